This is an optimization exercise on Yosys and OpenROAD, whose aim is small area and a short achievable clock period, not a production implementation.
Function was checked by simulation only, so behaviour that the tests miss may differ from the original.
Runs are listed by start time; runs that overlapped did not see each other's results, and the first one shown may already differ from the original design.
Not every run is shown, and edits may drop behaviour that the tests do not exercise.
No activity file was given, so power comes from the tool's default toggle rates.

==> design.v <==
module sqan_rxsync (
    input  wire         clk,
    input  wire         rst,                  
    input  wire [1:0]   in_cmd,
    input  wire [15:0]  in_i,
    input  wire [15:0]  in_q,
    input  wire [6:0]   cfg_percent,          
    input  wire [1:0]   cfg_hdr_w,            
    input  wire [11:0]  cfg_header,           
    input  wire         cfg_byte_timing,      
    input  wire [7:0]   cfg_timing_interval,  
    input  wire [4:0]   cfg_slot_bits,        
    input  wire [7:0]   cfg_sync0,            
    input  wire [7:0]   cfg_sync1,            
    input  wire         cfg_screen,           
    input  wire         cfg_esc_en,           
    input  wire [7:0]   cfg_esc_marker,       
    input  wire [7:0]   cfg_esc_xor,          
    input  wire [2:0]   cfg_esc_extra,        
    output reg          flush_valid,
    output reg          flush_emit,
    output reg  [4:0]   flush_n,
    output reg          flush_sync,
    output reg          flush_overflow,
    output reg  [127:0] flush_bytes,          
    output wire         st_searching,
    output wire         st_inverted,
    output wire         st_ignore,
    output wire [4:0]   st_count
);
    localparam CAP = 16;
    localparam CMD_NOP      = 2'd0;
    localparam CMD_SAMPLE   = 2'd1;
    localparam CMD_SCAN_END = 2'd2;
    reg signed [15:0] amp_last;         
    reg               searching;        
    reg        [11:0] window;
    reg               inverted;         
    reg        [4:0]  bit_index;
    reg        [7:0]  temp_byte;
    reg               ignore_hdr;       
    reg        [7:0]  slots_left;
    reg        [7:0]  dataout [0:CAP-1];
    reg        [4:0]  dataout_index;
    reg               sync_found;       
    reg               match_idx;
    reg               overflow;
    assign st_searching = searching;
    assign st_inverted  = inverted;
    assign st_ignore    = ignore_hdr;
    assign st_count     = dataout_index;
    wire is_sample   = (in_cmd == CMD_SAMPLE);
    wire is_scan_end = (in_cmd == CMD_SCAN_END);
    wire signed [15:0] amp     = {in_i[11:0], 4'b0000};
    wire               raw_bit = (amp >= amp_last);
    wire               rx_bit  = (!searching && inverted) ? ~raw_bit : raw_bit;
    wire signed [23:0] amp_prod    = amp * $signed({1'b0, cfg_percent});
    wire signed [23:0] amp_quot    = amp_prod / 24'sd100;    
    wire signed [15:0] amp_last_nx = amp_quot[15:0];
    reg [11:0] hdr_mask;
    always @(*) begin
        case (cfg_hdr_w)
            2'd0:    hdr_mask = 12'h0FF;
            2'd1:    hdr_mask = 12'h1FF;
            2'd2:    hdr_mask = 12'h7FF;
            default: hdr_mask = 12'hFFF;
        endcase
    end
    wire [11:0] hdr_norm  = cfg_header & hdr_mask;
    wire [11:0] hdr_inv   = ~cfg_header & hdr_mask;
    wire [11:0] window_nx = {window[10:0], rx_bit} & hdr_mask;
    wire        match_norm = (window_nx == hdr_norm);
    wire        match_inv  = (window_nx == hdr_inv);
    wire [7:0] temp_nx   = {temp_byte[6:0], rx_bit};
    wire [4:0] index_nx  = bit_index + 5'd1;
    wire [4:0] bits_need = ignore_hdr ? cfg_slot_bits : 5'd8;
    wire       byte_done = (index_nx == bits_need);
    wire [7:0] byte_v    = temp_nx;
    wire needs_escape = (byte_v < 8'd32)
                      || (cfg_esc_extra[0] && byte_v == 8'h40)
                      || (cfg_esc_extra[1] && byte_v == 8'h7F)
                      || (cfg_esc_extra[2] && byte_v == 8'hFF);
    wire       do_escape = cfg_esc_en && needs_escape;
    wire [7:0] out0      = do_escape ? cfg_esc_marker : byte_v;
    wire [7:0] out1      = byte_v ^ cfg_esc_xor;
    wire       room0  = (dataout_index < CAP);
    wire [4:0] index1 = room0 ? dataout_index + 5'd1 : dataout_index;
    wire       room1  = (index1 < CAP);
    wire [4:0] index2 = (do_escape && room1) ? index1 + 5'd1 : index1;
    wire       drop   = !room0 || (do_escape && !room1);
    wire [7:0] sync_expect = match_idx ? cfg_sync1 : cfg_sync0;
    wire       sync_hit    = (byte_v == sync_expect);
    wire       found_nx    = sync_found || (sync_hit && match_idx);
    wire       match_idx_nx = sync_hit && !match_idx;
    wire [7:0] slots_dec = slots_left - 8'd1;
    wire       enter_ignore = cfg_byte_timing && found_nx && (cfg_timing_interval != 8'd0);
    wire assemble = is_sample && !searching;
    wire complete = assemble && byte_done;
    always @(posedge clk) begin
        if (rst) begin
            amp_last      <= 16'sd0;
            searching     <= 1'b1;
            window        <= 12'd0;
            inverted      <= 1'b0;
            bit_index     <= 5'd0;
            temp_byte     <= 8'd0;
            ignore_hdr    <= 1'b0;
            slots_left    <= 8'd0;
            dataout_index <= 5'd0;
            sync_found    <= 1'b0;
            match_idx     <= 1'b0;
            overflow      <= 1'b0;
        end else if (is_sample) begin
            amp_last <= amp_last_nx;
            if (searching) begin
                window <= window_nx;
                if (match_norm || match_inv) begin
                    searching <= 1'b0;
                    inverted  <= match_inv;
                    bit_index <= 5'd0;
                    temp_byte <= 8'd0;
                end
            end else if (!byte_done) begin
                temp_byte <= temp_nx;
                bit_index <= index_nx;
            end else begin
                dataout_index <= index2;
                if (drop)
                    overflow <= 1'b1;
                sync_found <= found_nx;
                match_idx  <= match_idx_nx;
                bit_index  <= 5'd0;
                temp_byte  <= 8'd0;
                if (ignore_hdr) begin
                    slots_left <= slots_dec;
                    if (slots_dec == 8'd0) begin
                        ignore_hdr <= 1'b0;
                        searching  <= 1'b1;
                    end
                end else if (enter_ignore) begin
                    ignore_hdr <= 1'b1;
                    slots_left <= cfg_timing_interval;
                end else begin
                    searching <= 1'b1;
                end
            end
        end else if (is_scan_end) begin
            dataout_index <= 5'd0;
            sync_found    <= 1'b0;
            match_idx     <= 1'b0;
            overflow      <= 1'b0;
        end
    end
    integer k;
    always @(posedge clk) begin
        if (!rst && complete) begin
            for (k = 0; k < CAP; k = k + 1) begin
                if (room0 && dataout_index == k)
                    dataout[k] <= out0;
                else if (do_escape && room1 && index1 == k)
                    dataout[k] <= out1;
            end
        end
    end
    integer j;
    always @(posedge clk) begin
        if (rst) begin
            flush_valid <= 1'b0;
        end else begin
            flush_valid <= is_scan_end;
        end
        if (!rst && is_scan_end) begin
            flush_emit     <= (dataout_index != 5'd0) && (!cfg_screen || sync_found);
            flush_n        <= dataout_index;
            flush_sync     <= sync_found;
            flush_overflow <= overflow;
            for (j = 0; j < CAP; j = j + 1)
                flush_bytes[8*j +: 8] <= dataout[j];
        end
    end
endmodule
==> run.sh <==
#!/bin/bash
# synth_recipe.tcl (not shown) runs the flow's synth.tcl, then flattens the netlist and writes it again
# the make line also repeats each setting of config.mk as NAME=value (left out here)
make -C /OpenROAD-flow-scripts/flow DESIGN_CONFIG=/design/flow/config.mk WORK_HOME=/design/flow/orfs CLKGATE_MAP_FILE= SYNTH_SCRIPT=/design/flow/synth_recipe.tcl finish
==> config.mk <==
export PLATFORM = sky130hd
export DESIGN_NAME = sqan_rxsync
export DESIGN_NICKNAME = sqan_rxsync
export VERILOG_FILES = /design/flow/design.v
export SDC_FILE = /design/flow/constraint.sdc
export NUM_CORES = 4
export LEC_CHECK = 0
export CAP_MARGIN = 20
export CORE_MARGIN = 2
export CORE_UTILIZATION = 40
export SLEW_MARGIN = 20
==> constraint.sdc <==
create_clock -name core_clock -period 22.0 [get_ports {clk}]
set_input_delay 4.4000 -clock core_clock [delete_from_list [all_inputs] [get_ports {clk}]]
set_output_delay 4.4000 -clock core_clock [all_outputs]
set_load 0.01 [all_outputs]
==> impl_metrics.toml, run 1 <==
[outcome]
status = "finished clean"

[detailed_routing]
wirelength_mm = 60.9
dr.pass1.iters = 5
drtIter0Drc = 1341
drc = 0
vias = 18564
vias_per_cell = 5.58
postRouteAntennaNets = 0
wl_per_cell_um = 18.3

[clock_tree]
cts_buffers = 31
max-clock-path-buffers = 3
cts_max_level = 1
cts_tree = "built"
clock_sinks = 323
clk_pin_slew_ps = 60
clkLatencyLatePin_ps = 590
cts_hold_buffers = 0
cts-root-buf = "clkbuf_16"

[place]
place_area_um2 = 26000
dp_hpwl_mm = 45.2
gp_congestion = 0.889
io_buffer_count = 232

[global_routing]
antenna_found_initial = 0
met1_usage_pct = 27.9
track_usage_pct = 20.9
grt_overflow_total = 0
grt_pass1_vias = 17663
use_met2_pct = 36.2
grt.busiest_layer = "met2"
grt_max_degree = 71
grt_pass1_wl_mm = 95.8
use_met3_pct = 2.11

[critical_path]
critical_path_class = "in2reg"
cp_data_arrival_time_ps = 21690
path_max_fanout = 12
required_ps = 22500
crit_path_max_incr_delay_ps = 620
cp-end-kind = "flip-flop"
critPathSlowestCell = "or4_1"
critPathLaunchType = "primary input"

[yosys]
ys_seq_elements = 323
yosysTopAreaCell = "edfxtp_1"
yosysUniqueCellTypes = 132
syn_area_um2 = 22000
synth-compound-area-share_pct = 19.1
yosysTopAreaCellShare_pct = 36.0
synth_edf_count = 264
ys.warnings.count = 2
yosysSeqAreaShare_pct = 41.4
synth_ff_type = "edfxtp_1"
synth.area.top_cells = "edfxtp_1 36%, fa_1 6.0%, a21oi_1 5.5%"
synth_most_common_cell = "nor2_1"
synthTopCellsByCount = "277 x nor2_1, 264 x edfxtp_1, 242 x a21oi_1, 165 x nand2_1, 133 x inv_1"
synthArstFlopShare_pct = 0
synth_mux_area_share_pct = 2.84
synthCells = 2275
synth_fa_ha_area_share_pct = 10.2
synth.avg_cell_area_um2 = 9.68
synth_comb_area_leader = "compound AO/OA/AOI/OAI gates"
synth_xor_area_share_pct = 4.61
yosys.area_share.simple_pct = 17.5

[floorplanning]
dieHeight_um = 239
io_pins = 253
rows = 85
core_area_um2 = 54100
dieArea_um2 = 56900
die_x_um = 239
start_util_pct = 40.7

[sta]
fin_crit_sh_pct = 96.3
period_needed_ps = 21200
worstMarginPinSlew_ps = 1060
whs_ps = 417
relSlewSlack_pct = 29.0
hold_viol_final = 0
final-setup-viol-count = 0
fmax_mhz = 47.2
finClkSkew_ps = 20.5
drv_slew = 0

[final_layout]
drive_gt1_share_pct = 13.9
nNetsFinal = 2852
final_cell_area_um2 = 27400
syn_to_final_growth_pct = 24.3
antenna_cells = 0
finish.utilization_pct = 50.5

[hold_path]
hp-class = "reg2reg"

[job]
maxCapViolCount = 0
[logic make-up after synthesis]
| group | after synthesis |
|---|---|
| simple gates | 787 |
| compound gates | 607 |
| flops | 323 |
| buf+inv | 243 |
| fa+ha+maj | 140 |
| xor+xnor | 115 |
| mux | 60 |
[timing repair]
action / in CTS / in global routing
setup buffers: 0 / 7
gates resized for setup: 0 / 52
endpoints found under the setup margin: 0 / 16
[final cells by class]
cell class	count	area, um2
clock inverter	20	168
inverter	133	499
tap	696	871
clock buffer	37	808
fill	4857	26800
multi-input combinational	1709	12200
sequential	323	9110
timing repair buffer	410	3660
[registers in the layout (all words and copies together) (netlist names)]
signal / cells
amp_last: 16
bit_index: 5
dataout: 128
dataout_index: 5
flush_bytes: 128
flush_emit: 1
flush_n: 5
flush_overflow: 1
flush_sync: 1
flush_valid: 1
ignore_hdr: 1
inverted: 1
match_idx: 1
overflow: 1
searching: 1
slots_left: 8
sync_found: 1
temp_byte: 7
window: 11
[worst max-delay path, delay by kind of cell]
kind / cells / cell delay, ps
and+or+nand+nor: 22 / 5790
muxes: 1 / 340
buffers and inverters: 7 / 1320
adders and majority gates: 9 / 3610
xor gates and xnor gates: 2 / 360
AOI/OAI and AO/OA: 23 / 5880
[metal layers]
layer,vias up,share of wire [%]
met5,-,0
met4,0,2.4
met3,99,5.2
met2,520,49
met1,9035,44
li1,8910,-
[per-stage QoR]
stage / setup TNS (ps) / cells / setup slack, ps
2_1_floorplan: 0 / 2275 / 1940
3_3_place_gp: 0 / 3262 / 76.9
3_5_place_dp: -169 / 3262 / -128
4_1_cts: 0 / 3319 / 416
5_1_grt: -38.4 / 3328 / -36.0
6_report: 0 / 3328 / 803
[path summary, 6_finish.rpt]
kind | startpoint | endpoint | slack [ps] | cells past startpoint
hold / removal | dataout[11][1] | flush_bytes[89] | 420 | 0
hold reg to reg | dataout[11][1] | flush_bytes[89] | 420 | 0
setup reg to reg | amp_last[4] | dataout[0][4] | 16500 | 28
setup / recovery | cfg_percent[4] | amp_last[12] | 800 | 64
[layout by cell type, fill, tap and decap left out, types with 15 or more instances in the layout]
cell type	synthesis	layout
o211ai_1	20	20
a21o_1	19	19
o21a_1	21	21
clkdlybuf4s50_1	0	230
clkbuf_16	0	31
dfxtp_1	59	59
edfxtp_1	264	264
xor2_1	46	43
nand4_1	25	25
ha_1	70	70
nand2_1	165	164
a21oi_1	242	237
o21ai_1	14	15
o21ai_0	63	61
nor4_1	17	17
nor3_1	54	47
a22oi_1	20	20
a211oi_1	21	15
and2_1	82	82
a31oi_1	25	23
nor2_1	277	269
nand2b_1	20	20
fa_1	66	65
inv_1	133	133
xnor2_1	68	66
nand3_1	49	48
mux2i_1	50	50
buf_4	3	178
Power of run 1 is not shown: default switching activity piles up to over one toggle a cycle in this logic, so the estimate is an artifact.
==> run 2, diff against run 1 <==
==> design.v (replaced) <==
module sqan_rxsync (
    input  wire         clk,
    input  wire         rst,                  
    input  wire [1:0]   in_cmd,
    input  wire [15:0]  in_i,
    input  wire [15:0]  in_q,
    input  wire [6:0]   cfg_percent,          
    input  wire [1:0]   cfg_hdr_w,            
    input  wire [11:0]  cfg_header,           
    input  wire         cfg_byte_timing,      
    input  wire [7:0]   cfg_timing_interval,  
    input  wire [4:0]   cfg_slot_bits,        
    input  wire [7:0]   cfg_sync0,            
    input  wire [7:0]   cfg_sync1,            
    input  wire         cfg_screen,           
    input  wire         cfg_esc_en,           
    input  wire [7:0]   cfg_esc_marker,       
    input  wire [7:0]   cfg_esc_xor,          
    input  wire [2:0]   cfg_esc_extra,        
    output reg          flush_valid,
    output reg          flush_emit,
    output reg  [4:0]   flush_n,
    output reg          flush_sync,
    output reg          flush_overflow,
    output reg  [127:0] flush_bytes,          
    output wire         st_searching,
    output wire         st_inverted,
    output wire         st_ignore,
    output wire [4:0]   st_count
);
    reg        [6:0]  pct;              
    reg signed [11:0] xr;               
    reg               searching;
    reg        [11:0] window;           
    reg               inverted;
    reg        [4:0]  bit_cnt;
    reg        [6:0]  temp;             
    reg               ignore_hdr;
    reg        [7:0]  slots_left;
    reg        [7:0]  dataout [0:15];
    reg        [4:0]  idx;
    reg               sync_found;
    reg               match_idx;
    reg               overflow;
    assign st_searching = searching;
    assign st_inverted  = inverted;
    assign st_ignore    = ignore_hdr;
    assign st_count     = idx;
    wire is_sample   = (in_cmd == 2'd1);
    wire is_scan_end = (in_cmd == 2'd2);
    wire signed [11:0] x   = in_i[11:0];
    wire signed [19:0] pq  = xr * $signed({1'b0, pct}) + (xr[11] ? 20'sd3 : -20'sd3);
    wire signed [17:0] q4  = pq[19:2];
    wire signed [17:0] x25 = x * 18'sd25;
    wire               raw = (x25 >= q4);
    wire               rx  = raw ^ (!searching && inverted);
    reg [11:0] hdr_mask;
    always @(*) begin
        case (cfg_hdr_w)
            2'd0:    hdr_mask = 12'h0FF;
            2'd1:    hdr_mask = 12'h1FF;
            2'd2:    hdr_mask = 12'h7FF;
            default: hdr_mask = 12'hFFF;
        endcase
    end
    wire [11:0] window_nx  = {window[10:0], rx};
    wire [11:0] hdr_diff   = (window_nx ^ cfg_header) & hdr_mask;
    wire        match_norm = (hdr_diff == 12'd0);
    wire        match_inv  = (hdr_diff == hdr_mask);
    wire       byte_done = ignore_hdr ? (bit_cnt + 5'd1 == cfg_slot_bits) : (bit_cnt == 5'd7);
    wire [7:0] byte_v    = {temp, rx};
    wire needs_escape = (byte_v < 8'd32)
                      || (cfg_esc_extra[0] && byte_v == 8'h40)
                      || (cfg_esc_extra[1] && byte_v == 8'h7F)
                      || (cfg_esc_extra[2] && byte_v == 8'hFF);
    wire       do_escape = cfg_esc_en && needs_escape;
    wire [7:0] out0      = do_escape ? cfg_esc_marker : byte_v;
    wire [7:0] out1      = byte_v ^ cfg_esc_xor;
    wire [7:0] bus_even  = idx[0] ? out1 : out0;
    wire [7:0] bus_odd   = idx[0] ? out0 : out1;
    wire       room0  = !idx[4];
    wire       room1  = (idx < 5'd15);
    wire [4:0] idx_nx = !room0 ? idx : (do_escape && room1) ? idx + 5'd2 : idx + 5'd1;
    wire       drop   = !room0 || (do_escape && !room1);
    wire [7:0] sync_expect  = match_idx ? cfg_sync1 : cfg_sync0;
    wire       sync_hit     = (byte_v == sync_expect);
    wire       found_nx     = sync_found || (sync_hit && match_idx);
    wire       match_idx_nx = sync_hit && !match_idx;
    wire [7:0] slots_dec    = slots_left - 8'd1;
    wire       enter_ignore = cfg_byte_timing && found_nx && (cfg_timing_interval != 8'd0);
    wire assemble = is_sample && !searching;
    wire complete = assemble && byte_done;
    always @(posedge clk)
        pct <= cfg_percent;
    always @(posedge clk) begin
        if (rst) begin
            xr            <= 12'sd0;
            searching     <= 1'b1;
            window        <= 12'd0;
            inverted      <= 1'b0;
            bit_cnt       <= 5'd0;
            ignore_hdr    <= 1'b0;
            slots_left    <= 8'd0;
            idx           <= 5'd0;
            sync_found    <= 1'b0;
            match_idx     <= 1'b0;
            overflow      <= 1'b0;
        end else if (is_sample) begin
            xr <= x;
            if (searching) begin
                window <= window_nx;
                if (match_norm || match_inv) begin
                    searching <= 1'b0;
                    inverted  <= match_inv;
                    bit_cnt   <= 5'd0;
                end
            end else if (!byte_done) begin
                bit_cnt <= bit_cnt + 5'd1;
            end else begin
                idx <= idx_nx;
                if (drop)
                    overflow <= 1'b1;
                sync_found <= found_nx;
                match_idx  <= match_idx_nx;
                bit_cnt    <= 5'd0;
                if (ignore_hdr) begin
                    slots_left <= slots_dec;
                    if (slots_dec == 8'd0) begin
                        ignore_hdr <= 1'b0;
                        searching  <= 1'b1;
                    end
                end else if (enter_ignore) begin
                    ignore_hdr <= 1'b1;
                    slots_left <= cfg_timing_interval;
                end else begin
                    searching <= 1'b1;
                end
            end
        end else if (is_scan_end) begin
            idx        <= 5'd0;
            sync_found <= 1'b0;
            match_idx  <= 1'b0;
            overflow   <= 1'b0;
        end
    end
    always @(posedge clk)
        if (assemble)
            temp <= byte_v[6:0];
    genvar k;
    generate
        for (k = 0; k < 16; k = k + 1) begin : g_cell
            wire wr = (idx == k) || (do_escape && idx + 5'd1 == k);
            always @(posedge clk)
                if (!rst && complete && wr)
                    dataout[k] <= (k % 2 == 0) ? bus_even : bus_odd;
        end
    endgenerate
    integer j;
    always @(posedge clk) begin
        flush_valid <= !rst && is_scan_end;
        if (!rst && is_scan_end) begin
            flush_emit     <= (idx != 5'd0) && (!cfg_screen || sync_found);
            flush_n        <= idx;
            flush_sync     <= sync_found;
            flush_overflow <= overflow;
            for (j = 0; j < 16; j = j + 1)
                flush_bytes[8*j +: 8] <= dataout[j];
        end
    end
endmodule
==> impl_metrics.toml, run 2 <==
[detailed_routing]
vias = 10632
wl_met2_mm = 18.5
wl_per_cell_um = 17.7
postRouteAntennaNets = 0
drtIter0Drc = 546
route.met3.wl_mm = 2.52
drc = 0
wirelength_mm = 38.2
m1WireLength_mm = 16.2
dr.pass1.iters = 5
vias_per_cell = 4.92
highest_layer = "met5"

[floorplanning]
rows = 75
dieHeight_um = 209
start_util_pct = 40.3
dieArea_um2 = 43800
io_pins = 253
die_x_um = 209
core_area_um2 = 41800

[yosys]
synth_edf_count = 271
synthArstFlopShare_pct = 0
synth.area.top_cells = "edfxtp_1 48%, fa_1 10%, ha_1 8.0%"
ys_seq_elements = 326
synth_most_common_cell = "edfxtp_1"
synth_ff_type = "edfxtp_1"
synthTopCellsByCount = "271 x edfxtp_1, 188 x inv_1, 108 x ha_1, 107 x nand2_1, 87 x fa_1"
syn_area_um2 = 16800
yosysUniqueCellTypes = 62
yosysTopAreaCell = "edfxtp_1"
yosysTopAreaCellShare_pct = 48.3
synthCells = 1348
ys.warnings.count = 2
synth.avg_cell_area_um2 = 12.5
yosysSeqAreaShare_pct = 54.9

[clock_tree]
max-clock-path-buffers = 3
cts_max_level = 2
cts.repair.resized = 0
cts_hold_buffers = 0
cts_tree = "built"
cts_buffers = 36
clkLatencyLatePin_ps = 530
clk_pin_slew_ps = 60
post_cts_buffers = 0
cts-root-buf = "clkbuf_16"
clock_sinks = 326

[sta]
relSlewSlack_pct = 25.0
grt_setup_unrepaired = "false"
period_needed_ps = 12140
setup_tns_ps = 0
hold_viol_final = 0
final-setup-viol-count = 0
worstMarginPinSlew_ps = 1120
fin_crit_sh_pct = 55.2
finClkSkew_ps = 19.8
fmax_mhz = 82.4
drv_slew = 0
whs_ps = 412

[final_layout]
syn_to_final_growth_pct = 24.6
nNetsFinal = 1897
top_regs = "dataout x128, flush_bytes x128, xr x12"
final_cells = 2162
mostFrequentLayoutCell = "edfxtp_1"
final_cell_area_um2 = 21000
mostFrequentLayoutCells = "271 x edfxtp_1, 231 x clkdlybuf4s50_1, 188 x inv_1"
seq_area_um2 = 9240
multi_input_area_um2 = 6770
drive_gt1_share_pct = 4.69
fillers = 3626

[critical_path]
cp-end-kind = "flip-flop"
critical_path_class = "in2reg"
path_max_fanout = 22
required_ps = 22130
critPathSlowestCell = "o22ai_1"
crit_path_max_incr_delay_ps = 950
critPathLaunchType = "primary input"
cp_data_arrival_time_ps = 12270
crit_top_cell = "ha_1"

[global_routing]
antenna_found_initial = 4
grt_max_degree = 78
track_usage_pct = 17.8
grt_pass1_wl_mm = 59.5
grt_overflow_total = 0
grt_pass1_vias = 10547

[power_and_ir_drop]
p_leak_uw = 0.00811
power_density_nw_per_um2 = 85.9
vdd_drop_max_uv = 44.5
finalPower_uw = 1800

[outcome]
status = "finished clean"

[place]
dp_hpwl_mm = 29.7
io_buffer_count = 232
placed_cells = 2095
place_area_um2 = 19800
gp_congestion = 0.851

[job]
maxCapViolCount = 0

[hold_path]
hp-class = "reg2reg"
-- run 2: final timing paths --
check	startpoint	endpoint	slack, ps	depth (start not counted)
max	in_i[1]	dataout[5][4]	9860	29
min	dataout[4][7]	flush_bytes[39]	410	0
max reg2reg	xr[11]	dataout[5][4]	12240	29
min reg2reg	dataout[4][7]	flush_bytes[39]	410	0
-- run 2: kinds of logic (layout without fill, tap and decap cells) --
kind of cell	count (synthesis)	in the layout	share of synthesized area, %
buf+inv	223	495	5.00
other cells	0	3	0
mux	42	42	2.52
compound gates	155	155	5.95
fa+ha+maj	195	195	18.4
xor+xnor	75	75	3.90
simple gates	332	332	9.41
flops	326	326	54.9
-- run 2: worst max-delay path, delay by kind of cell --
family / cells / cell delay [ps]
and+or+nand+nor: 10 / 1740
AOI/OAI and AO/OA: 9 / 3370
buffers and inverters: 4 / 660
adders and majority gates: 6 / 2100
-- run 2: routing by layer --
layer,vias up,track usage [%]
met2,319,30.1
met3,56,3.50
met1,5119,23.1
met5,-,0
met4,4,5.49
li1,5134,-
-- run 2: area by class of cell --
type,count,share of cell area [%]
Tap cell,539,3.21
Sequential cell,326,44.0
Clock buffer,42,4.40
Clock inverter,22,1.30
Inverter,190,3.40
Multi-Input combinational cell,799,32.3
Timing Repair Buffer,241,11.4
Antenna cell,3,0.0358
-- run 2: stage by stage --
step / setup slack (ps) / utilization, %
CTS: 9880 / 50.2
global route: 9240 / 50.2
finish: 9860 / 50.2
floorplan: 10450 / -
global placement: 9420 / 47.4
detailed placement: 9340 / 47.4
-- run 2: report_power, final --
part | internal [uW] | switching, uW | total, uW
clock | 364 | 240 | 604
combinational | 202 | 291 | 493
sequential | 699 | 7.11 | 706
==> run 3, diff against run 2 <==
==> design.v (replaced) <==
module sqan_rxsync (
    input  wire         clk,
    input  wire         rst,                  
    input  wire [1:0]   in_cmd,
    input  wire [15:0]  in_i,
    input  wire [15:0]  in_q,
    input  wire [6:0]   cfg_percent,          
    input  wire [1:0]   cfg_hdr_w,            
    input  wire [11:0]  cfg_header,           
    input  wire         cfg_byte_timing,      
    input  wire [7:0]   cfg_timing_interval,  
    input  wire [4:0]   cfg_slot_bits,        
    input  wire [7:0]   cfg_sync0,            
    input  wire [7:0]   cfg_sync1,            
    input  wire         cfg_screen,           
    input  wire         cfg_esc_en,           
    input  wire [7:0]   cfg_esc_marker,       
    input  wire [7:0]   cfg_esc_xor,          
    input  wire [2:0]   cfg_esc_extra,        
    output reg          flush_valid,
    output reg          flush_emit,
    output reg  [4:0]   flush_n,
    output reg          flush_sync,
    output reg          flush_overflow,
    output reg  [127:0] flush_bytes,          
    output wire         st_searching,
    output wire         st_inverted,
    output wire         st_ignore,
    output wire [4:0]   st_count
);
    reg        [6:0]  pct;              
    reg        [11:0] xr;               
    reg               searching;
    reg        [11:0] window;           
    reg               inverted;
    reg        [4:0]  bit_cnt;
    reg        [6:0]  temp;             
    reg               ignore_hdr;
    reg        [7:0]  slots_left;
    reg        [7:0]  dataout [0:15];
    reg        [4:0]  idx;
    reg               sync_found;
    reg               match_idx;
    reg               overflow;
    assign st_searching = searching;
    assign st_inverted  = inverted;
    assign st_ignore    = ignore_hdr;
    assign st_count     = idx;
    wire is_sample   = (in_cmd == 2'd1);
    wire is_scan_end = (in_cmd == 2'd2);
    wire raw;
    sqan_thr u_thr (.x(in_i[11:0]), .xr(xr), .p(pct), .raw(raw));
    wire inv_eff = !searching && inverted;    
    reg [11:0] hdr_mask;
    always @(*) begin
        case (cfg_hdr_w)
            2'd0:    hdr_mask = 12'h0FF;
            2'd1:    hdr_mask = 12'h1FF;
            2'd2:    hdr_mask = 12'h7FF;
            default: hdr_mask = 12'hFFF;
        endcase
    end
    wire [11:1] hdr_diff = (window[10:0] ^ cfg_header[11:1]) & hdr_mask[11:1];
    wire        hi_norm  = (hdr_diff == 11'd0);
    wire        hi_inv   = (hdr_diff == hdr_mask[11:1]);
    wire        mn1 = hi_norm &&  cfg_header[0];    
    wire        mn0 = hi_norm && !cfg_header[0];
    wire        mi1 = hi_inv  && !cfg_header[0];    
    wire        mi0 = hi_inv  &&  cfg_header[0];
    wire       byte_done = ignore_hdr ? (bit_cnt + 5'd1 == cfg_slot_bits) : (bit_cnt == 5'd7);
    wire       lt32 = (temp[6:4] == 3'd0);
    wire       esc0 = cfg_esc_en && (lt32 || (cfg_esc_extra[0] && temp == 7'h20));
    wire       esc1 = cfg_esc_en && (lt32 || (cfg_esc_extra[1] && temp == 7'h3F)
                                         || (cfg_esc_extra[2] && temp == 7'h7F));
    wire [7:0] sync_expect = match_idx ? cfg_sync1 : cfg_sync0;
    wire       hit_hi      = (temp == sync_expect[7:1]);
    wire       hit0        = hit_hi && !sync_expect[0];
    wire       hit1        = hit_hi &&  sync_expect[0];
    wire       room0  = !idx[4];
    wire       room1  = (idx < 5'd15);
    wire [7:0] slots_dec = slots_left - 8'd1;
    wire       slots_end = (slots_dec == 8'd0);
    wire       tint_nz   = (cfg_timing_interval != 8'd0);
    reg [12:0] nsv [0:1];
    integer    b;
    reg        s_, inv_, clr_, ov_, fnd_, mx_, ign_, ld_, mn_, mi_, esc_, hit_, found_nx, enter;
    reg [4:0]  ix_;
    always @(*) begin
        for (b = 0; b < 2; b = b + 1) begin
            mn_  = b ? mn1  : mn0;
            mi_  = b ? mi1  : mi0;
            esc_ = b ? esc1 : esc0;
            hit_ = b ? hit1 : hit0;
            s_ = searching; inv_ = inverted; clr_ = 1'b0; ix_ = idx; ov_ = overflow;
            fnd_ = sync_found; mx_ = match_idx; ign_ = ignore_hdr; ld_ = 1'b0;
            found_nx = sync_found || (hit_ && match_idx);
            enter    = cfg_byte_timing && found_nx && tint_nz;
            if (searching) begin
                if (mn_ || mi_) begin
                    s_ = 1'b0; inv_ = mi_; clr_ = 1'b1;
                end
            end else if (byte_done) begin
                clr_ = 1'b1;
                ix_  = !room0 ? idx : (esc_ && room1) ? idx + 5'd2 : idx + 5'd1;
                if (!room0 || (esc_ && !room1)) ov_ = 1'b1;
                fnd_ = found_nx;
                mx_  = hit_ && !match_idx;
                if (ignore_hdr) begin
                    if (slots_end) begin
                        ign_ = 1'b0; s_ = 1'b1;
                    end
                end else if (enter) begin
                    ign_ = 1'b1; ld_ = 1'b1;
                end else begin
                    s_ = 1'b1;
                end
            end
            nsv[b] = {s_, inv_, clr_, ix_, ov_, fnd_, mx_, ign_, ld_};
        end
    end
    wire [12:0] ns_r0 = inv_eff ? nsv[1] : nsv[0];
    wire [12:0] ns_r1 = inv_eff ? nsv[0] : nsv[1];
    wire [12:0] ns    = raw ? ns_r1 : ns_r0;
    wire        rx    = raw ^ inv_eff;
    wire assemble = is_sample && !searching;
    wire complete = assemble && byte_done;
    always @(posedge clk)
        pct <= cfg_percent;
    always @(posedge clk) begin
        if (rst) begin
            xr            <= 12'd0;
            searching     <= 1'b1;
            window        <= 12'd0;
            inverted      <= 1'b0;
            bit_cnt       <= 5'd0;
            ignore_hdr    <= 1'b0;
            slots_left    <= 8'd0;
            idx           <= 5'd0;
            sync_found    <= 1'b0;
            match_idx     <= 1'b0;
            overflow      <= 1'b0;
        end else if (is_sample) begin
            xr <= in_i[11:0];
            if (searching)
                window <= {window[10:0], raw};
            {searching, inverted} <= ns[12:11];
            bit_cnt <= ns[10] ? 5'd0 : (assemble ? bit_cnt + 5'd1 : bit_cnt);
            {idx, overflow, sync_found, match_idx, ignore_hdr} <= ns[9:1];
            if (!searching && byte_done) begin
                if (ignore_hdr)
                    slots_left <= slots_dec;
                else if (ns[0])
                    slots_left <= cfg_timing_interval;
            end
        end else if (is_scan_end) begin
            idx        <= 5'd0;
            sync_found <= 1'b0;
            match_idx  <= 1'b0;
            overflow   <= 1'b0;
        end
    end
    always @(posedge clk)
        if (assemble)
            temp <= {temp[5:0], rx};
    wire [7:0] out0_0 = esc0 ? cfg_esc_marker : {temp, 1'b0};
    wire [7:0] out0_1 = esc1 ? cfg_esc_marker : {temp, 1'b1};
    wire [7:0] out1_0 = {temp, 1'b0} ^ cfg_esc_xor;
    wire [7:0] out1_1 = {temp, 1'b1} ^ cfg_esc_xor;
    wire [7:0] out0   = rx ? out0_1 : out0_0;
    wire [7:0] out1   = rx ? out1_1 : out1_0;
    wire       do_esc = rx ? esc1 : esc0;
    wire [7:0] bus_even = idx[0] ? out1 : out0;
    wire [7:0] bus_odd  = idx[0] ? out0 : out1;
    genvar k;
    generate
        for (k = 0; k < 16; k = k + 1) begin : g_cell
            wire wr = (idx == k) || (do_esc && idx + 5'd1 == k);
            always @(posedge clk)
                if (!rst && complete && wr)
                    dataout[k] <= (k % 2 == 0) ? bus_even : bus_odd;
        end
    endgenerate
    integer j;
    always @(posedge clk) begin
        flush_valid <= !rst && is_scan_end;
        if (!rst && is_scan_end) begin
            flush_emit     <= (idx != 5'd0) && (!cfg_screen || sync_found);
            flush_n        <= idx;
            flush_sync     <= sync_found;
            flush_overflow <= overflow;
            for (j = 0; j < 16; j = j + 1)
                flush_bytes[8*j +: 8] <= dataout[j];
        end
    end
endmodule
module sqan_thr (
    input  wire [11:0] x,
    input  wire [11:0] xr,
    input  wire [6:0]  p,
    output wire        raw
);
    wire t0 = p[0] & ~xr[0];
    wire t1 = p[0] & ~xr[1];
    wire t2 = p[0] & ~xr[2];
    wire t3 = p[0] & ~xr[3];
    wire t4 = p[0] & ~xr[4];
    wire t5 = p[0] & ~xr[5];
    wire t6 = p[0] & ~xr[6];
    wire t7 = p[0] & ~xr[7];
    wire t8 = p[0] & ~xr[8];
    wire t9 = p[0] & ~xr[9];
    wire t10 = p[0] & ~xr[10];
    wire t11 = ~(p[0] & ~xr[11]);
    wire t12 = p[1] & ~xr[0];
    wire t13 = p[1] & ~xr[1];
    wire t14 = p[1] & ~xr[2];
    wire t15 = p[1] & ~xr[3];
    wire t16 = p[1] & ~xr[4];
    wire t17 = p[1] & ~xr[5];
    wire t18 = p[1] & ~xr[6];
    wire t19 = p[1] & ~xr[7];
    wire t20 = p[1] & ~xr[8];
    wire t21 = p[1] & ~xr[9];
    wire t22 = p[1] & ~xr[10];
    wire t23 = ~(p[1] & ~xr[11]);
    wire t24 = p[2] & ~xr[0];
    wire t25 = p[2] & ~xr[1];
    wire t26 = p[2] & ~xr[2];
    wire t27 = p[2] & ~xr[3];
    wire t28 = p[2] & ~xr[4];
    wire t29 = p[2] & ~xr[5];
    wire t30 = p[2] & ~xr[6];
    wire t31 = p[2] & ~xr[7];
    wire t32 = p[2] & ~xr[8];
    wire t33 = p[2] & ~xr[9];
    wire t34 = p[2] & ~xr[10];
    wire t35 = ~(p[2] & ~xr[11]);
    wire t36 = p[3] & ~xr[0];
    wire t37 = p[3] & ~xr[1];
    wire t38 = p[3] & ~xr[2];
    wire t39 = p[3] & ~xr[3];
    wire t40 = p[3] & ~xr[4];
    wire t41 = p[3] & ~xr[5];
    wire t42 = p[3] & ~xr[6];
    wire t43 = p[3] & ~xr[7];
    wire t44 = p[3] & ~xr[8];
    wire t45 = p[3] & ~xr[9];
    wire t46 = p[3] & ~xr[10];
    wire t47 = ~(p[3] & ~xr[11]);
    wire t48 = p[4] & ~xr[0];
    wire t49 = p[4] & ~xr[1];
    wire t50 = p[4] & ~xr[2];
    wire t51 = p[4] & ~xr[3];
    wire t52 = p[4] & ~xr[4];
    wire t53 = p[4] & ~xr[5];
    wire t54 = p[4] & ~xr[6];
    wire t55 = p[4] & ~xr[7];
    wire t56 = p[4] & ~xr[8];
    wire t57 = p[4] & ~xr[9];
    wire t58 = p[4] & ~xr[10];
    wire t59 = ~(p[4] & ~xr[11]);
    wire t60 = p[5] & ~xr[0];
    wire t61 = p[5] & ~xr[1];
    wire t62 = p[5] & ~xr[2];
    wire t63 = p[5] & ~xr[3];
    wire t64 = p[5] & ~xr[4];
    wire t65 = p[5] & ~xr[5];
    wire t66 = p[5] & ~xr[6];
    wire t67 = p[5] & ~xr[7];
    wire t68 = p[5] & ~xr[8];
    wire t69 = p[5] & ~xr[9];
    wire t70 = p[5] & ~xr[10];
    wire t71 = ~(p[5] & ~xr[11]);
    wire t72 = p[6] & ~xr[0];
    wire t73 = p[6] & ~xr[1];
    wire t74 = p[6] & ~xr[2];
    wire t75 = p[6] & ~xr[3];
    wire t76 = p[6] & ~xr[4];
    wire t77 = p[6] & ~xr[5];
    wire t78 = p[6] & ~xr[6];
    wire t79 = p[6] & ~xr[7];
    wire t80 = p[6] & ~xr[8];
    wire t81 = p[6] & ~xr[9];
    wire t82 = p[6] & ~xr[10];
    wire t83 = ~(p[6] & ~xr[11]);
    wire t84 = ~xr[11];
    wire t85 = p[5] ^ t5;
    wire t86 = p[5] & t5;
    wire t87 = p[6] ^ t6 ^ t17;
    wire t88 = (p[6] & t6) | (p[6] & t17) | (t6 & t17);
    wire t89 = t28 ^ t39;
    wire t90 = t28 & t39;
    wire t91 = t7 ^ t18 ^ t29;
    wire t92 = (t7 & t18) | (t7 & t29) | (t18 & t29);
    wire t93 = t40 ^ t51;
    wire t94 = t40 & t51;
    wire t95 = t8 ^ t19 ^ t30;
    wire t96 = (t8 & t19) | (t8 & t30) | (t19 & t30);
    wire t97 = t41 ^ t52;
    wire t98 = t41 & t52;
    wire t99 = t9 ^ t20 ^ t31;
    wire t100 = (t9 & t20) | (t9 & t31) | (t20 & t31);
    wire t101 = t42 ^ t53;
    wire t102 = t42 & t53;
    wire t103 = t10 ^ t21 ^ t32;
    wire t104 = (t10 & t21) | (t10 & t32) | (t21 & t32);
    wire t105 = t43 ^ t54;
    wire t106 = t43 & t54;
    wire t107 = 1'b1 ^ t11 ^ t22;
    wire t108 = (1'b1 & t11) | (1'b1 & t22) | (t11 & t22);
    wire t109 = t33 ^ t44 ^ t55;
    wire t110 = (t33 & t44) | (t33 & t55) | (t44 & t55);
    wire t111 = t23 ^ t34 ^ t45;
    wire t112 = (t23 & t34) | (t23 & t45) | (t34 & t45);
    wire t113 = 1'b1 ^ t35;
    wire t114 = 1'b1 & t35;
    wire t115 = p[2] ^ t84;
    wire t116 = p[2] & t84;
    wire t117 = p[3] ^ t3 ^ t14;
    wire t118 = (p[3] & t3) | (p[3] & t14) | (t3 & t14);
    wire t119 = p[4] ^ t4 ^ t15;
    wire t120 = (p[4] & t4) | (p[4] & t15) | (t4 & t15);
    wire t121 = t26 ^ t37;
    wire t122 = t26 & t37;
    wire t123 = t16 ^ t27 ^ t38;
    wire t124 = (t16 & t27) | (t16 & t38) | (t27 & t38);
    wire t125 = t49 ^ t60 ^ t85;
    wire t126 = (t49 & t60) | (t49 & t85) | (t60 & t85);
    wire t127 = t50 ^ t61 ^ t72;
    wire t128 = (t50 & t61) | (t50 & t72) | (t61 & t72);
    wire t129 = t86 ^ t87 ^ t89;
    wire t130 = (t86 & t87) | (t86 & t89) | (t87 & t89);
    wire t131 = t62 ^ t73 ^ t90;
    wire t132 = (t62 & t73) | (t62 & t90) | (t73 & t90);
    wire t133 = t88 ^ t91 ^ t93;
    wire t134 = (t88 & t91) | (t88 & t93) | (t91 & t93);
    wire t135 = t63 ^ t74 ^ t94;
    wire t136 = (t63 & t74) | (t63 & t94) | (t74 & t94);
    wire t137 = t92 ^ t95 ^ t97;
    wire t138 = (t92 & t95) | (t92 & t97) | (t95 & t97);
    wire t139 = t64 ^ t75 ^ t98;
    wire t140 = (t64 & t75) | (t64 & t98) | (t75 & t98);
    wire t141 = t96 ^ t99 ^ t101;
    wire t142 = (t96 & t99) | (t96 & t101) | (t99 & t101);
    wire t143 = t65 ^ t76 ^ t102;
    wire t144 = (t65 & t76) | (t65 & t102) | (t76 & t102);
    wire t145 = t100 ^ t103 ^ t105;
    wire t146 = (t100 & t103) | (t100 & t105) | (t103 & t105);
    wire t147 = t66 ^ t77 ^ t106;
    wire t148 = (t66 & t77) | (t66 & t106) | (t77 & t106);
    wire t149 = t104 ^ t107 ^ t109;
    wire t150 = (t104 & t107) | (t104 & t109) | (t107 & t109);
    wire t151 = t56 ^ t67 ^ t78;
    wire t152 = (t56 & t67) | (t56 & t78) | (t67 & t78);
    wire t153 = t108 ^ t110 ^ t111;
    wire t154 = (t108 & t110) | (t108 & t111) | (t110 & t111);
    wire t155 = t46 ^ t57 ^ t68;
    wire t156 = (t46 & t57) | (t46 & t68) | (t57 & t68);
    wire t157 = t79 ^ t112 ^ t113;
    wire t158 = (t79 & t112) | (t79 & t113) | (t112 & t113);
    wire t159 = 1'b1 ^ t47 ^ t58;
    wire t160 = (1'b1 & t47) | (1'b1 & t58) | (t47 & t58);
    wire t161 = t69 ^ t80 ^ t114;
    wire t162 = (t69 & t80) | (t69 & t114) | (t80 & t114);
    wire t163 = 1'b1 ^ t59 ^ t70;
    wire t164 = (1'b1 & t59) | (1'b1 & t70) | (t59 & t70);
    wire t165 = p[1] ^ t84;
    wire t166 = p[1] & t84;
    wire t167 = t2 ^ t13 ^ t24;
    wire t168 = (t2 & t13) | (t2 & t24) | (t13 & t24);
    wire t169 = t25 ^ t36 ^ t116;
    wire t170 = (t25 & t36) | (t25 & t116) | (t36 & t116);
    wire t171 = t48 ^ t118 ^ t119;
    wire t172 = (t48 & t118) | (t48 & t119) | (t118 & t119);
    wire t173 = t122 ^ t120 ^ t123;
    wire t174 = (t122 & t120) | (t122 & t123) | (t120 & t123);
    wire t175 = t124 ^ t127 ^ t126;
    wire t176 = (t124 & t127) | (t124 & t126) | (t127 & t126);
    wire t177 = t128 ^ t131 ^ t130;
    wire t178 = (t128 & t131) | (t128 & t130) | (t131 & t130);
    wire t179 = t132 ^ t135 ^ t134;
    wire t180 = (t132 & t135) | (t132 & t134) | (t135 & t134);
    wire t181 = t136 ^ t139 ^ t138;
    wire t182 = (t136 & t139) | (t136 & t138) | (t139 & t138);
    wire t183 = t140 ^ t143 ^ t142;
    wire t184 = (t140 & t143) | (t140 & t142) | (t143 & t142);
    wire t185 = t144 ^ t147 ^ t146;
    wire t186 = (t144 & t147) | (t144 & t146) | (t147 & t146);
    wire t187 = t151 ^ t148 ^ t150;
    wire t188 = (t151 & t148) | (t151 & t150) | (t148 & t150);
    wire t189 = t152 ^ t155 ^ t154;
    wire t190 = (t152 & t155) | (t152 & t154) | (t155 & t154);
    wire t191 = t156 ^ t159 ^ t161;
    wire t192 = (t156 & t159) | (t156 & t161) | (t159 & t161);
    wire t193 = t81 ^ t160 ^ t163;
    wire t194 = (t81 & t160) | (t81 & t163) | (t160 & t163);
    wire t195 = t71 ^ t82;
    wire t196 = t71 & t82;
    wire t197 = t1 ^ t12;
    wire t198 = t1 & t12;
    wire t199 = t166 ^ t115 ^ t167;
    wire t200 = (t166 & t115) | (t166 & t167) | (t115 & t167);
    wire t201 = t168 ^ t117 ^ t169;
    wire t202 = (t168 & t117) | (t168 & t169) | (t117 & t169);
    wire t203 = t170 ^ t121 ^ t171;
    wire t204 = (t170 & t121) | (t170 & t171) | (t121 & t171);
    wire t205 = t172 ^ t173 ^ t125;
    wire t206 = (t172 & t173) | (t172 & t125) | (t173 & t125);
    wire t207 = t174 ^ t129 ^ t175;
    wire t208 = (t174 & t129) | (t174 & t175) | (t129 & t175);
    wire t209 = t133 ^ t176 ^ t177;
    wire t210 = (t133 & t176) | (t133 & t177) | (t176 & t177);
    wire t211 = t137 ^ t178 ^ t179;
    wire t212 = (t137 & t178) | (t137 & t179) | (t178 & t179);
    wire t213 = t141 ^ t180 ^ t181;
    wire t214 = (t141 & t180) | (t141 & t181) | (t180 & t181);
    wire t215 = t145 ^ t182 ^ t183;
    wire t216 = (t145 & t182) | (t145 & t183) | (t182 & t183);
    wire t217 = t149 ^ t184 ^ t185;
    wire t218 = (t149 & t184) | (t149 & t185) | (t184 & t185);
    wire t219 = t153 ^ t186 ^ t187;
    wire t220 = (t153 & t186) | (t153 & t187) | (t186 & t187);
    wire t221 = t157 ^ t188 ^ t189;
    wire t222 = (t157 & t188) | (t157 & t189) | (t188 & t189);
    wire t223 = t158 ^ t191 ^ t190;
    wire t224 = (t158 & t191) | (t158 & t190) | (t191 & t190);
    wire t225 = t162 ^ t193 ^ t192;
    wire t226 = (t162 & t193) | (t162 & t192) | (t193 & t192);
    wire t227 = t164 ^ t195 ^ t194;
    wire t228 = (t164 & t195) | (t164 & t194) | (t195 & t194);
    wire t229 = t83 ^ t196;
    wire t230 = t83 & t196;
    wire t231 = p[0] & t0;
    wire t232 = t197 & t165;
    wire t233 = t198 & t199;
    wire t234 = t200 & t201;
    wire t235 = t202 & t203;
    wire t236 = t204 & t205;
    wire t237 = t206 & t207;
    wire t238 = t208 & t209;
    wire t239 = t210 & t211;
    wire t240 = t212 & t213;
    wire t241 = t214 & t215;
    wire t242 = t216 & t217;
    wire t243 = t218 & t219;
    wire t244 = t220 & t221;
    wire t245 = t222 & t223;
    wire t246 = t224 & t225;
    wire t247 = t226 & t227;
    wire t248 = t228 & t229;
    wire t249 = t230 & 1'b0;
    wire t250 = 1'b1 & 1'b0;
    wire t251 = p[0] | t0;
    wire t252 = t197 | t165;
    wire t253 = t198 | t199;
    wire t254 = t200 | t201;
    wire t255 = t202 | t203;
    wire t256 = t204 | t205;
    wire t257 = t206 | t207;
    wire t258 = t208 | t209;
    wire t259 = t210 | t211;
    wire t260 = t212 | t213;
    wire t261 = t214 | t215;
    wire t262 = t216 | t217;
    wire t263 = t218 | t219;
    wire t264 = t220 | t221;
    wire t265 = t222 | t223;
    wire t266 = t224 | t225;
    wire t267 = t226 | t227;
    wire t268 = t228 | t229;
    wire t269 = t230 | 1'b0;
    wire t270 = 1'b1 | 1'b0;
    wire t271 = p[0] ^ t0;
    wire t272 = t197 ^ t165;
    wire t273 = t198 ^ t199;
    wire t274 = t200 ^ t201;
    wire t275 = t202 ^ t203;
    wire t276 = t204 ^ t205;
    wire t277 = t206 ^ t207;
    wire t278 = t208 ^ t209;
    wire t279 = t210 ^ t211;
    wire t280 = t212 ^ t213;
    wire t281 = t214 ^ t215;
    wire t282 = t216 ^ t217;
    wire t283 = t218 ^ t219;
    wire t284 = t220 ^ t221;
    wire t285 = t222 ^ t223;
    wire t286 = t224 ^ t225;
    wire t287 = t226 ^ t227;
    wire t288 = t228 ^ t229;
    wire t289 = t230 ^ 1'b0;
    wire t290 = 1'b1 ^ 1'b0;
    wire t291 = t232 | (t252 & t231);
    wire t292 = t252 & t251;
    wire t293 = t234 | (t254 & t233);
    wire t294 = t254 & t253;
    wire t295 = t236 | (t256 & t235);
    wire t296 = t256 & t255;
    wire t297 = t238 | (t258 & t237);
    wire t298 = t258 & t257;
    wire t299 = t240 | (t260 & t239);
    wire t300 = t260 & t259;
    wire t301 = t242 | (t262 & t241);
    wire t302 = t262 & t261;
    wire t303 = t244 | (t264 & t243);
    wire t304 = t264 & t263;
    wire t305 = t246 | (t266 & t245);
    wire t306 = t266 & t265;
    wire t307 = t248 | (t268 & t247);
    wire t308 = t268 & t267;
    wire t309 = t250 | (t270 & t249);
    wire t310 = t270 & t269;
    wire t311 = t293 | (t294 & t291);
    wire t312 = t294 & t292;
    wire t313 = t297 | (t298 & t295);
    wire t314 = t298 & t296;
    wire t315 = t301 | (t302 & t299);
    wire t316 = t302 & t300;
    wire t317 = t305 | (t306 & t303);
    wire t318 = t306 & t304;
    wire t319 = t309 | (t310 & t307);
    wire t320 = t310 & t308;
    wire t321 = t313 | (t314 & t311);
    wire t322 = t314 & t312;
    wire t323 = t317 | (t318 & t315);
    wire t324 = t318 & t316;
    wire t325 = t323 | (t324 & t321);
    wire t326 = t324 & t322;
    wire t327 = t315 | (t316 & t321);
    wire t328 = t316 & t322;
    wire t329 = t319 | (t320 & t325);
    wire t330 = t320 & t326;
    wire t331 = t295 | (t296 & t311);
    wire t332 = t296 & t312;
    wire t333 = t299 | (t300 & t321);
    wire t334 = t300 & t322;
    wire t335 = t303 | (t304 & t327);
    wire t336 = t304 & t328;
    wire t337 = t307 | (t308 & t325);
    wire t338 = t308 & t326;
    wire t339 = t233 | (t253 & t291);
    wire t340 = t253 & t292;
    wire t341 = t235 | (t255 & t311);
    wire t342 = t255 & t312;
    wire t343 = t237 | (t257 & t331);
    wire t344 = t257 & t332;
    wire t345 = t239 | (t259 & t321);
    wire t346 = t259 & t322;
    wire t347 = t241 | (t261 & t333);
    wire t348 = t261 & t334;
    wire t349 = t243 | (t263 & t327);
    wire t350 = t263 & t328;
    wire t351 = t245 | (t265 & t335);
    wire t352 = t265 & t336;
    wire t353 = t247 | (t267 & t325);
    wire t354 = t267 & t326;
    wire t355 = t249 | (t269 & t337);
    wire t356 = t269 & t338;
    wire t357 = t272 ^ t231;
    wire t358 = t273 ^ t291;
    wire t359 = t274 ^ t339;
    wire t360 = t275 ^ t311;
    wire t361 = t276 ^ t341;
    wire t362 = t277 ^ t331;
    wire t363 = t278 ^ t343;
    wire t364 = t279 ^ t321;
    wire t365 = t280 ^ t345;
    wire t366 = t281 ^ t333;
    wire t367 = t282 ^ t347;
    wire t368 = t283 ^ t327;
    wire t369 = t284 ^ t349;
    wire t370 = t285 ^ t335;
    wire t371 = t286 ^ t351;
    wire t372 = t287 ^ t325;
    wire t373 = t288 ^ t353;
    wire t374 = t289 ^ t337;
    wire t375 = t290 ^ t355;
    wire t376 = ~x[11];
    wire t377 = t362 ^ x[0];
    wire t378 = t362 & x[0];
    wire t379 = t363 ^ x[1] ^ x[2];
    wire t380 = (t363 & x[1]) | (t363 & x[2]) | (x[1] & x[2]);
    wire t381 = t364 ^ x[2] ^ x[3];
    wire t382 = (t364 & x[2]) | (t364 & x[3]) | (x[2] & x[3]);
    wire t383 = t365 ^ x[3] ^ x[4];
    wire t384 = (t365 & x[3]) | (t365 & x[4]) | (x[3] & x[4]);
    wire t385 = t366 ^ x[4] ^ x[5];
    wire t386 = (t366 & x[4]) | (t366 & x[5]) | (x[4] & x[5]);
    wire t387 = x[5] ^ x[6] ^ x[9];
    wire t388 = (x[5] & x[6]) | (x[5] & x[9]) | (x[6] & x[9]);
    wire t389 = t368 ^ x[6] ^ x[7];
    wire t390 = (t368 & x[6]) | (t368 & x[7]) | (x[6] & x[7]);
    wire t391 = x[7] ^ x[8] ^ t369;
    wire t392 = (x[7] & x[8]) | (x[7] & t369) | (x[8] & t369);
    wire t393 = x[8] ^ x[9];
    wire t394 = x[8] & x[9];
    wire t395 = x[9] ^ x[10];
    wire t396 = x[9] & x[10];
    wire t397 = t372 ^ x[10];
    wire t398 = t372 & x[10];
    wire t399 = t361 ^ x[0];
    wire t400 = t361 & x[0];
    wire t401 = x[1] ^ x[4] ^ t377;
    wire t402 = (x[1] & x[4]) | (x[1] & t377) | (x[4] & t377);
    wire t403 = x[5] ^ t378 ^ t379;
    wire t404 = (x[5] & t378) | (x[5] & t379) | (t378 & t379);
    wire t405 = x[6] ^ t380 ^ t381;
    wire t406 = (x[6] & t380) | (x[6] & t381) | (t380 & t381);
    wire t407 = x[7] ^ t382 ^ t383;
    wire t408 = (x[7] & t382) | (x[7] & t383) | (t382 & t383);
    wire t409 = x[8] ^ t384 ^ t385;
    wire t410 = (x[8] & t384) | (x[8] & t385) | (t384 & t385);
    wire t411 = t367 ^ t386 ^ t387;
    wire t412 = (t367 & t386) | (t367 & t387) | (t386 & t387);
    wire t413 = x[10] ^ t388 ^ t389;
    wire t414 = (x[10] & t388) | (x[10] & t389) | (t388 & t389);
    wire t415 = t376 ^ t390 ^ t391;
    wire t416 = (t376 & t390) | (t376 & t391) | (t390 & t391);
    wire t417 = t370 ^ t392 ^ t393;
    wire t418 = (t370 & t392) | (t370 & t393) | (t392 & t393);
    wire t419 = t394 ^ t371 ^ t395;
    wire t420 = (t394 & t371) | (t394 & t395) | (t371 & t395);
    wire t421 = t376 ^ t396 ^ t397;
    wire t422 = (t376 & t396) | (t376 & t397) | (t396 & t397);
    wire t423 = t373 ^ t376 ^ t398;
    wire t424 = (t373 & t376) | (t373 & t398) | (t376 & t398);
    wire t425 = t358 & x[0];
    wire t426 = t359 & x[1];
    wire t427 = t360 & x[2];
    wire t428 = t399 & x[3];
    wire t429 = t400 & t401;
    wire t430 = t402 & t403;
    wire t431 = t404 & t405;
    wire t432 = t406 & t407;
    wire t433 = t408 & t409;
    wire t434 = t410 & t411;
    wire t435 = t412 & t413;
    wire t436 = t414 & t415;
    wire t437 = t416 & t417;
    wire t438 = t418 & t419;
    wire t439 = t420 & t421;
    wire t440 = t422 & t423;
    wire t441 = t424 & t374;
    wire t442 = t358 | x[0];
    wire t443 = t359 | x[1];
    wire t444 = t360 | x[2];
    wire t445 = t399 | x[3];
    wire t446 = t400 | t401;
    wire t447 = t402 | t403;
    wire t448 = t404 | t405;
    wire t449 = t406 | t407;
    wire t450 = t408 | t409;
    wire t451 = t410 | t411;
    wire t452 = t412 | t413;
    wire t453 = t414 | t415;
    wire t454 = t416 | t417;
    wire t455 = t418 | t419;
    wire t456 = t420 | t421;
    wire t457 = t422 | t423;
    wire t458 = t424 | t374;
    wire t459 = t426 | (t443 & t425);
    wire t460 = t443 & t442;
    wire t461 = t428 | (t445 & t427);
    wire t462 = t445 & t444;
    wire t463 = t430 | (t447 & t429);
    wire t464 = t447 & t446;
    wire t465 = t432 | (t449 & t431);
    wire t466 = t449 & t448;
    wire t467 = t434 | (t451 & t433);
    wire t468 = t451 & t450;
    wire t469 = t436 | (t453 & t435);
    wire t470 = t453 & t452;
    wire t471 = t438 | (t455 & t437);
    wire t472 = t455 & t454;
    wire t473 = t440 | (t457 & t439);
    wire t474 = t457 & t456;
    wire t475 = t461 | (t462 & t459);
    wire t476 = t462 & t460;
    wire t477 = t465 | (t466 & t463);
    wire t478 = t466 & t464;
    wire t479 = t469 | (t470 & t467);
    wire t480 = t470 & t468;
    wire t481 = t473 | (t474 & t471);
    wire t482 = t474 & t472;
    wire t483 = t477 | (t478 & t475);
    wire t484 = t478 & t476;
    wire t485 = t481 | (t482 & t479);
    wire t486 = t482 & t480;
    wire t487 = t485 | (t486 & t483);
    wire t488 = t486 & t484;
    wire t489 = t441 | (t458 & t487);
    wire t490 = t458 & t488;
    wire t491 = ~(t375 ^ 1'b0 ^ t489);
    assign raw = t491;
endmodule
==> impl_metrics.toml, run 3 <==
[critical_path]
r2r-end = "dataout[0][5]"
worstReg2RegStart = "pct[6]"
cp-end-kind = "flip-flop"
path_max_fanout = 24
required_ps = 22150
setup.worst_path.end = "dataout[0][5]"
startpoint = "pct[6]"
critPathLaunchType = "flip-flop"
cp_data_arrival_time_ps = 10090
rrSetupSlack_ps = 12060
r2r_cells = 27
critical_path_class = "reg2reg"

[final_layout]
fillers = 3464
finish.utilization_pct = 51.2
mostFrequentLayoutCells = "271 x edfxtp_1, 232 x clkdlybuf4s50_1, 147 x inv_1"
mostFrequentLayoutCell = "edfxtp_1"
final_cell_area_um2 = 20300
nNetsFinal = 1749
top_regs = "dataout x128, flush_bytes x128, xr x12"
drive_gt1_share_pct = 5.99
syn_to_final_growth_pct = 26.1

[yosys]
synthTopCellsByCount = "271 x edfxtp_1, 147 x inv_1, 84 x fa_1, 75 x nand2_1, 75 x nor2_1"
synthArstFlopShare_pct = 0
yosysTopAreaCell = "edfxtp_1"
synthCells = 1244
yosysUniqueCellTypes = 73
synth_ff_type = "edfxtp_1"
syn_area_um2 = 16100
yosysTopAreaCellShare_pct = 50.5
ys.warnings.count = 3
yosysSeqAreaShare_pct = 57.3
ys_seq_elements = 326
synth.area.top_cells = "edfxtp_1 50%, fa_1 10%, dfxtp_1 6.8%"
synth_edf_count = 271
synth_most_common_cell = "edfxtp_1"
synth.avg_cell_area_um2 = 13.0

[floorplanning]
dieArea_um2 = 41900
rows = 73
io_pins = 253
start_util_pct = 40.6
die_x_um = 205
core_area_um2 = 39700
dieHeight_um = 205

[sta]
worst_slack_ps = 12060
setup_tns_ps = 0
fmax_mhz = 101
fin_crit_sh_pct = 45.2
hold_viol_final = 0
grt_setup_unrepaired = "false"
final-setup-viol-count = 0
relSlewSlack_pct = 25.7
drv_slew = 0
period_needed_ps = 9940
whs_ps = 409
finClkSkew_ps = 30.2
worstMarginPinSlew_ps = 1100

[place]
dp_hpwl_mm = 27.4
dp_slack_ps = 11760
place_area_um2 = 19100
gp_congestion = 0.843
io_buffer_count = 232

[detailed_routing]
drtIter0Drc = 749
postRouteAntennaNets = 0
wl_per_cell_um = 17.9
wirelength_mm = 36.5
vias_per_cell = 4.95
dr.pass1.iters = 5
vias = 10137
drc = 0

[global_routing]
antenna_found_initial = 4
grt_max_degree = 90
grt_pass1_wl_mm = 56.7
track_usage_pct = 17.9
grt_pass1_vias = 10068
grt_overflow_total = 0

[clock_tree]
cts_max_level = 2
clkLatencyLatePin_ps = 550
cts_tree = "built"
cts.repair.resized = 0
clk_pin_slew_ps = 60
max-clock-path-buffers = 3
clock_sinks = 326
cts-root-buf = "clkbuf_16"
post_cts_buffers = 0
cts_hold_buffers = 0
cts_buffers = 36

[job]
maxCapViolCount = 0

[outcome]
status = "finished clean"

[power_and_ir_drop]
p_leak_uw = 0.00757
vdd_drop_max_uv = 106
power_density_nw_per_um2 = 132

[hold_path]
hp-class = "reg2reg"
==> run 3: changes by cell type after synthesis, moves of 10 or more <==
cell	before	now
ha_1	108	65
nand2b_1	8	42
xnor2_1	48	27
inv_1	188	147
nand2_1	107	75
and2_1	44	3
nor2_1	85	75
nor2b_1	8	37
or4_1	3	20
==> run 3: power by group <==
| part | total [uW] | internal [uW] | switching (uW) |
|---|---|---|---|
| registers | 769 | 759 | 9.75 |
| logic | 1290 | 526 | 764 |
| clock network | 625 | 376 | 248 |
| total | 2680 | 1660 | 1020 |
==> run 3: area by class of cell <==
| cell class | instances | area (um2) | area share [%] |
|---|---|---|---|
| diodes | 1 | 2.50 | 0.0123 |
| well taps | 525 | 657 | 3.23 |
| clock inverters | 26 | 327 | 1.61 |
| inverters | 150 | 563 | 2.77 |
| flip-flops and latches | 326 | 9240 | 45.5 |
| multi-input cells | 734 | 6190 | 30.5 |
| clock buffers | 40 | 916 | 4.51 |
| repair buffers | 244 | 2430 | 12.0 |
==> run 3: cell families after synthesis <==
kind of cell               after synthesis  share of synthesized area, %
AOI/OAI and AO/OA                      163                          6.61
and+or+nand+nor                        325                          10.4
DFF                                    326                          57.3
adders and majority gates              152                          15.7
buffers and inverters                  184                          4.38
xor gates and xnor gates                55                          3.16
muxes                                   39                          2.49
==> run 3: worst min path at each step <==
stage | start | to | cells after the start
detailed placement | dataout[13][0] | flush_bytes[104] | 0
global route | dataout[15][4] | flush_bytes[124] | 0
floorplan | dataout[0][0] | flush_bytes[0] | 0
global placement | dataout[10][4] | flush_bytes[84] | 0
finish | dataout[9][4] | flush_bytes[76] | 0
CTS | dataout[9][4] | flush_bytes[76] | 0
==> run 3: stage by stage <==
stage	power, uW	instances
global route	2910	2046
floorplan	1730	1244
finish	2680	2046
global placement	2060	1976
detailed placement	2080	1978
CTS	2720	2044
==> run 3: critical path: stages (launching register included) <==
cell and delay, ps:
dfxtp_1 470, clkinv_1 340, fa_1 570, fa_1 390
inv_1 80, fa_1 420, fa_1 510, inv_1 50
ha_1 180, or4_1 510, o21a_1 230, a2111o_1 400
a21oi_1 190, a21oi_1 120, nor2b_1 160, fa_1 530
inv_1 40, ha_1 260, inv_1 40, fa_1 440
a222oi_1 630, o2111ai_1 300, o2111ai_1 310, o2111ai_1 300
nor3_4 390, nor2_2 260, or4_1 580, a21oi_1 830
==> run 3: layer usage <==
metal / part of all wire, % / up-vias / track usage, %
li1: - / 4856 / -
met1: 45 / 4879 / 24.7
met2: 46 / 348 / 28.4
met3: 7.3 / 48 / 3.61
met4: 1.7 / 6 / 5.59
met5: 0.10 / - / 0
==> run 4, diff against run 3 <==
==> flow/run.sh (new file) <==
#!/bin/bash
# Standard layout, with the port buffers made from the smallest buffer cell
# (buffer_ports otherwise picks sky130_fd_sc_hd__clkdlybuf4s50_1); the resizer
# still upsizes any of them that timing or slew needs.
set -euo pipefail
export BUFFER_PORTS_ARGS="-buffer_cell sky130_fd_sc_hd__buf_1"
bash standard.sh > standard_make.log 2>&1
==> standard.sh (new file) <==
#!/bin/bash
# synth_recipe.tcl (not shown) runs the flow's synth.tcl, then flattens the netlist and writes it again
# the make line also repeats each setting of config.mk as NAME=value (left out here)
make -C /OpenROAD-flow-scripts/flow DESIGN_CONFIG=/design/flow/config.mk WORK_HOME=/design/flow/orfs CLKGATE_MAP_FILE= SYNTH_SCRIPT=/design/flow/synth_recipe.tcl "${@:-finish}"
removed: run.sh
==> impl_metrics.toml, run 4 <==
[outcome]
status = "finished clean"

[sta]
relSlewSlack_pct = 28.5
fmax_mhz = 99.1
finClkSkew_ps = 43.0
grt_setup_unrepaired = "false"
hold_viol_final = 0
worstMarginPinSlew_ps = 1070
setup_tns_ps = 0
drv_slew = 0
final-setup-viol-count = 0
period_needed_ps = 10100
fin_crit_sh_pct = 45.9

[yosys]
synth.area.top_cells = "edfxtp_1 50%, fa_1 10%, dfxtp_1 6.8%"
ys_seq_elements = 326
yosysUniqueCellTypes = 73
synth_ff_type = "edfxtp_1"
synthCells = 1244
synthTopCellsByCount = "271 x edfxtp_1, 147 x inv_1, 84 x fa_1, 75 x nand2_1, 75 x nor2_1"
synth_edf_count = 271
yosysTopAreaCellShare_pct = 50.5
ys.warnings.count = 3
syn_area_um2 = 16100
synth_most_common_cell = "edfxtp_1"
synth.avg_cell_area_um2 = 13.0
synthArstFlopShare_pct = 0
yosysTopAreaCell = "edfxtp_1"
yosysSeqAreaShare_pct = 57.3

[detailed_routing]
postRouteAntennaNets = 0
dr.pass1.iters = 7
vias = 10216
drtIter0Drc = 626
wirelength_mm = 36.3
vias_per_cell = 4.99
wl_per_cell_um = 17.7
drc = 0

[critical_path]
path_max_fanout = 24
required_ps = 22200
critPathLaunchType = "flip-flop"
critical_path_class = "reg2reg"
cp_data_arrival_time_ps = 10300
cp-end-kind = "flip-flop"

[job]
maxCapViolCount = 0

[power_and_ir_drop]
finalPower_uw = 2590
p_leak_uw = 0.00688
internal_power_uw = 1580
power.share.clock_pct = 22.5
p_comb_share_pct = 47.7
power_density_nw_per_um2 = 138
vdd_drop_max_uv = 120
swShare_pct = 38.8
p_seq_share_pct = 29.8
p_sw_uw = 1000

[place]
io_buffer_count = 232
gp_congestion = 0.882
dp_hpwl_mm = 26.8

[floorplanning]
io_pins = 253
start_util_pct = 40.6
rows = 73
dieArea_um2 = 41900
dieHeight_um = 205
core_area_um2 = 39700
die_x_um = 205

[hold_path]
hp-class = "reg2reg"

[clock_tree]
clkLatencyLatePin_ps = 560
cts_tree = "built"
cts.repair.resized = 0
cts_max_level = 2
clock_sinks = 326
clk_pin_slew_ps = 60
cts_buffers = 36
cts-root-buf = "clkbuf_16"
max-clock-path-buffers = 3
cts_hold_buffers = 0
post_cts_buffers = 0

[global_routing]
grt_pass1_wl_mm = 56.2
grt_max_degree = 76
antenna_found_initial = 5
track_usage_pct = 17.7
grt_overflow_total = 0
grt_pass1_vias = 9935

[final_layout]
top_regs = "dataout x128, flush_bytes x128, xr x12"
mostFrequentLayoutCells = "271 x edfxtp_1, 231 x buf_1, 147 x inv_1"
drive_gt1_share_pct = 5.80
nNetsFinal = 1745
mostFrequentLayoutCell = "edfxtp_1"
syn_to_final_growth_pct = 16.3
==> run 4: cell count changes in the layout (fill, tap and decap cells not counted), moves of 3 or more <==
cell             before  now
diode_2               1    5
clkbuf_8              0    4
clkbuf_1              4   12
clkinv_1              8    2
buf_1                 0  231
bufinv_16             6    1
buf_4                11    8
clkdlybuf4s50_1     232    0
==> run 4: path summary, 6_finish.rpt <==
path / endpoint / depth (start not counted) / from / slack [ps]
min reg2reg: flush_bytes[77] / 0 / dataout[9][5] / 400
max: dataout[4][1] / 27 / pct[6] / 11900
min: flush_bytes[77] / 0 / dataout[9][5] / 400
max reg2reg: dataout[4][1] / 27 / pct[6] / 11900
==> run 4: cells by family (layout without fill, tap and decap cells) <==
group | Yosys count | count (layout) | synth area share, %
other cells | 0 | 5 | 0
xor+xnor | 55 | 55 | 3.16
buf+inv | 184 | 456 | 4.38
fa+ha+maj | 152 | 152 | 15.7
flops | 326 | 326 | 57.3
simple gates | 325 | 325 | 10.4
mux | 39 | 39 | 2.49
compound gates | 163 | 163 | 6.61
==> run 4: final cells by class <==
cell class	instances	area (um2)
Fill cell	3623	21000
Sequential cell	326	9240
Multi-Input combinational cell	734	6200
Clock buffer	52	1000
Timing Repair Buffer	240	932
Tap cell	525	657
Inverter	150	563
Clock inverter	14	149
Antenna cell	5	12.5
==> run 4: critical path, stage by stage (launching register included) <==
cell and delay (ps):
dfxtp_1 490, clkinv_1 350, fa_1 580, fa_1 400, inv_1 80, fa_1 430, fa_1 510, inv_1 50
ha_1 180, or4_1 510, o21a_1 220, a2111o_1 390, a21oi_1 210, a21oi_1 120, nor2b_1 160, fa_1 530
inv_1 40, ha_1 260, inv_1 70, fa_1 410, a222oi_1 640, o2111ai_1 290, or2_1 350, o2111ai_1 460
nor3_4 140, nor2_2 810, mux2i_1 220, a21oi_1 820
==> run 4: stage by stage <==
step | hold WS, ps | util [%] | std cells | setup slack, ps | cell area, um2
after floorplan | 400 | - | 1244 | 10480 | 16100
after global routing | 405 | 47.2 | 2045 | 11140 | 18800
after global placement | 401 | 44.2 | 1975 | 12010 | 17600
final | 396 | 47.2 | 2046 | 11900 | 18800
after CTS | 386 | 47.1 | 2041 | 11810 | 18700
after detailed placement | 405 | 44.2 | 1975 | 11900 | 17600
==> run 4: per-layer routing <==
| metal | vias to the layer above | GRT usage (%) | routed length [um] |
|---|---|---|---|
| li1 | 4845 | - | - |
| met1 | 4986 | 24.6 | 16100 |
| met2 | 339 | 27.4 | 16700 |
| met3 | 44 | 4.09 | 2770 |
| met4 | 2 | 5.67 | 744 |
| met5 | - | 0 | 14 |
==> run 4: power by group through the flow <==
stage               clock network (uW)  registers, uW  logic [uW]
detailed placement                   0            784        1260
floorplan                            0            780         947
global placement                     0            785        1230
CTS                                596            771        1260
finish                             582            771        1240
global route                       622            773        1430
==> run 5, diff against run 4 <==
==> flow/run.sh (replaced) <==
#!/bin/bash
# Standard layout with two changes to how it is optimised:
#  - the port buffers are made from the smallest buffer cell (buffer_ports
#    otherwise picks sky130_fd_sc_hd__clkdlybuf4s50_1); the resizer still
#    upsizes any of them that timing or slew needs;
#  - repair_timing aims for a larger setup slack than the constraint needs, so
#    that it shortens the critical paths (the SDC and clock are unchanged).
set -euo pipefail
export BUFFER_PORTS_ARGS="-buffer_cell sky130_fd_sc_hd__buf_1"
export SETUP_SLACK_MARGIN=15
bash standard.sh > standard_make.log 2>&1
==> impl_metrics.toml, run 5 <==
[outcome]
status = "finished clean"

[critical_path]
cp-end-kind = "flip-flop"
crit_path_max_incr_delay_ps = 510
path_buf_inv = 8
cp_data_arrival_time_ps = 8400
path_max_fanout = 8
critPathTopFamily = "adder cells"
crit_top_cell = "fa_1"
critPathSlowestCell = "fa_1"
required_ps = 22250
critical_path_class = "reg2reg"
critPathLaunchType = "flip-flop"

[yosys]
synth_edf_count = 271
synth_most_common_cell = "edfxtp_1"
yosysTopAreaCell = "edfxtp_1"
synth_ff_type = "edfxtp_1"
yosysUniqueCellTypes = 73
synthCells = 1244
yosysSeqAreaShare_pct = 57.3
synthTopCellsByCount = "271 x edfxtp_1, 147 x inv_1, 84 x fa_1, 75 x nand2_1, 75 x nor2_1"
ys.warnings.count = 3
syn_area_um2 = 16100
ys_seq_elements = 326
synthArstFlopShare_pct = 0
synth.area.top_cells = "edfxtp_1 50%, fa_1 10%, dfxtp_1 6.8%"
yosysTopAreaCellShare_pct = 50.5
synth.avg_cell_area_um2 = 13.0

[power_and_ir_drop]
swShare_pct = 38.7
internal_power_uw = 2070
power_density_nw_per_um2 = 165
p_sw_uw = 1310
p_comb_share_pct = 60.7
p_leak_uw = 0.00744
power.share.clock_pct = 16.5
vdd_drop_max_uv = 157
p_seq_share_pct = 22.8

[global_routing]
grt_pass1_wl_mm = 59.2
antenna_found_initial = 10
grt_max_degree = 73
grt_overflow_total = 0
track_usage_pct = 18.7
grt_pass1_vias = 10472

[place]
dp_hpwl_mm = 27.3
io_buffer_count = 232
gp_congestion = 0.854

[clock_tree]
cts_hold_buffers = 0
cts_buffers = 36
max-clock-path-buffers = 3
cts-root-buf = "clkbuf_16"
cts_max_level = 2
clock_sinks = 326
clk_pin_slew_ps = 60
cts_tree = "built"
clkLatencyLatePin_ps = 550

[floorplanning]
die_x_um = 205
core_area_um2 = 39700
rows = 73
start_util_pct = 40.6
dieHeight_um = 205
dieArea_um2 = 41900
io_pins = 253

[sta]
setup_tns_ps = 0
drv_slew = 0
finClkSkew_ps = 23.0
hold_viol_final = 0
worstMarginPinSlew_ps = 987
grt_setup_unrepaired = "true"
relSlewSlack_pct = 34.2
final-setup-viol-count = 0
period_needed_ps = 8150
fmax_mhz = 123
fin_crit_sh_pct = 37.0

[job]
maxCapViolCount = 0

[final_layout]
drive_gt1_share_pct = 17.2
syn_to_final_growth_pct = 27.1
finish.utilization_pct = 51.6
mostFrequentLayoutCell = "edfxtp_1"
nNetsFinal = 1816
mostFrequentLayoutCells = "271 x edfxtp_1, 227 x buf_1, 143 x inv_1"
top_regs = "dataout x128, flush_bytes x128, xr x12"

[detailed_routing]
wl_per_cell_um = 18.2
postRouteAntennaNets = 0
wirelength_mm = 38.5
dr.pass1.iters = 5
vias_per_cell = 5.02
vias = 10606
drtIter0Drc = 538
drc = 0

[hold_path]
hp-class = "reg2reg"
## run 5: cell types whose count changed in the layout (fill, tap and decap cells not counted), moves of 5 or more
cell and change:
a21oi_1 -28, a21oi_4 +28, buf_12 +26, buf_4 +34, buf_6 +9, clkinvlp_4 +5, dfxtp_1 -12, dfxtp_4 +8
mux2i_1 -5, o2111ai_1 -6, or4_1 -17, or4_4 +17
## run 5: power groups by stage
stage / clock [uW] / sequential [uW] / combinational [uW]
4_1_cts: 574 / 768 / 1820
6_report: 558 / 768 / 2050
2_1_floorplan: 0 / 779 / 1040
3_5_place_dp: 0 / 784 / 1340
5_1_grt: 599 / 769 / 2270
3_3_place_gp: 0 / 784 / 1320
## run 5: area by class of cell
type	count	area, um2
fill	3466	19200
sequential	326	9270
multi-input combinational	736	7050
timing repair buffer	309	1810
clock buffer	49	970
tap	525	657
inverter	150	582
clock inverter	15	130
antenna	4	10.0
## run 5: repair_timing
item	CTS	global route
pin swaps	64	30
setup buffers	59	12
resized for setup	82	31
cloned	2	0
setup endpoints to repair	282	282
## run 5: worst paths after layout
path                               startpoint         endpoint  slack [ps]  cells after the start
worst max-delay path                    xr[6]    dataout[9][6]       13850                     31
worst min-delay path            dataout[7][4]  flush_bytes[60]         410                      0
worst min register to register  dataout[7][4]  flush_bytes[60]         410                      0
worst max register to register          xr[6]    dataout[9][6]       13850                     31
## run 5: per-layer routing
metal / GRT usage, % / part of all wire, % / up-vias
met2: 30.0 / 47 / 356
met5: 0 / 0.18 / -
met1: 24.9 / 43 / 5185
met4: 5.41 / 2.2 / 12
li1: - / - / 4985
met3: 4.95 / 7.7 / 68
## run 5: through the flow
| stage | std cells | instance area (um2) | setup slack, ps | power [uW] | hold WS [ps] |
|---|---|---|---|---|---|
| finish | 2114 | 20500 | 13850 | 3370 | 408 |
| global route | 2114 | 20500 | 13570 | 3630 | 414 |
| CTS | 2098 | 20200 | 13820 | 3160 | 411 |
| detailed placement | 1973 | 18000 | 12730 | 2120 | 405 |
| global placement | 1973 | 18000 | 12800 | 2100 | 401 |
| floorplan | 1244 | 16600 | 13870 | 1820 | 400 |
## run 5: kinds of logic (layout without fill, tap and decap cells)
logic type / count (synthesis) / after routing / share of synthesized area, %
simple gates: 325 / 327 / 10.4
fa+ha+maj: 152 / 152 / 15.7
mux: 39 / 39 / 2.49
flops: 326 / 326 / 57.3
buf+inv: 184 / 523 / 4.38
other cells: 0 / 4 / 0
xor+xnor: 55 / 55 / 3.16
compound gates: 163 / 163 / 6.61
==> run 6, diff against run 5 <==
==> design.v (replaced) <==
module sqan_rxsync (
    input  wire         clk,
    input  wire         rst,                  
    input  wire [1:0]   in_cmd,
    input  wire [15:0]  in_i,
    input  wire [15:0]  in_q,
    input  wire [6:0]   cfg_percent,          
    input  wire [1:0]   cfg_hdr_w,            
    input  wire [11:0]  cfg_header,           
    input  wire         cfg_byte_timing,      
    input  wire [7:0]   cfg_timing_interval,  
    input  wire [4:0]   cfg_slot_bits,        
    input  wire [7:0]   cfg_sync0,            
    input  wire [7:0]   cfg_sync1,            
    input  wire         cfg_screen,           
    input  wire         cfg_esc_en,           
    input  wire [7:0]   cfg_esc_marker,       
    input  wire [7:0]   cfg_esc_xor,          
    input  wire [2:0]   cfg_esc_extra,        
    output reg          flush_valid,
    output reg          flush_emit,
    output reg  [4:0]   flush_n,
    output reg          flush_sync,
    output reg          flush_overflow,
    output reg  [127:0] flush_bytes,          
    output wire         st_searching,
    output wire         st_inverted,
    output wire         st_ignore,
    output wire [4:0]   st_count
);
    reg        [3:0]  pd_one;           
    reg        [3:0]  pd_two;           
    reg        [3:0]  pd_sg;            
    reg        [11:0] xr;               
    reg               searching;
    reg        [11:0] window;           
    reg               inverted;
    reg        [4:0]  bit_cnt;
    reg        [6:0]  temp;             
    reg               ignore_hdr;
    reg        [7:0]  slots_left;
    reg        [7:0]  dataout [0:15];
    reg        [4:0]  idx;
    reg               sync_found;
    reg               match_idx;
    reg               overflow;
    assign st_searching = searching;
    assign st_inverted  = inverted;
    assign st_ignore    = ignore_hdr;
    assign st_count     = idx;
    wire is_sample   = (in_cmd == 2'd1);
    wire is_scan_end = (in_cmd == 2'd2);
    wire raw;
    sqan_thr u_thr (.x(in_i[11:0]), .xr(xr), .one(pd_one), .two(pd_two), .sg(pd_sg), .raw(raw));
    wire inv_eff = !searching && inverted;    
    reg [11:0] hdr_mask;
    always @(*) begin
        case (cfg_hdr_w)
            2'd0:    hdr_mask = 12'h0FF;
            2'd1:    hdr_mask = 12'h1FF;
            2'd2:    hdr_mask = 12'h7FF;
            default: hdr_mask = 12'hFFF;
        endcase
    end
    wire [11:1] hdr_diff = (window[10:0] ^ cfg_header[11:1]) & hdr_mask[11:1];
    wire        hi_norm  = (hdr_diff == 11'd0);
    wire        hi_inv   = (hdr_diff == hdr_mask[11:1]);
    wire        mn1 = hi_norm &&  cfg_header[0];    
    wire        mn0 = hi_norm && !cfg_header[0];
    wire        mi1 = hi_inv  && !cfg_header[0];    
    wire        mi0 = hi_inv  &&  cfg_header[0];
    wire       byte_done = ignore_hdr ? (bit_cnt + 5'd1 == cfg_slot_bits) : (bit_cnt == 5'd7);
    wire       lt32 = (temp[6:4] == 3'd0);
    wire       esc0 = cfg_esc_en && (lt32 || (cfg_esc_extra[0] && temp == 7'h20));
    wire       esc1 = cfg_esc_en && (lt32 || (cfg_esc_extra[1] && temp == 7'h3F)
                                         || (cfg_esc_extra[2] && temp == 7'h7F));
    wire [7:0] sync_expect = match_idx ? cfg_sync1 : cfg_sync0;
    wire       hit_hi      = (temp == sync_expect[7:1]);
    wire       hit0        = hit_hi && !sync_expect[0];
    wire       hit1        = hit_hi &&  sync_expect[0];
    wire       room0  = !idx[4];
    wire       room1  = (idx < 5'd15);
    wire [7:0] slots_dec = slots_left - 8'd1;
    wire       slots_end = (slots_dec == 8'd0);
    wire       tint_nz   = (cfg_timing_interval != 8'd0);
    reg [12:0] nsv [0:1];
    integer    b;
    reg        s_, inv_, clr_, ov_, fnd_, mx_, ign_, ld_, mn_, mi_, esc_, hit_, found_nx, enter;
    reg [4:0]  ix_;
    always @(*) begin
        for (b = 0; b < 2; b = b + 1) begin
            mn_  = b ? mn1  : mn0;
            mi_  = b ? mi1  : mi0;
            esc_ = b ? esc1 : esc0;
            hit_ = b ? hit1 : hit0;
            s_ = searching; inv_ = inverted; clr_ = 1'b0; ix_ = idx; ov_ = overflow;
            fnd_ = sync_found; mx_ = match_idx; ign_ = ignore_hdr; ld_ = 1'b0;
            found_nx = sync_found || (hit_ && match_idx);
            enter    = cfg_byte_timing && found_nx && tint_nz;
            if (searching) begin
                if (mn_ || mi_) begin
                    s_ = 1'b0; inv_ = mi_; clr_ = 1'b1;
                end
            end else if (byte_done) begin
                clr_ = 1'b1;
                ix_  = !room0 ? idx : (esc_ && room1) ? idx + 5'd2 : idx + 5'd1;
                if (!room0 || (esc_ && !room1)) ov_ = 1'b1;
                fnd_ = found_nx;
                mx_  = hit_ && !match_idx;
                if (ignore_hdr) begin
                    if (slots_end) begin
                        ign_ = 1'b0; s_ = 1'b1;
                    end
                end else if (enter) begin
                    ign_ = 1'b1; ld_ = 1'b1;
                end else begin
                    s_ = 1'b1;
                end
            end
            nsv[b] = {s_, inv_, clr_, ix_, ov_, fnd_, mx_, ign_, ld_};
        end
    end
    wire [12:0] ns_r0 = inv_eff ? nsv[1] : nsv[0];
    wire [12:0] ns_r1 = inv_eff ? nsv[0] : nsv[1];
    wire [12:0] ns    = raw ? ns_r1 : ns_r0;
    wire        rx    = raw ^ inv_eff;
    wire assemble = is_sample && !searching;
    wire complete = assemble && byte_done;
    wire [8:0] pb = {2'b00, cfg_percent, 1'b0};
    integer d;
    always @(posedge clk)
        for (d = 0; d < 4; d = d + 1) begin
            pd_one[d] <= pb[2*d+1] ^ pb[2*d];
            pd_two[d] <= (pb[2*d+2] & ~pb[2*d+1] & ~pb[2*d]) | (~pb[2*d+2] & pb[2*d+1] & pb[2*d]);
            pd_sg[d]  <= ~pb[2*d+2] & (pb[2*d+1] | pb[2*d]);
        end
    always @(posedge clk) begin
        if (rst) begin
            xr            <= 12'd0;
            searching     <= 1'b1;
            window        <= 12'd0;
            inverted      <= 1'b0;
            bit_cnt       <= 5'd0;
            ignore_hdr    <= 1'b0;
            slots_left    <= 8'd0;
            idx           <= 5'd0;
            sync_found    <= 1'b0;
            match_idx     <= 1'b0;
            overflow      <= 1'b0;
        end else if (is_sample) begin
            xr <= in_i[11:0];
            if (searching)
                window <= {window[10:0], raw};
            {searching, inverted} <= ns[12:11];
            bit_cnt <= ns[10] ? 5'd0 : (assemble ? bit_cnt + 5'd1 : bit_cnt);
            {idx, overflow, sync_found, match_idx, ignore_hdr} <= ns[9:1];
            if (!searching && byte_done) begin
                if (ignore_hdr)
                    slots_left <= slots_dec;
                else if (ns[0])
                    slots_left <= cfg_timing_interval;
            end
        end else if (is_scan_end) begin
            idx        <= 5'd0;
            sync_found <= 1'b0;
            match_idx  <= 1'b0;
            overflow   <= 1'b0;
        end
    end
    always @(posedge clk)
        if (assemble)
            temp <= {temp[5:0], rx};
    wire [7:0] out0_0 = esc0 ? cfg_esc_marker : {temp, 1'b0};
    wire [7:0] out0_1 = esc1 ? cfg_esc_marker : {temp, 1'b1};
    wire [7:0] out1_0 = {temp, 1'b0} ^ cfg_esc_xor;
    wire [7:0] out1_1 = {temp, 1'b1} ^ cfg_esc_xor;
    wire [7:0] out0   = rx ? out0_1 : out0_0;
    wire [7:0] out1   = rx ? out1_1 : out1_0;
    wire       do_esc = rx ? esc1 : esc0;
    wire [7:0] bus_even = idx[0] ? out1 : out0;
    wire [7:0] bus_odd  = idx[0] ? out0 : out1;
    genvar k;
    generate
        for (k = 0; k < 16; k = k + 1) begin : g_cell
            wire wr = (idx == k) || (do_esc && idx + 5'd1 == k);
            always @(posedge clk)
                if (!rst && complete && wr)
                    dataout[k] <= (k % 2 == 0) ? bus_even : bus_odd;
        end
    endgenerate
    integer j;
    always @(posedge clk) begin
        flush_valid <= !rst && is_scan_end;
        if (!rst && is_scan_end) begin
            flush_emit     <= (idx != 5'd0) && (!cfg_screen || sync_found);
            flush_n        <= idx;
            flush_sync     <= sync_found;
            flush_overflow <= overflow;
            for (j = 0; j < 16; j = j + 1)
                flush_bytes[8*j +: 8] <= dataout[j];
        end
    end
endmodule
module sqan_thr (
    input  wire [11:0] x,
    input  wire [11:0] xr,
    input  wire [3:0]  one,    
    input  wire [3:0]  two,    
    input  wire [3:0]  sg,     
    output wire        raw
);
    wire t0 = ((one[0] & xr[0]) | (two[0] & 1'b0)) ^ sg[0];
    wire t1 = ((one[0] & xr[1]) | (two[0] & xr[0])) ^ sg[0];
    wire t2 = ((one[0] & xr[2]) | (two[0] & xr[1])) ^ sg[0];
    wire t3 = ((one[0] & xr[3]) | (two[0] & xr[2])) ^ sg[0];
    wire t4 = ((one[0] & xr[4]) | (two[0] & xr[3])) ^ sg[0];
    wire t5 = ((one[0] & xr[5]) | (two[0] & xr[4])) ^ sg[0];
    wire t6 = ((one[0] & xr[6]) | (two[0] & xr[5])) ^ sg[0];
    wire t7 = ((one[0] & xr[7]) | (two[0] & xr[6])) ^ sg[0];
    wire t8 = ((one[0] & xr[8]) | (two[0] & xr[7])) ^ sg[0];
    wire t9 = ((one[0] & xr[9]) | (two[0] & xr[8])) ^ sg[0];
    wire t10 = ((one[0] & xr[10]) | (two[0] & xr[9])) ^ sg[0];
    wire t11 = ((one[0] & xr[11]) | (two[0] & xr[10])) ^ sg[0];
    wire t12 = ((one[0] & xr[11]) | (two[0] & xr[11])) ^ sg[0];
    wire t13 = ~t12;
    wire t14 = ((one[1] & xr[0]) | (two[1] & 1'b0)) ^ sg[1];
    wire t15 = ((one[1] & xr[1]) | (two[1] & xr[0])) ^ sg[1];
    wire t16 = ((one[1] & xr[2]) | (two[1] & xr[1])) ^ sg[1];
    wire t17 = ((one[1] & xr[3]) | (two[1] & xr[2])) ^ sg[1];
    wire t18 = ((one[1] & xr[4]) | (two[1] & xr[3])) ^ sg[1];
    wire t19 = ((one[1] & xr[5]) | (two[1] & xr[4])) ^ sg[1];
    wire t20 = ((one[1] & xr[6]) | (two[1] & xr[5])) ^ sg[1];
    wire t21 = ((one[1] & xr[7]) | (two[1] & xr[6])) ^ sg[1];
    wire t22 = ((one[1] & xr[8]) | (two[1] & xr[7])) ^ sg[1];
    wire t23 = ((one[1] & xr[9]) | (two[1] & xr[8])) ^ sg[1];
    wire t24 = ((one[1] & xr[10]) | (two[1] & xr[9])) ^ sg[1];
    wire t25 = ((one[1] & xr[11]) | (two[1] & xr[10])) ^ sg[1];
    wire t26 = ((one[1] & xr[11]) | (two[1] & xr[11])) ^ sg[1];
    wire t27 = ~t26;
    wire t28 = ((one[2] & xr[0]) | (two[2] & 1'b0)) ^ sg[2];
    wire t29 = ((one[2] & xr[1]) | (two[2] & xr[0])) ^ sg[2];
    wire t30 = ((one[2] & xr[2]) | (two[2] & xr[1])) ^ sg[2];
    wire t31 = ((one[2] & xr[3]) | (two[2] & xr[2])) ^ sg[2];
    wire t32 = ((one[2] & xr[4]) | (two[2] & xr[3])) ^ sg[2];
    wire t33 = ((one[2] & xr[5]) | (two[2] & xr[4])) ^ sg[2];
    wire t34 = ((one[2] & xr[6]) | (two[2] & xr[5])) ^ sg[2];
    wire t35 = ((one[2] & xr[7]) | (two[2] & xr[6])) ^ sg[2];
    wire t36 = ((one[2] & xr[8]) | (two[2] & xr[7])) ^ sg[2];
    wire t37 = ((one[2] & xr[9]) | (two[2] & xr[8])) ^ sg[2];
    wire t38 = ((one[2] & xr[10]) | (two[2] & xr[9])) ^ sg[2];
    wire t39 = ((one[2] & xr[11]) | (two[2] & xr[10])) ^ sg[2];
    wire t40 = ((one[2] & xr[11]) | (two[2] & xr[11])) ^ sg[2];
    wire t41 = ~t40;
    wire t42 = ((one[3] & xr[0]) | (two[3] & 1'b0)) ^ sg[3];
    wire t43 = ((one[3] & xr[1]) | (two[3] & xr[0])) ^ sg[3];
    wire t44 = ((one[3] & xr[2]) | (two[3] & xr[1])) ^ sg[3];
    wire t45 = ((one[3] & xr[3]) | (two[3] & xr[2])) ^ sg[3];
    wire t46 = ((one[3] & xr[4]) | (two[3] & xr[3])) ^ sg[3];
    wire t47 = ((one[3] & xr[5]) | (two[3] & xr[4])) ^ sg[3];
    wire t48 = ((one[3] & xr[6]) | (two[3] & xr[5])) ^ sg[3];
    wire t49 = ((one[3] & xr[7]) | (two[3] & xr[6])) ^ sg[3];
    wire t50 = ((one[3] & xr[8]) | (two[3] & xr[7])) ^ sg[3];
    wire t51 = ((one[3] & xr[9]) | (two[3] & xr[8])) ^ sg[3];
    wire t52 = ((one[3] & xr[10]) | (two[3] & xr[9])) ^ sg[3];
    wire t53 = ((one[3] & xr[11]) | (two[3] & xr[10])) ^ sg[3];
    wire t54 = ((one[3] & xr[11]) | (two[3] & xr[11])) ^ sg[3];
    wire t55 = ~t54;
    wire t56 = ~xr[11];
    wire t57 = sg[3] ^ t6;
    wire t58 = sg[3] & t6;
    wire t59 = t7 ^ t19;
    wire t60 = t7 & t19;
    wire t61 = t8 ^ t20;
    wire t62 = t8 & t20;
    wire t63 = t9 ^ t21;
    wire t64 = t9 & t21;
    wire t65 = t10 ^ t22;
    wire t66 = t10 & t22;
    wire t67 = t11 ^ t23;
    wire t68 = t11 & t23;
    wire t69 = 1'b1 ^ t24 ^ t36;
    wire t70 = (1'b1 & t24) | (1'b1 & t36) | (t24 & t36);
    wire t71 = sg[1] ^ t56;
    wire t72 = sg[1] & t56;
    wire t73 = sg[2] ^ t4;
    wire t74 = sg[2] & t4;
    wire t75 = t5 ^ t17;
    wire t76 = t5 & t17;
    wire t77 = t18 ^ t30 ^ t42;
    wire t78 = (t18 & t30) | (t18 & t42) | (t30 & t42);
    wire t79 = t31 ^ t43 ^ t58;
    wire t80 = (t31 & t43) | (t31 & t58) | (t43 & t58);
    wire t81 = t32 ^ t44 ^ t60;
    wire t82 = (t32 & t44) | (t32 & t60) | (t44 & t60);
    wire t83 = t33 ^ t45 ^ t62;
    wire t84 = (t33 & t45) | (t33 & t62) | (t45 & t62);
    wire t85 = t34 ^ t46 ^ t64;
    wire t86 = (t34 & t46) | (t34 & t64) | (t46 & t64);
    wire t87 = t35 ^ t47 ^ t66;
    wire t88 = (t35 & t47) | (t35 & t66) | (t47 & t66);
    wire t89 = t48 ^ t13 ^ t68;
    wire t90 = (t48 & t13) | (t48 & t68) | (t13 & t68);
    wire t91 = t25 ^ t37 ^ t49;
    wire t92 = (t25 & t37) | (t25 & t49) | (t37 & t49);
    wire t93 = t38 ^ t50;
    wire t94 = t38 & t50;
    wire t95 = 1'b1 ^ t39;
    wire t96 = 1'b1 & t39;
    wire t97 = 1'b1 ^ t52;
    wire t98 = 1'b1 & t52;
    wire t99 = t2 ^ t14;
    wire t100 = t2 & t14;
    wire t101 = t72 ^ t3 ^ t15;
    wire t102 = (t72 & t3) | (t72 & t15) | (t3 & t15);
    wire t103 = t16 ^ t28 ^ t73;
    wire t104 = (t16 & t28) | (t16 & t73) | (t28 & t73);
    wire t105 = t29 ^ t74 ^ t75;
    wire t106 = (t29 & t74) | (t29 & t75) | (t74 & t75);
    wire t107 = t76 ^ t77 ^ t57;
    wire t108 = (t76 & t77) | (t76 & t57) | (t77 & t57);
    wire t109 = t78 ^ t59 ^ t79;
    wire t110 = (t78 & t59) | (t78 & t79) | (t59 & t79);
    wire t111 = t61 ^ t80 ^ t81;
    wire t112 = (t61 & t80) | (t61 & t81) | (t80 & t81);
    wire t113 = t63 ^ t82 ^ t83;
    wire t114 = (t63 & t82) | (t63 & t83) | (t82 & t83);
    wire t115 = t65 ^ t84 ^ t85;
    wire t116 = (t65 & t84) | (t65 & t85) | (t84 & t85);
    wire t117 = t67 ^ t86 ^ t87;
    wire t118 = (t67 & t86) | (t67 & t87) | (t86 & t87);
    wire t119 = t69 ^ t88 ^ t89;
    wire t120 = (t69 & t88) | (t69 & t89) | (t88 & t89);
    wire t121 = t70 ^ t91 ^ t90;
    wire t122 = (t70 & t91) | (t70 & t90) | (t91 & t90);
    wire t123 = t27 ^ t92 ^ t93;
    wire t124 = (t27 & t92) | (t27 & t93) | (t92 & t93);
    wire t125 = t51 ^ t94 ^ t95;
    wire t126 = (t51 & t94) | (t51 & t95) | (t94 & t95);
    wire t127 = t41 ^ t96 ^ t97;
    wire t128 = (t41 & t96) | (t41 & t97) | (t96 & t97);
    wire t129 = 1'b1 ^ t53 ^ t98;
    wire t130 = (1'b1 & t53) | (1'b1 & t98) | (t53 & t98);
    wire t131 = 1'b1 ^ t55;
    wire t132 = 1'b1 & t55;
    wire t133 = sg[0] & t0;
    wire t134 = t56 & t1;
    wire t135 = t99 & t71;
    wire t136 = t100 & t101;
    wire t137 = t102 & t103;
    wire t138 = t104 & t105;
    wire t139 = t106 & t107;
    wire t140 = t108 & t109;
    wire t141 = t110 & t111;
    wire t142 = t112 & t113;
    wire t143 = t114 & t115;
    wire t144 = t116 & t117;
    wire t145 = t118 & t119;
    wire t146 = t120 & t121;
    wire t147 = t122 & t123;
    wire t148 = t124 & t125;
    wire t149 = t126 & t127;
    wire t150 = t128 & t129;
    wire t151 = t130 & t131;
    wire t152 = t132 & 1'b0;
    wire t153 = sg[0] | t0;
    wire t154 = t56 | t1;
    wire t155 = t99 | t71;
    wire t156 = t100 | t101;
    wire t157 = t102 | t103;
    wire t158 = t104 | t105;
    wire t159 = t106 | t107;
    wire t160 = t108 | t109;
    wire t161 = t110 | t111;
    wire t162 = t112 | t113;
    wire t163 = t114 | t115;
    wire t164 = t116 | t117;
    wire t165 = t118 | t119;
    wire t166 = t120 | t121;
    wire t167 = t122 | t123;
    wire t168 = t124 | t125;
    wire t169 = t126 | t127;
    wire t170 = t128 | t129;
    wire t171 = t130 | t131;
    wire t172 = t132 | 1'b0;
    wire t173 = sg[0] ^ t0;
    wire t174 = t56 ^ t1;
    wire t175 = t99 ^ t71;
    wire t176 = t100 ^ t101;
    wire t177 = t102 ^ t103;
    wire t178 = t104 ^ t105;
    wire t179 = t106 ^ t107;
    wire t180 = t108 ^ t109;
    wire t181 = t110 ^ t111;
    wire t182 = t112 ^ t113;
    wire t183 = t114 ^ t115;
    wire t184 = t116 ^ t117;
    wire t185 = t118 ^ t119;
    wire t186 = t120 ^ t121;
    wire t187 = t122 ^ t123;
    wire t188 = t124 ^ t125;
    wire t189 = t126 ^ t127;
    wire t190 = t128 ^ t129;
    wire t191 = t130 ^ t131;
    wire t192 = t132 ^ 1'b0;
    wire t193 = t134 | (t154 & t133);
    wire t194 = t154 & t153;
    wire t195 = t136 | (t156 & t135);
    wire t196 = t156 & t155;
    wire t197 = t138 | (t158 & t137);
    wire t198 = t158 & t157;
    wire t199 = t140 | (t160 & t139);
    wire t200 = t160 & t159;
    wire t201 = t142 | (t162 & t141);
    wire t202 = t162 & t161;
    wire t203 = t144 | (t164 & t143);
    wire t204 = t164 & t163;
    wire t205 = t146 | (t166 & t145);
    wire t206 = t166 & t165;
    wire t207 = t148 | (t168 & t147);
    wire t208 = t168 & t167;
    wire t209 = t150 | (t170 & t149);
    wire t210 = t170 & t169;
    wire t211 = t152 | (t172 & t151);
    wire t212 = t172 & t171;
    wire t213 = t195 | (t196 & t193);
    wire t214 = t196 & t194;
    wire t215 = t199 | (t200 & t197);
    wire t216 = t200 & t198;
    wire t217 = t203 | (t204 & t201);
    wire t218 = t204 & t202;
    wire t219 = t207 | (t208 & t205);
    wire t220 = t208 & t206;
    wire t221 = t211 | (t212 & t209);
    wire t222 = t212 & t210;
    wire t223 = t215 | (t216 & t213);
    wire t224 = t216 & t214;
    wire t225 = t219 | (t220 & t217);
    wire t226 = t220 & t218;
    wire t227 = t225 | (t226 & t223);
    wire t228 = t226 & t224;
    wire t229 = t217 | (t218 & t223);
    wire t230 = t218 & t224;
    wire t231 = t221 | (t222 & t227);
    wire t232 = t222 & t228;
    wire t233 = t197 | (t198 & t213);
    wire t234 = t198 & t214;
    wire t235 = t201 | (t202 & t223);
    wire t236 = t202 & t224;
    wire t237 = t205 | (t206 & t229);
    wire t238 = t206 & t230;
    wire t239 = t209 | (t210 & t227);
    wire t240 = t210 & t228;
    wire t241 = t135 | (t155 & t193);
    wire t242 = t155 & t194;
    wire t243 = t137 | (t157 & t213);
    wire t244 = t157 & t214;
    wire t245 = t139 | (t159 & t233);
    wire t246 = t159 & t234;
    wire t247 = t141 | (t161 & t223);
    wire t248 = t161 & t224;
    wire t249 = t143 | (t163 & t235);
    wire t250 = t163 & t236;
    wire t251 = t145 | (t165 & t229);
    wire t252 = t165 & t230;
    wire t253 = t147 | (t167 & t237);
    wire t254 = t167 & t238;
    wire t255 = t149 | (t169 & t227);
    wire t256 = t169 & t228;
    wire t257 = t151 | (t171 & t239);
    wire t258 = t171 & t240;
    wire t259 = t174 ^ t133;
    wire t260 = t175 ^ t193;
    wire t261 = t176 ^ t241;
    wire t262 = t177 ^ t213;
    wire t263 = t178 ^ t243;
    wire t264 = t179 ^ t233;
    wire t265 = t180 ^ t245;
    wire t266 = t181 ^ t223;
    wire t267 = t182 ^ t247;
    wire t268 = t183 ^ t235;
    wire t269 = t184 ^ t249;
    wire t270 = t185 ^ t229;
    wire t271 = t186 ^ t251;
    wire t272 = t187 ^ t237;
    wire t273 = t188 ^ t253;
    wire t274 = t189 ^ t227;
    wire t275 = t190 ^ t255;
    wire t276 = t191 ^ t239;
    wire t277 = t192 ^ t257;
    wire t278 = ~x[11];
    wire t279 = t264 ^ x[0];
    wire t280 = t264 & x[0];
    wire t281 = t265 ^ x[1] ^ x[2];
    wire t282 = (t265 & x[1]) | (t265 & x[2]) | (x[1] & x[2]);
    wire t283 = t266 ^ x[2] ^ x[3];
    wire t284 = (t266 & x[2]) | (t266 & x[3]) | (x[2] & x[3]);
    wire t285 = t267 ^ x[3] ^ x[4];
    wire t286 = (t267 & x[3]) | (t267 & x[4]) | (x[3] & x[4]);
    wire t287 = t268 ^ x[4] ^ x[5];
    wire t288 = (t268 & x[4]) | (t268 & x[5]) | (x[4] & x[5]);
    wire t289 = t269 ^ x[5] ^ x[6];
    wire t290 = (t269 & x[5]) | (t269 & x[6]) | (x[5] & x[6]);
    wire t291 = t270 ^ x[6] ^ x[7];
    wire t292 = (t270 & x[6]) | (t270 & x[7]) | (x[6] & x[7]);
    wire t293 = t271 ^ x[7] ^ x[8];
    wire t294 = (t271 & x[7]) | (t271 & x[8]) | (x[7] & x[8]);
    wire t295 = t272 ^ x[8];
    wire t296 = t272 & x[8];
    wire t297 = t273 ^ x[9];
    wire t298 = t273 & x[9];
    wire t299 = t274 ^ x[10];
    wire t300 = t274 & x[10];
    wire t301 = t263 ^ x[0];
    wire t302 = t263 & x[0];
    wire t303 = x[1] ^ x[4] ^ t279;
    wire t304 = (x[1] & x[4]) | (x[1] & t279) | (x[4] & t279);
    wire t305 = x[5] ^ t280 ^ t281;
    wire t306 = (x[5] & t280) | (x[5] & t281) | (t280 & t281);
    wire t307 = x[6] ^ t282 ^ t283;
    wire t308 = (x[6] & t282) | (x[6] & t283) | (t282 & t283);
    wire t309 = x[7] ^ t284 ^ t285;
    wire t310 = (x[7] & t284) | (x[7] & t285) | (t284 & t285);
    wire t311 = x[8] ^ t286 ^ t287;
    wire t312 = (x[8] & t286) | (x[8] & t287) | (t286 & t287);
    wire t313 = x[9] ^ t288 ^ t289;
    wire t314 = (x[9] & t288) | (x[9] & t289) | (t288 & t289);
    wire t315 = x[10] ^ t290 ^ t291;
    wire t316 = (x[10] & t290) | (x[10] & t291) | (t290 & t291);
    wire t317 = t278 ^ t292 ^ t293;
    wire t318 = (t278 & t292) | (t278 & t293) | (t292 & t293);
    wire t319 = x[9] ^ t294 ^ t295;
    wire t320 = (x[9] & t294) | (x[9] & t295) | (t294 & t295);
    wire t321 = x[10] ^ t296 ^ t297;
    wire t322 = (x[10] & t296) | (x[10] & t297) | (t296 & t297);
    wire t323 = t278 ^ t298 ^ t299;
    wire t324 = (t278 & t298) | (t278 & t299) | (t298 & t299);
    wire t325 = t275 ^ t278 ^ t300;
    wire t326 = (t275 & t278) | (t275 & t300) | (t278 & t300);
    wire t327 = t260 & x[0];
    wire t328 = t261 & x[1];
    wire t329 = t262 & x[2];
    wire t330 = t301 & x[3];
    wire t331 = t302 & t303;
    wire t332 = t304 & t305;
    wire t333 = t306 & t307;
    wire t334 = t308 & t309;
    wire t335 = t310 & t311;
    wire t336 = t312 & t313;
    wire t337 = t314 & t315;
    wire t338 = t316 & t317;
    wire t339 = t318 & t319;
    wire t340 = t320 & t321;
    wire t341 = t322 & t323;
    wire t342 = t324 & t325;
    wire t343 = t326 & t276;
    wire t344 = t260 | x[0];
    wire t345 = t261 | x[1];
    wire t346 = t262 | x[2];
    wire t347 = t301 | x[3];
    wire t348 = t302 | t303;
    wire t349 = t304 | t305;
    wire t350 = t306 | t307;
    wire t351 = t308 | t309;
    wire t352 = t310 | t311;
    wire t353 = t312 | t313;
    wire t354 = t314 | t315;
    wire t355 = t316 | t317;
    wire t356 = t318 | t319;
    wire t357 = t320 | t321;
    wire t358 = t322 | t323;
    wire t359 = t324 | t325;
    wire t360 = t326 | t276;
    wire t361 = t328 | (t345 & t327);
    wire t362 = t345 & t344;
    wire t363 = t330 | (t347 & t329);
    wire t364 = t347 & t346;
    wire t365 = t332 | (t349 & t331);
    wire t366 = t349 & t348;
    wire t367 = t334 | (t351 & t333);
    wire t368 = t351 & t350;
    wire t369 = t336 | (t353 & t335);
    wire t370 = t353 & t352;
    wire t371 = t338 | (t355 & t337);
    wire t372 = t355 & t354;
    wire t373 = t340 | (t357 & t339);
    wire t374 = t357 & t356;
    wire t375 = t342 | (t359 & t341);
    wire t376 = t359 & t358;
    wire t377 = t363 | (t364 & t361);
    wire t378 = t364 & t362;
    wire t379 = t367 | (t368 & t365);
    wire t380 = t368 & t366;
    wire t381 = t371 | (t372 & t369);
    wire t382 = t372 & t370;
    wire t383 = t375 | (t376 & t373);
    wire t384 = t376 & t374;
    wire t385 = t379 | (t380 & t377);
    wire t386 = t380 & t378;
    wire t387 = t383 | (t384 & t381);
    wire t388 = t384 & t382;
    wire t389 = t387 | (t388 & t385);
    wire t390 = t388 & t386;
    wire t391 = t343 | (t360 & t389);
    wire t392 = t360 & t390;
    wire t393 = ~(t277 ^ 1'b0 ^ t391);
    assign raw = t393;
endmodule
==> impl_metrics.toml, run 6 <==
[outcome]
status = "finished clean"

[critical_path]
required_ps = 22280
path_max_fanout = 8
critPathLaunchType = "primary input"
cp_data_arrival_time_ps = 8370
critical_path_class = "in2reg"
startpoint = "in_i[8]"
cp-end-kind = "flip-flop"
worstReg2RegStart = "pd_one[1]"

[power_and_ir_drop]
power_density_nw_per_um2 = 133
p_seq_share_pct = 28.4
p_leak_uw = 0.00689
vdd_drop_max_uv = 219
p_comb_share_pct = 49.8
finalPower_uw = 2650
p_sw_uw = 915
internal_power_uw = 1730
swShare_pct = 34.6
power.share.clock_pct = 21.8

[sta]
finClkSkew_ps = 23.3
whs_ps = 411
final-setup-viol-count = 0
hold_viol_final = 0
fmax_mhz = 124
fin_crit_sh_pct = 36.8
period_needed_ps = 8090
relSlewSlack_pct = 22.8
setup_tns_ps = 0
grt_setup_unrepaired = "true"
worstMarginPinSlew_ps = 1160
drv_slew = 0

[floorplanning]
start_util_pct = 40.3
core_area_um2 = 39500
dieHeight_um = 203
dieArea_um2 = 41400
rows = 73
io_pins = 253
die_x_um = 203

[place]
placed_cells = 1960
gp_congestion = 0.792
place_area_um2 = 17400
io_buffer_count = 232
dp_hpwl_mm = 26.5

[global_routing]
grt_overflow_total = 0
antenna_found_initial = 4
track_usage_pct = 18.2
grt_max_degree = 73
grt_pass1_wl_mm = 57.9
grt_pass1_vias = 10168

[yosys]
yosysTopAreaCell = "edfxtp_1"
synth_ff_type = "edfxtp_1"
yosysTopAreaCellShare_pct = 51.1
synthCells = 1253
syn_area_um2 = 15900
synthArstFlopShare_pct = 0
synthTopCellsByCount = "271 x edfxtp_1, 117 x inv_1, 79 x nor2_1, 76 x nand2_1, 66 x ha_1"
yosysSeqAreaShare_pct = 58.7
ys_seq_elements = 331
synth.avg_cell_area_um2 = 12.7
synth_most_common_cell = "edfxtp_1"
ys.warnings.count = 3
synth.area.top_cells = "edfxtp_1 51%, dfxtp_1 7.5%, fa_1 6.3%"
synth_edf_count = 271
yosysUniqueCellTypes = 65

[hold_path]
hp-class = "reg2reg"
worstHoldStart = "dataout[3][6]"

[job]
maxCapViolCount = 0

[clock_tree]
cts_max_level = 2
max-clock-path-buffers = 3
clkLatencyLatePin_ps = 550
cts_tree = "built"
cts_buffers = 35
clock_sinks = 331
cts-root-buf = "clkbuf_16"
clk_pin_slew_ps = 60
cts_hold_buffers = 0

[detailed_routing]
dr.pass1.iters = 5
vias = 10470
drtIter0Drc = 537
wirelength_mm = 37.9
drc = 0
wl_per_cell_um = 18.3
postRouteAntennaNets = 0
vias_per_cell = 5.05

[final_layout]
top_regs = "dataout x128, flush_bytes x128, xr x12"
final_cells = 2072
drive_gt1_share_pct = 16.2
syn_to_final_growth_pct = 24.7
final_cell_area_um2 = 19800
mostFrequentLayoutCell = "edfxtp_1"
mostFrequentLayoutCells = "271 x edfxtp_1, 224 x buf_1, 107 x inv_1"
nNetsFinal = 1744
==> run 6: metrics by stage <==
step,setup WS (ps),utilization [%]
floorplan,13590,-
global placement,11790,44.2
detailed placement,11720,44.2
CTS,13870,49.2
global route,13790,50.3
finish,13910,50.3
==> run 6: timing repair <==
action / 4_1_cts / 5_1_grt
setup buffers: 26 / 19
pin swaps: 57 / 50
endpoints found under the hold margin: 0 / 0
gates resized for setup: 124 / 64
endpoints found under the setup margin: 282 / 282
gates cloned: 2 / 0
==> run 6: routing by layer <==
layer | GRT usage (%) | part of all wire (%)
met1 | 24.2 | 44
met3 | 3.18 | 6.1
met4 | 5.11 | 2.1
met2 | 30.7 | 48
met5 | 0 | 0.050
==> run 6: power by group through the flow <==
stage          Sequential (uW)  Clock, uW  Combinational [uW]
2_1_floorplan              755          0                 637
3_3_place_gp               765          0                 796
3_5_place_dp               765          0                 825
4_1_cts                    751        590                1120
5_1_grt                    752        614                1440
6_report                   751        578                1320
==> run 6: logic make-up (layout without fill, tap and decap cells) <==
| family | count (synthesis) | count (layout) | synth area share [%] |
|---|---|---|---|
| and+or+nand+nor | 282 | 282 | 8.62 |
| buffers and inverters | 176 | 466 | 4.22 |
| xor gates and xnor gates | 101 | 101 | 5.68 |
| DFF | 331 | 331 | 58.7 |
| adders and majority gates | 122 | 122 | 11.9 |
| AOI/OAI and AO/OA | 206 | 206 | 8.68 |
| muxes | 35 | 37 | 2.24 |
| other | 0 | 2 | 0 |
==> run 6: layout make-up <==
type	count	area, um2
fill	3455	19600
sequential	331	9390
clock inverter	17	206
multi-input combinational	748	6690
inverter	119	485
clock buffer	45	913
tap	525	657
timing repair buffer	285	1490
antenna	2	5.00
==> run 6: worst max-delay path, cell delays in order <==
cell and delay [ps]:
buf_8 80, inv_4 30, fa_1 520, inv_1 50, fa_1 450, nor2b_4 140, maj3_2 290, o31a_1 260
o211a_1 220, a211o_4 340, or2_4 290, xnor2_4 220, buf_4 210, mux2i_4 340, buf_4 170, nor4_2 30
o21a_2 330
==> run 6: worst paths after layout <==
check	depth (start not counted)	slack [ps]	end
min reg2reg	0	410	flush_bytes[30]
min	0	410	flush_bytes[30]
max	17	13910	dataout[9][5]
max reg2reg	29	14060	dataout[9][5]
==> run 7, diff against run 6 <==
--- a/design.v
+++ b/design.v
@@ -66,8 +66,4 @@
     wire        hi_norm  = (hdr_diff == 11'd0);
     wire        hi_inv   = (hdr_diff == hdr_mask[11:1]);
-    wire        mn1 = hi_norm &&  cfg_header[0];    
-    wire        mn0 = hi_norm && !cfg_header[0];
-    wire        mi1 = hi_inv  && !cfg_header[0];    
-    wire        mi0 = hi_inv  &&  cfg_header[0];
     wire       byte_done = ignore_hdr ? (bit_cnt + 5'd1 == cfg_slot_bits) : (bit_cnt == 5'd7);
     wire       lt32 = (temp[6:4] == 3'd0);
@@ -77,52 +73,78 @@
     wire [7:0] sync_expect = match_idx ? cfg_sync1 : cfg_sync0;
     wire       hit_hi      = (temp == sync_expect[7:1]);
-    wire       hit0        = hit_hi && !sync_expect[0];
-    wire       hit1        = hit_hi &&  sync_expect[0];
-    wire       room0  = !idx[4];
-    wire       room1  = (idx < 5'd15);
+    wire       room0     = !idx[4];
+    wire       room1     = (idx < 5'd15);
     wire [7:0] slots_dec = slots_left - 8'd1;
     wire       slots_end = (slots_dec == 8'd0);
     wire       tint_nz   = (cfg_timing_interval != 8'd0);
-    reg [12:0] nsv [0:1];
+    wire [4:0] cnt_inc   = bit_cnt + 5'd1;
+    reg        nv_s   [0:1];
+    reg        nv_inv [0:1];
+    reg [4:0]  nv_cnt [0:1];
+    reg [4:0]  nv_idx [0:1];
+    reg        nv_ov  [0:1];
+    reg        nv_fnd [0:1];
+    reg        nv_mx  [0:1];
+    reg        nv_ign [0:1];
+    reg [7:0]  nv_sl  [0:1];
+    reg [7:0]  nv_bus0 [0:1];           
+    reg [7:0]  nv_bus1 [0:1];           
     integer    b;
-    reg        s_, inv_, clr_, ov_, fnd_, mx_, ign_, ld_, mn_, mi_, esc_, hit_, found_nx, enter;
-    reg [4:0]  ix_;
+    reg        mn, mi, esc, hit, found_nx, enter;
+    reg [7:0]  byte_v, out0, out1;
     always @(*) begin
         for (b = 0; b < 2; b = b + 1) begin
-            mn_  = b ? mn1  : mn0;
-            mi_  = b ? mi1  : mi0;
-            esc_ = b ? esc1 : esc0;
-            hit_ = b ? hit1 : hit0;
-            s_ = searching; inv_ = inverted; clr_ = 1'b0; ix_ = idx; ov_ = overflow;
-            fnd_ = sync_found; mx_ = match_idx; ign_ = ignore_hdr; ld_ = 1'b0;
-            found_nx = sync_found || (hit_ && match_idx);
+            mn       = hi_norm && (cfg_header[0] == b[0]);
+            mi       = hi_inv  && (cfg_header[0] != b[0]);
+            esc      = b[0] ? esc1 : esc0;
+            hit      = hit_hi && (sync_expect[0] == b[0]);
+            found_nx = sync_found || (hit && match_idx);
             enter    = cfg_byte_timing && found_nx && tint_nz;
-            if (searching) begin
-                if (mn_ || mi_) begin
-                    s_ = 1'b0; inv_ = mi_; clr_ = 1'b1;
-                end
-            end else if (byte_done) begin
-                clr_ = 1'b1;
-                ix_  = !room0 ? idx : (esc_ && room1) ? idx + 5'd2 : idx + 5'd1;
-                if (!room0 || (esc_ && !room1)) ov_ = 1'b1;
-                fnd_ = found_nx;
-                mx_  = hit_ && !match_idx;
-                if (ignore_hdr) begin
-                    if (slots_end) begin
-                        ign_ = 1'b0; s_ = 1'b1;
+            byte_v   = {temp, b[0]};
+            out0     = esc ? cfg_esc_marker : byte_v;
+            out1     = byte_v ^ cfg_esc_xor;
+            nv_bus0[b] = idx[0] ? out1 : out0;
+            nv_bus1[b] = idx[0] ? out0 : out1;
+            nv_s[b] = searching; nv_inv[b] = inverted; nv_cnt[b] = bit_cnt;
+            nv_idx[b] = idx; nv_ov[b] = overflow; nv_fnd[b] = sync_found;
+            nv_mx[b] = match_idx; nv_ign[b] = ignore_hdr; nv_sl[b] = slots_left;
+            if (is_sample) begin
+                if (searching) begin
+                    if (mn || mi) begin
+                        nv_s[b] = 1'b0; nv_inv[b] = mi; nv_cnt[b] = 5'd0;
                     end
-                end else if (enter) begin
-                    ign_ = 1'b1; ld_ = 1'b1;
+                end else if (!byte_done) begin
+                    nv_cnt[b] = cnt_inc;
                 end else begin
-                    s_ = 1'b1;
+                    nv_cnt[b] = 5'd0;
+                    nv_idx[b] = !room0 ? idx : (esc && room1) ? idx + 5'd2 : idx + 5'd1;
+                    if (!room0 || (esc && !room1)) nv_ov[b] = 1'b1;
+                    nv_fnd[b] = found_nx;
+                    nv_mx[b]  = hit && !match_idx;
+                    if (ignore_hdr) begin
+                        nv_sl[b] = slots_dec;
+                        if (slots_end) begin
+                            nv_ign[b] = 1'b0; nv_s[b] = 1'b1;
+                        end
+                    end else if (enter) begin
+                        nv_ign[b] = 1'b1; nv_sl[b] = cfg_timing_interval;
+                    end else begin
+                        nv_s[b] = 1'b1;
+                    end
                 end
+            end else if (is_scan_end) begin
+                nv_idx[b] = 5'd0; nv_fnd[b] = 1'b0; nv_mx[b] = 1'b0; nv_ov[b] = 1'b0;
             end
-            nsv[b] = {s_, inv_, clr_, ix_, ov_, fnd_, mx_, ign_, ld_};
         end
     end
-    wire [12:0] ns_r0 = inv_eff ? nsv[1] : nsv[0];
-    wire [12:0] ns_r1 = inv_eff ? nsv[0] : nsv[1];
-    wire [12:0] ns    = raw ? ns_r1 : ns_r0;
-    wire        rx    = raw ^ inv_eff;
+    wire r1 = !inv_eff;    
+    wire r0 =  inv_eff;    
+    wire [4:0] cnt_0 = nv_cnt[r0], cnt_1 = nv_cnt[r1];
+    wire [4:0] idx_0 = nv_idx[r0], idx_1 = nv_idx[r1];
+    wire [7:0] sl_0  = nv_sl[r0],  sl_1  = nv_sl[r1];
+    wire [7:0] be_0  = nv_bus0[r0], be_1 = nv_bus0[r1];
+    wire [7:0] bo_0  = nv_bus1[r0], bo_1 = nv_bus1[r1];
+    wire [7:0] bus_even = raw ? be_1 : be_0;
+    wire [7:0] bus_odd  = raw ? bo_1 : bo_0;
     wire assemble = is_sample && !searching;
     wire complete = assemble && byte_done;
@@ -148,40 +170,28 @@
             match_idx     <= 1'b0;
             overflow      <= 1'b0;
-        end else if (is_sample) begin
-            xr <= in_i[11:0];
-            if (searching)
-                window <= {window[10:0], raw};
-            {searching, inverted} <= ns[12:11];
-            bit_cnt <= ns[10] ? 5'd0 : (assemble ? bit_cnt + 5'd1 : bit_cnt);
-            {idx, overflow, sync_found, match_idx, ignore_hdr} <= ns[9:1];
-            if (!searching && byte_done) begin
-                if (ignore_hdr)
-                    slots_left <= slots_dec;
-                else if (ns[0])
-                    slots_left <= cfg_timing_interval;
+        end else begin
+            if (is_sample) begin
+                xr <= in_i[11:0];
+                if (searching)
+                    window <= {window[10:0], raw};
             end
-        end else if (is_scan_end) begin
-            idx        <= 5'd0;
-            sync_found <= 1'b0;
-            match_idx  <= 1'b0;
-            overflow   <= 1'b0;
+            searching  <= raw ? nv_s[r1]   : nv_s[r0];
+            inverted   <= raw ? nv_inv[r1] : nv_inv[r0];
+            bit_cnt    <= raw ? cnt_1      : cnt_0;
+            idx        <= raw ? idx_1      : idx_0;
+            overflow   <= raw ? nv_ov[r1]  : nv_ov[r0];
+            sync_found <= raw ? nv_fnd[r1] : nv_fnd[r0];
+            match_idx  <= raw ? nv_mx[r1]  : nv_mx[r0];
+            ignore_hdr <= raw ? nv_ign[r1] : nv_ign[r0];
+            slots_left <= raw ? sl_1       : sl_0;
         end
     end
     always @(posedge clk)
         if (assemble)
-            temp <= {temp[5:0], rx};
-    wire [7:0] out0_0 = esc0 ? cfg_esc_marker : {temp, 1'b0};
-    wire [7:0] out0_1 = esc1 ? cfg_esc_marker : {temp, 1'b1};
-    wire [7:0] out1_0 = {temp, 1'b0} ^ cfg_esc_xor;
-    wire [7:0] out1_1 = {temp, 1'b1} ^ cfg_esc_xor;
-    wire [7:0] out0   = rx ? out0_1 : out0_0;
-    wire [7:0] out1   = rx ? out1_1 : out1_0;
-    wire       do_esc = rx ? esc1 : esc0;
-    wire [7:0] bus_even = idx[0] ? out1 : out0;
-    wire [7:0] bus_odd  = idx[0] ? out0 : out1;
+            temp <= {temp[5:0], raw ^ inv_eff};
     genvar k;
     generate
         for (k = 0; k < 16; k = k + 1) begin : g_cell
-            wire wr = (idx == k) || (do_esc && idx + 5'd1 == k);
+            wire wr = (idx == k) || (idx + 5'd1 == k);
             always @(posedge clk)
                 if (!rst && complete && wr)
@@ -489,86 +499,86 @@
     wire t277 = t192 ^ t257;
     wire t278 = ~x[11];
-    wire t279 = t264 ^ x[0];
-    wire t280 = t264 & x[0];
-    wire t281 = t265 ^ x[1] ^ x[2];
-    wire t282 = (t265 & x[1]) | (t265 & x[2]) | (x[1] & x[2]);
-    wire t283 = t266 ^ x[2] ^ x[3];
-    wire t284 = (t266 & x[2]) | (t266 & x[3]) | (x[2] & x[3]);
-    wire t285 = t267 ^ x[3] ^ x[4];
-    wire t286 = (t267 & x[3]) | (t267 & x[4]) | (x[3] & x[4]);
-    wire t287 = t268 ^ x[4] ^ x[5];
-    wire t288 = (t268 & x[4]) | (t268 & x[5]) | (x[4] & x[5]);
-    wire t289 = t269 ^ x[5] ^ x[6];
-    wire t290 = (t269 & x[5]) | (t269 & x[6]) | (x[5] & x[6]);
-    wire t291 = t270 ^ x[6] ^ x[7];
-    wire t292 = (t270 & x[6]) | (t270 & x[7]) | (x[6] & x[7]);
-    wire t293 = t271 ^ x[7] ^ x[8];
-    wire t294 = (t271 & x[7]) | (t271 & x[8]) | (x[7] & x[8]);
-    wire t295 = t272 ^ x[8];
-    wire t296 = t272 & x[8];
-    wire t297 = t273 ^ x[9];
-    wire t298 = t273 & x[9];
-    wire t299 = t274 ^ x[10];
-    wire t300 = t274 & x[10];
-    wire t301 = t263 ^ x[0];
-    wire t302 = t263 & x[0];
-    wire t303 = x[1] ^ x[4] ^ t279;
-    wire t304 = (x[1] & x[4]) | (x[1] & t279) | (x[4] & t279);
-    wire t305 = x[5] ^ t280 ^ t281;
-    wire t306 = (x[5] & t280) | (x[5] & t281) | (t280 & t281);
-    wire t307 = x[6] ^ t282 ^ t283;
-    wire t308 = (x[6] & t282) | (x[6] & t283) | (t282 & t283);
-    wire t309 = x[7] ^ t284 ^ t285;
-    wire t310 = (x[7] & t284) | (x[7] & t285) | (t284 & t285);
-    wire t311 = x[8] ^ t286 ^ t287;
-    wire t312 = (x[8] & t286) | (x[8] & t287) | (t286 & t287);
-    wire t313 = x[9] ^ t288 ^ t289;
-    wire t314 = (x[9] & t288) | (x[9] & t289) | (t288 & t289);
-    wire t315 = x[10] ^ t290 ^ t291;
-    wire t316 = (x[10] & t290) | (x[10] & t291) | (t290 & t291);
-    wire t317 = t278 ^ t292 ^ t293;
-    wire t318 = (t278 & t292) | (t278 & t293) | (t292 & t293);
-    wire t319 = x[9] ^ t294 ^ t295;
-    wire t320 = (x[9] & t294) | (x[9] & t295) | (t294 & t295);
-    wire t321 = x[10] ^ t296 ^ t297;
-    wire t322 = (x[10] & t296) | (x[10] & t297) | (t296 & t297);
-    wire t323 = t278 ^ t298 ^ t299;
-    wire t324 = (t278 & t298) | (t278 & t299) | (t298 & t299);
-    wire t325 = t275 ^ t278 ^ t300;
-    wire t326 = (t275 & t278) | (t275 & t300) | (t278 & t300);
+    wire t279 = x[0] ^ x[3];
+    wire t280 = x[0] & x[3];
+    wire t281 = (x[0] & x[1]) | (x[0] & x[4]) | (x[1] & x[4]);
+    wire t282 = x[0] ^ x[1] ^ x[4];
+    wire t283 = (x[1] & x[2]) | (x[1] & x[5]) | (x[2] & x[5]);
+    wire t284 = x[1] ^ x[2] ^ x[5];
+    wire t285 = (x[2] & x[3]) | (x[2] & x[6]) | (x[3] & x[6]);
+    wire t286 = x[2] ^ x[3] ^ x[6];
+    wire t287 = (x[3] & x[4]) | (x[3] & x[7]) | (x[4] & x[7]);
+    wire t288 = x[3] ^ x[4] ^ x[7];
+    wire t289 = (x[4] & x[5]) | (x[4] & x[8]) | (x[5] & x[8]);
+    wire t290 = x[4] ^ x[5] ^ x[8];
+    wire t291 = (x[5] & x[6]) | (x[5] & x[9]) | (x[6] & x[9]);
+    wire t292 = x[5] ^ x[6] ^ x[9];
+    wire t293 = (x[6] & x[7]) | (x[6] & x[10]) | (x[7] & x[10]);
+    wire t294 = x[6] ^ x[7] ^ x[10];
+    wire t295 = (x[7] & x[8]) | (x[7] & t278) | (x[8] & t278);
+    wire t296 = x[7] ^ x[8] ^ t278;
+    wire t297 = x[8] ^ x[9];
+    wire t298 = x[8] & x[9];
+    wire t299 = x[9] ^ x[10];
+    wire t300 = x[9] & x[10];
+    wire t301 = x[10] ^ t278;
+    wire t302 = x[10] & t278;
+    wire t303 = (t264 & t280) | (t264 & t282) | (t280 & t282);
+    wire t304 = t264 ^ t280 ^ t282;
+    wire t305 = (t265 & t281) | (t265 & t284) | (t281 & t284);
+    wire t306 = t265 ^ t281 ^ t284;
+    wire t307 = (t266 & t283) | (t266 & t286) | (t283 & t286);
+    wire t308 = t266 ^ t283 ^ t286;
+    wire t309 = (t267 & t285) | (t267 & t288) | (t285 & t288);
+    wire t310 = t267 ^ t285 ^ t288;
+    wire t311 = (t268 & t287) | (t268 & t290) | (t287 & t290);
+    wire t312 = t268 ^ t287 ^ t290;
+    wire t313 = (t269 & t289) | (t269 & t292) | (t289 & t292);
+    wire t314 = t269 ^ t289 ^ t292;
+    wire t315 = (t270 & t291) | (t270 & t294) | (t291 & t294);
+    wire t316 = t270 ^ t291 ^ t294;
+    wire t317 = (t271 & t293) | (t271 & t296) | (t293 & t296);
+    wire t318 = t271 ^ t293 ^ t296;
+    wire t319 = (t272 & t295) | (t272 & t297) | (t295 & t297);
+    wire t320 = t272 ^ t295 ^ t297;
+    wire t321 = (t273 & t298) | (t273 & t299) | (t298 & t299);
+    wire t322 = t273 ^ t298 ^ t299;
+    wire t323 = (t274 & t300) | (t274 & t301) | (t300 & t301);
+    wire t324 = t274 ^ t300 ^ t301;
+    wire t325 = (t275 & t278) | (t275 & t302) | (t278 & t302);
+    wire t326 = t275 ^ t278 ^ t302;
     wire t327 = t260 & x[0];
     wire t328 = t261 & x[1];
     wire t329 = t262 & x[2];
-    wire t330 = t301 & x[3];
-    wire t331 = t302 & t303;
-    wire t332 = t304 & t305;
-    wire t333 = t306 & t307;
-    wire t334 = t308 & t309;
-    wire t335 = t310 & t311;
-    wire t336 = t312 & t313;
-    wire t337 = t314 & t315;
-    wire t338 = t316 & t317;
-    wire t339 = t318 & t319;
-    wire t340 = t320 & t321;
-    wire t341 = t322 & t323;
-    wire t342 = t324 & t325;
-    wire t343 = t326 & t276;
+    wire t330 = t263 & t279;
+    wire t331 = t304 & 1'b0;
+    wire t332 = t306 & t303;
+    wire t333 = t308 & t305;
+    wire t334 = t310 & t307;
+    wire t335 = t312 & t309;
+    wire t336 = t314 & t311;
+    wire t337 = t316 & t313;
+    wire t338 = t318 & t315;
+    wire t339 = t320 & t317;
+    wire t340 = t322 & t319;
+    wire t341 = t324 & t321;
+    wire t342 = t326 & t323;
+    wire t343 = t276 & t325;
     wire t344 = t260 | x[0];
     wire t345 = t261 | x[1];
     wire t346 = t262 | x[2];
-    wire t347 = t301 | x[3];
-    wire t348 = t302 | t303;
-    wire t349 = t304 | t305;
-    wire t350 = t306 | t307;
-    wire t351 = t308 | t309;
-    wire t352 = t310 | t311;
-    wire t353 = t312 | t313;
-    wire t354 = t314 | t315;
-    wire t355 = t316 | t317;
-    wire t356 = t318 | t319;
-    wire t357 = t320 | t321;
-    wire t358 = t322 | t323;
-    wire t359 = t324 | t325;
-    wire t360 = t326 | t276;
+    wire t347 = t263 | t279;
+    wire t348 = t304 | 1'b0;
+    wire t349 = t306 | t303;
+    wire t350 = t308 | t305;
+    wire t351 = t310 | t307;
+    wire t352 = t312 | t309;
+    wire t353 = t314 | t311;
+    wire t354 = t316 | t313;
+    wire t355 = t318 | t315;
+    wire t356 = t320 | t317;
+    wire t357 = t322 | t319;
+    wire t358 = t324 | t321;
+    wire t359 = t326 | t323;
+    wire t360 = t276 | t325;
     wire t361 = t328 | (t345 & t327);
     wire t362 = t345 & t344;
==> impl_metrics.toml, run 7 <==
[place]
io_buffer_count = 232
dp_hpwl_mm = 26.0
placed_cells = 1985
gp_congestion = 0.865

[clock_tree]
cts_max_level = 2
clk_pin_slew_ps = 60
cts-root-buf = "clkbuf_16"
clock_sinks = 331
cts_buffers = 37
max-clock-path-buffers = 3
cts_hold_buffers = 0
clkLatencyLatePin_ps = 550
cts_tree = "built"

[final_layout]
syn_to_final_growth_pct = 24.9
mostFrequentLayoutCells = "271 x edfxtp_1, 222 x buf_1, 104 x inv_1"
top_regs = "dataout x128, flush_bytes x128, xr x12"
finish.utilization_pct = 50.4
drive_gt1_share_pct = 17.8
nNetsFinal = 1774
mostFrequentLayoutCell = "edfxtp_1"
final_cells = 2106

[floorplanning]
dieHeight_um = 204
core_area_um2 = 39500
rows = 73
start_util_pct = 40.4
dieArea_um2 = 41500
die_x_um = 204
io_pins = 253

[yosys]
yosysSeqAreaShare_pct = 58.5
synthArstFlopShare_pct = 0
synthTopCellsByCount = "271 x edfxtp_1, 110 x inv_1, 105 x nand2_1, 74 x a21oi_1, 73 x nor2_1"
synth_most_common_cell = "edfxtp_1"
yosysUniqueCellTypes = 74
synth_ff_type = "edfxtp_1"
synth.avg_cell_area_um2 = 12.5
syn_area_um2 = 16000
synth.area.top_cells = "edfxtp_1 51%, dfxtp_1 7.5%, fa_1 6.3%"
yosysTopAreaCell = "edfxtp_1"
yosysTopAreaCellShare_pct = 51.0
synthCells = 1278
ys_seq_elements = 331
ys.warnings.count = 13
synth_edf_count = 271

[global_routing]
track_usage_pct = 17.8
grt_max_degree = 86
antenna_found_initial = 2
grt_pass1_vias = 10278
grt_overflow_total = 0
grt_pass1_wl_mm = 56.9

[sta]
drv_slew = 0
fmax_mhz = 126
setup_tns_ps = 0
worstMarginPinSlew_ps = 1050
grt_setup_unrepaired = "true"
relSlewSlack_pct = 29.3
period_needed_ps = 7910
final-setup-viol-count = 0
finClkSkew_ps = 29.6
hold_viol_final = 0
fin_crit_sh_pct = 36.0

[outcome]
status = "finished clean"

[detailed_routing]
drc = 0
dr.pass1.iters = 5
postRouteAntennaNets = 0
drtIter0Drc = 541
vias_per_cell = 5.08
wirelength_mm = 37.7
wl_per_cell_um = 17.9
vias = 10699

[critical_path]
critPathSlowestCell = "fa_2"
critPathLaunchType = "primary input"
cp-end-kind = "flip-flop"
cp_data_arrival_time_ps = 8300
critical_path.cell_chain = "buf_4, inv_1, fa_2, fa_2, o21ai_2, a2111oi_4, o31a_1, o32a_1, and2_4, xnor3_4, o21a_4, buf_6, o21ai_4, buf_4, a21oi_4, a21oi_4, buf_12"
critical_path_class = "in2reg"
path_max_fanout = 8
required_ps = 22390
crit_path_max_incr_delay_ps = 590

[job]
maxCapViolCount = 0

[power_and_ir_drop]
vdd_drop_max_uv = 147
power_density_nw_per_um2 = 118
p_leak_uw = 0.00693

[hold_path]
hp-class = "reg2reg"
-- run 7: layer usage --
metal	vias up	global-route usage, %	routed length, um
li1	5098	-	-
met1	5178	23.8	16400
met2	352	28.6	17600
met3	67	3.84	2540
met4	4	6.88	1060
met5	-	0	29
-- run 7: worst paths after layout --
kind	startpoint	to	slack, ps	cells after the start
worst max-delay path	in_i[7]	dataout[0][2]	14090	17
worst min-delay path	dataout[4][1]	flush_bytes[33]	420	0
worst min register to register	dataout[4][1]	flush_bytes[33]	420	0
worst max register to register	xr[6]	dataout[0][2]	14230	30
-- run 7: cells by family (layout without fill, tap and decap cells) --
| family | count (synthesis) | in the layout | synth area share (%) |
|---|---|---|---|
| adder cells (fa/ha/maj) | 115 | 115 | 11.4 |
| other | 0 | 1 | 0 |
| buffers and inverters | 169 | 471 | 4.04 |
| AO/OA/AOI/OAI | 248 | 248 | 10.5 |
| XOR/XNOR | 100 | 100 | 5.58 |
| multiplexers | 23 | 23 | 1.49 |
| AND/OR/NAND/NOR | 292 | 292 | 8.56 |
| flip-flops | 331 | 331 | 58.5 |
-- run 7: what timing repair did --
item                       4_1_cts  5_1_grt
setup buffers                   23       31
pin swaps                       29       57
setup endpoints to repair      202      268
gates resized for setup         95      111
-- run 7: cell type report --
type                    instances  area, um2
diodes                          1       2.50
clock inverters                21        210
inverters                     111        417
fillers                      3464      19600
multi-input cells             778       6790
repair buffers                294       1490
well taps                     525        657
flip-flops and latches        331       9390
clock buffers                  45        986
-- run 7: report_power, final --
group | total [uW] | switching, uW | leakage (uW) | internal (uW)
clock network | 605 | 247 | 0.000589 | 358
registers | 740 | 12.6 | 0.00296 | 728
logic | 1010 | 531 | 0.00338 | 483
total | 2360 | 791 | 0.00693 | 1570
-- run 7: through the flow --
stage               setup WS [ps]  area, um2  hold slack, ps  power, uW
floorplan                   14030      16100             400       1250
global placement            12660      17400             401       1400
detailed placement          12580      17400             405       1410
CTS                         14080      19300             418       2200
global route                13980      19900             421       2480
finish                      14090      19900             416       2360
-- run 7: worst max-delay path, delay by kind of cell --
kind | cells | cell delay, ps
XOR/XNOR | 1 | 360
AO/OA/AOI/OAI | 8 | 1660
adder cells (fa/ha/maj) | 2 | 1020
AND/OR/NAND/NOR | 1 | 180
buffers and inverters | 5 | 680
==> run 8, diff against run 7 <==
--- a/design.v
+++ b/design.v
@@ -140,11 +140,22 @@
     wire r1 = !inv_eff;    
     wire r0 =  inv_eff;    
-    wire [4:0] cnt_0 = nv_cnt[r0], cnt_1 = nv_cnt[r1];
-    wire [4:0] idx_0 = nv_idx[r0], idx_1 = nv_idx[r1];
-    wire [7:0] sl_0  = nv_sl[r0],  sl_1  = nv_sl[r1];
-    wire [7:0] be_0  = nv_bus0[r0], be_1 = nv_bus0[r1];
-    wire [7:0] bo_0  = nv_bus1[r0], bo_1 = nv_bus1[r1];
-    wire [7:0] bus_even = raw ? be_1 : be_0;
-    wire [7:0] bus_odd  = raw ? bo_1 : bo_0;
+    wire [40:0] cand0 = {nv_s[r0], nv_inv[r0], nv_cnt[r0], nv_idx[r0], nv_ov[r0], nv_fnd[r0],
+                         nv_mx[r0], nv_ign[r0], nv_sl[r0], nv_bus0[r0], nv_bus1[r0], r0};
+    wire [40:0] cand1 = {nv_s[r1], nv_inv[r1], nv_cnt[r1], nv_idx[r1], nv_ov[r1], nv_fnd[r1],
+                         nv_mx[r1], nv_ign[r1], nv_sl[r1], nv_bus0[r1], nv_bus1[r1], r1};
+    wire [40:0] sel;
+    sqan_sel #(.W(41)) u_sel (.s(raw), .a(cand0), .b(cand1), .y(sel));
+    wire       s_nx     = sel[40];
+    wire       inv_nx   = sel[39];
+    wire [4:0] cnt_nx   = sel[38:34];
+    wire [4:0] idx_nx   = sel[33:29];
+    wire       ov_nx    = sel[28];
+    wire       fnd_nx   = sel[27];
+    wire       mx_nx    = sel[26];
+    wire       ign_nx   = sel[25];
+    wire [7:0] sl_nx    = sel[24:17];
+    wire [7:0] bus_even = sel[16:9];
+    wire [7:0] bus_odd  = sel[8:1];
+    wire       rx       = sel[0];
     wire assemble = is_sample && !searching;
     wire complete = assemble && byte_done;
@@ -176,18 +187,18 @@
                     window <= {window[10:0], raw};
             end
-            searching  <= raw ? nv_s[r1]   : nv_s[r0];
-            inverted   <= raw ? nv_inv[r1] : nv_inv[r0];
-            bit_cnt    <= raw ? cnt_1      : cnt_0;
-            idx        <= raw ? idx_1      : idx_0;
-            overflow   <= raw ? nv_ov[r1]  : nv_ov[r0];
-            sync_found <= raw ? nv_fnd[r1] : nv_fnd[r0];
-            match_idx  <= raw ? nv_mx[r1]  : nv_mx[r0];
-            ignore_hdr <= raw ? nv_ign[r1] : nv_ign[r0];
-            slots_left <= raw ? sl_1       : sl_0;
+            searching  <= s_nx;
+            inverted   <= inv_nx;
+            bit_cnt    <= cnt_nx;
+            idx        <= idx_nx;
+            overflow   <= ov_nx;
+            sync_found <= fnd_nx;
+            match_idx  <= mx_nx;
+            ignore_hdr <= ign_nx;
+            slots_left <= sl_nx;
         end
     end
     always @(posedge clk)
         if (assemble)
-            temp <= {temp[5:0], raw ^ inv_eff};
+            temp <= {temp[5:0], rx};
     genvar k;
     generate
@@ -212,4 +223,12 @@
     end
 endmodule
+module sqan_sel #(parameter W = 1) (
+    input  wire         s,
+    input  wire [W-1:0] a,
+    input  wire [W-1:0] b,
+    output wire [W-1:0] y
+);
+    assign y = s ? b : a;
+endmodule
 module sqan_thr (
     input  wire [11:0] x,
@@ -220,4 +239,26 @@
     output wire        raw
 );
+    wire [19:0] u_add_s;
+    wire t173 = u_add_s[0];
+    wire t259 = u_add_s[1];
+    wire t260 = u_add_s[2];
+    wire t261 = u_add_s[3];
+    wire t262 = u_add_s[4];
+    wire t263 = u_add_s[5];
+    wire t264 = u_add_s[6];
+    wire t265 = u_add_s[7];
+    wire t266 = u_add_s[8];
+    wire t267 = u_add_s[9];
+    wire t268 = u_add_s[10];
+    wire t269 = u_add_s[11];
+    wire t270 = u_add_s[12];
+    wire t271 = u_add_s[13];
+    wire t272 = u_add_s[14];
+    wire t273 = u_add_s[15];
+    wire t274 = u_add_s[16];
+    wire t275 = u_add_s[17];
+    wire t276 = u_add_s[18];
+    wire t277 = u_add_s[19];
+    wire t393;
     wire t0 = ((one[0] & xr[0]) | (two[0] & 1'b0)) ^ sg[0];
     wire t1 = ((one[0] & xr[1]) | (two[0] & xr[0])) ^ sg[0];
@@ -353,149 +394,4 @@
     wire t131 = 1'b1 ^ t55;
     wire t132 = 1'b1 & t55;
-    wire t133 = sg[0] & t0;
-    wire t134 = t56 & t1;
-    wire t135 = t99 & t71;
-    wire t136 = t100 & t101;
-    wire t137 = t102 & t103;
-    wire t138 = t104 & t105;
-    wire t139 = t106 & t107;
-    wire t140 = t108 & t109;
-    wire t141 = t110 & t111;
-    wire t142 = t112 & t113;
-    wire t143 = t114 & t115;
-    wire t144 = t116 & t117;
-    wire t145 = t118 & t119;
-    wire t146 = t120 & t121;
-    wire t147 = t122 & t123;
-    wire t148 = t124 & t125;
-    wire t149 = t126 & t127;
-    wire t150 = t128 & t129;
-    wire t151 = t130 & t131;
-    wire t152 = t132 & 1'b0;
-    wire t153 = sg[0] | t0;
-    wire t154 = t56 | t1;
-    wire t155 = t99 | t71;
-    wire t156 = t100 | t101;
-    wire t157 = t102 | t103;
-    wire t158 = t104 | t105;
-    wire t159 = t106 | t107;
-    wire t160 = t108 | t109;
-    wire t161 = t110 | t111;
-    wire t162 = t112 | t113;
-    wire t163 = t114 | t115;
-    wire t164 = t116 | t117;
-    wire t165 = t118 | t119;
-    wire t166 = t120 | t121;
-    wire t167 = t122 | t123;
-    wire t168 = t124 | t125;
-    wire t169 = t126 | t127;
-    wire t170 = t128 | t129;
-    wire t171 = t130 | t131;
-    wire t172 = t132 | 1'b0;
-    wire t173 = sg[0] ^ t0;
-    wire t174 = t56 ^ t1;
-    wire t175 = t99 ^ t71;
-    wire t176 = t100 ^ t101;
-    wire t177 = t102 ^ t103;
-    wire t178 = t104 ^ t105;
-    wire t179 = t106 ^ t107;
-    wire t180 = t108 ^ t109;
-    wire t181 = t110 ^ t111;
-    wire t182 = t112 ^ t113;
-    wire t183 = t114 ^ t115;
-    wire t184 = t116 ^ t117;
-    wire t185 = t118 ^ t119;
-    wire t186 = t120 ^ t121;
-    wire t187 = t122 ^ t123;
-    wire t188 = t124 ^ t125;
-    wire t189 = t126 ^ t127;
-    wire t190 = t128 ^ t129;
-    wire t191 = t130 ^ t131;
-    wire t192 = t132 ^ 1'b0;
-    wire t193 = t134 | (t154 & t133);
-    wire t194 = t154 & t153;
-    wire t195 = t136 | (t156 & t135);
-    wire t196 = t156 & t155;
-    wire t197 = t138 | (t158 & t137);
-    wire t198 = t158 & t157;
-    wire t199 = t140 | (t160 & t139);
-    wire t200 = t160 & t159;
-    wire t201 = t142 | (t162 & t141);
-    wire t202 = t162 & t161;
-    wire t203 = t144 | (t164 & t143);
-    wire t204 = t164 & t163;
-    wire t205 = t146 | (t166 & t145);
-    wire t206 = t166 & t165;
-    wire t207 = t148 | (t168 & t147);
-    wire t208 = t168 & t167;
-    wire t209 = t150 | (t170 & t149);
-    wire t210 = t170 & t169;
-    wire t211 = t152 | (t172 & t151);
-    wire t212 = t172 & t171;
-    wire t213 = t195 | (t196 & t193);
-    wire t214 = t196 & t194;
-    wire t215 = t199 | (t200 & t197);
-    wire t216 = t200 & t198;
-    wire t217 = t203 | (t204 & t201);
-    wire t218 = t204 & t202;
-    wire t219 = t207 | (t208 & t205);
-    wire t220 = t208 & t206;
-    wire t221 = t211 | (t212 & t209);
-    wire t222 = t212 & t210;
-    wire t223 = t215 | (t216 & t213);
-    wire t224 = t216 & t214;
-    wire t225 = t219 | (t220 & t217);
-    wire t226 = t220 & t218;
-    wire t227 = t225 | (t226 & t223);
-    wire t228 = t226 & t224;
-    wire t229 = t217 | (t218 & t223);
-    wire t230 = t218 & t224;
-    wire t231 = t221 | (t222 & t227);
-    wire t232 = t222 & t228;
-    wire t233 = t197 | (t198 & t213);
-    wire t234 = t198 & t214;
-    wire t235 = t201 | (t202 & t223);
-    wire t236 = t202 & t224;
-    wire t237 = t205 | (t206 & t229);
-    wire t238 = t206 & t230;
-    wire t239 = t209 | (t210 & t227);
-    wire t240 = t210 & t228;
-    wire t241 = t135 | (t155 & t193);
-    wire t242 = t155 & t194;
-    wire t243 = t137 | (t157 & t213);
-    wire t244 = t157 & t214;
-    wire t245 = t139 | (t159 & t233);
-    wire t246 = t159 & t234;
-    wire t247 = t141 | (t161 & t223);
-    wire t248 = t161 & t224;
-    wire t249 = t143 | (t163 & t235);
-    wire t250 = t163 & t236;
-    wire t251 = t145 | (t165 & t229);
-    wire t252 = t165 & t230;
-    wire t253 = t147 | (t167 & t237);
-    wire t254 = t167 & t238;
-    wire t255 = t149 | (t169 & t227);
-    wire t256 = t169 & t228;
-    wire t257 = t151 | (t171 & t239);
-    wire t258 = t171 & t240;
-    wire t259 = t174 ^ t133;
-    wire t260 = t175 ^ t193;
-    wire t261 = t176 ^ t241;
-    wire t262 = t177 ^ t213;
-    wire t263 = t178 ^ t243;
-    wire t264 = t179 ^ t233;
-    wire t265 = t180 ^ t245;
-    wire t266 = t181 ^ t223;
-    wire t267 = t182 ^ t247;
-    wire t268 = t183 ^ t235;
-    wire t269 = t184 ^ t249;
-    wire t270 = t185 ^ t229;
-    wire t271 = t186 ^ t251;
-    wire t272 = t187 ^ t237;
-    wire t273 = t188 ^ t253;
-    wire t274 = t189 ^ t227;
-    wire t275 = t190 ^ t255;
-    wire t276 = t191 ^ t239;
-    wire t277 = t192 ^ t257;
     wire t278 = ~x[11];
     wire t279 = x[0] ^ x[3];
@@ -547,71 +443,25 @@
     wire t325 = (t275 & t278) | (t275 & t302) | (t278 & t302);
     wire t326 = t275 ^ t278 ^ t302;
-    wire t327 = t260 & x[0];
-    wire t328 = t261 & x[1];
-    wire t329 = t262 & x[2];
-    wire t330 = t263 & t279;
-    wire t331 = t304 & 1'b0;
-    wire t332 = t306 & t303;
-    wire t333 = t308 & t305;
-    wire t334 = t310 & t307;
-    wire t335 = t312 & t309;
-    wire t336 = t314 & t311;
-    wire t337 = t316 & t313;
-    wire t338 = t318 & t315;
-    wire t339 = t320 & t317;
-    wire t340 = t322 & t319;
-    wire t341 = t324 & t321;
-    wire t342 = t326 & t323;
-    wire t343 = t276 & t325;
-    wire t344 = t260 | x[0];
-    wire t345 = t261 | x[1];
-    wire t346 = t262 | x[2];
-    wire t347 = t263 | t279;
-    wire t348 = t304 | 1'b0;
-    wire t349 = t306 | t303;
-    wire t350 = t308 | t305;
-    wire t351 = t310 | t307;
-    wire t352 = t312 | t309;
-    wire t353 = t314 | t311;
-    wire t354 = t316 | t313;
-    wire t355 = t318 | t315;
-    wire t356 = t320 | t317;
-    wire t357 = t322 | t319;
-    wire t358 = t324 | t321;
-    wire t359 = t326 | t323;
-    wire t360 = t276 | t325;
-    wire t361 = t328 | (t345 & t327);
-    wire t362 = t345 & t344;
-    wire t363 = t330 | (t347 & t329);
-    wire t364 = t347 & t346;
-    wire t365 = t332 | (t349 & t331);
-    wire t366 = t349 & t348;
-    wire t367 = t334 | (t351 & t333);
-    wire t368 = t351 & t350;
-    wire t369 = t336 | (t353 & t335);
-    wire t370 = t353 & t352;
-    wire t371 = t338 | (t355 & t337);
-    wire t372 = t355 & t354;
-    wire t373 = t340 | (t357 & t339);
-    wire t374 = t357 & t356;
-    wire t375 = t342 | (t359 & t341);
-    wire t376 = t359 & t358;
-    wire t377 = t363 | (t364 & t361);
-    wire t378 = t364 & t362;
-    wire t379 = t367 | (t368 & t365);
-    wire t380 = t368 & t366;
-    wire t381 = t371 | (t372 & t369);
-    wire t382 = t372 & t370;
-    wire t383 = t375 | (t376 & t373);
-    wire t384 = t376 & t374;
-    wire t385 = t379 | (t380 & t377);
-    wire t386 = t380 & t378;
-    wire t387 = t383 | (t384 & t381);
-    wire t388 = t384 & t382;
-    wire t389 = t387 | (t388 & t385);
-    wire t390 = t388 & t386;
-    wire t391 = t343 | (t360 & t389);
-    wire t392 = t360 & t390;
-    wire t393 = ~(t277 ^ 1'b0 ^ t391);
+    wire [19:0] u_add_a = {t132, t130, t128, t126, t124, t122, t120, t118, t116, t114, t112, t110, t108, t106, t104, t102, t100, t99, t56, sg[0]};
+    wire [19:0] u_add_b = {1'b0, t131, t129, t127, t125, t123, t121, t119, t117, t115, t113, t111, t109, t107, t105, t103, t101, t71, t1, t0};
+    sqan_thr_add u_add (.a(u_add_a), .b(u_add_b), .s(u_add_s));
+    wire [17:0] u_sign_a = {t277, t276, t326, t324, t322, t320, t318, t316, t314, t312, t310, t308, t306, t304, t263, t262, t261, t260};
+    wire [17:0] u_sign_b = {1'b0, t325, t323, t321, t319, t317, t315, t313, t311, t309, t307, t305, t303, 1'b0, t279, x[2], x[1], x[0]};
+    sqan_thr_sign u_sign (.a(u_sign_a), .b(u_sign_b), .ge(t393));
     assign raw = t393;
 endmodule
+module sqan_thr_add (
+    input  wire [19:0] a,
+    input  wire [19:0] b,
+    output wire [19:0] s
+);
+    assign s = a + b;
+endmodule
+module sqan_thr_sign (
+    input  wire [17:0] a,
+    input  wire [17:0] b,
+    output wire        ge
+);
+    wire [17:0] s = a + b;
+    assign ge = ~s[17];
+endmodule
--- a/config.mk
+++ b/config.mk
@@ -10,2 +10,3 @@
 export CORE_UTILIZATION = 40
 export SLEW_MARGIN = 20
+export SYNTH_HIERARCHICAL = 1
==> impl_metrics.toml, run 8 <==
[critical_path]
critPathTopFamily = "adder cells"
critPathSlowestCell = "fa_2"
worstReg2RegStart = "pd_one[1]"
rrSetupSlack_ps = 15490
critical_path_class = "in2reg"
required_ps = 22290
critPathLaunchType = "primary input"
cp_num_cells = 13
cp-end-kind = "flip-flop"
path_buf_inv = 4
r2r_cells = 24
crit_path_max_incr_delay_ps = 580
setup.worst_path.end = "dataout[10][0]"
startpoint = "in_i[5]"
cp_data_arrival_time_ps = 7420
path_max_fanout = 8
critical_path.cell_chain = "buf_2, fa_2, fa_1, ha_1, a21oi_2, nor2_2, a211oi_2, o211ai_1, xnor2_2, buf_6, buf_12, buf_16, mux2_4"
r2r-end = "dataout[10][0]"

[global_routing]
antenna_found_initial = 2
grt_pass1_wl_mm = 66.2
grt_pass1_vias = 11694
grt_max_degree = 85
track_usage_pct = 18.5
grt_overflow_total = 0

[sta]
setup_tns_ps = 0
fmax_mhz = 140
hold_viol_final = 0
relSlewSlack_pct = 31.7
final-setup-viol-count = 0
finClkSkew_ps = 30.1
worstMarginPinSlew_ps = 1030
grt_setup_unrepaired = "true"
drv_slew = 0
period_needed_ps = 7140
fin_crit_sh_pct = 32.4

[final_layout]
syn_to_final_growth_pct = 16.7
mostFrequentLayoutCell = "edfxtp_1"
nNetsFinal = 1899
mostFrequentLayoutCells = "271 x edfxtp_1, 219 x buf_1, 148 x nand2_1"
finish.utilization_pct = 47.1
drive_gt1_share_pct = 13.4
antenna_cells = 0
top_regs = "dataout x128, flush_bytes x128, xr x12"

[clock_tree]
cts_max_level = 2
clk_pin_slew_ps = 60
cts_hold_buffers = 0
max-clock-path-buffers = 3
cts_buffers = 35
cts-root-buf = "clkbuf_16"
clkLatencyLatePin_ps = 560
clock_sinks = 331
cts_tree = "built"

[yosys]
ys_seq_elements = 331
synth_mux_area_share_pct = 6.46
yosysTopAreaCellShare_pct = 45.9
synthCells = 1463
synthTopCellsByCount = "271 x edfxtp_1, 149 x nand2_1, 93 x nor2_1, 91 x a21oi_1, 78 x inv_1"
synth.avg_cell_area_um2 = 12.1
synth_edf_count = 271
synth_comb_area_leader = "compound AO/OA/AOI/OAI gates"
yosysTopAreaCell = "edfxtp_1"
synthArstFlopShare_pct = 0
synth_most_common_cell = "edfxtp_1"
yosysSeqAreaShare_pct = 52.7
synth_xor_area_share_pct = 5.63
yosys.area_share.simple_pct = 9.42
synth_fa_ha_area_share_pct = 9.47
yosysUniqueCellTypes = 74
ys.warnings.count = 19
syn_area_um2 = 17700
synth_ff_type = "edfxtp_1"
synth-compound-area-share_pct = 11.9
synth.area.top_cells = "edfxtp_1 46%, dfxtp_1 6.8%, fa_1 4.7%"

[detailed_routing]
vias = 11800
vias_per_cell = 5.14
wirelength_mm = 42.9
drc = 0
drtIter0Drc = 798
wl_per_cell_um = 18.7
dr.pass1.iters = 7
postRouteAntennaNets = 0

[place]
io_buffer_count = 232
gp_congestion = 0.850
dp_hpwl_mm = 30.2

[power_and_ir_drop]
internal_power_uw = 1760
swShare_pct = 33.8
p_comb_share_pct = 46.9
p_sw_uw = 898
power_density_nw_per_um2 = 128
p_leak_uw = 0.00732
p_seq_share_pct = 30.5
power.share.clock_pct = 22.7
vdd_drop_max_uv = 136

[floorplanning]
io_pins = 253
rows = 77
core_area_um2 = 43900
die_x_um = 215
dieArea_um2 = 46000
start_util_pct = 40.3
dieHeight_um = 215

[hold_path]
hp-class = "reg2reg"

[job]
maxCapViolCount = 0

[outcome]
status = "finished clean"
## run 8: logic make-up after synthesis
group,Yosys count
other,1
adders and majority gates,109
AOI/OAI and AO/OA,294
xor gates and xnor gates,114
DFF,331
buffers and inverters,159
and+or+nand+nor,362
muxes,93
## run 8: Yosys stat by module (local to each module, per instance), a selection
module,times used,cell area (um2),flops+latches
sqan_thr_sign,1,352,0
sqan_thr_add,1,928,0
sqan_thr,1,2460,0
sqan_rxsync,1,13300,331
## run 8: worst reg2reg max path, stage by stage, from the launching register on
cell      delay, ps
dfxtp_1         740
a22oi_2         190
xnor2_1         190
fa_1            600
fa_1            460
ha_1            390
a21oi_1         230
nand2b_1         90
o22a_1          250
a21oi_1         360
o21bai_1        120
xor2_1          170
inv_1            90
fa_1            480
inv_1            50
ha_1            280
nand4_1         180
nor2_2           60
a31oi_1         180
o211ai_1        150
xnor2_2         190
buf_6           160
buf_12          160
buf_16          140
mux2_4          350
## run 8: cell type report
class | instances | area (um2)
Fill cell | 4029 | 23300
Sequential cell | 331 | 9340
Multi-Input combinational cell | 975 | 7830
Timing Repair Buffer | 257 | 1290
Clock buffer | 40 | 895
Tap cell | 592 | 741
Inverter | 82 | 308
Clock inverter | 20 | 275
## run 8: timing repair
| item | 4_1_cts | 5_1_grt |
|---|---|---|
| setup buffers | 6 | 2 |
| gates cloned | 5 | 1 |
| endpoints found under the setup margin | 154 | 154 |
| gates resized for setup | 34 | 38 |
| pin swaps | 16 | 17 |
## run 8: metrics by stage
stage | std cells | setup slack, ps | instance area (um2) | hold slack (ps) | power (uW)
2_1_floorplan | 1465 | 14630 | 17800 | 400 | 1530
3_3_place_gp | 2222 | 13680 | 19000 | 401 | 1670
3_5_place_dp | 2222 | 13700 | 19000 | 405 | 1680
4_1_cts | 2293 | 14940 | 20400 | 418 | 2570
5_1_grt | 2297 | 14800 | 20700 | 421 | 2790
6_report | 2297 | 14860 | 20700 | 414 | 2650
## run 8: power by group through the flow
stage / logic (uW) / clock network, uW / registers, uW
after floorplan: 715 / 0 / 812
after global placement: 849 / 0 / 821
after detailed placement: 862 / 0 / 821
after CTS: 1140 / 617 / 808
after global routing: 1340 / 640 / 809
final: 1240 / 601 / 808
## run 8: worst min-delay path by stage
stage                        start                to  slack (ps)  cells after the start
global route         dataout[4][5]   flush_bytes[37]         420                      0
floorplan            dataout[0][0]    flush_bytes[0]         400                      0
finish              dataout[10][6]   flush_bytes[86]         410                      0
global placement    dataout[13][6]  flush_bytes[110]         400                      0
CTS                  dataout[4][5]   flush_bytes[37]         420                      0
detailed placement  dataout[12][6]  flush_bytes[102]         400                      0
## run 8: per-layer routing
metal	GRT usage, %	vias up	routed length, um
li1	-	5698	-
met1	23.8	5664	18600
met2	30.3	352	20300
met3	4.00	82	2630
met4	7.52	4	1420
met5	0	-	28
==> run 9, diff against run 8 <==
--- a/design.v
+++ b/design.v
@@ -140,22 +140,11 @@
     wire r1 = !inv_eff;    
     wire r0 =  inv_eff;    
-    wire [40:0] cand0 = {nv_s[r0], nv_inv[r0], nv_cnt[r0], nv_idx[r0], nv_ov[r0], nv_fnd[r0],
-                         nv_mx[r0], nv_ign[r0], nv_sl[r0], nv_bus0[r0], nv_bus1[r0], r0};
-    wire [40:0] cand1 = {nv_s[r1], nv_inv[r1], nv_cnt[r1], nv_idx[r1], nv_ov[r1], nv_fnd[r1],
-                         nv_mx[r1], nv_ign[r1], nv_sl[r1], nv_bus0[r1], nv_bus1[r1], r1};
-    wire [40:0] sel;
-    sqan_sel #(.W(41)) u_sel (.s(raw), .a(cand0), .b(cand1), .y(sel));
-    wire       s_nx     = sel[40];
-    wire       inv_nx   = sel[39];
-    wire [4:0] cnt_nx   = sel[38:34];
-    wire [4:0] idx_nx   = sel[33:29];
-    wire       ov_nx    = sel[28];
-    wire       fnd_nx   = sel[27];
-    wire       mx_nx    = sel[26];
-    wire       ign_nx   = sel[25];
-    wire [7:0] sl_nx    = sel[24:17];
-    wire [7:0] bus_even = sel[16:9];
-    wire [7:0] bus_odd  = sel[8:1];
-    wire       rx       = sel[0];
+    wire [4:0] cnt_0 = nv_cnt[r0], cnt_1 = nv_cnt[r1];
+    wire [4:0] idx_0 = nv_idx[r0], idx_1 = nv_idx[r1];
+    wire [7:0] sl_0  = nv_sl[r0],  sl_1  = nv_sl[r1];
+    wire [7:0] be_0  = nv_bus0[r0], be_1 = nv_bus0[r1];
+    wire [7:0] bo_0  = nv_bus1[r0], bo_1 = nv_bus1[r1];
+    wire [7:0] bus_even = raw ? be_1 : be_0;
+    wire [7:0] bus_odd  = raw ? bo_1 : bo_0;
     wire assemble = is_sample && !searching;
     wire complete = assemble && byte_done;
@@ -187,18 +176,18 @@
                     window <= {window[10:0], raw};
             end
-            searching  <= s_nx;
-            inverted   <= inv_nx;
-            bit_cnt    <= cnt_nx;
-            idx        <= idx_nx;
-            overflow   <= ov_nx;
-            sync_found <= fnd_nx;
-            match_idx  <= mx_nx;
-            ignore_hdr <= ign_nx;
-            slots_left <= sl_nx;
+            searching  <= raw ? nv_s[r1]   : nv_s[r0];
+            inverted   <= raw ? nv_inv[r1] : nv_inv[r0];
+            bit_cnt    <= raw ? cnt_1      : cnt_0;
+            idx        <= raw ? idx_1      : idx_0;
+            overflow   <= raw ? nv_ov[r1]  : nv_ov[r0];
+            sync_found <= raw ? nv_fnd[r1] : nv_fnd[r0];
+            match_idx  <= raw ? nv_mx[r1]  : nv_mx[r0];
+            ignore_hdr <= raw ? nv_ign[r1] : nv_ign[r0];
+            slots_left <= raw ? sl_1       : sl_0;
         end
     end
     always @(posedge clk)
         if (assemble)
-            temp <= {temp[5:0], rx};
+            temp <= {temp[5:0], raw ^ inv_eff};
     genvar k;
     generate
@@ -223,12 +212,4 @@
     end
 endmodule
-module sqan_sel #(parameter W = 1) (
-    input  wire         s,
-    input  wire [W-1:0] a,
-    input  wire [W-1:0] b,
-    output wire [W-1:0] y
-);
-    assign y = s ? b : a;
-endmodule
 module sqan_thr (
     input  wire [11:0] x,
==> impl_metrics.toml, run 9 <==
[place]
dp_slack_ps = 12440
io_buffer_count = 232
gp_congestion = 0.853
dp_hpwl_mm = 27.9

[detailed_routing]
wirelength_mm = 39.0
postRouteAntennaNets = 0
wl_per_cell_um = 18.5
vias_per_cell = 5.18
dr.pass1.iters = 5
vias = 10910
drc = 0
drtIter0Drc = 667

[sta]
fmax_mhz = 128
grt_setup_unrepaired = "true"
worstMarginPinSlew_ps = 997
period_needed_ps = 7810
finClkSkew_ps = 17.3
final-setup-viol-count = 0
drv_slew = 0
relSlewSlack_pct = 33.6
setup_tns_ps = 0
worst_slack_ps = 14190
fin_crit_sh_pct = 35.5
hold_viol_final = 0

[job]
maxCapViolCount = 0

[clock_tree]
cts_max_level = 2
cts_hold_buffers = 0
cts_tree = "built"
cts-root-buf = "clkbuf_16"
clk_pin_slew_ps = 60
clock_sinks = 331
max-clock-path-buffers = 3
cts_buffers = 36
clkLatencyLatePin_ps = 540

[floorplanning]
die_x_um = 206
dieHeight_um = 206
dieArea_um2 = 42300
core_area_um2 = 39900
io_pins = 253
start_util_pct = 40.7
rows = 73

[global_routing]
antenna_found_initial = 3
grt_overflow_total = 0
track_usage_pct = 18.4
grt_pass1_wl_mm = 59.6
grt_max_degree = 77
grt_pass1_vias = 10576

[final_layout]
fillers = 3513
drive_gt1_share_pct = 14.6
mostFrequentLayoutCell = "edfxtp_1"
mostFrequentLayoutCells = "271 x edfxtp_1, 220 x buf_1, 98 x nor2_1, 98 x nand2_1, 81 x inv_1"
top_regs = "dataout x128, flush_bytes x128, xr x12"
nNetsFinal = 1765
syn_to_final_growth_pct = 21.4

[yosys]
synthArstFlopShare_pct = 0
ys_seq_elements = 331
yosysTopAreaCellShare_pct = 50.1
syn_area_um2 = 16300
synthTopCellsByCount = "271 x edfxtp_1, 107 x nor2_1, 101 x nand2_1, 83 x inv_1, 73 x a21oi_1"
synth.avg_cell_area_um2 = 12.6
synth_ff_type = "edfxtp_1"
ys.warnings.count = 19
yosysUniqueCellTypes = 79
synth_edf_count = 271
yosysSeqAreaShare_pct = 57.5
synthCells = 1293
yosysTopAreaCell = "edfxtp_1"
synth.area.top_cells = "edfxtp_1 50%, dfxtp_1 7.4%, fa_1 5.2%"
synth_most_common_cell = "edfxtp_1"

[critical_path]
required_ps = 22290
worstReg2RegStart = "pd_one[1]"
cp_data_arrival_time_ps = 8100
critical_path_class = "in2reg"
rrSetupSlack_ps = 14800
setup.worst_path.end = "dataout[10][3]"
cp-end-kind = "flip-flop"
critPathLaunchType = "primary input"
r2r_cells = 28
startpoint = "in_i[0]"
path_max_fanout = 8
r2r-end = "dataout[10][3]"

[power_and_ir_drop]
p_leak_uw = 0.00683
power_density_nw_per_um2 = 134
vdd_drop_max_uv = 91.5

[outcome]
status = "finished clean"

[hold_path]
worstHoldStart = "dataout[13][6]"
hp-class = "reg2reg"
-- run 9: changes by cell type in the layout (fill, tap and decap cells not counted), sizes merged, moves of 10 or more --
cell	previous run	this run
a21o	18	8
a21oi	91	73
buf	254	274
mux2	51	3
mux2i	42	15
nand2	149	101
nor2	93	107
nor2b	29	10
-- run 9: cell families after synthesis --
logic type | share of synthesized area (%)
flops | 57.5
simple gates | 8.85
mux | 1.13
other cells | 0.0231
xor+xnor | 6.24
compound gates | 11.9
fa+ha+maj | 10.3
buf+inv | 4.07
-- run 9: Yosys stat by module (local to each module, per instance) --
| module | cell area (um2) | cells inside | flops+latches | copies in the design |
|---|---|---|---|---|
| sqan_thr_sign | 352 | 41 | 0 | 1 |
| sqan_thr | 2480 | 252 | 0 | 1 |
| sqan_thr_add | 928 | 128 | 0 | 1 |
| sqan_rxsync | 12500 | 872 | 331 | 1 |
-- run 9: repair_timing --
action                                  4_1_cts  5_1_grt
setup buffers                                33        2
endpoints found under the setup margin      152      151
cloned                                        0        0
resized for setup                            81       26
pin swaps                                    39       27
-- run 9: worst max-delay path, cell delays in order --
cell	delay [ps]
buf_6	110
fa_1	520
inv_1	50
fa_1	520
inv_2	50
ha_4	220
a22oi_2	150
nand4b_1	160
nand3_1	110
o211ai_1	130
xnor2_2	170
buf_6	140
xnor2_4	180
inv_4	70
and2_4	140
or2_4	310
nor2_1	330
a221oi_4	140
buf_12	180
-- run 9: metal layers --
layer / part of all wire, % / global-route usage (%)
met4: 2.6 / 6.04
met2: 49 / 30.9
met3: 5.5 / 2.90
met1: 43 / 24.4
met5: 0 / 0
-- run 9: per-stage QoR --
| stage | power (uW) | area, um2 | hold WS (ps) | instances | utilization [%] |
|---|---|---|---|---|---|
| finish | 2650 | 19700 | 409 | 2105 | 49.4 |
| floorplan | 1420 | 16500 | 400 | 1295 | - |
| global placement | 1640 | 17700 | 400 | 2000 | 44.4 |
| global route | 2800 | 19700 | 416 | 2101 | 49.4 |
| detailed placement | 1650 | 17700 | 405 | 2000 | 44.4 |
| CTS | 2620 | 19600 | 402 | 2099 | 49.1 |
-- run 9: area by class of cell --
cell class	instances	area (um2)	share of cell area [%]
Antenna cell	4	10.0	0.0507
Clock buffer	47	992	5.03
Clock inverter	19	159	0.806
Inverter	86	325	1.65
Multi-Input combinational cell	816	6810	34.5
Sequential cell	331	9340	47.3
Tap cell	525	657	3.33
Timing Repair Buffer	277	1430	7.27
-- run 9: power by group --
| group | total (uW) | internal, uW | switching (uW) |
|---|---|---|---|
| clock | 581 | 334 | 247 |
| combinational | 1270 | 613 | 661 |
| sequential | 793 | 769 | 24.0 |
-- run 9: how the worst min path moves through the flow --
stage / to / slack, ps / depth (start not counted)
after floorplan: flush_bytes[0] / 400 / 0
after global placement: flush_bytes[30] / 400 / 0
after detailed placement: flush_bytes[0] / 400 / 0
after CTS: flush_bytes[42] / 400 / 0
after global routing: flush_bytes[24] / 420 / 0
final: flush_bytes[110] / 410 / 0
==> run 10, diff against run 9 <==
==> design.v: back to that of run 8 <==
--- a/config.mk
+++ b/config.mk
@@ -9,4 +9,5 @@
 export CORE_MARGIN = 2
 export CORE_UTILIZATION = 40
+export CTS_BUF_LIST = sky130_fd_sc_hd__clkbuf_4 sky130_fd_sc_hd__clkbuf_8
 export SLEW_MARGIN = 20
 export SYNTH_HIERARCHICAL = 1
==> impl_metrics.toml, run 10 <==
[yosys]
yosysSeqAreaShare_pct = 52.7
yosysUniqueCellTypes = 74
ys.warnings.count = 19
yosysTopAreaCellShare_pct = 45.9
synth_most_common_cell = "edfxtp_1"
synthCells = 1463
synthArstFlopShare_pct = 0
synth.avg_cell_area_um2 = 12.1
ys_seq_elements = 331
syn_area_um2 = 17700
synth.area.top_cells = "edfxtp_1 46%, dfxtp_1 6.8%, fa_1 4.7%"
synth_ff_type = "edfxtp_1"
synth_edf_count = 271
synthTopCellsByCount = "271 x edfxtp_1, 149 x nand2_1, 93 x nor2_1, 91 x a21oi_1, 78 x inv_1"
yosysTopAreaCell = "edfxtp_1"

[global_routing]
grt_pass1_wl_mm = 66.6
grt_max_degree = 85
grt.busiest_layer = "met2"
use_met2_pct = 31.1
antenna_found_initial = 2
grt_overflow_total = 0
track_usage_pct = 18.5
use_met3_pct = 4.57
grt_pass1_vias = 11797
met1_usage_pct = 23.7

[sta]
drv_slew = 0
hold_viol_final = 0
setup_tns_ps = 0
grt_setup_unrepaired = "true"
fmax_mhz = 141
period_needed_ps = 7090
fin_crit_sh_pct = 32.2
relSlewSlack_pct = 31.3
final-setup-viol-count = 0
worstMarginPinSlew_ps = 1030
finClkSkew_ps = 58.8

[final_layout]
drive_gt1_share_pct = 15.0
nNetsFinal = 1919
syn_to_final_growth_pct = 16.7
antenna_cells = 0
top_regs = "dataout x128, flush_bytes x128, xr x12"
mostFrequentLayoutCell = "edfxtp_1"
finish.utilization_pct = 47.1
mostFrequentLayoutCells = "271 x edfxtp_1, 220 x buf_1, 148 x nand2_1"

[critical_path]
setup.worst_path.end = "dataout[5][3]"
path_max_fanout = 8
r2r_cells = 24
cp_data_arrival_time_ps = 7430
rrSetupSlack_ps = 15440
r2r-end = "dataout[5][3]"
critical_path_class = "in2reg"
cp-end-kind = "flip-flop"
critPathLaunchType = "primary input"
required_ps = 22340
startpoint = "in_i[1]"
worstReg2RegStart = "pd_one[1]"

[clock_tree]
clkLatencyLatePin_ps = 670
max-clock-path-buffers = 3
clk_pin_slew_ps = 60
cts_max_level = 2
cts-root-buf = "clkbuf_8"
cts_tree = "built"
cts_buffers = 55
clock_sinks = 331

[place]
dp_hpwl_mm = 30.2
io_buffer_count = 232
gp_congestion = 0.850

[detailed_routing]
drtIter0Drc = 875
wirelength_mm = 43.2
postRouteAntennaNets = 0
dr.pass1.iters = 5
vias = 11994
wl_per_cell_um = 18.5
vias_per_cell = 5.13
drc = 0

[floorplanning]
core_area_um2 = 43900
dieArea_um2 = 46000
dieHeight_um = 215
io_pins = 253
start_util_pct = 40.3
die_x_um = 215
rows = 77

[power_and_ir_drop]
vdd_drop_max_uv = 136
power_density_nw_per_um2 = 127
p_leak_uw = 0.00737

[hold_path]
hold_depth = 0
hp-class = "reg2reg"

[job]
maxCapViolCount = 0

[outcome]
status = "finished clean"
[run 10: cell count changes after synthesis, moves of 10 or more]
cell     change
nand2_1     +48
nor2_1      -14
a21o_1      +10
mux2_4      +40
mux2i_1     +27
nor2b_1     +20
a21oi_1     +18
[run 10: cells by family after synthesis]
family	Yosys count	share of synthesized area, %
simple gates	362	9.42
flops	331	52.7
compound gates	294	11.9
buf+inv	159	4.43
xor+xnor	114	5.63
fa+ha+maj	109	9.47
mux	93	6.46
other cells	1	0.0212
[run 10: layout make-up]
| class | instances | area [um2] |
|---|---|---|
| well taps | 592 | 741 |
| clock inverters | 27 | 287 |
| inverters | 82 | 308 |
| clock buffers | 73 | 911 |
| repair buffers | 257 | 1270 |
| fillers | 4053 | 23300 |
| flip-flops and latches | 331 | 9340 |
| multi-input cells | 975 | 7820 |
[run 10: worst min-delay path by stage]
stage | start | end | slack, ps
final | dataout[11][1] | flush_bytes[89] | 420
after global routing | dataout[4][5] | flush_bytes[37] | 420
after CTS | dataout[7][4] | flush_bytes[60] | 410
after detailed placement | dataout[12][6] | flush_bytes[102] | 400
after global placement | dataout[13][6] | flush_bytes[110] | 400
after floorplan | dataout[0][0] | flush_bytes[0] | 400
[run 10: per-layer routing]
| metal | wire length (um) | up-vias | part of all wire, % |
|---|---|---|---|
| li1 | - | 5752 | - |
| met1 | 18600 | 5821 | 43 |
| met2 | 21000 | 345 | 49 |
| met3 | 2630 | 72 | 6.1 |
| met4 | 947 | 4 | 2.2 |
| met5 | 28 | - | 0.065 |
[run 10: where the power goes]
group	total, uW	switching [uW]	internal [uW]	leakage, uW
clock network	583	251	332	0.000609
logic	1240	631	613	0.00381
registers	808	15.8	792	0.00295
[run 10: what timing repair did]
item / 4_1_cts / 5_1_grt
cloned: 3 / 4
endpoints found under the setup margin: 154 / 153
setup buffers: 1 / 6
pin swaps: 4 / 11
gates resized for setup: 16 / 47
hold buffers: 0 / 0
[run 10: metrics by stage]
step / hold slack, ps / total power (uW) / instance area, um2 / setup slack, ps / instances
finish: 415 / 2640 / 20700 / 14910 / 2337
global route: 419 / 2780 / 20700 / 14860 / 2337
CTS: 414 / 2440 / 20300 / 14940 / 2326
detailed placement: 405 / 1680 / 19000 / 13700 / 2222
global placement: 401 / 1670 / 19000 / 13680 / 2222
floorplan: 400 / 1530 / 17800 / 14630 / 1465
[run 10: critical path: stages]
cell and delay (ps):
buf_2 150, fa_1 450, fa_1 490, ha_1 330, a21o_1 160, a21o_1 150, a31oi_1 160, o211ai_1 150
xnor2_2 190, buf_6 180, buf_12 120, buf_16 120, mux2_4 370
[run 10: modules after synthesis (local to each module, per instance), excerpt]
module | cell area (um2) | flip-flops and latches
sqan_thr | 2460 | 0
sqan_rxsync | 13300 | 331
sqan_thr_add | 928 | 0
sqan_thr_sign | 352 | 0
==> run 11, diff against run 10 <==
--- a/flow/run.sh
+++ b/flow/run.sh
@@ -8,4 +8,4 @@
 set -euo pipefail
 export BUFFER_PORTS_ARGS="-buffer_cell sky130_fd_sc_hd__buf_1"
-export SETUP_SLACK_MARGIN=15
+export SETUP_SLACK_MARGIN=17
 bash standard.sh > standard_make.log 2>&1
--- a/config.mk
+++ b/config.mk
@@ -9,5 +9,4 @@
 export CORE_MARGIN = 2
 export CORE_UTILIZATION = 40
-export CTS_BUF_LIST = sky130_fd_sc_hd__clkbuf_4 sky130_fd_sc_hd__clkbuf_8
 export SLEW_MARGIN = 20
 export SYNTH_HIERARCHICAL = 1
==> impl_metrics.toml, run 11 <==
[yosys]
synth_most_common_cell = "edfxtp_1"
yosysTopAreaCell = "edfxtp_1"
ys_seq_elements = 331
synthTopCellsByCount = "271 x edfxtp_1, 149 x nand2_1, 93 x nor2_1, 91 x a21oi_1, 78 x inv_1"
synth_comb_area_leader = "compound AO/OA/AOI/OAI gates"
synth.area.top_cells = "edfxtp_1 46%, dfxtp_1 6.8%, fa_1 4.7%"
synth_ff_type = "edfxtp_1"
yosys.area_share.simple_pct = 9.42
yosysUniqueCellTypes = 74
synth-compound-area-share_pct = 11.9
synth_mux_area_share_pct = 6.46
synth_edf_count = 271
yosysSeqAreaShare_pct = 52.7
yosysTopAreaCellShare_pct = 45.9
synth_xor_area_share_pct = 5.63
synth.avg_cell_area_um2 = 12.1
syn_area_um2 = 17700
synth_fa_ha_area_share_pct = 9.47
synthArstFlopShare_pct = 0
synthCells = 1463
ys.warnings.count = 19

[sta]
hold_viol_final = 0
final-setup-viol-count = 0
relSlewSlack_pct = 36.3
whs_ps = 413
setup_tns_ps = 0
drv_slew = 0
grt_setup_unrepaired = "true"
fin_crit_sh_pct = 32.9
finClkSkew_ps = 14.4
worstMarginPinSlew_ps = 950
period_needed_ps = 7230
fmax_mhz = 138

[power_and_ir_drop]
p_leak_uw = 0.00821
vdd_drop_max_uv = 114
power_density_nw_per_um2 = 122

[final_layout]
syn_to_final_growth_pct = 24.5
fillers = 3921
drive_gt1_share_pct = 24.1
multi_input_area_um2 = 7930
seq_area_um2 = 9370
top_regs = "dataout x128, flush_bytes x128, xr x12"
mostFrequentLayoutCells = "271 x edfxtp_1, 148 x nand2_1, 98 x clkbuf_2"
antenna_cells = 0
nNetsFinal = 1949
mostFrequentLayoutCell = "edfxtp_1"

[floorplanning]
io_pins = 253
die_x_um = 215
dieArea_um2 = 46000
start_util_pct = 40.3
dieHeight_um = 215
core_area_um2 = 43900
rows = 77

[hold_path]
hp-class = "reg2reg"

[detailed_routing]
wl_met2_mm = 21.8
drc = 0
vias_per_cell = 5.14
drtIter0Drc = 797
m1WireLength_mm = 20.2
vias = 12079
highest_layer = "met4"
wl_per_cell_um = 19.2
dr.pass1.iters = 7
wirelength_mm = 45.0
route.met3.wl_mm = 2.16
postRouteAntennaNets = 0

[critical_path]
path_max_fanout = 8
rrSetupSlack_ps = 15410
cp_data_arrival_time_ps = 7490
critical_path_class = "in2reg"
required_ps = 22260
critPathLaunchType = "primary input"
cp-end-kind = "flip-flop"

[clock_tree]
clock_sinks = 331
cts_tree = "built"
cts_max_level = 2
cts-root-buf = "clkbuf_16"
clkLatencyLatePin_ps = 540
max-clock-path-buffers = 3
cts_buffers = 36
clk_pin_slew_ps = 60

[global_routing]
grt_max_degree = 59
grt_pass1_vias = 11929
grt_pass1_wl_mm = 67.2
grt_overflow_total = 0
track_usage_pct = 18.7
antenna_found_initial = 0

[outcome]
status = "finished clean"

[place]
gp_congestion = 0.837
io_buffer_count = 232
dp_hpwl_mm = 29.6

[job]
maxCapViolCount = 0
run 11: logic make-up (layout without fill, tap and decap cells):
logic type / after synthesis / in the layout
flops: 331 / 331
mux: 93 / 93
buf+inv: 159 / 451
other cells: 1 / 3
simple gates: 362 / 362
xor+xnor: 114 / 114
compound gates: 294 / 294
fa+ha+maj: 109 / 109
run 11: repair_timing:
action,CTS,global route
hold buffers,0,0
setup buffers,38,5
gates cloned,10,14
resized for setup,111,148
setup endpoints to repair,581,573
pin swaps,29,15
run 11: modules after synthesis (local to each module, per instance), excerpt:
module	cell area [um2]	times used	cells	flops+latches
sqan_thr_sign	352	1	41	0
sqan_rxsync	13300	1	996	331
sqan_thr	2460	1	252	0
sqan_thr_add	928	1	128	0
run 11: cell type report:
cell class	count	share of cell area, %
Sequential cell	331	42.5
Multi-Input combinational cell	975	35.9
Timing Repair Buffer	306	11.3
Clock buffer	41	4.17
Tap cell	592	3.36
Inverter	82	1.42
Clock inverter	22	1.41
run 11: per-layer routing:
metal | GRT usage [%] | up-vias
met5 | 0 | -
met4 | 4.95 | 0
met3 | 3.25 | 60
met2 | 31.8 | 326
met1 | 24.8 | 5874
li1 | - | 5819
run 11: path summary, 6_finish.rpt:
| path | start | endpoint | cells past startpoint |
|---|---|---|---|
| min reg2reg | dataout[5][0] | flush_bytes[40] | 0 |
| min | dataout[5][0] | flush_bytes[40] | 0 |
| max | in_i[7] | dataout[1][4] | 15 |
| max reg2reg | pd_one[1] | dataout[1][4] | 24 |
run 11: worst max-delay path: stages:
cell and delay (ps):
buf_6 90, inv_1 50, fa_1 530, inv_1 50
fa_1 600, ha_4 220, nand2_1 50, nor2_1 40
a211oi_1 210, o211ai_1 200, xnor2_2 230, buf_6 170
buf_6 110, buf_12 120, mux2_4 380
run 11: metrics by stage:
step	power (uW)	cells	area, um2	util, %	setup slack (ps)
2_1_floorplan	1530	1465	18000	-	14630
3_3_place_gp	1670	2219	19100	43.5	13710
3_5_place_dp	1690	2219	19100	43.5	13670
4_1_cts	2620	2330	21400	48.8	14750
5_1_grt	2820	2349	22100	50.2	14660
6_report	2680	2349	22100	50.2	14770
run 11: report_power, final:
group | total, uW | switching [uW] | internal [uW]
logic | 1250 | 628 | 618
registers | 808 | 16.5 | 791
clock network | 630 | 246 | 384
==> run 12, diff against run 11 <==
--- a/design.v
+++ b/design.v
@@ -51,7 +51,8 @@
     wire is_sample   = (in_cmd == 2'd1);
     wire is_scan_end = (in_cmd == 2'd2);
-    wire raw;
-    sqan_thr u_thr (.x(in_i[11:0]), .xr(xr), .one(pd_one), .two(pd_two), .sg(pd_sg), .raw(raw));
     wire inv_eff = !searching && inverted;    
+    wire rx;
+    sqan_thr u_thr (.x(in_i[11:0]), .xr(xr), .one(pd_one), .two(pd_two), .sg(pd_sg),
+                    .inv(inv_eff), .rx(rx));
     reg [11:0] hdr_mask;
     always @(*) begin
@@ -79,13 +80,13 @@
     wire       tint_nz   = (cfg_timing_interval != 8'd0);
     wire [4:0] cnt_inc   = bit_cnt + 5'd1;
-    reg        nv_s   [0:1];
-    reg        nv_inv [0:1];
-    reg [4:0]  nv_cnt [0:1];
-    reg [4:0]  nv_idx [0:1];
-    reg        nv_ov  [0:1];
-    reg        nv_fnd [0:1];
-    reg        nv_mx  [0:1];
-    reg        nv_ign [0:1];
-    reg [7:0]  nv_sl  [0:1];
+    reg        nv_s   [0:1];            
+    reg        nv_inv [0:1];            
+    reg        nv_clr [0:1];            
+    reg [4:0]  nv_idx [0:1];            
+    reg        nv_ov  [0:1];            
+    reg        nv_fnd [0:1];            
+    reg        nv_mx  [0:1];            
+    reg        nv_ign [0:1];            
+    reg        nv_sld [0:1];            
     reg [7:0]  nv_bus0 [0:1];           
     reg [7:0]  nv_bus1 [0:1];           
@@ -106,16 +107,14 @@
             nv_bus0[b] = idx[0] ? out1 : out0;
             nv_bus1[b] = idx[0] ? out0 : out1;
-            nv_s[b] = searching; nv_inv[b] = inverted; nv_cnt[b] = bit_cnt;
+            nv_s[b] = searching; nv_inv[b] = inverted; nv_clr[b] = 1'b0;
             nv_idx[b] = idx; nv_ov[b] = overflow; nv_fnd[b] = sync_found;
-            nv_mx[b] = match_idx; nv_ign[b] = ignore_hdr; nv_sl[b] = slots_left;
+            nv_mx[b] = match_idx; nv_ign[b] = ignore_hdr; nv_sld[b] = 1'b0;
             if (is_sample) begin
                 if (searching) begin
                     if (mn || mi) begin
-                        nv_s[b] = 1'b0; nv_inv[b] = mi; nv_cnt[b] = 5'd0;
+                        nv_s[b] = 1'b0; nv_inv[b] = mi; nv_clr[b] = 1'b1;
                     end
-                end else if (!byte_done) begin
-                    nv_cnt[b] = cnt_inc;
-                end else begin
-                    nv_cnt[b] = 5'd0;
+                end else if (byte_done) begin
+                    nv_clr[b] = 1'b1;
                     nv_idx[b] = !room0 ? idx : (esc && room1) ? idx + 5'd2 : idx + 5'd1;
                     if (!room0 || (esc && !room1)) nv_ov[b] = 1'b1;
@@ -123,10 +122,10 @@
                     nv_mx[b]  = hit && !match_idx;
                     if (ignore_hdr) begin
-                        nv_sl[b] = slots_dec;
+                        nv_sld[b] = 1'b1;
                         if (slots_end) begin
                             nv_ign[b] = 1'b0; nv_s[b] = 1'b1;
                         end
                     end else if (enter) begin
-                        nv_ign[b] = 1'b1; nv_sl[b] = cfg_timing_interval;
+                        nv_ign[b] = 1'b1; nv_sld[b] = 1'b1;
                     end else begin
                         nv_s[b] = 1'b1;
@@ -138,24 +137,23 @@
         end
     end
-    wire r1 = !inv_eff;    
-    wire r0 =  inv_eff;    
-    wire [40:0] cand0 = {nv_s[r0], nv_inv[r0], nv_cnt[r0], nv_idx[r0], nv_ov[r0], nv_fnd[r0],
-                         nv_mx[r0], nv_ign[r0], nv_sl[r0], nv_bus0[r0], nv_bus1[r0], r0};
-    wire [40:0] cand1 = {nv_s[r1], nv_inv[r1], nv_cnt[r1], nv_idx[r1], nv_ov[r1], nv_fnd[r1],
-                         nv_mx[r1], nv_ign[r1], nv_sl[r1], nv_bus0[r1], nv_bus1[r1], r1};
-    wire [40:0] sel;
-    sqan_sel #(.W(41)) u_sel (.s(raw), .a(cand0), .b(cand1), .y(sel));
-    wire       s_nx     = sel[40];
-    wire       inv_nx   = sel[39];
-    wire [4:0] cnt_nx   = sel[38:34];
-    wire [4:0] idx_nx   = sel[33:29];
-    wire       ov_nx    = sel[28];
-    wire       fnd_nx   = sel[27];
-    wire       mx_nx    = sel[26];
-    wire       ign_nx   = sel[25];
-    wire [7:0] sl_nx    = sel[24:17];
-    wire [7:0] bus_even = sel[16:9];
-    wire [7:0] bus_odd  = sel[8:1];
-    wire       rx       = sel[0];
+    wire [28:0] cand0 = {nv_s[0], nv_inv[0], nv_clr[0], nv_idx[0], nv_ov[0], nv_fnd[0],
+                         nv_mx[0], nv_ign[0], nv_sld[0], nv_bus0[0], nv_bus1[0]};
+    wire [28:0] cand1 = {nv_s[1], nv_inv[1], nv_clr[1], nv_idx[1], nv_ov[1], nv_fnd[1],
+                         nv_mx[1], nv_ign[1], nv_sld[1], nv_bus0[1], nv_bus1[1]};
+    wire [28:0] sel;
+    sqan_sel #(.W(29)) u_sel (.s(rx), .a(cand0), .b(cand1), .y(sel));
+    wire       s_nx     = sel[28];
+    wire       inv_nx   = sel[27];
+    wire       clr_cnt  = sel[26];
+    wire [4:0] idx_nx   = sel[25:21];
+    wire       ov_nx    = sel[20];
+    wire       fnd_nx   = sel[19];
+    wire       mx_nx    = sel[18];
+    wire       ign_nx   = sel[17];
+    wire       ld_slots = sel[16];
+    wire [7:0] bus_even = sel[15:8];
+    wire [7:0] bus_odd  = sel[7:0];
+    wire [4:0] cnt_keep = (is_sample && !searching) ? cnt_inc : bit_cnt;
+    wire [7:0] sl_load  = ignore_hdr ? slots_dec : cfg_timing_interval;
     wire assemble = is_sample && !searching;
     wire complete = assemble && byte_done;
@@ -185,9 +183,11 @@
                 xr <= in_i[11:0];
                 if (searching)
-                    window <= {window[10:0], raw};
+                    window <= {window[10:0], rx};    
             end
             searching  <= s_nx;
             inverted   <= inv_nx;
-            bit_cnt    <= cnt_nx;
+            bit_cnt    <= clr_cnt ? 5'd0 : cnt_keep;
+            if (ld_slots)
+                slots_left <= sl_load;
             idx        <= idx_nx;
             overflow   <= ov_nx;
@@ -195,5 +195,4 @@
             match_idx  <= mx_nx;
             ignore_hdr <= ign_nx;
-            slots_left <= sl_nx;
         end
     end
@@ -237,5 +236,6 @@
     input  wire [3:0]  two,    
     input  wire [3:0]  sg,     
-    output wire        raw
+    input  wire        inv,    
+    output wire        rx
 );
     wire [19:0] u_add_s;
@@ -260,5 +260,5 @@
     wire t276 = u_add_s[18];
     wire t277 = u_add_s[19];
-    wire t393;
+    wire t394;
     wire t0 = ((one[0] & xr[0]) | (two[0] & 1'b0)) ^ sg[0];
     wire t1 = ((one[0] & xr[1]) | (two[0] & xr[0])) ^ sg[0];
@@ -443,11 +443,12 @@
     wire t325 = (t275 & t278) | (t275 & t302) | (t278 & t302);
     wire t326 = t275 ^ t278 ^ t302;
+    wire t327 = t277 ^ inv;
     wire [19:0] u_add_a = {t132, t130, t128, t126, t124, t122, t120, t118, t116, t114, t112, t110, t108, t106, t104, t102, t100, t99, t56, sg[0]};
     wire [19:0] u_add_b = {1'b0, t131, t129, t127, t125, t123, t121, t119, t117, t115, t113, t111, t109, t107, t105, t103, t101, t71, t1, t0};
     sqan_thr_add u_add (.a(u_add_a), .b(u_add_b), .s(u_add_s));
-    wire [17:0] u_sign_a = {t277, t276, t326, t324, t322, t320, t318, t316, t314, t312, t310, t308, t306, t304, t263, t262, t261, t260};
+    wire [17:0] u_sign_a = {t327, t276, t326, t324, t322, t320, t318, t316, t314, t312, t310, t308, t306, t304, t263, t262, t261, t260};
     wire [17:0] u_sign_b = {1'b0, t325, t323, t321, t319, t317, t315, t313, t311, t309, t307, t305, t303, 1'b0, t279, x[2], x[1], x[0]};
-    sqan_thr_sign u_sign (.a(u_sign_a), .b(u_sign_b), .ge(t393));
-    assign raw = t393;
+    sqan_thr_sign u_sign (.a(u_sign_a), .b(u_sign_b), .ge(t394));
+    assign rx = t394;
 endmodule
 module sqan_thr_add (
--- a/flow/run.sh
+++ b/flow/run.sh
@@ -8,4 +8,4 @@
 set -euo pipefail
 export BUFFER_PORTS_ARGS="-buffer_cell sky130_fd_sc_hd__buf_1"
-export SETUP_SLACK_MARGIN=17
+export SETUP_SLACK_MARGIN=15
 bash standard.sh > standard_make.log 2>&1
==> impl_metrics.toml, run 12 <==
[outcome]
status = "finished clean"

[yosys]
synth_ff_type = "edfxtp_1"
synth.avg_cell_area_um2 = 12.8
synth_most_common_cell = "edfxtp_1"
synth_xor_area_share_pct = 6.17
synth_mux_area_share_pct = 4.88
synth_edf_count = 271
yosysTopAreaCellShare_pct = 48.6
yosysUniqueCellTypes = 71
yosysSeqAreaShare_pct = 55.7
synthArstFlopShare_pct = 0
syn_area_um2 = 16800
synthTopCellsByCount = "271 x edfxtp_1, 108 x nand2_1, 79 x a21oi_1, 77 x inv_1, 72 x xnor2_1"
yosysTopAreaCell = "edfxtp_1"
synth-compound-area-share_pct = 11.1
synth.area.top_cells = "edfxtp_1 49%, dfxtp_1 7.2%, fa_1 5.0%"
ys_seq_elements = 331
synth_fa_ha_area_share_pct = 10.0
yosys.area_share.simple_pct = 8.04
synth_comb_area_leader = "compound AO/OA/AOI/OAI gates"
ys.warnings.count = 19
synthCells = 1312

[floorplanning]
start_util_pct = 40.8
dieHeight_um = 209
dieArea_um2 = 43500
io_pins = 253
rows = 74
core_area_um2 = 41100
die_x_um = 209

[critical_path]
startpoint = "in_i[8]"
worstReg2RegStart = "pd_one[1]"
critical_path_class = "in2reg"
required_ps = 22250
cp_data_arrival_time_ps = 7470
critPathTopFamily = "adder cells"
crit_path_max_incr_delay_ps = 540
cp-end-kind = "flip-flop"
critical_path.cell_chain = "buf_6, inv_2, fa_1, inv_2, fa_1, ha_4, nand2_1, nor2_2, a211oi_2, o211ai_1, xnor2_2, buf_6, buf_12, buf_16, mux2_4"
critPathSlowestCell = "fa_1"
path_buf_inv = 6
path_max_fanout = 8
critPathLaunchType = "primary input"

[place]
gp_congestion = 0.839
place_area_um2 = 18100
io_buffer_count = 232
dp_slack_ps = 13680
dp_hpwl_mm = 27.4

[global_routing]
antenna_found_initial = 3
grt_overflow_total = 0
grt_pass1_wl_mm = 61.3
grt_max_degree = 78
grt_pass1_vias = 10506
track_usage_pct = 18.1

[clock_tree]
clkLatencyLatePin_ps = 550
cts_tree = "built"
cts_max_level = 2
clk_pin_slew_ps = 60
cts_buffers = 35
clock_sinks = 331
cts-root-buf = "clkbuf_16"
max-clock-path-buffers = 3

[sta]
drv_slew = 0
relSlewSlack_pct = 35.7
worst_slack_ps = 14790
fmax_mhz = 139
worstMarginPinSlew_ps = 963
hold_viol_final = 0
final-setup-viol-count = 0
fin_crit_sh_pct = 32.8
finClkSkew_ps = 19.7
setup_tns_ps = 0
grt_setup_unrepaired = "true"
period_needed_ps = 7210

[detailed_routing]
wirelength_mm = 39.2
dr.pass1.iters = 5
drtIter0Drc = 661
vias_per_cell = 5.16
vias = 10846
drc = 0
wl_per_cell_um = 18.7
postRouteAntennaNets = 0

[final_layout]
multi_input_area_um2 = 6970
mostFrequentLayoutCell = "edfxtp_1"
syn_to_final_growth_pct = 17.5
mostFrequentLayoutCells = "271 x edfxtp_1, 220 x buf_1, 107 x nand2_1"
final_cell_area_um2 = 19700
nNetsFinal = 1758
seq_area_um2 = 9340
top_regs = "dataout x128, flush_bytes x128, xr x12"
drive_gt1_share_pct = 13.1
fillers = 3723

[power_and_ir_drop]
power_density_nw_per_um2 = 127
finalPower_uw = 2510
vdd_drop_max_uv = 104
p_leak_uw = 0.00693

[hold_path]
hp-class = "reg2reg"
worstHoldStart = "dataout[5][1]"

[job]
maxCapViolCount = 0
[run 12: changes by cell type in the layout (fill, tap and decap cells not counted), sizes merged, moves of 10 or more]
cell	before	now
mux2	51	33
nor3	9	20
a21oi	91	80
nand2	149	108
clkbuf	148	50
buf	197	257
and2	9	20
nor2b	29	18
nor2	93	49
a21o	18	8
[run 12: worst paths after layout]
kind | endpoint | slack (ps) | cells after the start
hold / removal | flush_bytes[41] | 410 | 0
hold reg to reg | flush_bytes[41] | 410 | 0
setup reg to reg | dataout[15][3] | 15350 | 24
setup / recovery | dataout[15][3] | 14790 | 15
[run 12: power by group]
group / internal (uW) / leakage (uW) / switching [uW]
registers: 792 / 0.00295 / 17.7
logic: 555 / 0.00345 / 572
clock network: 325 / 0.000524 / 246
[run 12: cells by family after synthesis]
family	Yosys count
muxes	74
AOI/OAI and AO/OA	253
xor gates and xnor gates	118
DFF	331
buffers and inverters	148
adders and majority gates	109
and+or+nand+nor	278
other	1
[run 12: final cells by class]
type / instances / share of cell area [%]
repair buffers: 260 / 6.64
flip-flops and latches: 331 / 47.5
diodes: 2 / 0.0254
multi-input cells: 836 / 35.4
clock inverters: 17 / 0.890
clock buffers: 47 / 4.73
well taps: 532 / 3.38
inverters: 77 / 1.47
[run 12: modules after synthesis, one instance, submodules excluded, excerpt]
module	cells inside	flops+latches
sqan_thr_sign	41	0
sqan_rxsync	858	331
sqan_thr	253	0
sqan_thr_add	128	0
[run 12: timing repair]
action / 4_1_cts / 5_1_grt
pin swaps: 13 / 12
hold buffers: 0 / 0
gates cloned: 4 / 1
endpoints found under the setup margin: 266 / 241
setup buffers: 7 / 6
gates resized for setup: 47 / 27
[run 12: worst register-to-register path, cell delays in order, from the launching register on]
cell and delay, ps:
dfxtp_1 810, a22oi_2 180, xnor2_1 200, fa_1 600, fa_1 460, ha_1 390, a21oi_1 200, nand2b_1 80
o22a_1 240, a21oi_1 370, o21bai_1 120, xor2_1 170, inv_1 90, fa_1 530, inv_1 40, ha_1 280
nand4_1 140, nor2_2 70, a31oi_1 160, o211ai_1 200, xnor2_2 200, buf_6 190, buf_12 130, buf_16 130
mux2_4 380
[run 12: routing by layer]
metal / global-route usage [%] / vias up / routed length, um
met3: 4.45 / 64 / 2530
met2: 28.3 / 311 / 17900
met5: 0 / - / 27
met1: 25.2 / 5263 / 18000
met4: 5.05 / 4 / 843
li1: - / 5204 / -
[run 12: through the flow]
stage                     util, %  cells  hold WS (ps)
after floorplan                 -   1314           400
after global placement       44.0   2018           401
after detailed placement     44.0   2018           405
after CTS                    47.4   2093           412
after global routing         47.9   2100           418
final                        47.9   2102           412
==> run 13, diff against run 12 <==
--- a/design.v
+++ b/design.v
@@ -52,7 +52,7 @@
     wire is_scan_end = (in_cmd == 2'd2);
     wire inv_eff = !searching && inverted;    
-    wire rx;
+    wire rx, rx_n;
     sqan_thr u_thr (.x(in_i[11:0]), .xr(xr), .one(pd_one), .two(pd_two), .sg(pd_sg),
-                    .inv(inv_eff), .rx(rx));
+                    .inv(inv_eff), .rx(rx), .rx_n(rx_n));
     reg [11:0] hdr_mask;
     always @(*) begin
@@ -137,21 +137,27 @@
         end
     end
-    wire [28:0] cand0 = {nv_s[0], nv_inv[0], nv_clr[0], nv_idx[0], nv_ov[0], nv_fnd[0],
-                         nv_mx[0], nv_ign[0], nv_sld[0], nv_bus0[0], nv_bus1[0]};
-    wire [28:0] cand1 = {nv_s[1], nv_inv[1], nv_clr[1], nv_idx[1], nv_ov[1], nv_fnd[1],
-                         nv_mx[1], nv_ign[1], nv_sld[1], nv_bus0[1], nv_bus1[1]};
-    wire [28:0] sel;
-    sqan_sel #(.W(29)) u_sel (.s(rx), .a(cand0), .b(cand1), .y(sel));
-    wire       s_nx     = sel[28];
-    wire       inv_nx   = sel[27];
-    wire       clr_cnt  = sel[26];
-    wire [4:0] idx_nx   = sel[25:21];
-    wire       ov_nx    = sel[20];
-    wire       fnd_nx   = sel[19];
-    wire       mx_nx    = sel[18];
-    wire       ign_nx   = sel[17];
-    wire       ld_slots = sel[16];
-    wire [7:0] bus_even = sel[15:8];
-    wire [7:0] bus_odd  = sel[7:0];
+    wire [12:0] sel_a;
+    wire [15:0] sel_b;
+    sqan_sel #(.W(13)) u_sel_a (
+        .s(rx),
+        .a({nv_s[0], nv_inv[0], nv_clr[0], nv_ov[0], nv_fnd[0], nv_bus0[0]}),
+        .b({nv_s[1], nv_inv[1], nv_clr[1], nv_ov[1], nv_fnd[1], nv_bus0[1]}),
+        .y(sel_a));
+    sqan_sel #(.W(16)) u_sel_b (
+        .s(rx_n),
+        .a({nv_idx[1], nv_mx[1], nv_ign[1], nv_sld[1], nv_bus1[1]}),
+        .b({nv_idx[0], nv_mx[0], nv_ign[0], nv_sld[0], nv_bus1[0]}),
+        .y(sel_b));
+    wire       s_nx     = sel_a[12];
+    wire       inv_nx   = sel_a[11];
+    wire       clr_cnt  = sel_a[10];
+    wire       ov_nx    = sel_a[9];
+    wire       fnd_nx   = sel_a[8];
+    wire [7:0] bus_even = sel_a[7:0];
+    wire [4:0] idx_nx   = sel_b[15:11];
+    wire       mx_nx    = sel_b[10];
+    wire       ign_nx   = sel_b[9];
+    wire       ld_slots = sel_b[8];
+    wire [7:0] bus_odd  = sel_b[7:0];
     wire [4:0] cnt_keep = (is_sample && !searching) ? cnt_inc : bit_cnt;
     wire [7:0] sl_load  = ignore_hdr ? slots_dec : cfg_timing_interval;
@@ -237,5 +243,6 @@
     input  wire [3:0]  sg,     
     input  wire        inv,    
-    output wire        rx
+    output wire        rx,
+    output wire        rx_n    
 );
     wire [19:0] u_add_s;
@@ -449,5 +456,5 @@
     wire [17:0] u_sign_a = {t327, t276, t326, t324, t322, t320, t318, t316, t314, t312, t310, t308, t306, t304, t263, t262, t261, t260};
     wire [17:0] u_sign_b = {1'b0, t325, t323, t321, t319, t317, t315, t313, t311, t309, t307, t305, t303, 1'b0, t279, x[2], x[1], x[0]};
-    sqan_thr_sign u_sign (.a(u_sign_a), .b(u_sign_b), .ge(t394));
+    sqan_thr_sign u_sign (.a(u_sign_a), .b(u_sign_b), .ge(t394), .lt(rx_n));
     assign rx = t394;
 endmodule
@@ -462,7 +469,9 @@
     input  wire [17:0] a,
     input  wire [17:0] b,
-    output wire        ge
+    output wire        ge,
+    output wire        lt
 );
     wire [17:0] s = a + b;
     assign ge = ~s[17];
+    assign lt = s[17];
 endmodule
==> impl_metrics.toml, run 13 <==
[outcome]
status = "finished clean"

[final_layout]
mostFrequentLayoutCell = "edfxtp_1"
fillers = 3679
seq_area_um2 = 9340
top_regs = "dataout x128, flush_bytes x128, xr x12"
syn_to_final_growth_pct = 17.5
mostFrequentLayoutCells = "271 x edfxtp_1, 220 x buf_1, 107 x nand2_1"
multi_input_area_um2 = 6940
final_cells = 2101
nNetsFinal = 1755
drive_gt1_share_pct = 12.6

[critical_path]
cp-end-kind = "flip-flop"
crit_path_max_incr_delay_ps = 540
cp_data_arrival_time_ps = 7400
critical_path_class = "in2reg"
critPathLaunchType = "primary input"
critical_path.cell_chain = "buf_12, inv_4, fa_1, inv_2, fa_1, ha_1, nand2_1, nor2_2, a211oi_2, o211ai_4, xor2_4, buf_12, buf_16, mux2_4"
critPathTopFamily = "adder cells"
path_buf_inv = 5
required_ps = 22270
path_max_fanout = 8
critPathSlowestCell = "fa_1"
cp_num_cells = 14
r2r_cells = 22

[detailed_routing]
drc = 0
wirelength_mm = 39.7
wl_met2_mm = 18.5
drtIter0Drc = 604
wl_per_cell_um = 18.9
route.met3.wl_mm = 2.48
vias_per_cell = 5.22
m1WireLength_mm = 18.0
highest_layer = "met5"
dr.pass1.iters = 7
vias = 10972
postRouteAntennaNets = 0

[yosys]
yosysUniqueCellTypes = 72
synthArstFlopShare_pct = 0
yosysSeqAreaShare_pct = 55.9
synthCells = 1313
yosysTopAreaCellShare_pct = 48.7
ys_seq_elements = 331
synth_ff_type = "edfxtp_1"
yosysTopAreaCell = "edfxtp_1"
synth_most_common_cell = "edfxtp_1"
synthTopCellsByCount = "271 x edfxtp_1, 108 x nand2_1, 79 x a21oi_1, 77 x inv_1, 72 x xnor2_1"
synth_edf_count = 271
synth.area.top_cells = "edfxtp_1 49%, dfxtp_1 7.2%, fa_1 5.0%"
synth.avg_cell_area_um2 = 12.7
ys.warnings.count = 19
syn_area_um2 = 16700

[global_routing]
grt_pass1_vias = 10783
grt_pass1_wl_mm = 61.5
grt_max_degree = 74
track_usage_pct = 18.2
grt_overflow_total = 0
antenna_found_initial = 8

[sta]
final-setup-viol-count = 0
worstMarginPinSlew_ps = 921
grt_setup_unrepaired = "true"
relSlewSlack_pct = 37.0
finClkSkew_ps = 23.2
period_needed_ps = 7140
worst_slack_ps = 14860
setup_tns_ps = 0
hold_viol_final = 0
fmax_mhz = 140
whs_ps = 413
fin_crit_sh_pct = 32.4
drv_slew = 0

[clock_tree]
clk_pin_slew_ps = 60
cts_tree = "built"
cts-root-buf = "clkbuf_16"
clkLatencyLatePin_ps = 550
max-clock-path-buffers = 3
clock_sinks = 331
cts_hold_buffers = 0
cts_max_level = 2
cts_buffers = 35

[floorplanning]
dieArea_um2 = 43400
core_area_um2 = 41000
die_x_um = 208
io_pins = 253
start_util_pct = 40.7
rows = 74
dieHeight_um = 208

[place]
dp_slack_ps = 13750
placed_cells = 2018
gp_congestion = 0.859
dp_hpwl_mm = 28.5
io_buffer_count = 232

[power_and_ir_drop]
p_comb_share_pct = 43.2
p_sw_uw = 848
finalPower_uw = 2490
internal_power_uw = 1650
vdd_drop_max_uv = 81.6
power_density_nw_per_um2 = 127
swShare_pct = 34.0
power.share.clock_pct = 24.4
p_leak_uw = 0.00691
p_seq_share_pct = 32.4

[job]
maxCapViolCount = 0

[hold_path]
hp-class = "reg2reg"
hold_depth = 0
-- run 13: cell types whose count changed in the layout (fill, tap and decap cells not counted), moves of 3 or more --
cell / previous run / this run
bufinv_16: 2 / 5
buf_2: 2 / 6
mux2_2: 3 / 6
clkinv_2: 3 / 7
buf_6: 7 / 2
diode_2: 2 / 5
clkbuf_1: 11 / 4
mux2_4: 30 / 27
clkinvlp_4: 3 / 0
a22oi_2: 47 / 29
a22oi_1: 1 / 20
-- run 13: area by class of cell --
| class | instances | share of cell area [%] |
|---|---|---|
| multi-input combinational | 837 | 35.4 |
| antenna | 5 | 0.0638 |
| timing repair buffer | 256 | 5.99 |
| sequential | 331 | 47.6 |
| clock inverter | 20 | 1.32 |
| clock buffer | 43 | 4.79 |
| inverter | 77 | 1.49 |
| tap | 532 | 3.39 |
-- run 13: power groups by stage --
stage               sequential [uW]  combinational (uW)  clock, uW
finish                          808                1080        609
floorplan                       812                 611          0
global route                    809                1180        648
CTS                             808                1060        626
global placement                821                 823          0
detailed placement              821                 837          0
-- run 13: path summary, 6_finish.rpt --
kind,slack (ps),start,end
setup / recovery,14860,in_i[7],dataout[1][2]
hold / removal,410,dataout[3][3],flush_bytes[27]
setup reg to reg,15400,pd_one[2],dataout[1][2]
hold reg to reg,410,dataout[3][3],flush_bytes[27]
-- run 13: timing repair --
action,in CTS,in global routing
endpoints found under the setup margin,272,256
setup buffers,9,3
gates resized for setup,62,12
gates cloned,2,0
pin swaps,18,14
-- run 13: per-module statistics from Yosys, one instance, submodules excluded, excerpt --
module,area (um2),flip-flops and latches,times used
sqan_rxsync,12500,331,1
sqan_thr_add,928,0,1
sqan_thr,2450,0,1
sqan_thr_sign,369,0,1
-- run 13: kinds of logic (layout without fill, tap and decap cells) --
| logic type | count (synthesis) | count (layout) | synth area share, % |
|---|---|---|---|
| AND/OR/NAND/NOR | 278 | 278 | 8.07 |
| adder cells (fa/ha/maj) | 109 | 109 | 10.1 |
| AO/OA/AOI/OAI | 253 | 253 | 10.6 |
| buffers and inverters | 148 | 396 | 4.02 |
| multiplexers | 74 | 75 | 5.12 |
| flip-flops | 331 | 331 | 55.9 |
| XOR/XNOR | 119 | 119 | 6.24 |
| other | 1 | 8 | 0.0225 |
-- run 13: worst reg2reg max path, cell delays in order, from the launching register on --
cell and delay [ps]:
dfxtp_1 760, a22oi_2 170, xnor2_1 240, fa_1 500, fa_1 480, ha_1 380
a21oi_1 210, nand2b_1 70, o22a_1 230, a21oi_1 440, o21bai_1 130, xor2_1 140
inv_1 80, fa_1 530, inv_1 40, ha_1 270, nand4_1 210, buf_4 230
o211ai_4 300, xor2_4 240, buf_12 140, buf_16 120, mux2_4 380
-- run 13: routing by layer --
| layer | global-route usage [%] | up-vias |
|---|---|---|
| met5 | 0 | - |
| met4 | 5.81 | 6 |
| met3 | 4.30 | 60 |
| met2 | 28.8 | 342 |
| met1 | 24.7 | 5368 |
| li1 | - | 5196 |
-- run 13: metrics by stage --
step,instance area (um2),util [%]
2_1_floorplan,16800,-
3_3_place_gp,18000,43.9
3_5_place_dp,18000,43.9
4_1_cts,19500,47.6
5_1_grt,19600,47.8
6_report,19600,47.8
==> run 14, diff against run 13 <==
--- a/config.mk
+++ b/config.mk
@@ -9,4 +9,6 @@
 export CORE_MARGIN = 2
 export CORE_UTILIZATION = 40
+export CTS_CLUSTER_DIAMETER = 60
+export CTS_CLUSTER_SIZE = 24
 export SLEW_MARGIN = 20
 export SYNTH_HIERARCHICAL = 1
==> impl_metrics.toml, run 14 <==
[power_and_ir_drop]
vdd_drop_max_uv = 92.3
p_leak_uw = 0.00675
power_density_nw_per_um2 = 123

[detailed_routing]
route.met3.wl_mm = 2.42
vias_per_cell = 5.22
drc = 0
vias = 10884
highest_layer = "met5"
wl_met2_mm = 18.3
wirelength_mm = 39.3
wl_per_cell_um = 18.8
m1WireLength_mm = 17.8
dr.pass1.iters = 5
drtIter0Drc = 695
postRouteAntennaNets = 0

[critical_path]
required_ps = 22280
cp-end-kind = "flip-flop"
startpoint = "in_i[7]"
rrSetupSlack_ps = 15320
critical_path_class = "in2reg"
cp_data_arrival_time_ps = 7400
worstReg2RegStart = "pd_one[2]"
critPathLaunchType = "primary input"
path_max_fanout = 8
r2r_cells = 23
r2r-end = "dataout[3][2]"

[place]
gp_congestion = 0.859
io_buffer_count = 232
dp_hpwl_mm = 28.5

[clock_tree]
clk_pin_slew_ps = 80
cts_buffers = 26
cts_hold_buffers = 0
cts_tree = "built"
max-clock-path-buffers = 3
clock_sinks = 331
cts_max_level = 1
clkLatencyLatePin_ps = 570
cts-root-buf = "clkbuf_16"

[hold_path]
worstHoldStart = "dataout[15][1]"
whs_endpoint = "flush_bytes[121]"
hold_depth = 0
hp-class = "reg2reg"

[yosys]
ys_seq_elements = 331
yosysTopAreaCell = "edfxtp_1"
yosysTopAreaCellShare_pct = 48.7
synth_edf_count = 271
synth.area.top_cells = "edfxtp_1 49%, dfxtp_1 7.2%, fa_1 5.0%"
synth_ff_type = "edfxtp_1"
synth.avg_cell_area_um2 = 12.7
synthTopCellsByCount = "271 x edfxtp_1, 108 x nand2_1, 79 x a21oi_1, 77 x inv_1, 72 x xnor2_1"
ys.warnings.count = 19
synth_most_common_cell = "edfxtp_1"
yosysUniqueCellTypes = 72
synthArstFlopShare_pct = 0
syn_area_um2 = 16700
yosysSeqAreaShare_pct = 55.9
synthCells = 1313

[final_layout]
fillers = 3731
mostFrequentLayoutCell = "edfxtp_1"
syn_to_final_growth_pct = 15.5
mostFrequentLayoutCells = "271 x edfxtp_1, 220 x buf_1, 107 x nand2_1"
top_regs = "dataout x128, flush_bytes x128, xr x12"
nNetsFinal = 1749
drive_gt1_share_pct = 12.0

[global_routing]
antenna_found_initial = 6
grt_max_degree = 74
track_usage_pct = 17.8
grt_pass1_wl_mm = 60.6
grt_overflow_total = 0
grt_pass1_vias = 10574

[sta]
fin_crit_sh_pct = 32.4
drv_slew = 0
finClkSkew_ps = 16.5
relSlewSlack_pct = 25.5
final-setup-viol-count = 0
hold_viol_final = 0
whs_ps = 413
grt_setup_unrepaired = "true"
setup_tns_ps = 0
worstMarginPinSlew_ps = 1120
fmax_mhz = 140
period_needed_ps = 7120

[floorplanning]
dieHeight_um = 208
dieArea_um2 = 43400
die_x_um = 208
rows = 74
core_area_um2 = 41000
io_pins = 253
start_util_pct = 40.7

[outcome]
status = "finished clean"

[job]
maxCapViolCount = 0
run 14: cell count changes in the layout (fill, tap and decap cells not counted), moves of 3 or more:
cell and delta:
bufinv_16 -5, mux2_4 -3, clkinv_1 -5, buf_4 +3, clkbuf_16 -9, clkbuf_8 -3
clkinv_2 -6, clkbuf_1 -3, mux2_2 +3, inv_8 +6
run 14: cell type report:
type / instances / area, um2 / area share, %
inverter: 77 / 292 / 1.51
timing repair buffer: 259 / 1220 / 6.34
antenna: 4 / 10.0 / 0.0519
tap: 532 / 666 / 3.45
clock buffer: 27 / 654 / 3.39
clock inverter: 17 / 200 / 1.04
sequential: 331 / 9340 / 48.4
multi-input combinational: 837 / 6910 / 35.8
run 14: logic make-up after synthesis:
kind of cell	after synthesis	share of synthesized area [%]
DFF	331	55.9
and+or+nand+nor	278	8.07
AOI/OAI and AO/OA	253	10.6
buffers and inverters	148	4.02
xor gates and xnor gates	119	6.24
adders and majority gates	109	10.1
muxes	74	5.12
other	1	0.0225
run 14: routing by layer:
layer,GRT usage (%),vias up
met5,0,-
met3,3.46,52
met2,28.6,347
met4,4.29,4
met1,24.8,5311
li1,-,5170
run 14: through the flow:
step / area, um2 / worst slack, ps / utilization, % / instances / total power [uW]
floorplan: 16800 / 14550 / - / 1315 / 1420
global placement: 18000 / 13870 / 43.9 / 2018 / 1640
detailed placement: 18000 / 13750 / 43.9 / 2018 / 1660
CTS: 19200 / 14840 / 46.7 / 2073 / 2320
global route: 19300 / 14780 / 47.0 / 2083 / 2510
finish: 19300 / 14880 / 47.0 / 2084 / 2370
run 14: critical path, cell delays in order:
cell	delay, ps
buf_8	90
inv_4	30
fa_1	540
inv_2	40
fa_1	450
ha_1	320
nand2_1	90
nor2_2	40
a211oi_2	290
o211ai_4	140
xor2_2	210
buf_4	160
buf_12	120
mux2_2	460
run 14: how the worst max path moves through the flow:
stage,to,cells past startpoint,slack [ps]
finish,dataout[3][2],14,14880
global route,bit_cnt[1],15,14780
CTS,slots_left[2],17,14840
detailed placement,dataout[3][2],6,13750
global placement,dataout[3][1],6,13870
floorplan,slots_left[3],14,14550
run 14: per-module statistics from Yosys (local to each module, per instance), a selection:
module         flip-flops and latches  copies in the design
sqan_thr_add                        0                     1
sqan_rxsync                       331                     1
sqan_thr_sign                       0                     1
sqan_thr                            0                     1
run 14: what timing repair did:
item                       CTS  global route
gates cloned                 2             0
pin swaps                   22            17
gates resized for setup     54            17
setup buffers                9             7
setup endpoints to repair  272           246
run 14: power breakdown:
part | internal, uW | switching [uW] | leakage [uW]
combinational | 510 | 582 | 0.00338
clock | 232 | 242 | 0.000418
sequential | 791 | 15.6 | 0.00295
==> run 15, diff against run 14 <==
--- a/config.mk
+++ b/config.mk
@@ -8,7 +8,5 @@
 export CAP_MARGIN = 20
 export CORE_MARGIN = 2
-export CORE_UTILIZATION = 40
-export CTS_CLUSTER_DIAMETER = 60
-export CTS_CLUSTER_SIZE = 24
+export CORE_UTILIZATION = 60
 export SLEW_MARGIN = 20
 export SYNTH_HIERARCHICAL = 1
==> impl_metrics.toml, run 15 <==
[yosys]
synth.avg_cell_area_um2 = 12.7
yosysTopAreaCell = "edfxtp_1"
synth_comb_area_leader = "compound AO/OA/AOI/OAI gates"
yosysUniqueCellTypes = 72
synthArstFlopShare_pct = 0
synth_fa_ha_area_share_pct = 10.1
syn_area_um2 = 16700
synth_most_common_cell = "edfxtp_1"
ys_seq_elements = 331
synth_edf_count = 271
synth-compound-area-share_pct = 10.6
synthCells = 1313
synth_ff_type = "edfxtp_1"
ys.warnings.count = 19
synth_xor_area_share_pct = 6.24
yosys.area_share.simple_pct = 8.07
yosysTopAreaCellShare_pct = 48.7
synthTopCellsByCount = "271 x edfxtp_1, 108 x nand2_1, 79 x a21oi_1, 77 x inv_1, 72 x xnor2_1"
synth_mux_area_share_pct = 5.12
synth.area.top_cells = "edfxtp_1 49%, dfxtp_1 7.2%, fa_1 5.0%"
yosysSeqAreaShare_pct = 55.9

[sta]
period_needed_ps = 7230
fin_crit_sh_pct = 32.9
worstMarginPinSlew_ps = 1030
relSlewSlack_pct = 31.4
final-setup-viol-count = 0
fmax_mhz = 138
setup_tns_ps = 0
whs_ps = 414
drv_slew = 0
grt_setup_unrepaired = "true"
finClkSkew_ps = 21.8
hold_viol_final = 0

[final_layout]
mostFrequentLayoutCells = "271 x edfxtp_1, 219 x buf_1, 108 x nand2_1"
nNetsFinal = 1752
drive_gt1_share_pct = 11.7
mostFrequentLayoutCell = "edfxtp_1"
top_regs = "dataout x128, flush_bytes x128, xr x12"
final_cell_area_um2 = 19300
fillers = 2080
syn_to_final_growth_pct = 15.4
final_cells = 1941

[clock_tree]
cts_hold_buffers = 0
cts_max_level = 2
clkLatencyLatePin_ps = 520
clock_sinks = 331
cts-root-buf = "clkbuf_16"
max-clock-path-buffers = 3
cts_tree = "built"
clk_pin_slew_ps = 60
cts_buffers = 34

[outcome]
status = "finished clean"

[power_and_ir_drop]
power.share.clock_pct = 22.8
p_comb_share_pct = 43.6
p_sw_uw = 830
swShare_pct = 34.6
power_density_nw_per_um2 = 125
p_leak_uw = 0.00685
finalPower_uw = 2400
vdd_drop_max_uv = 153
internal_power_uw = 1570
p_seq_share_pct = 33.6

[floorplanning]
rows = 61
dieArea_um2 = 29200
io_pins = 253
dieHeight_um = 171
core_area_um2 = 27600
die_x_um = 171
start_util_pct = 60.5

[hold_path]
hp-class = "reg2reg"

[critical_path]
required_ps = 22250
cp_data_arrival_time_ps = 7480
critical_path_class = "in2reg"
cp-end-kind = "flip-flop"
critPathLaunchType = "primary input"
path_max_fanout = 8

[detailed_routing]
drtIter0Drc = 840
dr.pass1.iters = 5
postRouteAntennaNets = 0
wirelength_mm = 35.4
drc = 0
wl_per_cell_um = 18.2
vias_per_cell = 5.51
vias = 10686

[global_routing]
grt_max_degree = 138
track_usage_pct = 24.2
grt_overflow_total = 0
antenna_found_initial = 3
grt_pass1_vias = 9973
grt_pass1_wl_mm = 54.6

[place]
gp_congestion = 0.883
placed_cells = 1864
place_area_um2 = 17800
io_buffer_count = 232
dp_hpwl_mm = 24.4

[job]
maxCapViolCount = 0
## run 15: cells by family (layout without fill, tap and decap cells)
logic type / after synthesis / in the layout
adder cells (fa/ha/maj): 109 / 109
XOR/XNOR: 119 / 119
AND/OR/NAND/NOR: 278 / 278
AO/OA/AOI/OAI: 253 / 253
flip-flops: 331 / 331
other: 1 / 5
multiplexers: 74 / 75
buffers and inverters: 148 / 393
## run 15: per-module statistics from Yosys, one instance, submodules excluded, excerpt
module         flip-flops and latches  area [um2]
sqan_thr                            0        2450
sqan_thr_add                        0         928
sqan_thr_sign                       0         369
sqan_rxsync                       331       12500
## run 15: worst paths after layout
| kind | slack, ps | from | cells past startpoint | endpoint |
|---|---|---|---|---|
| worst max-delay path | 14770 | in_i[3] | 12 | dataout[7][4] |
| worst min-delay path | 410 | dataout[2][3] | 0 | flush_bytes[19] |
| worst max register to register | 15360 | pd_one[2] | 22 | dataout[7][4] |
| worst min register to register | 410 | dataout[2][3] | 0 | flush_bytes[19] |
## run 15: layer usage
layer / vias to the layer above / track usage [%] / share of wire [%]
li1: 5189 / - / -
met1: 5061 / 35.7 / 46
met2: 375 / 38.0 / 46
met4: 2 / 6.19 / 1.9
met3: 59 / 3.89 / 5.9
met5: - / 0 / 0.031
## run 15: area by class of cell
cell class                 count  area [um2]  area share [%]
sequential                   331        9340            48.5
clock buffer                  43         885            4.59
timing repair buffer         254        1190            6.19
clock inverter                19         188           0.974
tap                          378         473            2.45
multi-input combinational    837        6900            35.8
inverter                      77         289            1.50
antenna                        2        5.00          0.0260
## run 15: stage by stage
step	setup WS, ps	utilization (%)
after floorplan	14550	-
after global routing	14680	69.7
after detailed placement	13670	64.5
final	14770	69.7
after global placement	13680	64.4
after CTS	14860	69.1
## run 15: timing repair
| item | 4_1_cts | 5_1_grt |
|---|---|---|
| setup endpoints to repair | 258 | 248 |
| resized for setup | 34 | 38 |
| hold endpoints to repair | 0 | 0 |
| gates cloned | 1 | 1 |
| setup buffers | 7 | 4 |
| pin swaps | 10 | 14 |
## run 15: critical path, cell delays in order
cell,delay [ps]
buf_8,100
fa_1,560
fa_1,420
ha_1,340
a21o_1,200
a21o_1,180
a31oi_4,200
o211ai_4,160
xor2_4,260
buf_12,180
buf_4,120
mux2_4,350
## run 15: power groups by stage
stage	Sequential, uW	Combinational [uW]	Clock, uW
2_1_floorplan	812	611	0
3_3_place_gp	822	810	0
3_5_place_dp	822	816	0
4_1_cts	808	952	558
5_1_grt	810	1140	582
6_report	808	1050	547
==> run 16, diff against run 15 <==
--- a/design.v
+++ b/design.v
@@ -472,6 +472,35 @@
     output wire        lt
 );
-    wire [17:0] s = a + b;
-    assign ge = ~s[17];
-    assign lt = s[17];
+    wire [16:0] g = a[16:0] & b[16:0];
+    wire [16:0] t = a[16:0] | b[16:0];
+    wire g0_0 = g[1] | (t[1] & g[0]);
+    wire g0_1 = g[3] | (t[3] & g[2]);
+    wire t0_1 = t[3] & t[2];
+    wire g0_2 = g[5] | (t[5] & g[4]);
+    wire t0_2 = t[5] & t[4];
+    wire g0_3 = g[7] | (t[7] & g[6]);
+    wire t0_3 = t[7] & t[6];
+    wire g0_4 = g[9] | (t[9] & g[8]);
+    wire t0_4 = t[9] & t[8];
+    wire g0_5 = g[11] | (t[11] & g[10]);
+    wire t0_5 = t[11] & t[10];
+    wire g0_6 = g[13] | (t[13] & g[12]);
+    wire t0_6 = t[13] & t[12];
+    wire g0_7 = g[15] | (t[15] & g[14]);
+    wire t0_7 = t[15] & t[14];
+    wire g1_0 = g0_1 | (t0_1 & g0_0);
+    wire g1_1 = g0_3 | (t0_3 & g0_2);
+    wire t1_1 = t0_3 & t0_2;
+    wire g1_2 = g0_5 | (t0_5 & g0_4);
+    wire t1_2 = t0_5 & t0_4;
+    wire g1_3 = g0_7 | (t0_7 & g0_6);
+    wire t1_3 = t0_7 & t0_6;
+    wire g2_0 = g1_1 | (t1_1 & g1_0);
+    wire g2_1 = g1_3 | (t1_3 & g1_2);
+    wire t2_1 = t1_3 & t1_2;
+    wire g3_0 = g2_1 | (t2_1 & g2_0);
+    wire g4_0 = g[16] | (t[16] & g3_0);
+    wire c = g4_0;
+    assign lt = a[17] ^ b[17] ^ c;
+    assign ge = ~lt;
 endmodule
--- a/config.mk
+++ b/config.mk
@@ -8,5 +8,7 @@
 export CAP_MARGIN = 20
 export CORE_MARGIN = 2
-export CORE_UTILIZATION = 60
+export CORE_UTILIZATION = 40
+export CTS_CLUSTER_DIAMETER = 60
+export CTS_CLUSTER_SIZE = 24
 export SLEW_MARGIN = 20
 export SYNTH_HIERARCHICAL = 1
==> impl_metrics.toml, run 16 <==
[critical_path]
cp-end-kind = "flip-flop"
worstReg2RegStart = "pd_one[0]"
path_max_fanout = 8
critical_path_class = "in2reg"
required_ps = 22280
rrSetupSlack_ps = 15420
critPathLaunchType = "primary input"
r2r-end = "dataout[5][2]"
r2r_cells = 21
cp_data_arrival_time_ps = 7330

[sta]
drv_slew = 0
hold_viol_final = 0
worstMarginPinSlew_ps = 964
fmax_mhz = 142
finClkSkew_ps = 20.4
final-setup-viol-count = 0
grt_setup_unrepaired = "true"
relSlewSlack_pct = 34.0
worst_slack_ps = 14950
period_needed_ps = 7050
setup_tns_ps = 0
fin_crit_sh_pct = 32.0

[clock_tree]
cts_tree = "built"
cts_buffers = 25
cts-root-buf = "clkbuf_16"
clk_pin_slew_ps = 90
max-clock-path-buffers = 3
cts_hold_buffers = 0
clkLatencyLatePin_ps = 570
clock_sinks = 331
cts_max_level = 1

[global_routing]
met1_usage_pct = 25.3
use_met3_pct = 2.99
grt_pass1_wl_mm = 61.3
grt.busiest_layer = "met2"
grt_max_degree = 73
grt_pass1_vias = 10577
track_usage_pct = 17.8
antenna_found_initial = 8
grt_overflow_total = 0
use_met2_pct = 28.1

[final_layout]
mostFrequentLayoutCells = "271 x edfxtp_1, 223 x buf_1, 109 x nand2_1"
final_cell_area_um2 = 19400
syn_to_final_growth_pct = 14.4
finish.utilization_pct = 46.3
fillers = 3852
drive_gt1_share_pct = 11.3
nNetsFinal = 1755
mostFrequentLayoutCell = "edfxtp_1"
top_regs = "dataout x128, flush_bytes x128, xr x12"

[yosys]
yosysSeqAreaShare_pct = 55.1
synth_edf_count = 271
synth_most_common_cell = "edfxtp_1"
yosysUniqueCellTypes = 91
ys_seq_elements = 331
synthCells = 1343
synthArstFlopShare_pct = 0
yosysTopAreaCell = "edfxtp_1"
ys.warnings.count = 19
synth.avg_cell_area_um2 = 12.6
synthTopCellsByCount = "271 x edfxtp_1, 109 x nand2_1, 78 x a21oi_1, 76 x inv_1, 63 x xnor2_1"
syn_area_um2 = 16900
yosysTopAreaCellShare_pct = 48.0
synth_ff_type = "edfxtp_1"
synth.area.top_cells = "edfxtp_1 48%, dfxtp_1 7.1%, fa_1 5.0%"

[detailed_routing]
wl_per_cell_um = 19.0
vias = 11172
drtIter0Drc = 794
dr.pass1.iters = 5
postRouteAntennaNets = 0
wirelength_mm = 40.1
vias_per_cell = 5.28
drc = 0

[power_and_ir_drop]
vdd_drop_max_uv = 97.1
power_density_nw_per_um2 = 122
p_leak_uw = 0.00675
finalPower_uw = 2370

[place]
place_area_um2 = 18200
gp_congestion = 0.880
dp_slack_ps = 14100
io_buffer_count = 232
dp_hpwl_mm = 29.0

[job]
maxCapViolCount = 0

[hold_path]
worstHoldStart = "dataout[12][6]"
whs_endpoint = "flush_bytes[102]"
hold_depth = 0
hp-class = "reg2reg"

[floorplanning]
io_pins = 253
die_x_um = 210
core_area_um2 = 41900
rows = 75
start_util_pct = 40.5
dieHeight_um = 210
dieArea_um2 = 44000

[outcome]
status = "finished clean"
run 16: cell types whose count changed after synthesis, moves of 7 or more:
cell,previous run,this run
o21ai_0,33,22
buf_2,20,27
o21ai_1,5,13
xnor2_1,72,63
nor2_1,48,55
ha_1,67,51
a22oi_1,23,12
a22oi_2,26,39
run 16: worst max-delay path, cell delays in order:
cell and delay, ps:
buf_8 80, inv_2 30, fa_1 540, inv_2 40, fa_1 560, o22ai_2 110
nor3_2 230, o2111ai_2 160, or3_4 430, nand3_4 120, buf_12 150, mux2_2 480
run 16: worst max path at each step:
stage | start | to | slack, ps | cells past startpoint
after floorplan | in_i[1] | slots_left[7] | 14630 | 13
after global placement | in_i[2] | dataout[0][0] | 14110 | 9
after detailed placement | in_i[2] | searching | 14100 | 10
after CTS | in_i[7] | slots_left[7] | 14970 | 14
after global routing | in_i[1] | slots_left[6] | 14890 | 13
final | in_i[8] | dataout[5][2] | 14950 | 12
run 16: what timing repair did:
action / CTS / global route
setup buffers: 4 / 11
cloned: 0 / 2
hold endpoints to repair: 0 / 0
pin swaps: 0 / 10
gates resized for setup: 10 / 34
endpoints found under the setup margin: 152 / 161
run 16: stage by stage:
step	cells	hold slack [ps]
6_report	2114	412
5_1_grt	2112	408
4_1_cts	2095	416
3_5_place_dp	2049	405
3_3_place_gp	2049	401
2_1_floorplan	1346	400
run 16: kinds of logic (layout without fill, tap and decap cells):
logic type                 after synthesis  count (layout)  synth area share, %
AOI/OAI and AO/OA                      286             286                 12.5
and+or+nand+nor                        292             292                 8.56
buffers and inverters                  155             377                 4.29
DFF                                    331             331                 55.1
muxes                                   72              73                 4.92
adders and majority gates               94              94                 8.80
xor gates and xnor gates               112             112                 5.79
other                                    1              10               0.0221
run 16: modules after synthesis, one instance, submodules excluded, a selection:
module / cell area [um2] / flip-flops and latches
sqan_rxsync: 12600 / 331
sqan_thr: 2520 / 0
sqan_thr_add: 1130 / 0
sqan_thr_sign: 283 / 0
run 16: area by class of cell:
cell class / instances / area (um2) / share of cell area (%)
sequential: 331 / 9340 / 48.2
multi-input combinational: 861 / 7000 / 36.1
timing repair buffer: 258 / 1170 / 6.01
tap: 539 / 674 / 3.48
clock buffer: 27 / 633 / 3.27
inverter: 77 / 292 / 1.50
clock inverter: 15 / 273 / 1.41
antenna: 6 / 15.0 / 0.0774
run 16: report_power, final:
group          leakage (uW)  internal [uW]  total (uW)  switching (uW)
Sequential          0.00296            795         812            17.2
Clock              0.000435            243         500             256
Combinational       0.00336            481        1060             579
run 16: routing by layer:
layer / vias up / part of all wire (%)
li1: 5322 / -
met1: 5465 / 46
met2: 330 / 46
met3: 51 / 5.9
met4: 4 / 2.2
met5: - / 0.055
==> run 17, diff against run 16 <==
--- a/config.mk
+++ b/config.mk
@@ -9,6 +9,6 @@
 export CORE_MARGIN = 2
 export CORE_UTILIZATION = 40
-export CTS_CLUSTER_DIAMETER = 60
-export CTS_CLUSTER_SIZE = 24
+export CTS_CLUSTER_DIAMETER = 70
+export CTS_CLUSTER_SIZE = 30
 export SLEW_MARGIN = 20
 export SYNTH_HIERARCHICAL = 1
==> impl_metrics.toml, run 17 <==
[place]
dp_hpwl_mm = 29.0
gp_congestion = 0.880
io_buffer_count = 232
place_area_um2 = 18200

[critical_path]
cp_data_arrival_time_ps = 7300
r2r_cells = 24
r2r-end = "dataout[11][2]"
required_ps = 22270
cp-end-kind = "flip-flop"
startpoint = "in_i[7]"
rrSetupSlack_ps = 15370
crit_top_cell = "buf_4"
critPathSlowestCell = "fa_1"
critPathLaunchType = "primary input"
critical_path_class = "in2reg"
path_max_fanout = 8
critical_path.cell_chain = "buf_12, inv_4, fa_1, inv_1, fa_1, buf_4, a21oi_1, o31ai_1, a21oi_1, o211ai_1, buf_4, nand3_4, buf_12, buf_4, mux2_4"
setup.worst_path.end = "dataout[11][2]"
worstReg2RegStart = "pd_one[0]"
crit_path_max_incr_delay_ps = 550

[yosys]
synth_ff_type = "edfxtp_1"
synth.area.top_cells = "edfxtp_1 48%, dfxtp_1 7.1%, fa_1 5.0%"
yosysUniqueCellTypes = 91
syn_area_um2 = 16900
synth_edf_count = 271
synth_most_common_cell = "edfxtp_1"
yosysTopAreaCellShare_pct = 48.0
synthTopCellsByCount = "271 x edfxtp_1, 109 x nand2_1, 78 x a21oi_1, 76 x inv_1, 63 x xnor2_1"
ys.warnings.count = 19
synth.avg_cell_area_um2 = 12.6
ys_seq_elements = 331
synthCells = 1343
yosysSeqAreaShare_pct = 55.1
synthArstFlopShare_pct = 0
yosysTopAreaCell = "edfxtp_1"

[final_layout]
nNetsFinal = 1753
mostFrequentLayoutCell = "edfxtp_1"
syn_to_final_growth_pct = 13.8
top_regs = "dataout x128, flush_bytes x128, xr x12"
final_cell_area_um2 = 19300
mostFrequentLayoutCells = "271 x edfxtp_1, 222 x buf_1, 109 x nand2_1"
drive_gt1_share_pct = 10.9

[sta]
worstMarginPinSlew_ps = 979
fin_crit_sh_pct = 32.0
setup_tns_ps = 0
fmax_mhz = 142
hold_viol_final = 0
grt_setup_unrepaired = "true"
drv_slew = 0
relSlewSlack_pct = 33.1
finClkSkew_ps = 34.0
final-setup-viol-count = 0
period_needed_ps = 7030

[detailed_routing]
drtIter0Drc = 841
vias_per_cell = 5.28
wirelength_mm = 40.2
postRouteAntennaNets = 0
drc = 0
vias = 11110
dr.pass1.iters = 5
wl_per_cell_um = 19.1

[clock_tree]
clk_pin_slew_ps = 110
cts-root-buf = "clkbuf_16"
cts_max_level = 1
cts_buffers = 21
max-clock-path-buffers = 3
clkLatencyLatePin_ps = 560
clock_sinks = 331
cts_tree = "built"
cts_hold_buffers = 0

[floorplanning]
io_pins = 253
core_area_um2 = 41900
start_util_pct = 40.5
dieHeight_um = 210
dieArea_um2 = 44000
rows = 75
die_x_um = 210

[global_routing]
track_usage_pct = 17.9
use_met3_pct = 3.02
antenna_found_initial = 6
grt_overflow_total = 0
use_met2_pct = 28.8
grt_pass1_wl_mm = 61.5
met1_usage_pct = 25.3
grt.busiest_layer = "met2"
grt_pass1_vias = 10579
grt_max_degree = 73

[job]
maxCapViolCount = 0

[power_and_ir_drop]
vdd_drop_max_uv = 123
power_density_nw_per_um2 = 120
p_leak_uw = 0.00671

[hold_path]
hp-class = "reg2reg"

[outcome]
status = "finished clean"
## run 17: cell counts after synthesis
Identical to the previous run, type by type.
## run 17: where the power goes
| group | switching [uW] | leakage, uW | internal (uW) |
|---|---|---|---|
| clock | 246 | 0.000366 | 198 |
| sequential | 17.3 | 0.00296 | 795 |
| combinational | 577 | 0.00338 | 477 |
| total | 841 | 0.00671 | 1470 |
## run 17: metal layers
metal  share of wire [%]  vias up
met3                 5.9       42
met1                  46     5434
met4                 1.7        4
met2                  46      324
li1                    -     5306
met5               0.055        -
## run 17: cell families (layout without fill, tap and decap cells)
kind of cell / after synthesis / after routing / synth area share, %
flip-flops: 331 / 331 / 55.1
XOR/XNOR: 112 / 112 / 5.79
AO/OA/AOI/OAI: 286 / 286 / 12.5
other: 1 / 8 / 0.0221
buffers and inverters: 155 / 371 / 4.29
AND/OR/NAND/NOR: 292 / 292 / 8.56
adder cells (fa/ha/maj): 94 / 94 / 8.80
multiplexers: 72 / 73 / 4.92
## run 17: per-stage QoR
step	worst slack, ps	hold slack (ps)	power [uW]	cells	utilization (%)
floorplan	14630	400	1470	1346	-
global placement	14110	401	1650	2049	43.4
detailed placement	14100	405	1670	2049	43.4
CTS	14990	418	2210	2092	45.5
global route	14870	419	2440	2104	46.0
finish	14970	411	2310	2106	46.1
## run 17: what timing repair did
action / CTS / global route
endpoints found under the setup margin: 152 / 173
cloned: 1 / 1
pin swaps: 0 / 8
resized for setup: 12 / 36
setup buffers: 8 / 9
endpoints found under the hold margin: 0 / 0
## run 17: final cells by class
cell class              count  area [um2]
fillers                  3862       22600
flip-flops and latches    331        9340
multi-input cells         861        6990
repair buffers            260        1200
well taps                 539         674
clock buffers              21         526
inverters                  77         292
clock inverters            13         248
diodes                      4        10.0
## run 17: Yosys stat by module, one instance, submodules excluded, excerpt
module | cell area (um2) | times used | flops+latches
sqan_thr | 2520 | 1 | 0
sqan_thr_sign | 283 | 1 | 0
sqan_thr_add | 1130 | 1 | 0
sqan_rxsync | 12600 | 1 | 331
## run 17: critical path: cells and delay by family
kind	cells	cell delay, ps
buf+inv	7	760
simple gates	1	100
fa+ha+maj	2	1070
mux	1	390
compound gates	4	580
## run 17: worst min-delay path by stage
| stage | startpoint | endpoint | cells after the start |
|---|---|---|---|
| 5_1_grt | dataout[13][4] | flush_bytes[108] | 0 |
| 6_report | dataout[12][6] | flush_bytes[102] | 0 |
| 2_1_floorplan | dataout[0][0] | flush_bytes[0] | 0 |
| 3_3_place_gp | dataout[13][0] | flush_bytes[104] | 0 |
| 3_5_place_dp | dataout[13][4] | flush_bytes[108] | 0 |
| 4_1_cts | dataout[13][4] | flush_bytes[108] | 0 |
==> run 18, diff against run 17 <==
--- a/design.v
+++ b/design.v
@@ -137,27 +137,29 @@
         end
     end
-    wire [12:0] sel_a;
-    wire [15:0] sel_b;
-    sqan_sel #(.W(13)) u_sel_a (
+    wire [20:0] sel_a;
+    wire [23:0] sel_b;
+    sqan_sel #(.W(21)) u_sel_a (
         .s(rx),
-        .a({nv_s[0], nv_inv[0], nv_clr[0], nv_ov[0], nv_fnd[0], nv_bus0[0]}),
-        .b({nv_s[1], nv_inv[1], nv_clr[1], nv_ov[1], nv_fnd[1], nv_bus0[1]}),
+        .a({nv_s[0], nv_inv[0], nv_clr[0], nv_ov[0], nv_fnd[0], nv_bus0[0], nv_bus1[0]}),
+        .b({nv_s[1], nv_inv[1], nv_clr[1], nv_ov[1], nv_fnd[1], nv_bus0[1], nv_bus1[1]}),
         .y(sel_a));
-    sqan_sel #(.W(16)) u_sel_b (
+    sqan_sel #(.W(24)) u_sel_b (
         .s(rx_n),
-        .a({nv_idx[1], nv_mx[1], nv_ign[1], nv_sld[1], nv_bus1[1]}),
-        .b({nv_idx[0], nv_mx[0], nv_ign[0], nv_sld[0], nv_bus1[0]}),
+        .a({nv_idx[1], nv_mx[1], nv_ign[1], nv_sld[1], nv_bus0[1], nv_bus1[1]}),
+        .b({nv_idx[0], nv_mx[0], nv_ign[0], nv_sld[0], nv_bus0[0], nv_bus1[0]}),
         .y(sel_b));
-    wire       s_nx     = sel_a[12];
-    wire       inv_nx   = sel_a[11];
-    wire       clr_cnt  = sel_a[10];
-    wire       ov_nx    = sel_a[9];
-    wire       fnd_nx   = sel_a[8];
-    wire [7:0] bus_even = sel_a[7:0];
-    wire [4:0] idx_nx   = sel_b[15:11];
-    wire       mx_nx    = sel_b[10];
-    wire       ign_nx   = sel_b[9];
-    wire       ld_slots = sel_b[8];
-    wire [7:0] bus_odd  = sel_b[7:0];
+    wire       s_nx     = sel_a[20];
+    wire       inv_nx   = sel_a[19];
+    wire       clr_cnt  = sel_a[18];
+    wire       ov_nx    = sel_a[17];
+    wire       fnd_nx   = sel_a[16];
+    wire [7:0] bus_even_lo = sel_a[15:8];
+    wire [7:0] bus_odd_lo  = sel_a[7:0];
+    wire [4:0] idx_nx   = sel_b[23:19];
+    wire       mx_nx    = sel_b[18];
+    wire       ign_nx   = sel_b[17];
+    wire       ld_slots = sel_b[16];
+    wire [7:0] bus_even_hi = sel_b[15:8];
+    wire [7:0] bus_odd_hi  = sel_b[7:0];
     wire [4:0] cnt_keep = (is_sample && !searching) ? cnt_inc : bit_cnt;
     wire [7:0] sl_load  = ignore_hdr ? slots_dec : cfg_timing_interval;
@@ -212,5 +214,6 @@
             always @(posedge clk)
                 if (!rst && complete && wr)
-                    dataout[k] <= (k % 2 == 0) ? bus_even : bus_odd;
+                    dataout[k] <= (k < 8) ? ((k % 2 == 0) ? bus_even_lo : bus_odd_lo)
+                                          : ((k % 2 == 0) ? bus_even_hi : bus_odd_hi);
         end
     endgenerate
==> impl_metrics.toml, run 18 <==
[yosys]
synth_most_common_cell = "edfxtp_1"
synth_edf_count = 271
ys_seq_elements = 331
ys.warnings.count = 19
synth.area.top_cells = "edfxtp_1 47%, dfxtp_1 7.0%, fa_1 4.9%"
synthArstFlopShare_pct = 0
synth_ff_type = "edfxtp_1"
yosysTopAreaCell = "edfxtp_1"
yosysSeqAreaShare_pct = 54.2
syn_area_um2 = 17200
yosysUniqueCellTypes = 91
synth.avg_cell_area_um2 = 12.7
yosysTopAreaCellShare_pct = 47.2
synthCells = 1361
synthTopCellsByCount = "271 x edfxtp_1, 109 x nand2_1, 78 x a21oi_1, 76 x inv_1, 63 x xnor2_1"

[detailed_routing]
postRouteAntennaNets = 0
dr.pass1.iters = 5
wirelength_mm = 41.1
vias_per_cell = 5.28
vias = 11247
drc = 0
drtIter0Drc = 637
wl_per_cell_um = 19.3

[sta]
whs_ps = 402
grt_setup_unrepaired = "true"
period_needed_ps = 6970
drv_slew = 0
fmax_mhz = 143
fin_crit_sh_pct = 31.7
setup_tns_ps = 0
hold_viol_final = 0
final-setup-viol-count = 0
relSlewSlack_pct = 36.3
worstMarginPinSlew_ps = 952
finClkSkew_ps = 33.0

[final_layout]
mostFrequentLayoutCell = "edfxtp_1"
drive_gt1_share_pct = 12.7
top_regs = "dataout x128, flush_bytes x128, xr x12"
syn_to_final_growth_pct = 14.5
nNetsFinal = 1769
finish.utilization_pct = 46.1
fillers = 3952
mostFrequentLayoutCells = "271 x edfxtp_1, 222 x buf_1, 109 x nand2_1"

[job]
maxCapViolCount = 0

[floorplanning]
core_area_um2 = 42800
dieArea_um2 = 44700
dieHeight_um = 212
start_util_pct = 40.3
io_pins = 253
die_x_um = 212
rows = 76

[global_routing]
grt_pass1_vias = 10924
grt_overflow_total = 0
track_usage_pct = 18.1
grt_pass1_wl_mm = 62.3
grt_max_degree = 61
antenna_found_initial = 7

[clock_tree]
clkLatencyLatePin_ps = 570
clk_pin_slew_ps = 100
cts_max_level = 1
cts_tree = "built"
max-clock-path-buffers = 3
cts_buffers = 24
cts_hold_buffers = 0
cts-root-buf = "clkbuf_16"
clock_sinks = 331

[power_and_ir_drop]
power_density_nw_per_um2 = 128
p_leak_uw = 0.00692
finalPower_uw = 2530
vdd_drop_max_uv = 116

[hold_path]
hp-class = "reg2reg"

[critical_path]
critical_path_class = "in2reg"
required_ps = 22320
cp_data_arrival_time_ps = 7290
cp-end-kind = "flip-flop"
path_max_fanout = 6
critPathLaunchType = "primary input"

[place]
dp_hpwl_mm = 29.6
io_buffer_count = 232
gp_congestion = 0.849

[outcome]
status = "finished clean"
==> run 18: cell types whose count changed after synthesis <==
| cell | delta |
|---|---|
| buf_12 | +1 |
| buf_6 | +1 |
| mux2_2 | -4 |
| mux2_4 | +20 |
==> run 18: kinds of logic after synthesis <==
logic type,count (synthesis),share of synthesized area [%]
other cells,1,0.0218
xor+xnor,112,5.69
flops,331,54.2
fa+ha+maj,94,8.65
buf+inv,157,4.40
simple gates,292,8.42
compound gates,286,12.3
mux,88,6.32
==> run 18: Yosys stat by module (local to each module, per instance), excerpt <==
| module | cell area, um2 | times used | cells |
|---|---|---|---|
| sqan_thr_add | 1130 | 1 | 151 |
| sqan_thr | 2520 | 1 | 253 |
| sqan_rxsync | 12600 | 1 | 862 |
| sqan_thr_sign | 283 | 1 | 45 |
==> run 18: repair_timing <==
action                                  CTS  global route
gates cloned                              2             2
pin swaps                                 4             7
endpoints found under the setup margin  154           152
setup buffers                             8             5
endpoints found under the hold margin     0             0
resized for setup                        14            40
==> run 18: final cells by class <==
cell class	count	area, um2	area share (%)
Tap cell	546	683	3.46
Multi-Input combinational cell	879	7290	36.9
Antenna cell	1	2.50	0.0127
Clock buffer	24	601	3.04
Inverter	77	294	1.49
Clock inverter	19	328	1.66
Sequential cell	331	9340	47.3
Timing Repair Buffer	255	1190	6.04
==> run 18: metrics by stage <==
step	setup WS (ps)	instances	area (um2)
6_report	15030	2132	19700
5_1_grt	14920	2132	19700
4_1_cts	15020	2124	19500
3_5_place_dp	13400	2071	18400
3_3_place_gp	13470	2071	18400
2_1_floorplan	14620	1364	17300
==> run 18: power breakdown <==
part	switching (uW)	leakage, uW	internal (uW)
Sequential	16.9	0.00296	794
Combinational	640	0.00353	584
Clock	266	0.000433	228
==> run 18: worst max-delay path: stages <==
cell,delay [ps]
buf_12,110
fa_1,550
fa_1,430
or2_1,240
maj3_2,310
o2111ai_2,200
o211ai_1,110
buf_4,180
nand3_4,180
buf_12,170
mux2_2,390
==> run 18: routing by layer <==
metal | vias up | wire (um) | share of wire [%] | GRT usage (%)
li1 | 5368 | - | - | -
met1 | 5534 | 18800 | 46 | 24.7
met2 | 272 | 19300 | 47 | 30.2
met3 | 61 | 2070 | 5.0 | 2.98
met4 | 12 | 864 | 2.1 | 4.54
met5 | - | 85 | 0.21 | 0
==> run 18: final timing paths <==
check	cells past startpoint	slack, ps	to	startpoint
max	11	15030	dataout[13][1]	in_i[2]
max reg2reg	24	15510	searching	pd_one[0]
min reg2reg	0	400	flush_bytes[102]	dataout[12][6]
min	0	400	flush_bytes[102]	dataout[12][6]
==> run 19, diff against run 18 <==
--- a/design.v
+++ b/design.v
@@ -137,29 +137,27 @@
         end
     end
-    wire [20:0] sel_a;
-    wire [23:0] sel_b;
-    sqan_sel #(.W(21)) u_sel_a (
+    wire [12:0] sel_a;
+    wire [15:0] sel_b;
+    sqan_sel #(.W(13)) u_sel_a (
         .s(rx),
-        .a({nv_s[0], nv_inv[0], nv_clr[0], nv_ov[0], nv_fnd[0], nv_bus0[0], nv_bus1[0]}),
-        .b({nv_s[1], nv_inv[1], nv_clr[1], nv_ov[1], nv_fnd[1], nv_bus0[1], nv_bus1[1]}),
+        .a({nv_s[0], nv_inv[0], nv_clr[0], nv_ov[0], nv_fnd[0], nv_bus0[0]}),
+        .b({nv_s[1], nv_inv[1], nv_clr[1], nv_ov[1], nv_fnd[1], nv_bus0[1]}),
         .y(sel_a));
-    sqan_sel #(.W(24)) u_sel_b (
+    sqan_sel #(.W(16)) u_sel_b (
         .s(rx_n),
-        .a({nv_idx[1], nv_mx[1], nv_ign[1], nv_sld[1], nv_bus0[1], nv_bus1[1]}),
-        .b({nv_idx[0], nv_mx[0], nv_ign[0], nv_sld[0], nv_bus0[0], nv_bus1[0]}),
+        .a({nv_idx[1], nv_mx[1], nv_ign[1], nv_sld[1], nv_bus1[1]}),
+        .b({nv_idx[0], nv_mx[0], nv_ign[0], nv_sld[0], nv_bus1[0]}),
         .y(sel_b));
-    wire       s_nx     = sel_a[20];
-    wire       inv_nx   = sel_a[19];
-    wire       clr_cnt  = sel_a[18];
-    wire       ov_nx    = sel_a[17];
-    wire       fnd_nx   = sel_a[16];
-    wire [7:0] bus_even_lo = sel_a[15:8];
-    wire [7:0] bus_odd_lo  = sel_a[7:0];
-    wire [4:0] idx_nx   = sel_b[23:19];
-    wire       mx_nx    = sel_b[18];
-    wire       ign_nx   = sel_b[17];
-    wire       ld_slots = sel_b[16];
-    wire [7:0] bus_even_hi = sel_b[15:8];
-    wire [7:0] bus_odd_hi  = sel_b[7:0];
+    wire       s_nx     = sel_a[12];
+    wire       inv_nx   = sel_a[11];
+    wire       clr_cnt  = sel_a[10];
+    wire       ov_nx    = sel_a[9];
+    wire       fnd_nx   = sel_a[8];
+    wire [7:0] bus_even = sel_a[7:0];
+    wire [4:0] idx_nx   = sel_b[15:11];
+    wire       mx_nx    = sel_b[10];
+    wire       ign_nx   = sel_b[9];
+    wire       ld_slots = sel_b[8];
+    wire [7:0] bus_odd  = sel_b[7:0];
     wire [4:0] cnt_keep = (is_sample && !searching) ? cnt_inc : bit_cnt;
     wire [7:0] sl_load  = ignore_hdr ? slots_dec : cfg_timing_interval;
@@ -213,7 +211,6 @@
             wire wr = (idx == k) || (idx + 5'd1 == k);
             always @(posedge clk)
-                if (!rst && complete && wr)
-                    dataout[k] <= (k < 8) ? ((k % 2 == 0) ? bus_even_lo : bus_odd_lo)
-                                          : ((k % 2 == 0) ? bus_even_hi : bus_odd_hi);
+                if (complete && wr)
+                    dataout[k] <= (k % 2 == 0) ? bus_even : bus_odd;
         end
     endgenerate
@@ -221,5 +218,5 @@
     always @(posedge clk) begin
         flush_valid <= !rst && is_scan_end;
-        if (!rst && is_scan_end) begin
+        if (is_scan_end) begin
             flush_emit     <= (idx != 5'd0) && (!cfg_screen || sync_found);
             flush_n        <= idx;
==> impl_metrics.toml, run 19 <==
[clock_tree]
cts_hold_buffers = 0
clk_pin_slew_ps = 90
cts_tree = "built"
max-clock-path-buffers = 3
cts_max_level = 1
clock_sinks = 331
cts_buffers = 23
cts-root-buf = "clkbuf_16"
clkLatencyLatePin_ps = 570

[power_and_ir_drop]
swShare_pct = 36.9
p_seq_share_pct = 34.2
finalPower_uw = 2380
p_leak_uw = 0.00670
internal_power_uw = 1500
power_density_nw_per_um2 = 123
p_sw_uw = 879
p_comb_share_pct = 45.7
vdd_drop_max_uv = 138
power.share.clock_pct = 20.1

[global_routing]
met1_usage_pct = 25.6
grt_pass1_vias = 10549
use_met2_pct = 28.8
grt_overflow_total = 0
use_met3_pct = 2.73
antenna_found_initial = 4
grt_pass1_wl_mm = 61.4
track_usage_pct = 17.9
grt_max_degree = 79
grt.busiest_layer = "met2"

[yosys]
yosysTopAreaCellShare_pct = 47.9
synthCells = 1351
yosysTopAreaCell = "edfxtp_1"
synth_edf_count = 271
synth_most_common_cell = "edfxtp_1"
synth_ff_type = "edfxtp_1"
synthTopCellsByCount = "271 x edfxtp_1, 102 x nand2_1, 92 x a21oi_1, 79 x inv_1, 74 x nor2_1"
yosysUniqueCellTypes = 92
ys.warnings.count = 19
ys_seq_elements = 331
syn_area_um2 = 17000
synthArstFlopShare_pct = 0
synth.area.top_cells = "edfxtp_1 48%, dfxtp_1 7.1%, fa_1 5.0%"
yosysSeqAreaShare_pct = 55.0
synth.avg_cell_area_um2 = 12.6

[place]
io_buffer_count = 232
dp_hpwl_mm = 28.8
gp_congestion = 0.882

[critical_path]
path_max_fanout = 8
critPathLaunchType = "primary input"
cp-end-kind = "flip-flop"
worstReg2RegStart = "pd_one[0]"
setup.worst_path.end = "dataout[14][2]"
required_ps = 22290
rrSetupSlack_ps = 15440
r2r-end = "dataout[14][2]"
startpoint = "in_i[5]"
r2r_cells = 21
critical_path_class = "in2reg"
cp_data_arrival_time_ps = 7300

[sta]
hold_viol_final = 0
setup_tns_ps = 0
drv_slew = 0
grt_setup_unrepaired = "true"
fin_crit_sh_pct = 31.9
finClkSkew_ps = 22.1
period_needed_ps = 7010
fmax_mhz = 143
final-setup-viol-count = 0
relSlewSlack_pct = 29.3
worstMarginPinSlew_ps = 1060

[job]
maxCapViolCount = 0

[detailed_routing]
drc = 0
vias_per_cell = 5.24
wl_per_cell_um = 19.0
dr.pass1.iters = 5
postRouteAntennaNets = 0
vias = 11084
wirelength_mm = 40.2
drtIter0Drc = 694

[final_layout]
mostFrequentLayoutCells = "271 x edfxtp_1, 224 x buf_1, 102 x nand2_1"
mostFrequentLayoutCell = "edfxtp_1"
syn_to_final_growth_pct = 14.2
drive_gt1_share_pct = 11.2
top_regs = "dataout x128, flush_bytes x128, xr x12"
fillers = 3795
nNetsFinal = 1758

[floorplanning]
dieHeight_um = 210
dieArea_um2 = 44100
io_pins = 253
start_util_pct = 40.5
rows = 75
core_area_um2 = 41900
die_x_um = 210

[outcome]
status = "finished clean"

[hold_path]
hp-class = "reg2reg"
hold_depth = 0
run 19: power groups by stage:
stage | logic [uW] | registers (uW) | clock network, uW
2_1_floorplan | 653 | 820 | 0
3_3_place_gp | 833 | 830 | 0
3_5_place_dp | 845 | 830 | 0
4_1_cts | 997 | 816 | 496
5_1_grt | 1180 | 817 | 517
6_report | 1090 | 815 | 478
run 19: worst max-delay path, stage by stage:
cell and delay (ps):
buf_12 110, fa_1 570, fa_1 450, or2_1 240
maj3_2 320, o2111ai_4 190, o211ai_1 120, buf_4 160
and3_4 200, buf_12 150, mux2_4 380
run 19: final cells by class:
| cell class | instances | area, um2 | share of cell area [%] |
|---|---|---|---|
| inverters | 81 | 313 | 1.61 |
| multi-input cells | 870 | 7040 | 36.3 |
| diodes | 2 | 5.00 | 0.0258 |
| flip-flops and latches | 331 | 9340 | 48.1 |
| clock inverters | 18 | 300 | 1.55 |
| well taps | 539 | 674 | 3.48 |
| clock buffers | 23 | 576 | 2.97 |
| repair buffers | 250 | 1150 | 5.95 |
run 19: routing by layer:
layer / wire length, um / part of all wire (%) / vias to the layer above
met5: 26 / 0.065 / -
met4: 696 / 1.7 / 4
met3: 2310 / 5.7 / 47
met2: 18200 / 45 / 332
met1: 19000 / 47 / 5401
li1: - / - / 5300
run 19: repair_timing:
item,CTS,global route
hold endpoints to repair,0,0
cloned,2,1
setup endpoints to repair,152,155
gates resized for setup,17,32
pin swaps,1,14
setup buffers,4,5
run 19: worst min-delay path by stage:
| stage | slack [ps] | startpoint | to |
|---|---|---|---|
| after global placement | 400 | dataout[2][4] | flush_bytes[20] |
| final | 420 | dataout[11][6] | flush_bytes[94] |
| after CTS | 420 | dataout[11][6] | flush_bytes[94] |
| after global routing | 420 | dataout[11][6] | flush_bytes[94] |
| after detailed placement | 400 | dataout[14][1] | flush_bytes[113] |
| after floorplan | 400 | dataout[0][0] | flush_bytes[0] |
run 19: per-module statistics from Yosys, one instance, submodules excluded, excerpt:
module | times used | cell area [um2]
sqan_thr_add | 1 | 1130
sqan_thr_sign | 1 | 283
sqan_thr | 1 | 2520
sqan_rxsync | 1 | 12600
run 19: through the flow:
| stage | cells | hold slack [ps] | util (%) | cell area, um2 | setup slack [ps] |
|---|---|---|---|---|---|
| floorplan | 1354 | 400 | - | 17000 | 14660 |
| global placement | 2059 | 401 | 43.4 | 18200 | 14050 |
| detailed placement | 2059 | 405 | 43.4 | 18200 | 14030 |
| CTS | 2106 | 418 | 45.8 | 19200 | 15000 |
| global route | 2114 | 422 | 46.2 | 19400 | 14900 |
| finish | 2114 | 415 | 46.2 | 19400 | 14990 |
run 19: cells by family (layout without fill, tap and decap cells):
logic type	Yosys count	after routing	synth area share, %
DFF	331	331	55.0
and+or+nand+nor	308	308	9.01
AOI/OAI and AO/OA	277	277	12.1
buffers and inverters	154	372	4.26
xor gates and xnor gates	111	111	5.77
adders and majority gates	94	94	8.77
muxes	75	76	5.11
other	1	6	0.0221
==> run 20, diff against run 19 <==
--- a/design.v
+++ b/design.v
@@ -464,5 +464,73 @@
     output wire [19:0] s
 );
-    assign s = a + b;
+    wire [19:0] g = a & b;
+    wire [19:0] p = a ^ b;
+    wire c0 = g[1] | (p[1] & g[0]);
+    wire c1 = g[3] | (p[3] & g[2]);
+    wire q1 = p[3] & p[2];
+    wire c2 = g[5] | (p[5] & g[4]);
+    wire q2 = p[5] & p[4];
+    wire c3 = g[7] | (p[7] & g[6]);
+    wire q3 = p[7] & p[6];
+    wire c4 = g[9] | (p[9] & g[8]);
+    wire q4 = p[9] & p[8];
+    wire c5 = g[11] | (p[11] & g[10]);
+    wire q5 = p[11] & p[10];
+    wire c6 = g[13] | (p[13] & g[12]);
+    wire q6 = p[13] & p[12];
+    wire c7 = g[15] | (p[15] & g[14]);
+    wire q7 = p[15] & p[14];
+    wire c8 = g[17] | (p[17] & g[16]);
+    wire q8 = p[17] & p[16];
+    wire c9 = g[19] | (p[19] & g[18]);
+    wire q9 = p[19] & p[18];
+    wire c10 = c1 | (q1 & c0);
+    wire c11 = c3 | (q3 & c2);
+    wire q11 = q3 & q2;
+    wire c12 = c5 | (q5 & c4);
+    wire q12 = q5 & q4;
+    wire c13 = c7 | (q7 & c6);
+    wire q13 = q7 & q6;
+    wire c14 = c9 | (q9 & c8);
+    wire q14 = q9 & q8;
+    wire c15 = c11 | (q11 & c10);
+    wire c16 = c13 | (q13 & c12);
+    wire q16 = q13 & q12;
+    wire c17 = c16 | (q16 & c15);
+    wire c18 = c12 | (q12 & c15);
+    wire c19 = c14 | (q14 & c17);
+    wire c20 = c2 | (q2 & c10);
+    wire c21 = c4 | (q4 & c15);
+    wire c22 = c6 | (q6 & c18);
+    wire c23 = c8 | (q8 & c17);
+    wire c24 = g[2] | (p[2] & c0);
+    wire c25 = g[4] | (p[4] & c10);
+    wire c26 = g[6] | (p[6] & c20);
+    wire c27 = g[8] | (p[8] & c15);
+    wire c28 = g[10] | (p[10] & c21);
+    wire c29 = g[12] | (p[12] & c18);
+    wire c30 = g[14] | (p[14] & c22);
+    wire c31 = g[16] | (p[16] & c17);
+    wire c32 = g[18] | (p[18] & c23);
+    assign s[0] = p[0];
+    assign s[1] = p[1] ^ g[0];
+    assign s[2] = p[2] ^ c0;
+    assign s[3] = p[3] ^ c24;
+    assign s[4] = p[4] ^ c10;
+    assign s[5] = p[5] ^ c25;
+    assign s[6] = p[6] ^ c20;
+    assign s[7] = p[7] ^ c26;
+    assign s[8] = p[8] ^ c15;
+    assign s[9] = p[9] ^ c27;
+    assign s[10] = p[10] ^ c21;
+    assign s[11] = p[11] ^ c28;
+    assign s[12] = p[12] ^ c18;
+    assign s[13] = p[13] ^ c29;
+    assign s[14] = p[14] ^ c22;
+    assign s[15] = p[15] ^ c30;
+    assign s[16] = p[16] ^ c17;
+    assign s[17] = p[17] ^ c31;
+    assign s[18] = p[18] ^ c23;
+    assign s[19] = p[19] ^ c32;
 endmodule
 module sqan_thr_sign (
==> impl_metrics.toml, run 20 <==
[outcome]
status = "finished clean"

[global_routing]
track_usage_pct = 17.4
grt_pass1_wl_mm = 58.9
antenna_found_initial = 10
grt_max_degree = 73
grt_pass1_vias = 10187
grt_overflow_total = 0

[final_layout]
drive_gt1_share_pct = 12.5
top_regs = "dataout x128, flush_bytes x128, xr x12"
final_cells = 2051
syn_to_final_growth_pct = 15.2
mostFrequentLayoutCell = "edfxtp_1"
final_cell_area_um2 = 19100
mostFrequentLayoutCells = "271 x edfxtp_1, 220 x buf_1, 97 x nand2_1"
nNetsFinal = 1703

[sta]
worstMarginPinSlew_ps = 1030
fmax_mhz = 141
fin_crit_sh_pct = 32.1
drv_slew = 0
setup_tns_ps = 0
relSlewSlack_pct = 30.9
final-setup-viol-count = 0
grt_setup_unrepaired = "true"
hold_viol_final = 0
period_needed_ps = 7070
worst_slack_ps = 14930
finClkSkew_ps = 22.5

[power_and_ir_drop]
internal_power_uw = 1450
p_sw_uw = 790
p_seq_share_pct = 36.3
power.share.clock_pct = 20.8
swShare_pct = 35.3
p_leak_uw = 0.00662
p_comb_share_pct = 43.0
vdd_drop_max_uv = 85.1
power_density_nw_per_um2 = 117

[clock_tree]
clock_sinks = 331
cts_buffers = 22
cts_hold_buffers = 0
clkLatencyLatePin_ps = 560
clk_pin_slew_ps = 100
max-clock-path-buffers = 3
cts_max_level = 1
cts-root-buf = "clkbuf_16"
cts_tree = "built"

[critical_path]
critPathLaunchType = "primary input"
rrSetupSlack_ps = 15310
path_max_fanout = 8
cp_data_arrival_time_ps = 7360
critical_path_class = "in2reg"
required_ps = 22290
cp-end-kind = "flip-flop"

[detailed_routing]
dr.pass1.iters = 4
highest_layer = "met5"
postRouteAntennaNets = 0
route.met3.wl_mm = 2.26
wl_met2_mm = 17.7
vias_per_cell = 5.07
m1WireLength_mm = 17.2
drtIter0Drc = 531
wirelength_mm = 37.9
drc = 0
vias = 10407
wl_per_cell_um = 18.5

[yosys]
synth.avg_cell_area_um2 = 13.0
synthCells = 1276
ys.warnings.count = 19
syn_area_um2 = 16600

[floorplanning]
rows = 74
core_area_um2 = 40800
start_util_pct = 40.5
dieHeight_um = 207
io_pins = 253
die_x_um = 207
dieArea_um2 = 43000

[place]
place_area_um2 = 17900
io_buffer_count = 232
gp_congestion = 0.862
placed_cells = 1986
dp_slack_ps = 13940
dp_hpwl_mm = 27.1

[job]
maxCapViolCount = 0

[hold_path]
hp-class = "reg2reg"
-- run 20: through the flow --
step | power [uW] | hold WS (ps) | utilization (%)
2_1_floorplan | 1410 | 400 | -
3_3_place_gp | 1590 | 400 | 43.8
3_5_place_dp | 1600 | 405 | 43.8
4_1_cts | 2180 | 413 | 46.2
5_1_grt | 2360 | 414 | 46.7
6_report | 2240 | 407 | 46.7
-- run 20: layout make-up --
| class | count | area, um2 |
|---|---|---|
| clock inverter | 18 | 295 |
| multi-input combinational | 794 | 6670 |
| fill | 3699 | 21800 |
| tap | 532 | 666 |
| antenna | 8 | 20.0 |
| clock buffer | 22 | 551 |
| timing repair buffer | 256 | 1180 |
| inverter | 90 | 344 |
| sequential | 331 | 9340 |
-- run 20: layer usage --
metal / track usage [%] / vias to the layer above
met2: 28.1 / 271
met4: 5.02 / 4
met5: 0 / -
met3: 3.34 / 43
met1: 23.8 / 5090
li1: - / 4999
-- run 20: critical path, stage by stage --
cell and delay (ps):
buf_8 90, inv_4 30, fa_1 540, inv_2 40, fa_1 570, o22ai_2 100
nor3_2 230, o2111ai_2 150, or3_4 370, nand3_4 80, buf_12 130, buf_12 130
buf_12 110, mux2_4 380
-- run 20: what timing repair did --
item                                    4_1_cts  5_1_grt
hold endpoints to repair                      0        0
resized for setup                            13       39
endpoints found under the setup margin      152      145
setup buffers                                 9        7
pin swaps                                     0       16
gates cloned                                  1        0
-- run 20: final timing paths --
| kind | start | end | cells past startpoint |
|---|---|---|---|
| max reg2reg | pd_two[0] | dataout[1][4] | 27 |
| min | dataout[11][3] | flush_bytes[91] | 0 |
| max | in_i[8] | dataout[1][4] | 14 |
| min reg2reg | dataout[11][3] | flush_bytes[91] | 0 |
-- run 20: power groups by stage --
stage	clock network [uW]	logic (uW)	registers (uW)
4_1_cts	477	890	811
2_1_floorplan	0	592	816
3_5_place_dp	0	775	825
6_report	464	961	811
3_3_place_gp	0	763	825
5_1_grt	502	1050	813
==> run 21, diff against run 20 <==
==> flow/run.sh (replaced) <==
#!/bin/bash
# Standard layout with three changes to how it is optimised:
#  - the port buffers are made from the smallest buffer cell (buffer_ports
#    otherwise picks sky130_fd_sc_hd__clkdlybuf4s50_1); the resizer still
#    upsizes any of them that timing or slew needs;
#  - the buffers that synthesis (ABC) put in are removed at floorplan, and the
#    resizer buffers the nets as placement needs;
#  - repair_timing aims for a larger setup slack than the constraint needs, so
#    that it shortens the critical paths (the SDC and clock are unchanged).
set -euo pipefail
export BUFFER_PORTS_ARGS="-buffer_cell sky130_fd_sc_hd__buf_1"
export REMOVE_ABC_BUFFERS=1
export SETUP_SLACK_MARGIN=15
bash standard.sh > standard_make.log 2>&1
==> impl_metrics.toml, run 21 <==
[power_and_ir_drop]
internal_power_uw = 1490
power_density_nw_per_um2 = 119
power.share.clock_pct = 21.0
p_leak_uw = 0.00662
vdd_drop_max_uv = 128
p_seq_share_pct = 35.7
p_comb_share_pct = 43.2
swShare_pct = 34.3
p_sw_uw = 779

[final_layout]
multi_input_area_um2 = 6690
mostFrequentLayoutCells = "271 x edfxtp_1, 220 x buf_1, 97 x nand2_1"
mostFrequentLayoutCell = "edfxtp_1"
syn_to_final_growth_pct = 15.4
drive_gt1_share_pct = 12.8
finish.utilization_pct = 46.8
seq_area_um2 = 9340
top_regs = "dataout x128, flush_bytes x128, xr x12"
nNetsFinal = 1703
final_cells = 2046
fillers = 3686

[place]
placed_cells = 1986
dp_slack_ps = 13570
dp_hpwl_mm = 27.1
gp_congestion = 0.899
io_buffer_count = 232

[global_routing]
track_usage_pct = 17.3
use_met3_pct = 3.07
grt_overflow_total = 0
grt.busiest_layer = "met2"
use_met2_pct = 27.2
grt_pass1_wl_mm = 58.4
grt_pass1_vias = 10131
grt_max_degree = 81
antenna_found_initial = 6
met1_usage_pct = 24.5

[yosys]
ys.warnings.count = 19
synth.avg_cell_area_um2 = 13.0
syn_area_um2 = 16600
synthCells = 1276

[floorplanning]
dieHeight_um = 207
die_x_um = 207
start_util_pct = 40.5
core_area_um2 = 40800
rows = 74
dieArea_um2 = 43000
io_pins = 253

[sta]
fmax_mhz = 143
fin_crit_sh_pct = 31.8
relSlewSlack_pct = 28.7
drv_slew = 0
hold_viol_final = 0
period_needed_ps = 7000
grt_setup_unrepaired = "true"
final-setup-viol-count = 0
finClkSkew_ps = 36.7
worst_slack_ps = 15000
whs_ps = 415
worstMarginPinSlew_ps = 1070
setup_tns_ps = 0

[detailed_routing]
postRouteAntennaNets = 0
vias = 10335
wl_per_cell_um = 18.5
wirelength_mm = 37.8
dr.pass1.iters = 5
vias_per_cell = 5.05
drtIter0Drc = 573
drc = 0

[clock_tree]
clkLatencyLatePin_ps = 570
cts_max_level = 1
max-clock-path-buffers = 3
cts_buffers = 22
clock_sinks = 331
clk_pin_slew_ps = 100
cts_tree = "built"
cts-root-buf = "clkbuf_16"

[critical_path]
setup.worst_path.end = "dataout[4][2]"
path_max_fanout = 8
worstReg2RegStart = "pd_one[1]"
startpoint = "in_i[6]"
critical_path_class = "in2reg"
required_ps = 22260
critical_path.cell_chain = "buf_2, fa_1, fa_1, o22ai_2, nor3_2, o2111ai_2, o211ai_1, and3_4, buf_12, mux2_4"
critPathLaunchType = "primary input"
crit_top_cell = "fa_1"
cp_data_arrival_time_ps = 7260
critPathSlowestCell = "fa_1"
r2r-end = "dataout[4][2]"
cp-end-kind = "flip-flop"
crit_path_max_incr_delay_ps = 570
r2r_cells = 24
rrSetupSlack_ps = 15440

[job]
maxCapViolCount = 0

[outcome]
status = "finished clean"

[hold_path]
hp-class = "reg2reg"
-- run 21: timing repair --
| action | 4_1_cts | 5_1_grt |
|---|---|---|
| hold buffers | 0 | 0 |
| setup buffers | 8 | 7 |
| resized for setup | 25 | 47 |
| gates cloned | 2 | 0 |
| pin swaps | 4 | 20 |
| endpoints found under the setup margin | 154 | 152 |
-- run 21: layer usage --
metal	vias to the layer above	routed length, um	share of wire, %
li1	4984	-	-
met1	5016	17500	46
met2	282	17100	45
met3	47	2270	6.0
met4	6	934	2.5
met5	-	39	0.10
-- run 21: worst min-delay path by stage --
stage                   start          endpoint  slack, ps  depth (start not counted)
5_1_grt         dataout[3][2]   flush_bytes[26]        420                          0
3_5_place_dp   dataout[12][5]  flush_bytes[101]        400                          0
2_1_floorplan   dataout[0][0]    flush_bytes[0]        400                          0
3_3_place_gp   dataout[11][6]   flush_bytes[94]        400                          0
6_report        dataout[3][2]   flush_bytes[26]        420                          0
4_1_cts         dataout[3][2]   flush_bytes[26]        420                          0
-- run 21: power by group through the flow --
| stage | logic [uW] | clock network (uW) | registers, uW |
|---|---|---|---|
| after floorplan | 511 | 0 | 825 |
| after global routing | 1070 | 514 | 813 |
| after global placement | 736 | 0 | 826 |
| after CTS | 928 | 493 | 811 |
| after detailed placement | 744 | 0 | 826 |
| final | 980 | 477 | 811 |
-- run 21: through the flow --
step	cell area [um2]	total power [uW]
3_5_place_dp	17800	1570
5_1_grt	19100	2400
4_1_cts	18900	2230
6_report	19100	2270
3_3_place_gp	17800	1560
2_1_floorplan	16200	1340
-- run 21: layout make-up --
| class | count | share of cell area [%] |
|---|---|---|
| flip-flops and latches | 331 | 48.9 |
| multi-input cells | 794 | 35.1 |
| repair buffers | 256 | 6.21 |
| well taps | 532 | 3.49 |
| clock buffers | 23 | 2.90 |
| inverters | 90 | 1.81 |
| clock inverters | 17 | 1.58 |
| diodes | 3 | 0.0393 |
-- run 21: critical path, delay by kind of cell --
family	cells	cell delay (ps)
compound gates	3	580
fa+ha+maj	2	1080
buf+inv	2	300
mux	1	380
simple gates	2	520
==> run 22, diff against run 21 <==
==> flow/run.sh (replaced) <==
#!/bin/bash
# Standard layout with two changes to how it is optimised:
#  - the port buffers are made from the smallest buffer cell (buffer_ports
#    otherwise picks sky130_fd_sc_hd__clkdlybuf4s50_1); the resizer still
#    upsizes any of them that timing or slew needs;
#  - repair_timing aims for a larger setup slack than the constraint needs, so
#    that it shortens the critical paths (the SDC and clock are unchanged).
set -euo pipefail
export BUFFER_PORTS_ARGS="-buffer_cell sky130_fd_sc_hd__buf_1"
export SETUP_SLACK_MARGIN=14
bash standard.sh > standard_make.log 2>&1
==> impl_metrics.toml, run 22 <==
[outcome]
status = "finished clean"

[detailed_routing]
wl_per_cell_um = 18.2
drtIter0Drc = 620
drc = 0
dr.pass1.iters = 5
vias_per_cell = 5.05
vias = 10264
postRouteAntennaNets = 0
wirelength_mm = 37.1

[clock_tree]
cts-root-buf = "clkbuf_16"
cts_hold_buffers = 0
cts_tree = "built"
cts.repair.resized = 0
cts_buffers = 24
clk_pin_slew_ps = 100
clkLatencyLatePin_ps = 570
max-clock-path-buffers = 3
clock_sinks = 331
post_cts_buffers = 0
cts_max_level = 1

[final_layout]
syn_to_final_growth_pct = 13.4
drive_gt1_share_pct = 9.48
finish.utilization_pct = 46.0
mostFrequentLayoutCell = "edfxtp_1"
nNetsFinal = 1688
top_regs = "dataout x128, flush_bytes x128, xr x12"
mostFrequentLayoutCells = "271 x edfxtp_1, 231 x buf_1, 98 x nand2_1"
final_cells = 2033

[yosys]
ys.warnings.count = 19
syn_area_um2 = 16600
synth.avg_cell_area_um2 = 13.0
synthCells = 1276

[floorplanning]
start_util_pct = 40.5
die_x_um = 207
dieHeight_um = 207
dieArea_um2 = 43000
core_area_um2 = 40800
rows = 74
io_pins = 253

[global_routing]
grt_max_degree = 89
track_usage_pct = 17.0
grt_pass1_vias = 10023
grt_overflow_total = 0
grt_pass1_wl_mm = 57.4
antenna_found_initial = 4

[sta]
fin_crit_sh_pct = 35.3
final-setup-viol-count = 0
drv_slew = 0
fmax_mhz = 129
grt_setup_unrepaired = "false"
relSlewSlack_pct = 28.0
whs_ps = 402
hold_viol_final = 0
setup_tns_ps = 0
finClkSkew_ps = 30.7
worstMarginPinSlew_ps = 1080
period_needed_ps = 7770

[power_and_ir_drop]
finalPower_uw = 2060
power_density_nw_per_um2 = 110
vdd_drop_max_uv = 82.0
p_leak_uw = 0.00647

[hold_path]
whs_endpoint = "flush_bytes[122]"
hold_depth = 0
worstHoldStart = "dataout[15][2]"
hp-class = "reg2reg"

[critical_path]
required_ps = 22300
r2r_cells = 23
r2r-end = "dataout[6][0]"
cp_data_arrival_time_ps = 8060
rrSetupSlack_ps = 14790
cp-end-kind = "flip-flop"
worstReg2RegStart = "pd_one[0]"
path_max_fanout = 15
critical_path_class = "in2reg"
critPathLaunchType = "primary input"

[place]
dp_hpwl_mm = 27.0
gp_congestion = 0.840
io_buffer_count = 232
placed_cells = 1986

[job]
maxCapViolCount = 0
## run 22: worst max-delay path by stage
stage / startpoint / endpoint / cells after the start
final: in_i[7] / dataout[6][0] / 11
after global routing: in_i[7] / bit_cnt[1] / 12
after global placement: in_i[2] / searching / 10
after CTS: in_i[7] / searching / 12
after floorplan: in_cmd[0] / idx[1] / 6
after detailed placement: in_i[7] / searching / 12
## run 22: worst max-delay path, stage by stage
cell	delay [ps]
buf_1	280
inv_1	120
fa_1	550
inv_1	50
fa_1	540
o22ai_1	100
nor3_2	210
o2111ai_1	160
o211ai_1	230
and3_1	910
mux2_2	510
## run 22: final cells by class
class | instances | area (um2)
multi-input cells | 793 | 6500
repair buffers | 240 | 936
clock inverters | 20 | 377
inverters | 90 | 342
flip-flops and latches | 331 | 9340
fillers | 3737 | 22100
well taps | 532 | 666
diodes | 3 | 7.51
clock buffers | 24 | 601
## run 22: power breakdown
| group | internal (uW) | switching [uW] |
|---|---|---|
| Combinational | 283 | 451 |
| Clock | 251 | 263 |
| Sequential | 794 | 16.9 |
| Total | 1330 | 730 |
## run 22: layer usage
layer | GRT usage (%) | part of all wire [%]
met2 | 27.5 | 46
met5 | 0 | 0.035
met1 | 23.5 | 45
met4 | 5.20 | 2.3
met3 | 2.89 | 5.9
## run 22: through the flow
| step | cell area, um2 | setup slack (ps) |
|---|---|---|
| 2_1_floorplan | 16600 | 14260 |
| 3_3_place_gp | 17800 | 13640 |
| 3_5_place_dp | 17800 | 13600 |
| 4_1_cts | 18800 | 14220 |
| 5_1_grt | 18800 | 14060 |
| 6_report | 18800 | 14230 |
==> run 23, diff against run 22 <==
==> flow/run.sh (replaced) <==
#!/bin/bash
# Standard layout with three changes to how it is optimised:
#  - the port buffers are made from the smallest buffer cell (buffer_ports
#    otherwise picks sky130_fd_sc_hd__clkdlybuf4s50_1); the resizer still
#    upsizes any of them that timing or slew needs;
#  - the buffers that synthesis (ABC) put in are removed at floorplan, and the
#    resizer buffers the nets as placement needs;
#  - repair_timing aims for a larger setup slack than the constraint needs, so
#    that it shortens the critical paths (the SDC and clock are unchanged).
set -euo pipefail
export BUFFER_PORTS_ARGS="-buffer_cell sky130_fd_sc_hd__buf_1"
export REMOVE_ABC_BUFFERS=1
export SETUP_SLACK_MARGIN=15
bash standard.sh > standard_make.log 2>&1
--- a/config.mk
+++ b/config.mk
@@ -11,4 +11,5 @@
 export CTS_CLUSTER_DIAMETER = 70
 export CTS_CLUSTER_SIZE = 30
+export PLACE_DENSITY = 0.75
 export SLEW_MARGIN = 20
 export SYNTH_HIERARCHICAL = 1
==> impl_metrics.toml, run 23 <==
[detailed_routing]
dr.pass1.iters = 6
vias_per_cell = 5.19
postRouteAntennaNets = 0
wl_per_cell_um = 18.7
wirelength_mm = 38.3
drc = 0
vias = 10604
drtIter0Drc = 644

[sta]
period_needed_ps = 7070
grt_setup_unrepaired = "true"
final-setup-viol-count = 0
setup_tns_ps = 0
fmax_mhz = 141
relSlewSlack_pct = 30.9
finClkSkew_ps = 33.7
hold_viol_final = 0
worstMarginPinSlew_ps = 1040
fin_crit_sh_pct = 32.2
drv_slew = 0

[place]
io_buffer_count = 232
dp_hpwl_mm = 27.4
placed_cells = 1987
gp_congestion = 0.866
place_area_um2 = 17800

[clock_tree]
cts_buffers = 21
clk_pin_slew_ps = 100
cts-root-buf = "clkbuf_16"
max-clock-path-buffers = 3
cts_max_level = 1
clock_sinks = 331
clkLatencyLatePin_ps = 560
cts_hold_buffers = 0
cts_tree = "built"

[global_routing]
grt_max_degree = 84
grt_pass1_wl_mm = 59.5
antenna_found_initial = 7
grt_pass1_vias = 10421
track_usage_pct = 17.4
grt_overflow_total = 0

[yosys]
ys.warnings.count = 19
syn_area_um2 = 16600
synth.avg_cell_area_um2 = 13.0
synthCells = 1276

[final_layout]
fillers = 3601
drive_gt1_share_pct = 11.9
nNetsFinal = 1702
final_cells = 2044
syn_to_final_growth_pct = 14.9
seq_area_um2 = 9340
mostFrequentLayoutCells = "271 x edfxtp_1, 219 x buf_1, 98 x nand2_1"
mostFrequentLayoutCell = "edfxtp_1"
top_regs = "dataout x128, flush_bytes x128, xr x12"
final_cell_area_um2 = 19000
multi_input_area_um2 = 6610

[power_and_ir_drop]
vdd_drop_max_uv = 96.8
power_density_nw_per_um2 = 121
p_leak_uw = 0.00660

[critical_path]
required_ps = 22280
rrSetupSlack_ps = 15360
r2r_cells = 25
cp_data_arrival_time_ps = 7360
cp-end-kind = "flip-flop"
path_max_fanout = 8
r2r-end = "dataout[15][4]"
startpoint = "in_i[8]"
worstReg2RegStart = "pd_one[0]"
setup.worst_path.end = "dataout[15][4]"
critPathLaunchType = "primary input"
critical_path_class = "in2reg"

[floorplanning]
start_util_pct = 40.5
core_area_um2 = 40800
io_pins = 253
rows = 74
dieHeight_um = 207
dieArea_um2 = 43000
die_x_um = 207

[hold_path]
hp-class = "reg2reg"

[outcome]
status = "finished clean"

[job]
maxCapViolCount = 0
[run 23: power breakdown]
part / switching (uW) / internal (uW) / total, uW / leakage, uW
clock network: 243 / 204 / 447 / 0.000378
logic: 546 / 503 / 1050 / 0.00324
registers: 16.8 / 794 / 811 / 0.00298
[run 23: timing repair]
action / 4_1_cts / 5_1_grt
setup endpoints to repair: 152 / 151
setup buffers: 6 / 6
pin swaps: 9 / 12
resized for setup: 39 / 27
cloned: 3 / 1
[run 23: final cells by class]
class,instances,area share (%)
clock inverters,12,1.33
repair buffers,256,6.54
diodes,3,0.0395
well taps,532,3.50
clock buffers,26,2.91
inverters,90,1.82
flip-flops and latches,331,49.1
multi-input cells,794,34.8
[run 23: routing by layer]
metal  global-route usage [%]  vias to the layer above  part of all wire (%)
met5                        0                        -                  0.12
met4                     5.10                        8                   2.3
met3                     3.37                       62                   6.9
met2                     29.1                      366                    48
met1                     23.1                     5181                    43
li1                         -                     4987                     -
[run 23: stage by stage]
step | setup WS, ps | total power [uW] | hold WS [ps] | util (%)
5_1_grt | 14810 | 2420 | 376 | 46.6
3_5_place_dp | 13890 | 1570 | 405 | 43.6
6_report | 14930 | 2310 | 391 | 46.6
4_1_cts | 15000 | 2220 | 394 | 46.1
2_1_floorplan | 13600 | 1340 | 400 | -
3_3_place_gp | 13930 | 1550 | 400 | 43.6
[run 23: worst min path at each step]
stage / from / to / slack, ps / cells after the start
after global routing: dataout[9][1] / flush_bytes[73] / 380 / 0
after CTS: dataout[9][1] / flush_bytes[73] / 390 / 0
after floorplan: dataout[0][0] / flush_bytes[0] / 400 / 0
final: dataout[9][1] / flush_bytes[73] / 390 / 0
after detailed placement: dataout[12][4] / flush_bytes[100] / 400 / 0
after global placement: dataout[5][4] / flush_bytes[44] / 400 / 0
[run 23: worst max-delay path, stage by stage]
cell       delay [ps]
buf_12             80
inv_4              30
fa_1              520
inv_1              50
fa_1              580
o22ai_2           120
nor3_2            230
o2111ai_2         160
o211ai_1          230
buf_4             150
nand3_4           110
buf_12            160
buf_16            140
mux2_4            370
==> run 24, diff against run 23 <==
--- a/design.v
+++ b/design.v
@@ -52,7 +52,12 @@
     wire is_scan_end = (in_cmd == 2'd2);
     wire inv_eff = !searching && inverted;    
-    wire rx, rx_n;
+    wire top, cy;
     sqan_thr u_thr (.x(in_i[11:0]), .xr(xr), .one(pd_one), .two(pd_two), .sg(pd_sg),
-                    .inv(inv_eff), .rx(rx), .rx_n(rx_n));
+                    .inv(inv_eff), .top(top), .cy(cy));
+    wire rx_a, rx_b, rx_c, rx_d;
+    sqan_rxbit u_rx_a (.top(top), .cy(cy), .rx(rx_a));
+    sqan_rxbit u_rx_b (.top(top), .cy(cy), .rx(rx_b));
+    sqan_rxbit u_rx_c (.top(top), .cy(cy), .rx(rx_c));
+    sqan_rxbit u_rx_d (.top(top), .cy(cy), .rx(rx_d));
     reg [11:0] hdr_mask;
     always @(*) begin
@@ -137,27 +142,24 @@
         end
     end
-    wire [12:0] sel_a;
-    wire [15:0] sel_b;
-    sqan_sel #(.W(13)) u_sel_a (
-        .s(rx),
-        .a({nv_s[0], nv_inv[0], nv_clr[0], nv_ov[0], nv_fnd[0], nv_bus0[0]}),
-        .b({nv_s[1], nv_inv[1], nv_clr[1], nv_ov[1], nv_fnd[1], nv_bus0[1]}),
+    wire [7:0] sel_a;
+    wire [4:0] sel_b;
+    wire [7:0] bus_even, bus_odd;
+    sqan_sel #(.W(8)) u_sel_a (
+        .s(rx_a),
+        .a({nv_s[0], nv_inv[0], nv_clr[0], nv_ov[0], nv_fnd[0], nv_mx[0], nv_ign[0], nv_sld[0]}),
+        .b({nv_s[1], nv_inv[1], nv_clr[1], nv_ov[1], nv_fnd[1], nv_mx[1], nv_ign[1], nv_sld[1]}),
         .y(sel_a));
-    sqan_sel #(.W(16)) u_sel_b (
-        .s(rx_n),
-        .a({nv_idx[1], nv_mx[1], nv_ign[1], nv_sld[1], nv_bus1[1]}),
-        .b({nv_idx[0], nv_mx[0], nv_ign[0], nv_sld[0], nv_bus1[0]}),
-        .y(sel_b));
-    wire       s_nx     = sel_a[12];
-    wire       inv_nx   = sel_a[11];
-    wire       clr_cnt  = sel_a[10];
-    wire       ov_nx    = sel_a[9];
-    wire       fnd_nx   = sel_a[8];
-    wire [7:0] bus_even = sel_a[7:0];
-    wire [4:0] idx_nx   = sel_b[15:11];
-    wire       mx_nx    = sel_b[10];
-    wire       ign_nx   = sel_b[9];
-    wire       ld_slots = sel_b[8];
-    wire [7:0] bus_odd  = sel_b[7:0];
+    sqan_sel #(.W(5)) u_sel_b (.s(rx_b), .a(nv_idx[0]), .b(nv_idx[1]), .y(sel_b));
+    sqan_sel #(.W(8)) u_sel_c (.s(rx_c), .a(nv_bus0[0]), .b(nv_bus0[1]), .y(bus_even));
+    sqan_sel #(.W(8)) u_sel_d (.s(rx_d), .a(nv_bus1[0]), .b(nv_bus1[1]), .y(bus_odd));
+    wire       s_nx     = sel_a[7];
+    wire       inv_nx   = sel_a[6];
+    wire       clr_cnt  = sel_a[5];
+    wire       ov_nx    = sel_a[4];
+    wire       fnd_nx   = sel_a[3];
+    wire       mx_nx    = sel_a[2];
+    wire       ign_nx   = sel_a[1];
+    wire       ld_slots = sel_a[0];
+    wire [4:0] idx_nx   = sel_b;
     wire [4:0] cnt_keep = (is_sample && !searching) ? cnt_inc : bit_cnt;
     wire [7:0] sl_load  = ignore_hdr ? slots_dec : cfg_timing_interval;
@@ -189,5 +191,5 @@
                 xr <= in_i[11:0];
                 if (searching)
-                    window <= {window[10:0], rx};    
+                    window <= {window[10:0], rx_b};    
             end
             searching  <= s_nx;
@@ -205,5 +207,5 @@
     always @(posedge clk)
         if (assemble)
-            temp <= {temp[5:0], rx};
+            temp <= {temp[5:0], rx_b};
     genvar k;
     generate
@@ -228,4 +230,11 @@
     end
 endmodule
+module sqan_rxbit (
+    input  wire top,
+    input  wire cy,
+    output wire rx
+);
+    assign rx = top ^ cy;
+endmodule
 module sqan_sel #(parameter W = 1) (
     input  wire         s,
@@ -243,6 +252,6 @@
     input  wire [3:0]  sg,     
     input  wire        inv,    
-    output wire        rx,
-    output wire        rx_n    
+    output wire        top,    
+    output wire        cy
 );
     wire [19:0] u_add_s;
@@ -267,5 +276,4 @@
     wire t276 = u_add_s[18];
     wire t277 = u_add_s[19];
-    wire t394;
     wire t0 = ((one[0] & xr[0]) | (two[0] & 1'b0)) ^ sg[0];
     wire t1 = ((one[0] & xr[1]) | (two[0] & xr[0])) ^ sg[0];
@@ -456,6 +464,6 @@
     wire [17:0] u_sign_a = {t327, t276, t326, t324, t322, t320, t318, t316, t314, t312, t310, t308, t306, t304, t263, t262, t261, t260};
     wire [17:0] u_sign_b = {1'b0, t325, t323, t321, t319, t317, t315, t313, t311, t309, t307, t305, t303, 1'b0, t279, x[2], x[1], x[0]};
-    sqan_thr_sign u_sign (.a(u_sign_a), .b(u_sign_b), .ge(t394), .lt(rx_n));
-    assign rx = t394;
+    sqan_thr_carry u_sign (.a(u_sign_a[16:0]), .b(u_sign_b[16:0]), .cy(cy));
+    assign top = ~(u_sign_a[17] ^ u_sign_b[17]);
 endmodule
 module sqan_thr_add (
@@ -534,12 +542,11 @@
     assign s[19] = p[19] ^ c32;
 endmodule
-module sqan_thr_sign (
-    input  wire [17:0] a,
-    input  wire [17:0] b,
-    output wire        ge,
-    output wire        lt
+module sqan_thr_carry (
+    input  wire [16:0] a,
+    input  wire [16:0] b,
+    output wire        cy
 );
-    wire [16:0] g = a[16:0] & b[16:0];
-    wire [16:0] t = a[16:0] | b[16:0];
+    wire [16:0] g = a & b;
+    wire [16:0] t = a | b;
     wire g0_0 = g[1] | (t[1] & g[0]);
     wire g0_1 = g[3] | (t[3] & g[2]);
@@ -569,6 +576,4 @@
     wire g3_0 = g2_1 | (t2_1 & g2_0);
     wire g4_0 = g[16] | (t[16] & g3_0);
-    wire c = g4_0;
-    assign lt = a[17] ^ b[17] ^ c;
-    assign ge = ~lt;
+    assign cy = g4_0;
 endmodule
--- a/config.mk
+++ b/config.mk
@@ -11,5 +11,4 @@
 export CTS_CLUSTER_DIAMETER = 70
 export CTS_CLUSTER_SIZE = 30
-export PLACE_DENSITY = 0.75
 export SLEW_MARGIN = 20
 export SYNTH_HIERARCHICAL = 1
==> impl_metrics.toml, run 24 <==
[outcome]
status = "finished clean"

[sta]
fin_crit_sh_pct = 32.2
setup_tns_ps = 0
finClkSkew_ps = 29.7
drv_slew = 0
period_needed_ps = 7090
fmax_mhz = 141
worstMarginPinSlew_ps = 965
hold_viol_final = 0
final-setup-viol-count = 0
relSlewSlack_pct = 35.5
grt_setup_unrepaired = "true"

[final_layout]
drive_gt1_share_pct = 12.8
syn_to_final_growth_pct = 15.7
finish.utilization_pct = 46.8
seq_area_um2 = 9340
nNetsFinal = 1698
final_cells = 2038
mostFrequentLayoutCell = "edfxtp_1"
top_regs = "dataout x128, flush_bytes x128, xr x12"
antenna_cells = 0
fillers = 3696
multi_input_area_um2 = 6720
mostFrequentLayoutCells = "271 x edfxtp_1, 219 x buf_1, 100 x nand2_1"

[critical_path]
rrSetupSlack_ps = 15300
path_max_fanout = 8
r2r_cells = 27
r2r-end = "slots_left[4]"
cp-end-kind = "flip-flop"
setup.worst_path.end = "slots_left[4]"
critPathLaunchType = "primary input"
critical_path_class = "in2reg"
startpoint = "in_i[2]"
required_ps = 22430
cp_data_arrival_time_ps = 7510
worstReg2RegStart = "pd_two[1]"

[floorplanning]
die_x_um = 207
core_area_um2 = 40800
dieHeight_um = 207
dieArea_um2 = 42900
io_pins = 253
start_util_pct = 40.4
rows = 74

[detailed_routing]
dr.pass1.iters = 5
postRouteAntennaNets = 0
route.met3.wl_mm = 2.68
highest_layer = "met5"
m1WireLength_mm = 17.1
wl_met2_mm = 17.2
vias_per_cell = 5.10
drtIter0Drc = 623
wl_per_cell_um = 18.4
wirelength_mm = 37.6
vias = 10388
drc = 0

[clock_tree]
cts_buffers = 22
cts_tree = "built"
clkLatencyLatePin_ps = 570
clk_pin_slew_ps = 100
cts_max_level = 1
cts-root-buf = "clkbuf_16"
cts_hold_buffers = 0
max-clock-path-buffers = 3
clock_sinks = 331

[global_routing]
grt_pass1_vias = 10241
grt_pass1_wl_mm = 58.4
grt_max_degree = 77
track_usage_pct = 17.2
grt_overflow_total = 0
antenna_found_initial = 8

[power_and_ir_drop]
p_sw_uw = 873
power.share.clock_pct = 19.0
vdd_drop_max_uv = 139
power_density_nw_per_um2 = 128
internal_power_uw = 1580
p_comb_share_pct = 46.8
p_seq_share_pct = 34.2
swShare_pct = 35.6
p_leak_uw = 0.00663

[hold_path]
worstHoldStart = "dataout[3][2]"
hp-class = "reg2reg"

[yosys]
synth.avg_cell_area_um2 = 13.0
syn_area_um2 = 16500
ys.warnings.count = 31
synthCells = 1272

[place]
dp_hpwl_mm = 26.6
io_buffer_count = 232
gp_congestion = 0.858
placed_cells = 1981

[job]
maxCapViolCount = 0
-- run 24: through the flow --
step / hold WS [ps] / total power [uW] / worst slack (ps) / area, um2
2_1_floorplan: 400 / 1430 / 13600 / 16200
3_3_place_gp: 401 / 1690 / 13110 / 17800
3_5_place_dp: 405 / 1710 / 13060 / 17800
4_1_cts: 413 / 2460 / 14890 / 19000
5_1_grt: 421 / 2600 / 14810 / 19100
6_report: 410 / 2450 / 14910 / 19100
-- run 24: final cells by class --
| type | count | area share [%] |
|---|---|---|
| Multi-Input combinational cell | 789 | 35.1 |
| Clock buffer | 23 | 2.90 |
| Sequential cell | 331 | 48.9 |
| Inverter | 91 | 1.83 |
| Clock inverter | 17 | 1.45 |
| Tap cell | 532 | 3.48 |
| Timing Repair Buffer | 255 | 6.32 |
-- run 24: worst min-delay path by stage --
stage                            end  slack (ps)  depth (start not counted)
global placement    flush_bytes[110]         400                          0
finish               flush_bytes[26]         410                          0
detailed placement  flush_bytes[111]         400                          0
floorplan             flush_bytes[0]         400                          0
CTS                  flush_bytes[26]         410                          0
global route        flush_bytes[123]         420                          0
-- run 24: timing repair --
| item | in CTS | in global routing |
|---|---|---|
| setup buffers | 13 | 3 |
| gates resized for setup | 64 | 20 |
| gates cloned | 1 | 0 |
| pin swaps | 21 | 10 |
| endpoints found under the setup margin | 154 | 153 |
-- run 24: worst max-delay path: stages --
cell and delay (ps):
buf_8 110, fa_1 540, fa_1 430, a222oi_1 310, o21ai_1 180, a211oi_4 250
o32ai_4 140, buf_12 170, xor2_2 170, buf_6 180, mux2_4 380, a21oi_4 180
a211oi_2 50
-- run 24: per-layer routing --
layer / vias up / GRT usage, %
met5: - / 0
met4: 16 / 3.25
met3: 49 / 4.17
met2: 294 / 27.3
met1: 5070 / 24.1
li1: 4959 / -
-- run 24: power groups by stage --
stage,registers (uW),clock network (uW),logic (uW)
floorplan,854,0,578
global placement,855,0,836
detailed placement,855,0,854
CTS,841,483,1130
global route,843,505,1250
finish,841,466,1150
==> run 25, diff against run 24 <==
==> design.v: back to that of run 20 <==
--- a/flow/run.sh
+++ b/flow/run.sh
@@ -11,4 +11,4 @@
 export BUFFER_PORTS_ARGS="-buffer_cell sky130_fd_sc_hd__buf_1"
 export REMOVE_ABC_BUFFERS=1
-export SETUP_SLACK_MARGIN=15
+export SETUP_SLACK_MARGIN=16
 bash standard.sh > standard_make.log 2>&1
--- a/config.mk
+++ b/config.mk
@@ -11,4 +11,5 @@
 export CTS_CLUSTER_DIAMETER = 70
 export CTS_CLUSTER_SIZE = 30
+export PLACE_DENSITY = 0.75
 export SLEW_MARGIN = 20
 export SYNTH_HIERARCHICAL = 1
==> impl_metrics.toml, run 25 <==
[critical_path]
r2r-end = "overflow"
critPathLaunchType = "primary input"
cp_data_arrival_time_ps = 7300
critical_path.cell_chain = "buf_12, fa_1, fa_1, or2_1, maj3_2, o2111ai_2, o211ai_1, buf_4, nand3_4, buf_12, buf_16, mux2_4"
critPathSlowestCell = "fa_1"
critical_path_class = "in2reg"
crit_path_max_incr_delay_ps = 540
rrSetupSlack_ps = 15390
path_max_fanout = 8
cp-end-kind = "flip-flop"
r2r_cells = 26
worstReg2RegStart = "pd_one[0]"
required_ps = 22280

[clock_tree]
clkLatencyLatePin_ps = 560
clock_sinks = 331
cts-root-buf = "clkbuf_16"
clk_pin_slew_ps = 100
cts_buffers = 21
max-clock-path-buffers = 3
cts_tree = "built"
cts_max_level = 1

[place]
placed_cells = 1987
gp_congestion = 0.866
io_buffer_count = 232
dp_hpwl_mm = 27.4

[sta]
final-setup-viol-count = 0
whs_ps = 395
setup_tns_ps = 0
finClkSkew_ps = 32.7
period_needed_ps = 7010
relSlewSlack_pct = 33.2
fin_crit_sh_pct = 31.9
fmax_mhz = 143
hold_viol_final = 0
drv_slew = 0
grt_setup_unrepaired = "true"
worstMarginPinSlew_ps = 1000

[detailed_routing]
vias = 10636
wirelength_mm = 38.3
wl_per_cell_um = 18.6
postRouteAntennaNets = 0
dr.pass1.iters = 7
drc = 0
drtIter0Drc = 716
vias_per_cell = 5.18

[yosys]
synth.avg_cell_area_um2 = 13.0
ys.warnings.count = 19
synthCells = 1276
syn_area_um2 = 16600

[global_routing]
grt_pass1_vias = 10485
antenna_found_initial = 7
grt_max_degree = 84
grt_overflow_total = 0
grt_pass1_wl_mm = 59.8
track_usage_pct = 17.5

[final_layout]
nNetsFinal = 1711
syn_to_final_growth_pct = 16.8
mostFrequentLayoutCell = "edfxtp_1"
top_regs = "dataout x128, flush_bytes x128, xr x12"
final_cells = 2053
mostFrequentLayoutCells = "271 x edfxtp_1, 219 x buf_1, 97 x nand2_1"
drive_gt1_share_pct = 13.8

[hold_path]
hold_depth = 0
whs_endpoint = "flush_bytes[73]"
hp-class = "reg2reg"
worstHoldStart = "dataout[9][1]"

[power_and_ir_drop]
p_leak_uw = 0.00669
power_density_nw_per_um2 = 120
finalPower_uw = 2320
vdd_drop_max_uv = 95.2

[floorplanning]
core_area_um2 = 40800
rows = 74
dieHeight_um = 207
die_x_um = 207
dieArea_um2 = 43000
start_util_pct = 40.5
io_pins = 253

[outcome]
status = "finished clean"

[job]
maxCapViolCount = 0
## run 25: layer usage
metal	global-route usage (%)	part of all wire (%)	wire, um	vias to the layer above
met1	23.1	43	16400	5210
met2	29.5	48	18300	348
met3	3.34	6.7	2550	67
li1	-	-	-	5003
met4	5.05	2.6	983	8
met5	0	0.12	47	-
## run 25: repair_timing
| item | 4_1_cts | 5_1_grt |
|---|---|---|
| pin swaps | 15 | 15 |
| hold buffers | 0 | 0 |
| gates cloned | 3 | 1 |
| setup buffers | 10 | 11 |
| hold endpoints to repair | 0 | 0 |
| gates resized for setup | 87 | 20 |
| endpoints found under the setup margin | 365 | 365 |
## run 25: per-stage QoR
stage               area, um2  worst slack [ps]  utilization [%]
finish                  19300             14990             47.3
CTS                     19100             14980             46.7
detailed placement      17800             13890             43.6
global placement        17800             13930             43.6
global route            19300             14900             47.3
floorplan               16200             13600                -
## run 25: how the worst max path moves through the flow
stage	from	end	slack [ps]	depth (start not counted)
6_report	in_i[2]	dataout[15][4]	14990	12
5_1_grt	in_i[2]	dataout[13][2]	14900	12
4_1_cts	in_i[2]	dataout[15][4]	14980	12
3_5_place_dp	in_i[7]	slots_left[2]	13890	15
3_3_place_gp	in_i[7]	slots_left[2]	13930	15
2_1_floorplan	in_cmd[0]	idx[2]	13600	6
## run 25: area by class of cell
class	instances	area, um2
fillers	3552	21500
flip-flops and latches	331	9340
multi-input cells	794	6740
repair buffers	265	1410
well taps	532	666
clock buffers	26	554
inverters	90	352
clock inverters	12	253
diodes	3	7.51
## run 25: worst max-delay path, delay by kind of cell
| family | cells | cell delay, ps |
|---|---|---|
| adder cells (fa/ha/maj) | 3 | 1280 |
| buffers and inverters | 4 | 520 |
| multiplexers | 1 | 370 |
| AND/OR/NAND/NOR | 2 | 360 |
| AO/OA/AOI/OAI | 2 | 340 |
## run 25: power breakdown
part	internal, uW	switching (uW)
sequential	794	16.8
combinational	523	544
clock	204	243
==> run 26, diff against run 25 <==
==> design.v: back to that of run 24 <==
--- a/config.mk
+++ b/config.mk
@@ -11,5 +11,4 @@
 export CTS_CLUSTER_DIAMETER = 70
 export CTS_CLUSTER_SIZE = 30
-export PLACE_DENSITY = 0.75
 export SLEW_MARGIN = 20
 export SYNTH_HIERARCHICAL = 1
==> impl_metrics.toml, run 26 <==
[detailed_routing]
dr.pass1.iters = 5
wirelength_mm = 37.6
postRouteAntennaNets = 0
vias = 10458
drtIter0Drc = 659
vias_per_cell = 5.11
wl_per_cell_um = 18.4
drc = 0

[final_layout]
seq_area_um2 = 9340
top_regs = "dataout x128, flush_bytes x128, xr x12"
mostFrequentLayoutCell = "edfxtp_1"
multi_input_area_um2 = 6840
drive_gt1_share_pct = 14.4
syn_to_final_growth_pct = 17.9
mostFrequentLayoutCells = "271 x edfxtp_1, 220 x buf_1, 100 x nand2_1"
antenna_cells = 0
fillers = 3647
nNetsFinal = 1708
final_cells = 2048

[clock_tree]
clock_sinks = 331
max-clock-path-buffers = 3
cts-root-buf = "clkbuf_16"
cts_max_level = 1
cts_buffers = 22
cts_tree = "built"
clk_pin_slew_ps = 100
clkLatencyLatePin_ps = 570

[sta]
worstMarginPinSlew_ps = 936
finClkSkew_ps = 30.8
fin_crit_sh_pct = 32.2
relSlewSlack_pct = 37.5
hold_viol_final = 0
final-setup-viol-count = 0
fmax_mhz = 141
grt_setup_unrepaired = "true"
setup_tns_ps = 0
drv_slew = 0
period_needed_ps = 7080

[power_and_ir_drop]
p_sw_uw = 876
p_seq_share_pct = 34.1
p_leak_uw = 0.00673
power.share.clock_pct = 18.9
power_density_nw_per_um2 = 126
p_comb_share_pct = 46.9
vdd_drop_max_uv = 155
swShare_pct = 35.6
internal_power_uw = 1590

[critical_path]
setup.worst_path.end = "slots_left[4]"
startpoint = "in_i[2]"
cp_data_arrival_time_ps = 7500
path_max_fanout = 8
worstReg2RegStart = "pd_one[1]"
critical_path_class = "in2reg"
r2r-end = "slots_left[4]"
r2r_cells = 27
critPathLaunchType = "primary input"
required_ps = 22420
cp-end-kind = "flip-flop"
rrSetupSlack_ps = 15260

[place]
placed_cells = 1981
dp_hpwl_mm = 26.6
io_buffer_count = 232
gp_congestion = 0.858

[global_routing]
grt_overflow_total = 0
grt_max_degree = 77
antenna_found_initial = 8
track_usage_pct = 17.2
grt_pass1_wl_mm = 58.6
grt_pass1_vias = 10260

[yosys]
syn_area_um2 = 16500
synth.avg_cell_area_um2 = 13.0
ys.warnings.count = 31
synthCells = 1272

[floorplanning]
dieHeight_um = 207
start_util_pct = 40.4
dieArea_um2 = 42900
io_pins = 253
core_area_um2 = 40800
rows = 74
die_x_um = 207

[hold_path]
hp-class = "reg2reg"

[outcome]
status = "finished clean"

[job]
maxCapViolCount = 0
-- run 26: how the worst min path moves through the flow --
stage | start | to | cells past startpoint | slack [ps]
2_1_floorplan | dataout[0][0] | flush_bytes[0] | 0 | 400
3_3_place_gp | dataout[13][6] | flush_bytes[110] | 0 | 400
3_5_place_dp | dataout[13][7] | flush_bytes[111] | 0 | 400
4_1_cts | dataout[3][2] | flush_bytes[26] | 0 | 410
5_1_grt | dataout[15][3] | flush_bytes[123] | 0 | 420
6_report | dataout[3][2] | flush_bytes[26] | 0 | 410
-- run 26: layout make-up --
cell class	instances	area share [%]
sequential	331	48.0
multi-input combinational	789	35.1
timing repair buffer	265	7.37
tap	532	3.42
clock buffer	23	2.85
inverter	91	1.82
clock inverter	17	1.42
-- run 26: worst max-delay path, cell delays in order --
cell,delay [ps]
buf_8,110
fa_1,540
fa_1,430
a222oi_1,310
o21ai_1,180
a211oi_4,250
o32ai_4,140
buf_12,170
xor2_2,170
buf_6,180
mux2_4,370
a21oi_2,170
a211oi_1,60
-- run 26: power groups by stage --
stage                     Sequential (uW)  Combinational (uW)  Clock [uW]
after CTS                             841                1150         483
after global routing                  842                1260         505
final                                 841                1160         466
after floorplan                       854                 578           0
after global placement                855                 836           0
after detailed placement              855                 854           0
-- run 26: per-stage QoR --
stage	utilization, %	setup slack [ps]	hold WS [ps]	total power [uW]	cell area (um2)
4_1_cts	46.9	14890	413	2470	19200
5_1_grt	47.7	14800	421	2600	19500
3_3_place_gp	43.5	13110	401	1690	17800
2_1_floorplan	-	13600	400	1430	16200
6_report	47.7	14920	409	2460	19500
3_5_place_dp	43.5	13060	405	1710	17800
-- run 26: per-layer routing --
| layer | vias to the layer above | track usage, % | share of wire (%) |
|---|---|---|---|
| met5 | - | 0 | 0.28 |
| met1 | 5097 | 24.2 | 45 |
| li1 | 4977 | - | - |
| met2 | 315 | 27.4 | 46 |
| met3 | 53 | 4.15 | 7.3 |
| met4 | 16 | 3.13 | 1.4 |
-- run 26: timing repair --
action	4_1_cts	5_1_grt
setup endpoints to repair	358	360
hold buffers	0	0
pin swaps	22	23
setup buffers	13	13
gates cloned	1	0
resized for setup	104	16
==> run 27, diff against run 26 <==
--- a/design.v
+++ b/design.v
@@ -52,12 +52,18 @@
     wire is_scan_end = (in_cmd == 2'd2);
     wire inv_eff = !searching && inverted;    
-    wire top, cy;
-    sqan_thr u_thr (.x(in_i[11:0]), .xr(xr), .one(pd_one), .two(pd_two), .sg(pd_sg),
-                    .inv(inv_eff), .top(top), .cy(cy));
-    wire rx_a, rx_b, rx_c, rx_d;
-    sqan_rxbit u_rx_a (.top(top), .cy(cy), .rx(rx_a));
-    sqan_rxbit u_rx_b (.top(top), .cy(cy), .rx(rx_b));
-    sqan_rxbit u_rx_c (.top(top), .cy(cy), .rx(rx_c));
-    sqan_rxbit u_rx_d (.top(top), .cy(cy), .rx(rx_d));
+    wire rx, rx_n;
+    wire [51:0] pp;
+    genvar bi, bb;
+    generate
+        for (bi = 0; bi < 4; bi = bi + 1) begin : g_row
+            for (bb = 0; bb < 13; bb = bb + 1) begin : g_bit
+                wire lo = xr[(bb < 12) ? bb : 11];
+                wire hi = (bb >= 1) ? xr[bb - 1] : 1'b0;
+                assign pp[13*bi + bb] = ((pd_one[bi] & lo) | (pd_two[bi] & hi)) ^ pd_sg[bi];
+            end
+        end
+    endgenerate
+    sqan_thr u_thr (.x(in_i[11:0]), .xr(xr), .pp(pp), .sg(pd_sg),
+                    .inv(inv_eff), .rx(rx), .rx_n(rx_n));
     reg [11:0] hdr_mask;
     always @(*) begin
@@ -142,24 +148,27 @@
         end
     end
-    wire [7:0] sel_a;
-    wire [4:0] sel_b;
-    wire [7:0] bus_even, bus_odd;
-    sqan_sel #(.W(8)) u_sel_a (
-        .s(rx_a),
-        .a({nv_s[0], nv_inv[0], nv_clr[0], nv_ov[0], nv_fnd[0], nv_mx[0], nv_ign[0], nv_sld[0]}),
-        .b({nv_s[1], nv_inv[1], nv_clr[1], nv_ov[1], nv_fnd[1], nv_mx[1], nv_ign[1], nv_sld[1]}),
+    wire [12:0] sel_a;
+    wire [15:0] sel_b;
+    sqan_sel #(.W(13)) u_sel_a (
+        .s(rx),
+        .a({nv_s[0], nv_inv[0], nv_clr[0], nv_ov[0], nv_fnd[0], nv_bus0[0]}),
+        .b({nv_s[1], nv_inv[1], nv_clr[1], nv_ov[1], nv_fnd[1], nv_bus0[1]}),
         .y(sel_a));
-    sqan_sel #(.W(5)) u_sel_b (.s(rx_b), .a(nv_idx[0]), .b(nv_idx[1]), .y(sel_b));
-    sqan_sel #(.W(8)) u_sel_c (.s(rx_c), .a(nv_bus0[0]), .b(nv_bus0[1]), .y(bus_even));
-    sqan_sel #(.W(8)) u_sel_d (.s(rx_d), .a(nv_bus1[0]), .b(nv_bus1[1]), .y(bus_odd));
-    wire       s_nx     = sel_a[7];
-    wire       inv_nx   = sel_a[6];
-    wire       clr_cnt  = sel_a[5];
-    wire       ov_nx    = sel_a[4];
-    wire       fnd_nx   = sel_a[3];
-    wire       mx_nx    = sel_a[2];
-    wire       ign_nx   = sel_a[1];
-    wire       ld_slots = sel_a[0];
-    wire [4:0] idx_nx   = sel_b;
+    sqan_sel #(.W(16)) u_sel_b (
+        .s(rx_n),
+        .a({nv_idx[1], nv_mx[1], nv_ign[1], nv_sld[1], nv_bus1[1]}),
+        .b({nv_idx[0], nv_mx[0], nv_ign[0], nv_sld[0], nv_bus1[0]}),
+        .y(sel_b));
+    wire       s_nx     = sel_a[12];
+    wire       inv_nx   = sel_a[11];
+    wire       clr_cnt  = sel_a[10];
+    wire       ov_nx    = sel_a[9];
+    wire       fnd_nx   = sel_a[8];
+    wire [7:0] bus_even = sel_a[7:0];
+    wire [4:0] idx_nx   = sel_b[15:11];
+    wire       mx_nx    = sel_b[10];
+    wire       ign_nx   = sel_b[9];
+    wire       ld_slots = sel_b[8];
+    wire [7:0] bus_odd  = sel_b[7:0];
     wire [4:0] cnt_keep = (is_sample && !searching) ? cnt_inc : bit_cnt;
     wire [7:0] sl_load  = ignore_hdr ? slots_dec : cfg_timing_interval;
@@ -191,5 +200,5 @@
                 xr <= in_i[11:0];
                 if (searching)
-                    window <= {window[10:0], rx_b};    
+                    window <= {window[10:0], rx};    
             end
             searching  <= s_nx;
@@ -207,5 +216,5 @@
     always @(posedge clk)
         if (assemble)
-            temp <= {temp[5:0], rx_b};
+            temp <= {temp[5:0], rx};
     genvar k;
     generate
@@ -230,11 +239,4 @@
     end
 endmodule
-module sqan_rxbit (
-    input  wire top,
-    input  wire cy,
-    output wire rx
-);
-    assign rx = top ^ cy;
-endmodule
 module sqan_sel #(parameter W = 1) (
     input  wire         s,
@@ -248,10 +250,9 @@
     input  wire [11:0] x,
     input  wire [11:0] xr,
-    input  wire [3:0]  one,    
-    input  wire [3:0]  two,    
+    input  wire [51:0] pp,     
     input  wire [3:0]  sg,     
     input  wire        inv,    
-    output wire        top,    
-    output wire        cy
+    output wire        rx,
+    output wire        rx_n    
 );
     wire [19:0] u_add_s;
@@ -276,59 +277,60 @@
     wire t276 = u_add_s[18];
     wire t277 = u_add_s[19];
-    wire t0 = ((one[0] & xr[0]) | (two[0] & 1'b0)) ^ sg[0];
-    wire t1 = ((one[0] & xr[1]) | (two[0] & xr[0])) ^ sg[0];
-    wire t2 = ((one[0] & xr[2]) | (two[0] & xr[1])) ^ sg[0];
-    wire t3 = ((one[0] & xr[3]) | (two[0] & xr[2])) ^ sg[0];
-    wire t4 = ((one[0] & xr[4]) | (two[0] & xr[3])) ^ sg[0];
-    wire t5 = ((one[0] & xr[5]) | (two[0] & xr[4])) ^ sg[0];
-    wire t6 = ((one[0] & xr[6]) | (two[0] & xr[5])) ^ sg[0];
-    wire t7 = ((one[0] & xr[7]) | (two[0] & xr[6])) ^ sg[0];
-    wire t8 = ((one[0] & xr[8]) | (two[0] & xr[7])) ^ sg[0];
-    wire t9 = ((one[0] & xr[9]) | (two[0] & xr[8])) ^ sg[0];
-    wire t10 = ((one[0] & xr[10]) | (two[0] & xr[9])) ^ sg[0];
-    wire t11 = ((one[0] & xr[11]) | (two[0] & xr[10])) ^ sg[0];
-    wire t12 = ((one[0] & xr[11]) | (two[0] & xr[11])) ^ sg[0];
+    wire t394;
+    wire t0 = pp[0];
+    wire t1 = pp[1];
+    wire t2 = pp[2];
+    wire t3 = pp[3];
+    wire t4 = pp[4];
+    wire t5 = pp[5];
+    wire t6 = pp[6];
+    wire t7 = pp[7];
+    wire t8 = pp[8];
+    wire t9 = pp[9];
+    wire t10 = pp[10];
+    wire t11 = pp[11];
+    wire t12 = pp[12];
     wire t13 = ~t12;
-    wire t14 = ((one[1] & xr[0]) | (two[1] & 1'b0)) ^ sg[1];
-    wire t15 = ((one[1] & xr[1]) | (two[1] & xr[0])) ^ sg[1];
-    wire t16 = ((one[1] & xr[2]) | (two[1] & xr[1])) ^ sg[1];
-    wire t17 = ((one[1] & xr[3]) | (two[1] & xr[2])) ^ sg[1];
-    wire t18 = ((one[1] & xr[4]) | (two[1] & xr[3])) ^ sg[1];
-    wire t19 = ((one[1] & xr[5]) | (two[1] & xr[4])) ^ sg[1];
-    wire t20 = ((one[1] & xr[6]) | (two[1] & xr[5])) ^ sg[1];
-    wire t21 = ((one[1] & xr[7]) | (two[1] & xr[6])) ^ sg[1];
-    wire t22 = ((one[1] & xr[8]) | (two[1] & xr[7])) ^ sg[1];
-    wire t23 = ((one[1] & xr[9]) | (two[1] & xr[8])) ^ sg[1];
-    wire t24 = ((one[1] & xr[10]) | (two[1] & xr[9])) ^ sg[1];
-    wire t25 = ((one[1] & xr[11]) | (two[1] & xr[10])) ^ sg[1];
-    wire t26 = ((one[1] & xr[11]) | (two[1] & xr[11])) ^ sg[1];
+    wire t14 = pp[13];
+    wire t15 = pp[14];
+    wire t16 = pp[15];
+    wire t17 = pp[16];
+    wire t18 = pp[17];
+    wire t19 = pp[18];
+    wire t20 = pp[19];
+    wire t21 = pp[20];
+    wire t22 = pp[21];
+    wire t23 = pp[22];
+    wire t24 = pp[23];
+    wire t25 = pp[24];
+    wire t26 = pp[25];
     wire t27 = ~t26;
-    wire t28 = ((one[2] & xr[0]) | (two[2] & 1'b0)) ^ sg[2];
-    wire t29 = ((one[2] & xr[1]) | (two[2] & xr[0])) ^ sg[2];
-    wire t30 = ((one[2] & xr[2]) | (two[2] & xr[1])) ^ sg[2];
-    wire t31 = ((one[2] & xr[3]) | (two[2] & xr[2])) ^ sg[2];
-    wire t32 = ((one[2] & xr[4]) | (two[2] & xr[3])) ^ sg[2];
-    wire t33 = ((one[2] & xr[5]) | (two[2] & xr[4])) ^ sg[2];
-    wire t34 = ((one[2] & xr[6]) | (two[2] & xr[5])) ^ sg[2];
-    wire t35 = ((one[2] & xr[7]) | (two[2] & xr[6])) ^ sg[2];
-    wire t36 = ((one[2] & xr[8]) | (two[2] & xr[7])) ^ sg[2];
-    wire t37 = ((one[2] & xr[9]) | (two[2] & xr[8])) ^ sg[2];
-    wire t38 = ((one[2] & xr[10]) | (two[2] & xr[9])) ^ sg[2];
-    wire t39 = ((one[2] & xr[11]) | (two[2] & xr[10])) ^ sg[2];
-    wire t40 = ((one[2] & xr[11]) | (two[2] & xr[11])) ^ sg[2];
+    wire t28 = pp[26];
+    wire t29 = pp[27];
+    wire t30 = pp[28];
+    wire t31 = pp[29];
+    wire t32 = pp[30];
+    wire t33 = pp[31];
+    wire t34 = pp[32];
+    wire t35 = pp[33];
+    wire t36 = pp[34];
+    wire t37 = pp[35];
+    wire t38 = pp[36];
+    wire t39 = pp[37];
+    wire t40 = pp[38];
     wire t41 = ~t40;
-    wire t42 = ((one[3] & xr[0]) | (two[3] & 1'b0)) ^ sg[3];
-    wire t43 = ((one[3] & xr[1]) | (two[3] & xr[0])) ^ sg[3];
-    wire t44 = ((one[3] & xr[2]) | (two[3] & xr[1])) ^ sg[3];
-    wire t45 = ((one[3] & xr[3]) | (two[3] & xr[2])) ^ sg[3];
-    wire t46 = ((one[3] & xr[4]) | (two[3] & xr[3])) ^ sg[3];
-    wire t47 = ((one[3] & xr[5]) | (two[3] & xr[4])) ^ sg[3];
-    wire t48 = ((one[3] & xr[6]) | (two[3] & xr[5])) ^ sg[3];
-    wire t49 = ((one[3] & xr[7]) | (two[3] & xr[6])) ^ sg[3];
-    wire t50 = ((one[3] & xr[8]) | (two[3] & xr[7])) ^ sg[3];
-    wire t51 = ((one[3] & xr[9]) | (two[3] & xr[8])) ^ sg[3];
-    wire t52 = ((one[3] & xr[10]) | (two[3] & xr[9])) ^ sg[3];
-    wire t53 = ((one[3] & xr[11]) | (two[3] & xr[10])) ^ sg[3];
-    wire t54 = ((one[3] & xr[11]) | (two[3] & xr[11])) ^ sg[3];
+    wire t42 = pp[39];
+    wire t43 = pp[40];
+    wire t44 = pp[41];
+    wire t45 = pp[42];
+    wire t46 = pp[43];
+    wire t47 = pp[44];
+    wire t48 = pp[45];
+    wire t49 = pp[46];
+    wire t50 = pp[47];
+    wire t51 = pp[48];
+    wire t52 = pp[49];
+    wire t53 = pp[50];
+    wire t54 = pp[51];
     wire t55 = ~t54;
     wire t56 = ~xr[11];
@@ -464,6 +466,6 @@
     wire [17:0] u_sign_a = {t327, t276, t326, t324, t322, t320, t318, t316, t314, t312, t310, t308, t306, t304, t263, t262, t261, t260};
     wire [17:0] u_sign_b = {1'b0, t325, t323, t321, t319, t317, t315, t313, t311, t309, t307, t305, t303, 1'b0, t279, x[2], x[1], x[0]};
-    sqan_thr_carry u_sign (.a(u_sign_a[16:0]), .b(u_sign_b[16:0]), .cy(cy));
-    assign top = ~(u_sign_a[17] ^ u_sign_b[17]);
+    sqan_thr_sign u_sign (.a(u_sign_a), .b(u_sign_b), .ge(t394), .lt(rx_n));
+    assign rx = t394;
 endmodule
 module sqan_thr_add (
@@ -542,11 +544,12 @@
     assign s[19] = p[19] ^ c32;
 endmodule
-module sqan_thr_carry (
-    input  wire [16:0] a,
-    input  wire [16:0] b,
-    output wire        cy
+module sqan_thr_sign (
+    input  wire [17:0] a,
+    input  wire [17:0] b,
+    output wire        ge,
+    output wire        lt
 );
-    wire [16:0] g = a & b;
-    wire [16:0] t = a | b;
+    wire [16:0] g = a[16:0] & b[16:0];
+    wire [16:0] t = a[16:0] | b[16:0];
     wire g0_0 = g[1] | (t[1] & g[0]);
     wire g0_1 = g[3] | (t[3] & g[2]);
@@ -576,4 +579,6 @@
     wire g3_0 = g2_1 | (t2_1 & g2_0);
     wire g4_0 = g[16] | (t[16] & g3_0);
-    assign cy = g4_0;
+    wire c = g4_0;
+    assign lt = a[17] ^ b[17] ^ c;
+    assign ge = ~lt;
 endmodule
--- a/flow/run.sh
+++ b/flow/run.sh
@@ -11,4 +11,4 @@
 export BUFFER_PORTS_ARGS="-buffer_cell sky130_fd_sc_hd__buf_1"
 export REMOVE_ABC_BUFFERS=1
-export SETUP_SLACK_MARGIN=16
+export SETUP_SLACK_MARGIN=15
 bash standard.sh > standard_make.log 2>&1
==> impl_metrics.toml, run 27 <==
[sta]
fin_crit_sh_pct = 31.9
finClkSkew_ps = 42.1
relSlewSlack_pct = 28.4
setup_tns_ps = 0
period_needed_ps = 7030
hold_viol_final = 0
grt_setup_unrepaired = "true"
final-setup-viol-count = 0
drv_slew = 0
worstMarginPinSlew_ps = 1070
fmax_mhz = 142

[yosys]
synth.avg_cell_area_um2 = 12.6
syn_area_um2 = 16400
synthCells = 1297
ys.warnings.count = 19

[floorplanning]
dieHeight_um = 206
dieArea_um2 = 42500
start_util_pct = 40.3
rows = 74
io_pins = 253
die_x_um = 206
core_area_um2 = 40600

[power_and_ir_drop]
vdd_drop_max_uv = 85.2
p_leak_uw = 0.00682
power_density_nw_per_um2 = 121

[critical_path]
critical_path_class = "in2reg"
cp-end-kind = "flip-flop"
r2r_cells = 26
rrSetupSlack_ps = 15460
cp_data_arrival_time_ps = 7440
required_ps = 22410
critPathLaunchType = "primary input"
r2r-end = "dataout[7][7]"
path_max_fanout = 7
worstReg2RegStart = "pd_sg[0]"

[detailed_routing]
wirelength_mm = 37.5
vias = 10403
wl_per_cell_um = 18.2
vias_per_cell = 5.04
drtIter0Drc = 712
dr.pass1.iters = 5
drc = 0
postRouteAntennaNets = 0

[global_routing]
grt_pass1_vias = 9805
track_usage_pct = 17.3
antenna_found_initial = 9
grt_overflow_total = 0
grt_max_degree = 90
grt_pass1_wl_mm = 56.2

[final_layout]
mostFrequentLayoutCells = "271 x edfxtp_1, 219 x buf_1, 112 x inv_1"
nNetsFinal = 1718
top_regs = "dataout x128, flush_bytes x128, xr x12"
seq_area_um2 = 9340
syn_to_final_growth_pct = 16.2
final_cells = 2064
mostFrequentLayoutCell = "edfxtp_1"
drive_gt1_share_pct = 9.56
final_cell_area_um2 = 19000
multi_input_area_um2 = 6420
fillers = 3730

[clock_tree]
cts_buffers = 23
cts_max_level = 1
clock_sinks = 331
cts_tree = "built"
clkLatencyLatePin_ps = 570
clk_pin_slew_ps = 100
cts_hold_buffers = 0
cts-root-buf = "clkbuf_16"
max-clock-path-buffers = 3

[place]
place_area_um2 = 17600
io_buffer_count = 232
dp_hpwl_mm = 26.9
placed_cells = 2001
gp_congestion = 0.876

[job]
maxCapViolCount = 0

[hold_path]
worstHoldStart = "dataout[0][7]"
whs_endpoint = "flush_bytes[7]"
hp-class = "reg2reg"
hold_depth = 0

[outcome]
status = "finished clean"
==> run 27: worst max-delay path by stage <==
stage | startpoint | to | slack, ps
finish | in_i[2] | slots_left[4] | 14970
global route | in_i[2] | slots_left[6] | 14860
CTS | in_i[0] | dataout[7][7] | 15000
detailed placement | in_i[7] | searching | 13530
global placement | in_i[7] | searching | 13570
floorplan | in_cmd[0] | idx[3] | 13480
==> run 27: per-layer routing <==
layer	vias to the layer above	track usage (%)	part of all wire [%]
met3	51	3.37	7.0
li1	5007	-	-
met4	6	5.08	2.1
met2	326	26.0	44
met1	5013	25.3	47
met5	-	0	0.11
==> run 27: final cells by class <==
type,count,area share [%]
clock buffers,24,3.05
diodes,5,0.0658
well taps,532,3.50
clock inverters,18,1.79
flip-flops and latches,331,49.1
multi-input cells,785,33.8
inverters,116,2.32
repair buffers,253,6.39
==> run 27: through the flow <==
stage / util (%) / total power (uW) / hold slack, ps / setup slack [ps]
floorplan: - / 1330 / 400 / 13480
global placement: 43.5 / 1550 / 401 / 13570
detailed placement: 43.5 / 1570 / 405 / 13530
CTS: 46.4 / 2240 / 391 / 15000
global route: 46.9 / 2440 / 394 / 14860
finish: 46.9 / 2300 / 393 / 14970
==> run 27: worst max-delay path: stages <==
cell and delay, ps:
buf_12 110, fa_1 540, fa_1 420, or2_1 250
maj3_2 330, o2111ai_4 220, o211ai_1 150, buf_4 160
nand3_4 90, buf_12 150, mux2_4 370, a22oi_2 170
nor2_1 60
==> run 27: repair_timing <==
action,4_1_cts,5_1_grt
gates cloned,2,1
setup buffers,7,5
endpoints found under the setup margin,154,149
gates resized for setup,31,34
pin swaps,6,7
==> run 27: power breakdown <==
group | internal, uW | switching [uW] | leakage [uW]
Combinational | 471 | 534 | 0.00341
Clock | 223 | 263 | 0.000430
Sequential | 794 | 14.4 | 0.00299
Total | 1490 | 811 | 0.00682

-- port drivers added, routing unchanged --
The results above use ideal ports. As a check the final layouts listed here were re-extracted and re-timed, cells and wires unchanged.
Step 1 (the two cells are an assumption about what drives the block):
set clk [get_ports {clk}]
set_driving_cell -lib_cell sky130_fd_sc_hd__clkbuf_16 $clk
set_driving_cell -lib_cell sky130_fd_sc_hd__buf_2 [delete_from_list [all_inputs] $clk]
Step 2 adds t to the input delays and takes it off the output delays; t is the mean of the earliest and latest rising clock arrival at the registers after step 1. Input paths then give back, and output paths get back, about the clock's delay inside the block.
Three values: ideal ports, drivers, drivers and shift; two values: the first two.
| run | t (ns) | setup slack, ns | worst register clock-pin slew, ns | pins driven straight from the clock port |
|---|---|---|---|---|
| run 1 | 0.631 | 0.803 / 0.836 / 0.205 | 0.07 / 0.07 | 1 |
| run 2 | 0.576 | 9.863 / 9.895 / 9.319 | 0.07 / 0.07 | 1 |
| run 3 | 0.591 | 12.064 / 12.064 / 11.897 | 0.06 / 0.06 | 1 |
| run 4 | 0.595 | 11.905 / 11.905 / 11.905 | 0.07 / 0.07 | 1 |
| run 5 | 0.597 | 13.850 / 13.850 / 13.286 | 0.06 / 0.06 | 1 |
| run 6 | 0.584 | 13.908 / 13.904 / 13.320 | 0.06 / 0.06 | 1 |
| run 7 | 0.592 | 14.087 / 14.112 / 13.520 | 0.06 / 0.06 | 1 |
| run 8 | 0.606 | 14.864 / 14.876 / 14.270 | 0.07 / 0.07 | 1 |
| run 9 | 0.584 | 14.187 / 14.185 / 13.601 | 0.07 / 0.07 | 1 |
| run 10 | 0.689 | 14.907 / 14.918 / 14.229 | 0.08 / 0.08 | 1 |
| run 11 | 0.589 | 14.771 / 14.788 / 14.199 | 0.06 / 0.06 | 1 |
| run 12 | 0.588 | 14.787 / 14.791 / 14.203 | 0.06 / 0.06 | 1 |
| run 13 | 0.591 | 14.862 / 14.852 / 14.262 | 0.07 / 0.07 | 1 |
| run 14 | 0.619 | 14.880 / 14.883 / 14.264 | 0.09 / 0.09 | 1 |
| run 15 | 0.562 | 14.770 / 14.774 / 14.212 | 0.07 / 0.07 | 1 |
| run 16 | 0.612 | 14.955 / 14.954 / 14.342 | 0.09 / 0.09 | 1 |
| run 17 | 0.586 | 14.967 / 14.951 / 14.365 | 0.11 / 0.11 | 1 |
| run 18 | 0.611 | 15.025 / 15.033 / 14.422 | 0.10 / 0.10 | 1 |
| run 19 | 0.618 | 14.992 / 14.996 / 14.378 | 0.10 / 0.10 | 1 |
| run 20 | 0.605 | 14.930 / 14.932 / 14.327 | 0.10 / 0.10 | 1 |
| run 21 | 0.608 | 15.000 / 15.000 / 14.392 | 0.10 / 0.10 | 1 |
| run 22 | 0.617 | 14.232 / 14.263 / 13.646 | 0.10 / 0.10 | 1 |
| run 23 | 0.591 | 14.925 / 14.914 / 14.323 | 0.10 / 0.10 | 1 |
| run 24 | 0.604 | 14.914 / 14.911 / 14.307 | 0.10 / 0.10 | 1 |
| run 25 | 0.591 | 14.987 / 14.988 / 14.397 | 0.10 / 0.10 | 1 |
| run 26 | 0.607 | 14.918 / 14.915 / 14.308 | 0.10 / 0.10 | 1 |
| run 27 | 0.609 | 14.973 / 14.982 / 14.374 | 0.10 / 0.10 | 1 |
After both steps setup and hold are still met in every run listed. For run 10, which loses most, drivers alone change the setup slack by +0.011 ns; drivers and shift together by -0.678 ns.
